This design comes from an exercise in tuning for small area, a short achievable clock period and few clock cycles on the open sky130 flow, not from production work. At most, simulation tests tie the RTL to the original design; equivalence was not proved. The runs stand in the order in which they began. Some may have run side by side, so a run need not build on the results above it, and the first need not be the original design. Some runs may be left out. An edit can pass the tests and still lose a function that they never use. Function not checked in runs 1, 5 to 8, 12, 14, 17 to 24, 33, 36 to 38 and 41: the RTL went through the layout flow alone. Power is estimated from default activity; no workload was simulated.

[flow/run.sh]
#!/bin/bash
# synth_recipe.tcl (not shown) runs the flow's synth.tcl, then flattens the netlist and writes it again
# the make line also repeats each setting of config.mk as NAME=value (left out here)
make -C /OpenROAD-flow-scripts/flow DESIGN_CONFIG=/design/flow/config.mk WORK_HOME=/design/flow/orfs CLKGATE_MAP_FILE= SYNTH_SCRIPT=/design/flow/synth_recipe.tcl finish
[flow/config.mk]
export PLATFORM = sky130hd
export DESIGN_NAME = iono_xact
export DESIGN_NICKNAME = iono_xact
export VERILOG_FILES = /design/flow/design.v
export SDC_FILE = /design/flow/constraint.sdc
export NUM_CORES = 4
export LEC_CHECK = 0
export CAP_MARGIN = 20
export CORE_MARGIN = 2
export CORE_UTILIZATION = 40
export SLEW_MARGIN = 20
[flow/constraint.sdc]
create_clock -name core_clock -period 5.0 [get_ports {clk}]
set_input_delay 1.0000 -clock core_clock [delete_from_list [all_inputs] [get_ports {clk}]]
set_output_delay 1.0000 -clock core_clock [all_outputs]
set_load 0.01 [all_outputs]
[flow/design.v]
module iono_crc5 (
    input  wire [7:0] d2,
    input  wire [7:0] d1,
    input  wire [2:0] d0_top,
    output reg  [4:0] crc
);
    reg [23:0] v;
    reg [5:0]  r;
    integer    i;
    always @(*) begin
        v = {d2, d1, d0_top, 5'h07};
        r = {1'b0, v[23:19]};
        for (i = 18; i >= 0; i = i - 1) begin
            r = {r[4:0], v[i]};
            if (r[5]) r = r ^ 6'h35;
        end
        crc = r[4:0];
    end
endmodule
module iono_crc7 (
    input  wire [7:0] w1,
    input  wire [7:0] w0,
    output reg  [6:0] crc
);
    reg [23:0] v;
    reg [7:0]  t;
    reg [6:0]  acc;
    integer    i;
    always @(*) begin
        v   = {w1, w0, 8'h80};
        acc = 7'h7F;
        for (i = 23; i >= 0; i = i - 1) begin
            t = {acc, 1'b0};
            if (acc[6]) t = t ^ 8'hB7;
            t = t ^ {7'b0, v[i]};
            acc = t[6:0];
        end
        crc = acc;
    end
endmodule
module iono_xact (
    input  wire        clk,
    input  wire        rst,
    input  wire        req_valid,
    output wire        req_ready,
    input  wire [2:0]  req_op,
    input  wire        req_bank,
    input  wire [6:0]  req_cmd,
    input  wire [7:0]  req_reg,
    input  wire [7:0]  req_data,
    output reg         rsp_valid,
    output reg         rsp_ok,
    output reg  [7:0]  rsp_value,
    output wire        ex_valid,
    input  wire        ex_ready,
    output reg  [1:0]  ex_cs,
    output reg  [23:0] ex_tx,
    input  wire        ex_rvalid,
    input  wire [23:0] ex_rx,
    output reg  [1:0]  in_err,
    output reg  [1:0]  out_err,
    output reg  [1:0]  clr_pending,
    output reg  [7:0]  in_inputs0,
    output reg  [7:0]  in_inputs1
);
    localparam [2:0] OP_IN_READ   = 3'd0;
    localparam [2:0] OP_IN_WRITE  = 3'd1;
    localparam [2:0] OP_OUT_READ  = 3'd2;
    localparam [2:0] OP_OUT_WRITE = 3'd3;
    localparam [2:0] OP_OUT_CFG   = 3'd4;
    localparam [2:0] OP_CLEAR     = 3'd5;
    localparam [7:0]  OUT_CMD_READ_REG = 8'h7F;
    localparam [23:0] OUT_RT_FRAME     = 24'h050F03;   
    localparam [1:0]  ATTEMPTS_LAST    = 2'd2;
    localparam [2:0] S_IDLE  = 3'd0;
    localparam [2:0] S_BUILD = 3'd1;
    localparam [2:0] S_SEND  = 3'd2;
    localparam [2:0] S_WAIT  = 3'd3;
    localparam [2:0] S_CHECK = 3'd4;
    localparam [2:0] S_FIN   = 3'd5;
    reg [2:0]  state;
    reg [2:0]  op;
    reg        bank;
    reg [6:0]  cmd;
    reg [7:0]  rreg;
    reg [7:0]  data;
    reg        rb;         
    reg        ph;         
    reg [1:0]  attempt;
    reg        kbit;       
    reg        ph1_ok;     
    reg        echo_ok;    
    reg [23:0] rx;         
    wire is_in    = (op == OP_IN_READ) || (op == OP_IN_WRITE);
    wire is_write = !rb && ((op == OP_OUT_WRITE) || (op == OP_OUT_CFG));
    reg [7:0] w1, w0;
    always @(*) begin
        if (is_in) begin
            w1 = {op == OP_IN_WRITE, cmd};
            w0 = (op == OP_IN_WRITE) ? data : 8'h00;
        end else if (is_write) begin
            w1 = {clr_pending[bank], cmd};
            w0 = data;
        end else begin
            w1 = OUT_CMD_READ_REG;
            w0 = rreg;
        end
    end
    wire [4:0] tx_c5;
    wire [6:0] tx_c7;
    iono_crc5 u_tx5 (.d2(w1), .d1(w0), .d0_top(3'b000), .crc(tx_c5));
    iono_crc7 u_tx7 (.w1(w1), .w0(w0), .crc(tx_c7));
    wire [4:0] rx_c5;
    wire [6:0] rx_c7;
    iono_crc5 u_rx5 (.d2(rx[23:16]), .d1(rx[15:8]), .d0_top(rx[7:5]), .crc(rx_c5));
    iono_crc7 u_rx7 (.w1(rx[23:16]), .w0(rx[15:8]), .crc(rx_c7));
    wire crc_match = is_in ? (rx_c5 == rx[4:0]) : (rx_c7 == rx[6:0]);
    assign req_ready = (state == S_IDLE);
    assign ex_valid  = (state == S_SEND);
    always @(posedge clk) begin
        if (rst) begin
            state       <= S_IDLE;
            op          <= 3'd0;
            bank        <= 1'b0;
            cmd         <= 7'd0;
            rreg        <= 8'd0;
            data        <= 8'd0;
            rb          <= 1'b0;
            ph          <= 1'b0;
            attempt     <= 2'd0;
            kbit        <= 1'b0;
            ph1_ok      <= 1'b0;
            echo_ok     <= 1'b0;
            rx          <= 24'd0;
            ex_cs       <= 2'd0;
            ex_tx       <= 24'd0;
            rsp_valid   <= 1'b0;
            rsp_ok      <= 1'b0;
            rsp_value   <= 8'd0;
            in_err      <= 2'b00;
            out_err     <= 2'b00;
            clr_pending <= 2'b00;
            in_inputs0  <= 8'd0;
            in_inputs1  <= 8'd0;
        end else begin
            rsp_valid <= 1'b0;
            case (state)
                S_IDLE: begin
                    if (req_valid) begin
                        op      <= req_op;
                        bank    <= req_bank;
                        cmd     <= req_cmd;
                        rreg    <= req_reg;
                        data    <= req_data;
                        rb      <= 1'b0;
                        ph      <= 1'b0;
                        attempt <= 2'd0;
                        if (req_op == OP_CLEAR) begin
                            clr_pending[req_bank] <= 1'b1;
                            rsp_valid <= 1'b1;
                            rsp_ok    <= 1'b1;
                            rsp_value <= 8'd0;
                        end else if (req_op > OP_CLEAR) begin
                            rsp_valid <= 1'b1;
                            rsp_ok    <= 1'b0;
                            rsp_value <= 8'd0;
                        end else begin
                            state <= S_BUILD;
                        end
                    end
                end
                S_BUILD: begin
                    ex_cs <= {!is_in, bank};
                    if (is_write && ph) begin
                        ex_tx <= OUT_RT_FRAME;
                    end else begin
                        ex_tx <= is_in ? {w1, w0, 3'b000, tx_c5} : {w1, w0, 1'b0, tx_c7};
                        kbit  <= is_write ? clr_pending[bank] : 1'b0;
                    end
                    state <= S_SEND;
                end
                S_SEND: begin
                    if (ex_ready)
                        state <= S_WAIT;
                end
                S_WAIT: begin
                    if (ex_rvalid) begin
                        rx    <= ex_rx;
                        state <= S_CHECK;
                    end
                end
                S_CHECK: begin
                    if (is_write && !ph) begin
                        ph1_ok <= crc_match;
                        ph     <= 1'b1;
                        state  <= S_BUILD;
                    end else begin
                        echo_ok <= is_write ? (ph1_ok && crc_match) : crc_match;
                        state   <= S_FIN;
                    end
                end
                S_FIN: begin
                    ph <= 1'b0;
                    if (echo_ok) begin
                        attempt <= 2'd0;
                        if (is_in) begin
                            in_err[bank] <= 1'b0;
                            if (bank) in_inputs1 <= rx[23:16];
                            else      in_inputs0 <= rx[23:16];
                            rsp_valid <= 1'b1;
                            rsp_ok    <= 1'b1;
                            rsp_value <= (op == OP_IN_READ) ? rx[15:8] : 8'd0;
                            state     <= S_IDLE;
                        end else if (is_write) begin
                            out_err[bank] <= 1'b0;
                            if (kbit) clr_pending[bank] <= 1'b0;
                            if (op == OP_OUT_CFG) begin
                                rb    <= 1'b1;
                                state <= S_BUILD;
                            end else begin
                                rsp_valid <= 1'b1;
                                rsp_ok    <= 1'b1;
                                rsp_value <= data;
                                state     <= S_IDLE;
                            end
                        end else if (op == OP_OUT_CFG) begin
                            rsp_valid <= 1'b1;
                            state     <= S_IDLE;
                            if (rx[15:8] == data) begin
                                out_err[bank] <= 1'b0;
                                rsp_ok    <= 1'b1;
                                rsp_value <= data;
                            end else begin
                                out_err[bank] <= 1'b1;
                                rsp_ok    <= 1'b0;
                                rsp_value <= 8'd0;
                            end
                        end else begin
                            out_err[bank] <= 1'b0;
                            rsp_valid <= 1'b1;
                            rsp_ok    <= 1'b1;
                            rsp_value <= rx[15:8];
                            state     <= S_IDLE;
                        end
                    end else if (attempt == ATTEMPTS_LAST) begin
                        if (is_in) in_err[bank]  <= 1'b1;
                        else       out_err[bank] <= 1'b1;
                        rsp_valid <= 1'b1;
                        rsp_ok    <= 1'b0;
                        rsp_value <= 8'd0;
                        state     <= S_IDLE;
                    end else begin
                        attempt <= attempt + 2'd1;
                        state   <= S_BUILD;
                    end
                end
                default: state <= S_IDLE;
            endcase
        end
    end
endmodule
==> flow_summary.toml, run 1 <==
[critical_path]
r2r-start = "op[2]$_SDFFE_PP0P_"
crit_arrival_ns = 3.72
worstPathRequired_ns = 5.31
cp_top_family = "XOR/XNOR gates"
rrSetupSlack_ns = 1.60
r2r-end = "ex_tx[5]$_SDFFE_PP0P_"
crit_buf_inv = 0
worstSetupStartpointType = "flop"
worstPathCellList = "or2_1 -> a221o_1 -> a22o_4 -> xnor3_2 -> xnor3_2 -> xor2_2 -> xnor2_1 -> a22o_1"
crit_path_top_delay_cell = "a221o_1"
worst_r2r_path_depth = 8
cpPeakStageDelay_ns = 0.70
cp_max_fo = 22
cp_common_cell = "xnor3_2"
end_kind = "flop"
critPathKind = "flop to flop"

[clock_tree]
postCtsSetupRepairBufs = 0
cts_sinks = 118
root_buffer = "clkbuf_16"
cts_resized = 0
insertion_delay_ns = 0.42
cts_tree = "built"
cts_buffers = 17
cts-htree-levels = 4
cts_hold_buf = 0
clkSlewWorstSetupHoldPaths_ns = 0.06
clk_path_buf_depth = 2

[sta]
fmax_mhz = 293.8
slew_viol_final = 0
slew_headroom_pct = 29.92
rsz0062_at_grt = "false"
fin_crit_ns = 3.404
fin_setup_tns_ns = 0
finClkSkew_ns = 0.006184
worst_pin_slew_ns = 1.051
hold_violations = 0
setup_viol = 0
period_share_pct = 68.08
final.setup.worst_slack_ns = 1.596

[synth]
synth_fp_nets = 852
yosysTopAreaCellShare_pct = 35.89
netlist_area_um2 = 6583
synthTopCellsByArea = "dfxtp_1 (36%), xnor2_1 (9.6%), nand2_1 (8.3%)"
post-synth-top-area-cell = "dfxtp_1"
ys_ff_latch = 118
ys_seq_area_share_pct = 35.89
yosysWarnings = 3
async_flop_share_pct = 0
synth_edf_count = 0
synthCells = 795
synthDistinctLibCells = 57
syn-mean-instance-area_um2 = 8.280
ys.flop_type = "dfxtp_1"

[global_route]
antenna_found_initial = 0
grt-ovfl-total = 0
grt_pass1_vias = 5696
grt_start_max_net_pins = 88
grt_usage_pct = 21.31
grt_pass1_wl_um = 29750

[drt]
first_pass_iters = 5
num_vias = 5703
postRouteAntennaNets = 0
wl_per_cell_um = 16.64
drc = 0
vias_per_cell = 5.199
wirelength_um = 18250
drt-initial-drc-count = 420

[final_layout]
nNetsFinal = 925
fin_util_pct = 53.04
syn_to_final_growth_pct = 28.93
antennaDiodeCount = 0
drive_gt1_share_pct = 5.902

[pwr]
p_total_mw = 3.984
vdd_drop_max_mv = 0.2443
powerDensity_nw_per_um2 = 469.4
p_leak_nw = 3.317

[place]
hpwl_um = 13350
portBuffers = 114
pre_cts_slack_ns = 1.630
place_congestion = 0.8762

[floorplan]
core_area_um2 = 16000
die_h_um = 132.3
fp.dieW_um = 132.3
rows = 46
num_io_pins = 116
dieArea_um2 = 17500
start_util_pct = 41.14

[hold_path]
whs_path_depth = 2
hp-start = "ex_tx[19]$_SDFFE_PP0P_"
hold-path-endpoint = "ex_tx[19]$_SDFFE_PP0P_"
min_path_type = "flop to flop"

[flow_run]
maxCapViolCount = 0

[run_status]
status = "no timing/DRC/antenna violations"
[cell usage after synthesis (2+ instances only)]
library cell	instances
xnor3_2	3
a22o_4	2
o22ai_1	3
mux2i_1	21
and2_1	4
nor2b_1	5
xnor3_1	17
inv_1	8
nand3b_1	3
dfxtp_1	118
nor2_1	89
clkbuf_1	56
nand2_1	146
a22oi_1	12
nand3_1	9
and3_1	4
o21ai_0	18
or3_1	4
or2_2	2
xnor2_1	72
a22o_1	6
xor2_1	37
o31ai_1	3
a211oi_1	4
a31oi_1	7
xor2_2	2
nor3_1	16
buf_2	5
a21oi_1	77
nor4_1	8
nor3b_1	2
nand2b_1	3
buf_1	2
a221oi_1	3
xor3_1	2
[through the flow]
step,instance area (um^2),instances,hold slack [ns]
floorplan,6583,795,0.4365
global placement,7771,1065,0.4430
detailed placement,7771,1065,0.4442
CTS,8484,1097,0.4519
global route,8487,1097,0.4847
finish,8487,1097,0.4492
[registers in the layout (all words and copies together) (netlist names), 3 cells and up, named ones only]
| signal | count |
|---|---|
| ex_tx | 23 |
| data | 8 |
| rreg | 8 |
| op | 3 |
| in_inputs0 | 8 |
| rsp_value | 8 |
| state | 3 |
| rx | 24 |
| in_inputs1 | 8 |
| cmd | 7 |
[worst min-delay path: stages, from the launching register on]
cell     delay [ns]
dfxtp_1        0.30
nand2_1        0.05
a21oi_1        0.05
[layout by cell type (no fill, tap or decap), drive strengths merged, types with 5 or more instances in the layout]
cell,n
clkdlybuf4s50,113
xnor2,73
dfxtp,118
bufinv,7
mux2i,21
a21oi,77
nor2b,5
a31oi,7
nand2,146
inv,8
nor3,16
nand3,9
nor2,89
o21ai,18
buf,5
a22o,9
xnor3,20
xor2,39
nor4,8
clkbuf,20
a22oi,13
[layout make-up]
| cell class | count | area [um^2] |
|---|---|---|
| flip-flops and latches | 118 | 2362 |
| repair buffers | 118 | 1169 |
| fillers | 1525 | 7513 |
| well taps | 216 | 270.3 |
| inverters | 8 | 30.03 |
| clock inverters | 12 | 246.5 |
| clock buffers | 20 | 466.7 |
| multi-input cells | 605 | 3943 |
[cell families after synthesis]
kind of cell	count (synthesis)	share of synthesized area, %
AND/OR/NAND/NOR	297	18.95
AO/OA/AOI/OAI	151	14.60
XOR/XNOR	134	22.87
flip-flops	118	35.89
buffers and inverters	72	4.258
multiplexers	21	3.193
adder cells (fa/ha/maj)	1	0.1900
other	1	0.05697
[worst max path at each step]
stage,start,end,slack (ns),cells past startpoint
6_report,op[2]$_SDFFE_PP0P_,ex_tx[5]$_SDFFE_PP0P_,1.60,8
5_1_grt,op[2]$_SDFFE_PP0P_,ex_tx[5]$_SDFFE_PP0P_,1.38,8
3_5_place_dp,op[2]$_SDFFE_PP0P_,ex_tx[5]$_SDFFE_PP0P_,1.63,8
4_1_cts,op[2]$_SDFFE_PP0P_,ex_tx[5]$_SDFFE_PP0P_,1.60,8
3_3_place_gp,req_valid,rsp_ok$_SDFFE_PP0P_,1.71,6
2_1_floorplan,op[1]$_SDFFE_PP0P_,ex_tx[5]$_SDFFE_PP0P_,2.16,10
[per-layer routing]
layer  share of wire (%)  GRT usage [%]
met1                  48          30.02
met2                  45          32.67
met3                 5.5          4.037
met4                 1.4          7.527
met5                   0              0
[power breakdown]
part | total (mW) | internal (mW) | leakage (nW) | switching [mW]
Combinational | 1.38 | 0.692 | 2.02 | 0.690
Clock | 1.47 | 1.02 | 0.338 | 0.443
Sequential | 1.13 | 1.03 | 0.957 | 0.107
==> run 2: changes to the inputs <==
==> flow/design.v (replaced) <==
module iono_crc5 (
    input  wire [7:0] d2,
    input  wire [7:0] d1,
    input  wire [2:0] d0_top,
    output reg  [4:0] crc
);
    reg [23:0] v;
    reg [5:0]  r;
    integer    i;
    always @(*) begin
        v = {d2, d1, d0_top, 5'h07};
        r = {1'b0, v[23:19]};
        for (i = 18; i >= 0; i = i - 1) begin
            r = {r[4:0], v[i]};
            if (r[5]) r = r ^ 6'h35;
        end
        crc = r[4:0];
    end
endmodule
module iono_crc7 (
    input  wire [7:0] w1,
    input  wire [7:0] w0,
    output reg  [6:0] crc
);
    reg [23:0] v;
    reg [7:0]  t;
    reg [6:0]  acc;
    integer    i;
    always @(*) begin
        v   = {w1, w0, 8'h80};
        acc = 7'h7F;
        for (i = 23; i >= 0; i = i - 1) begin
            t = {acc, 1'b0};
            if (acc[6]) t = t ^ 8'hB7;
            t = t ^ {7'b0, v[i]};
            acc = t[6:0];
        end
        crc = acc;
    end
endmodule
module iono_xact (
    input  wire        clk,
    input  wire        rst,
    input  wire        req_valid,
    output wire        req_ready,
    input  wire [2:0]  req_op,
    input  wire        req_bank,
    input  wire [6:0]  req_cmd,
    input  wire [7:0]  req_reg,
    input  wire [7:0]  req_data,
    output reg         rsp_valid,
    output reg         rsp_ok,
    output reg  [7:0]  rsp_value,
    output wire        ex_valid,
    input  wire        ex_ready,
    output wire [1:0]  ex_cs,
    output wire [23:0] ex_tx,
    input  wire        ex_rvalid,
    input  wire [23:0] ex_rx,
    output reg  [1:0]  in_err,
    output reg  [1:0]  out_err,
    output reg  [1:0]  clr_pending,
    output reg  [7:0]  in_inputs0,
    output reg  [7:0]  in_inputs1
);
    localparam [2:0] OP_IN_READ   = 3'd0;
    localparam [2:0] OP_IN_WRITE  = 3'd1;
    localparam [2:0] OP_OUT_READ  = 3'd2;
    localparam [2:0] OP_OUT_WRITE = 3'd3;
    localparam [2:0] OP_OUT_CFG   = 3'd4;
    localparam [2:0] OP_CLEAR     = 3'd5;
    localparam [7:0]  OUT_CMD_READ_REG = 8'h7F;
    localparam [23:0] OUT_RT_FRAME     = 24'h050F03;   
    localparam [1:0]  ATTEMPTS_LAST    = 2'd2;
    reg        busy;       
    reg        vreq;       
    reg        rt;         
    reg        kin;        
    reg        wr;         
    reg        cfg;        
    reg        ldv;        
    reg        bank;
    reg [1:0]  attempt;
    reg        p1ok;       
    reg [15:0] f;          
    wire [4:0] tx_c5;
    wire [6:0] tx_c7;
    iono_crc5 u_tx5 (.d2(f[15:8]), .d1(f[7:0]), .d0_top(3'b000), .crc(tx_c5));
    iono_crc7 u_tx7 (.w1(f[15:8]), .w0(f[7:0]), .crc(tx_c7));
    assign ex_tx     = rt ? OUT_RT_FRAME : {f, kin ? {3'b000, tx_c5} : {1'b0, tx_c7}};
    assign ex_cs     = {!kin, bank};
    assign ex_valid  = vreq || (ex_rvalid && rt);
    assign req_ready = !busy;
    wire [4:0] rx_c5;
    wire [6:0] rx_c7;
    iono_crc5 u_rx5 (.d2(ex_rx[23:16]), .d1(ex_rx[15:8]), .d0_top(ex_rx[7:5]), .crc(rx_c5));
    iono_crc7 u_rx7 (.w1(ex_rx[23:16]), .w0(ex_rx[15:8]), .crc(rx_c7));
    wire ok5 = (rx_c5 == ex_rx[4:0]);
    wire ok7 = (rx_c7 == ex_rx[6:0]);
    wire ex_acc  = ex_valid && ex_ready;
    wire echo    = busy && ex_rvalid;
    wire echo_p1 = echo && wr && rt;                  
    wire echo_fin = echo && !(wr && rt);              
    wire att_ok  = kin ? ok5 : (wr ? (p1ok && ok7) : ok7);
    always @(posedge clk) begin
        if (rst) begin
            busy        <= 1'b0;
            vreq        <= 1'b0;
            rt          <= 1'b0;
            rsp_valid   <= 1'b0;
            in_err      <= 2'b00;
            out_err     <= 2'b00;
            clr_pending <= 2'b00;
            in_inputs0  <= 8'd0;
            in_inputs1  <= 8'd0;
        end else begin
            rsp_valid <= 1'b0;
            if (ex_acc) begin
                vreq <= 1'b0;
                if (wr) rt <= !rt;
            end
            if (!busy) begin
                if (req_valid) begin
                    bank    <= req_bank;
                    attempt <= 2'd0;
                    kin     <= (req_op == OP_IN_READ) || (req_op == OP_IN_WRITE);
                    wr      <= (req_op == OP_OUT_WRITE) || (req_op == OP_OUT_CFG);
                    cfg     <= (req_op == OP_OUT_CFG);
                    ldv     <= (req_op == OP_IN_READ) || (req_op == OP_OUT_READ);
                    rsp_ok  <= (req_op == OP_CLEAR);
                    case (req_op)
                        OP_IN_READ:   f <= {1'b0, req_cmd, 8'h00};
                        OP_IN_WRITE:  f <= {1'b1, req_cmd, req_data};
                        OP_OUT_READ:  f <= {OUT_CMD_READ_REG, req_reg};
                        default:      f <= {clr_pending[req_bank], req_cmd, req_data};
                    endcase
                    case (req_op)
                        OP_OUT_WRITE: rsp_value <= req_data;
                        OP_OUT_CFG:   rsp_value <= req_reg;
                        default:      rsp_value <= 8'd0;
                    endcase
                    if (req_op == OP_CLEAR)
                        clr_pending[req_bank] <= 1'b1;
                    if (req_op > OP_CLEAR) begin
                        rsp_valid <= 1'b1;
                    end else if (req_op == OP_CLEAR) begin
                        rsp_valid <= 1'b1;
                    end else begin
                        busy <= 1'b1;
                        vreq <= 1'b1;
                    end
                end
            end
            if (echo_p1) begin
                p1ok <= ok7;
                if (!ex_ready) vreq <= 1'b1;
            end
            if (echo_fin) begin
                if (att_ok) begin
                    if (ldv) rsp_value <= ex_rx[15:8];
                    if (kin) begin
                        in_err[bank] <= 1'b0;
                        if (bank) in_inputs1 <= ex_rx[23:16];
                        else      in_inputs0 <= ex_rx[23:16];
                        rsp_valid <= 1'b1;
                        rsp_ok    <= 1'b1;
                        busy      <= 1'b0;
                    end else if (wr) begin
                        out_err[bank] <= 1'b0;
                        if (f[15]) clr_pending[bank] <= 1'b0;
                        if (cfg) begin
                            f         <= {OUT_CMD_READ_REG, rsp_value};
                            rsp_value <= f[7:0];
                            wr        <= 1'b0;
                            ldv       <= 1'b1;
                            attempt   <= 2'd0;
                            vreq      <= 1'b1;
                        end else begin
                            rsp_valid <= 1'b1;
                            rsp_ok    <= 1'b1;
                            busy      <= 1'b0;
                        end
                    end else begin
                        if (cfg && ex_rx[15:8] != rsp_value) begin
                            out_err[bank] <= 1'b1;
                            rsp_ok        <= 1'b0;
                        end else begin
                            out_err[bank] <= 1'b0;
                            rsp_ok        <= 1'b1;
                        end
                        rsp_valid <= 1'b1;
                        busy      <= 1'b0;
                    end
                end else if (attempt == ATTEMPTS_LAST) begin
                    if (kin) in_err[bank]  <= 1'b1;
                    else     out_err[bank] <= 1'b1;
                    rsp_valid <= 1'b1;
                    rsp_ok    <= 1'b0;
                    busy      <= 1'b0;
                end else begin
                    attempt <= attempt + 2'd1;
                    vreq    <= 1'b1;
                end
            end
        end
    end
endmodule
==> flow_summary.toml, run 2 <==
[drt]
vias_per_cell = 5.492
wirelength_um = 15560
num_vias = 4751
wl_per_cell_um = 17.98
drc = 0
first_pass_iters = 7
drt-initial-drc-count = 467
postRouteAntennaNets = 0

[final_layout]
nNetsFinal = 740
layout_common_cells = "clkdlybuf4s50_1 (114), xnor2_1 (95), nor2_1 (47), xor2_1 (40), buf_4 (36)"
syn_to_final_growth_pct = 32.00
antennaDiodeCount = 0
largest_reg_flops = 16
top_register = "f"
drive_gt1_share_pct = 12.77
final_common_cell = "clkdlybuf4s50_1"

[floorplan]
num_io_pins = 116
fp.dieW_um = 119.3
core_area_um2 = 13090
rows = 42
die_h_um = 119.3
start_util_pct = 40.61
dieArea_um2 = 14220

[sta]
period_share_pct = 94.39
rsz0062_at_grt = "false"
fin_crit_ns = 4.719
worst_pin_slew_ns = 0.8789
slew_viol_final = 0
hold_violations = 0
setup_viol = 0
fmax_mhz = 211.9
final.setup.worst_slack_ns = 0.2806
finClkSkew_ns = 0.007643
slew_headroom_pct = 41.32

[synth]
ys_ff_latch = 59
yosysMostFrequentCell = "xnor2_1"
synthTopCellsByCount = "xnor2_1 (97), nor2_1 (47), xor2_1 (40)"
yosysWarnings = 3
yosysTopAreaCellShare_pct = 18.65
ys_seq_area_share_pct = 28.44
synthTopCellsByArea = "edfxtp_1 (19%), xnor2_1 (16%), dfxtp_1 (9.8%)"
synthCells = 571
synth_edf_count = 33
synthDistinctLibCells = 61
ys.flop_type = "edfxtp_1"
post-synth-top-area-cell = "edfxtp_1"
async_flop_share_pct = 0
netlist_area_um2 = 5314
syn-mean-instance-area_um2 = 9.306
synth_fp_nets = 627

[critical_path]
worstSetupStartpointType = "primary input"
rrSetupSlack_ns = 2.32
worstPathRequired_ns = 5.04
crit_arrival_ns = 4.76
cp_max_fo = 20
critPathKind = "primary input to flop"
end_kind = "flop"

[clock_tree]
cts_buffers = 9
clkSlewWorstSetupHoldPaths_ns = 0.05
clk_path_buf_depth = 2
cts_hold_buf = 0
cts-htree-levels = 3
cts_sinks = 59
root_buffer = "clkbuf_16"
insertion_delay_ns = 0.34
cts_tree = "built"

[place]
hpwl_um = 12110
portBuffers = 114
pre_cts_slack_ns = -0.09650
place_congestion = 0.8875

[flow_run]
maxCapViolCount = 0

[global_route]
grt_util_met2_pct = 35.31
grt-ovfl-total = 0
grt_start_max_net_pins = 31
antenna_found_initial = 0
grt_pass1_wl_um = 25290
grt_pass1_vias = 4688
use_met3_pct = 3.352
grt_usage_pct = 22.49
use_met1_pct = 32.36
gr-max-usage-layer = "met2"

[run_status]
status = "no timing/DRC/antenna violations"

[hold_path]
min_path_type = "flop to flop"
[run 2: changes by cell type after synthesis, moves of 9 or more]
cell / previous run / this run
dfxtp_1: 118 / 26
nand4_1: 0 / 13
a22oi_1: 12 / 0
clkbuf_1: 56 / 30
edfxtp_1: 0 / 33
nor2_1: 89 / 47
xnor2_1: 72 / 97
xnor3_1: 17 / 7
a21oi_1: 77 / 15
nand2_1: 146 / 34
o221ai_1: 0 / 9
[run 2: layout make-up]
type	instances	area [um^2]
fillers	1202	6071
clock inverters	7	51.30
clock buffers	9	225.2
multi-input cells	453	3553
inverters	11	41.29
repair buffers	150	1411
flip-flops and latches	59	1511
well taps	176	220.2
[run 2: per-stage QoR]
step / setup TNS [ns] / utilization (%) / hold slack [ns] / cells / cell area, um^2
finish: 0 / 53.60 / 0.4981 / 865 / 7014
global route: 0 / 53.60 / 0.5245 / 865 / 7014
CTS: 0 / 53.49 / 0.5035 / 865 / 6999
detailed placement: -0.8603 / 51.38 / 0.4885 / 849 / 6723
global placement: -0.04110 / 51.38 / 0.4790 / 849 / 6723
floorplan: 0 / - / 0.5228 / 571 / 5314
[run 2: repair_timing]
action,4_1_cts,5_1_grt
setup endpoints to repair,0,20
setup buffers,0,0
resized for setup,0,2
[run 2: worst paths after layout]
check | start | to | cells after the start
hold reg to reg | in_inputs1[3]$_SDFFE_PP0P_ | in_inputs1[3]$_SDFFE_PP0P_ | 2
setup / recovery | ex_rx[22] | rsp_value[3]$_DFFE_PN_ | 12
hold / removal | in_inputs1[3]$_SDFFE_PP0P_ | in_inputs1[3]$_SDFFE_PP0P_ | 2
setup reg to reg | kin$_DFFE_PP_ | f[5]$_DFFE_PN_ | 4
[run 2: kinds of logic (layout without fill, tap and decap cells)]
group | count (synthesis) | in the layout | synth area share, %
buffers and inverters | 59 | 177 | 5.015
AO/OA/AOI/OAI | 102 | 102 | 15.78
other | 1 | 1 | 0.07057
XOR/XNOR | 153 | 153 | 29.08
flip-flops | 59 | 59 | 28.44
AND/OR/NAND/NOR | 167 | 167 | 15.73
multiplexers | 30 | 30 | 5.887
[run 2: critical path: stages]
cell and delay, ns:
clkdlybuf4s50_1 0.58, xor2_2 0.34, xnor3_2 0.56, xnor2_2 0.18, xnor2_2 0.28, mux2_2 0.38
a32o_1 0.23, a2111oi_2 0.47, o21ai_2 0.13, buf_4 0.25, a41oi_2 0.21, o221ai_1 0.14
[run 2: per-layer routing]
layer | vias up | share of wire (%) | wire length (um)
li1 | 2272 | - | -
met1 | 2320 | 47 | 7379
met2 | 143 | 47 | 7255
met3 | 16 | 4.8 | 750
met4 | 0 | 1.1 | 170
met5 | - | 0 | 0
Testbench counts for the RTL of run 2, summed over its fixed seeds: cycles 9,977.
Power of run 2 is not shown: the default activity estimate is doubtful for this run.
==> run 3: changes to the inputs <==
--- a/flow/config.mk
+++ b/flow/config.mk
@@ -8,4 +8,5 @@
 export CAP_MARGIN = 20
 export CORE_MARGIN = 2
 export CORE_UTILIZATION = 40
+export SETUP_SLACK_MARGIN = 2.5
 export SLEW_MARGIN = 20
==> flow_summary.toml, run 3 <==
[drt]
wirelength_um = 19500
first_pass_iters = 5
num_vias = 5500
postRouteAntennaNets = 0
drc = 0
vias_per_cell = 5.629
wl_per_cell_um = 19.96
drt-initial-drc-count = 427

[critical_path]
worst_r2r_path_depth = 4
worstSetupStartpointType = "primary input"
critPathKind = "primary input to flop"
crit_buf_inv = 4
worstPathRequired_ns = 5.03
end_kind = "flop"
cp_max_fo = 8
worstPathCellList = "buf_4 -> xnor3_2 -> xnor2_2 -> xnor2_2 -> buf_4 -> xor2_1 -> mux2i_1 -> o211ai_1 -> a2111oi_4 -> o21ai_4 -> buf_6 -> buf_12 -> a41oi_2 -> o221ai_1"
crit_cells = 14
cpPeakStageDelay_ns = 0.47
cp_top_family = "XOR/XNOR gates"
rrSetupSlack_ns = 2.34
crit_path_top_delay_cell = "xnor3_2"
crit_arrival_ns = 4.16

[place]
portBuffers = 114
place_congestion = 0.8701
hpwl_um = 11800

[floorplan]
dieArea_um2 = 14220
fp.dieW_um = 119.3
num_io_pins = 116
die_h_um = 119.3
core_area_um2 = 13090
start_util_pct = 40.61
rows = 42

[clock_tree]
cts_tree = "built"
cts_hold_buf = 0
insertion_delay_ns = 0.34
cts_sinks = 59
clkSlewWorstSetupHoldPaths_ns = 0.06
cts-htree-levels = 3
cts_buffers = 9
clk_path_buf_depth = 2
root_buffer = "clkbuf_16"

[synth]
async_flop_share_pct = 0
syn-mean-instance-area_um2 = 9.306
ys_ff_latch = 59
ys.flop_type = "edfxtp_1"
synthTopCellsByArea = "edfxtp_1 (19%), xnor2_1 (16%), dfxtp_1 (9.8%)"
synth_edf_count = 33
synthDistinctLibCells = 61
netlist_area_um2 = 5314
synthCells = 571
post-synth-top-area-cell = "edfxtp_1"
yosysWarnings = 3
ys_seq_area_share_pct = 28.44
yosysMostFrequentCell = "xnor2_1"
yosysTopAreaCellShare_pct = 18.65
synth_fp_nets = 627
synthTopCellsByCount = "xnor2_1 (97), nor2_1 (47), xor2_1 (40)"

[run_status]
status = "no timing/DRC/antenna violations"

[sta]
slew_headroom_pct = 36.24
setup_viol = 0
fmax_mhz = 242.2
slew_viol_final = 0
period_share_pct = 82.58
fin_crit_ns = 4.129
rsz0062_at_grt = "true"
hold_slack_ns = 0.4985
hold_violations = 0
worst_pin_slew_ns = 0.9564
finClkSkew_ns = 0.006121

[final_layout]
final_common_cell = "buf_4"
fillCellCount = 912
top_register = "f"
drive_gt1_share_pct = 44.44
syn_to_final_growth_pct = 73.60
antennaDiodeCount = 0
layout_common_cells = "buf_4 (95), clkdlybuf4s50_1 (70), buf_6 (54), nor2_1 (46), xnor2_2 (41)"
nNetsFinal = 852
largest_reg_flops = 16

[global_route]
antenna_found_initial = 0
grt_pass1_wl_um = 28950
grt-ovfl-total = 0
grt_start_max_net_pins = 34
grt_usage_pct = 26.13
grt_pass1_vias = 5385

[hold_path]
min_path_type = "flop to flop"
whs_path_depth = 2

[flow_run]
maxCapViolCount = 0
run 3: changes by cell type in the layout (fill, tap and decap cells not counted), moves of 13 or more:
cell             before  now
xor2_2                1   14
dlygate4sd2_1         0   14
xnor2_2               5   41
xnor2_1              95   40
xnor2_4               1   20
buf_6                 0   54
clkdlybuf4s50_1     114   70
xor2_1               40   24
buf_4                36   95
run 3: area by class of cell:
cell class / instances / area, um^2 / area share [%]
Sequential cell: 59 / 1515 / 16.42
Clock inverter: 7 / 73.82 / 0.8002
Multi-Input combinational cell: 455 / 4684 / 50.78
Clock buffer: 9 / 225.2 / 2.441
Timing Repair Buffer: 260 / 2465 / 26.72
Inverter: 11 / 41.29 / 0.4476
Tap cell: 176 / 220.2 / 2.387
run 3: cell families (layout without fill, tap and decap cells):
group / Yosys count / count (layout) / synth area share [%]
AND/OR/NAND/NOR: 167 / 168 / 15.73
XOR/XNOR: 153 / 154 / 29.08
AO/OA/AOI/OAI: 102 / 102 / 15.78
flip-flops: 59 / 59 / 28.44
buffers and inverters: 59 / 287 / 5.015
multiplexers: 30 / 30 / 5.887
other: 1 / 1 / 0.07057
run 3: worst paths after layout:
kind                                              endpoint                        from
worst max-delay path                rsp_value[2]$_DFFE_PN_                   ex_rx[21]
worst min-delay path            in_inputs1[5]$_SDFFE_PP0P_  in_inputs1[5]$_SDFFE_PP0P_
worst max register to register              f[0]$_DFFE_PN_               kin$_DFFE_PP_
worst min register to register  in_inputs1[5]$_SDFFE_PP0P_  in_inputs1[5]$_SDFFE_PP0P_
run 3: worst min-delay path: cells and delay by family, from the launching register on:
family,cells,cell delay (ns)
mux,1,0.07
flops,1,0.33
simple gates,1,0.07
run 3: routing by layer:
layer  GRT usage (%)  up-vias  part of all wire [%]
li1                -     2485                     -
met1           34.84     2718                    41
met2           43.39      254                    50
met3           4.933       43                   6.6
met4           7.292        0                   2.2
met5               0        -                     0
run 3: through the flow:
stage | setup TNS, ns | setup WS, ns | area (um^2) | cells | util [%]
after floorplan | 0 | 0.8173 | 5563 | 571 | -
after global placement | -0.8716 | -0.1128 | 6898 | 843 | 52.72
after detailed placement | -1.715 | -0.1710 | 6898 | 843 | 52.72
after CTS | 0 | 0.9902 | 8738 | 958 | 66.78
after global routing | 0 | 0.7603 | 9225 | 977 | 70.50
final | 0 | 0.8712 | 9225 | 977 | 70.50
run 3: what timing repair did:
action | in CTS | in global routing
setup endpoints to repair | 80 | 71
resized for setup | 278 | 71
pin swaps | 68 | 39
setup buffers | 95 | 18
cloned | 4 | 1
Power of run 3 is not shown: the default activity estimate is doubtful for this run.
==> run 4: changes to the inputs <==
--- a/flow/config.mk
+++ b/flow/config.mk
@@ -5,8 +5,8 @@
 export SDC_FILE = /design/flow/constraint.sdc
 export NUM_CORES = 4
 export LEC_CHECK = 0
+export ABC_AREA = 1
 export CAP_MARGIN = 20
 export CORE_MARGIN = 2
 export CORE_UTILIZATION = 40
-export SETUP_SLACK_MARGIN = 2.5
 export SLEW_MARGIN = 20
==> flow_summary.toml, run 4 <==
[final_layout]
drive_gt1_share_pct = 19.61
nNetsFinal = 1173
final_cells = 1310
syn_to_final_growth_pct = 41.92
fillCellCount = 1446
layout_common_cells = "nand2_1 (241), nand3_1 (111), clkdlybuf4s50_1 (102), inv_1 (99), buf_4 (71)"
largest_reg_flops = 16
antennaDiodeCount = 0
fin_util_pct = 58.24
seqCellArea_um2 = 1511
final_common_cell = "nand2_1"
top_register = "f"
multi_input_area_um2 = 4641

[global_route]
grt-ovfl-total = 0
grt_pass1_vias = 6139
grt_pass1_wl_um = 30010
antenna_found_initial = 0
grt_start_max_net_pins = 43
grt_usage_pct = 22.77

[critical_path]
r2r-start = "wr$_DFFE_PN_"
cp-endpoint = "ex_tx[2]"
worstPathRequired_ns = 4.00
crit_path_top_delay_cell = "edfxtp_1"
cp_common_cell = "nand2_4"
cpPeakStageDelay_ns = 0.42
crit_arrival_ns = 3.85
end_kind = "output pin"
r2r-end = "f[0]$_DFFE_PN_"
worst_r2r_path_depth = 6
cp_max_fo = 4
worstSetupStartpointType = "flop"
rrSetupSlack_ns = 2.77
worstPathCellList = "buf_4 -> xnor2_4 -> xor2_4 -> xor2_4 -> nand2_2 -> nand2_4 -> nand2_1 -> nand2_2 -> nand2_2 -> nand2_4 -> nand2_4 -> nand3b_1 -> nand2_4 -> buf_4 -> xor2_2 -> xnor2_2 -> inv_1 -> buf_4 -> nand2_1 -> a32o_1 -> dlygate4sd2_1"
cp-startpoint = "f[15]$_DFFE_PN_"
critPathKind = "flop to output pin"

[clock_tree]
cts-htree-levels = 3
cts_tree = "built"
cts_sinks = 59
cts_buffers = 9
cts_hold_buf = 0
root_buffer = "clkbuf_16"
clk_path_buf_depth = 2
clkSlewWorstSetupHoldPaths_ns = 0.05
insertion_delay_ns = 0.35

[synth]
synth_fp_nets = 1002
synth_edf_count = 33
netlist_area_um2 = 6238
async_flop_share_pct = 0
ys.flop_type = "edfxtp_1"
ys_seq_area_share_pct = 24.23
synthTopCellsByArea = "nand2_1 (16%), edfxtp_1 (16%), xor2_1 (10%)"
yosysTopAreaCellShare_pct = 16.06
synthTopCellsByCount = "nand2_1 (267), nand3_1 (115), inv_1 (101)"
synthCells = 946
yosysWarnings = 3
yosysMostFrequentCell = "nand2_1"
post-synth-top-area-cell = "nand2_1"
ys_ff_latch = 59
synthDistinctLibCells = 49
syn-mean-instance-area_um2 = 6.595

[drt]
drc = 0
num_vias = 6618
vias_per_cell = 5.052
drt-initial-drc-count = 426
postRouteAntennaNets = 0
first_pass_iters = 5
wirelength_um = 18860
wl_per_cell_um = 14.40

[sta]
rsz0062_at_grt = "true"
fin_crit_ns = 4.854
slew_headroom_pct = 34.68
final.setup.worst_slack_ns = 0.1456
period_share_pct = 97.09
hold_violations = 0
slew_viol_final = 0
finClkSkew_ns = 0.01171
setup_viol = 0
hold_slack_ns = 0.4506
worst_pin_slew_ns = 0.9762
fmax_mhz = 206.0

[place]
dp_cells = 1281
pre_cts_slack_ns = -0.03663
portBuffers = 114
hpwl_um = 14720
place_congestion = 0.8768

[floorplan]
num_io_pins = 116
die_h_um = 128.9
start_util_pct = 41.04
rows = 45
core_area_um2 = 15200
fp.dieW_um = 128.9
dieArea_um2 = 16610

[flow_run]
maxCapViolCount = 0

[run_status]
status = "no timing/DRC/antenna violations"

[hold_path]
min_path_type = "flop to flop"
run 4: changes by cell type in the layout (fill, tap and decap cells not counted), sizes merged, moves of 42 or more:
cell,change
nand2,+259
inv,+96
nand3,+99
o21ai,+42
xnor2,-61
buf,-90
xor2,+43
run 4: area by class of cell:
| type | instances | share of cell area [%] |
|---|---|---|
| clock buffers | 10 | 2.586 |
| repair buffers | 191 | 19.90 |
| inverters | 113 | 4.904 |
| clock inverters | 6 | 0.4664 |
| multi-input cells | 743 | 52.42 |
| flip-flops and latches | 59 | 17.07 |
| well taps | 188 | 2.657 |
run 4: worst max-delay path: cells and delay by family (launching register included):
| family | cells | cell delay, ns |
|---|---|---|
| XOR/XNOR | 5 | 1.12 |
| AND/OR/NAND/NOR | 10 | 0.92 |
| buffers and inverters | 5 | 0.81 |
| flip-flops | 1 | 0.42 |
| AO/OA/AOI/OAI | 1 | 0.22 |
run 4: metal layers:
layer	share of wire, %	GRT usage (%)	routed length (um)	vias to the layer above
met5	0	0	0	-
met4	1.7	5.435	320	0
li1	-	-	-	3382
met1	45	30.96	8574	3003
met3	7.1	6.486	1342	28
met2	46	35.92	8624	205
run 4: stage by stage:
stage	TNS, ns	cell area (um^2)
global placement	0	7943
CTS	-0.08021	8389
floorplan	0	6238
finish	0	8853
global route	-0.2657	8853
detailed placement	-0.1399	7943
run 4: cell families (layout without fill, tap and decap cells):
logic type / count (synthesis) / in the layout / synth area share, %
other: 1 / 1 / 0.06011
flip-flops: 59 / 59 / 24.23
XOR/XNOR: 125 / 125 / 19.84
AO/OA/AOI/OAI: 108 / 108 / 9.968
AND/OR/NAND/NOR: 509 / 509 / 36.34
buffers and inverters: 144 / 320 / 9.567
run 4: how the worst min path moves through the flow:
stage	slack, ns	cells past startpoint	end
after floorplan	0.47	2	flop
after global placement	0.45	2	flop
after detailed placement	0.45	2	flop
after CTS	0.46	2	flop
after global routing	0.47	2	flop
final	0.45	2	flop
run 4: repair_timing:
action                                  4_1_cts  5_1_grt
pin swaps                                    10       21
gates resized for setup                      20       94
endpoints found under the setup margin        6       59
setup buffers                                 9        5
cloned                                        0        0
Power of run 4 is not shown: the default activity estimate is doubtful for this run.
==> run 5: changes to the inputs <==
--- a/flow/design.v
+++ b/flow/design.v
@@ -83,25 +83,45 @@
     reg [1:0]  attempt;
     reg        p1ok;       
     reg [15:0] f;          
-    wire [4:0] tx_c5;
-    wire [6:0] tx_c7;
-    iono_crc5 u_tx5 (.d2(f[15:8]), .d1(f[7:0]), .d0_top(3'b000), .crc(tx_c5));
-    iono_crc7 u_tx7 (.w1(f[15:8]), .w0(f[7:0]), .crc(tx_c7));
-    assign ex_tx     = rt ? OUT_RT_FRAME : {f, kin ? {3'b000, tx_c5} : {1'b0, tx_c7}};
+    reg [6:0]  c;          
+    wire rb = cfg && !wr;                             
+    wire [7:0] tx_w1 = rb ? OUT_CMD_READ_REG : f[15:8];
+    assign ex_tx     = rt ? OUT_RT_FRAME : {tx_w1, f[7:0], 1'b0, c};
     assign ex_cs     = {!kin, bank};
     assign ex_valid  = vreq || (ex_rvalid && rt);
     assign req_ready = !busy;
+    wire       acc_req = !busy && req_valid;
+    wire       op_in   = (req_op == OP_IN_READ) || (req_op == OP_IN_WRITE);
+    reg  [7:0] nw1, nw0;
+    always @(*) begin
+        if (!acc_req) begin
+            nw1 = OUT_CMD_READ_REG;            
+            nw0 = rsp_value;
+        end else begin
+            case (req_op)
+                OP_IN_READ:  begin nw1 = {1'b0, req_cmd}; nw0 = 8'h00; end
+                OP_IN_WRITE: begin nw1 = {1'b1, req_cmd}; nw0 = req_data; end
+                OP_OUT_READ: begin nw1 = OUT_CMD_READ_REG; nw0 = req_reg; end
+                default:     begin nw1 = {clr_pending[req_bank], req_cmd}; nw0 = req_data; end
+            endcase
+        end
+    end
+    wire [4:0] n_c5;
+    wire [6:0] n_c7;
+    iono_crc5 u_tx5 (.d2(nw1), .d1(nw0), .d0_top(3'b000), .crc(n_c5));
+    iono_crc7 u_tx7 (.w1(nw1), .w0(nw0), .crc(n_c7));
+    wire [6:0] n_c = (acc_req && op_in) ? {2'b00, n_c5} : n_c7;
     wire [4:0] rx_c5;
     wire [6:0] rx_c7;
     iono_crc5 u_rx5 (.d2(ex_rx[23:16]), .d1(ex_rx[15:8]), .d0_top(ex_rx[7:5]), .crc(rx_c5));
     iono_crc7 u_rx7 (.w1(ex_rx[23:16]), .w0(ex_rx[15:8]), .crc(rx_c7));
     wire ok5 = (rx_c5 == ex_rx[4:0]);
     wire ok7 = (rx_c7 == ex_rx[6:0]);
-    wire ex_acc  = ex_valid && ex_ready;
-    wire echo    = busy && ex_rvalid;
-    wire echo_p1 = echo && wr && rt;                  
+    wire ex_acc   = ex_valid && ex_ready;
+    wire echo     = busy && ex_rvalid;
+    wire echo_p1  = echo && wr && rt;                 
     wire echo_fin = echo && !(wr && rt);              
-    wire att_ok  = kin ? ok5 : (wr ? (p1ok && ok7) : ok7);
+    wire att_ok   = kin ? ok5 : (ok7 && (p1ok || !wr));
     always @(posedge clk) begin
         if (rst) begin
             busy        <= 1'b0;
@@ -119,36 +139,28 @@
                 vreq <= 1'b0;
                 if (wr) rt <= !rt;
             end
-            if (!busy) begin
-                if (req_valid) begin
-                    bank    <= req_bank;
-                    attempt <= 2'd0;
-                    kin     <= (req_op == OP_IN_READ) || (req_op == OP_IN_WRITE);
-                    wr      <= (req_op == OP_OUT_WRITE) || (req_op == OP_OUT_CFG);
-                    cfg     <= (req_op == OP_OUT_CFG);
-                    ldv     <= (req_op == OP_IN_READ) || (req_op == OP_OUT_READ);
-                    rsp_ok  <= (req_op == OP_CLEAR);
-                    case (req_op)
-                        OP_IN_READ:   f <= {1'b0, req_cmd, 8'h00};
-                        OP_IN_WRITE:  f <= {1'b1, req_cmd, req_data};
-                        OP_OUT_READ:  f <= {OUT_CMD_READ_REG, req_reg};
-                        default:      f <= {clr_pending[req_bank], req_cmd, req_data};
-                    endcase
-                    case (req_op)
-                        OP_OUT_WRITE: rsp_value <= req_data;
-                        OP_OUT_CFG:   rsp_value <= req_reg;
-                        default:      rsp_value <= 8'd0;
-                    endcase
-                    if (req_op == OP_CLEAR)
-                        clr_pending[req_bank] <= 1'b1;
-                    if (req_op > OP_CLEAR) begin
-                        rsp_valid <= 1'b1;
-                    end else if (req_op == OP_CLEAR) begin
-                        rsp_valid <= 1'b1;
-                    end else begin
-                        busy <= 1'b1;
-                        vreq <= 1'b1;
-                    end
+            if (acc_req) begin
+                bank    <= req_bank;
+                attempt <= 2'd0;
+                kin     <= op_in;
+                wr      <= (req_op == OP_OUT_WRITE) || (req_op == OP_OUT_CFG);
+                cfg     <= (req_op == OP_OUT_CFG);
+                ldv     <= (req_op == OP_IN_READ) || (req_op == OP_OUT_READ);
+                rsp_ok  <= (req_op == OP_CLEAR);
+                f       <= {nw1, nw0};
+                c       <= n_c;
+                case (req_op)
+                    OP_OUT_WRITE: rsp_value <= req_data;
+                    OP_OUT_CFG:   rsp_value <= req_reg;
+                    default:      rsp_value <= 8'd0;
+                endcase
+                if (req_op == OP_CLEAR)
+                    clr_pending[req_bank] <= 1'b1;
+                if (req_op >= OP_CLEAR) begin
+                    rsp_valid <= 1'b1;
+                end else begin
+                    busy <= 1'b1;
+                    vreq <= 1'b1;
                 end
             end
             if (echo_p1) begin
@@ -156,8 +168,8 @@
                 if (!ex_ready) vreq <= 1'b1;
             end
             if (echo_fin) begin
+                if (ldv || rb) rsp_value <= ex_rx[15:8];
                 if (att_ok) begin
-                    if (ldv) rsp_value <= ex_rx[15:8];
                     if (kin) begin
                         in_err[bank] <= 1'b0;
                         if (bank) in_inputs1 <= ex_rx[23:16];
@@ -169,19 +181,18 @@
                         out_err[bank] <= 1'b0;
                         if (f[15]) clr_pending[bank] <= 1'b0;
                         if (cfg) begin
-                            f         <= {OUT_CMD_READ_REG, rsp_value};
-                            rsp_value <= f[7:0];
-                            wr        <= 1'b0;
-                            ldv       <= 1'b1;
-                            attempt   <= 2'd0;
-                            vreq      <= 1'b1;
+                            f       <= {f[7:0], nw0};
+                            c       <= n_c;
+                            wr      <= 1'b0;
+                            attempt <= 2'd0;
+                            vreq    <= 1'b1;
                         end else begin
                             rsp_valid <= 1'b1;
                             rsp_ok    <= 1'b1;
                             busy      <= 1'b0;
                         end
                     end else begin
-                        if (cfg && ex_rx[15:8] != rsp_value) begin
+                        if (rb && ex_rx[15:8] != f[15:8]) begin
                             out_err[bank] <= 1'b1;
                             rsp_ok        <= 1'b0;
                         end else begin
--- a/flow/config.mk
+++ b/flow/config.mk
@@ -5,8 +5,9 @@
 export SDC_FILE = /design/flow/constraint.sdc
 export NUM_CORES = 4
 export LEC_CHECK = 0
-export ABC_AREA = 1
+export ABC_CLOCK_PERIOD_IN_PS = 2500
 export CAP_MARGIN = 20
 export CORE_MARGIN = 2
 export CORE_UTILIZATION = 40
+export SETUP_SLACK_MARGIN = 2.3
 export SLEW_MARGIN = 20
==> flow_summary.toml, run 5 <==
[run_status]
status = "no timing/DRC/antenna violations"

[place]
place_congestion = 0.8430
pre_cts_slack_ns = 0.2638
portBuffers = 114
hpwl_um = 12440

[hold_path]
whs_path_depth = 2
hold-path-endpoint = "in_inputs1[5]$_SDFFE_PP0P_"
min_path_type = "flop to flop"
hp-start = "in_inputs1[5]$_SDFFE_PP0P_"

[critical_path]
r2r-start = "busy$_SDFF_PP0_"
worstSetupStartpointType = "primary input"
worstPathCellList = "clkdlybuf4s15_2 -> xnor2_2 -> xnor3_1 -> xnor3_1 -> and2_1 -> mux2_4 -> a32oi_4 -> mux2_4 -> a221oi_2 -> nor2_1"
cpPeakStageDelay_ns = 0.42
end_kind = "flop"
rrSetupSlack_ns = 2.29
cp_max_fo = 4
crit_arrival_ns = 3.73
worstPathRequired_ns = 5.19
critPathKind = "primary input to flop"
r2r-end = "c[0]$_DFFE_PN_"
worst_r2r_path_depth = 10
crit_path_top_delay_cell = "xnor3_1"

[drt]
wl_per_cell_um = 19.56
vias_per_cell = 5.304
postRouteAntennaNets = 0
drc = 0
first_pass_iters = 5
drt-initial-drc-count = 331
num_vias = 4885
wirelength_um = 18010

[global_route]
use_met3_pct = 5.686
grt-ovfl-total = 0
grt_util_met2_pct = 38.13
antenna_found_initial = 0
grt_pass1_wl_um = 27010
gr-max-usage-layer = "met2"
use_met1_pct = 34.20
grt_pass1_vias = 4719
grt_usage_pct = 24.57
grt_start_max_net_pins = 30

[synth]
netlist_area_um2 = 5513
post-synth-top-area-cell = "edfxtp_1"
synthTopCellsByArea = "edfxtp_1 (22%), xnor2_1 (12%), xnor3_1 (11%)"
syn-mean-instance-area_um2 = 9.655
yosysTopAreaCellShare_pct = 21.79
synthDistinctLibCells = 59
ys.flop_type = "edfxtp_1"
synth_fp_nets = 627
synthTopCellsByCount = "nor2_1 (80), xnor2_1 (77), edfxtp_1 (40)"
ys_seq_area_share_pct = 31.23
async_flop_share_pct = 0
synth_edf_count = 40
yosysMostFrequentCell = "nor2_1"
ys_ff_latch = 66
yosysWarnings = 3
synthCells = 571

[final_layout]
layout_common_cells = "clkdlybuf4s50_1 (77), nor2_1 (73), buf_4 (69), xnor2_1 (57), edfxtp_1 (40)"
antennaDiodeCount = 0
nNetsFinal = 796
drive_gt1_share_pct = 31.14
syn_to_final_growth_pct = 49.50
final_common_cell = "clkdlybuf4s50_1"
top_register = "f"
largest_reg_flops = 16

[sta]
finClkSkew_ns = 0.007245
slew_headroom_pct = 23.43
rsz0062_at_grt = "true"
slew_viol_final = 0
worst_pin_slew_ns = 1.145
fin_setup_tns_ns = 0
fin_crit_ns = 3.533
fmax_mhz = 283.0
setup_viol = 0
period_share_pct = 70.67
hold_slack_ns = 0.4993
final.setup.worst_slack_ns = 1.467
hold_violations = 0

[clock_tree]
clk_path_buf_depth = 2
root_buffer = "clkbuf_16"
cts_buffers = 9
insertion_delay_ns = 0.35
clkSlewWorstSetupHoldPaths_ns = 0.06
cts_hold_buf = 0
cts-htree-levels = 3
cts_sinks = 66
cts_tree = "built"

[pwr]
vdd_drop_max_mv = 0.1448
p_total_mw = 2.570
p_leak_nw = 3.348
powerDensity_nw_per_um2 = 311.8

[floorplan]
rows = 42
num_io_pins = 116
core_area_um2 = 13350
dieArea_um2 = 14740
start_util_pct = 41.30
die_h_um = 121.4
fp.dieW_um = 121.4

[flow_run]
maxCapViolCount = 0
[run 5: final cells by class]
cell class / count / area (um^2)
multi-input combinational: 456 / 4096
inverter: 7 / 26.28
sequential: 66 / 1725
clock inverter: 6 / 40.04
fill: 1137 / 5106
timing repair buffer: 200 / 1904
tap: 176 / 220.2
clock buffer: 10 / 229.0
[run 5: how the worst max path moves through the flow]
stage                         start              end  slack [ns]  cells after the start
final                      ex_rx[8]  vreq$_SDFF_PP0_        1.47                     10
after global routing      ex_rx[17]   f[6]$_DFFE_PN_        1.39                     14
after CTS                 ex_rx[12]  vreq$_SDFF_PP0_        1.48                     12
after detailed placement  ex_rx[15]  f[15]$_DFFE_PN_        0.26                      9
after global placement    ex_rx[22]   c[3]$_DFFE_PN_        0.32                      9
after floorplan           ex_rx[22]   c[3]$_DFFE_PN_        1.21                     10
[run 5: cells by family after synthesis]
family / synth area share, %
AND/OR/NAND/NOR: 15.43
XOR/XNOR: 30.10
AO/OA/AOI/OAI: 12.87
flip-flops: 31.23
buffers and inverters: 4.312
multiplexers: 5.992
other: 0.06802
[run 5: worst max-delay path, delay by kind of cell]
family                 cells  cell delay, ns
AO/OA/AOI/OAI              2            0.44
multiplexers               2            0.65
AND/OR/NAND/NOR            2            0.23
XOR/XNOR                   3            1.10
buffers and inverters      1            0.30
[run 5: through the flow]
stage / cells / cell area (um^2) / utilization [%]
2_1_floorplan: 571 / 5669 / -
3_3_place_gp: 840 / 6947 / 52.04
3_5_place_dp: 840 / 6947 / 52.04
4_1_cts: 903 / 7889 / 59.10
5_1_grt: 921 / 8242 / 61.75
6_report: 921 / 8242 / 61.75
[run 5: what timing repair did]
action                                  4_1_cts  5_1_grt
gates resized for setup                     171       74
setup buffers                                43       17
gates cloned                                  4        1
endpoints found under the setup margin       86       82
pin swaps                                    49       38
[run 5: routing by layer]
metal  up-vias  wire length [um]  share of wire (%)
li1       2331                 -                  -
met1      2341              7830                 43
met2       188              8556                 48
met3        25              1227                6.8
met4         0               398                2.2
met5         -                 0                  0
[run 5: where the power goes]
group          leakage (nW)  internal [mW]  switching (mW)
sequential            0.600          0.643          0.0439
clock                 0.137          0.337           0.255
combinational          2.61          0.709           0.583
total                  3.35           1.69           0.882
==> run 6: changes to the inputs <==
--- a/flow/config.mk
+++ b/flow/config.mk
@@ -5,9 +5,7 @@
 export SDC_FILE = /design/flow/constraint.sdc
 export NUM_CORES = 4
 export LEC_CHECK = 0
-export ABC_CLOCK_PERIOD_IN_PS = 2500
 export CAP_MARGIN = 20
 export CORE_MARGIN = 2
 export CORE_UTILIZATION = 40
-export SETUP_SLACK_MARGIN = 2.3
 export SLEW_MARGIN = 20
==> flow_summary.toml, run 6 <==
[critical_path]
worstPathCellList = "clkdlybuf4s50_1 -> xor3_1 -> xnor2_1 -> xnor3_1 -> mux2i_1 -> a2111oi_4 -> nand4_4 -> and2_4 -> mux2_4"
crit_path_top_delay_cell = "clkdlybuf4s50_1"
cp_top_family = "XOR/XNOR gates"
worstPathRequired_ns = 5.08
crit_arrival_ns = 4.49
end_kind = "flop"
worstSetupStartpointType = "primary input"
critPathKind = "primary input to flop"
cp_max_fo = 18
cpPeakStageDelay_ns = 0.73
crit_buf_inv = 1

[final_layout]
final_common_cell = "clkdlybuf4s50_1"
top_register = "f"
nNetsFinal = 728
drive_gt1_share_pct = 9.453
seqCellArea_um2 = 1722
syn_to_final_growth_pct = 29.85
largest_reg_flops = 16
fillCellCount = 1230
antennaDiodeCount = 0
layout_common_cells = "clkdlybuf4s50_1 (114), nor2_1 (80), xnor2_1 (77), edfxtp_1 (40), nand2_1 (35)"
multi_input_area_um2 = 3562

[clock_tree]
cts_hold_buf = 0
cts_buffers = 9
postCtsSetupRepairBufs = 0
cts-htree-levels = 3
cts_sinks = 66
insertion_delay_ns = 0.33
clk_path_buf_depth = 2
cts_resized = 0
clkSlewWorstSetupHoldPaths_ns = 0.05
root_buffer = "clkbuf_16"
cts_tree = "built"

[flow_run]
maxCapViolCount = 0

[global_route]
grt_start_max_net_pins = 30
use_met1_pct = 31.83
grt-ovfl-total = 0
use_met3_pct = 2.632
grt_pass1_wl_um = 24900
antenna_found_initial = 0
grt_usage_pct = 22.21
grt_util_met2_pct = 35.50
gr-max-usage-layer = "met2"
grt_pass1_vias = 4462

[floorplan]
rows = 42
core_area_um2 = 13350
dieArea_um2 = 14740
fp.dieW_um = 121.4
num_io_pins = 116
die_h_um = 121.4
start_util_pct = 41.30

[sta]
setup_viol = 0
period_share_pct = 88.16
fin_setup_tns_ns = 0
slew_viol_final = 0
rsz0062_at_grt = "false"
final.setup.worst_slack_ns = 0.5921
fmax_mhz = 226.9
fin_crit_ns = 4.408
slew_headroom_pct = 30.27
hold_violations = 0
finClkSkew_ns = 0.004964
worst_pin_slew_ns = 1.045

[synth]
netlist_area_um2 = 5513
ys_seq_area_share_pct = 31.23
synthTopCellsByCount = "nor2_1 (80), xnor2_1 (77), edfxtp_1 (40)"
yosysTopAreaCellShare_pct = 21.79
ys_ff_latch = 66
yosysWarnings = 3
synthCells = 571
ys.flop_type = "edfxtp_1"
synth_fp_nets = 627
post-synth-top-area-cell = "edfxtp_1"
synthDistinctLibCells = 59
async_flop_share_pct = 0
syn-mean-instance-area_um2 = 9.655
yosysMostFrequentCell = "nor2_1"
synth_edf_count = 40
synthTopCellsByArea = "edfxtp_1 (22%), xnor2_1 (12%), xnor3_1 (11%)"

[pwr]
vdd_drop_max_mv = 0.2126
powerDensity_nw_per_um2 = 331.7
p_leak_nw = 2.716
p_total_mw = 2.374

[drt]
wirelength_um = 16060
postRouteAntennaNets = 0
drt-initial-drc-count = 248
num_vias = 4533
drc = 0
wl_per_cell_um = 18.83
first_pass_iters = 5
vias_per_cell = 5.314

[place]
pre_cts_slack_ns = 0.2830
place_congestion = 0.8895
hpwl_um = 12460
portBuffers = 114

[hold_path]
min_path_type = "flop to flop"

[run_status]
status = "no timing/DRC/antenna violations"
==> run 6: logic make-up (layout without fill, tap and decap cells) <==
logic type | Yosys count | count (layout) | share of synthesized area (%)
other cells | 1 | 1 | 0.06802
mux | 31 | 31 | 5.992
flops | 66 | 66 | 31.23
buf+inv | 52 | 158 | 4.312
simple gates | 180 | 180 | 15.43
compound gates | 104 | 104 | 12.87
xor+xnor | 137 | 137 | 30.10
==> run 6: path summary, 6_finish.rpt <==
check	endpoint	start	slack, ns	depth (start not counted)
worst min-delay path	in_inputs1[7]$_SDFFE_PP0P_	in_inputs1[7]$_SDFFE_PP0P_	0.50	2
worst max-delay path	c[3]$_DFFE_PN_	ex_rx[17]	0.59	9
worst max register to register	c[3]$_DFFE_PN_	busy$_SDFF_PP0_	1.87	9
worst min register to register	in_inputs1[7]$_SDFFE_PP0P_	in_inputs1[7]$_SDFFE_PP0P_	0.50	2
==> run 6: area by class of cell <==
type / instances / share of cell area [%]
sequential: 66 / 24.05
multi-input combinational: 453 / 49.76
tap: 176 / 3.076
clock buffer: 16 / 4.248
timing repair buffer: 135 / 18.49
inverter: 7 / 0.3671
==> run 6: tightest hold or removal path: stages (launching register included) <==
cell     delay, ns
dfxtp_1       0.32
mux2i_1       0.06
nor2_1        0.07
==> run 6: where the power goes <==
| part | total, mW | leakage [nW] | internal [mW] | switching, mW |
|---|---|---|---|---|
| registers | 0.688 | 0.599 | 0.643 | 0.0442 |
| clock network | 0.640 | 0.147 | 0.411 | 0.229 |
| logic | 1.05 | 1.97 | 0.559 | 0.488 |
| total | 2.37 | 2.72 | 1.61 | 0.761 |
==> run 6: per-layer routing <==
layer	vias up	share of wire, %
met3	19	3.6
met2	128	47
met1	2202	48
met5	-	0
li1	2184	-
met4	0	1.4
==> run 6: through the flow <==
| step | std cells | cell area (um^2) | hold WS [ns] | util, % |
|---|---|---|---|---|
| 2_1_floorplan | 571 | 5513 | 0.5114 | - |
| 3_3_place_gp | 837 | 6845 | 0.4769 | 51.28 |
| 3_5_place_dp | 837 | 6845 | 0.4905 | 51.28 |
| 4_1_cts | 853 | 7149 | 0.5065 | 53.56 |
| 5_1_grt | 853 | 7158 | 0.5349 | 53.63 |
| 6_report | 853 | 7158 | 0.4981 | 53.63 |
==> run 7: changes to the inputs <==
--- a/flow/config.mk
+++ b/flow/config.mk
@@ -5,7 +5,9 @@
 export SDC_FILE = /design/flow/constraint.sdc
 export NUM_CORES = 4
 export LEC_CHECK = 0
+export ABC_CLOCK_PERIOD_IN_PS = 1000
 export CAP_MARGIN = 20
 export CORE_MARGIN = 2
 export CORE_UTILIZATION = 40
+export SETUP_SLACK_MARGIN = 2.5
 export SLEW_MARGIN = 20
==> flow_summary.toml, run 7 <==
[sta]
rsz0062_at_grt = "true"
fin_crit_ns = 3.547
slew_headroom_pct = 25.05
setup_viol = 0
fin_setup_tns_ns = 0
fmax_mhz = 281.9
hold_slack_ns = 0.4978
slew_viol_final = 0
worst_pin_slew_ns = 1.124
hold_violations = 0
period_share_pct = 70.94
finClkSkew_ns = 0.008691

[pwr]
internal_power_mw = 1.690
clockPowerShare_pct = 23.0
netSwitchingPower_uw = 889.7
vdd_drop_max_mv = 0.1441
swShare_pct = 34.49
pwr-share-comb_pct = 50.4
p_leak_nw = 3.505
pwr-share-seq_pct = 26.6
powerDensity_nw_per_um2 = 308.3

[floorplan]
core_area_um2 = 13350
fp.dieW_um = 121.4
dieArea_um2 = 14740
die_h_um = 121.4
num_io_pins = 116
start_util_pct = 41.30
rows = 42

[critical_path]
cp_max_fo = 6
crit_arrival_ns = 3.63
end_kind = "flop"
worstSetupStartpointType = "primary input"
worstPathRequired_ns = 5.09
critPathKind = "primary input to flop"

[synth]
ys.flop_type = "edfxtp_1"
ys_ff_latch = 66
yosysMostFrequentCell = "nor2_1"
synthTopCellsByArea = "edfxtp_1 (22%), xnor2_1 (12%), xnor3_1 (11%)"
yosysTopAreaCellShare_pct = 21.79
synthCells = 571
post-synth-top-area-cell = "edfxtp_1"
synth_edf_count = 40
yosysWarnings = 3
synthDistinctLibCells = 59
ys_seq_area_share_pct = 31.23
synth_fp_nets = 627
async_flop_share_pct = 0
synthTopCellsByCount = "nor2_1 (80), xnor2_1 (77), edfxtp_1 (40)"
netlist_area_um2 = 5513
syn-mean-instance-area_um2 = 9.655

[final_layout]
layout_common_cells = "nor2_1 (69), buf_4 (68), clkdlybuf4s50_1 (62), xnor2_1 (57), edfxtp_1 (40)"
largest_reg_flops = 16
multi_input_area_um2 = 4146
drive_gt1_share_pct = 33.29
top_register = "f"
seqCellArea_um2 = 1725
nNetsFinal = 802
fin_util_pct = 62.68
antennaDiodeCount = 0
syn_to_final_growth_pct = 51.77
fillCellCount = 1113
final_common_cell = "nor2_1"

[global_route]
grt_usage_pct = 24.61
grt_pass1_wl_um = 27050
grt_start_max_net_pins = 30
grt-ovfl-total = 0
antenna_found_initial = 0
grt_pass1_vias = 4733

[place]
portBuffers = 114
place_congestion = 0.8430
hpwl_um = 12440

[clock_tree]
cts-htree-levels = 3
clkSlewWorstSetupHoldPaths_ns = 0.06
root_buffer = "clkbuf_16"
insertion_delay_ns = 0.34
cts_tree = "built"
cts_buffers = 9
clk_path_buf_depth = 2
cts_sinks = 66

[hold_path]
min_path_type = "flop to flop"

[run_status]
status = "no timing/DRC/antenna violations"

[drt]
vias_per_cell = 5.369
num_vias = 4977
drt-initial-drc-count = 395
first_pass_iters = 5
wl_per_cell_um = 19.93
wirelength_um = 18480
drc = 0
postRouteAntennaNets = 0

[flow_run]
maxCapViolCount = 0
==> run 7: area by class of cell <==
class                           instances  area share [%]
Clock buffer                           10           2.737
Inverter                                7          0.3140
Timing Repair Buffer                  205           23.66
Sequential cell                        66           20.62
Tap cell                              176           2.632
Multi-Input combinational cell        457           49.56
Clock inverter                          6          0.4785
==> run 7: logic make-up after synthesis <==
logic type	Yosys count	synth area share, %
flip-flops	66	31.23
buffers and inverters	52	4.312
AO/OA/AOI/OAI	104	12.87
XOR/XNOR	137	30.10
multiplexers	31	5.992
AND/OR/NAND/NOR	180	15.43
other	1	0.06802
==> run 7: timing repair <==
action	4_1_cts	5_1_grt
gates resized for setup	183	106
gates cloned	4	2
pin swaps	49	40
hold buffers	0	0
setup buffers	44	21
setup endpoints to repair	125	84
==> run 7: routing by layer <==
layer | share of wire (%) | vias to the layer above | track usage (%) | wire [um]
li1 | - | 2340 | - | -
met1 | 44 | 2406 | 34.20 | 8048
met2 | 48 | 197 | 38.24 | 8836
met3 | 6.2 | 34 | 5.686 | 1149
met4 | 2.4 | 0 | 7.399 | 443
met5 | 0 | - | 0 | 0
==> run 7: final timing paths <==
kind / from / to / slack, ns / cells after the start
worst min register to register: in_inputs1[5]$_SDFFE_PP0P_ / in_inputs1[5]$_SDFFE_PP0P_ / 0.50 / 2
worst max-delay path: ex_rx[17] / f[6]$_DFFE_PN_ / 1.45 / 14
worst min-delay path: in_inputs1[5]$_SDFFE_PP0P_ / in_inputs1[5]$_SDFFE_PP0P_ / 0.50 / 2
worst max register to register: busy$_SDFF_PP0_ / c[0]$_DFFE_PN_ / 2.29 / 10
==> run 7: metrics by stage <==
step,power (mW),instance area [um^2],setup WS (ns),cells
after floorplan,1.470,5669,1.205,571
after global placement,1.739,6947,0.3234,840
after detailed placement,1.758,6947,0.2638,840
after CTS,2.507,7896,1.477,904
after global routing,2.702,8367,1.388,927
final,2.580,8367,1.453,927
==> run 7: power by group through the flow <==
stage	combinational [mW]	sequential (mW)	clock [mW]
5_1_grt	1.39	0.692	0.624
3_3_place_gp	1.04	0.697	0
4_1_cts	1.22	0.686	0.604
6_report	1.30	0.686	0.592
2_1_floorplan	0.791	0.680	0
3_5_place_dp	1.06	0.697	0
==> run 7: worst max-delay path, stage by stage <==
cell	delay, ns
buf_8	0.11
buf_6	0.11
buf_6	0.12
xnor2_4	0.16
xnor3_1	0.25
xnor3_2	0.51
o31ai_4	0.10
a2111oi_4	0.33
buf_6	0.20
buf_4	0.14
nand4_4	0.19
and2_4	0.22
a211oi_2	0.13
a21oi_1	0.06
==> run 8: changes to the inputs <==
==> flow/config.mk (replaced) <==
export PLATFORM = sky130hd
export DESIGN_NAME = iono_xact
export DESIGN_NICKNAME = iono_xact
export VERILOG_FILES = /design/flow/design.v
export SDC_FILE = /design/flow/constraint.sdc
export NUM_CORES = 4
export LEC_CHECK = 0
export ABC_CLOCK_PERIOD_IN_PS = 1500
export CAP_MARGIN = 20
export CORE_MARGIN = 2
export CORE_UTILIZATION = 40
export SETUP_SLACK_MARGIN = 1.5
export SLEW_MARGIN = 20
==> flow_summary.toml, run 8 <==
[run_status]
status = "no timing/DRC/antenna violations"

[place]
hpwl_um = 12390
place_area_um2 = 6855
pre_cts_slack_ns = 0.2506
dp_cells = 836
portBuffers = 114
place_congestion = 0.8583

[global_route]
grt-ovfl-total = 0
grt_usage_pct = 23.82
grt_start_max_net_pins = 33
antenna_found_initial = 0
grt_pass1_vias = 4636
grt_pass1_wl_um = 26460

[final_layout]
final_cells = 889
top_register = "f"
layout_common_cells = "clkdlybuf4s50_1 (94), nor2_1 (73), xnor2_1 (65), buf_4 (41), edfxtp_1 (40)"
nNetsFinal = 764
fin_area_um2 = 7973
syn_to_final_growth_pct = 44.62
final_common_cell = "clkdlybuf4s50_1"
antennaDiodeCount = 0
fin_util_pct = 59.73
largest_reg_flops = 16
drive_gt1_share_pct = 27.35
fillCellCount = 1152

[drt]
num_vias = 4793
vias_per_cell = 5.391
drt-initial-drc-count = 311
drc = 0
postRouteAntennaNets = 0
wirelength_um = 17580
wl_per_cell_um = 19.77
first_pass_iters = 5

[critical_path]
crit_arrival_ns = 3.97
worst_r2r_path_depth = 10
r2r-end = "c[0]$_DFFE_PN_"
worstSetupStartpointType = "primary input"
cp-startpoint = "ex_rx[23]"
worstPathRequired_ns = 5.28
cp_max_fo = 8
r2r-start = "busy$_SDFF_PP0_"
rrSetupSlack_ns = 2.19
end_kind = "flop"
cp-endpoint = "rsp_valid$_SDFF_PP0_"
critPathKind = "primary input to flop"

[sta]
fin_crit_ns = 3.683
fmax_mhz = 271.5
final.setup.worst_slack_ns = 1.317
slew_headroom_pct = 29.95
finClkSkew_ns = 0.006604
hold_violations = 0
worst_pin_slew_ns = 1.044
fin_setup_tns_ns = 0
slew_viol_final = 0
period_share_pct = 73.65
rsz0062_at_grt = "true"
setup_viol = 0
hold_slack_ns = 0.4965

[pwr]
vdd_drop_max_mv = 0.1888
powerDensity_nw_per_um2 = 333.1
p_total_mw = 2.656
p_leak_nw = 3.188

[flow_run]
maxCapViolCount = 0

[clock_tree]
cts-htree-levels = 3
cts_tree = "built"
insertion_delay_ns = 0.34
cts_sinks = 66
cts_hold_buf = 0
cts_buffers = 9
clkSlewWorstSetupHoldPaths_ns = 0.06
root_buffer = "clkbuf_16"
clk_path_buf_depth = 2

[floorplan]
core_area_um2 = 13350
num_io_pins = 116
rows = 42
fp.dieW_um = 121.4
start_util_pct = 41.30
die_h_um = 121.4
dieArea_um2 = 14740

[synth]
synth_fa_ha_area_share_pct = 0
synthCells = 571
synth_edf_count = 40
ys.flop_type = "edfxtp_1"
yosysTopAreaCellShare_pct = 21.79
synth.area.mux_share_pct = 5.992
synth_compound_area_share_pct = 12.87
yosys.area_share.simple_pct = 15.43
yosysMostFrequentCell = "nor2_1"
netlist_area_um2 = 5513
ys_ff_latch = 66
syn-mean-instance-area_um2 = 9.655
synthTopCellsByCount = "nor2_1 (80), xnor2_1 (77), edfxtp_1 (40)"
async_flop_share_pct = 0
synthTopCellsByArea = "edfxtp_1 (22%), xnor2_1 (12%), xnor3_1 (11%)"
synth_comb_area_leader = "XOR/XNOR gates"
ys_seq_area_share_pct = 31.23
synth_fp_nets = 627
post-synth-top-area-cell = "edfxtp_1"
synth-xor-area-share_pct = 30.10
synthDistinctLibCells = 59
yosysWarnings = 3

[hold_path]
min_path_type = "flop to flop"
[run 8: cell counts after synthesis]
Identical to the previous run, type by type.
[run 8: worst min path at each step]
stage	end	cells past startpoint	slack [ns]
floorplan	c[5]$_DFFE_PN_	2	0.51
global placement	in_inputs1[3]$_SDFFE_PP0P_	2	0.48
detailed placement	flop	2	0.48
CTS	flop	2	0.50
global route	in_inputs1[3]$_SDFFE_PP0P_	2	0.54
finish	flop	2	0.50
[run 8: kinds of logic (layout without fill, tap and decap cells)]
group                  after synthesis  count (layout)
AND/OR/NAND/NOR                    180             182
other                                1               1
flip-flops                          66              66
buffers and inverters               52             192
AO/OA/AOI/OAI                      104             104
multiplexers                        31              31
XOR/XNOR                           137             137
[run 8: routing by layer]
| metal | up-vias | wire length (um) | part of all wire, % | global-route usage, % |
|---|---|---|---|---|
| met3 | 18 | 1002 | 5.7 | 4.417 |
| met4 | 0 | 333 | 1.9 | 6.968 |
| met1 | 2332 | 7709 | 44 | 32.78 |
| met2 | 170 | 8533 | 49 | 38.27 |
| li1 | 2273 | - | - | - |
| met5 | - | 0 | 0 | 0 |
[run 8: cell type report]
cell class              instances  area [um^2]  area share [%]
clock buffers                  13        314.1           3.939
inverters                       7        28.78          0.3610
flip-flops and latches         66         1722           21.59
repair buffers                169         1613           20.23
well taps                     176        220.2           2.762
multi-input cells             455         4030           50.55
clock inverters                 3        45.04          0.5650
[run 8: power breakdown]
group | switching (mW) | internal (mW) | total (mW)
sequential | 0.0508 | 0.644 | 0.694
combinational | 0.558 | 0.662 | 1.22
clock | 0.249 | 0.493 | 0.742
total | 0.858 | 1.80 | 2.66
[run 8: worst max-delay path: stages]
cell and delay [ns]:
clkbuf_4 0.22, xor2_1 0.22, xnor3_1 0.47, xnor3_2 0.47, o31ai_4 0.25, a2111oi_4 0.07, buf_6 0.15, buf_12 0.12
a32oi_4 0.27, mux2_4 0.35, buf_6 0.12, nor2_4 0.11, a21o_1 0.14
[run 8: timing repair]
item / 4_1_cts / 5_1_grt
setup buffers: 22 / 11
pin swaps: 25 / 37
gates cloned: 2 / 2
gates resized for setup: 125 / 81
endpoints found under the setup margin: 53 / 50
==> run 9: changes to the inputs <==
--- a/flow/design.v
+++ b/flow/design.v
@@ -48,8 +48,8 @@
     input  wire [6:0]  req_cmd,
     input  wire [7:0]  req_reg,
     input  wire [7:0]  req_data,
-    output reg         rsp_valid,
-    output reg         rsp_ok,
+    output wire        rsp_valid,
+    output wire        rsp_ok,
     output reg  [7:0]  rsp_value,
     output wire        ex_valid,
     input  wire        ex_ready,
@@ -57,11 +57,11 @@
     output wire [23:0] ex_tx,
     input  wire        ex_rvalid,
     input  wire [23:0] ex_rx,
-    output reg  [1:0]  in_err,
-    output reg  [1:0]  out_err,
-    output reg  [1:0]  clr_pending,
-    output reg  [7:0]  in_inputs0,
-    output reg  [7:0]  in_inputs1
+    output wire [1:0]  in_err,
+    output wire [1:0]  out_err,
+    output wire [1:0]  clr_pending,
+    output wire [7:0]  in_inputs0,
+    output wire [7:0]  in_inputs1
 );
     localparam [2:0] OP_IN_READ   = 3'd0;
     localparam [2:0] OP_IN_WRITE  = 3'd1;
@@ -84,11 +84,36 @@
     reg        p1ok;       
     reg [15:0] f;          
     reg [6:0]  c;          
+    reg        pend;       
+    reg        okr;        
+    reg        eqr;        
+    reg [7:0]  r0r;        
+    reg        rspv_r, rsp_ok_r;
+    reg [1:0]  in_err_r, out_err_r, clr_r;
+    reg [7:0]  in0_r, in1_r;
     wire rb = cfg && !wr;                             
+    wire last    = (attempt == ATTEMPTS_LAST);
+    wire p_done  = pend && (okr ? !(wr && cfg) : last);    
+    wire p_retry = pend && !okr && !last;
+    wire p_read  = pend && okr && wr && cfg;                
+    wire p_ok    = okr && !(rb && !eqr);
+    assign rsp_valid = rspv_r || p_done;
+    assign rsp_ok    = pend ? p_ok : rsp_ok_r;
+    wire upd_in  = pend && kin;
+    wire upd_out = pend && !kin;
+    wire [1:0] bsel = {bank, !bank};
+    assign in_err[0]      = (upd_in  && bsel[0]) ? !okr : in_err_r[0];
+    assign in_err[1]      = (upd_in  && bsel[1]) ? !okr : in_err_r[1];
+    assign out_err[0]     = (upd_out && bsel[0]) ? !p_ok : out_err_r[0];
+    assign out_err[1]     = (upd_out && bsel[1]) ? !p_ok : out_err_r[1];
+    assign clr_pending[0] = clr_r[0] && !(pend && wr && okr && f[15] && bsel[0]);
+    assign clr_pending[1] = clr_r[1] && !(pend && wr && okr && f[15] && bsel[1]);
+    assign in_inputs0     = (upd_in && okr && bsel[0]) ? r0r : in0_r;
+    assign in_inputs1     = (upd_in && okr && bsel[1]) ? r0r : in1_r;
     wire [7:0] tx_w1 = rb ? OUT_CMD_READ_REG : f[15:8];
     assign ex_tx     = rt ? OUT_RT_FRAME : {tx_w1, f[7:0], 1'b0, c};
     assign ex_cs     = {!kin, bank};
-    assign ex_valid  = vreq || (ex_rvalid && rt);
+    assign ex_valid  = vreq || p_retry || (ex_rvalid && rt);
     assign req_ready = !busy;
     wire       acc_req = !busy && req_valid;
     wire       op_in   = (req_op == OP_IN_READ) || (req_op == OP_IN_WRITE);
@@ -121,20 +146,27 @@
     wire echo     = busy && ex_rvalid;
     wire echo_p1  = echo && wr && rt;                 
     wire echo_fin = echo && !(wr && rt);              
-    wire att_ok   = kin ? ok5 : (ok7 && (p1ok || !wr));
     always @(posedge clk) begin
         if (rst) begin
-            busy        <= 1'b0;
-            vreq        <= 1'b0;
-            rt          <= 1'b0;
-            rsp_valid   <= 1'b0;
-            in_err      <= 2'b00;
-            out_err     <= 2'b00;
-            clr_pending <= 2'b00;
-            in_inputs0  <= 8'd0;
-            in_inputs1  <= 8'd0;
+            busy      <= 1'b0;
+            vreq      <= 1'b0;
+            rt        <= 1'b0;
+            pend      <= 1'b0;
+            rspv_r    <= 1'b0;
+            in_err_r  <= 2'b00;
+            out_err_r <= 2'b00;
+            clr_r     <= 2'b00;
+            in0_r     <= 8'd0;
+            in1_r     <= 8'd0;
         end else begin
-            rsp_valid <= 1'b0;
+            rspv_r    <= 1'b0;
+            rsp_ok_r  <= rsp_ok;
+            in_err_r  <= in_err;
+            out_err_r <= out_err;
+            clr_r     <= clr_pending;
+            in0_r     <= in_inputs0;
+            in1_r     <= in_inputs1;
+            pend <= echo_fin;
             if (ex_acc) begin
                 vreq <= 1'b0;
                 if (wr) rt <= !rt;
@@ -146,7 +178,7 @@
                 wr      <= (req_op == OP_OUT_WRITE) || (req_op == OP_OUT_CFG);
                 cfg     <= (req_op == OP_OUT_CFG);
                 ldv     <= (req_op == OP_IN_READ) || (req_op == OP_OUT_READ);
-                rsp_ok  <= (req_op == OP_CLEAR);
+                rsp_ok_r <= (req_op == OP_CLEAR);
                 f       <= {nw1, nw0};
                 c       <= n_c;
                 case (req_op)
@@ -155,9 +187,9 @@
                     default:      rsp_value <= 8'd0;
                 endcase
                 if (req_op == OP_CLEAR)
-                    clr_pending[req_bank] <= 1'b1;
+                    clr_r[req_bank] <= 1'b1;
                 if (req_op >= OP_CLEAR) begin
-                    rsp_valid <= 1'b1;
+                    rspv_r <= 1'b1;
                 end else begin
                     busy <= 1'b1;
                     vreq <= 1'b1;
@@ -168,50 +200,23 @@
                 if (!ex_ready) vreq <= 1'b1;
             end
             if (echo_fin) begin
+                okr <= kin ? ok5 : (ok7 && (p1ok || !wr));
+                eqr <= (ex_rx[15:8] == f[15:8]);
+                r0r <= ex_rx[23:16];
                 if (ldv || rb) rsp_value <= ex_rx[15:8];
-                if (att_ok) begin
-                    if (kin) begin
-                        in_err[bank] <= 1'b0;
-                        if (bank) in_inputs1 <= ex_rx[23:16];
-                        else      in_inputs0 <= ex_rx[23:16];
-                        rsp_valid <= 1'b1;
-                        rsp_ok    <= 1'b1;
-                        busy      <= 1'b0;
-                    end else if (wr) begin
-                        out_err[bank] <= 1'b0;
-                        if (f[15]) clr_pending[bank] <= 1'b0;
-                        if (cfg) begin
-                            f       <= {f[7:0], nw0};
-                            c       <= n_c;
-                            wr      <= 1'b0;
-                            attempt <= 2'd0;
-                            vreq    <= 1'b1;
-                        end else begin
-                            rsp_valid <= 1'b1;
-                            rsp_ok    <= 1'b1;
-                            busy      <= 1'b0;
-                        end
-                    end else begin
-                        if (rb && ex_rx[15:8] != f[15:8]) begin
-                            out_err[bank] <= 1'b1;
-                            rsp_ok        <= 1'b0;
-                        end else begin
-                            out_err[bank] <= 1'b0;
-                            rsp_ok        <= 1'b1;
-                        end
-                        rsp_valid <= 1'b1;
-                        busy      <= 1'b0;
-                    end
-                end else if (attempt == ATTEMPTS_LAST) begin
-                    if (kin) in_err[bank]  <= 1'b1;
-                    else     out_err[bank] <= 1'b1;
-                    rsp_valid <= 1'b1;
-                    rsp_ok    <= 1'b0;
-                    busy      <= 1'b0;
-                end else begin
-                    attempt <= attempt + 2'd1;
-                    vreq    <= 1'b1;
-                end
+            end
+            if (p_done)
+                busy <= 1'b0;
+            if (p_retry) begin
+                attempt <= attempt + 2'd1;
+                if (!ex_ready) vreq <= 1'b1;
+            end
+            if (p_read) begin
+                f       <= {f[7:0], nw0};
+                c       <= n_c;
+                wr      <= 1'b0;
+                attempt <= 2'd0;
+                vreq    <= 1'b1;
             end
         end
     end
--- a/flow/config.mk
+++ b/flow/config.mk
@@ -5,9 +5,8 @@
 export SDC_FILE = /design/flow/constraint.sdc
 export NUM_CORES = 4
 export LEC_CHECK = 0
-export ABC_CLOCK_PERIOD_IN_PS = 1500
 export CAP_MARGIN = 20
 export CORE_MARGIN = 2
 export CORE_UTILIZATION = 40
-export SETUP_SLACK_MARGIN = 1.5
+export SETUP_SLACK_MARGIN = 2.6
 export SLEW_MARGIN = 20
==> flow_summary.toml, run 9 <==
[run_status]
status = "no timing/DRC/antenna violations"

[floorplan]
dieArea_um2 = 14530
fp.dieW_um = 120.5
num_io_pins = 116
rows = 42
core_area_um2 = 13240
die_h_um = 120.5
start_util_pct = 41.01

[global_route]
grt_pass1_vias = 5179
grt-ovfl-total = 0
grt_pass1_wl_um = 28440
antenna_found_initial = 0
grt_start_max_net_pins = 27
grt_usage_pct = 25.48

[critical_path]
r2r-end = "c[4]$_DFFE_PP_"
cp_max_fo = 7
rrSetupSlack_ns = 2.15
worst_r2r_path_depth = 10
worstPathRequired_ns = 5.07
r2r-start = "okr$_DFFE_PP_"
crit_arrival_ns = 3.18
critPathKind = "primary input to flop"
end_kind = "flop"
worstSetupStartpointType = "primary input"

[synth]
ys_seq_area_share_pct = 37.60
yosysWarnings = 3
synthCells = 546
synthTopCellsByCount = "xnor2_1 (91), edfxtp_1 (50), nor2_1 (39)"
yosysTopAreaCellShare_pct = 27.64
yosysMostFrequentCell = "xnor2_1"
ys.flop_type = "edfxtp_1"
netlist_area_um2 = 5431
async_flop_share_pct = 0
synthDistinctLibCells = 68
syn-mean-instance-area_um2 = 9.948
ys_ff_latch = 77
post-synth-top-area-cell = "edfxtp_1"
synth_fp_nets = 603
synthTopCellsByArea = "edfxtp_1 (28%), xnor2_1 (15%), dfxtp_1 (10%)"
synth_edf_count = 50

[clock_tree]
cts_tree = "built"
cts_hold_buf = 0
cts_sinks = 77
root_buffer = "clkbuf_16"
cts-htree-levels = 3
clk_path_buf_depth = 2
clkSlewWorstSetupHoldPaths_ns = 0.06
cts_buffers = 9
insertion_delay_ns = 0.35

[drt]
drt-initial-drc-count = 377
first_pass_iters = 7
wirelength_um = 19090
vias_per_cell = 5.347
wl_per_cell_um = 19.74
postRouteAntennaNets = 0
num_vias = 5171
drc = 0

[place]
place_congestion = 0.8700
portBuffers = 114
hpwl_um = 11940

[flow_run]
maxCapViolCount = 0

[final_layout]
largest_reg_flops = 16
drive_gt1_share_pct = 47.41
fillCellCount = 952
top_register = "f"
seqCellArea_um2 = 2051
fin_util_pct = 68.90
nNetsFinal = 843
multi_input_area_um2 = 4050
layout_common_cells = "buf_4 (87), buf_6 (78), xnor2_1 (58), edfxtp_1 (50)"
antennaDiodeCount = 0
final_common_cell = "buf_4"
syn_to_final_growth_pct = 67.98

[sta]
slew_viol_final = 0
period_share_pct = 62.33
fin_crit_ns = 3.117
rsz0062_at_grt = "true"
setup_viol = 0
fin_setup_tns_ns = 0
hold_slack_ns = 0.5546
fmax_mhz = 320.9
finClkSkew_ns = 0.01324
slew_headroom_pct = 52.46
hold_violations = 0
worst_pin_slew_ns = 0.7105

[pwr]
p_total_mw = 2.939
powerDensity_nw_per_um2 = 322.1
p_leak_nw = 3.894
vdd_drop_max_mv = 0.1794

[hold_path]
hp-start = "attempt[0]$_SDFFCE_PP0P_"
hold-path-endpoint = "attempt[0]$_SDFFCE_PP0P_"
whs_path_depth = 1
min_path_type = "flop to flop"
## run 9: cell types whose count changed after synthesis, sizes merged, moves of 9 or more
cell / previous run / this run
clkbuf: 29 / 15
and2: 8 / 23
xnor3: 29 / 6
mux2: 10 / 19
xnor2: 79 / 96
a21oi: 33 / 18
nor2: 81 / 39
mux2i: 21 / 5
edfxtp: 40 / 50
## run 9: kinds of logic after synthesis
| group | synth area share, % |
|---|---|
| muxes | 4.861 |
| other | 0.06904 |
| adders and majority gates | 0.2303 |
| AOI/OAI and AO/OA | 11.93 |
| and+or+nand+nor | 16.24 |
| buffers and inverters | 4.100 |
| xor gates and xnor gates | 24.97 |
| DFF | 37.60 |
## run 9: critical path, stage by stage
cell and delay [ns]:
buf_8 0.10, nor2b_4 0.13, buf_8 0.14, buf_12 0.13, buf_4 0.14, o21ai_2 0.30, xnor2_2 0.18, xnor3_2 0.42
xnor2_4 0.19, xor2_2 0.20, and2_4 0.17, o31ai_2 0.06
## run 9: metal layers
layer	GRT usage, %	wire [um]	share of wire [%]	vias up
li1	-	-	-	2379
met1	33.58	7965	42	2522
met2	42.13	9509	50	228
met3	4.575	1077	5.6	42
met4	9.012	534	2.8	0
met5	0	0	0	-
## run 9: repair_timing
item                                    4_1_cts  5_1_grt
setup buffers                                98       39
pin swaps                                    76       54
cloned                                        4        1
endpoints found under the hold margin         0        0
gates resized for setup                     430      118
endpoints found under the setup margin      137      100
## run 9: report_power, final
group | leakage [nW] | total (mW) | internal [mW] | switching [mW]
Combinational | 3.07 | 1.51 | 0.802 | 0.709
Clock | 0.142 | 0.636 | 0.344 | 0.291
Sequential | 0.685 | 0.792 | 0.763 | 0.0293
## run 9: metrics by stage
| stage | instances | worst slack (ns) | area, um^2 |
|---|---|---|---|
| 2_1_floorplan | 546 | 1.654 | 5554 |
| 3_3_place_gp | 809 | 0.9228 | 6750 |
| 3_5_place_dp | 809 | 0.7942 | 6750 |
| 4_1_cts | 927 | 1.890 | 8361 |
| 5_1_grt | 967 | 1.852 | 9124 |
| 6_report | 967 | 1.883 | 9124 |
## run 9: cell type report
class                      instances  share of cell area, %
sequential                        77                  22.48
clock buffer                       9                  2.468
timing repair buffer             258                  26.81
inverter                          14                 0.6994
multi-input combinational        425                  44.39
clock inverter                     7                 0.6583
tap                              176                  2.414
timing repair inverter             1                0.08228
## run 9: worst max-delay path by stage
stage	cells after the start	from	slack (ns)	to
floorplan	12	req_op[0]	1.65	c[1]$_DFFE_PP_
global placement	10	req_op[2]	0.92	c[1]$_DFFE_PP_
CTS	9	req_op[0]	1.89	c[2]$_DFFE_PP_
finish	12	req_valid	1.88	c[4]$_DFFE_PP_
global route	11	req_op[2]	1.85	c[1]$_DFFE_PP_
detailed placement	10	req_op[2]	0.79	c[1]$_DFFE_PP_
Testbench counts for the RTL of run 9, summed over its fixed seeds: cycles 10,194.
==> run 10: changes to the inputs <==
--- a/flow/config.mk
+++ b/flow/config.mk
@@ -8,5 +8,4 @@
 export CAP_MARGIN = 20
 export CORE_MARGIN = 2
 export CORE_UTILIZATION = 40
-export SETUP_SLACK_MARGIN = 2.6
 export SLEW_MARGIN = 20
==> flow_summary.toml, run 10 <==
[sta]
worst_pin_slew_ns = 0.8584
slew_viol_final = 0
fmax_mhz = 255.3
setup_viol = 0
fin_setup_tns_ns = 0
period_share_pct = 78.35
finClkSkew_ns = 0.008048
hold_violations = 0
fin_crit_ns = 3.918
slew_headroom_pct = 42.71
hold_slack_ns = 0.5307
rsz0062_at_grt = "false"

[global_route]
use_met1_pct = 28.55
grt_usage_pct = 21.34
use_met3_pct = 5.708
grt-ovfl-total = 0
gr-max-usage-layer = "met2"
antenna_found_initial = 0
grt_start_max_net_pins = 30
grt_pass1_wl_um = 23750
grt_pass1_vias = 4381
grt_util_met2_pct = 33.47

[synth]
ys.flop_type = "edfxtp_1"
ys_ff_latch = 77
yosysWarnings = 3
synth_comb_area_leader = "XOR/XNOR gates"
async_flop_share_pct = 0
syn-mean-instance-area_um2 = 9.948
synth-xor-area-share_pct = 24.97
ys_seq_area_share_pct = 37.60
synth_fa_ha_area_share_pct = 0.2304
synth_compound_area_share_pct = 11.93
synth_fp_nets = 603
synthTopCellsByCount = "xnor2_1 (91), edfxtp_1 (50), nor2_1 (39)"
synthTopCellsByArea = "edfxtp_1 (28%), xnor2_1 (15%), dfxtp_1 (10%)"
synthCells = 546
post-synth-top-area-cell = "edfxtp_1"
synth.area.mux_share_pct = 4.861
yosysMostFrequentCell = "xnor2_1"
synthDistinctLibCells = 68
netlist_area_um2 = 5431
yosysTopAreaCellShare_pct = 27.64
synth_edf_count = 50
yosys.area_share.simple_pct = 16.24

[clock_tree]
clkSlewWorstSetupHoldPaths_ns = 0.06
cts_sinks = 77
root_buffer = "clkbuf_16"
cts_resized = 0
cts_buffers = 9
insertion_delay_ns = 0.34
cts_hold_buf = 0
cts_tree = "built"
clk_path_buf_depth = 2
cts-htree-levels = 3
postCtsSetupRepairBufs = 0

[final_layout]
antennaDiodeCount = 0
final_common_cell = "clkdlybuf4s50_1"
syn_to_final_growth_pct = 28.93
top_register = "f"
layout_common_cells = "clkdlybuf4s50_1 (114), xnor2_1 (91), edfxtp_1 (50), nor2_1 (39), nand2_1 (37)"
largest_reg_flops = 16
fin_area_um2 = 7003
drive_gt1_share_pct = 11.54
nNetsFinal = 702
final_cells = 826
fillCellCount = 1208
multi_input_area_um2 = 3171
seqCellArea_um2 = 2042

[critical_path]
crit_path_top_delay_cell = "clkdlybuf4s50_1"
worstPathCellList = "clkdlybuf4s50_1 -> or2_1 -> nand3_2 -> and3_1 -> or3_1 -> xnor3_2 -> xnor2_4 -> xor2_2 -> and2_1 -> o31ai_2"
cpPeakStageDelay_ns = 0.65
critPathKind = "primary input to flop"
cp_max_fo = 11
end_kind = "flop"
worstPathRequired_ns = 5.06
worstSetupStartpointType = "primary input"
crit_arrival_ns = 3.98

[drt]
drt-initial-drc-count = 327
num_vias = 4312
wl_per_cell_um = 18.01
drc = 0
wirelength_um = 14880
postRouteAntennaNets = 0
vias_per_cell = 5.220
first_pass_iters = 5

[flow_run]
maxCapViolCount = 0

[pwr]
internal_power_mw = 1.744
p_leak_nw = 2.548
clockPowerShare_pct = 27.0
netSwitchingPower_uw = 837.9
swShare_pct = 32.45
pwr-share-comb_pct = 42.4
vdd_drop_max_mv = 0.1694
powerDensity_nw_per_um2 = 368.7
pwr-share-seq_pct = 30.7

[place]
hpwl_um = 11950
dp_cells = 810
place_congestion = 0.8953
portBuffers = 114
place_area_um2 = 6671

[hold_path]
min_path_type = "flop to flop"

[floorplan]
fp.dieW_um = 120.5
core_area_um2 = 13240
num_io_pins = 116
rows = 42
start_util_pct = 41.01
dieArea_um2 = 14530
die_h_um = 120.5

[run_status]
status = "no timing/DRC/antenna violations"
==> run 10: cell count changes in the layout (fill, tap and decap cells not counted), sizes merged <==
cell           change
buf              -192
clkdlybuf4s50     +88
dlymetal6s2s      -17
dlygate4sd2        -6
clkdlybuf4s15      -4
clkbuf             -3
clkinv             -3
clkinvlp           -2
a21oi              -1
clkdlybuf4s18      -1
inv                +1
nor2b              -1
==> run 10: power by group through the flow <==
stage	Clock, mW	Sequential (mW)	Combinational, mW
floorplan	0	0.792	0.815
global placement	0	0.807	1.08
detailed placement	0	0.807	1.09
CTS	0.709	0.793	1.10
global route	0.738	0.797	1.20
finish	0.696	0.792	1.09
==> run 10: final timing paths <==
| path | startpoint | end | slack [ns] | depth (start not counted) |
|---|---|---|---|---|
| min reg2reg | busy$_SDFFE_PP0P_ | busy$_SDFFE_PP0P_ | 0.53 | 2 |
| min | busy$_SDFFE_PP0P_ | busy$_SDFFE_PP0P_ | 0.53 | 2 |
| max | req_op[2] | c[4]$_DFFE_PP_ | 1.08 | 10 |
| max reg2reg | busy$_SDFFE_PP0P_ | c[4]$_DFFE_PP_ | 1.98 | 10 |
==> run 10: final cells by class <==
| cell class | count | share of cell area [%] |
|---|---|---|
| Sequential cell | 77 | 29.16 |
| Timing Repair Buffer | 120 | 16.94 |
| Clock buffer | 12 | 4.288 |
| Inverter | 14 | 0.7504 |
| Tap cell | 176 | 3.145 |
| Multi-Input combinational cell | 423 | 45.27 |
| Clock inverter | 4 | 0.4467 |
==> run 10: worst max-delay path: cells and delay by family <==
| family | cells | cell delay [ns] |
|---|---|---|
| XOR/XNOR | 3 | 0.87 |
| AND/OR/NAND/NOR | 5 | 1.40 |
| buffers and inverters | 1 | 0.65 |
| AO/OA/AOI/OAI | 1 | 0.06 |
==> run 10: cell families after synthesis <==
group | after synthesis
mux | 24
compound gates | 91
simple gates | 169
other cells | 1
buf+inv | 46
flops | 77
xor+xnor | 137
fa+ha+maj | 1
==> run 10: metrics by stage <==
stage	power, mW	worst slack (ns)	util [%]
global placement	1.886	0.8634	50.38
CTS	2.598	1.116	52.88
detailed placement	1.898	0.7703	50.38
floorplan	1.607	1.582	-
finish	2.582	1.082	52.88
global route	2.738	0.8855	52.88
==> run 10: layer usage <==
layer	routed length (um)	vias to the layer above
met1	6861	2051
met4	281	0
li1	-	2090
met3	959	19
met5	0	-
met2	6773	152
==> run 11: changes to the inputs <==
==> flow/flow/run.sh (new file) <==
#!/bin/bash
# The standard layout, with the smallest buffer on every input and output port
# (the standard flow's buffer_ports otherwise picks a larger delay buffer).
set -euo pipefail
export BUFFER_PORTS_ARGS="-buffer_cell sky130_fd_sc_hd__buf_1"
bash standard.sh > standard.log 2>&1
==> flow/standard.sh (new file) <==
#!/bin/bash
# synth_recipe.tcl (not shown) runs the flow's synth.tcl, then flattens the netlist and writes it again
# the make line also repeats each setting of config.mk as NAME=value (left out here)
make -C /OpenROAD-flow-scripts/flow DESIGN_CONFIG=/design/flow/config.mk WORK_HOME=/design/flow/orfs CLKGATE_MAP_FILE= SYNTH_SCRIPT=/design/flow/synth_recipe.tcl "${@:-finish}"
removed: flow/run.sh
==> flow_summary.toml, run 11 <==
[drt]
postRouteAntennaNets = 0
drc = 0
wirelength_um = 14330
wl_per_cell_um = 17.37
drt-initial-drc-count = 249
vias_per_cell = 5.208
num_vias = 4297
first_pass_iters = 4

[critical_path]
r2r-start = "busy$_SDFFE_PP0P_"
crit_path_top_delay_cell = "nor2b_1"
r2r-end = "c[1]$_DFFE_PP_"
worstPathRequired_ns = 5.07
cp_common_cell = "nand3_1"
cp-startpoint = "req_valid"
cpPeakStageDelay_ns = 0.67
crit_arrival_ns = 3.80
worstPathCellList = "buf_1 -> nor2b_1 -> nand3_1 -> nand3_1 -> o221ai_2 -> xnor2_1 -> xnor3_2 -> xor2_2 -> xor2_1 -> o21ai_1"
rrSetupSlack_ns = 1.72
end_kind = "flop"
worstSetupStartpointType = "primary input"
crit_buf_inv = 1
cp_top_family = "simple AND/OR/NAND/NOR gates"
worst_r2r_path_depth = 9
cp_max_fo = 9
critPathKind = "primary input to flop"

[synth]
synthTopCellsByArea = "edfxtp_1 (28%), xnor2_1 (15%), dfxtp_1 (10%)"
ys_ff_latch = 77
syn-mean-instance-area_um2 = 9.948
yosysWarnings = 3
ys_seq_area_share_pct = 37.60
synth_edf_count = 50
synthCells = 546
netlist_area_um2 = 5431
async_flop_share_pct = 0
yosysMostFrequentCell = "xnor2_1"
synthDistinctLibCells = 68
synth_fp_nets = 603
synthTopCellsByCount = "xnor2_1 (91), edfxtp_1 (50), nor2_1 (39)"
yosysTopAreaCellShare_pct = 27.64
ys.flop_type = "edfxtp_1"
post-synth-top-area-cell = "edfxtp_1"

[hold_path]
hold-path-endpoint = "busy$_SDFFE_PP0P_"
min_path_type = "flop to flop"
hp-start = "busy$_SDFFE_PP0P_"
whs_path_depth = 2

[sta]
slew_viol_final = 0
fin_crit_ns = 3.733
worst_pin_slew_ns = 0.8776
fin_setup_tns_ns = 0
rsz0062_at_grt = "false"
setup_viol = 0
slew_headroom_pct = 41.43
period_share_pct = 74.66
finClkSkew_ns = 0.006474
hold_violations = 0
fmax_mhz = 267.9

[clock_tree]
root_buffer = "clkbuf_16"
insertion_delay_ns = 0.34
cts_sinks = 77
cts_resized = 0
postCtsSetupRepairBufs = 0
clk_path_buf_depth = 2
cts_hold_buf = 0
cts_buffers = 9
cts_tree = "built"
cts-htree-levels = 3
clkSlewWorstSetupHoldPaths_ns = 0.06

[pwr]
p_total_mw = 2.418
vdd_drop_max_mv = 0.1852
powerDensity_nw_per_um2 = 387.0
pwr-share-seq_pct = 32.8
swShare_pct = 34.24
p_leak_nw = 2.225
internal_power_mw = 1.590
clockPowerShare_pct = 26.0
netSwitchingPower_uw = 827.9
pwr-share-comb_pct = 41.2

[final_layout]
largest_reg_flops = 16
fin_util_pct = 47.18
nNetsFinal = 701
syn_to_final_growth_pct = 15.02
top_register = "f"
final_common_cell = "buf_1"
drive_gt1_share_pct = 11.56
final_cells = 825
layout_common_cells = "buf_1 (114), xnor2_1 (91), edfxtp_1 (50), nor2_1 (39), nand2_1 (37)"
antennaDiodeCount = 0
fin_area_um2 = 6247

[floorplan]
die_h_um = 120.5
fp.dieW_um = 120.5
num_io_pins = 116
rows = 42
start_util_pct = 41.01
core_area_um2 = 13240
dieArea_um2 = 14530

[place]
portBuffers = 114
place_area_um2 = 5956
dp_cells = 809
place_congestion = 0.8677
hpwl_um = 11590

[global_route]
grt_pass1_vias = 4231
antenna_found_initial = 0
grt_start_max_net_pins = 30
grt_pass1_wl_um = 22870
grt-ovfl-total = 0
grt_usage_pct = 20.60

[flow_run]
maxCapViolCount = 0

[run_status]
status = "no timing/DRC/antenna violations"
run 11: power by group through the flow:
stage	clock network [mW]	registers, mW	logic [mW]
CTS	0.641	0.794	1.00
detailed placement	0	0.808	0.995
finish	0.628	0.793	0.997
floorplan	0	0.792	0.815
global placement	0	0.807	0.981
global route	0.673	0.797	1.11
run 11: kinds of logic (layout without fill, tap and decap cells):
family | Yosys count | after routing | synth area share (%)
xor+xnor | 137 | 137 | 24.97
flops | 77 | 77 | 37.60
simple gates | 169 | 169 | 16.24
other cells | 1 | 1 | 0.06904
mux | 24 | 24 | 4.861
buf+inv | 46 | 149 | 4.100
fa+ha+maj | 1 | 1 | 0.2303
compound gates | 91 | 91 | 11.93
run 11: through the flow:
stage | worst slack (ns) | hold slack, ns
after detailed placement | 0.9573 | 0.5219
after global placement | 1.041 | 0.5321
final | 1.267 | 0.5444
after CTS | 1.307 | 0.5309
after floorplan | 1.582 | 0.5307
after global routing | 1.038 | 0.5854
run 11: routing by layer:
metal,vias to the layer above,wire (um),GRT usage [%]
met3,15,758,4.104
met5,-,0,0
li1,2086,-,-
met2,143,6689,32.70
met4,0,225,5.233
met1,2053,6658,28.83
run 11: worst max path at each step:
stage                           to  slack (ns)  cells past startpoint
floorplan           c[1]$_DFFE_PP_        1.58                     12
global placement    c[1]$_DFFE_PP_        1.04                     10
detailed placement  c[1]$_DFFE_PP_        0.96                     10
CTS                 c[1]$_DFFE_PP_        1.31                     10
global route        c[1]$_DFFE_PP_        1.04                     10
finish              c[1]$_DFFE_PP_        1.27                     10
run 11: tightest hold or removal path, delay by kind of cell, from the launching register on:
| kind | cells | cell delay [ns] |
|---|---|---|
| AO/OA/AOI/OAI | 1 | 0.07 |
| buffers and inverters | 1 | 0.09 |
| flip-flops | 1 | 0.33 |
run 11: final cells by class:
| class | count | area (um^2) |
|---|---|---|
| clock buffers | 10 | 239.0 |
| flip-flops and latches | 77 | 2042 |
| multi-input cells | 423 | 3176 |
| fillers | 1305 | 6995 |
| clock inverters | 6 | 52.55 |
| well taps | 176 | 220.2 |
| inverters | 14 | 52.55 |
| repair buffers | 119 | 465.4 |
==> run 12: changes to the inputs <==
==> flow/design.v (replaced) <==
module iono_crc5 (
    input  wire [7:0] d2,
    input  wire [7:0] d1,
    input  wire [2:0] d0_top,
    output reg  [4:0] crc
);
    reg [23:0] v;
    reg [5:0]  r;
    integer    i;
    always @(*) begin
        v = {d2, d1, d0_top, 5'h07};
        r = {1'b0, v[23:19]};
        for (i = 18; i >= 0; i = i - 1) begin
            r = {r[4:0], v[i]};
            if (r[5]) r = r ^ 6'h35;
        end
        crc = r[4:0];
    end
endmodule
module iono_crc7 (
    input  wire [7:0] w1,
    input  wire [7:0] w0,
    output reg  [6:0] crc
);
    reg [23:0] v;
    reg [7:0]  t;
    reg [6:0]  acc;
    integer    i;
    always @(*) begin
        v   = {w1, w0, 8'h80};
        acc = 7'h7F;
        for (i = 23; i >= 0; i = i - 1) begin
            t = {acc, 1'b0};
            if (acc[6]) t = t ^ 8'hB7;
            t = t ^ {7'b0, v[i]};
            acc = t[6:0];
        end
        crc = acc;
    end
endmodule
module iono_xact (
    input  wire        clk,
    input  wire        rst,
    input  wire        req_valid,
    output wire        req_ready,
    input  wire [2:0]  req_op,
    input  wire        req_bank,
    input  wire [6:0]  req_cmd,
    input  wire [7:0]  req_reg,
    input  wire [7:0]  req_data,
    output reg         rsp_valid,
    output reg         rsp_ok,
    output reg  [7:0]  rsp_value,
    output wire        ex_valid,
    input  wire        ex_ready,
    output wire [1:0]  ex_cs,
    output wire [23:0] ex_tx,
    input  wire        ex_rvalid,
    input  wire [23:0] ex_rx,
    output reg  [1:0]  in_err,
    output reg  [1:0]  out_err,
    output reg  [1:0]  clr_pending,
    output reg  [7:0]  in_inputs0,
    output reg  [7:0]  in_inputs1
);
    localparam [2:0] OP_IN_READ   = 3'd0;
    localparam [2:0] OP_IN_WRITE  = 3'd1;
    localparam [2:0] OP_OUT_READ  = 3'd2;
    localparam [2:0] OP_OUT_WRITE = 3'd3;
    localparam [2:0] OP_OUT_CFG   = 3'd4;
    localparam [2:0] OP_CLEAR     = 3'd5;
    localparam [7:0]  OUT_CMD_READ_REG = 8'h7F;
    localparam [23:0] OUT_RT_FRAME     = 24'h050F03;   
    localparam [1:0]  ATTEMPTS_LAST    = 2'd2;
    reg        busy;       
    reg        vreq;       
    reg        rt;         
    reg        kin;        
    reg        wr;         
    reg        cfg;        
    reg        ldv;        
    reg        bank;
    reg [1:0]  attempt;
    reg        p1ok;       
    reg        go;         
    reg [15:0] f;          
    reg [6:0]  c;          
    wire rb = cfg && !wr;                             
    wire [7:0] tx_w1 = rb ? OUT_CMD_READ_REG : f[15:8];
    assign ex_tx     = rt ? OUT_RT_FRAME : {tx_w1, f[7:0], 1'b0, c};
    assign ex_cs     = {!kin, bank};
    assign ex_valid  = vreq || (ex_rvalid && rt);
    assign req_ready = !busy;
    wire       acc_req = !busy && req_valid;
    wire       op_in   = (req_op == OP_IN_READ) || (req_op == OP_IN_WRITE);
    wire       op_wr   = (req_op == OP_OUT_WRITE) || (req_op == OP_OUT_CFG);
    wire       kbit    = clr_pending[req_bank];
    reg  [7:0] nw1, nw0;
    always @(*) begin
        case (req_op)
            OP_IN_READ:  begin nw1 = {1'b0, req_cmd}; nw0 = 8'h00; end
            OP_IN_WRITE: begin nw1 = {1'b1, req_cmd}; nw0 = req_data; end
            OP_OUT_READ: begin nw1 = OUT_CMD_READ_REG; nw0 = req_reg; end
            default:     begin nw1 = {kbit, req_cmd}; nw0 = req_data; end
        endcase
    end
    wire [4:0] t5_cmd, t5_dat, t5_0;
    wire [6:0] t7_cmd, t7_dat, t7_reg, t7_0;
    wire [7:0] rsrc = busy ? rsp_value : req_reg;    
    iono_crc5 u_t5c (.d2({1'b0, req_cmd}), .d1(8'h00),    .d0_top(3'b000), .crc(t5_cmd));
    iono_crc5 u_t5d (.d2(8'h80),           .d1(req_data), .d0_top(3'b000), .crc(t5_dat));
    iono_crc5 u_t50 (.d2(8'h00),           .d1(8'h00),    .d0_top(3'b000), .crc(t5_0));
    iono_crc7 u_t7c (.w1({kbit, req_cmd}), .w0(8'h00),    .crc(t7_cmd));
    iono_crc7 u_t7d (.w1(8'h00),           .w0(req_data), .crc(t7_dat));
    iono_crc7 u_t7r (.w1(OUT_CMD_READ_REG), .w0(rsrc),    .crc(t7_reg));
    iono_crc7 u_t70 (.w1(8'h00),           .w0(8'h00),    .crc(t7_0));
    wire [4:0] c5_in = req_op[0] ? (t5_cmd ^ t5_dat ^ t5_0) : t5_cmd;
    wire [6:0] c7_wr = t7_cmd ^ t7_dat ^ t7_0;
    reg  [6:0] n_c;
    always @(*) begin
        if (busy)       n_c = t7_reg;
        else if (op_in) n_c = {2'b00, c5_in};
        else if (op_wr) n_c = c7_wr;
        else            n_c = t7_reg;
    end
    wire [4:0] rx_c5;
    wire [6:0] rx_c7;
    iono_crc5 u_rx5 (.d2(ex_rx[23:16]), .d1(ex_rx[15:8]), .d0_top(ex_rx[7:5]), .crc(rx_c5));
    iono_crc7 u_rx7 (.w1(ex_rx[23:16]), .w0(ex_rx[15:8]), .crc(rx_c7));
    wire ok5 = (rx_c5 == ex_rx[4:0]);
    wire ok7 = (rx_c7 == ex_rx[6:0]);
    wire eq  = (ex_rx[15:8] == f[15:8]);
    wire ex_acc   = ex_valid && ex_ready;
    wire echo     = busy && ex_rvalid;
    wire echo_p1  = echo && wr && rt;                 
    wire echo_fin = echo && !(wr && rt);              
    wire last     = (attempt == ATTEMPTS_LAST);
    wire att_ok   = kin ? ok5 : (ok7 && (p1ok || !wr));
    wire fin_ok   = att_ok && !(rb && !eq);           
    wire ends     = att_ok ? !(wr && cfg) : last;     
    always @(posedge clk) begin
        if (rst) begin
            busy        <= 1'b0;
            vreq        <= 1'b0;
            rt          <= 1'b0;
            go          <= 1'b0;
            rsp_valid   <= 1'b0;
            in_err      <= 2'b00;
            out_err     <= 2'b00;
            clr_pending <= 2'b00;
            in_inputs0  <= 8'd0;
            in_inputs1  <= 8'd0;
        end else begin
            rsp_valid <= 1'b0;
            go        <= 1'b0;
            if (ex_acc) begin
                vreq <= 1'b0;
                if (wr) rt <= !rt;
            end
            if (acc_req) begin
                bank    <= req_bank;
                attempt <= 2'd0;
                kin     <= op_in;
                wr      <= op_wr;
                cfg     <= (req_op == OP_OUT_CFG);
                ldv     <= (req_op == OP_IN_READ) || (req_op == OP_OUT_READ);
                rsp_ok  <= (req_op == OP_CLEAR);
                f       <= {nw1, nw0};
                c       <= n_c;
                case (req_op)
                    OP_OUT_WRITE: rsp_value <= req_data;
                    OP_OUT_CFG:   rsp_value <= req_reg;
                    default:      rsp_value <= 8'd0;
                endcase
                if (req_op == OP_CLEAR)
                    clr_pending[req_bank] <= 1'b1;
                if (req_op >= OP_CLEAR) begin
                    rsp_valid <= 1'b1;
                end else begin
                    busy <= 1'b1;
                    vreq <= 1'b1;
                end
            end
            if (echo_p1) begin
                p1ok <= ok7;
                if (!ex_ready) vreq <= 1'b1;
            end
            if (echo_fin) begin
                if (ldv || rb) rsp_value <= ex_rx[15:8];
                if (kin) begin
                    in_err[bank] <= !ok5;
                    if (ok5) begin
                        if (bank) in_inputs1 <= ex_rx[23:16];
                        else      in_inputs0 <= ex_rx[23:16];
                    end
                end else begin
                    out_err[bank] <= !fin_ok;
                    if (wr && att_ok && f[15]) clr_pending[bank] <= 1'b0;
                end
                rsp_ok    <= fin_ok;
                rsp_valid <= ends;
                busy      <= !ends;
                vreq      <= !att_ok && !last;            
                go        <= att_ok && wr && cfg;
                attempt   <= attempt + 2'd1;
            end
            if (go) begin
                f       <= {f[7:0], rsp_value};
                c       <= n_c;
                wr      <= 1'b0;
                attempt <= 2'd0;
                vreq    <= 1'b1;
            end
        end
    end
endmodule
==> flow_summary.toml, run 12 <==
[clock_tree]
clkSlewWorstSetupHoldPaths_ns = 0.06
postCtsSetupRepairBufs = 0
insertion_delay_ns = 0.33
root_buffer = "clkbuf_16"
cts_hold_buf = 0
cts_resized = 0
clk_path_buf_depth = 2
cts_tree = "built"
cts-htree-levels = 3
cts_buffers = 9
cts_sinks = 67

[global_route]
grt_pass1_vias = 4385
antenna_found_initial = 0
grt-ovfl-total = 0
grt_pass1_wl_um = 23870
use_met3_pct = 3.113
grt_usage_pct = 20.94
use_met1_pct = 29.22
gr-max-usage-layer = "met2"
grt_start_max_net_pins = 33
grt_util_met2_pct = 33.72

[drt]
wirelength_um = 15310
num_vias = 4492
drt-initial-drc-count = 343
drc = 0
wl_per_cell_um = 18.01
first_pass_iters = 4
vias_per_cell = 5.285
postRouteAntennaNets = 0

[pwr]
pwr-share-comb_pct = 40.8
p_total_mw = 2.266
pwr-share-seq_pct = 29.4
powerDensity_nw_per_um2 = 357.1
swShare_pct = 32.56
clockPowerShare_pct = 29.7
vdd_drop_max_mv = 0.1594
internal_power_mw = 1.528
netSwitchingPower_uw = 737.6
p_leak_nw = 2.492

[floorplan]
rows = 43
core_area_um2 = 13770
dieArea_um2 = 14960
fp.dieW_um = 122.3
num_io_pins = 116
die_h_um = 122.3
start_util_pct = 40.64

[critical_path]
cp_top_family = "XOR/XNOR gates"
worstSetupStartpointType = "primary input"
worstPathCellList = "buf_1 -> xnor3_1 -> xnor2_1 -> xor3_1 -> nor3b_1 -> o211ai_1 -> a2111oi_0 -> nor2_1 -> o22ai_1"
worstPathRequired_ns = 5.16
crit_arrival_ns = 4.21
crit_path_top_delay_cell = "a2111oi_0"
crit_buf_inv = 1
cp_max_fo = 7
end_kind = "flop"
cpPeakStageDelay_ns = 0.70
critPathKind = "primary input to flop"

[sta]
finClkSkew_ns = 0.009142
setup_viol = 0
hold_violations = 0
slew_viol_final = 0
fin_setup_tns_ns = 0
fmax_mhz = 247.1
worst_pin_slew_ns = 1.062
fin_crit_ns = 4.047
hold_slack_ns = 0.4944
period_share_pct = 80.95
slew_headroom_pct = 29.10
rsz0062_at_grt = "false"
final.setup.worst_slack_ns = 0.9526

[synth]
synthTopCellsByCount = "xnor2_1 (104), nor2_1 (65), edfxtp_1 (40)"
synthCells = 581
async_flop_share_pct = 0
synthDistinctLibCells = 54
ys.flop_type = "edfxtp_1"
synthTopCellsByArea = "edfxtp_1 (21%), xnor2_1 (16%), dfxtp_1 (9.7%)"
netlist_area_um2 = 5598
yosysMostFrequentCell = "xnor2_1"
ys_ff_latch = 67
post-synth-top-area-cell = "edfxtp_1"
synth_fp_nets = 638
ys_seq_area_share_pct = 31.11
yosysTopAreaCellShare_pct = 21.46
syn-mean-instance-area_um2 = 9.635
yosysWarnings = 3
synth_edf_count = 40

[final_layout]
nNetsFinal = 722
final_common_cell = "buf_1"
antennaDiodeCount = 0
final_cells = 850
largest_reg_flops = 16
top_register = "f"
fin_area_um2 = 6345
syn_to_final_growth_pct = 13.34
drive_gt1_share_pct = 5.821
fin_util_pct = 46.07
fillCellCount = 1356
layout_common_cells = "buf_1 (114), xnor2_1 (104), nor2_1 (64), edfxtp_1 (40), xor2_1 (33)"

[place]
dp_cells = 834
portBuffers = 114
hpwl_um = 11970
place_area_um2 = 6021
pre_cts_slack_ns = 0.6175
place_congestion = 0.8821

[hold_path]
min_path_type = "flop to flop"

[run_status]
status = "no timing/DRC/antenna violations"

[flow_run]
maxCapViolCount = 0
-- run 12: cell count changes after synthesis, moves of 8 or more --
cell      before  now
a21oi_1       16   31
and2_1        23    0
clkbuf_1      15   28
edfxtp_1      50   40
inv_1         13   22
mux2_2        19    0
mux2i_1        5   21
nand2_1       37   29
nand3_1       11    3
nor2_1        39   65
xnor2_1       91  104
xnor3_1        4   18
-- run 12: worst paths after layout --
| check | from | end | slack (ns) | cells past startpoint |
|---|---|---|---|---|
| setup / recovery | ex_rx[23] | rsp_ok$_DFFE_PP_ | 0.95 | 9 |
| hold / removal | in_inputs0[2]$_SDFFE_PP0P_ | in_inputs0[2]$_SDFFE_PP0P_ | 0.49 | 2 |
| setup reg to reg | busy$_SDFFE_PP0P_ | c[5]$_DFFE_PP_ | 1.73 | 8 |
| hold reg to reg | in_inputs0[2]$_SDFFE_PP0P_ | in_inputs0[2]$_SDFFE_PP0P_ | 0.49 | 2 |
-- run 12: routing by layer --
layer / part of all wire, % / wire length, um
met1: 47 / 7153
met4: 1.7 / 254
met5: 0 / 0
met3: 4.9 / 757
met2: 47 / 7146
-- run 12: worst reg2reg max path: stages, from the launching register on --
cell and delay [ns]:
dfxtp_1 0.83, clkinv_1 0.53, mux2i_1 0.41, xnor2_1 0.18, xnor2_1 0.37, xnor2_1 0.26
xnor2_1 0.15, a22oi_1 0.15, o21ai_0 0.10
-- run 12: cells by family (layout without fill, tap and decap cells) --
kind of cell / Yosys count / count (layout) / synth area share [%]
AO/OA/AOI/OAI: 103 / 103 / 11.96
XOR/XNOR: 166 / 166 / 33.55
adder cells (fa/ha/maj): 1 / 1 / 0.2235
buffers and inverters: 70 / 159 / 6.526
flip-flops: 67 / 67 / 31.11
multiplexers: 21 / 21 / 3.755
other: 1 / 1 / 0.06699
AND/OR/NAND/NOR: 152 / 152 / 12.81
-- run 12: final cells by class --
class	instances	area (um^2)	area share [%]
Clock buffer	9	225.2	3.550
Sequential cell	67	1742	27.45
Timing Repair Buffer	119	465.4	7.336
Multi-Input combinational cell	444	3505	55.24
Inverter	24	90.09	1.420
Tap cell	180	225.2	3.550
Clock inverter	7	92.59	1.459
-- run 12: power by group through the flow --
stage / Sequential, mW / Clock, mW / Combinational (mW)
3_5_place_dp: 0.678 / 0 / 0.914
3_3_place_gp: 0.678 / 0 / 0.898
2_1_floorplan: 0.665 / 0 / 0.747
6_report: 0.667 / 0.674 / 0.925
4_1_cts: 0.666 / 0.683 / 0.920
5_1_grt: 0.671 / 0.710 / 1.01
==> run 13: changes to the inputs <==
==> flow/design.v: back to that of run 9 <==
--- a/flow/config.mk
+++ b/flow/config.mk
@@ -8,4 +8,5 @@
 export CAP_MARGIN = 20
 export CORE_MARGIN = 2
 export CORE_UTILIZATION = 40
+export SETUP_SLACK_MARGIN = 1.8
 export SLEW_MARGIN = 20
==> flow_summary.toml, run 13 <==
[run_status]
status = "no timing/DRC/antenna violations"

[clock_tree]
clkSlewWorstSetupHoldPaths_ns = 0.06
root_buffer = "clkbuf_16"
clk_path_buf_depth = 2
insertion_delay_ns = 0.34
cts-htree-levels = 3
cts_hold_buf = 0
cts_buffers = 9
cts_sinks = 77
cts_tree = "built"

[sta]
period_share_pct = 62.79
finClkSkew_ns = 0.008763
hold_violations = 0
fin_setup_tns_ns = 0
worst_pin_slew_ns = 0.9121
slew_viol_final = 0
fin_crit_ns = 3.140
rsz0062_at_grt = "true"
slew_headroom_pct = 39.13
hold_slack_ns = 0.5556
setup_viol = 0
fmax_mhz = 318.5

[synth]
yosysMostFrequentCell = "xnor2_1"
synthTopCellsByArea = "edfxtp_1 (28%), xnor2_1 (15%), dfxtp_1 (10%)"
async_flop_share_pct = 0
synthCells = 546
yosysWarnings = 3
ys.flop_type = "edfxtp_1"
synthTopCellsByCount = "xnor2_1 (91), edfxtp_1 (50), nor2_1 (39)"
yosysTopAreaCellShare_pct = 27.64
netlist_area_um2 = 5431
ys_ff_latch = 77
syn-mean-instance-area_um2 = 9.948
ys_seq_area_share_pct = 37.60
synth_fp_nets = 603
post-synth-top-area-cell = "edfxtp_1"
synth_edf_count = 50
synthDistinctLibCells = 68

[drt]
postRouteAntennaNets = 0
vias_per_cell = 5.329
wl_per_cell_um = 17.67
drt-initial-drc-count = 265
first_pass_iters = 5
wirelength_um = 14910
num_vias = 4498
drc = 0

[critical_path]
cp_max_fo = 12
worstSetupStartpointType = "primary input"
crit_arrival_ns = 3.20
rrSetupSlack_ns = 2.01
r2r-end = "c[4]$_DFFE_PP_"
r2r-start = "okr$_DFFE_PP_"
worstPathRequired_ns = 5.06
critPathKind = "primary input to flop"
end_kind = "flop"
worst_r2r_path_depth = 9

[floorplan]
core_area_um2 = 13240
dieArea_um2 = 14530
rows = 42
fp.dieW_um = 120.5
start_util_pct = 41.01
die_h_um = 120.5
num_io_pins = 116

[global_route]
grt_start_max_net_pins = 30
grt_pass1_vias = 4308
grt-ovfl-total = 0
grt_pass1_wl_um = 22780
antenna_found_initial = 0
grt_usage_pct = 20.47

[hold_path]
min_path_type = "flop to flop"
whs_path_depth = 1
hp-start = "attempt[0]$_SDFFCE_PP0P_"
hold-path-endpoint = "attempt[0]$_SDFFCE_PP0P_"

[final_layout]
seqCellArea_um2 = 2043
layout_common_cells = "buf_1 (103), xnor2_1 (86), edfxtp_1 (50), nor2_1 (38), nand2_1 (37)"
fillCellCount = 1245
fin_util_pct = 50.08
antennaDiodeCount = 0
syn_to_final_growth_pct = 22.09
drive_gt1_share_pct = 18.71
multi_input_area_um2 = 3356
nNetsFinal = 720
final_common_cell = "buf_1"
top_register = "f"
largest_reg_flops = 16

[place]
place_congestion = 0.9051
portBuffers = 114
hpwl_um = 11310

[flow_run]
maxCapViolCount = 0

[pwr]
p_total_mw = 2.560
powerDensity_nw_per_um2 = 386.0
vdd_drop_max_mv = 0.1952
p_leak_nw = 2.423
==> run 13: per-stage QoR <==
stage | cells | setup WS (ns) | instance area, um^2
2_1_floorplan | 546 | 1.654 | 5454
3_3_place_gp | 808 | 1.215 | 5958
3_5_place_dp | 809 | 1.082 | 5963
4_1_cts | 826 | 1.805 | 6329
5_1_grt | 844 | 1.772 | 6631
6_report | 844 | 1.860 | 6631
==> run 13: per-layer routing <==
layer | track usage (%) | wire length (um)
met4 | 7.485 | 383
met1 | 27.52 | 6684
met2 | 31.89 | 6768
met3 | 5.189 | 1078
met5 | 0 | 0
==> run 13: cell families (layout without fill, tap and decap cells) <==
logic type | after synthesis | after routing | synth area share, %
simple gates | 169 | 169 | 16.24
xor+xnor | 137 | 137 | 24.97
compound gates | 91 | 91 | 11.93
flops | 77 | 77 | 37.60
buf+inv | 46 | 168 | 4.100
mux | 24 | 24 | 4.861
fa+ha+maj | 1 | 1 | 0.2303
other cells | 1 | 1 | 0.06904
==> run 13: worst max-delay path by stage <==
stage | start | to | slack, ns | depth (start not counted)
floorplan | req_op[0] | c[1]$_DFFE_PP_ | 1.65 | 12
global placement | req_op[2] | c[1]$_DFFE_PP_ | 1.21 | 11
detailed placement | req_op[2] | c[1]$_DFFE_PP_ | 1.08 | 11
CTS | req_valid | c[1]$_DFFE_PP_ | 1.81 | 11
global route | req_valid | c[5]$_SDFFCE_PP0P_ | 1.77 | 12
finish | req_op[1] | c[4]$_DFFE_PP_ | 1.86 | 9
==> run 13: worst max-delay path: stages <==
cell and delay (ns):
buf_4 0.14, or3b_4 0.43, and4_1 0.17, or3_4 0.34, xnor3_2 0.45, xnor2_4 0.23, xor2_2 0.21, and2_1 0.17
o31ai_2 0.06
==> run 13: power breakdown <==
group / switching (mW) / total (mW) / internal [mW]
Clock: 0.267 / 0.655 / 0.387
Sequential: 0.0295 / 0.794 / 0.764
Combinational: 0.578 / 1.11 / 0.534
Total: 0.875 / 2.56 / 1.69
==> run 13: area by class of cell <==
cell class              count  area share (%)
flip-flops and latches     77           30.81
multi-input cells         423           50.60
clock inverters             4          0.5660
well taps                 176           3.321
inverters                  14          0.8302
clock buffers              12           4.038
repair buffers            138           9.830
==> run 13: what timing repair did <==
| item | CTS | global route |
|---|---|---|
| cloned | 1 | 0 |
| endpoints found under the setup margin | 7 | 8 |
| hold endpoints to repair | 0 | 0 |
| gates resized for setup | 16 | 41 |
| setup buffers | 0 | 18 |
| pin swaps | 3 | 18 |
Testbench counts for the RTL of run 13, summed over its fixed seeds: cycles 10,194.
==> run 14: changes to the inputs <==
==> flow/design.v: back to that of run 12 <==
==> flow_summary.toml, run 14 <==
[final_layout]
largest_reg_flops = 16
fin_area_um2 = 6803
top_register = "f"
final_common_cell = "buf_1"
antennaDiodeCount = 0
fillCellCount = 1339
syn_to_final_growth_pct = 21.52
nNetsFinal = 746
multi_input_area_um2 = 3706
seqCellArea_um2 = 1743
drive_gt1_share_pct = 15.27
layout_common_cells = "buf_1 (99), xnor2_1 (96), nor2_1 (63), edfxtp_1 (40), buf_4 (34)"

[pwr]
p_total_mw = 2.347
powerDensity_nw_per_um2 = 345.0
p_leak_nw = 2.732
vdd_drop_max_mv = 0.1978

[drt]
drt-initial-drc-count = 352
postRouteAntennaNets = 0
first_pass_iters = 5
num_vias = 4611
vias_per_cell = 5.276
wirelength_um = 15550
wl_per_cell_um = 17.80
drc = 0

[global_route]
grt-ovfl-total = 0
grt_start_max_net_pins = 33
grt_pass1_wl_um = 23690
grt_usage_pct = 20.74
grt_pass1_vias = 4341
antenna_found_initial = 0

[place]
place_congestion = 0.9259
hpwl_um = 11890
portBuffers = 114
place_area_um2 = 6087

[floorplan]
die_h_um = 122.3
dieArea_um2 = 14960
core_area_um2 = 13770
rows = 43
fp.dieW_um = 122.3
num_io_pins = 116
start_util_pct = 40.64

[critical_path]
worstPathRequired_ns = 5.22
crit_buf_inv = 2
end_kind = "flop"
r2r-end = "c[5]$_DFFE_PP_"
worstSetupStartpointType = "primary input"
worst_r2r_path_depth = 8
rrSetupSlack_ns = 2.11
critPathKind = "primary input to flop"
r2r-start = "busy$_SDFFE_PP0P_"
cp_top_family = "XOR/XNOR gates"
crit_path_top_delay_cell = "xor3_1"
cpPeakStageDelay_ns = 0.45
crit_arrival_ns = 3.54
worstPathCellList = "buf_12 -> xnor3_2 -> xor3_1 -> xor3_1 -> or3b_1 -> a211oi_2 -> buf_4 -> o211a_4 -> nor3_2 -> o31a_1"
cp_common_cell = "xor3_1"
cp_max_fo = 4

[synth]
synthTopCellsByArea = "edfxtp_1 (21%), xnor2_1 (16%), dfxtp_1 (9.7%)"
yosysWarnings = 3
async_flop_share_pct = 0
syn-mean-instance-area_um2 = 9.635
ys_ff_latch = 67
netlist_area_um2 = 5598
synthTopCellsByCount = "xnor2_1 (104), nor2_1 (65), edfxtp_1 (40)"
ys.flop_type = "edfxtp_1"
yosysTopAreaCellShare_pct = 21.46
post-synth-top-area-cell = "edfxtp_1"
ys_seq_area_share_pct = 31.11
yosysMostFrequentCell = "xnor2_1"
synthDistinctLibCells = 54
synthCells = 581
synth_edf_count = 40
synth_fp_nets = 638

[clock_tree]
clkSlewWorstSetupHoldPaths_ns = 0.06
cts-htree-levels = 3
cts_tree = "built"
insertion_delay_ns = 0.33
cts_buffers = 9
clk_path_buf_depth = 2
root_buffer = "clkbuf_16"
cts_sinks = 67
cts_hold_buf = 0

[sta]
setup_viol = 0
fmax_mhz = 301.0
slew_viol_final = 0
fin_crit_ns = 3.322
fin_setup_tns_ns = 0
period_share_pct = 66.44
finClkSkew_ns = 0.006706
hold_violations = 0
rsz0062_at_grt = "true"
worst_pin_slew_ns = 0.9393
slew_headroom_pct = 36.96

[hold_path]
whs_path_depth = 2
hold-path-endpoint = "in_inputs1[0]$_SDFFE_PP0P_"
hp-start = "in_inputs1[0]$_SDFFE_PP0P_"
min_path_type = "flop to flop"

[flow_run]
maxCapViolCount = 0

[run_status]
status = "no timing/DRC/antenna violations"
[run 14: cell count changes in the layout (fill, tap and decap cells not counted), sizes merged, moves of 10 or more]
cell | before | now
inv | 16 | 26
edfxtp | 50 | 40
and2 | 23 | 0
buf | 133 | 143
xnor3 | 6 | 23
mux2i | 5 | 21
mux2 | 19 | 0
a21oi | 18 | 31
nor2 | 39 | 65
[run 14: timing repair]
action / in CTS / in global routing
setup buffers: 14 / 10
pin swaps: 19 / 6
endpoints found under the hold margin: 0 / 0
gates resized for setup: 50 / 10
endpoints found under the setup margin: 29 / 27
[run 14: area by class of cell]
class | count | area share [%]
multi-input cells | 444 | 54.48
flip-flops and latches | 67 | 25.62
repair buffers | 143 | 10.94
clock buffers | 11 | 3.881
well taps | 180 | 3.311
inverters | 24 | 1.324
clock inverters | 5 | 0.4414
[run 14: power breakdown]
group	internal, mW	leakage, nW	total, mW	switching (mW)
sequential	0.635	0.595	0.667	0.0319
clock	0.379	0.152	0.615	0.236
combinational	0.550	1.98	1.06	0.514
total	1.56	2.73	2.35	0.782
[run 14: how the worst max path moves through the flow]
stage / startpoint / endpoint / slack, ns / depth (start not counted)
3_5_place_dp: ex_rx[23] / in_inputs0[5]$_SDFFE_PP0P_ / 0.71 / 9
4_1_cts: ex_rx[23] / in_inputs0[5]$_SDFFE_PP0P_ / 1.76 / 10
6_report: ex_rx[11] / vreq$_SDFF_PP0_ / 1.68 / 10
5_1_grt: ex_rx[11] / in_inputs0[5]$_SDFFE_PP0P_ / 1.58 / 10
3_3_place_gp: ex_rx[23] / in_inputs0[5]$_SDFFE_PP0P_ / 0.81 / 9
2_1_floorplan: ex_rx[12] / in_inputs0[3]$_SDFFE_PP0P_ / 1.49 / 10
[run 14: metal layers]
| metal | vias up | track usage (%) | wire length (um) |
|---|---|---|---|
| li1 | 2207 | - | - |
| met1 | 2200 | 28.91 | 7003 |
| met2 | 187 | 33.02 | 7151 |
| met3 | 17 | 3.857 | 1168 |
| met4 | 0 | 5.747 | 230 |
| met5 | - | 0 | 0 |
[run 14: worst min-delay path, delay by kind of cell, from the launching register on]
family / cells / cell delay, ns
simple gates: 1 / 0.08
flops: 1 / 0.32
mux: 1 / 0.07
[run 14: metrics by stage]
step	util (%)	setup WS [ns]	cells	hold slack, ns
after floorplan	-	1.489	581	0.5169
after global placement	44.16	0.8140	834	0.4741
after detailed placement	44.20	0.7134	834	0.4948
after CTS	48.50	1.759	864	0.5080
after global routing	49.39	1.575	874	0.5401
final	49.39	1.678	874	0.5029
[run 14: cell families after synthesis]
group / Yosys count / share of synthesized area, %
compound gates: 103 / 11.96
xor+xnor: 166 / 33.55
fa+ha+maj: 1 / 0.2235
buf+inv: 70 / 6.526
flops: 67 / 31.11
mux: 21 / 3.755
other cells: 1 / 0.06699
simple gates: 152 / 12.81
==> run 15: changes to the inputs <==
==> flow/design.v: back to that of run 9 <==
--- a/flow/config.mk
+++ b/flow/config.mk
@@ -8,5 +8,5 @@
 export CAP_MARGIN = 20
 export CORE_MARGIN = 2
 export CORE_UTILIZATION = 40
-export SETUP_SLACK_MARGIN = 1.8
+export SETUP_SLACK_MARGIN = 2.2
 export SLEW_MARGIN = 20
==> flow_summary.toml, run 15 <==
[critical_path]
worstPathRequired_ns = 5.07
end_kind = "flop"
rrSetupSlack_ns = 2.08
worstSetupStartpointType = "primary input"
r2r-start = "wr$_SDFFCE_PP0P_"
cp_max_fo = 6
r2r-end = "c[1]$_DFFE_PP_"
critPathKind = "primary input to flop"
worst_r2r_path_depth = 9
crit_arrival_ns = 3.24

[sta]
period_share_pct = 63.46
slew_viol_final = 0
final.setup.worst_slack_ns = 1.827
hold_violations = 0
finClkSkew_ns = 0.01019
slew_headroom_pct = 42.21
fin_crit_ns = 3.173
fin_setup_tns_ns = 0
worst_pin_slew_ns = 0.8658
fmax_mhz = 315.1
setup_viol = 0
rsz0062_at_grt = "true"

[place]
portBuffers = 114
dp_cells = 808
hpwl_um = 11520
pre_cts_slack_ns = 0.9317
place_congestion = 0.8874

[final_layout]
antennaDiodeCount = 0
top_register = "f"
largest_reg_flops = 16
final_cells = 884
layout_common_cells = "buf_1 (90), xnor2_1 (62), buf_4 (56), edfxtp_1 (50), nor2_1 (38)"
drive_gt1_share_pct = 30.93
syn_to_final_growth_pct = 35.54
final_common_cell = "buf_1"
nNetsFinal = 760

[global_route]
grt_start_max_net_pins = 30
antenna_found_initial = 0
grt_usage_pct = 22.11
grt_pass1_wl_um = 24610
grt-ovfl-total = 0
grt_pass1_vias = 4716

[floorplan]
rows = 42
die_h_um = 120.5
num_io_pins = 116
start_util_pct = 41.01
dieArea_um2 = 14530
fp.dieW_um = 120.5
core_area_um2 = 13240

[drt]
wirelength_um = 16250
vias_per_cell = 5.387
first_pass_iters = 5
drc = 0
num_vias = 4762
postRouteAntennaNets = 0
wl_per_cell_um = 18.39
drt-initial-drc-count = 431

[synth]
ys.flop_type = "edfxtp_1"
yosysWarnings = 3
netlist_area_um2 = 5431
yosysTopAreaCellShare_pct = 27.64
ys_ff_latch = 77
synthTopCellsByArea = "edfxtp_1 (28%), xnor2_1 (15%), dfxtp_1 (10%)"
synth_fp_nets = 603
syn-mean-instance-area_um2 = 9.948
post-synth-top-area-cell = "edfxtp_1"
async_flop_share_pct = 0
synthCells = 546
synth_edf_count = 50
ys_seq_area_share_pct = 37.60
yosysMostFrequentCell = "xnor2_1"
synthTopCellsByCount = "xnor2_1 (91), edfxtp_1 (50), nor2_1 (39)"
synthDistinctLibCells = 68

[clock_tree]
cts-htree-levels = 3
cts_tree = "built"
insertion_delay_ns = 0.35
clkSlewWorstSetupHoldPaths_ns = 0.06
cts_sinks = 77
root_buffer = "clkbuf_16"
cts_buffers = 9
cts_hold_buf = 0
clk_path_buf_depth = 2

[run_status]
status = "no timing/DRC/antenna violations"

[hold_path]
whs_path_depth = 1
min_path_type = "flop to flop"
hp-start = "attempt[0]$_SDFFCE_PP0P_"
hold-path-endpoint = "attempt[0]$_SDFFCE_PP0P_"

[flow_run]
maxCapViolCount = 0

[pwr]
p_leak_nw = 2.841
powerDensity_nw_per_um2 = 375.5
vdd_drop_max_mv = 0.1990
## run 15: cell types whose count changed in the layout (fill, tap and decap cells not counted), sizes merged, moves of 9 or more
cell	previous run	this run
and2	0	23
nand3	3	12
a21oi	31	18
buf	143	173
mux2	0	19
nor2	65	39
mux2i	21	5
xnor3	23	6
edfxtp	40	50
## run 15: how the worst max path moves through the flow
stage / slack, ns / to / cells after the start / from
after floorplan: 1.65 / c[1]$_DFFE_PP_ / 12 / req_op[0]
after global placement: 1.03 / c[1]$_DFFE_PP_ / 10 / req_valid
after detailed placement: 0.93 / c[1]$_DFFE_PP_ / 10 / req_valid
after CTS: 1.93 / c[1]$_DFFE_PP_ / 9 / req_op[2]
after global routing: 1.77 / c[1]$_DFFE_PP_ / 11 / req_op[0]
final: 1.83 / c[5]$_SDFFCE_PP0P_ / 11 / req_op[0]
## run 15: layout make-up
class,instances,area (um^2)
Clock buffer,10,250.2
Clock inverter,6,50.05
Fill cell,1159,5881
Inverter,14,55.05
Multi-Input combinational cell,424,3692
Sequential cell,77,2043
Tap cell,176,220.2
Timing Repair Buffer,177,1051
## run 15: routing by layer
layer	global-route usage [%]	part of all wire (%)
met1	28.54	41
met2	35.70	48
met3	5.472	8.2
met4	8.576	2.8
met5	0	0
## run 15: kinds of logic (layout without fill, tap and decap cells)
kind of cell | Yosys count | in the layout | share of synthesized area [%]
adder cells (fa/ha/maj) | 1 | 1 | 0.2303
flip-flops | 77 | 77 | 37.60
multiplexers | 24 | 24 | 4.861
other | 1 | 1 | 0.06904
AO/OA/AOI/OAI | 91 | 91 | 11.93
buffers and inverters | 46 | 207 | 4.100
AND/OR/NAND/NOR | 169 | 170 | 16.24
XOR/XNOR | 137 | 137 | 24.97
## run 15: where the power goes
part	internal [mW]	switching [mW]	total [mW]
Clock	0.375	0.287	0.661
Sequential	0.764	0.0312	0.795
Combinational	0.660	0.649	1.31
## run 15: worst max-delay path: stages
cell and delay (ns):
buf_12 0.11, buf_8 0.12, or4b_4 0.55, o21ai_2 0.10, a21oi_2 0.08, o21ai_2 0.19, xnor2_2 0.14, xnor3_2 0.52
xor2_4 0.21, xor2_1 0.18, nor2_1 0.05
## run 15: metrics by stage
stage	total power, mW	util [%]	instance area (um^2)	hold slack [ns]
after floorplan	1.624	-	5535	0.5307
after detailed placement	1.827	45.47	6022	0.5493
after global routing	2.897	55.59	7362	0.5876
after CTS	2.636	52.38	6937	0.5675
after global placement	1.807	45.47	6022	0.5185
final	2.765	55.59	7362	0.5666
## run 15: repair_timing
action / 4_1_cts / 5_1_grt
pin swaps: 37 / 36
endpoints found under the setup margin: 25 / 29
endpoints found under the hold margin: 0 / 0
resized for setup: 85 / 48
setup buffers: 35 / 24
gates cloned: 1 / 0
Testbench counts for the RTL of run 15, summed over its fixed seeds: cycles 10,194.
==> run 16: changes to the inputs <==
==> flow/flow/run.sh (replaced) <==
#!/bin/bash
# The standard layout, with the smallest buffer on every input and output port
# (the standard flow's buffer_ports otherwise picks a larger delay buffer), and
# without the slow 3-input XOR cells.
set -euo pipefail
export BUFFER_PORTS_ARGS="-buffer_cell sky130_fd_sc_hd__buf_1"
export DONT_USE_CELLS="sky130_fd_sc_hd__xor3_1 sky130_fd_sc_hd__xor3_2 sky130_fd_sc_hd__xor3_4 sky130_fd_sc_hd__xnor3_1 sky130_fd_sc_hd__xnor3_2 sky130_fd_sc_hd__xnor3_4"
bash standard.sh > standard.log 2>&1
==> flow_summary.toml, run 16 <==
[place]
hpwl_um = 11520
place_congestion = 0.8874
portBuffers = 114
pre_cts_slack_ns = 0.9317

[synth]
yosysMostFrequentCell = "xnor2_1"
synthDistinctLibCells = 68
yosysTopAreaCellShare_pct = 27.64
ys_ff_latch = 77
post-synth-top-area-cell = "edfxtp_1"
synth_comb_area_leader = "XOR/XNOR gates"
synth_fa_ha_area_share_pct = 0.2304
netlist_area_um2 = 5431
synth_edf_count = 50
synthCells = 546
ys.flop_type = "edfxtp_1"
yosysWarnings = 3
synth-xor-area-share_pct = 24.97
synth_compound_area_share_pct = 11.93
synth.area.mux_share_pct = 4.861
synthTopCellsByCount = "xnor2_1 (91), edfxtp_1 (50), nor2_1 (39)"
synthTopCellsByArea = "edfxtp_1 (28%), xnor2_1 (15%), dfxtp_1 (10%)"
synth_fp_nets = 603
syn-mean-instance-area_um2 = 9.948
async_flop_share_pct = 0
yosys.area_share.simple_pct = 16.24
ys_seq_area_share_pct = 37.60

[flow_run]
maxCapViolCount = 0

[drt]
drt-initial-drc-count = 431
wirelength_um = 16250
drc = 0
first_pass_iters = 5
postRouteAntennaNets = 0
vias_per_cell = 5.387
wl_per_cell_um = 18.39
num_vias = 4762

[sta]
final.setup.worst_slack_ns = 1.827
period_share_pct = 63.46
slew_viol_final = 0
worst_pin_slew_ns = 0.8658
finClkSkew_ns = 0.01019
hold_violations = 0
setup_viol = 0
fin_setup_tns_ns = 0
fmax_mhz = 315.1
slew_headroom_pct = 42.21
rsz0062_at_grt = "true"
fin_crit_ns = 3.173

[critical_path]
cp_max_fo = 6
worstPathRequired_ns = 5.07
worstSetupStartpointType = "primary input"
critPathKind = "primary input to flop"
rrSetupSlack_ns = 2.08
crit_arrival_ns = 3.24
end_kind = "flop"

[pwr]
clockPowerShare_pct = 23.9
vdd_drop_max_mv = 0.1990
pwr-share-comb_pct = 47.3
pwr-share-seq_pct = 28.8
internal_power_mw = 1.798
powerDensity_nw_per_um2 = 375.5
p_total_mw = 2.765
netSwitchingPower_uw = 966.6
swShare_pct = 34.96
p_leak_nw = 2.841

[clock_tree]
root_buffer = "clkbuf_16"
cts-htree-levels = 3
insertion_delay_ns = 0.35
clkSlewWorstSetupHoldPaths_ns = 0.06
cts_tree = "built"
clk_path_buf_depth = 2
cts_sinks = 77
cts_buffers = 9

[floorplan]
die_h_um = 120.5
num_io_pins = 116
rows = 42
start_util_pct = 41.01
core_area_um2 = 13240
fp.dieW_um = 120.5
dieArea_um2 = 14530

[global_route]
grt_start_max_net_pins = 30
grt-ovfl-total = 0
grt_pass1_wl_um = 24610
grt_usage_pct = 22.11
antenna_found_initial = 0
grt_pass1_vias = 4716

[final_layout]
antennaDiodeCount = 0
final_common_cell = "buf_1"
layout_common_cells = "buf_1 (90), xnor2_1 (62), buf_4 (56), edfxtp_1 (50), nor2_1 (38)"
largest_reg_flops = 16
syn_to_final_growth_pct = 35.54
fillCellCount = 1159
top_register = "f"
fin_util_pct = 55.59
drive_gt1_share_pct = 30.93
nNetsFinal = 760

[hold_path]
min_path_type = "flop to flop"

[run_status]
status = "no timing/DRC/antenna violations"
## run 16: cell counts after synthesis
No cell type changed its count.
## run 16: power by group through the flow
stage	combinational, mW	clock (mW)	sequential (mW)
after floorplan	0.832	0	0.792
after global placement	0.998	0	0.809
after detailed placement	1.02	0	0.809
after CTS	1.17	0.670	0.796
after global routing	1.40	0.698	0.799
final	1.31	0.661	0.795
## run 16: cells by family (layout without fill, tap and decap cells)
family | count (synthesis) | after routing
XOR/XNOR | 137 | 137
other | 1 | 1
flip-flops | 77 | 77
AND/OR/NAND/NOR | 169 | 170
multiplexers | 24 | 24
buffers and inverters | 46 | 207
adder cells (fa/ha/maj) | 1 | 1
AO/OA/AOI/OAI | 91 | 91
## run 16: worst max-delay path: stages
cell and delay (ns):
buf_12 0.11, buf_8 0.12, or4b_4 0.55, o21ai_2 0.10, a21oi_2 0.08, o21ai_2 0.19
xnor2_2 0.14, xnor3_2 0.52, xor2_4 0.21, xor2_1 0.18, nor2_1 0.05
## run 16: final timing paths
| path | startpoint | to | cells past startpoint |
|---|---|---|---|
| worst max register to register | wr$_SDFFCE_PP0P_ | c[1]$_DFFE_PP_ | 9 |
| worst min-delay path | attempt[0]$_SDFFCE_PP0P_ | attempt[0]$_SDFFCE_PP0P_ | 1 |
| worst max-delay path | req_op[0] | c[5]$_SDFFCE_PP0P_ | 11 |
| worst min register to register | attempt[0]$_SDFFCE_PP0P_ | attempt[0]$_SDFFCE_PP0P_ | 1 |
## run 16: through the flow
stage                     std cells  hold slack [ns]  cell area [um^2]
after floorplan                 546           0.5307              5535
after global placement          808           0.5185              6022
after detailed placement        808           0.5493              6022
after CTS                       860           0.5675              6937
after global routing            884           0.5876              7362
final                           884           0.5666              7362
## run 16: timing repair
action | 4_1_cts | 5_1_grt
setup buffers | 35 | 24
gates resized for setup | 85 | 48
hold buffers | 0 | 0
setup endpoints to repair | 25 | 29
gates cloned | 1 | 0
pin swaps | 37 | 36
## run 16: metal layers
layer / part of all wire (%) / global-route usage [%] / up-vias
met3: 8.2 / 5.472 / 39
li1: - / - / 2207
met1: 41 / 28.54 / 2277
met5: 0 / 0 / -
met2: 48 / 35.70 / 239
met4: 2.8 / 8.576 / 0
## run 16: layout make-up
| type | count | area (um^2) | area share [%] |
|---|---|---|---|
| multi-input cells | 424 | 3692 | 50.15 |
| flip-flops and latches | 77 | 2043 | 27.75 |
| repair buffers | 177 | 1051 | 14.28 |
| clock buffers | 10 | 250.2 | 3.399 |
| well taps | 176 | 220.2 | 2.991 |
| inverters | 14 | 55.05 | 0.7478 |
| clock inverters | 6 | 50.05 | 0.6798 |
==> run 17: changes to the inputs <==
==> flow/design.v (replaced) <==
module iono_crc5 (
    input  wire [7:0] d2,
    input  wire [7:0] d1,
    input  wire [2:0] d0_top,
    output reg  [4:0] crc
);
    reg [23:0] v;
    reg [5:0]  r;
    integer    i;
    always @(*) begin
        v = {d2, d1, d0_top, 5'h07};
        r = {1'b0, v[23:19]};
        for (i = 18; i >= 0; i = i - 1) begin
            r = {r[4:0], v[i]};
            if (r[5]) r = r ^ 6'h35;
        end
        crc = r[4:0];
    end
endmodule
module iono_crc7 (
    input  wire [7:0] w1,
    input  wire [7:0] w0,
    output reg  [6:0] crc
);
    reg [23:0] v;
    reg [7:0]  t;
    reg [6:0]  acc;
    integer    i;
    always @(*) begin
        v   = {w1, w0, 8'h80};
        acc = 7'h7F;
        for (i = 23; i >= 0; i = i - 1) begin
            t = {acc, 1'b0};
            if (acc[6]) t = t ^ 8'hB7;
            t = t ^ {7'b0, v[i]};
            acc = t[6:0];
        end
        crc = acc;
    end
endmodule
module iono_xact (
    input  wire        clk,
    input  wire        rst,
    input  wire        req_valid,
    output wire        req_ready,
    input  wire [2:0]  req_op,
    input  wire        req_bank,
    input  wire [6:0]  req_cmd,
    input  wire [7:0]  req_reg,
    input  wire [7:0]  req_data,
    output reg         rsp_valid,
    output reg         rsp_ok,
    output reg  [7:0]  rsp_value,
    output wire        ex_valid,
    input  wire        ex_ready,
    output wire [1:0]  ex_cs,
    output wire [23:0] ex_tx,
    input  wire        ex_rvalid,
    input  wire [23:0] ex_rx,
    output wire [1:0]  in_err,
    output wire [1:0]  out_err,
    output wire [1:0]  clr_pending,
    output wire [7:0]  in_inputs0,
    output wire [7:0]  in_inputs1
);
    localparam [2:0] OP_IN_READ   = 3'd0;
    localparam [2:0] OP_IN_WRITE  = 3'd1;
    localparam [2:0] OP_OUT_READ  = 3'd2;
    localparam [2:0] OP_OUT_WRITE = 3'd3;
    localparam [2:0] OP_OUT_CFG   = 3'd4;
    localparam [2:0] OP_CLEAR     = 3'd5;
    localparam [7:0]  OUT_CMD_READ_REG = 8'h7F;
    localparam [23:0] OUT_RT_FRAME     = 24'h050F03;   
    localparam [1:0]  ATTEMPTS_LAST    = 2'd2;
    reg        busy;       
    reg        vreq;       
    reg        rt;         
    reg        kin;        
    reg        wr;         
    reg        cfg;        
    reg        ldv;        
    reg        bank;
    reg [1:0]  attempt;
    reg        p1ok;       
    reg [15:0] f;          
    reg [6:0]  c;          
    reg        retry;      
    reg        go;         
    reg        ok5r;       
    reg        okor;       
    reg [1:0]  pin;        
    reg [1:0]  pout;       
    reg [1:0]  pclr;       
    reg [1:0]  upd;        
    reg [7:0]  r0r;        
    reg [1:0]  in_err_r, out_err_r, clr_r;
    reg [7:0]  in0_r, in1_r;
    wire rb = cfg && !wr;                             
    assign in_err[0]      = pin[0]  ? !ok5r : in_err_r[0];
    assign in_err[1]      = pin[1]  ? !ok5r : in_err_r[1];
    assign out_err[0]     = pout[0] ? !okor : out_err_r[0];
    assign out_err[1]     = pout[1] ? !okor : out_err_r[1];
    assign clr_pending    = clr_r & ~pclr;
    assign in_inputs0     = upd[0] ? r0r : in0_r;
    assign in_inputs1     = upd[1] ? r0r : in1_r;
    wire [7:0] tx_w1 = rb ? OUT_CMD_READ_REG : f[15:8];
    assign ex_tx     = rt ? OUT_RT_FRAME : {tx_w1, f[7:0], 1'b0, c};
    assign ex_cs     = {!kin, bank};
    assign ex_valid  = vreq || retry || (ex_rvalid && rt);
    assign req_ready = !busy;
    wire       acc_req = !busy && req_valid;
    wire       op_in   = (req_op == OP_IN_READ) || (req_op == OP_IN_WRITE);
    wire       op_wr   = (req_op == OP_OUT_WRITE) || (req_op == OP_OUT_CFG);
    wire       kbit    = clr_r[req_bank];      
    reg  [7:0] nw1, nw0;
    always @(*) begin
        case (req_op)
            OP_IN_READ:  begin nw1 = {1'b0, req_cmd}; nw0 = 8'h00; end
            OP_IN_WRITE: begin nw1 = {1'b1, req_cmd}; nw0 = req_data; end
            OP_OUT_READ: begin nw1 = OUT_CMD_READ_REG; nw0 = req_reg; end
            default:     begin nw1 = {kbit, req_cmd}; nw0 = req_data; end
        endcase
    end
    wire [4:0] t5_cmd, t5_dat, t5_0;
    wire [6:0] t7_cmd, t7_dat, t7_reg, t7_0;
    wire [7:0] rsrc = busy ? rsp_value : req_reg;    
    iono_crc5 u_t5c (.d2({1'b0, req_cmd}), .d1(8'h00),    .d0_top(3'b000), .crc(t5_cmd));
    iono_crc5 u_t5d (.d2(8'h80),           .d1(req_data), .d0_top(3'b000), .crc(t5_dat));
    iono_crc5 u_t50 (.d2(8'h00),           .d1(8'h00),    .d0_top(3'b000), .crc(t5_0));
    iono_crc7 u_t7c (.w1({kbit, req_cmd}), .w0(8'h00),    .crc(t7_cmd));
    iono_crc7 u_t7d (.w1(8'h00),           .w0(req_data), .crc(t7_dat));
    iono_crc7 u_t7r (.w1(OUT_CMD_READ_REG), .w0(rsrc),    .crc(t7_reg));
    iono_crc7 u_t70 (.w1(8'h00),           .w0(8'h00),    .crc(t7_0));
    wire [4:0] c5_in = req_op[0] ? (t5_cmd ^ t5_dat ^ t5_0) : t5_cmd;
    wire [6:0] c7_wr = t7_cmd ^ t7_dat ^ t7_0;
    reg  [6:0] n_c;
    always @(*) begin
        if (busy)       n_c = t7_reg;
        else if (op_in) n_c = {2'b00, c5_in};
        else if (op_wr) n_c = c7_wr;
        else            n_c = t7_reg;
    end
    wire [4:0] rx_c5;
    wire [6:0] rx_c7;
    iono_crc5 u_rx5 (.d2(ex_rx[23:16]), .d1(ex_rx[15:8]), .d0_top(ex_rx[7:5]), .crc(rx_c5));
    iono_crc7 u_rx7 (.w1(ex_rx[23:16]), .w0(ex_rx[15:8]), .crc(rx_c7));
    wire ok5 = (rx_c5 == ex_rx[4:0]);
    wire ok7 = (rx_c7 == ex_rx[6:0]);
    wire eq  = (ex_rx[15:8] == f[15:8]);
    wire ex_acc   = ex_valid && ex_ready;
    wire echo     = busy && ex_rvalid;
    wire echo_p1  = echo && wr && rt;                 
    wire echo_fin = echo && !(wr && rt);              
    wire last     = (attempt == ATTEMPTS_LAST);
    wire okw      = ok7 && (p1ok || !wr);             
    wire att_ok   = kin ? ok5 : okw;
    wire [1:0] bk = {bank, !bank};
    always @(posedge clk) begin
        if (rst) begin
            busy      <= 1'b0;
            vreq      <= 1'b0;
            rt        <= 1'b0;
            retry     <= 1'b0;
            go        <= 1'b0;
            pin       <= 2'b00;
            pout      <= 2'b00;
            pclr      <= 2'b00;
            upd       <= 2'b00;
            rsp_valid <= 1'b0;
            in_err_r  <= 2'b00;
            out_err_r <= 2'b00;
            clr_r     <= 2'b00;
            in0_r     <= 8'd0;
            in1_r     <= 8'd0;
        end else begin
            in_err_r  <= in_err;
            out_err_r <= out_err;
            clr_r     <= clr_pending;
            in0_r     <= in_inputs0;
            in1_r     <= in_inputs1;
            ok5r  <= ok5;
            okor  <= okw && (eq || !rb);
            r0r   <= ex_rx[23:16];
            pin   <= (echo_fin && kin)  ? bk : 2'b00;
            pout  <= (echo_fin && !kin) ? bk : 2'b00;
            pclr  <= (echo_fin && wr && okw && f[15]) ? bk : 2'b00;
            upd   <= (echo_fin && kin && ok5) ? bk : 2'b00;
            retry <= echo_fin && !att_ok && !last;
            go    <= echo_fin && okw && wr && cfg;
            rsp_valid <= echo_fin && (att_ok ? !(wr && cfg) : last);
            if (echo_fin)
                rsp_ok <= att_ok && (eq || !rb);
            if (ex_acc) begin
                vreq <= 1'b0;
                if (wr) rt <= !rt;
            end
            if (acc_req) begin
                bank    <= req_bank;
                attempt <= 2'd0;
                kin     <= op_in;
                wr      <= op_wr;
                cfg     <= (req_op == OP_OUT_CFG);
                ldv     <= (req_op == OP_IN_READ) || (req_op == OP_OUT_READ);
                rsp_ok  <= (req_op == OP_CLEAR);
                f       <= {nw1, nw0};
                c       <= n_c;
                case (req_op)
                    OP_OUT_WRITE: rsp_value <= req_data;
                    OP_OUT_CFG:   rsp_value <= req_reg;
                    default:      rsp_value <= 8'd0;
                endcase
                if (req_op == OP_CLEAR)
                    clr_r[req_bank] <= 1'b1;
                if (req_op >= OP_CLEAR) begin
                    rsp_valid <= 1'b1;
                end else begin
                    busy <= 1'b1;
                    vreq <= 1'b1;
                end
            end
            if (echo_p1) begin
                p1ok <= ok7;
                if (!ex_ready) vreq <= 1'b1;
            end
            if (echo_fin) begin
                if (ldv || rb) rsp_value <= ex_rx[15:8];
            end
            if (rsp_valid)
                busy <= 1'b0;
            if (retry) begin
                attempt <= attempt + 2'd1;
                if (!ex_ready) vreq <= 1'b1;
            end
            if (go) begin
                f       <= {f[7:0], rsp_value};
                c       <= n_c;
                wr      <= 1'b0;
                attempt <= 2'd0;
                vreq    <= 1'b1;
            end
        end
    end
endmodule
==> flow/flow/run.sh (replaced) <==
#!/bin/bash
# The standard layout, with the smallest buffer on every input and output port
# (the standard flow's buffer_ports otherwise picks a larger delay buffer).
set -euo pipefail
export BUFFER_PORTS_ARGS="-buffer_cell sky130_fd_sc_hd__buf_1"
bash standard.sh > standard.log 2>&1
--- a/flow/config.mk
+++ b/flow/config.mk
@@ -8,5 +8,5 @@
 export CAP_MARGIN = 20
 export CORE_MARGIN = 2
 export CORE_UTILIZATION = 40
-export SETUP_SLACK_MARGIN = 2.2
+export SETUP_SLACK_MARGIN = 1.8
 export SLEW_MARGIN = 20
==> flow_summary.toml, run 17 <==
[run_status]
status = "no timing/DRC/antenna violations"

[synth]
post-synth-top-area-cell = "edfxtp_1"
synth_edf_count = 50
synth.area.mux_share_pct = 7.083
synth_compound_area_share_pct = 8.202
yosysTopAreaCellShare_pct = 25.83
synthDistinctLibCells = 52
yosysWarnings = 3
ys.flop_type = "edfxtp_1"
ys_seq_area_share_pct = 38.23
synthTopCellsByArea = "edfxtp_1 (26%), xnor2_1 (13%), dfxtp_1 (12%)"
synth_comb_area_leader = "XOR/XNOR gates"
ys_ff_latch = 86
synthTopCellsByCount = "xnor2_1 (83), nor2_1 (63), edfxtp_1 (50)"
synth_fa_ha_area_share_pct = 0.2153
yosysMostFrequentCell = "xnor2_1"
netlist_area_um2 = 5812
synthCells = 589
synth_fp_nets = 646
syn-mean-instance-area_um2 = 9.867
async_flop_share_pct = 0
synth-xor-area-share_pct = 26.82
yosys.area_share.simple_pct = 14.96

[floorplan]
fp.dieW_um = 124.5
start_util_pct = 40.45
dieArea_um2 = 15510
num_io_pins = 116
die_h_um = 124.5
core_area_um2 = 14370
rows = 44

[final_layout]
syn_to_final_growth_pct = 13.99
layout_common_cells = "buf_1 (110), xnor2_1 (82), nor2_1 (62), edfxtp_1 (50), xor2_1 (48)"
drive_gt1_share_pct = 10.34
largest_reg_flops = 16
seqCellArea_um2 = 2222
fillCellCount = 1416
nNetsFinal = 729
antennaDiodeCount = 0
top_register = "f"
multi_input_area_um2 = 3346
final_common_cell = "buf_1"
fin_area_um2 = 6625

[clock_tree]
clkSlewWorstSetupHoldPaths_ns = 0.07
clk_path_buf_depth = 2
cts-htree-levels = 3
cts_buffers = 9
postCtsSetupRepairBufs = 0
cts_tree = "built"
root_buffer = "clkbuf_16"
cts_sinks = 86
cts_hold_buf = 0
insertion_delay_ns = 0.36

[critical_path]
worstPathRequired_ns = 5.09
cp_max_fo = 4
crit_path_top_delay_cell = "xnor3_2"
rrSetupSlack_ns = 2.12
worstSetupStartpointType = "primary input"
end_kind = "flop"
worst_r2r_path_depth = 7
critPathKind = "primary input to flop"
r2r-end = "c[6]$_DFFE_PP_"
cpPeakStageDelay_ns = 0.47
crit_arrival_ns = 3.21
r2r-start = "busy$_SDFFE_PP0P_"
worstPathCellList = "buf_1 -> xnor3_2 -> xnor2_2 -> xnor2_1 -> mux2i_1 -> a2bb2oi_1 -> o21a_1 -> o31ai_2"

[global_route]
grt_usage_pct = 20.04
grt_util_met2_pct = 33.94
use_met3_pct = 4.983
grt_start_max_net_pins = 39
use_met1_pct = 25.76
grt_pass1_vias = 4447
grt_pass1_wl_um = 24210
antenna_found_initial = 0
grt-ovfl-total = 0
gr-max-usage-layer = "met2"

[place]
place_congestion = 0.8860
hpwl_um = 11810
portBuffers = 114
place_area_um2 = 6302

[sta]
finClkSkew_ns = 0.01083
fmax_mhz = 319.9
fin_setup_tns_ns = 0
rsz0062_at_grt = "false"
setup_viol = 0
period_share_pct = 62.52
worst_pin_slew_ns = 0.9557
hold_slack_ns = 0.4610
slew_headroom_pct = 36.20
fin_crit_ns = 3.126
hold_violations = 0
slew_viol_final = 0

[pwr]
powerDensity_nw_per_um2 = 331.7
p_leak_nw = 2.554
vdd_drop_max_mv = 0.2084

[hold_path]
min_path_type = "flop to flop"
whs_path_depth = 1
hp-start = "rsp_valid$_SDFF_PP0_"
hold-path-endpoint = "busy$_SDFFE_PP0P_"

[flow_run]
maxCapViolCount = 0

[drt]
wl_per_cell_um = 17.85
drt-initial-drc-count = 331
drc = 0
first_pass_iters = 5
num_vias = 4486
wirelength_um = 15370
postRouteAntennaNets = 0
vias_per_cell = 5.210
==> run 17: cell types whose count changed after synthesis, moves of 8 or more <==
cell / before / now
nor2_1: 39 / 63
clkbuf_1: 15 / 33
xor2_1: 32 / 48
dfxtp_1: 27 / 36
mux2i_1: 5 / 13
xnor2_1: 91 / 83
==> run 17: metrics by stage <==
step / std cells / power, mW / setup WS, ns / util, %
after CTS: 861 / 2.209 / 1.866 / 46.01
after global routing: 861 / 2.312 / 1.801 / 46.11
final: 861 / 2.197 / 1.874 / 46.11
after detailed placement: 845 / 1.520 / 1.375 / 43.86
after floorplan: 589 / 1.368 / 1.874 / -
after global placement: 845 / 1.515 / 1.449 / 43.86
==> run 17: area by class of cell <==
class	instances	share of cell area, %
Multi-Input combinational cell	440	50.50
Tap cell	184	3.475
Clock buffer	10	3.777
Clock inverter	6	0.8687
Timing Repair Buffer	116	6.761
Inverter	19	1.076
Sequential cell	86	33.54
==> run 17: how the worst max path moves through the flow <==
stage               depth (start not counted)          endpoint       from  slack, ns
CTS                                         8  rsp_ok$_DFFE_PP_   ex_rx[9]       1.87
global placement                            8  rsp_ok$_DFFE_PP_  ex_rx[13]       1.45
global route                                8  rsp_ok$_DFFE_PP_   ex_rx[9]       1.80
detailed placement                          8  rsp_ok$_DFFE_PP_  ex_rx[13]       1.38
finish                                      8  rsp_ok$_DFFE_PP_   ex_rx[9]       1.87
floorplan                                   8  rsp_ok$_DFFE_PP_  ex_rx[21]       1.87
==> run 17: worst max-delay path: cells and delay by family <==
family / cells / cell delay, ns
AOI/OAI and AO/OA: 3 / 0.70
xor gates and xnor gates: 3 / 0.96
buffers and inverters: 1 / 0.33
muxes: 1 / 0.23
==> run 17: kinds of logic after synthesis <==
logic type | after synthesis
buffers and inverters | 63
xor gates and xnor gates | 150
adders and majority gates | 1
and+or+nand+nor | 179
AOI/OAI and AO/OA | 71
DFF | 86
other | 1
muxes | 38
==> run 17: what timing repair did <==
action / CTS / global route
resized for setup: 1 / 4
endpoints found under the setup margin: 2 / 1
cloned: 0 / 0
pin swaps: 0 / 0
==> run 17: report_power, final <==
part           leakage [nW]  switching (mW)  total, mW  internal, mW
sequential            0.770          0.0319      0.831         0.799
combinational          1.63           0.360      0.681         0.321
clock                 0.154           0.307      0.686         0.379
total                  2.55           0.699       2.20          1.50
==> run 17: metal layers <==
metal / routed length (um) / part of all wire [%]
met4: 240 / 1.6
met2: 7595 / 49
met3: 809 / 5.3
met5: 0 / 0
met1: 6723 / 44
==> run 18: changes to the inputs <==
--- a/flow/config.mk
+++ b/flow/config.mk
@@ -8,5 +8,5 @@
 export CAP_MARGIN = 20
 export CORE_MARGIN = 2
 export CORE_UTILIZATION = 40
-export SETUP_SLACK_MARGIN = 1.8
+export SETUP_SLACK_MARGIN = 2.1
 export SLEW_MARGIN = 20
==> flow_summary.toml, run 18 <==
[clock_tree]
clk_path_buf_depth = 2
cts-htree-levels = 3
root_buffer = "clkbuf_16"
cts_tree = "built"
cts_buffers = 9
cts_hold_buf = 0
cts_sinks = 86
insertion_delay_ns = 0.35
clkSlewWorstSetupHoldPaths_ns = 0.07

[sta]
period_share_pct = 58.09
final.setup.worst_slack_ns = 2.095
hold_slack_ns = 0.5077
rsz0062_at_grt = "true"
fmax_mhz = 344.3
fin_crit_ns = 2.905
setup_viol = 0
finClkSkew_ns = 0.007969
worst_pin_slew_ns = 0.9873
slew_viol_final = 0
fin_setup_tns_ns = 0
hold_violations = 0
slew_headroom_pct = 34.09

[final_layout]
top_register = "f"
syn_to_final_growth_pct = 16.79
nNetsFinal = 731
final_common_cell = "buf_1"
antennaDiodeCount = 0
fin_util_pct = 47.24
layout_common_cells = "buf_1 (98), xnor2_1 (75), nor2_1 (62), edfxtp_1 (50), xor2_1 (47)"
drive_gt1_share_pct = 14.43
largest_reg_flops = 16

[pwr]
p_total_mw = 2.274
swShare_pct = 31.83
clockPowerShare_pct = 31.7
pwr-share-seq_pct = 36.5
netSwitchingPower_uw = 723.7
vdd_drop_max_mv = 0.1678
internal_power_mw = 1.550
p_leak_nw = 2.654
pwr-share-comb_pct = 31.8
powerDensity_nw_per_um2 = 335.0

[critical_path]
cp_max_fo = 4
worstPathCellList = "buf_2 -> xnor3_2 -> xor2_2 -> xnor2_1 -> or3_1 -> a2111o_1 -> o21a_1 -> o31ai_2"
rrSetupSlack_ns = 2.42
worstSetupStartpointType = "primary input"
r2r-start = "busy$_SDFFE_PP0P_"
crit_buf_inv = 1
crit_arrival_ns = 3.09
r2r-end = "c[6]$_DFFE_PP_"
cp-startpoint = "ex_rx[20]"
worst_r2r_path_depth = 7
cp_top_family = "XOR/XNOR gates"
worstPathRequired_ns = 5.19
cpPeakStageDelay_ns = 0.49
critPathKind = "primary input to flop"
end_kind = "flop"
crit_path_top_delay_cell = "xnor3_2"

[synth]
synth_compound_area_share_pct = 8.202
yosys.area_share.simple_pct = 14.96
post-synth-top-area-cell = "edfxtp_1"
synth_edf_count = 50
synthTopCellsByArea = "edfxtp_1 (26%), xnor2_1 (13%), dfxtp_1 (12%)"
synth_comb_area_leader = "XOR/XNOR gates"
yosysTopAreaCellShare_pct = 25.83
synthDistinctLibCells = 52
synth_fa_ha_area_share_pct = 0.2153
ys_ff_latch = 86
synthCells = 589
ys.flop_type = "edfxtp_1"
yosysWarnings = 3
ys_seq_area_share_pct = 38.23
syn-mean-instance-area_um2 = 9.867
async_flop_share_pct = 0
synth-xor-area-share_pct = 26.82
synth.area.mux_share_pct = 7.083
netlist_area_um2 = 5812
yosysMostFrequentCell = "xnor2_1"
synthTopCellsByCount = "xnor2_1 (83), nor2_1 (63), edfxtp_1 (50)"
synth_fp_nets = 646

[hold_path]
whs_path_depth = 1
hp-start = "rsp_valid$_SDFF_PP0_"
min_path_type = "flop to flop"
hold-path-endpoint = "busy$_SDFFE_PP0P_"

[drt]
drc = 0
wl_per_cell_um = 18.08
num_vias = 4346
vias_per_cell = 5.036
first_pass_iters = 4
wirelength_um = 15600
drt-initial-drc-count = 244
postRouteAntennaNets = 0

[floorplan]
core_area_um2 = 14370
num_io_pins = 116
rows = 44
die_h_um = 124.5
dieArea_um2 = 15510
start_util_pct = 40.45
fp.dieW_um = 124.5

[global_route]
grt_pass1_wl_um = 24630
grt_start_max_net_pins = 39
grt-ovfl-total = 0
grt_util_met2_pct = 34.39
grt_usage_pct = 20.31
antenna_found_initial = 0
gr-max-usage-layer = "met2"
use_met3_pct = 2.363
use_met1_pct = 27.32
grt_pass1_vias = 4412

[run_status]
status = "no timing/DRC/antenna violations"

[flow_run]
maxCapViolCount = 0

[place]
hpwl_um = 12270
place_congestion = 0.8999
pre_cts_slack_ns = 1.499
portBuffers = 114
run 18: stage by stage:
step                std cells  area (um^2)
global placement          846         6337
finish                    863         6788
CTS                       862         6689
floorplan                 589         5842
global route              863         6788
detailed placement        846         6337
run 18: kinds of logic (layout without fill, tap and decap cells):
logic type / after synthesis / after routing
xor gates and xnor gates: 150 / 150
DFF: 86 / 86
muxes: 38 / 38
and+or+nand+nor: 179 / 179
adders and majority gates: 1 / 1
other: 1 / 1
AOI/OAI and AO/OA: 71 / 71
buffers and inverters: 63 / 153
run 18: how the worst max path moves through the flow:
stage	to	slack [ns]	cells after the start
after global placement	rsp_ok$_DFFE_PP_	1.59	8
final	rsp_ok$_DFFE_PP_	2.10	8
after global routing	rsp_ok$_DFFE_PP_	2.03	8
after floorplan	rsp_ok$_DFFE_PP_	2.00	8
after CTS	rsp_ok$_DFFE_PP_	2.04	8
after detailed placement	rsp_ok$_DFFE_PP_	1.50	8
run 18: worst reg2reg max path, stage by stage (launching register included):
cell      delay [ns]
dfxtp_2         0.52
clkinv_2        0.32
mux2i_1         0.45
xnor2_1         0.20
xnor2_1         0.32
xnor2_1         0.23
o22a_1          0.19
o22ai_1         0.07
run 18: final cells by class:
type | count | area (um^2)
clock buffers | 11 | 275.3
flip-flops and latches | 86 | 2223
well taps | 184 | 230.2
multi-input cells | 440 | 3457
fillers | 1352 | 7581
repair buffers | 118 | 478.0
clock inverters | 5 | 51.30
inverters | 19 | 72.57
run 18: layer usage:
metal  vias to the layer above  routed length, um  share of wire [%]
li1                       2150                  -                  -
met1                      2068               7130                 46
met2                       113               7636                 49
met3                        15                632                4.1
met4                         0                199                1.3
met5                         -                  0                  0
run 18: timing repair:
| action | CTS | global route |
|---|---|---|
| setup endpoints to repair | 13 | 9 |
| pin swaps | 1 | 6 |
| hold endpoints to repair | 0 | 0 |
| setup buffers | 0 | 1 |
| resized for setup | 11 | 20 |
run 18: power groups by stage:
stage	Sequential [mW]	Clock, mW	Combinational (mW)
finish	0.830	0.722	0.722
global route	0.835	0.759	0.785
CTS	0.831	0.739	0.709
detailed placement	0.846	0	0.695
global placement	0.845	0	0.688
floorplan	0.832	0	0.544
==> run 19: changes to the inputs <==
--- a/flow/config.mk
+++ b/flow/config.mk
@@ -8,5 +8,5 @@
 export CAP_MARGIN = 20
 export CORE_MARGIN = 2
 export CORE_UTILIZATION = 40
-export SETUP_SLACK_MARGIN = 2.1
+export SETUP_SLACK_MARGIN = 2.4
 export SLEW_MARGIN = 20
==> flow_summary.toml, run 19 <==
[run_status]
status = "no timing/DRC/antenna violations"

[synth]
ys.flop_type = "edfxtp_1"
synthTopCellsByCount = "xnor2_1 (83), nor2_1 (63), edfxtp_1 (50)"
ys_seq_area_share_pct = 38.23
yosysWarnings = 3
synthDistinctLibCells = 52
ys_ff_latch = 86
synth_fp_nets = 646
yosysMostFrequentCell = "xnor2_1"
syn-mean-instance-area_um2 = 9.867
netlist_area_um2 = 5812
synth_edf_count = 50
synthCells = 589
yosysTopAreaCellShare_pct = 25.83
synthTopCellsByArea = "edfxtp_1 (26%), xnor2_1 (13%), dfxtp_1 (12%)"
async_flop_share_pct = 0
post-synth-top-area-cell = "edfxtp_1"

[critical_path]
critPathKind = "primary input to flop"
worst_r2r_path_depth = 7
cp_top_family = "XOR/XNOR gates"
worstPathRequired_ns = 5.26
crit_arrival_ns = 3.04
crit_path_top_delay_cell = "xnor3_2"
cp_max_fo = 4
crit_cells = 9
worstPathCellList = "buf_8 -> xnor3_2 -> buf_4 -> xor2_1 -> xnor2_2 -> mux2i_1 -> a2bb2oi_2 -> a211o_4 -> nor4_4"
crit_buf_inv = 2
worstSetupStartpointType = "primary input"
cpPeakStageDelay_ns = 0.43
end_kind = "flop"

[sta]
period_share_pct = 55.67
hold_slack_ns = 0.4656
slew_headroom_pct = 30.62
final.setup.worst_slack_ns = 2.216
fmax_mhz = 359.2
rsz0062_at_grt = "true"
finClkSkew_ns = 0.01076
hold_violations = 0
slew_viol_final = 0
fin_setup_tns_ns = 0
setup_viol = 0
fin_crit_ns = 2.784
worst_pin_slew_ns = 1.039

[floorplan]
rows = 44
die_h_um = 124.5
dieArea_um2 = 15510
num_io_pins = 116
start_util_pct = 40.45
core_area_um2 = 14370
fp.dieW_um = 124.5

[pwr]
p_leak_nw = 2.789
vdd_drop_max_mv = 0.2014
powerDensity_nw_per_um2 = 315.4
p_total_mw = 2.225

[place]
place_congestion = 0.8292
hpwl_um = 11960
portBuffers = 114
pre_cts_slack_ns = 1.476
dp_cells = 844
place_area_um2 = 6402

[drt]
num_vias = 4513
wirelength_um = 15650
first_pass_iters = 4
drc = 0
wl_per_cell_um = 17.98
drt-initial-drc-count = 282
postRouteAntennaNets = 0
vias_per_cell = 5.187

[final_layout]
fin_area_um2 = 7054
layout_common_cells = "buf_1 (84), xnor2_1 (69), nor2_1 (61), edfxtp_1 (50), xor2_1 (43)"
fin_util_pct = 49.09
drive_gt1_share_pct = 20.55
largest_reg_flops = 16
top_register = "f"
nNetsFinal = 738
syn_to_final_growth_pct = 21.38
antennaDiodeCount = 0
final_cells = 870
final_common_cell = "buf_1"

[clock_tree]
cts_hold_buf = 0
cts_sinks = 86
cts_tree = "built"
root_buffer = "clkbuf_16"
insertion_delay_ns = 0.35
cts-htree-levels = 3
clkSlewWorstSetupHoldPaths_ns = 0.07
clk_path_buf_depth = 2
cts_buffers = 9

[flow_run]
maxCapViolCount = 0

[global_route]
grt_start_max_net_pins = 39
grt_pass1_wl_um = 24920
grt_usage_pct = 20.67
grt_pass1_vias = 4521
antenna_found_initial = 0
grt-ovfl-total = 0

[hold_path]
whs_path_depth = 1
min_path_type = "flop to flop"
[run 19: cell counts after synthesis]
No cell type changed its count.
[run 19: layer usage]
layer,wire length (um),up-vias,track usage [%]
li1,-,2164,-
met1,7445,2204,28.82
met2,7273,132,32.34
met3,655,13,3.565
met4,272,0,7.601
met5,0,-,0
[run 19: cell families (layout without fill, tap and decap cells)]
kind of cell    count (synthesis)  in the layout  synth area share [%]
buf+inv                        63            160                 4.413
simple gates                  179            179                 14.96
mux                            38             38                 7.083
fa+ha+maj                       1              1                0.2153
other cells                     1              1               0.06452
xor+xnor                      150            150                 26.82
compound gates                 71             71                 8.203
flops                          86             86                 38.23
[run 19: worst paths after layout]
check                                           from            endpoint  slack, ns
worst min register to register  rsp_valid$_SDFF_PP0_   busy$_SDFFE_PP0P_       0.47
worst max register to register     busy$_SDFFE_PP0P_      c[5]$_DFFE_PP_       2.67
worst max-delay path                       ex_rx[21]  pclr[0]$_SDFF_PP0_       2.22
worst min-delay path            rsp_valid$_SDFF_PP0_   busy$_SDFFE_PP0P_       0.47
[run 19: what timing repair did]
| item | CTS | global route |
|---|---|---|
| gates resized for setup | 56 | 27 |
| setup buffers | 7 | 3 |
| pin swaps | 11 | 4 |
| endpoints found under the setup margin | 33 | 42 |
| cloned | 0 | 0 |
[run 19: where the power goes]
part           total [mW]  internal (mW)  switching (mW)
Sequential          0.832          0.800          0.0324
Combinational       0.774          0.376           0.398
Clock               0.619          0.336           0.283
[run 19: layout make-up]
| type | count | area [um^2] |
|---|---|---|
| clock buffer | 10 | 229.0 |
| clock inverter | 6 | 38.79 |
| fill | 1325 | 7315 |
| inverter | 19 | 72.57 |
| multi-input combinational | 440 | 3662 |
| sequential | 86 | 2225 |
| tap | 184 | 230.2 |
| timing repair buffer | 125 | 596.8 |
[run 19: worst reg2reg max path, stage by stage (launching register included)]
cell and delay [ns]:
dfxtp_2 0.50, clkinv_2 0.31, mux2i_2 0.34, xnor2_2 0.14
xnor2_1 0.30, xnor2_1 0.21, xnor2_1 0.17, o22ai_1 0.10
==> run 20: changes to the inputs <==
--- a/flow/config.mk
+++ b/flow/config.mk
@@ -8,5 +8,5 @@
 export CAP_MARGIN = 20
 export CORE_MARGIN = 2
 export CORE_UTILIZATION = 40
-export SETUP_SLACK_MARGIN = 2.4
+export SETUP_SLACK_MARGIN = 2.7
 export SLEW_MARGIN = 20
==> flow_summary.toml, run 20 <==
[synth]
ys_seq_area_share_pct = 38.23
synth_fp_nets = 646
netlist_area_um2 = 5812
synthDistinctLibCells = 52
synthTopCellsByArea = "edfxtp_1 (26%), xnor2_1 (13%), dfxtp_1 (12%)"
synth_edf_count = 50
yosysWarnings = 3
post-synth-top-area-cell = "edfxtp_1"
yosysMostFrequentCell = "xnor2_1"
ys.flop_type = "edfxtp_1"
syn-mean-instance-area_um2 = 9.867
yosysTopAreaCellShare_pct = 25.83
synthTopCellsByCount = "xnor2_1 (83), nor2_1 (63), edfxtp_1 (50)"
synthCells = 589
ys_ff_latch = 86
async_flop_share_pct = 0

[critical_path]
cp_max_fo = 3
end_kind = "flop"
worstPathCellList = "buf_12 -> xnor3_2 -> buf_6 -> buf_6 -> xor2_4 -> xnor2_2 -> mux2i_1 -> a2bb2oi_2 -> o21a_1 -> o31ai_2"
cpPeakStageDelay_ns = 0.47
rrSetupSlack_ns = 2.66
crit_path_top_delay_cell = "xnor3_2"
critPathKind = "primary input to flop"
worstPathRequired_ns = 5.08
r2r-end = "c[5]$_DFFE_PP_"
worst_r2r_path_depth = 8
crit_arrival_ns = 3.01
cp_common_cell = "buf_6"
r2r-start = "busy$_SDFFE_PP0P_"
worstSetupStartpointType = "primary input"

[floorplan]
fp.dieW_um = 124.5
num_io_pins = 116
die_h_um = 124.5
core_area_um2 = 14370
rows = 44
start_util_pct = 40.45
dieArea_um2 = 15510

[final_layout]
nNetsFinal = 764
layout_common_cells = "buf_1 (66), nor2_1 (57), xnor2_1 (50), edfxtp_1 (50), xor2_1 (40)"
antennaDiodeCount = 0
fin_util_pct = 55.02
drive_gt1_share_pct = 32.72
syn_to_final_growth_pct = 36.04
final_common_cell = "buf_1"
top_register = "f"
largest_reg_flops = 16

[place]
hpwl_um = 12320
portBuffers = 114
place_congestion = 0.8914

[global_route]
grt_start_max_net_pins = 32
antenna_found_initial = 0
grt_usage_pct = 21.13
grt-ovfl-total = 0
grt_pass1_vias = 4724
grt_pass1_wl_um = 25640

[drt]
vias_per_cell = 5.232
postRouteAntennaNets = 0
drc = 0
wirelength_um = 16880
wl_per_cell_um = 18.84
num_vias = 4688
drt-initial-drc-count = 208
first_pass_iters = 4

[sta]
fin_crit_ns = 2.929
setup_viol = 0
slew_viol_final = 0
worst_pin_slew_ns = 0.5736
hold_violations = 0
finClkSkew_ns = 0.01514
fin_setup_tns_ns = 0
rsz0062_at_grt = "true"
hold_slack_ns = 0.4434
period_share_pct = 58.57
fmax_mhz = 341.5
slew_headroom_pct = 61.67

[pwr]
p_leak_nw = 3.184
pwr-share-seq_pct = 33.8
internal_power_mw = 1.655
vdd_drop_max_mv = 0.1521
clockPowerShare_pct = 27.5
netSwitchingPower_uw = 797.8
pwr-share-comb_pct = 38.7
swShare_pct = 32.53
powerDensity_nw_per_um2 = 310.2

[hold_path]
hold-path-endpoint = "busy$_SDFFE_PP0P_"
hp-start = "rsp_valid$_SDFF_PP0_"
min_path_type = "flop to flop"
whs_path_depth = 1

[clock_tree]
cts_sinks = 86
cts-htree-levels = 3
clk_path_buf_depth = 2
insertion_delay_ns = 0.35
cts_buffers = 9
root_buffer = "clkbuf_16"
clkSlewWorstSetupHoldPaths_ns = 0.06
cts_tree = "built"

[run_status]
status = "no timing/DRC/antenna violations"

[flow_run]
maxCapViolCount = 0
## run 20: metrics by stage
step	area (um^2)	power, mW	cells	worst slack (ns)
floorplan	6286	1.421	589	2.047
global placement	6626	1.561	846	1.584
detailed placement	6626	1.574	846	1.554
CTS	7559	2.379	888	2.105
global route	7906	2.551	896	2.024
finish	7906	2.453	896	2.071
## run 20: cell families after synthesis
kind of cell / share of synthesized area [%]
other: 0.06452
XOR/XNOR: 26.82
multiplexers: 7.083
flip-flops: 38.23
AND/OR/NAND/NOR: 14.96
buffers and inverters: 4.413
adder cells (fa/ha/maj): 0.2153
AO/OA/AOI/OAI: 8.203
## run 20: metal layers
layer  up-vias  global-route usage (%)  share of wire (%)
met3        23                   2.964                4.6
met4         0                   5.618                2.1
met1      2281                   28.32                 43
met2       160                   35.97                 50
li1       2224                       -                  -
met5         -                       0                  0
## run 20: power by group through the flow
stage	clock network [mW]	logic [mW]	registers, mW
6_report	0.674	0.950	0.829
5_1_grt	0.707	1.01	0.833
4_1_cts	0.681	0.868	0.830
3_5_place_dp	0	0.728	0.846
3_3_place_gp	0	0.716	0.845
2_1_floorplan	0	0.589	0.832
## run 20: how the worst max path moves through the flow
stage / startpoint / to / slack (ns) / cells past startpoint
after floorplan: ex_rx[20] / rsp_ok$_DFFE_PP_ / 2.05 / 7
after global placement: ex_rx[13] / rsp_ok$_DFFE_PP_ / 1.58 / 8
after detailed placement: ex_rx[9] / rsp_ok$_DFFE_PP_ / 1.55 / 8
after CTS: ex_rx[21] / rsp_ok$_DFFE_PP_ / 2.11 / 8
after global routing: ex_rx[20] / pclr[0]$_SDFF_PP0_ / 2.02 / 10
final: ex_rx[20] / rsp_ok$_DFFE_PP_ / 2.07 / 10
## run 20: worst max-delay path: cells and delay by family
family / cells / cell delay [ns]
mux: 1 / 0.26
compound gates: 3 / 0.56
xor+xnor: 3 / 0.84
buf+inv: 3 / 0.35
## run 20: timing repair
item,CTS,global route
gates cloned,2,0
setup endpoints to repair,112,68
hold buffers,0,0
pin swaps,41,24
gates resized for setup,129,57
setup buffers,24,8
## run 20: layout make-up
type	instances	area, um^2
Clock buffer	11	254.0
Clock inverter	5	40.04
Fill cell	1245	6462
Inverter	19	80.08
Multi-Input combinational cell	442	4104
Sequential cell	86	2235
Tap cell	184	230.2
Timing Repair Buffer	149	963.4
==> run 21: changes to the inputs <==
--- a/flow/design.v
+++ b/flow/design.v
@@ -48,8 +48,8 @@
     input  wire [6:0]  req_cmd,
     input  wire [7:0]  req_reg,
     input  wire [7:0]  req_data,
-    output reg         rsp_valid,
-    output reg         rsp_ok,
+    output wire        rsp_valid,
+    output wire        rsp_ok,
     output reg  [7:0]  rsp_value,
     output wire        ex_valid,
     input  wire        ex_ready,
@@ -84,25 +84,34 @@
     reg        p1ok;       
     reg [15:0] f;          
     reg [6:0]  c;          
-    reg        retry;      
-    reg        go;         
+    reg        pend;       
     reg        ok5r;       
-    reg        okor;       
+    reg        ok7r;       
+    reg        eqr;        
     reg [1:0]  pin;        
     reg [1:0]  pout;       
-    reg [1:0]  pclr;       
-    reg [1:0]  upd;        
     reg [7:0]  r0r;        
+    reg        rspv_r, rsp_ok_r;
     reg [1:0]  in_err_r, out_err_r, clr_r;
     reg [7:0]  in0_r, in1_r;
     wire rb = cfg && !wr;                             
+    wire last    = (attempt == ATTEMPTS_LAST);
+    wire okw     = ok7r && (p1ok || !wr);               
+    wire att_ok  = kin ? ok5r : okw;
+    wire p_ok    = att_ok && (eqr || !rb);              
+    wire p_done  = pend && (att_ok ? !(wr && cfg) : last);
+    wire retry   = pend && !att_ok && !last;
+    wire go      = pend && okw && wr && cfg;            
+    assign rsp_valid      = rspv_r || p_done;
+    assign rsp_ok         = pend ? p_ok : rsp_ok_r;
     assign in_err[0]      = pin[0]  ? !ok5r : in_err_r[0];
     assign in_err[1]      = pin[1]  ? !ok5r : in_err_r[1];
-    assign out_err[0]     = pout[0] ? !okor : out_err_r[0];
-    assign out_err[1]     = pout[1] ? !okor : out_err_r[1];
-    assign clr_pending    = clr_r & ~pclr;
-    assign in_inputs0     = upd[0] ? r0r : in0_r;
-    assign in_inputs1     = upd[1] ? r0r : in1_r;
+    assign out_err[0]     = pout[0] ? !(okw && (eqr || !rb)) : out_err_r[0];
+    assign out_err[1]     = pout[1] ? !(okw && (eqr || !rb)) : out_err_r[1];
+    assign clr_pending[0] = clr_r[0] && !(pout[0] && wr && f[15] && okw);
+    assign clr_pending[1] = clr_r[1] && !(pout[1] && wr && f[15] && okw);
+    assign in_inputs0     = (pin[0] && ok5r) ? r0r : in0_r;
+    assign in_inputs1     = (pin[1] && ok5r) ? r0r : in1_r;
     wire [7:0] tx_w1 = rb ? OUT_CMD_READ_REG : f[15:8];
     assign ex_tx     = rt ? OUT_RT_FRAME : {tx_w1, f[7:0], 1'b0, c};
     assign ex_cs     = {!kin, bank};
@@ -151,22 +160,16 @@
     wire echo     = busy && ex_rvalid;
     wire echo_p1  = echo && wr && rt;                 
     wire echo_fin = echo && !(wr && rt);              
-    wire last     = (attempt == ATTEMPTS_LAST);
-    wire okw      = ok7 && (p1ok || !wr);             
-    wire att_ok   = kin ? ok5 : okw;
     wire [1:0] bk = {bank, !bank};
     always @(posedge clk) begin
         if (rst) begin
             busy      <= 1'b0;
             vreq      <= 1'b0;
             rt        <= 1'b0;
-            retry     <= 1'b0;
-            go        <= 1'b0;
+            pend      <= 1'b0;
             pin       <= 2'b00;
             pout      <= 2'b00;
-            pclr      <= 2'b00;
-            upd       <= 2'b00;
-            rsp_valid <= 1'b0;
+            rspv_r    <= 1'b0;
             in_err_r  <= 2'b00;
             out_err_r <= 2'b00;
             clr_r     <= 2'b00;
@@ -178,18 +181,15 @@
             clr_r     <= clr_pending;
             in0_r     <= in_inputs0;
             in1_r     <= in_inputs1;
+            rspv_r    <= 1'b0;
+            rsp_ok_r  <= rsp_ok;
+            pend  <= echo_fin;
             ok5r  <= ok5;
-            okor  <= okw && (eq || !rb);
+            ok7r  <= ok7;
+            eqr   <= eq;
             r0r   <= ex_rx[23:16];
             pin   <= (echo_fin && kin)  ? bk : 2'b00;
             pout  <= (echo_fin && !kin) ? bk : 2'b00;
-            pclr  <= (echo_fin && wr && okw && f[15]) ? bk : 2'b00;
-            upd   <= (echo_fin && kin && ok5) ? bk : 2'b00;
-            retry <= echo_fin && !att_ok && !last;
-            go    <= echo_fin && okw && wr && cfg;
-            rsp_valid <= echo_fin && (att_ok ? !(wr && cfg) : last);
-            if (echo_fin)
-                rsp_ok <= att_ok && (eq || !rb);
             if (ex_acc) begin
                 vreq <= 1'b0;
                 if (wr) rt <= !rt;
@@ -201,7 +201,7 @@
                 wr      <= op_wr;
                 cfg     <= (req_op == OP_OUT_CFG);
                 ldv     <= (req_op == OP_IN_READ) || (req_op == OP_OUT_READ);
-                rsp_ok  <= (req_op == OP_CLEAR);
+                rsp_ok_r <= (req_op == OP_CLEAR);
                 f       <= {nw1, nw0};
                 c       <= n_c;
                 case (req_op)
@@ -212,7 +212,7 @@
                 if (req_op == OP_CLEAR)
                     clr_r[req_bank] <= 1'b1;
                 if (req_op >= OP_CLEAR) begin
-                    rsp_valid <= 1'b1;
+                    rspv_r <= 1'b1;
                 end else begin
                     busy <= 1'b1;
                     vreq <= 1'b1;
@@ -225,7 +225,7 @@
             if (echo_fin) begin
                 if (ldv || rb) rsp_value <= ex_rx[15:8];
             end
-            if (rsp_valid)
+            if (p_done)
                 busy <= 1'b0;
             if (retry) begin
                 attempt <= attempt + 2'd1;
--- a/flow/config.mk
+++ b/flow/config.mk
@@ -8,5 +8,5 @@
 export CAP_MARGIN = 20
 export CORE_MARGIN = 2
 export CORE_UTILIZATION = 40
-export SETUP_SLACK_MARGIN = 2.7
+export SETUP_SLACK_MARGIN = 2.1
 export SLEW_MARGIN = 20
==> flow_summary.toml, run 21 <==
[clock_tree]
clkSlewWorstSetupHoldPaths_ns = 0.07
root_buffer = "clkbuf_16"
cts_hold_buf = 0
cts-htree-levels = 3
insertion_delay_ns = 0.34
cts_tree = "built"
clk_path_buf_depth = 2
cts_sinks = 82
cts_buffers = 9

[global_route]
grt_pass1_wl_um = 24650
grt_pass1_vias = 4514
grt-ovfl-total = 0
grt_start_max_net_pins = 38
antenna_found_initial = 0
grt_usage_pct = 20.19

[sta]
finClkSkew_ns = 0.007833
slew_viol_final = 0
hold_violations = 0
slew_headroom_pct = 35.68
fmax_mhz = 353.1
rsz0062_at_grt = "true"
fin_crit_ns = 2.832
setup_viol = 0
worst_pin_slew_ns = 0.9635
fin_setup_tns_ns = 0
period_share_pct = 56.64

[drt]
wirelength_um = 15350
num_vias = 4611
drc = 0
first_pass_iters = 5
vias_per_cell = 5.140
postRouteAntennaNets = 0
wl_per_cell_um = 17.11
drt-initial-drc-count = 265

[final_layout]
fillCellCount = 1401
drive_gt1_share_pct = 12.62
final_common_cell = "xnor2_1"
antennaDiodeCount = 0
nNetsFinal = 765
fin_area_um2 = 6853
layout_common_cells = "xnor2_1 (105), buf_1 (101), edfxtp_1 (51), nor2_1 (42), nand2_1 (41)"
top_register = "f"
largest_reg_flops = 16
syn_to_final_growth_pct = 17.96

[synth]
netlist_area_um2 = 5809
ys.flop_type = "edfxtp_1"
synthTopCellsByCount = "xnor2_1 (116), edfxtp_1 (51), nor2_1 (44)"
yosysWarnings = 3
ys_seq_area_share_pct = 37.05
yosysMostFrequentCell = "xnor2_1"
synth.area.mux_share_pct = 4.674
async_flop_share_pct = 0
synth_edf_count = 51
yosys.area_share.simple_pct = 15.31
synth_fp_nets = 675
synthDistinctLibCells = 48
synthCells = 618
post-synth-top-area-cell = "edfxtp_1"
synth_comb_area_leader = "XOR/XNOR gates"
yosysTopAreaCellShare_pct = 26.36
synthTopCellsByArea = "edfxtp_1 (26%), xnor2_1 (17%), dfxtp_1 (11%)"
synth_fa_ha_area_share_pct = 0.2154
synth-xor-area-share_pct = 27.03
ys_ff_latch = 82
syn-mean-instance-area_um2 = 9.400
synth_compound_area_share_pct = 11.20

[floorplan]
fp.dieW_um = 124.5
die_h_um = 124.5
start_util_pct = 40.43
dieArea_um2 = 15500
core_area_um2 = 14370
rows = 44
num_io_pins = 116

[pwr]
p_leak_nw = 2.534
vdd_drop_max_mv = 0.1639
powerDensity_nw_per_um2 = 333.1

[critical_path]
end_kind = "output pin"
worstPathRequired_ns = 4.00
cp_max_fo = 5
critPathKind = "flop to output pin"
crit_arrival_ns = 1.83
worstSetupStartpointType = "flop"

[run_status]
status = "no timing/DRC/antenna violations"

[place]
portBuffers = 114
hpwl_um = 11880
place_congestion = 0.9122
place_area_um2 = 6460

[flow_run]
maxCapViolCount = 0

[hold_path]
min_path_type = "flop to flop"
-- run 21: cell type report --
type / instances / area, um^2 / area share (%)
clock buffers: 10 / 229.0 / 3.341
clock inverters: 6 / 47.55 / 0.6938
inverters: 21 / 78.83 / 1.150
multi-input cells: 471 / 3601 / 52.55
flip-flops and latches: 82 / 2152 / 31.40
well taps: 184 / 230.2 / 3.360
repair buffers: 123 / 514.2 / 7.504
-- run 21: path summary, 6_finish.rpt --
kind,from,endpoint,slack (ns),cells past startpoint
worst min register to register,bank$_DFFE_PP_,pin[0]$_SDFF_PP0_,0.54,1
worst min-delay path,bank$_DFFE_PP_,pin[0]$_SDFF_PP0_,0.54,1
worst max register to register,busy$_SDFFE_PP0P_,c[1]$_DFFE_PP_,2.36,6
worst max-delay path,wr$_SDFFCE_PP0P_,rsp_valid,2.17,7
-- run 21: worst max-delay path, stage by stage (launching register included) --
cell and delay [ns]:
edfxtp_1 0.45, nor2b_1 0.19, o31a_1 0.30, a21oi_1 0.13
a21oi_1 0.05, inv_1 0.08, a21o_1 0.11, buf_1 0.17
-- run 21: power breakdown --
group	internal [mW]	switching, mW	leakage [nW]
combinational	0.391	0.449	1.66
clock	0.342	0.293	0.134
sequential	0.771	0.0351	0.736
total	1.50	0.778	2.53
-- run 21: logic make-up (layout without fill, tap and decap cells) --
group | count (synthesis) | after routing
and+or+nand+nor | 176 | 176
xor gates and xnor gates | 165 | 165
AOI/OAI and AO/OA | 103 | 103
DFF | 82 | 82
buffers and inverters | 65 | 160
muxes | 25 | 25
adders and majority gates | 1 | 1
other | 1 | 1
-- run 21: what timing repair did --
item | 4_1_cts | 5_1_grt
endpoints found under the setup margin | 5 | 8
pin swaps | 1 | 6
gates resized for setup | 8 | 15
setup buffers | 1 | 4
-- run 21: metal layers --
metal  up-vias  global-route usage, %  share of wire [%]
li1       2267                      -                  -
met1      2188                  28.58                 48
met2       141                  31.89                 46
met3        15                  3.651                5.3
met4         0                  5.354                1.3
met5         -                      0                  0
-- run 21: through the flow --
step	std cells	hold slack, ns	total power, mW	setup WS [ns]	util [%]
2_1_floorplan	618	0.4610	1.451	2.106	-
3_3_place_gp	876	0.5213	1.604	1.707	44.96
3_5_place_dp	876	0.5338	1.619	1.606	44.96
4_1_cts	893	0.5451	2.258	2.103	47.11
5_1_grt	897	0.5649	2.411	2.072	47.69
6_report	897	0.5410	2.282	2.168	47.69
==> run 22: changes to the inputs <==
--- a/flow/config.mk
+++ b/flow/config.mk
@@ -8,5 +8,5 @@
 export CAP_MARGIN = 20
 export CORE_MARGIN = 2
 export CORE_UTILIZATION = 40
-export SETUP_SLACK_MARGIN = 2.1
+export SETUP_SLACK_MARGIN = 2.5
 export SLEW_MARGIN = 20
==> flow_summary.toml, run 22 <==
[synth]
synthTopCellsByCount = "xnor2_1 (116), edfxtp_1 (51), nor2_1 (44)"
netlist_area_um2 = 5809
synthTopCellsByArea = "edfxtp_1 (26%), xnor2_1 (17%), dfxtp_1 (11%)"
post-synth-top-area-cell = "edfxtp_1"
yosysWarnings = 3
syn-mean-instance-area_um2 = 9.400
ys_seq_area_share_pct = 37.05
ys_ff_latch = 82
synth_fp_nets = 675
yosysMostFrequentCell = "xnor2_1"
synthDistinctLibCells = 48
yosysTopAreaCellShare_pct = 26.36
ys.flop_type = "edfxtp_1"
synthCells = 618
async_flop_share_pct = 0
synth_edf_count = 51

[sta]
slew_headroom_pct = 40.05
worst_pin_slew_ns = 0.8992
slew_viol_final = 0
hold_violations = 0
period_share_pct = 56.31
rsz0062_at_grt = "true"
fin_setup_tns_ns = 0
finClkSkew_ns = 0.01092
setup_viol = 0
fmax_mhz = 355.2
fin_crit_ns = 2.816
final.setup.worst_slack_ns = 2.184

[critical_path]
crit_arrival_ns = 1.82
cp-startpoint = "wr$_SDFFCE_PP0P_"
rrSetupSlack_ns = 2.24
end_kind = "output pin"
worstPathRequired_ns = 4.00
worstSetupStartpointType = "flop"
cp_max_fo = 5
r2r-end = "busy$_SDFFE_PP0P_"
cp-endpoint = "ex_valid"
critPathKind = "flop to output pin"
r2r-start = "wr$_SDFFCE_PP0P_"
worst_r2r_path_depth = 16

[drt]
postRouteAntennaNets = 0
wl_per_cell_um = 18.62
first_pass_iters = 5
num_vias = 5000
vias_per_cell = 5.247
drc = 0
wirelength_um = 17750
drt-initial-drc-count = 304

[final_layout]
multi_input_area_um2 = 4111
final_common_cell = "xnor2_1"
layout_common_cells = "xnor2_1 (91), buf_4 (57), buf_1 (56), edfxtp_1 (51), nand2_1 (39)"
drive_gt1_share_pct = 31.73
syn_to_final_growth_pct = 38.94
fillCellCount = 1256
largest_reg_flops = 16
antennaDiodeCount = 0
top_register = "f"
seqCellArea_um2 = 2155
nNetsFinal = 821

[global_route]
grt_pass1_wl_um = 27060
use_met3_pct = 3.436
antenna_found_initial = 0
grt-ovfl-total = 0
gr-max-usage-layer = "met2"
grt_start_max_net_pins = 42
grt_usage_pct = 22.02
use_met1_pct = 30.54
grt_pass1_vias = 4908
grt_util_met2_pct = 35.62

[floorplan]
rows = 44
fp.dieW_um = 124.5
core_area_um2 = 14370
start_util_pct = 40.43
num_io_pins = 116
die_h_um = 124.5
dieArea_um2 = 15500

[place]
place_congestion = 0.9316
portBuffers = 114
pre_cts_slack_ns = 1.658
hpwl_um = 12210

[clock_tree]
cts_sinks = 82
cts-htree-levels = 3
cts_buffers = 9
root_buffer = "clkbuf_16"
cts_hold_buf = 0
insertion_delay_ns = 0.35
clk_path_buf_depth = 2
clkSlewWorstSetupHoldPaths_ns = 0.07
cts_tree = "built"

[pwr]
p_total_mw = 2.582
vdd_drop_max_mv = 0.2016
powerDensity_nw_per_um2 = 319.9
p_leak_nw = 3.233

[run_status]
status = "no timing/DRC/antenna violations"

[flow_run]
maxCapViolCount = 0

[hold_path]
min_path_type = "flop to flop"
run 22: cell counts after synthesis:
Identical to the previous run, type by type.
run 22: cell families after synthesis:
family	synth area share, %
simple gates	15.31
xor+xnor	27.03
compound gates	11.20
flops	37.05
buf+inv	4.458
mux	4.674
fa+ha+maj	0.2153
other cells	0.06455
run 22: what timing repair did:
action,4_1_cts,5_1_grt
pin swaps,23,36
cloned,1,1
setup buffers,34,27
endpoints found under the setup margin,81,75
gates resized for setup,121,98
run 22: area by class of cell:
| type | instances | share of cell area [%] |
|---|---|---|
| clock buffers | 10 | 3.100 |
| clock inverters | 6 | 0.6356 |
| inverters | 21 | 0.9766 |
| multi-input cells | 473 | 50.94 |
| flip-flops and latches | 82 | 26.69 |
| well taps | 184 | 2.852 |
| repair buffers | 177 | 14.80 |
run 22: metal layers:
layer | routed length (um) | vias up
met2 | 8517 | 173
met1 | 8037 | 2411
met5 | 0 | -
met4 | 284 | 0
met3 | 909 | 27
li1 | - | 2389
run 22: per-stage QoR:
step                      hold WS, ns  instances  instance area, um^2  utilization [%]
after floorplan                0.4610        618                 6085                -
after global placement         0.5128        874                 6521            45.38
after detailed placement       0.5315        874                 6521            45.38
after CTS                      0.5400        925                 7497            52.18
after global routing           0.5874        953                 8071            56.17
final                          0.5400        953                 8071            56.17
run 22: critical path, stage by stage, from the launching register on:
cell	delay, ns
edfxtp_1	0.45
nor2b_4	0.17
o31a_1	0.32
a31oi_1	0.26
nand2_1	0.12
buf_1	0.15
run 22: where the power goes:
part / leakage, nW / internal, mW / switching [mW]
logic: 2.34 / 0.553 / 0.536
registers: 0.736 / 0.771 / 0.0385
clock network: 0.153 / 0.377 / 0.306
run 22: worst min path at each step:
stage	startpoint	end	slack (ns)	cells after the start
after floorplan	bank$_DFFE_PP_	pin[0]$_SDFF_PP0_	0.46	1
after global placement	bank$_DFFE_PP_	pin[0]$_SDFF_PP0_	0.51	1
after detailed placement	bank$_DFFE_PP_	pout[0]$_SDFF_PP0_	0.53	1
after CTS	bank$_DFFE_PP_	pout[0]$_SDFF_PP0_	0.54	1
after global routing	bank$_DFFE_PP_	pout[0]$_SDFF_PP0_	0.59	1
final	bank$_DFFE_PP_	pout[0]$_SDFF_PP0_	0.54	1
==> run 23: changes to the inputs <==
--- a/flow/config.mk
+++ b/flow/config.mk
@@ -5,8 +5,9 @@
 export SDC_FILE = /design/flow/constraint.sdc
 export NUM_CORES = 4
 export LEC_CHECK = 0
+export ABC_CLOCK_PERIOD_IN_PS = 3000
 export CAP_MARGIN = 20
 export CORE_MARGIN = 2
 export CORE_UTILIZATION = 40
-export SETUP_SLACK_MARGIN = 2.5
+export SETUP_SLACK_MARGIN = 2.1
 export SLEW_MARGIN = 20
==> flow_summary.toml, run 23 <==
[run_status]
status = "no timing/DRC/antenna violations"

[clock_tree]
root_buffer = "clkbuf_16"
cts_buffers = 9
clkSlewWorstSetupHoldPaths_ns = 0.07
cts_tree = "built"
cts_sinks = 82
insertion_delay_ns = 0.34
cts_hold_buf = 0
cts-htree-levels = 3
clk_path_buf_depth = 2

[sta]
slew_headroom_pct = 35.68
slew_viol_final = 0
rsz0062_at_grt = "true"
fmax_mhz = 353.1
fin_crit_ns = 2.832
finClkSkew_ns = 0.007833
final.setup.worst_slack_ns = 2.168
fin_setup_tns_ns = 0
hold_violations = 0
setup_viol = 0
period_share_pct = 56.64
worst_pin_slew_ns = 0.9635

[floorplan]
core_area_um2 = 14370
start_util_pct = 40.43
num_io_pins = 116
rows = 44
fp.dieW_um = 124.5
dieArea_um2 = 15500
die_h_um = 124.5

[synth]
synthTopCellsByCount = "xnor2_1 (116), edfxtp_1 (51), nor2_1 (44)"
synth_edf_count = 51
yosysTopAreaCellShare_pct = 26.36
async_flop_share_pct = 0
yosysMostFrequentCell = "xnor2_1"
synthCells = 618
synth_fp_nets = 675
ys_seq_area_share_pct = 37.05
netlist_area_um2 = 5809
synthTopCellsByArea = "edfxtp_1 (26%), xnor2_1 (17%), dfxtp_1 (11%)"
post-synth-top-area-cell = "edfxtp_1"
syn-mean-instance-area_um2 = 9.400
ys.flop_type = "edfxtp_1"
yosysWarnings = 3
synthDistinctLibCells = 48
ys_ff_latch = 82

[drt]
postRouteAntennaNets = 0
drt-initial-drc-count = 265
wirelength_um = 15350
vias_per_cell = 5.140
first_pass_iters = 5
drc = 0
num_vias = 4611
wl_per_cell_um = 17.11

[critical_path]
end_kind = "output pin"
crit_arrival_ns = 1.83
critPathKind = "flop to output pin"
crit_buf_inv = 2
cp_top_family = "compound AO/OA/AOI/OAI gates"
cp_max_fo = 5
cpPeakStageDelay_ns = 0.45
worstPathRequired_ns = 4.00
worstPathCellList = "nor2b_1 -> o31a_1 -> a21oi_1 -> a21oi_1 -> inv_1 -> a21o_1 -> buf_1"
cp_common_cell = "a21oi_1"
worstSetupStartpointType = "flop"
crit_path_top_delay_cell = "edfxtp_1"

[final_layout]
antennaDiodeCount = 0
seqCellArea_um2 = 2152
drive_gt1_share_pct = 12.62
largest_reg_flops = 16
fin_util_pct = 47.69
top_register = "f"
fillCellCount = 1401
nNetsFinal = 765
layout_common_cells = "xnor2_1 (105), buf_1 (101), edfxtp_1 (51), nor2_1 (42), nand2_1 (41)"
final_common_cell = "xnor2_1"
multi_input_area_um2 = 3601
syn_to_final_growth_pct = 17.96

[global_route]
antenna_found_initial = 0
grt-ovfl-total = 0
grt_usage_pct = 20.19
grt_pass1_vias = 4514
grt_pass1_wl_um = 24650
grt_start_max_net_pins = 38

[pwr]
powerDensity_nw_per_um2 = 333.1
internal_power_mw = 1.504
clockPowerShare_pct = 27.9
netSwitchingPower_uw = 778.0
swShare_pct = 34.09
pwr-share-comb_pct = 36.8
vdd_drop_max_mv = 0.1639
pwr-share-seq_pct = 35.3
p_leak_nw = 2.534

[place]
pre_cts_slack_ns = 1.606
portBuffers = 114
place_congestion = 0.9122
hpwl_um = 11880

[hold_path]
min_path_type = "flop to flop"

[flow_run]
maxCapViolCount = 0
==> run 23: metal layers <==
metal	up-vias	global-route usage (%)	part of all wire (%)
met5	-	0	0
met4	0	5.354	1.3
met3	15	3.651	5.3
met2	141	31.89	46
met1	2188	28.58	48
li1	2267	-	-
==> run 23: cells by family (layout without fill, tap and decap cells) <==
logic type	Yosys count	count (layout)	share of synthesized area (%)
DFF	82	82	37.05
muxes	25	25	4.674
adders and majority gates	1	1	0.2153
buffers and inverters	65	160	4.458
and+or+nand+nor	176	176	15.31
other	1	1	0.06455
xor gates and xnor gates	165	165	27.03
AOI/OAI and AO/OA	103	103	11.20
==> run 23: area by class of cell <==
class,instances,share of cell area (%)
well taps,184,3.360
flip-flops and latches,82,31.40
inverters,21,1.150
clock buffers,10,3.341
repair buffers,123,7.504
multi-input cells,471,52.55
clock inverters,6,0.6938
==> run 23: worst reg2reg max path, delay by kind of cell, from the launching register on <==
family | cells | cell delay, ns
buffers and inverters | 1 | 0.39
flip-flops | 1 | 0.70
AO/OA/AOI/OAI | 2 | 0.72
XOR/XNOR | 3 | 0.59
==> run 23: worst paths after layout <==
check | from | endpoint | slack, ns | depth (start not counted)
setup / recovery | wr$_SDFFCE_PP0P_ | rsp_valid | 2.17 | 7
hold / removal | bank$_DFFE_PP_ | pin[0]$_SDFF_PP0_ | 0.54 | 1
setup reg to reg | busy$_SDFFE_PP0P_ | c[1]$_DFFE_PP_ | 2.36 | 6
hold reg to reg | bank$_DFFE_PP_ | pin[0]$_SDFF_PP0_ | 0.54 | 1
==> run 23: stage by stage <==
| step | total power [mW] | area (um^2) | hold WS (ns) | std cells |
|---|---|---|---|---|
| 2_1_floorplan | 1.451 | 5967 | 0.4610 | 618 |
| 3_3_place_gp | 1.604 | 6460 | 0.5213 | 876 |
| 3_5_place_dp | 1.619 | 6460 | 0.5338 | 876 |
| 4_1_cts | 2.258 | 6769 | 0.5451 | 893 |
| 5_1_grt | 2.411 | 6853 | 0.5649 | 897 |
| 6_report | 2.282 | 6853 | 0.5410 | 897 |
==> run 23: what timing repair did <==
action                     in CTS  in global routing
setup buffers                   1                  4
setup endpoints to repair       5                  8
pin swaps                       1                  6
resized for setup               8                 15
==> run 23: power groups by stage <==
stage	registers (mW)	clock network [mW]	logic [mW]
2_1_floorplan	0.805	0	0.646
3_3_place_gp	0.821	0	0.783
3_5_place_dp	0.821	0	0.798
4_1_cts	0.806	0.644	0.807
5_1_grt	0.811	0.679	0.921
6_report	0.806	0.636	0.840
==> run 24: changes to the inputs <==
--- a/flow/design.v
+++ b/flow/design.v
@@ -78,7 +78,6 @@
     reg        kin;        
     reg        wr;         
     reg        cfg;        
-    reg        ldv;        
     reg        bank;
     reg [1:0]  attempt;
     reg        p1ok;       
@@ -161,6 +160,7 @@
     wire echo_p1  = echo && wr && rt;                 
     wire echo_fin = echo && !(wr && rt);              
     wire [1:0] bk = {bank, !bank};
+    wire ldv = kin ? !f[15] : !wr;
     always @(posedge clk) begin
         if (rst) begin
             busy      <= 1'b0;
@@ -182,33 +182,14 @@
             in0_r     <= in_inputs0;
             in1_r     <= in_inputs1;
             rspv_r    <= 1'b0;
-            rsp_ok_r  <= rsp_ok;
-            pend  <= echo_fin;
-            ok5r  <= ok5;
-            ok7r  <= ok7;
-            eqr   <= eq;
-            r0r   <= ex_rx[23:16];
-            pin   <= (echo_fin && kin)  ? bk : 2'b00;
-            pout  <= (echo_fin && !kin) ? bk : 2'b00;
+            pend <= echo_fin;
+            pin  <= (echo_fin && kin)  ? bk : 2'b00;
+            pout <= (echo_fin && !kin) ? bk : 2'b00;
             if (ex_acc) begin
                 vreq <= 1'b0;
                 if (wr) rt <= !rt;
             end
             if (acc_req) begin
-                bank    <= req_bank;
-                attempt <= 2'd0;
-                kin     <= op_in;
-                wr      <= op_wr;
-                cfg     <= (req_op == OP_OUT_CFG);
-                ldv     <= (req_op == OP_IN_READ) || (req_op == OP_OUT_READ);
-                rsp_ok_r <= (req_op == OP_CLEAR);
-                f       <= {nw1, nw0};
-                c       <= n_c;
-                case (req_op)
-                    OP_OUT_WRITE: rsp_value <= req_data;
-                    OP_OUT_CFG:   rsp_value <= req_reg;
-                    default:      rsp_value <= 8'd0;
-                endcase
                 if (req_op == OP_CLEAR)
                     clr_r[req_bank] <= 1'b1;
                 if (req_op >= OP_CLEAR) begin
@@ -218,26 +199,48 @@
                     vreq <= 1'b1;
                 end
             end
-            if (echo_p1) begin
-                p1ok <= ok7;
-                if (!ex_ready) vreq <= 1'b1;
-            end
-            if (echo_fin) begin
-                if (ldv || rb) rsp_value <= ex_rx[15:8];
-            end
+            if (echo_p1 && !ex_ready)
+                vreq <= 1'b1;
             if (p_done)
                 busy <= 1'b0;
-            if (retry) begin
-                attempt <= attempt + 2'd1;
-                if (!ex_ready) vreq <= 1'b1;
-            end
-            if (go) begin
-                f       <= {f[7:0], rsp_value};
-                c       <= n_c;
-                wr      <= 1'b0;
-                attempt <= 2'd0;
-                vreq    <= 1'b1;
-            end
+            if (retry && !ex_ready)
+                vreq <= 1'b1;
+            if (go)
+                vreq <= 1'b1;
+        end
+    end
+    always @(posedge clk) begin
+        rsp_ok_r <= rsp_ok;
+        ok5r <= ok5;
+        ok7r <= ok7;
+        eqr  <= eq;
+        r0r  <= ex_rx[23:16];
+        if (acc_req) begin
+            bank     <= req_bank;
+            attempt  <= 2'd0;
+            kin      <= op_in;
+            wr       <= op_wr;
+            cfg      <= (req_op == OP_OUT_CFG);
+            rsp_ok_r <= (req_op == OP_CLEAR);
+            f        <= {nw1, nw0};
+            c        <= n_c;
+            case (req_op)
+                OP_OUT_WRITE: rsp_value <= req_data;
+                OP_OUT_CFG:   rsp_value <= req_reg;
+                default:      rsp_value <= 8'd0;
+            endcase
+        end
+        if (echo_p1)
+            p1ok <= ok7;
+        if (echo_fin && ldv)
+            rsp_value <= ex_rx[15:8];
+        if (retry)
+            attempt <= attempt + 2'd1;
+        if (go) begin
+            f       <= {f[7:0], rsp_value};
+            c       <= n_c;
+            wr      <= 1'b0;
+            attempt <= 2'd0;
         end
     end
 endmodule
--- a/flow/config.mk
+++ b/flow/config.mk
@@ -5,7 +5,6 @@
 export SDC_FILE = /design/flow/constraint.sdc
 export NUM_CORES = 4
 export LEC_CHECK = 0
-export ABC_CLOCK_PERIOD_IN_PS = 3000
 export CAP_MARGIN = 20
 export CORE_MARGIN = 2
 export CORE_UTILIZATION = 40
==> flow_summary.toml, run 24 <==
[global_route]
grt_pass1_wl_um = 22850
grt_pass1_vias = 4166
grt_usage_pct = 20.15
antenna_found_initial = 0
grt_start_max_net_pins = 36
grt-ovfl-total = 0

[final_layout]
largest_reg_flops = 16
syn_to_final_growth_pct = 17.36
drive_gt1_share_pct = 13.55
top_register = "f"
layout_common_cells = "buf_1 (97), xnor2_1 (79), nor2_1 (56), nor2b_1 (46), dfxtp_1 (44)"
antennaDiodeCount = 0
final_common_cell = "buf_1"
fillCellCount = 1330
fin_area_um2 = 6718
nNetsFinal = 716
fin_util_pct = 48.21

[drt]
drt-initial-drc-count = 173
wirelength_um = 15090
drc = 0
first_pass_iters = 5
num_vias = 4263
postRouteAntennaNets = 0
wl_per_cell_um = 17.88
vias_per_cell = 5.051

[clock_tree]
cts_sinks = 81
cts-htree-levels = 3
clk_path_buf_depth = 2
clkSlewWorstSetupHoldPaths_ns = 0.06
root_buffer = "clkbuf_16"
cts_buffers = 9
cts_tree = "built"
insertion_delay_ns = 0.34

[synth]
synth_edf_count = 35
synthDistinctLibCells = 54
synthTopCellsByArea = "edfxtp_1 (18%), dfxtp_1 (16%), xnor2_1 (13%)"
ys_ff_latch = 81
synth_fp_nets = 623
yosysTopAreaCellShare_pct = 18.36
async_flop_share_pct = 0
ys.flop_type = "dfxtp_1"
yosysWarnings = 3
synthCells = 566
synthTopCellsByCount = "xnor2_1 (85), nor2_1 (57), nor2b_1 (48)"
syn-mean-instance-area_um2 = 10.11
ys_seq_area_share_pct = 34.45
netlist_area_um2 = 5724
post-synth-top-area-cell = "edfxtp_1"
yosysMostFrequentCell = "xnor2_1"

[sta]
slew_viol_final = 0
finClkSkew_ns = 0.007188
setup_viol = 0
worst_pin_slew_ns = 1.048
fin_setup_tns_ns = 0
fin_crit_ns = 2.862
rsz0062_at_grt = "true"
fmax_mhz = 349.4
hold_violations = 0
final.setup.worst_slack_ns = 2.138
slew_headroom_pct = 29.99
period_share_pct = 57.24

[floorplan]
rows = 43
fp.dieW_um = 123.6
dieArea_um2 = 15280
start_util_pct = 41.08
die_h_um = 123.6
num_io_pins = 116
core_area_um2 = 13930

[place]
portBuffers = 114
pre_cts_slack_ns = 1.667
place_area_um2 = 6252
hpwl_um = 11920
place_congestion = 0.8884

[hold_path]
min_path_type = "flop to flop"

[critical_path]
cp_max_fo = 6
crit_arrival_ns = 3.00
critPathKind = "primary input to flop"
worstPathRequired_ns = 5.13
end_kind = "flop"
worstSetupStartpointType = "primary input"

[pwr]
vdd_drop_max_mv = 0.2093
p_leak_nw = 2.725
powerDensity_nw_per_um2 = 364.7

[flow_run]
maxCapViolCount = 0

[run_status]
status = "no timing/DRC/antenna violations"
==> run 24: changes by cell type after synthesis, moves of 16 or more <==
cell / delta
nor2b_1: +33
xnor2_1: -31
o21ai_0: -21
xnor3_1: +21
and2_1: -18
edfxtp_1: -16
==> run 24: layout make-up <==
type | instances | area, um^2 | area share (%)
Inverter | 9 | 33.78 | 0.5029
Sequential cell | 81 | 1974 | 29.39
Clock inverter | 6 | 78.83 | 1.173
Tap cell | 180 | 225.2 | 3.353
Clock buffer | 10 | 250.2 | 3.725
Multi-Input combinational cell | 438 | 3661 | 54.50
Timing Repair Buffer | 120 | 494.2 | 7.357
==> run 24: worst paths after layout <==
| check | startpoint | to | slack [ns] | depth (start not counted) |
|---|---|---|---|---|
| worst min-delay path | bank$_DFFE_PP_ | pin[0]$_SDFF_PP0_ | 0.50 | 1 |
| worst max-delay path | req_data[5] | c[1]$_DFFE_PP_ | 2.14 | 7 |
| worst min register to register | bank$_DFFE_PP_ | pin[0]$_SDFF_PP0_ | 0.50 | 1 |
| worst max register to register | busy$_SDFFE_PP0P_ | c[5]$_DFFE_PP_ | 2.45 | 6 |
==> run 24: timing repair <==
item / in CTS / in global routing
setup endpoints to repair: 6 / 14
pin swaps: 1 / 2
gates resized for setup: 11 / 25
endpoints found under the hold margin: 0 / 0
hold buffers: 0 / 0
setup buffers: 0 / 2
==> run 24: where the power goes <==
part,internal [mW],switching [mW]
sequential,0.753,0.0466
combinational,0.479,0.448
clock,0.429,0.294
total,1.66,0.789
==> run 24: worst max-delay path, stage by stage <==
cell	delay, ns
buf_1	0.29
xnor3_2	0.47
xnor2_1	0.18
xnor2_1	0.30
xnor3_1	0.32
xnor2_1	0.15
a221oi_1	0.29
==> run 24: logic make-up after synthesis <==
group                      after synthesis  share of synthesized area (%)
and+or+nand+nor                        175                          15.21
xor gates and xnor gates               156                          32.70
DFF                                     81                          34.45
AOI/OAI and AO/OA                       77                          8.525
buffers and inverters                   47                          3.563
muxes                                   28                          5.268
adders and majority gates                1                         0.2185
other                                    1                        0.06551
==> run 24: stage by stage <==
step                hold slack, ns  std cells  power, mW
floorplan                   0.4548        566      1.516
global placement            0.5095        826      1.700
detailed placement          0.4958        826      1.711
CTS                         0.5007        842      2.442
global route                0.5435        844      2.565
finish                      0.5006        844      2.450
==> run 24: metal layers <==
metal	vias to the layer above	wire [um]	GRT usage, %
li1	2101	-	-
met1	2024	7044	28.01
met2	118	7052	32.01
met3	20	723	3.663
met4	0	273	6.250
met5	-	0	0
==> run 25: changes to the inputs <==
--- a/flow/design.v
+++ b/flow/design.v
@@ -2,41 +2,26 @@
     input  wire [7:0] d2,
     input  wire [7:0] d1,
     input  wire [2:0] d0_top,
-    output reg  [4:0] crc
+    output wire [4:0] crc
 );
-    reg [23:0] v;
-    reg [5:0]  r;
-    integer    i;
-    always @(*) begin
-        v = {d2, d1, d0_top, 5'h07};
-        r = {1'b0, v[23:19]};
-        for (i = 18; i >= 0; i = i - 1) begin
-            r = {r[4:0], v[i]};
-            if (r[5]) r = r ^ 6'h35;
-        end
-        crc = r[4:0];
-    end
+    assign crc[0] = ~(d2[6] ^ d2[5] ^ d2[4] ^ d1[7] ^ d1[5] ^ d1[2] ^ d1[1] ^ d0_top[2] ^ d0_top[1] ^ d0_top[0]);
+    assign crc[1] = ~(d2[7] ^ d2[6] ^ d2[5] ^ d2[0] ^ d1[6] ^ d1[3] ^ d1[2] ^ d1[0] ^ d0_top[2] ^ d0_top[1]);
+    assign crc[2] = ~(d2[7] ^ d2[5] ^ d2[4] ^ d2[1] ^ d1[5] ^ d1[4] ^ d1[3] ^ d1[2] ^ d1[0] ^ d0_top[1] ^ d0_top[0]);
+    assign crc[3] = d2[6] ^ d2[5] ^ d2[2] ^ d1[6] ^ d1[5] ^ d1[4] ^ d1[3] ^ d1[1] ^ d0_top[2] ^ d0_top[1];
+    assign crc[4] = d2[7] ^ d2[5] ^ d2[4] ^ d2[3] ^ d1[6] ^ d1[4] ^ d1[1] ^ d1[0] ^ d0_top[1] ^ d0_top[0];
 endmodule
 module iono_crc7 (
     input  wire [7:0] w1,
     input  wire [7:0] w0,
-    output reg  [6:0] crc
+    output wire [6:0] crc
 );
-    reg [23:0] v;
-    reg [7:0]  t;
-    reg [6:0]  acc;
-    integer    i;
-    always @(*) begin
-        v   = {w1, w0, 8'h80};
-        acc = 7'h7F;
-        for (i = 23; i >= 0; i = i - 1) begin
-            t = {acc, 1'b0};
-            if (acc[6]) t = t ^ 8'hB7;
-            t = t ^ {7'b0, v[i]};
-            acc = t[6:0];
-        end
-        crc = acc;
-    end
+    assign crc[0] = ~(w1[7] ^ w1[6] ^ w1[4] ^ w1[3] ^ w1[2] ^ w1[1] ^ w0[5] ^ w0[4] ^ w0[3] ^ w0[2] ^ w0[1]);
+    assign crc[1] = ~(w1[6] ^ w1[5] ^ w1[1] ^ w0[6] ^ w0[1] ^ w0[0]);
+    assign crc[2] = w1[4] ^ w1[3] ^ w1[1] ^ w0[7] ^ w0[5] ^ w0[4] ^ w0[3] ^ w0[0];
+    assign crc[3] = w1[5] ^ w1[4] ^ w1[2] ^ w1[0] ^ w0[6] ^ w0[5] ^ w0[4] ^ w0[1] ^ w0[0];
+    assign crc[4] = w1[7] ^ w1[5] ^ w1[4] ^ w1[2] ^ w0[7] ^ w0[6] ^ w0[4] ^ w0[3];
+    assign crc[5] = w1[7] ^ w1[5] ^ w1[4] ^ w1[2] ^ w1[1] ^ w1[0] ^ w0[7] ^ w0[3] ^ w0[2] ^ w0[1] ^ w0[0];
+    assign crc[6] = w1[6] ^ w1[5] ^ w1[3] ^ w1[2] ^ w1[1] ^ w1[0] ^ w0[4] ^ w0[3] ^ w0[2] ^ w0[1] ^ w0[0];
 endmodule
 module iono_xact (
     input  wire        clk,
==> flow_summary.toml, run 25 <==
[final_layout]
layout_common_cells = "buf_1 (114), xnor2_1 (109), nor2_1 (51), dfxtp_1 (45), nand2_1 (41)"
final_common_cell = "buf_1"
fin_util_pct = 47.60
final_cells = 828
largest_reg_flops = 16
nNetsFinal = 708
antennaDiodeCount = 0
drive_gt1_share_pct = 9.146
syn_to_final_growth_pct = 16.64
top_register = "f"
fin_area_um2 = 6007

[synth]
yosysTopAreaCellShare_pct = 20.41
synth_edf_count = 35
synthCells = 557
synthDistinctLibCells = 50
netlist_area_um2 = 5150
ys_ff_latch = 81
yosysWarnings = 1
post-synth-top-area-cell = "edfxtp_1"
ys_seq_area_share_pct = 38.29
async_flop_share_pct = 0
syn-mean-instance-area_um2 = 9.246
ys.flop_type = "dfxtp_1"
synthTopCellsByArea = "edfxtp_1 (20%), xnor2_1 (19%), dfxtp_1 (18%)"
synthTopCellsByCount = "xnor2_1 (109), nor2_1 (52), dfxtp_1 (46)"
yosysMostFrequentCell = "xnor2_1"
synth_fp_nets = 614

[clock_tree]
clkSlewWorstSetupHoldPaths_ns = 0.07
cts_buffers = 9
cts_tree = "built"
cts_sinks = 81
clk_path_buf_depth = 2
insertion_delay_ns = 0.34
root_buffer = "clkbuf_16"
cts-htree-levels = 3

[critical_path]
worstPathCellList = "nand2_1 -> o21ai_1 -> nand3_1 -> o211a_1 -> or2_2 -> buf_1"
r2r-start = "busy$_SDFFE_PP0P_"
cpPeakStageDelay_ns = 0.49
cp-endpoint = "rsp_valid"
cp_max_fo = 5
crit_arrival_ns = 1.84
worstPathRequired_ns = 4.00
cp-startpoint = "kin$_DFFE_PP_"
end_kind = "output pin"
crit_path_top_delay_cell = "edfxtp_1"
worst_r2r_path_depth = 3
critPathKind = "flop to output pin"
worstSetupStartpointType = "flop"
rrSetupSlack_ns = 2.64
r2r-end = "f[12]$_DFFE_PP_"

[place]
dp_cells = 810
place_congestion = 0.9105
portBuffers = 114
hpwl_um = 10870
place_area_um2 = 5664

[drt]
wl_per_cell_um = 16.84
vias_per_cell = 5.041
postRouteAntennaNets = 0
first_pass_iters = 5
drc = 0
drt-initial-drc-count = 257
num_vias = 4174
wirelength_um = 13940

[pwr]
powerDensity_nw_per_um2 = 331.3
pwr-share-comb_pct = 27.4
clockPowerShare_pct = 33.4
swShare_pct = 31.61
internal_power_mw = 1.361
p_total_mw = 1.990
netSwitchingPower_uw = 629.2
pwr-share-seq_pct = 39.2
p_leak_nw = 2.176
vdd_drop_max_mv = 0.1599

[floorplan]
rows = 41
start_util_pct = 40.81
num_io_pins = 116
fp.dieW_um = 117.5
core_area_um2 = 12620
dieArea_um2 = 13800
die_h_um = 117.5

[global_route]
grt-ovfl-total = 0
grt_start_max_net_pins = 36
antenna_found_initial = 0
grt_pass1_wl_um = 21530
grt_pass1_vias = 4101
grt_usage_pct = 20.05

[sta]
hold_violations = 0
period_share_pct = 56.81
setup_viol = 0
fin_setup_tns_ns = 0
rsz0062_at_grt = "true"
finClkSkew_ns = 0.008260
slew_headroom_pct = 30.18
fmax_mhz = 352.0
worst_pin_slew_ns = 1.045
fin_crit_ns = 2.841
slew_viol_final = 0

[hold_path]
whs_path_depth = 1
min_path_type = "flop to flop"

[run_status]
status = "no timing/DRC/antenna violations"

[flow_run]
maxCapViolCount = 0
[run 25: changes by cell type after synthesis, moves of 3 or more]
| cell | before | now |
|---|---|---|
| xnor2_1 | 85 | 109 |
| nand2_1 | 30 | 41 |
| o21ai_0 | 14 | 17 |
| nor2_1 | 57 | 52 |
| buf_4 | 6 | 3 |
| xnor3_1 | 29 | 0 |
| nand3_1 | 5 | 15 |
| a21oi_1 | 25 | 16 |
| nor2b_1 | 48 | 36 |
| mux2i_1 | 11 | 8 |
[run 25: through the flow]
step,hold slack (ns),setup WS (ns)
global route,0.5419,2.033
finish,0.5158,2.159
CTS,0.5191,1.973
detailed placement,0.5126,1.860
global placement,0.4994,1.950
floorplan,0.4610,2.417
[run 25: worst max-delay path: cells and delay by family (launching register included)]
kind                   cells  cell delay [ns]
flip-flops                 1             0.49
AO/OA/AOI/OAI              2             0.32
buffers and inverters      1             0.14
AND/OR/NAND/NOR            3             0.55
[run 25: how the worst min path moves through the flow]
stage               slack (ns)                 to      startpoint
global route              0.54  pin[0]$_SDFF_PP0_  bank$_DFFE_PP_
finish                    0.52  pin[0]$_SDFF_PP0_  bank$_DFFE_PP_
global placement          0.50  pin[0]$_SDFF_PP0_  bank$_DFFE_PP_
detailed placement        0.51  pin[0]$_SDFF_PP0_  bank$_DFFE_PP_
floorplan                 0.46  pin[0]$_SDFF_PP0_  bank$_DFFE_PP_
CTS                       0.52  pin[0]$_SDFF_PP0_  bank$_DFFE_PP_
[run 25: layout make-up]
cell class	instances	area (um^2)
sequential	81	1973
fill	1265	6613
multi-input combinational	430	3015
clock inverter	6	50.05
inverter	10	37.54
timing repair buffer	119	465.4
tap	172	215.2
clock buffer	10	250.2
[run 25: cell families (layout without fill, tap and decap cells)]
| group | count (synthesis) | after routing | share of synthesized area [%] |
|---|---|---|---|
| AOI/OAI and AO/OA | 71 | 71 | 8.917 |
| xor gates and xnor gates | 146 | 146 | 25.70 |
| adders and majority gates | 1 | 1 | 0.2429 |
| buffers and inverters | 46 | 145 | 3.668 |
| DFF | 81 | 81 | 38.29 |
| muxes | 26 | 26 | 5.491 |
| other | 1 | 1 | 0.07282 |
| and+or+nand+nor | 185 | 185 | 17.61 |
[run 25: repair_timing]
action,in CTS,in global routing
setup endpoints to repair,5,7
gates resized for setup,3,6
hold buffers,0,0
setup buffers,0,2
[run 25: power groups by stage]
stage | combinational (mW) | clock [mW] | sequential [mW]
after floorplan | 0.411 | 0 | 0.777
after global placement | 0.533 | 0 | 0.794
after detailed placement | 0.539 | 0 | 0.794
after CTS | 0.541 | 0.681 | 0.781
after global routing | 0.593 | 0.711 | 0.786
final | 0.545 | 0.665 | 0.780
[run 25: per-layer routing]
metal / routed length (um) / global-route usage (%)
met1: 6110 / 26.17
met2: 6649 / 32.64
met3: 793 / 3.973
met4: 391 / 8.208
met5: 0 / 0
Testbench counts for the RTL of run 25, summed over its fixed seeds: cycles 10,194.
==> run 26: changes to the inputs <==
==> flow/flow/run.sh (replaced) <==
#!/bin/bash
# The standard layout, with two changes to how it is made:
# - the smallest buffer on every input and output port (the standard flow's
#   buffer_ports otherwise picks a larger delay buffer);
# - synthesis does not map to the 3-input XOR/XNOR cells (slow on the CRC trees).
set -euo pipefail
export BUFFER_PORTS_ARGS="-buffer_cell sky130_fd_sc_hd__buf_1"
cd "$(dirname "$0")/.."
plat=$(make -s --no-print-directory -C "$FLOW_HOME" DESIGN_CONFIG="$PWD/config.mk" WORK_HOME="$PWD/orfs" print-DONT_USE_CELLS | sed -n 's/^DONT_USE_CELLS: //p')
extra="sky130_fd_sc_hd__xor3_1 sky130_fd_sc_hd__xor3_2 sky130_fd_sc_hd__xor3_4 sky130_fd_sc_hd__xnor3_1 sky130_fd_sc_hd__xnor3_2 sky130_fd_sc_hd__xnor3_4"
echo "DONT_USE_CELLS: $plat $extra" > dont_use.log
bash standard.sh DONT_USE_CELLS="$plat $extra" finish > standard.log 2>&1
==> flow_summary.toml, run 26 <==
[final_layout]
drive_gt1_share_pct = 8.735
fillCellCount = 1266
layout_common_cells = "xnor2_1 (114), buf_1 (114), nor2_1 (54), dfxtp_1 (45), nand2_1 (44)"
antennaDiodeCount = 0
syn_to_final_growth_pct = 16.32
largest_reg_flops = 16
top_register = "f"
nNetsFinal = 716

[critical_path]
end_kind = "output pin"
cp_max_fo = 5
worstSetupStartpointType = "flop"
cp_top_family = "flip-flops"
critPathKind = "flop to output pin"
cpPeakStageDelay_ns = 0.48
r2r-start = "busy$_SDFFE_PP0P_"
worstPathRequired_ns = 4.00
cp-startpoint = "kin$_DFFE_PP_"
crit_buf_inv = 1
crit_arrival_ns = 1.78
crit_path_top_delay_cell = "edfxtp_1"
worstPathCellList = "o311ai_2 -> nor2b_1 -> nand2_1 -> buf_1"

[global_route]
grt_start_max_net_pins = 37
grt_usage_pct = 20.24
antenna_found_initial = 0
grt_pass1_vias = 4229
grt-ovfl-total = 0
grt_pass1_wl_um = 22030

[synth]
synth_fp_nets = 622
ys_seq_area_share_pct = 38.16
netlist_area_um2 = 5167
yosysWarnings = 1
async_flop_share_pct = 0
synthDistinctLibCells = 48
synthTopCellsByArea = "edfxtp_1 (20%), xnor2_1 (19%), dfxtp_1 (18%)"
ys_ff_latch = 81
synth_edf_count = 35
yosysTopAreaCellShare_pct = 20.34
ys.flop_type = "dfxtp_1"
synthCells = 565
post-synth-top-area-cell = "edfxtp_1"
syn-mean-instance-area_um2 = 9.146
synthTopCellsByCount = "xnor2_1 (114), nor2_1 (54), dfxtp_1 (46)"
yosysMostFrequentCell = "xnor2_1"

[hold_path]
hp-start = "bank$_DFFE_PP_"
min_path_type = "flop to flop"

[clock_tree]
clkSlewWorstSetupHoldPaths_ns = 0.07
cts_sinks = 81
cts_tree = "built"
cts_hold_buf = 0
insertion_delay_ns = 0.34
cts_buffers = 9
root_buffer = "clkbuf_16"
clk_path_buf_depth = 2
cts-htree-levels = 3

[drt]
vias_per_cell = 4.984
wl_met3_um = 701
drc = 0
drt-initial-drc-count = 245
wl_met1_um = 6401
postRouteAntennaNets = 0
wl_per_cell_um = 16.75
num_vias = 4167
dr_wl_met2_um = 6600
top_layer = "met4"
wirelength_um = 14000
first_pass_iters = 4

[floorplan]
die_h_um = 117.7
rows = 41
fp.dieW_um = 117.7
start_util_pct = 40.95
num_io_pins = 116
core_area_um2 = 12620
dieArea_um2 = 13840

[pwr]
vdd_drop_max_mv = 0.1994
p_total_mw = 1.978
p_leak_nw = 2.181
powerDensity_nw_per_um2 = 329.1

[place]
portBuffers = 114
hpwl_um = 11010
place_congestion = 0.9002

[sta]
worst_pin_slew_ns = 0.9994
setup_viol = 0
fmax_mhz = 360.2
rsz0062_at_grt = "false"
hold_violations = 0
fin_setup_tns_ns = 0
slew_headroom_pct = 33.28
slew_viol_final = 0
period_share_pct = 55.53
finClkSkew_ns = 0.008795
fin_crit_ns = 2.776

[flow_run]
maxCapViolCount = 0

[run_status]
status = "no timing/DRC/antenna violations"
run 26: what timing repair did:
action | in CTS | in global routing
endpoints found under the setup margin | 5 | 4
setup buffers | 0 | 2
gates resized for setup | 3 | 6
pin swaps | 0 | 0
run 26: cells by family (layout without fill, tap and decap cells):
kind of cell               Yosys count  count (layout)  share of synthesized area, %
AOI/OAI and AO/OA                   70              70                         8.572
xor gates and xnor gates           147             147                         25.35
adders and majority gates            1               1                        0.2421
buffers and inverters               47             146                         3.898
DFF                                 81              81                         38.16
muxes                               27              27                         5.642
other                                1               1                       0.07257
and+or+nand+nor                    191             191                         18.06
run 26: through the flow:
stage | worst slack, ns | area (um^2) | hold WS (ns) | instances | util, %
6_report | 2.224 | 6011 | 0.5384 | 836 | 47.63
3_5_place_dp | 2.003 | 5677 | 0.5202 | 818 | 44.98
4_1_cts | 2.021 | 5977 | 0.5335 | 834 | 47.36
2_1_floorplan | 2.441 | 5167 | 0.4610 | 565 | -
3_3_place_gp | 2.083 | 5677 | 0.4950 | 818 | 44.98
5_1_grt | 2.116 | 6011 | 0.5611 | 836 | 47.63
run 26: worst register-to-register path: stages, from the launching register on:
cell and delay [ns]:
dfxtp_1 0.71, inv_2 0.24, mux2i_1 0.47, xnor2_1 0.17, nand2_1 0.07, a22oi_1 0.20
o22ai_1 0.10
run 26: layout make-up:
type                            count  area, um^2  area share, %
Inverter                           10       37.54         0.6245
Tap cell                          172       215.2          3.580
Multi-Input combinational cell    437        3013          50.12
Sequential cell                    81        1976          32.87
Clock inverter                      6       46.29         0.7702
Clock buffer                       10       250.2          4.163
Timing Repair Buffer              120       473.0          7.868
run 26: layer usage:
metal,vias up,GRT usage [%]
met5,-,0
met4,0,6.099
met3,19,5.329
met2,110,33.79
met1,1975,25.63
li1,2063,-
run 26: path summary, 6_finish.rpt:
kind / slack [ns] / cells past startpoint / to
max: 2.22 / 4 / ex_valid
min: 0.54 / 1 / pin[0]$_SDFF_PP0_
max reg2reg: 2.77 / 6 / c[3]$_DFFE_PP_
min reg2reg: 0.54 / 1 / pin[0]$_SDFF_PP0_
run 26: power breakdown:
group,switching (mW),total [mW],internal (mW)
registers,0.0382,0.780,0.742
clock network,0.283,0.656,0.372
logic,0.299,0.542,0.243
total,0.621,1.98,1.36
==> run 27: changes to the inputs <==
--- a/flow/config.mk
+++ b/flow/config.mk
@@ -8,5 +8,5 @@
 export CAP_MARGIN = 20
 export CORE_MARGIN = 2
 export CORE_UTILIZATION = 40
-export SETUP_SLACK_MARGIN = 2.1
+export SETUP_SLACK_MARGIN = 2.7
 export SLEW_MARGIN = 20
==> flow_summary.toml, run 27 <==
[final_layout]
antennaDiodeCount = 0
largest_reg_flops = 16
top_register = "f"
fin_util_pct = 53.06
final_common_cell = "xnor2_1"
syn_to_final_growth_pct = 29.59
nNetsFinal = 739
layout_common_cells = "xnor2_1 (96), buf_1 (75), nor2_1 (46), nand2_1 (40), dfxtp_1 (40)"
drive_gt1_share_pct = 25.47
fillCellCount = 1237

[floorplan]
fp.dieW_um = 117.7
die_h_um = 117.7
dieArea_um2 = 13840
rows = 41
num_io_pins = 116
core_area_um2 = 12620
start_util_pct = 40.95

[sta]
finClkSkew_ns = 0.006845
period_share_pct = 53.34
hold_violations = 0
worst_pin_slew_ns = 0.5850
setup_viol = 0
fmax_mhz = 374.9
slew_headroom_pct = 60.86
fin_crit_ns = 2.667
final.setup.worst_slack_ns = 2.333
rsz0062_at_grt = "true"
fin_setup_tns_ns = 0
slew_viol_final = 0

[global_route]
antenna_found_initial = 0
grt_usage_pct = 20.36
grt_pass1_wl_um = 22100
grt-ovfl-total = 0
grt_start_max_net_pins = 37
grt_pass1_vias = 4190

[drt]
wl_per_cell_um = 16.58
wirelength_um = 14240
postRouteAntennaNets = 0
drt-initial-drc-count = 295
num_vias = 4305
vias_per_cell = 5.012
drc = 0
first_pass_iters = 4

[synth]
post-synth-top-area-cell = "edfxtp_1"
async_flop_share_pct = 0
synthTopCellsByCount = "xnor2_1 (114), nor2_1 (54), dfxtp_1 (46)"
synth.area.mux_share_pct = 5.642
synth_comb_area_leader = "XOR/XNOR gates"
ys.flop_type = "dfxtp_1"
ys_ff_latch = 81
netlist_area_um2 = 5167
ys_seq_area_share_pct = 38.16
yosysTopAreaCellShare_pct = 20.34
yosys.area_share.simple_pct = 18.06
synth_edf_count = 35
syn-mean-instance-area_um2 = 9.146
synth_compound_area_share_pct = 8.571
synth_fp_nets = 622
synth-xor-area-share_pct = 25.35
yosysWarnings = 1
yosysMostFrequentCell = "xnor2_1"
synthTopCellsByArea = "edfxtp_1 (20%), xnor2_1 (19%), dfxtp_1 (18%)"
synth_fa_ha_area_share_pct = 0.2421
synthCells = 565
synthDistinctLibCells = 48

[critical_path]
crit_path_top_delay_cell = "edfxtp_1"
end_kind = "output pin"
crit_arrival_ns = 1.67
critPathKind = "flop to output pin"
worstSetupStartpointType = "flop"
cp_max_fo = 3
cpPeakStageDelay_ns = 0.44
worstPathCellList = "o21ai_2 -> o21ai_2 -> o211a_1 -> or2_4 -> buf_6"
worstPathRequired_ns = 4.00
cp_common_cell = "o21ai_2"
rrSetupSlack_ns = 2.99

[place]
portBuffers = 114
hpwl_um = 10950
pre_cts_slack_ns = 2.055
place_congestion = 0.9696

[clock_tree]
cts_tree = "built"
clkSlewWorstSetupHoldPaths_ns = 0.06
cts_buffers = 9
root_buffer = "clkbuf_16"
insertion_delay_ns = 0.34
clk_path_buf_depth = 2
cts-htree-levels = 3
cts_sinks = 81

[pwr]
netSwitchingPower_uw = 650.6
p_leak_nw = 2.570
pwr-share-seq_pct = 37.7
internal_power_mw = 1.429
swShare_pct = 31.29
pwr-share-comb_pct = 30.2
vdd_drop_max_mv = 0.1613
clockPowerShare_pct = 32.1
powerDensity_nw_per_um2 = 310.5

[flow_run]
maxCapViolCount = 0

[run_status]
status = "no timing/DRC/antenna violations"

[hold_path]
min_path_type = "flop to flop"
==> run 27: final timing paths <==
kind	start	end	cells after the start
max	p1ok$_DFFE_PP_	rsp_valid	5
min	bank$_DFFE_PP_	pin[0]$_SDFF_PP0_	1
max reg2reg	p1ok$_DFFE_PP_	f[13]$_DFFE_PP_	5
min reg2reg	bank$_DFFE_PP_	pin[0]$_SDFF_PP0_	1
==> run 27: final cells by class <==
type | instances | area, um^2 | area share [%]
clock buffers | 11 | 264.0 | 3.942
clock inverters | 5 | 41.29 | 0.6166
inverters | 10 | 37.54 | 0.5605
repair buffers | 143 | 744.5 | 11.12
well taps | 172 | 215.2 | 3.214
flip-flops and latches | 81 | 1987 | 29.67
multi-input cells | 437 | 3407 | 50.88
==> run 27: metal layers <==
layer	vias to the layer above	track usage, %	wire length, um
li1	2114	-	-
met1	2055	26.69	6322
met2	122	34.27	7105
met3	14	3.440	636
met4	0	6.401	178
met5	-	0	0
==> run 27: power by group through the flow <==
stage | clock, mW | combinational (mW) | sequential [mW]
floorplan | 0 | 0.443 | 0.777
global placement | 0 | 0.555 | 0.793
detailed placement | 0 | 0.560 | 0.795
CTS | 0.678 | 0.598 | 0.784
global route | 0.705 | 0.677 | 0.790
finish | 0.667 | 0.627 | 0.785
==> run 27: metrics by stage <==
stage,cell area [um^2],hold WS [ns],cells,total power [mW]
after floorplan,5428,0.4610,565,1.220
after global placement,5812,0.5178,817,1.348
after detailed placement,5812,0.5214,817,1.354
after CTS,6459,0.5316,850,2.061
after global routing,6696,0.5616,859,2.171
final,6696,0.5242,859,2.079
==> run 27: critical path: cells and delay by family (launching register included) <==
| kind | cells | cell delay, ns |
|---|---|---|
| AO/OA/AOI/OAI | 3 | 0.53 |
| flip-flops | 1 | 0.44 |
| AND/OR/NAND/NOR | 1 | 0.24 |
| buffers and inverters | 1 | 0.12 |
==> run 27: kinds of logic (layout without fill, tap and decap cells) <==
kind of cell / after synthesis / after routing
compound gates: 70 / 70
xor+xnor: 147 / 147
fa+ha+maj: 1 / 1
buf+inv: 47 / 169
flops: 81 / 81
mux: 27 / 27
other cells: 1 / 1
simple gates: 191 / 191
==> run 27: what timing repair did <==
item / CTS / global route
endpoints found under the setup margin: 86 / 70
gates resized for setup: 77 / 43
pin swaps: 9 / 9
setup buffers: 17 / 9
hold buffers: 0 / 0
==> run 28: changes to the inputs <==
--- a/flow/config.mk
+++ b/flow/config.mk
@@ -8,5 +8,5 @@
 export CAP_MARGIN = 20
 export CORE_MARGIN = 2
 export CORE_UTILIZATION = 40
-export SETUP_SLACK_MARGIN = 2.7
+export SETUP_SLACK_MARGIN = 2.4
 export SLEW_MARGIN = 20
==> flow_summary.toml, run 28 <==
[sta]
fmax_mhz = 376.1
worst_pin_slew_ns = 0.6603
slew_headroom_pct = 55.82
rsz0062_at_grt = "true"
fin_setup_tns_ns = 0
hold_violations = 0
period_share_pct = 53.18
slew_viol_final = 0
setup_viol = 0
fin_crit_ns = 2.659
finClkSkew_ns = 0.008800

[critical_path]
worstPathCellList = "o21ai_2 -> o21ai_2 -> o211a_1 -> or2_4 -> buf_6"
rrSetupSlack_ns = 2.80
r2r-end = "c[3]$_DFFE_PP_"
cp_common_cell = "o21ai_2"
r2r-start = "busy$_SDFFE_PP0P_"
worstSetupStartpointType = "flop"
worstPathRequired_ns = 4.00
worst_r2r_path_depth = 6
crit_path_top_delay_cell = "edfxtp_1"
critPathKind = "flop to output pin"
cp-startpoint = "p1ok$_DFFE_PP_"
cpPeakStageDelay_ns = 0.44
end_kind = "output pin"
crit_arrival_ns = 1.66
cp_max_fo = 3
cp-endpoint = "rsp_valid"

[drt]
num_vias = 4210
wirelength_um = 14180
drt-initial-drc-count = 271
first_pass_iters = 4
vias_per_cell = 4.988
drc = 0
wl_per_cell_um = 16.80
postRouteAntennaNets = 0

[clock_tree]
cts_tree = "built"
cts_hold_buf = 0
insertion_delay_ns = 0.34
cts_buffers = 9
cts_sinks = 81
cts-htree-levels = 3
clk_path_buf_depth = 2
root_buffer = "clkbuf_16"
clkSlewWorstSetupHoldPaths_ns = 0.06

[pwr]
p_total_mw = 1.994
p_leak_nw = 2.268
vdd_drop_max_mv = 0.1981
powerDensity_nw_per_um2 = 323.9

[synth]
synth_fp_nets = 622
synthDistinctLibCells = 48
yosysWarnings = 1
post-synth-top-area-cell = "edfxtp_1"
synthCells = 565
yosysTopAreaCellShare_pct = 20.34
netlist_area_um2 = 5167
yosysMostFrequentCell = "xnor2_1"
ys_ff_latch = 81
async_flop_share_pct = 0
synthTopCellsByArea = "edfxtp_1 (20%), xnor2_1 (19%), dfxtp_1 (18%)"
synth_edf_count = 35
syn-mean-instance-area_um2 = 9.146
ys_seq_area_share_pct = 38.16
ys.flop_type = "dfxtp_1"
synthTopCellsByCount = "xnor2_1 (114), nor2_1 (54), dfxtp_1 (46)"

[final_layout]
fillCellCount = 1256
largest_reg_flops = 16
top_register = "f"
layout_common_cells = "xnor2_1 (113), buf_1 (107), nor2_1 (53), dfxtp_1 (43), nand2_1 (40)"
antennaDiodeCount = 0
drive_gt1_share_pct = 13.10
syn_to_final_growth_pct = 19.13
nNetsFinal = 724
final_common_cell = "xnor2_1"
seqCellArea_um2 = 1978
multi_input_area_um2 = 3074

[global_route]
grt_pass1_vias = 4287
grt_start_max_net_pins = 37
grt_usage_pct = 20.47
antenna_found_initial = 0
grt-ovfl-total = 0
grt_pass1_wl_um = 22260

[floorplan]
core_area_um2 = 12620
num_io_pins = 116
start_util_pct = 40.95
die_h_um = 117.7
fp.dieW_um = 117.7
rows = 41
dieArea_um2 = 13840

[place]
place_congestion = 0.9002
hpwl_um = 11010
portBuffers = 114

[flow_run]
maxCapViolCount = 0

[run_status]
status = "no timing/DRC/antenna violations"

[hold_path]
min_path_type = "flop to flop"
-- run 28: metal layers --
| metal | vias up | wire, um | track usage [%] |
|---|---|---|---|
| li1 | 2079 | - | - |
| met1 | 1981 | 6297 | 25.79 |
| met2 | 128 | 6755 | 34.45 |
| met3 | 22 | 824 | 5.281 |
| met4 | 0 | 299 | 6.099 |
| met5 | - | 0 | 0 |
-- run 28: metrics by stage --
stage | cells | setup slack, ns | hold WS, ns | utilization (%) | cell area, um^2
finish | 844 | 2.341 | 0.5375 | 48.78 | 6156
global route | 844 | 2.243 | 0.5611 | 48.78 | 6156
CTS | 839 | 2.288 | 0.5327 | 48.17 | 6078
detailed placement | 818 | 2.003 | 0.5202 | 44.98 | 5677
global placement | 818 | 2.083 | 0.4950 | 44.98 | 5677
floorplan | 565 | 2.441 | 0.4610 | - | 5167
-- run 28: layout make-up --
| type | instances | share of cell area, % |
|---|---|---|
| Clock inverter | 6 | 0.7520 |
| Tap cell | 172 | 3.496 |
| Clock buffer | 10 | 4.065 |
| Multi-Input combinational cell | 437 | 49.94 |
| Sequential cell | 81 | 32.13 |
| Timing Repair Buffer | 128 | 9.004 |
| Inverter | 10 | 0.6098 |
-- run 28: kinds of logic after synthesis --
kind of cell,count (synthesis),synth area share [%]
AND/OR/NAND/NOR,191,18.06
XOR/XNOR,147,25.35
flip-flops,81,38.16
AO/OA/AOI/OAI,70,8.572
buffers and inverters,47,3.898
multiplexers,27,5.642
adder cells (fa/ha/maj),1,0.2421
other,1,0.07257
-- run 28: power by group --
part	internal [mW]	switching [mW]	total (mW)	leakage, nW
logic	0.254	0.304	0.558	1.40
clock network	0.372	0.283	0.655	0.149
registers	0.743	0.0386	0.781	0.720
-- run 28: worst min-delay path by stage --
stage                   start  cells after the start  slack (ns)                 to
4_1_cts        bank$_DFFE_PP_                      1        0.53  pin[0]$_SDFF_PP0_
5_1_grt        bank$_DFFE_PP_                      1        0.56  pin[0]$_SDFF_PP0_
3_5_place_dp   bank$_DFFE_PP_                      1        0.52  pin[0]$_SDFF_PP0_
2_1_floorplan  bank$_DFFE_PP_                      1        0.46  pin[0]$_SDFF_PP0_
3_3_place_gp   bank$_DFFE_PP_                      1        0.50  pin[0]$_SDFF_PP0_
6_report       bank$_DFFE_PP_                      1        0.54  pin[0]$_SDFF_PP0_
-- run 28: worst max-delay path, delay by kind of cell (launching register included) --
kind	cells	cell delay (ns)
DFF	1	0.44
AOI/OAI and AO/OA	3	0.53
and+or+nand+nor	1	0.24
buffers and inverters	1	0.12
-- run 28: timing repair --
item	in CTS	in global routing
setup buffers	5	5
endpoints found under the setup margin	35	16
pin swaps	3	2
gates resized for setup	22	17
==> run 29: changes to the inputs <==
--- a/flow/design.v
+++ b/flow/design.v
@@ -68,32 +68,34 @@
     reg        p1ok;       
     reg [15:0] f;          
     reg [6:0]  c;          
-    reg        pend;       
     reg        ok5r;       
     reg        ok7r;       
-    reg        eqr;        
+    reg [7:0]  r0r;        
     reg [1:0]  pin;        
     reg [1:0]  pout;       
-    reg [7:0]  r0r;        
-    reg        rspv_r, rsp_ok_r;
+    reg        q_k;        
+    reg        q_o;        
+    reg        q_ol;       
+    reg        q_ok;       
+    reg        r_k;        
+    reg        r_o;        
+    reg        g_c;        
+    reg [1:0]  pc;         
+    reg        rv0;        
+    reg        rok0;       
     reg [1:0]  in_err_r, out_err_r, clr_r;
     reg [7:0]  in0_r, in1_r;
     wire rb = cfg && !wr;                             
-    wire last    = (attempt == ATTEMPTS_LAST);
-    wire okw     = ok7r && (p1ok || !wr);               
-    wire att_ok  = kin ? ok5r : okw;
-    wire p_ok    = att_ok && (eqr || !rb);              
-    wire p_done  = pend && (att_ok ? !(wr && cfg) : last);
-    wire retry   = pend && !att_ok && !last;
-    wire go      = pend && okw && wr && cfg;            
-    assign rsp_valid      = rspv_r || p_done;
-    assign rsp_ok         = pend ? p_ok : rsp_ok_r;
+    wire retry = (r_k && !ok5r) || (r_o && !ok7r);
+    wire go    = g_c && ok7r;                         
+    assign rsp_valid      = rv0 || (q_k && ok5r) || (q_o && ok7r) || (q_ol && !ok7r);
+    assign rsp_ok         = rok0 || (q_k && ok5r) || (q_ok && ok7r);
     assign in_err[0]      = pin[0]  ? !ok5r : in_err_r[0];
     assign in_err[1]      = pin[1]  ? !ok5r : in_err_r[1];
-    assign out_err[0]     = pout[0] ? !(okw && (eqr || !rb)) : out_err_r[0];
-    assign out_err[1]     = pout[1] ? !(okw && (eqr || !rb)) : out_err_r[1];
-    assign clr_pending[0] = clr_r[0] && !(pout[0] && wr && f[15] && okw);
-    assign clr_pending[1] = clr_r[1] && !(pout[1] && wr && f[15] && okw);
+    assign out_err[0]     = pout[0] ? !(q_ok && ok7r) : out_err_r[0];
+    assign out_err[1]     = pout[1] ? !(q_ok && ok7r) : out_err_r[1];
+    assign clr_pending[0] = clr_r[0] && !(pc[0] && ok7r);
+    assign clr_pending[1] = clr_r[1] && !(pc[1] && ok7r);
     assign in_inputs0     = (pin[0] && ok5r) ? r0r : in0_r;
     assign in_inputs1     = (pin[1] && ok5r) ? r0r : in1_r;
     wire [7:0] tx_w1 = rb ? OUT_CMD_READ_REG : f[15:8];
@@ -145,16 +147,24 @@
     wire echo_p1  = echo && wr && rt;                 
     wire echo_fin = echo && !(wr && rt);              
     wire [1:0] bk = {bank, !bank};
+    wire last     = (attempt == ATTEMPTS_LAST);
+    wire p1g      = p1ok || !wr;                      
     wire ldv = kin ? !f[15] : !wr;
     always @(posedge clk) begin
         if (rst) begin
             busy      <= 1'b0;
             vreq      <= 1'b0;
             rt        <= 1'b0;
-            pend      <= 1'b0;
             pin       <= 2'b00;
             pout      <= 2'b00;
-            rspv_r    <= 1'b0;
+            q_k       <= 1'b0;
+            q_o       <= 1'b0;
+            q_ol      <= 1'b0;
+            r_k       <= 1'b0;
+            r_o       <= 1'b0;
+            g_c       <= 1'b0;
+            pc        <= 2'b00;
+            rv0       <= 1'b0;
             in_err_r  <= 2'b00;
             out_err_r <= 2'b00;
             clr_r     <= 2'b00;
@@ -166,10 +176,16 @@
             clr_r     <= clr_pending;
             in0_r     <= in_inputs0;
             in1_r     <= in_inputs1;
-            rspv_r    <= 1'b0;
-            pend <= echo_fin;
             pin  <= (echo_fin && kin)  ? bk : 2'b00;
             pout <= (echo_fin && !kin) ? bk : 2'b00;
+            q_k  <= echo_fin && kin;
+            q_o  <= echo_fin && !kin && p1g && !(wr && cfg);
+            q_ol <= echo_fin && !kin && last;
+            r_k  <= echo_fin && kin && !last;
+            r_o  <= echo_fin && !kin && !last && p1g;
+            g_c  <= echo_fin && wr && cfg && p1ok;
+            pc   <= (echo_fin && wr && f[15] && p1ok) ? bk : 2'b00;
+            rv0  <= echo_fin && last && (kin || !p1g);
             if (ex_acc) begin
                 vreq <= 1'b0;
                 if (wr) rt <= !rt;
@@ -178,7 +194,7 @@
                 if (req_op == OP_CLEAR)
                     clr_r[req_bank] <= 1'b1;
                 if (req_op >= OP_CLEAR) begin
-                    rspv_r <= 1'b1;
+                    rv0 <= 1'b1;
                 end else begin
                     busy <= 1'b1;
                     vreq <= 1'b1;
@@ -186,7 +202,9 @@
             end
             if (echo_p1 && !ex_ready)
                 vreq <= 1'b1;
-            if (p_done)
+            if (echo_fin && !kin && !last && !p1g)
+                vreq <= 1'b1;
+            if (rsp_valid)
                 busy <= 1'b0;
             if (retry && !ex_ready)
                 vreq <= 1'b1;
@@ -195,18 +213,17 @@
         end
     end
     always @(posedge clk) begin
-        rsp_ok_r <= rsp_ok;
         ok5r <= ok5;
         ok7r <= ok7;
-        eqr  <= eq;
         r0r  <= ex_rx[23:16];
+        q_ok <= echo_fin && !kin && p1g && (eq || !rb);
+        rok0 <= acc_req && (req_op == OP_CLEAR);
         if (acc_req) begin
             bank     <= req_bank;
             attempt  <= 2'd0;
             kin      <= op_in;
             wr       <= op_wr;
             cfg      <= (req_op == OP_OUT_CFG);
-            rsp_ok_r <= (req_op == OP_CLEAR);
             f        <= {nw1, nw0};
             c        <= n_c;
             case (req_op)
@@ -219,7 +236,7 @@
             p1ok <= ok7;
         if (echo_fin && ldv)
             rsp_value <= ex_rx[15:8];
-        if (retry)
+        if (echo_fin)
             attempt <= attempt + 2'd1;
         if (go) begin
             f       <= {f[7:0], rsp_value};
--- a/flow/config.mk
+++ b/flow/config.mk
@@ -8,5 +8,5 @@
 export CAP_MARGIN = 20
 export CORE_MARGIN = 2
 export CORE_UTILIZATION = 40
-export SETUP_SLACK_MARGIN = 2.4
+export SETUP_SLACK_MARGIN = 2.6
 export SLEW_MARGIN = 20
==> flow_summary.toml, run 29 <==
[synth]
yosysTopAreaCellShare_pct = 19.51
async_flop_share_pct = 0
ys_ff_latch = 88
synthTopCellsByCount = "xnor2_1 (101), dfxtp_1 (53), nor2_1 (50)"
yosysWarnings = 1
synthDistinctLibCells = 51
syn-mean-instance-area_um2 = 9.745
ys.flop_type = "dfxtp_1"
synth_fp_nets = 615
synthTopCellsByArea = "dfxtp_1 (20%), edfxtp_1 (19%), xnor2_1 (16%)"
ys_seq_area_share_pct = 38.84
synthCells = 558
netlist_area_um2 = 5438
synth_edf_count = 35
post-synth-top-area-cell = "dfxtp_1"
yosysMostFrequentCell = "xnor2_1"

[flow_run]
maxCapViolCount = 0

[drt]
postRouteAntennaNets = 0
drc = 0
wirelength_um = 14130
num_vias = 4205
first_pass_iters = 5
wl_per_cell_um = 16.93
drt-initial-drc-count = 273
vias_per_cell = 5.036

[pwr]
pwr-share-comb_pct = 27.9
netSwitchingPower_uw = 659.7
clockPowerShare_pct = 31.3
p_leak_nw = 2.318
internal_power_mw = 1.407
vdd_drop_max_mv = 0.1543
pwr-share-seq_pct = 40.8
swShare_pct = 31.91
powerDensity_nw_per_um2 = 324.1

[sta]
hold_violations = 0
rsz0062_at_grt = "true"
fmax_mhz = 406.4
fin_setup_tns_ns = 0
setup_viol = 0
slew_headroom_pct = 39.44
final.setup.worst_slack_ns = 2.539
period_share_pct = 49.22
fin_crit_ns = 2.461
finClkSkew_ns = 0.006101
worst_pin_slew_ns = 0.9061
slew_viol_final = 0

[final_layout]
final_common_cell = "xnor2_1"
drive_gt1_share_pct = 15.17
fin_util_pct = 48.16
antennaDiodeCount = 0
top_register = "f"
largest_reg_flops = 16
syn_to_final_growth_pct = 17.28
nNetsFinal = 711
layout_common_cells = "xnor2_1 (100), buf_1 (99), nor2_1 (48), dfxtp_1 (48), xor2_1 (41)"
fin_area_um2 = 6377

[place]
place_area_um2 = 5911
place_congestion = 0.8897
pre_cts_slack_ns = 2.071
portBuffers = 114
hpwl_um = 11020

[critical_path]
crit_path_top_delay_cell = "edfxtp_1"
end_kind = "output pin"
r2r-end = "f[9]$_DFFE_PP_"
worst_r2r_path_depth = 2
cp_top_family = "simple AND/OR/NAND/NOR gates"
worstSetupStartpointType = "flop"
worstPathRequired_ns = 4.00
crit_arrival_ns = 1.46
r2r-start = "g_c$_SDFF_PP0_"
cp_max_fo = 9
cpPeakStageDelay_ns = 0.43
worstPathCellList = "nor2b_4 -> or3_1 -> buf_2"
critPathKind = "flop to output pin"
crit_cells = 3
rrSetupSlack_ns = 2.92
crit_buf_inv = 1

[floorplan]
start_util_pct = 41.06
core_area_um2 = 13240
dieArea_um2 = 14540
die_h_um = 120.6
fp.dieW_um = 120.6
rows = 42
num_io_pins = 116

[clock_tree]
cts_buffers = 9
cts_sinks = 88
insertion_delay_ns = 0.35
clkSlewWorstSetupHoldPaths_ns = 0.07
cts_hold_buf = 0
clk_path_buf_depth = 2
cts_tree = "built"
root_buffer = "clkbuf_16"
cts-htree-levels = 3

[global_route]
grt_start_max_net_pins = 30
grt_pass1_wl_um = 22020
grt_usage_pct = 19.84
grt_pass1_vias = 4107
antenna_found_initial = 0
grt-ovfl-total = 0

[hold_path]
whs_path_depth = 1
hp-start = "ok7r$_DFF_P_"
min_path_type = "flop to flop"
hold-path-endpoint = "attempt[1]$_SDFFE_PP0P_"

[run_status]
status = "no timing/DRC/antenna violations"
## run 29: cell count changes in the layout (fill, tap and decap cells not counted), moves of 8 or more
cell     change
nand2_1     -14
xnor2_1     -13
a21oi_1     +12
xor2_1      +12
xnor2_2     +10
buf_2        +9
o21ai_0      -9
buf_1        -8
buf_4        -8
nand3_1      -8
o22a_1       +8
## run 29: timing repair
item	in CTS	in global routing
pin swaps	0	2
resized for setup	22	28
endpoints found under the setup margin	88	58
setup buffers	0	5
## run 29: power groups by stage
stage / clock [mW] / sequential (mW) / combinational (mW)
3_3_place_gp: 0 / 0.854 / 0.552
5_1_grt: 0.700 / 0.848 / 0.628
6_report: 0.647 / 0.843 / 0.577
4_1_cts: 0.662 / 0.839 / 0.566
2_1_floorplan: 0 / 0.837 / 0.436
3_5_place_dp: 0 / 0.854 / 0.558
## run 29: final cells by class
type	count	area (um^2)
Fill cell	1304	6865
Tap cell	176	220.2
Multi-Input combinational cell	425	3204
Clock inverter	7	57.56
Clock buffer	9	225.2
Timing Repair Buffer	120	504.2
Sequential cell	88	2126
Inverter	10	40.04
## run 29: routing by layer
metal | share of wire (%) | up-vias | track usage [%] | wire, um
met5 | 0 | - | 0 | 0
met4 | 2.6 | 0 | 7.849 | 374
met3 | 6.6 | 32 | 4.623 | 931
met2 | 45 | 154 | 30.58 | 6377
met1 | 46 | 1962 | 26.92 | 6449
li1 | - | 2057 | - | -
## run 29: worst max-delay path by stage
stage | start | end | slack (ns)
after floorplan | req_op[1] | c[2]$_DFFE_PP_ | 2.60
final | cfg$_DFFE_PP_ | ex_tx[16] | 2.54
after global routing | cfg$_DFFE_PP_ | ex_tx[16] | 2.48
after global placement | req_op[1] | c[2]$_DFFE_PP_ | 2.17
after CTS | cfg$_DFFE_PP_ | ex_tx[16] | 2.52
after detailed placement | req_op[1] | c[2]$_DFFE_PP_ | 2.07
## run 29: logic make-up after synthesis
logic type                 share of synthesized area [%]
other                                            0.06896
and+or+nand+nor                                    15.16
buffers and inverters                              4.049
xor gates and xnor gates                           26.97
adders and majority gates                         0.2301
AOI/OAI and AO/OA                                  9.526
DFF                                                38.84
muxes                                              5.154
## run 29: per-stage QoR
step	power [mW]	std cells	hold WS (ns)
floorplan	1.274	558	0.4543
global placement	1.406	814	0.5134
detailed placement	1.412	814	0.5246
CTS	2.067	830	0.5398
global route	2.176	835	0.4984
finish	2.067	835	0.4861
Testbench counts for the RTL of run 29, summed over its fixed seeds: cycles 10,194.
==> run 30: changes to the inputs <==
--- a/flow/config.mk
+++ b/flow/config.mk
@@ -8,5 +8,6 @@
 export CAP_MARGIN = 20
 export CORE_MARGIN = 2
 export CORE_UTILIZATION = 40
-export SETUP_SLACK_MARGIN = 2.6
+export CTS_BUF_LIST = sky130_fd_sc_hd__clkbuf_8
+export SETUP_SLACK_MARGIN = 2.4
 export SLEW_MARGIN = 20
==> flow_summary.toml, run 30 <==
[synth]
yosysWarnings = 1
yosysTopAreaCellShare_pct = 19.51
synth_edf_count = 35
ys.flop_type = "dfxtp_1"
synthCells = 558
synthDistinctLibCells = 51
synth_fp_nets = 615
netlist_area_um2 = 5438
post-synth-top-area-cell = "dfxtp_1"
async_flop_share_pct = 0
yosysMostFrequentCell = "xnor2_1"
syn-mean-instance-area_um2 = 9.745
synthTopCellsByArea = "dfxtp_1 (20%), edfxtp_1 (19%), xnor2_1 (16%)"
ys_seq_area_share_pct = 38.84
synthTopCellsByCount = "xnor2_1 (101), dfxtp_1 (53), nor2_1 (50)"
ys_ff_latch = 88

[pwr]
internal_power_mw = 1.240
swShare_pct = 33.84
pwr-share-comb_pct = 29.9
vdd_drop_max_mv = 0.1452
powerDensity_nw_per_um2 = 306.0
netSwitchingPower_uw = 634.2
p_leak_nw = 2.197
pwr-share-seq_pct = 44.8
clockPowerShare_pct = 25.3

[drt]
drc = 0
wl_per_cell_um = 16.84
wirelength_um = 13980
first_pass_iters = 5
vias_per_cell = 5.031
num_vias = 4176
postRouteAntennaNets = 0
drt-initial-drc-count = 299

[sta]
period_share_pct = 51.49
fin_crit_ns = 2.574
slew_viol_final = 0
slew_headroom_pct = 36.72
fmax_mhz = 388.5
fin_setup_tns_ns = 0
setup_viol = 0
worst_pin_slew_ns = 0.9457
rsz0062_at_grt = "true"
finClkSkew_ns = 0.009378
hold_violations = 0

[clock_tree]
clkSlewWorstSetupHoldPaths_ns = 0.09
insertion_delay_ns = 0.37
cts_tree = "built"
cts-htree-levels = 3
clk_path_buf_depth = 2
root_buffer = "clkbuf_8"
postCtsSetupRepairBufs = 0
cts_hold_buf = 0
cts_buffers = 9
cts_sinks = 88

[global_route]
antenna_found_initial = 0
grt-ovfl-total = 0
grt_start_max_net_pins = 30
grt_usage_pct = 19.76
grt_pass1_vias = 4093
grt_pass1_wl_um = 21910

[critical_path]
crit_arrival_ns = 1.57
end_kind = "output pin"
worstPathCellList = "nand2_1 -> mux2_2 -> buf_1"
cp_top_family = "multiplexers"
cpPeakStageDelay_ns = 0.41
critPathKind = "flop to output pin"
worstSetupStartpointType = "flop"
crit_path_top_delay_cell = "mux2_2"
crit_buf_inv = 1
cp_max_fo = 8
worstPathRequired_ns = 4.00

[place]
portBuffers = 114
place_congestion = 0.8897
hpwl_um = 11020

[final_layout]
largest_reg_flops = 16
layout_common_cells = "buf_1 (112), xnor2_1 (101), nor2_1 (50), dfxtp_1 (49), xor2_1 (41)"
drive_gt1_share_pct = 10.86
fin_util_pct = 46.25
syn_to_final_growth_pct = 12.63
nNetsFinal = 706
top_register = "f"
antennaDiodeCount = 0
final_common_cell = "buf_1"

[flow_run]
maxCapViolCount = 0

[floorplan]
dieArea_um2 = 14540
core_area_um2 = 13240
die_h_um = 120.6
rows = 42
fp.dieW_um = 120.6
num_io_pins = 116
start_util_pct = 41.06

[hold_path]
min_path_type = "flop to flop"

[run_status]
status = "no timing/DRC/antenna violations"
[run 30: cell count changes in the layout (fill, tap and decap cells not counted), sizes merged]
cell / change
clkbuf: -2
buf: -3
[run 30: final timing paths]
path                                              start                       to  slack [ns]  cells after the start
worst max-delay path                       ok5r$_DFF_P_            in_inputs1[6]        2.43                      3
worst min register to register  attempt[1]$_SDFFE_PP0P_  attempt[1]$_SDFFE_PP0P_        0.55                      2
worst min-delay path            attempt[1]$_SDFFE_PP0P_  attempt[1]$_SDFFE_PP0P_        0.55                      2
worst max register to register          rt$_SDFFE_PP0P_   rsp_value[1]$_DFFE_PP_        2.77                      4
[run 30: repair_timing]
action                                  CTS  global route
resized for setup                         6             6
cloned                                    0             0
endpoints found under the setup margin   63            47
[run 30: cell families after synthesis]
family          share of synthesized area, %
compound gates                         9.526
xor+xnor                               26.97
fa+ha+maj                             0.2301
buf+inv                                4.049
flops                                  38.84
mux                                    5.154
other cells                          0.06896
simple gates                           15.16
[run 30: final cells by class]
type	count	area, um^2
fillers	1332	7118
inverters	10	37.54
clock buffers	9	123.9
flip-flops and latches	88	2120
repair buffers	115	437.9
well taps	176	220.2
clock inverters	7	57.56
multi-input cells	425	3128
[run 30: power by group through the flow]
| stage | registers, mW | logic, mW | clock network [mW] |
|---|---|---|---|
| detailed placement | 0.854 | 0.558 | 0 |
| global placement | 0.854 | 0.552 | 0 |
| CTS | 0.838 | 0.562 | 0.486 |
| global route | 0.845 | 0.612 | 0.522 |
| floorplan | 0.837 | 0.436 | 0 |
| finish | 0.839 | 0.560 | 0.475 |
[run 30: worst min-delay path: cells and delay by family, from the launching register on]
family	cells	cell delay (ns)
AO/OA/AOI/OAI	2	0.18
flip-flops	1	0.32
[run 30: metal layers]
metal	share of wire, %	track usage (%)	vias to the layer above
met5	0	0	-
met4	2.6	7.485	0
met3	6.7	4.717	31
met2	45	30.69	161
met1	46	26.68	1939
li1	-	-	2045
[run 30: through the flow]
stage / instance area [um^2] / std cells / hold slack, ns / setup slack [ns] / power (mW)
6_report: 6125 / 830 / 0.5485 / 2.426 / 1.874
5_1_grt: 6125 / 830 / 0.5606 / 2.326 / 1.979
4_1_cts: 6111 / 830 / 0.5435 / 2.349 / 1.887
3_5_place_dp: 5911 / 814 / 0.5246 / 2.071 / 1.412
3_3_place_gp: 5911 / 814 / 0.5134 / 2.167 / 1.406
2_1_floorplan: 5438 / 558 / 0.4543 / 2.600 / 1.274
==> run 31: changes to the inputs <==
--- a/flow/config.mk
+++ b/flow/config.mk
@@ -8,6 +8,5 @@
 export CAP_MARGIN = 20
 export CORE_MARGIN = 2
 export CORE_UTILIZATION = 40
-export CTS_BUF_LIST = sky130_fd_sc_hd__clkbuf_8
 export SETUP_SLACK_MARGIN = 2.4
 export SLEW_MARGIN = 20
==> flow_summary.toml, run 31 <==
[run_status]
status = "no timing/DRC/antenna violations"

[sta]
finClkSkew_ns = 0.006717
slew_viol_final = 0
hold_slack_ns = 0.5424
worst_pin_slew_ns = 0.9390
period_share_pct = 50.12
fin_setup_tns_ns = 0
fmax_mhz = 399.1
final.setup.worst_slack_ns = 2.494
setup_viol = 0
fin_crit_ns = 2.506
slew_headroom_pct = 37.17
hold_violations = 0
rsz0062_at_grt = "false"

[place]
place_area_um2 = 5911
portBuffers = 114
pre_cts_slack_ns = 2.071
place_congestion = 0.8897
hpwl_um = 11020
dp_cells = 814

[clock_tree]
cts-htree-levels = 3
postCtsSetupRepairBufs = 0
insertion_delay_ns = 0.35
cts_buffers = 9
clkSlewWorstSetupHoldPaths_ns = 0.07
root_buffer = "clkbuf_16"
cts_sinks = 88
cts_tree = "built"
clk_path_buf_depth = 2

[global_route]
grt-ovfl-total = 0
antenna_found_initial = 0
gr-max-usage-layer = "met2"
grt_pass1_wl_um = 21970
grt_start_max_net_pins = 30
grt_usage_pct = 19.80
grt_util_met2_pct = 30.54
grt_pass1_vias = 4109
use_met1_pct = 26.80
use_met3_pct = 4.575

[floorplan]
dieArea_um2 = 14540
fp.dieW_um = 120.6
rows = 42
start_util_pct = 41.06
num_io_pins = 116
die_h_um = 120.6
core_area_um2 = 13240

[pwr]
powerDensity_nw_per_um2 = 329.0
p_leak_nw = 2.257
vdd_drop_max_mv = 0.1540
p_total_mw = 2.051

[final_layout]
antennaDiodeCount = 0
fin_util_pct = 47.08
drive_gt1_share_pct = 11.62
largest_reg_flops = 16
fin_area_um2 = 6235
layout_common_cells = "buf_1 (108), xnor2_1 (101), nor2_1 (50), dfxtp_1 (50), xor2_1 (41)"
final_cells = 830
fillCellCount = 1317
top_register = "f"
final_common_cell = "buf_1"
syn_to_final_growth_pct = 14.66
nNetsFinal = 706

[synth]
synth_edf_count = 35
syn-mean-instance-area_um2 = 9.745
synthCells = 558
yosysWarnings = 1
ys_seq_area_share_pct = 38.84
synthTopCellsByArea = "dfxtp_1 (20%), edfxtp_1 (19%), xnor2_1 (16%)"
async_flop_share_pct = 0
netlist_area_um2 = 5438
yosysTopAreaCellShare_pct = 19.51
synth_fp_nets = 615
ys_ff_latch = 88
ys.flop_type = "dfxtp_1"
post-synth-top-area-cell = "dfxtp_1"
synthTopCellsByCount = "xnor2_1 (101), dfxtp_1 (53), nor2_1 (50)"
synthDistinctLibCells = 51
yosysMostFrequentCell = "xnor2_1"

[hold_path]
min_path_type = "flop to flop"
whs_path_depth = 2

[critical_path]
worstPathRequired_ns = 4.00
cp_max_fo = 9
crit_arrival_ns = 1.51
critPathKind = "flop to output pin"
end_kind = "output pin"
worst_r2r_path_depth = 4
worstSetupStartpointType = "flop"

[drt]
num_vias = 4157
wirelength_um = 14010
postRouteAntennaNets = 0
vias_per_cell = 5.008
first_pass_iters = 5
drt-initial-drc-count = 304
drc = 0
wl_per_cell_um = 16.88

[flow_run]
maxCapViolCount = 0
==> run 31: cell types whose count changed in the layout (fill, tap and decap cells not counted), sizes merged <==
| cell | before | now |
|---|---|---|
| buf | 113 | 109 |
| clkbuf | 11 | 15 |
==> run 31: routing by layer <==
metal	part of all wire (%)	wire, um
met4	2.6	360
met3	6.3	883
met2	45	6319
met1	46	6451
met5	0	0
==> run 31: cell type report <==
cell class              count  area, um^2  area share, %
flip-flops and latches     88        2118          33.98
clock buffers               9       225.2          3.612
repair buffers            115       442.9          7.104
multi-input cells         425        3133          50.25
clock inverters             7       57.56         0.9231
well taps                 176       220.2          3.532
inverters                  10       37.54         0.6020
==> run 31: worst max-delay path: stages, from the launching register on <==
cell and delay [ns]:
dfxtp_1 0.52, nor2b_4 0.13, or3_1 0.34, buf_1 0.16
==> run 31: path summary, 6_finish.rpt <==
path         slack, ns                      end                    start
max               2.49                ex_tx[16]          wr$_SDFFE_PP0P_
min               0.54  attempt[1]$_SDFFE_PP0P_  attempt[1]$_SDFFE_PP0P_
max reg2reg       2.76   rsp_value[1]$_DFFE_PP_          rt$_SDFFE_PP0P_
min reg2reg       0.54  attempt[1]$_SDFFE_PP0P_  attempt[1]$_SDFFE_PP0P_
==> run 31: kinds of logic after synthesis <==
kind of cell    after synthesis  share of synthesized area (%)
compound gates               81                          9.526
xor+xnor                    155                          26.97
fa+ha+maj                     1                         0.2301
buf+inv                      45                          4.049
flops                        88                          38.84
mux                          25                          5.154
other cells                   1                        0.06896
simple gates                162                          15.16
==> run 31: power breakdown <==
group | total, mW | switching, mW | internal (mW)
sequential | 0.840 | 0.0411 | 0.799
combinational | 0.562 | 0.310 | 0.252
clock | 0.649 | 0.302 | 0.347
==> run 31: repair_timing <==
item                       CTS  global route
hold buffers                 0             0
setup endpoints to repair   44            60
resized for setup            3            14
==> run 32: changes to the inputs <==
--- a/flow/config.mk
+++ b/flow/config.mk
@@ -7,6 +7,6 @@
 export LEC_CHECK = 0
 export CAP_MARGIN = 20
 export CORE_MARGIN = 2
-export CORE_UTILIZATION = 40
+export CORE_UTILIZATION = 65
 export SETUP_SLACK_MARGIN = 2.4
 export SLEW_MARGIN = 20
==> flow_summary.toml, run 32 <==
[critical_path]
crit_arrival_ns = 1.56
worst_r2r_path_depth = 4
cpPeakStageDelay_ns = 0.40
worstPathCellList = "nand2_1 -> mux2_2 -> buf_1"
end_kind = "output pin"
r2r-start = "rt$_SDFFE_PP0P_"
critPathKind = "flop to output pin"
worstPathRequired_ns = 4.00
cp_max_fo = 8
worstSetupStartpointType = "flop"
r2r-end = "rsp_value[4]$_DFFE_PP_"
rrSetupSlack_ns = 2.72
crit_path_top_delay_cell = "mux2_2"

[synth]
yosysMostFrequentCell = "xnor2_1"
async_flop_share_pct = 0
synthTopCellsByCount = "xnor2_1 (101), dfxtp_1 (53), nor2_1 (50)"
syn-mean-instance-area_um2 = 9.745
yosysTopAreaCellShare_pct = 19.51
ys_seq_area_share_pct = 38.84
ys_ff_latch = 88
ys.flop_type = "dfxtp_1"
synthDistinctLibCells = 51
synth_edf_count = 35
synthTopCellsByArea = "dfxtp_1 (20%), edfxtp_1 (19%), xnor2_1 (16%)"
synthCells = 558
synth_fp_nets = 615
yosysWarnings = 1
netlist_area_um2 = 5438
post-synth-top-area-cell = "dfxtp_1"

[clock_tree]
clkSlewWorstSetupHoldPaths_ns = 0.10
cts_sinks = 88
cts_buffers = 9
root_buffer = "clkbuf_8"
cts-htree-levels = 3
insertion_delay_ns = 0.37
cts_tree = "built"
postCtsSetupRepairBufs = 0
clk_path_buf_depth = 2

[final_layout]
syn_to_final_growth_pct = 11.80
antennaDiodeCount = 0
final_common_cell = "buf_1"
largest_reg_flops = 16
drive_gt1_share_pct = 11.01
final_cells = 759
top_register = "f"
nNetsFinal = 706
layout_common_cells = "buf_1 (111), xnor2_1 (101), nor2_1 (50), dfxtp_1 (50), xor2_1 (41)"

[floorplan]
start_util_pct = 66.51
dieArea_um2 = 9114
core_area_um2 = 8175
num_io_pins = 116
fp.dieW_um = 95.47
rows = 33
die_h_um = 95.47

[drt]
wirelength_um = 13720
drc = 0
num_vias = 4278
drt-initial-drc-count = 295
wl_per_cell_um = 18.07
vias_per_cell = 5.636
postRouteAntennaNets = 0
first_pass_iters = 5

[sta]
slew_headroom_pct = 34.55
fmax_mhz = 391.2
setup_viol = 0
fin_crit_ns = 2.556
fin_setup_tns_ns = 0
rsz0062_at_grt = "true"
slew_viol_final = 0
period_share_pct = 51.13
hold_violations = 0
finClkSkew_ns = 0.01180
worst_pin_slew_ns = 0.9794

[run_status]
status = "no timing/DRC/antenna violations"

[hold_path]
hp-start = "cfg$_DFFE_PP_"
whs_path_depth = 1
hold-path-endpoint = "g_c$_SDFF_PP0_"
min_path_type = "flop to flop"

[flow_run]
maxCapViolCount = 0

[global_route]
antenna_found_initial = 0
grt_usage_pct = 30.96
grt_pass1_wl_um = 20960
grt_start_max_net_pins = 30
grt-ovfl-total = 0
grt_pass1_vias = 4139

[place]
dp_cells = 743
place_congestion = 0.9557
portBuffers = 114
hpwl_um = 10570

[pwr]
p_leak_nw = 2.215
powerDensity_nw_per_um2 = 323.0
vdd_drop_max_mv = 0.1630
[run 32: cell count changes in the layout (fill, tap and decap cells not counted), moves of 3 or more]
| cell | previous run | this run |
|---|---|---|
| clkbuf_8 | 0 | 9 |
| clkbuf_2 | 6 | 3 |
| buf_1 | 108 | 111 |
| clkbuf_16 | 9 | 1 |
[run 32: metrics by stage]
stage / util (%) / setup slack (ns) / power [mW] / hold slack (ns) / instance area (um^2)
after floorplan: - / 2.600 / 1.274 / 0.4543 / 5438
after global placement: 71.21 / 2.103 / 1.403 / 0.4895 / 5822
after detailed placement: 71.21 / 2.084 / 1.414 / 0.4903 / 5822
after CTS: 74.09 / 2.369 / 1.958 / 0.5131 / 6057
after global routing: 74.36 / 2.348 / 2.047 / 0.5423 / 6080
final: 74.36 / 2.444 / 1.963 / 0.5129 / 6080
[run 32: kinds of logic (layout without fill, tap and decap cells)]
logic type | count (synthesis) | after routing | share of synthesized area (%)
adders and majority gates | 1 | 1 | 0.2301
xor gates and xnor gates | 155 | 155 | 26.97
and+or+nand+nor | 162 | 162 | 15.16
muxes | 25 | 25 | 5.154
AOI/OAI and AO/OA | 81 | 81 | 9.526
DFF | 88 | 88 | 38.84
buffers and inverters | 45 | 141 | 4.049
other | 1 | 1 | 0.06896
[run 32: layout make-up]
class,count,area (um^2)
clock buffer,10,148.9
clock inverter,6,81.33
fill,620,2096
inverter,10,37.54
multi-input combinational,425,3126
sequential,88,2116
tap,105,131.4
timing repair buffer,115,439.2
[run 32: metal layers]
metal	global-route usage, %	vias to the layer above	part of all wire, %
li1	-	2048	-
met1	41.52	1989	43
met2	48.94	216	46
met3	7.036	25	8.8
met4	11.79	0	2.4
met5	0	-	0
[run 32: timing repair]
item,in CTS,in global routing
setup endpoints to repair,42,46
gates resized for setup,3,8
endpoints found under the hold margin,0,0
hold buffers,0,0
[run 32: how the worst max path moves through the flow]
stage / startpoint / to / slack, ns / cells after the start
floorplan: req_op[1] / c[2]$_DFFE_PP_ / 2.60 / 6
global placement: ex_rx[12] / p1ok$_DFFE_PP_ / 2.10 / 7
detailed placement: ex_rx[12] / p1ok$_DFFE_PP_ / 2.08 / 7
CTS: ok5r$_DFF_P_ / ex_valid / 2.37 / 4
global route: req_op[0] / c[2]$_DFFE_PP_ / 2.35 / 7
finish: ok5r$_DFF_P_ / in_inputs0[6] / 2.44 / 3
[run 32: critical path, delay by kind of cell (launching register included)]
family,cells,cell delay [ns]
AND/OR/NAND/NOR,1,0.29
buffers and inverters,1,0.14
multiplexers,1,0.40
flip-flops,1,0.37
[run 32: where the power goes]
group          switching [mW]  total, mW  internal, mW
Sequential             0.0418      0.840         0.798
Combinational           0.316      0.567         0.251
Clock                   0.284      0.556         0.272
==> run 33: changes to the inputs <==
--- a/flow/design.v
+++ b/flow/design.v
@@ -66,6 +66,7 @@
     reg        bank;
     reg [1:0]  attempt;
     reg        p1ok;       
+    reg        p1pend;     
     reg [15:0] f;          
     reg [6:0]  c;          
     reg        ok5r;       
@@ -148,7 +149,8 @@
     wire echo_fin = echo && !(wr && rt);              
     wire [1:0] bk = {bank, !bank};
     wire last     = (attempt == ATTEMPTS_LAST);
-    wire p1g      = p1ok || !wr;                      
+    wire p1e      = p1pend ? ok7r : p1ok;             
+    wire p1g      = p1e || !wr;                       
     wire ldv = kin ? !f[15] : !wr;
     always @(posedge clk) begin
         if (rst) begin
@@ -183,8 +185,8 @@
             q_ol <= echo_fin && !kin && last;
             r_k  <= echo_fin && kin && !last;
             r_o  <= echo_fin && !kin && !last && p1g;
-            g_c  <= echo_fin && wr && cfg && p1ok;
-            pc   <= (echo_fin && wr && f[15] && p1ok) ? bk : 2'b00;
+            g_c  <= echo_fin && wr && cfg && p1e;
+            pc   <= (echo_fin && wr && f[15] && p1e) ? bk : 2'b00;
             rv0  <= echo_fin && last && (kin || !p1g);
             if (ex_acc) begin
                 vreq <= 1'b0;
@@ -218,7 +220,7 @@
         r0r  <= ex_rx[23:16];
         q_ok <= echo_fin && !kin && p1g && (eq || !rb);
         rok0 <= acc_req && (req_op == OP_CLEAR);
-        if (acc_req) begin
+        if (!busy) begin
             bank     <= req_bank;
             attempt  <= 2'd0;
             kin      <= op_in;
@@ -232,8 +234,9 @@
                 default:      rsp_value <= 8'd0;
             endcase
         end
-        if (echo_p1)
-            p1ok <= ok7;
+        p1pend <= echo_p1;
+        if (p1pend)
+            p1ok <= ok7r;
         if (echo_fin && ldv)
             rsp_value <= ex_rx[15:8];
         if (echo_fin)
--- a/flow/config.mk
+++ b/flow/config.mk
@@ -7,6 +7,6 @@
 export LEC_CHECK = 0
 export CAP_MARGIN = 20
 export CORE_MARGIN = 2
-export CORE_UTILIZATION = 65
+export CORE_UTILIZATION = 40
 export SETUP_SLACK_MARGIN = 2.4
 export SLEW_MARGIN = 20
==> flow_summary.toml, run 33 <==
[pwr]
clockPowerShare_pct = 32.0
pwr-share-seq_pct = 39.5
internal_power_mw = 1.506
pwr-share-comb_pct = 28.5
netSwitchingPower_uw = 714.5
p_total_mw = 2.221
swShare_pct = 32.17
vdd_drop_max_mv = 0.1862
powerDensity_nw_per_um2 = 351.2
p_leak_nw = 2.287

[critical_path]
critPathKind = "flop to output pin"
cpPeakStageDelay_ns = 0.45
crit_buf_inv = 2
worstPathCellList = "inv_1 -> a221oi_2 -> nand2_1 -> buf_1"
end_kind = "output pin"
cp_top_family = "flip-flops"
worstPathRequired_ns = 4.00
worstSetupStartpointType = "flop"
crit_path_top_delay_cell = "dfxtp_1"
cp_max_fo = 5
crit_arrival_ns = 1.53

[synth]
async_flop_share_pct = 0
synthTopCellsByArea = "dfxtp_1 (20%), xnor2_1 (19%), edfxtp_1 (19%)"
yosysTopAreaCellShare_pct = 20.10
synth_edf_count = 34
synth_fp_nets = 628
yosysWarnings = 1
yosysMostFrequentCell = "xnor2_1"
ys_ff_latch = 89
netlist_area_um2 = 5478
synthCells = 571
synthDistinctLibCells = 50
syn-mean-instance-area_um2 = 9.593
synthTopCellsByCount = "xnor2_1 (121), dfxtp_1 (55), nor2_1 (50)"
ys.flop_type = "dfxtp_1"
post-synth-top-area-cell = "dfxtp_1"
ys_seq_area_share_pct = 38.74

[clock_tree]
clkSlewWorstSetupHoldPaths_ns = 0.07
cts_sinks = 89
cts_hold_buf = 0
cts_tree = "built"
cts_buffers = 9
clk_path_buf_depth = 2
cts-htree-levels = 3
root_buffer = "clkbuf_16"
insertion_delay_ns = 0.34
postCtsSetupRepairBufs = 0

[sta]
fmax_mhz = 395.0
worst_pin_slew_ns = 0.9353
period_share_pct = 50.63
fin_setup_tns_ns = 0
slew_headroom_pct = 37.50
setup_viol = 0
fin_crit_ns = 2.532
slew_viol_final = 0
rsz0062_at_grt = "false"
hold_violations = 0
finClkSkew_ns = 0.005851
hold_slack_ns = 0.4857

[drt]
postRouteAntennaNets = 0
wirelength_um = 14330
drc = 0
first_pass_iters = 5
wl_per_cell_um = 17.04
vias_per_cell = 5.083
num_vias = 4275
drt-initial-drc-count = 316

[floorplan]
core_area_um2 = 13300
fp.dieW_um = 121.0
start_util_pct = 41.20
dieArea_um2 = 14650
die_h_um = 121.0
num_io_pins = 116
rows = 42

[hold_path]
min_path_type = "flop to flop"

[global_route]
grt-ovfl-total = 0
grt_pass1_vias = 4149
grt_start_max_net_pins = 31
use_met1_pct = 26.74
use_met3_pct = 3.102
gr-max-usage-layer = "met2"
antenna_found_initial = 0
grt_usage_pct = 19.87
grt_util_met2_pct = 32.65
grt_pass1_wl_um = 22360

[final_layout]
drive_gt1_share_pct = 10.83
fin_area_um2 = 6324
fillCellCount = 1291
top_register = "f"
syn_to_final_growth_pct = 15.44
layout_common_cells = "xnor2_1 (121), buf_1 (112), dfxtp_1 (52), nor2_1 (49), edfxtp_1 (34)"
fin_util_pct = 47.56
largest_reg_flops = 16
final_common_cell = "xnor2_1"
nNetsFinal = 717
antennaDiodeCount = 0

[place]
portBuffers = 114
place_area_um2 = 5972
place_congestion = 0.9494
hpwl_um = 11140

[flow_run]
maxCapViolCount = 0

[run_status]
status = "no timing/DRC/antenna violations"
[run 33: cell types whose count changed after synthesis, moves of 4 or more]
cell      change
clkbuf_1      +4
mux2i_1       +4
nor2b_1       -8
a21oi_1       -4
xor2_1       -11
nand3_1       +7
xnor2_2       -5
xnor2_1      +20
nand2_1       -5
[run 33: layer usage]
metal,vias to the layer above,wire (um)
li1,2100,-
met1,2034,6602
met2,120,6878
met3,21,612
met4,0,238
met5,-,0
[run 33: final timing paths]
check	slack [ns]	to	from	cells after the start
setup / recovery	2.47	ex_valid	ok5r$_DFF_P_	4
setup reg to reg	2.73	c[2]$_DFFE_PP_	busy$_SDFFE_PP0P_	6
hold reg to reg	0.49	clr_r[0]$_SDFF_PP0_	clr_r[0]$_SDFF_PP0_	2
hold / removal	0.49	clr_r[0]$_SDFF_PP0_	clr_r[0]$_SDFF_PP0_	2
[run 33: power groups by stage]
stage	combinational (mW)	clock (mW)	sequential [mW]
floorplan	0.484	0	0.867
global placement	0.618	0	0.893
detailed placement	0.626	0	0.893
CTS	0.630	0.723	0.878
global route	0.690	0.754	0.884
finish	0.632	0.711	0.878
[run 33: layout make-up]
| cell class | instances | area (um^2) | share of cell area [%] |
|---|---|---|---|
| multi-input cells | 432 | 3169 | 50.12 |
| flip-flops and latches | 89 | 2126 | 33.62 |
| repair buffers | 116 | 445.4 | 7.044 |
| clock buffers | 9 | 225.2 | 3.562 |
| well taps | 176 | 220.2 | 3.482 |
| clock inverters | 7 | 92.59 | 1.464 |
| inverters | 12 | 45.04 | 0.7123 |
[run 33: metrics by stage]
step           setup WS [ns]  instances
5_1_grt                2.358        841
6_report               2.468        841
3_3_place_gp           2.099        825
3_5_place_dp           2.025        825
2_1_floorplan          2.483        571
4_1_cts                2.401        841
[run 33: kinds of logic after synthesis]
| group | count (synthesis) | synth area share [%] |
|---|---|---|
| AO/OA/AOI/OAI | 81 | 9.662 |
| XOR/XNOR | 160 | 26.82 |
| adder cells (fa/ha/maj) | 1 | 0.2284 |
| buffers and inverters | 50 | 3.906 |
| flip-flops | 89 | 38.74 |
| multiplexers | 31 | 6.213 |
| other | 1 | 0.06846 |
| AND/OR/NAND/NOR | 158 | 14.37 |
[run 33: timing repair]
| item | 4_1_cts | 5_1_grt |
|---|---|---|
| setup endpoints to repair | 45 | 16 |
| gates resized for setup | 7 | 6 |
| hold endpoints to repair | 0 | 0 |
[run 33: tightest hold or removal path, cell delays in order (launching register included)]
cell and delay, ns:
dfxtp_1 0.31, nand2_1 0.07, a21oi_1 0.06
==> run 34: changes to the inputs <==
--- a/flow/design.v
+++ b/flow/design.v
@@ -66,7 +66,6 @@
     reg        bank;
     reg [1:0]  attempt;
     reg        p1ok;       
-    reg        p1pend;     
     reg [15:0] f;          
     reg [6:0]  c;          
     reg        ok5r;       
@@ -149,8 +148,7 @@
     wire echo_fin = echo && !(wr && rt);              
     wire [1:0] bk = {bank, !bank};
     wire last     = (attempt == ATTEMPTS_LAST);
-    wire p1e      = p1pend ? ok7r : p1ok;             
-    wire p1g      = p1e || !wr;                       
+    wire p1g      = p1ok || !wr;                      
     wire ldv = kin ? !f[15] : !wr;
     always @(posedge clk) begin
         if (rst) begin
@@ -185,8 +183,8 @@
             q_ol <= echo_fin && !kin && last;
             r_k  <= echo_fin && kin && !last;
             r_o  <= echo_fin && !kin && !last && p1g;
-            g_c  <= echo_fin && wr && cfg && p1e;
-            pc   <= (echo_fin && wr && f[15] && p1e) ? bk : 2'b00;
+            g_c  <= echo_fin && wr && cfg && p1ok;
+            pc   <= (echo_fin && wr && f[15] && p1ok) ? bk : 2'b00;
             rv0  <= echo_fin && last && (kin || !p1g);
             if (ex_acc) begin
                 vreq <= 1'b0;
@@ -220,7 +218,7 @@
         r0r  <= ex_rx[23:16];
         q_ok <= echo_fin && !kin && p1g && (eq || !rb);
         rok0 <= acc_req && (req_op == OP_CLEAR);
-        if (!busy) begin
+        if (acc_req) begin
             bank     <= req_bank;
             attempt  <= 2'd0;
             kin      <= op_in;
@@ -234,9 +232,8 @@
                 default:      rsp_value <= 8'd0;
             endcase
         end
-        p1pend <= echo_p1;
-        if (p1pend)
-            p1ok <= ok7r;
+        if (echo_p1)
+            p1ok <= ok7;
         if (echo_fin && ldv)
             rsp_value <= ex_rx[15:8];
         if (echo_fin)
--- a/flow/config.mk
+++ b/flow/config.mk
@@ -5,6 +5,7 @@
 export SDC_FILE = /design/flow/constraint.sdc
 export NUM_CORES = 4
 export LEC_CHECK = 0
+export ABC_AREA = 1
 export CAP_MARGIN = 20
 export CORE_MARGIN = 2
 export CORE_UTILIZATION = 40
==> flow_summary.toml, run 34 <==
[sta]
final.setup.worst_slack_ns = 2.488
worst_pin_slew_ns = 0.9383
fmax_mhz = 398.1
slew_viol_final = 0
fin_setup_tns_ns = 0
rsz0062_at_grt = "true"
setup_viol = 0
fin_crit_ns = 2.512
hold_slack_ns = 0.4703
hold_violations = 0
period_share_pct = 50.24
slew_headroom_pct = 37.29
finClkSkew_ns = 0.009084

[pwr]
swShare_pct = 35.17
clockPowerShare_pct = 30.8
powerDensity_nw_per_um2 = 278.9
p_leak_nw = 4.048
internal_power_mw = 1.396
pwr-share-comb_pct = 30.2
vdd_drop_max_mv = 0.1711
pwr-share-seq_pct = 39.0
netSwitchingPower_uw = 757.4

[clock_tree]
root_buffer = "clkbuf_16"
cts-htree-levels = 3
insertion_delay_ns = 0.34
cts_sinks = 88
cts_buffers = 9
clkSlewWorstSetupHoldPaths_ns = 0.06
cts_tree = "built"
clk_path_buf_depth = 2

[drt]
drc = 0
first_pass_iters = 5
num_vias = 6854
postRouteAntennaNets = 0
wl_per_cell_um = 14.50
vias_per_cell = 4.875
drt-initial-drc-count = 576
wirelength_um = 20390

[critical_path]
worstPathCellList = "buf_1 -> inv_1 -> nand2_1 -> nand3_1 -> a21o_1 -> nand2_1 -> nand2_1 -> nand2_1 -> inv_1 -> nor2_1 -> nand2_1 -> nor2_1"
worstPathRequired_ns = 5.16
cpPeakStageDelay_ns = 0.40
cp_common_cell = "nand2_1"
crit_path_top_delay_cell = "buf_1"
cp_top_family = "simple AND/OR/NAND/NOR gates"
critPathKind = "primary input to flop"
crit_buf_inv = 3
worstSetupStartpointType = "primary input"
cp_max_fo = 7
end_kind = "flop"
crit_arrival_ns = 2.68

[final_layout]
seqCellArea_um2 = 2120
nNetsFinal = 1238
final_common_cell = "nand2_1"
antennaDiodeCount = 0
largest_reg_flops = 16
syn_to_final_growth_pct = 13.19
final_cells = 1406
fin_area_um2 = 7722
drive_gt1_share_pct = 9.359
fillCellCount = 1788
multi_input_area_um2 = 3994
layout_common_cells = "nand2_1 (388), inv_1 (139), buf_1 (110), nor2_1 (86), nand3_1 (85)"
top_register = "f"

[hold_path]
min_path_type = "flop to flop"

[place]
dp_cells = 1386
hpwl_um = 16070
portBuffers = 114
pre_cts_slack_ns = 2.039
place_congestion = 0.9245
place_area_um2 = 7340

[synth]
netlist_area_um2 = 6823
synth_comb_area_leader = "simple AND/OR/NAND/NOR gates"
synthDistinctLibCells = 39
ys.flop_type = "dfxtp_1"
ys_ff_latch = 88
synth_fa_ha_area_share_pct = 0.1834
synthTopCellsByCount = "nand2_1 (390), inv_1 (142), nor2_1 (87)"
ys_seq_area_share_pct = 30.96
syn-mean-instance-area_um2 = 6.306
synth-xor-area-share_pct = 9.078
yosys.area_share.simple_pct = 40.29
yosysMostFrequentCell = "nand2_1"
post-synth-top-area-cell = "nand2_1"
synth_fp_nets = 1139
yosysTopAreaCellShare_pct = 21.46
yosysWarnings = 1
async_flop_share_pct = 0
synth_compound_area_share_pct = 8.344
synth.area.mux_share_pct = 0
synthTopCellsByArea = "nand2_1 (21%), dfxtp_1 (16%), edfxtp_1 (15%)"
synth_edf_count = 35
synthCells = 1082

[floorplan]
dieArea_um2 = 18120
start_util_pct = 41.00
fp.dieW_um = 134.6
core_area_um2 = 16640
rows = 47
num_io_pins = 116
die_h_um = 134.6

[run_status]
status = "no timing/DRC/antenna violations"

[global_route]
grt_pass1_vias = 5946
grt_pass1_wl_um = 31410
grt-ovfl-total = 0
grt_usage_pct = 22.26
grt_start_max_net_pins = 36
antenna_found_initial = 0

[flow_run]
maxCapViolCount = 0
## run 34: cell count changes after synthesis, moves of 17 or more
cell     before  now
nand2_1      26  390
nor2b_1      32    0
nand2_2       0   25
mux2_2       21    0
nand3_1      12   85
o21ai_0      12   40
xnor2_1     121   33
inv_1        11  142
or2_2         9   26
nor2_1       50   87
## run 34: worst register-to-register path, delay by kind of cell (launching register included)
kind          cells  cell delay [ns]
buf+inv           1             0.41
flops             1             0.43
simple gates      2             1.00
## run 34: cells by family after synthesis
| kind of cell | Yosys count |
|---|---|
| buf+inv | 180 |
| compound gates | 100 |
| simple gates | 643 |
| other cells | 1 |
| xor+xnor | 69 |
| flops | 88 |
| fa+ha+maj | 1 |
## run 34: what timing repair did
action | CTS | global route
hold buffers | 0 | 0
pin swaps | 0 | 2
setup buffers | 0 | 4
gates resized for setup | 8 | 17
endpoints found under the setup margin | 74 | 44
endpoints found under the hold margin | 0 | 0
## run 34: per-layer routing
metal	up-vias	GRT usage, %	part of all wire (%)
li1	3576	-	-
met1	3013	33.41	49
met2	249	33.08	42
met3	16	4.054	7.3
met4	0	5.146	1.3
met5	-	0	0
## run 34: cell type report
cell class	instances	share of cell area [%]
repair buffers	120	6.189
clock buffers	11	3.289
multi-input cells	814	51.72
clock inverters	5	0.5995
flip-flops and latches	88	27.45
inverters	148	7.194
well taps	220	3.564
## run 34: per-stage QoR
stage / utilization, % / power [mW]
final: 46.40 / 2.154
after global routing: 46.40 / 2.281
after CTS: 46.00 / 2.158
after detailed placement: 44.10 / 1.492
after global placement: 44.10 / 1.487
after floorplan: - / 1.320
## run 34: power by group through the flow
stage / combinational (mW) / clock (mW) / sequential, mW
after global placement: 0.632 / 0 / 0.855
final: 0.649 / 0.663 / 0.841
after floorplan: 0.483 / 0 / 0.836
after detailed placement: 0.638 / 0 / 0.854
after CTS: 0.642 / 0.676 / 0.840
after global routing: 0.732 / 0.703 / 0.846
## run 34: final timing paths
kind / from / end / slack [ns] / cells after the start
max: ex_rx[13] / p1ok$_DFFE_PP_ / 2.49 / 12
min: attempt[1]$_SDFFE_PP0P_ / attempt[1]$_SDFFE_PP0P_ / 0.47 / 2
max reg2reg: busy$_SDFFE_PP0P_ / c[0]$_DFFE_PP_ / 2.77 / 3
min reg2reg: attempt[1]$_SDFFE_PP0P_ / attempt[1]$_SDFFE_PP0P_ / 0.47 / 2
Testbench counts for the RTL of run 34, summed over its fixed seeds: cycles 10,194.
==> run 35: changes to the inputs <==
--- a/flow/config.mk
+++ b/flow/config.mk
@@ -5,9 +5,9 @@
 export SDC_FILE = /design/flow/constraint.sdc
 export NUM_CORES = 4
 export LEC_CHECK = 0
-export ABC_AREA = 1
 export CAP_MARGIN = 20
 export CORE_MARGIN = 2
 export CORE_UTILIZATION = 40
+export PLACE_DENSITY = 0.8
 export SETUP_SLACK_MARGIN = 2.4
 export SLEW_MARGIN = 20
==> flow_summary.toml, run 35 <==
[sta]
slew_headroom_pct = 35.10
fin_setup_tns_ns = 0
slew_viol_final = 0
fmax_mhz = 391.6
fin_crit_ns = 2.554
setup_viol = 0
worst_pin_slew_ns = 0.9699
period_share_pct = 51.07
hold_violations = 0
finClkSkew_ns = 0.007565
hold_slack_ns = 0.5095
rsz0062_at_grt = "true"

[global_route]
antenna_found_initial = 0
grt_usage_pct = 19.42
grt_pass1_vias = 4061
grt_pass1_wl_um = 21780
grt-ovfl-total = 0
grt_start_max_net_pins = 30

[drt]
postRouteAntennaNets = 0
first_pass_iters = 6
wirelength_um = 13540
num_vias = 4229
drc = 0
drt-initial-drc-count = 339
wl_per_cell_um = 16.31
wl_met3_um = 866
wl_met1_um = 6098
dr_wl_met2_um = 6272
top_layer = "met4"
vias_per_cell = 5.095

[synth]
yosysWarnings = 1
ys.flop_type = "dfxtp_1"
ys_ff_latch = 88
post-synth-top-area-cell = "dfxtp_1"
synthTopCellsByCount = "xnor2_1 (101), dfxtp_1 (53), nor2_1 (50)"
yosysTopAreaCellShare_pct = 19.51
netlist_area_um2 = 5438
synth_edf_count = 35
synthTopCellsByArea = "dfxtp_1 (20%), edfxtp_1 (19%), xnor2_1 (16%)"
synth_fp_nets = 615
synthCells = 558
yosysMostFrequentCell = "xnor2_1"
synthDistinctLibCells = 51
async_flop_share_pct = 0
syn-mean-instance-area_um2 = 9.745
ys_seq_area_share_pct = 38.84

[floorplan]
start_util_pct = 41.06
num_io_pins = 116
die_h_um = 120.6
fp.dieW_um = 120.6
rows = 42
dieArea_um2 = 14540
core_area_um2 = 13240

[critical_path]
r2r-end = "rsp_value[6]$_DFFE_PP_"
worstSetupStartpointType = "flop"
r2r-start = "rt$_SDFFE_PP0P_"
cp_max_fo = 5
worstPathRequired_ns = 4.00
crit_path_top_delay_cell = "dfxtp_1"
cp-endpoint = "ex_valid"
end_kind = "output pin"
crit_buf_inv = 2
cp-startpoint = "ok5r$_DFF_P_"
crit_cells = 4
worstPathCellList = "inv_1 -> a221oi_2 -> nand2_1 -> buf_1"
cp_top_family = "flip-flops"
cpPeakStageDelay_ns = 0.46
crit_arrival_ns = 1.55
worst_r2r_path_depth = 4
critPathKind = "flop to output pin"
rrSetupSlack_ns = 2.75

[clock_tree]
cts_sinks = 88
cts-htree-levels = 3
clkSlewWorstSetupHoldPaths_ns = 0.07
clk_path_buf_depth = 2
root_buffer = "clkbuf_16"
insertion_delay_ns = 0.35
cts_buffers = 9
cts_tree = "built"

[pwr]
p_leak_nw = 2.233
pwr-share-comb_pct = 27.5
pwr-share-seq_pct = 41.3
vdd_drop_max_mv = 0.1744
internal_power_mw = 1.393
clockPowerShare_pct = 31.2
netSwitchingPower_uw = 639.8
swShare_pct = 31.48
powerDensity_nw_per_um2 = 327.3

[run_status]
status = "no timing/DRC/antenna violations"

[final_layout]
final_common_cell = "buf_1"
seqCellArea_um2 = 2115
drive_gt1_share_pct = 10.55
final_cells = 830
syn_to_final_growth_pct = 14.22
layout_common_cells = "buf_1 (113), xnor2_1 (101), dfxtp_1 (51), nor2_1 (50), xor2_1 (41)"
multi_input_area_um2 = 3127
antennaDiodeCount = 0
top_register = "f"
fillCellCount = 1282
largest_reg_flops = 16
nNetsFinal = 706

[place]
dp_cells = 814
portBuffers = 114
hpwl_um = 10540
place_congestion = 0.9199

[hold_path]
min_path_type = "flop to flop"

[flow_run]
maxCapViolCount = 0
## run 35: changes by cell type after synthesis, sizes merged, moves of 39 or more
cell / previous run / this run
nor2: 90 / 51
nand3: 90 / 5
xnor2: 35 / 114
inv: 148 / 10
nor2b: 0 / 40
nand2: 415 / 31
## run 35: cell type report
class | instances | area share [%]
inverters | 10 | 0.6044
repair buffers | 115 | 7.031
flip-flops and latches | 88 | 34.05
clock inverters | 6 | 0.7454
clock buffers | 10 | 3.687
multi-input cells | 425 | 50.34
well taps | 176 | 3.546
## run 35: worst min-delay path by stage
stage / startpoint / end / slack, ns / cells after the start
after floorplan: cfg$_DFFE_PP_ / g_c$_SDFF_PP0_ / 0.45 / 1
after global placement: g_c$_SDFF_PP0_ / attempt[1]$_SDFFE_PP0P_ / 0.50 / 1
after detailed placement: g_c$_SDFF_PP0_ / attempt[1]$_SDFFE_PP0P_ / 0.49 / 1
after CTS: g_c$_SDFF_PP0_ / attempt[1]$_SDFFE_PP0P_ / 0.50 / 1
after global routing: g_c$_SDFF_PP0_ / attempt[1]$_SDFFE_PP0P_ / 0.55 / 1
final: g_c$_SDFF_PP0_ / attempt[1]$_SDFFE_PP0P_ / 0.51 / 1
## run 35: cells by family (layout without fill, tap and decap cells)
kind of cell / after synthesis / count (layout) / share of synthesized area (%)
AO/OA/AOI/OAI: 81 / 81 / 9.526
XOR/XNOR: 155 / 155 / 26.97
adder cells (fa/ha/maj): 1 / 1 / 0.2301
buffers and inverters: 45 / 141 / 4.049
flip-flops: 88 / 88 / 38.84
multiplexers: 25 / 25 / 5.154
other: 1 / 1 / 0.06896
AND/OR/NAND/NOR: 162 / 162 / 15.16
## run 35: power by group through the flow
stage / combinational (mW) / sequential [mW] / clock [mW]
2_1_floorplan: 0.436 / 0.837 / 0
3_3_place_gp: 0.549 / 0.853 / 0
3_5_place_dp: 0.556 / 0.853 / 0
4_1_cts: 0.558 / 0.838 / 0.643
5_1_grt: 0.611 / 0.845 / 0.679
6_report: 0.558 / 0.839 / 0.635
## run 35: stage by stage
step	power (mW)	utilization, %	setup slack, ns	cell area, um^2
2_1_floorplan	1.274	-	2.600	5438
3_3_place_gp	1.402	44.63	2.132	5911
3_5_place_dp	1.409	44.63	2.098	5911
4_1_cts	2.039	46.75	2.385	6191
5_1_grt	2.134	46.90	2.316	6211
6_report	2.033	46.90	2.447	6211
## run 35: repair_timing
action	4_1_cts	5_1_grt
setup buffers	0	0
setup endpoints to repair	40	53
resized for setup	3	6
hold buffers	0	0
## run 35: layer usage
layer | vias up | track usage, %
met2 | 156 | 31.14
met5 | - | 0
li1 | 2057 | -
met3 | 24 | 4.340
met1 | 1992 | 25.65
met4 | 0 | 7.195
==> run 36: changes to the inputs <==
--- a/flow/design.v
+++ b/flow/design.v
@@ -60,18 +60,22 @@
     reg        busy;       
     reg        vreq;       
     reg        rt;         
+    reg        rtx;        
+    reg        rbf;        
     reg        kin;        
     reg        wr;         
     reg        cfg;        
     reg        bank;
     reg [1:0]  attempt;
     reg        p1ok;       
+    reg        p1pend;     
     reg [15:0] f;          
     reg [6:0]  c;          
     reg        ok5r;       
     reg        ok7r;       
     reg [7:0]  r0r;        
     reg [1:0]  pin;        
+    reg [1:0]  upd;        
     reg [1:0]  pout;       
     reg        q_k;        
     reg        q_o;        
@@ -85,7 +89,7 @@
     reg        rok0;       
     reg [1:0]  in_err_r, out_err_r, clr_r;
     reg [7:0]  in0_r, in1_r;
-    wire rb = cfg && !wr;                             
+    wire rb = rbf;                                    
     wire retry = (r_k && !ok5r) || (r_o && !ok7r);
     wire go    = g_c && ok7r;                         
     assign rsp_valid      = rv0 || (q_k && ok5r) || (q_o && ok7r) || (q_ol && !ok7r);
@@ -96,10 +100,10 @@
     assign out_err[1]     = pout[1] ? !(q_ok && ok7r) : out_err_r[1];
     assign clr_pending[0] = clr_r[0] && !(pc[0] && ok7r);
     assign clr_pending[1] = clr_r[1] && !(pc[1] && ok7r);
-    assign in_inputs0     = (pin[0] && ok5r) ? r0r : in0_r;
-    assign in_inputs1     = (pin[1] && ok5r) ? r0r : in1_r;
-    wire [7:0] tx_w1 = rb ? OUT_CMD_READ_REG : f[15:8];
-    assign ex_tx     = rt ? OUT_RT_FRAME : {tx_w1, f[7:0], 1'b0, c};
+    assign in_inputs0     = upd[0] ? r0r : in0_r;
+    assign in_inputs1     = upd[1] ? r0r : in1_r;
+    wire [7:0] tx_w1 = rbf ? OUT_CMD_READ_REG : f[15:8];
+    assign ex_tx     = rtx ? OUT_RT_FRAME : {tx_w1, f[7:0], 1'b0, c};
     assign ex_cs     = {!kin, bank};
     assign ex_valid  = vreq || retry || (ex_rvalid && rt);
     assign req_ready = !busy;
@@ -117,20 +121,20 @@
         endcase
     end
     wire [4:0] t5_cmd, t5_dat, t5_0;
-    wire [6:0] t7_cmd, t7_dat, t7_reg, t7_0;
-    wire [7:0] rsrc = busy ? rsp_value : req_reg;    
+    wire [6:0] t7_cmd, t7_dat, t7_reg, t7_rb, t7_0;
     iono_crc5 u_t5c (.d2({1'b0, req_cmd}), .d1(8'h00),    .d0_top(3'b000), .crc(t5_cmd));
     iono_crc5 u_t5d (.d2(8'h80),           .d1(req_data), .d0_top(3'b000), .crc(t5_dat));
     iono_crc5 u_t50 (.d2(8'h00),           .d1(8'h00),    .d0_top(3'b000), .crc(t5_0));
     iono_crc7 u_t7c (.w1({kbit, req_cmd}), .w0(8'h00),    .crc(t7_cmd));
     iono_crc7 u_t7d (.w1(8'h00),           .w0(req_data), .crc(t7_dat));
-    iono_crc7 u_t7r (.w1(OUT_CMD_READ_REG), .w0(rsrc),    .crc(t7_reg));
+    iono_crc7 u_t7r (.w1(OUT_CMD_READ_REG), .w0(req_reg), .crc(t7_reg));
+    iono_crc7 u_t7b (.w1(OUT_CMD_READ_REG), .w0(rsp_value), .crc(t7_rb));
     iono_crc7 u_t70 (.w1(8'h00),           .w0(8'h00),    .crc(t7_0));
     wire [4:0] c5_in = req_op[0] ? (t5_cmd ^ t5_dat ^ t5_0) : t5_cmd;
     wire [6:0] c7_wr = t7_cmd ^ t7_dat ^ t7_0;
     reg  [6:0] n_c;
     always @(*) begin
-        if (busy)       n_c = t7_reg;
+        if (busy)       n_c = t7_rb;
         else if (op_in) n_c = {2'b00, c5_in};
         else if (op_wr) n_c = c7_wr;
         else            n_c = t7_reg;
@@ -148,14 +152,17 @@
     wire echo_fin = echo && !(wr && rt);              
     wire [1:0] bk = {bank, !bank};
     wire last     = (attempt == ATTEMPTS_LAST);
-    wire p1g      = p1ok || !wr;                      
+    wire p1e      = p1pend ? ok7r : p1ok;             
+    wire p1g      = p1e || !wr;                       
     wire ldv = kin ? !f[15] : !wr;
     always @(posedge clk) begin
         if (rst) begin
             busy      <= 1'b0;
             vreq      <= 1'b0;
             rt        <= 1'b0;
+            rtx       <= 1'b0;
             pin       <= 2'b00;
+            upd       <= 2'b00;
             pout      <= 2'b00;
             q_k       <= 1'b0;
             q_o       <= 1'b0;
@@ -177,18 +184,22 @@
             in0_r     <= in_inputs0;
             in1_r     <= in_inputs1;
             pin  <= (echo_fin && kin)  ? bk : 2'b00;
+            upd  <= (echo_fin && kin && ok5) ? bk : 2'b00;
             pout <= (echo_fin && !kin) ? bk : 2'b00;
             q_k  <= echo_fin && kin;
             q_o  <= echo_fin && !kin && p1g && !(wr && cfg);
             q_ol <= echo_fin && !kin && last;
             r_k  <= echo_fin && kin && !last;
             r_o  <= echo_fin && !kin && !last && p1g;
-            g_c  <= echo_fin && wr && cfg && p1ok;
-            pc   <= (echo_fin && wr && f[15] && p1ok) ? bk : 2'b00;
+            g_c  <= echo_fin && wr && cfg && p1e;
+            pc   <= (echo_fin && wr && f[15] && p1e) ? bk : 2'b00;
             rv0  <= echo_fin && last && (kin || !p1g);
             if (ex_acc) begin
                 vreq <= 1'b0;
-                if (wr) rt <= !rt;
+                if (wr) begin
+                    rt  <= !rt;
+                    rtx <= !rt;
+                end
             end
             if (acc_req) begin
                 if (req_op == OP_CLEAR)
@@ -216,9 +227,10 @@
         ok5r <= ok5;
         ok7r <= ok7;
         r0r  <= ex_rx[23:16];
-        q_ok <= echo_fin && !kin && p1g && (eq || !rb);
+        q_ok <= echo_fin && !kin && p1g && (eq || !rbf);
         rok0 <= acc_req && (req_op == OP_CLEAR);
-        if (acc_req) begin
+        if (!busy) begin
+            rbf      <= 1'b0;
             bank     <= req_bank;
             attempt  <= 2'd0;
             kin      <= op_in;
@@ -232,8 +244,9 @@
                 default:      rsp_value <= 8'd0;
             endcase
         end
-        if (echo_p1)
-            p1ok <= ok7;
+        p1pend <= echo_p1;
+        if (p1pend)
+            p1ok <= ok7r;
         if (echo_fin && ldv)
             rsp_value <= ex_rx[15:8];
         if (echo_fin)
@@ -242,6 +255,7 @@
             f       <= {f[7:0], rsp_value};
             c       <= n_c;
             wr      <= 1'b0;
+            rbf     <= 1'b1;
             attempt <= 2'd0;
         end
     end
--- a/flow/config.mk
+++ b/flow/config.mk
@@ -8,6 +8,5 @@
 export CAP_MARGIN = 20
 export CORE_MARGIN = 2
 export CORE_UTILIZATION = 40
-export PLACE_DENSITY = 0.8
 export SETUP_SLACK_MARGIN = 2.4
 export SLEW_MARGIN = 20
==> flow_summary.toml, run 36 <==
[pwr]
powerDensity_nw_per_um2 = 347.1
p_leak_nw = 2.347
vdd_drop_max_mv = 0.2184

[drt]
postRouteAntennaNets = 0
drc = 0
first_pass_iters = 5
wl_per_cell_um = 17.17
wirelength_um = 14360
num_vias = 4188
vias_per_cell = 5.010
drt-initial-drc-count = 314

[final_layout]
layout_common_cells = "buf_1 (114), xnor2_1 (104), dfxtp_1 (56), nor2_1 (47), nor2b_1 (38)"
final_common_cell = "buf_1"
antennaDiodeCount = 0
nNetsFinal = 708
drive_gt1_share_pct = 10.37
syn_to_final_growth_pct = 14.83
largest_reg_flops = 16
top_register = "f"
fillCellCount = 1320

[clock_tree]
cts-htree-levels = 3
insertion_delay_ns = 0.34
clkSlewWorstSetupHoldPaths_ns = 0.07
postCtsSetupRepairBufs = 0
cts_buffers = 9
cts_sinks = 92
root_buffer = "clkbuf_16"
clk_path_buf_depth = 2
cts_tree = "built"

[synth]
synthCells = 561
async_flop_share_pct = 0
yosysMostFrequentCell = "xnor2_1"
syn-mean-instance-area_um2 = 9.880
ys_seq_area_share_pct = 39.37
ys.flop_type = "dfxtp_1"
yosysWarnings = 1
synthTopCellsByCount = "xnor2_1 (104), dfxtp_1 (58), nor2_1 (48)"
synth_fp_nets = 618
post-synth-top-area-cell = "dfxtp_1"
synth_edf_count = 34
synthTopCellsByArea = "dfxtp_1 (21%), edfxtp_1 (18%), xnor2_1 (16%)"
ys_ff_latch = 92
yosysTopAreaCellShare_pct = 20.95
netlist_area_um2 = 5543
synthDistinctLibCells = 55

[floorplan]
rows = 43
fp.dieW_um = 121.7
dieArea_um2 = 14810
core_area_um2 = 13720
die_h_um = 121.7
start_util_pct = 40.40
num_io_pins = 116

[hold_path]
min_path_type = "flop to flop"
whs_path_depth = 2

[place]
place_congestion = 0.9672
hpwl_um = 11310
portBuffers = 114

[critical_path]
worstPathRequired_ns = 5.09
r2r-start = "ok7r$_DFF_P_"
cp-startpoint = "req_data[3]"
rrSetupSlack_ns = 2.66
crit_arrival_ns = 2.66
cp_max_fo = 5
worst_r2r_path_depth = 2
critPathKind = "primary input to flop"
r2r-end = "f[3]$_DFFE_PP_"
end_kind = "flop"
cp-endpoint = "c[3]$_DFFE_PP_"
worstSetupStartpointType = "primary input"

[sta]
rsz0062_at_grt = "false"
hold_violations = 0
setup_viol = 0
slew_headroom_pct = 35.63
slew_viol_final = 0
fmax_mhz = 390.5
period_share_pct = 51.22
fin_crit_ns = 2.561
worst_pin_slew_ns = 0.9632
finClkSkew_ns = 0.004320
hold_slack_ns = 0.4803
fin_setup_tns_ns = 0

[run_status]
status = "no timing/DRC/antenna violations"

[global_route]
grt_pass1_vias = 4125
grt-ovfl-total = 0
grt_start_max_net_pins = 29
grt_pass1_wl_um = 22160
grt_usage_pct = 19.83
antenna_found_initial = 0

[flow_run]
maxCapViolCount = 0
==> run 36: where the power goes <==
group / switching (mW) / internal (mW) / total, mW
Clock: 0.305 / 0.392 / 0.696
Sequential: 0.0438 / 0.843 / 0.887
Combinational: 0.347 / 0.279 / 0.626
Total: 0.695 / 1.51 / 2.21
==> run 36: layout make-up <==
type / instances / area [um^2] / area share, %
sequential: 92 / 2185 / 34.32
clock inverter: 5 / 46.29 / 0.7273
timing repair buffer: 116 / 442.9 / 6.959
inverter: 11 / 41.29 / 0.6487
clock buffer: 11 / 264.0 / 4.148
multi-input combinational: 421 / 3161 / 49.66
tap: 180 / 225.2 / 3.538
==> run 36: kinds of logic after synthesis <==
group | Yosys count | synth area share, %
other cells | 1 | 0.06766
compound gates | 80 | 9.729
mux | 24 | 4.740
buf+inv | 48 | 3.973
fa+ha+maj | 1 | 0.2257
xor+xnor | 152 | 26.73
simple gates | 163 | 15.17
flops | 92 | 39.37
==> run 36: worst min-delay path by stage <==
stage	from	to	slack [ns]
floorplan	cfg$_DFFE_PN_	g_c$_SDFF_PP0_	0.44
global route	clr_r[0]$_SDFF_PP0_	clr_r[0]$_SDFF_PP0_	0.50
finish	clr_r[0]$_SDFF_PP0_	clr_r[0]$_SDFF_PP0_	0.48
global placement	p1ok$_DFF_P_	p1ok$_DFF_P_	0.47
detailed placement	clr_r[0]$_SDFF_PP0_	clr_r[0]$_SDFF_PP0_	0.47
CTS	clr_r[0]$_SDFF_PP0_	clr_r[0]$_SDFF_PP0_	0.48
==> run 36: stage by stage <==
step / utilization, % / setup slack, ns / area (um^2) / cells / power, mW
after floorplan: - / 2.586 / 5543 / 561 / 1.360
after global placement: 43.97 / 2.083 / 6032 / 820 / 1.522
after detailed placement: 43.97 / 1.989 / 6032 / 820 / 1.528
after CTS: 46.31 / 2.453 / 6354 / 836 / 2.223
after global routing: 46.39 / 2.402 / 6365 / 836 / 2.313
final: 46.39 / 2.439 / 6365 / 836 / 2.209
==> run 36: critical path, stage by stage <==
cell     delay [ns]
buf_1          0.38
xnor2_2        0.25
xnor2_4        0.28
xnor2_2        0.15
a21oi_1        0.09
a31o_1         0.22
o31a_1         0.29
==> run 36: routing by layer <==
| metal | GRT usage (%) | vias up | part of all wire [%] |
|---|---|---|---|
| met5 | 0 | - | 0 |
| met4 | 6.753 | 0 | 2.2 |
| met3 | 4.213 | 19 | 6.0 |
| met2 | 33.29 | 138 | 48 |
| met1 | 25.40 | 1977 | 44 |
| li1 | - | 2054 | - |
==> run 36: what timing repair did <==
item,4_1_cts,5_1_grt
setup endpoints to repair,13,5
cloned,0,0
gates resized for setup,4,2
hold buffers,0,0
pin swaps,0,0
==> run 37: changes to the inputs <==
--- a/flow/config.mk
+++ b/flow/config.mk
@@ -8,5 +8,5 @@
 export CAP_MARGIN = 20
 export CORE_MARGIN = 2
 export CORE_UTILIZATION = 40
-export SETUP_SLACK_MARGIN = 2.4
+export SETUP_SLACK_MARGIN = 2.6
 export SLEW_MARGIN = 20
==> flow_summary.toml, run 37 <==
[run_status]
status = "no timing/DRC/antenna violations"

[global_route]
grt-ovfl-total = 0
antenna_found_initial = 0
use_met1_pct = 27.78
grt_start_max_net_pins = 29
use_met3_pct = 3.324
grt_usage_pct = 20.57
grt_util_met2_pct = 33.67
gr-max-usage-layer = "met2"
grt_pass1_vias = 4318
grt_pass1_wl_um = 23180

[pwr]
vdd_drop_max_mv = 0.1535
p_leak_nw = 2.488
powerDensity_nw_per_um2 = 336.6
p_total_mw = 2.212

[synth]
post-synth-top-area-cell = "dfxtp_1"
ys_ff_latch = 92
async_flop_share_pct = 0
synthCells = 561
synthTopCellsByArea = "dfxtp_1 (21%), edfxtp_1 (18%), xnor2_1 (16%)"
synthDistinctLibCells = 55
synthTopCellsByCount = "xnor2_1 (104), dfxtp_1 (58), nor2_1 (48)"
synth_edf_count = 34
syn-mean-instance-area_um2 = 9.880
yosysWarnings = 1
ys_seq_area_share_pct = 39.37
synth_fp_nets = 618
yosysTopAreaCellShare_pct = 20.95
ys.flop_type = "dfxtp_1"
netlist_area_um2 = 5543
yosysMostFrequentCell = "xnor2_1"

[flow_run]
maxCapViolCount = 0

[final_layout]
multi_input_area_um2 = 3227
fin_area_um2 = 6571
top_register = "f"
fillCellCount = 1334
syn_to_final_growth_pct = 18.56
final_cells = 850
largest_reg_flops = 16
final_common_cell = "xnor2_1"
seqCellArea_um2 = 2198
drive_gt1_share_pct = 17.01
antennaDiodeCount = 0
layout_common_cells = "xnor2_1 (104), buf_1 (95), dfxtp_1 (51), nor2_1 (46), nor2b_1 (38)"
nNetsFinal = 722

[sta]
hold_slack_ns = 0.5081
fin_setup_tns_ns = 0
rsz0062_at_grt = "false"
fin_crit_ns = 2.384
fmax_mhz = 419.5
worst_pin_slew_ns = 0.8481
finClkSkew_ns = 0.007298
setup_viol = 0
hold_violations = 0
slew_headroom_pct = 43.32
period_share_pct = 47.67
slew_viol_final = 0

[floorplan]
core_area_um2 = 13720
start_util_pct = 40.40
rows = 43
die_h_um = 121.7
fp.dieW_um = 121.7
num_io_pins = 116
dieArea_um2 = 14810

[drt]
drt-initial-drc-count = 346
first_pass_iters = 5
num_vias = 4313
drc = 0
vias_per_cell = 5.074
wirelength_um = 14930
postRouteAntennaNets = 0
wl_per_cell_um = 17.56

[critical_path]
crit_buf_inv = 2
end_kind = "output pin"
worstSetupStartpointType = "primary input"
crit_arrival_ns = 1.38
r2r-start = "ok7r$_DFF_P_"
crit_cells = 4
critPathKind = "primary input to output pin"
r2r-end = "rtx$_SDFFE_PP0P_"
worstPathCellList = "buf_8 -> nand2_4 -> nand2_4 -> buf_2"
worstPathRequired_ns = 4.00
cp_common_cell = "nand2_4"
cp_max_fo = 4
cp-startpoint = "ex_rvalid"
cp_top_family = "buffers and inverters"
cpPeakStageDelay_ns = 0.15
rrSetupSlack_ns = 2.66
cp-endpoint = "ex_valid"
worst_r2r_path_depth = 15
crit_path_top_delay_cell = "buf_2"

[hold_path]
min_path_type = "flop to flop"

[place]
place_area_um2 = 6036
hpwl_um = 11370
portBuffers = 114
dp_cells = 819
place_congestion = 0.9835

[clock_tree]
insertion_delay_ns = 0.35
clkSlewWorstSetupHoldPaths_ns = 0.06
root_buffer = "clkbuf_16"
cts_tree = "built"
clk_path_buf_depth = 2
cts-htree-levels = 3
cts_buffers = 9
cts_hold_buf = 0
cts_sinks = 92
## run 37: final cells by class
class / count / share of cell area [%]
clock buffer: 9 / 3.427
inverter: 11 / 0.6283
timing repair buffer: 130 / 8.968
multi-input combinational: 421 / 49.11
sequential: 92 / 33.45
tap: 180 / 3.427
clock inverter: 7 / 0.9901
## run 37: timing repair
action | 4_1_cts | 5_1_grt
endpoints found under the setup margin | 91 | 53
gates resized for setup | 26 | 24
pin swaps | 1 | 3
setup buffers | 12 | 3
## run 37: layer usage
metal / wire (um) / vias up / part of all wire [%]
li1: - / 2096 / -
met1: 6667 / 2039 / 45
met4: 346 / 0 / 2.3
met2: 7074 / 157 / 47
met5: 0 / - / 0
met3: 841 / 21 / 5.6
## run 37: cell families (layout without fill, tap and decap cells)
kind of cell,after synthesis,in the layout,share of synthesized area [%]
AOI/OAI and AO/OA,80,80,9.729
xor gates and xnor gates,152,152,26.73
adders and majority gates,1,1,0.2257
buffers and inverters,48,157,3.973
DFF,92,92,39.37
muxes,24,24,4.740
other,1,1,0.06766
and+or+nand+nor,163,163,15.17
## run 37: worst min path at each step
stage	startpoint	endpoint	slack, ns	cells past startpoint
global placement	p1ok$_DFF_P_	p1ok$_DFF_P_	0.47	2
global route	clr_r[0]$_SDFF_PP0_	clr_r[0]$_SDFF_PP0_	0.54	2
finish	p1ok$_DFF_P_	p1ok$_DFF_P_	0.51	2
detailed placement	clr_r[0]$_SDFF_PP0_	clr_r[0]$_SDFF_PP0_	0.48	2
floorplan	cfg$_DFFE_PN_	g_c$_SDFF_PP0_	0.44	1
CTS	p1ok$_DFF_P_	p1ok$_DFF_P_	0.50	2
## run 37: worst register-to-register path: stages, from the launching register on
cell,delay (ns)
dfxtp_4,0.37
inv_1,0.07
a221oi_4,0.34
nand2_4,0.09
buf_6,0.12
buf_4,0.12
buf_4,0.12
buf_4,0.12
buf_4,0.13
buf_4,0.12
buf_4,0.12
buf_4,0.12
buf_4,0.13
nand3_2,0.07
xor2_1,0.14
nor2_1,0.06
## run 37: report_power, final
group          switching (mW)  total (mW)  internal [mW]  leakage [nW]
logic                   0.353       0.654          0.301          1.51
registers              0.0485       0.891          0.842         0.834
clock network           0.316       0.667          0.351         0.142
## run 37: through the flow
step	utilization [%]	worst slack (ns)
final	47.90	2.616
after CTS	47.20	2.603
after global routing	47.90	2.593
after detailed placement	43.99	1.912
after floorplan	-	2.629
after global placement	43.99	2.055
==> run 38: changes to the inputs <==
==> flow/flow/run.sh (replaced) <==
#!/bin/bash
# The standard layout, with two changes to how it is made:
# - a small buffer (buf_2) on every input and output port (the standard flow's
#   buffer_ports otherwise picks a larger delay buffer);
# - synthesis does not map to the 3-input XOR/XNOR cells (slow on the CRC trees).
set -euo pipefail
export BUFFER_PORTS_ARGS="-buffer_cell sky130_fd_sc_hd__buf_2"
cd "$(dirname "$0")/.."
plat=$(make -s --no-print-directory -C "$FLOW_HOME" DESIGN_CONFIG="$PWD/config.mk" WORK_HOME="$PWD/orfs" print-DONT_USE_CELLS | sed -n 's/^DONT_USE_CELLS: //p')
extra="sky130_fd_sc_hd__xor3_1 sky130_fd_sc_hd__xor3_2 sky130_fd_sc_hd__xor3_4 sky130_fd_sc_hd__xnor3_1 sky130_fd_sc_hd__xnor3_2 sky130_fd_sc_hd__xnor3_4"
echo "DONT_USE_CELLS: $plat $extra" > dont_use.log
bash standard.sh DONT_USE_CELLS="$plat $extra" finish > standard.log 2>&1
--- a/flow/config.mk
+++ b/flow/config.mk
@@ -8,5 +8,5 @@
 export CAP_MARGIN = 20
 export CORE_MARGIN = 2
 export CORE_UTILIZATION = 40
-export SETUP_SLACK_MARGIN = 2.6
+export SETUP_SLACK_MARGIN = 2.4
 export SLEW_MARGIN = 20
==> flow_summary.toml, run 38 <==
[run_status]
status = "no timing/DRC/antenna violations"

[synth]
yosysMostFrequentCell = "xnor2_1"
synth_edf_count = 34
synthTopCellsByCount = "xnor2_1 (104), dfxtp_1 (58), nor2_1 (48)"
netlist_area_um2 = 5543
synth_fp_nets = 618
ys.flop_type = "dfxtp_1"
post-synth-top-area-cell = "dfxtp_1"
synthCells = 561
ys_ff_latch = 92
synthDistinctLibCells = 55
async_flop_share_pct = 0
yosysTopAreaCellShare_pct = 20.95
syn-mean-instance-area_um2 = 9.880
yosysWarnings = 1
synthTopCellsByArea = "dfxtp_1 (21%), edfxtp_1 (18%), xnor2_1 (16%)"
ys_seq_area_share_pct = 39.37

[drt]
top_layer = "met4"
wl_per_cell_um = 17.50
num_vias = 4174
drc = 0
drt-initial-drc-count = 270
wirelength_um = 14590
wl_met3_um = 887
postRouteAntennaNets = 0
dr_wl_met2_um = 7046
vias_per_cell = 5.005
wl_met1_um = 6392
first_pass_iters = 5

[hold_path]
min_path_type = "flop to flop"

[clock_tree]
insertion_delay_ns = 0.35
cts_sinks = 92
clk_path_buf_depth = 2
cts_resized = 3
cts-htree-levels = 3
postCtsSetupRepairBufs = 0
clkSlewWorstSetupHoldPaths_ns = 0.07
cts_hold_buf = 0
cts_buffers = 9
root_buffer = "clkbuf_16"
cts_tree = "built"

[global_route]
grt-ovfl-total = 0
grt_pass1_vias = 4134
grt_start_max_net_pins = 29
grt_pass1_wl_um = 22760
antenna_found_initial = 0
grt_usage_pct = 20.42

[sta]
worst_pin_slew_ns = 0.9931
rsz0062_at_grt = "false"
slew_viol_final = 0
fin_crit_ns = 2.478
fmax_mhz = 403.5
fin_setup_tns_ns = 0
period_share_pct = 49.56
hold_violations = 0
setup_viol = 0
slew_headroom_pct = 33.55
finClkSkew_ns = 0.007956

[final_layout]
fillCellCount = 1325
antennaDiodeCount = 0
syn_to_final_growth_pct = 16.61
drive_gt1_share_pct = 27.37
layout_common_cells = "buf_2 (114), xnor2_1 (104), dfxtp_1 (56), nor2_1 (47), nor2b_1 (38)"
nNetsFinal = 707
largest_reg_flops = 16
final_common_cell = "buf_2"
top_register = "f"

[critical_path]
worstSetupStartpointType = "flop"
worstPathRequired_ns = 4.00
end_kind = "output pin"
cp_max_fo = 10
critPathKind = "flop to output pin"
rrSetupSlack_ns = 2.68
crit_path_top_delay_cell = "dfxtp_2"
crit_arrival_ns = 1.48
worstPathCellList = "inv_1 -> a221oi_2 -> nand2_1 -> buf_2"
cpPeakStageDelay_ns = 0.46

[pwr]
p_total_mw = 2.187
p_leak_nw = 2.681
vdd_drop_max_mv = 0.1556
powerDensity_nw_per_um2 = 338.4

[floorplan]
dieArea_um2 = 14810
core_area_um2 = 13720
start_util_pct = 40.40
num_io_pins = 116
fp.dieW_um = 121.7
die_h_um = 121.7
rows = 43

[place]
hpwl_um = 11450
portBuffers = 114
place_congestion = 0.9448

[flow_run]
maxCapViolCount = 0
run 38: cell families (layout without fill, tap and decap cells):
kind of cell / after synthesis / after routing / synth area share [%]
and+or+nand+nor: 163 / 163 / 15.17
xor gates and xnor gates: 152 / 152 / 26.73
DFF: 92 / 92 / 39.37
AOI/OAI and AO/OA: 80 / 80 / 9.729
buffers and inverters: 48 / 141 / 3.973
muxes: 24 / 24 / 4.740
adders and majority gates: 1 / 1 / 0.2257
other: 1 / 1 / 0.06766
run 38: layout make-up:
cell class	count	area [um^2]	area share, %
clock buffers	11	254.0	3.930
clock inverters	4	31.28	0.4839
inverters	11	41.29	0.6388
multi-input cells	421	3149	48.72
flip-flops and latches	92	2185	33.80
well taps	180	225.2	3.484
repair buffers	115	578.1	8.943
run 38: final timing paths:
kind | start | end | cells after the start
min | clr_r[0]$_SDFF_PP0_ | clr_r[0]$_SDFF_PP0_ | 2
min reg2reg | clr_r[0]$_SDFF_PP0_ | clr_r[0]$_SDFF_PP0_ | 2
max | ok7r$_DFF_P_ | ex_valid | 4
max reg2reg | ok7r$_DFF_P_ | c[2]$_DFFE_PP_ | 2
run 38: worst max-delay path: cells and delay by family (launching register included):
family	cells	cell delay, ns
compound gates	1	0.31
buf+inv	2	0.25
flops	1	0.46
simple gates	1	0.12
run 38: per-stage QoR:
step                instance area, um^2  utilization, %  std cells  setup slack, ns  hold WS (ns)
CTS                                6461           47.10        834            2.456        0.4931
global placement                   6167           44.95        819            2.190        0.4711
finish                             6464           47.11        834            2.522        0.4913
global route                       6464           47.11        834            2.436        0.5262
floorplan                          5543               -        561            2.586        0.4419
detailed placement                 6167           44.95        819            2.098        0.4798
run 38: per-layer routing:
| metal | vias up | global-route usage, % |
|---|---|---|
| met5 | - | 0 |
| met4 | 0 | 6.825 |
| met3 | 19 | 3.839 |
| met2 | 140 | 34.02 |
| met1 | 1956 | 26.74 |
| li1 | 2059 | - |
run 38: report_power, final:
group	internal, mW	switching [mW]
Sequential	0.843	0.0450
Combinational	0.298	0.348
Clock	0.368	0.284
==> run 39: changes to the inputs <==
==> flow/design.v: back to that of run 29 <==
==> flow/flow/run.sh (replaced) <==
#!/bin/bash
# The standard layout, with two changes to how it is made:
# - the smallest buffer on every input and output port (the standard flow's
#   buffer_ports otherwise picks a larger delay buffer);
# - synthesis does not map to the 3-input XOR/XNOR cells (slow on the CRC trees).
set -euo pipefail
export BUFFER_PORTS_ARGS="-buffer_cell sky130_fd_sc_hd__buf_1"
cd "$(dirname "$0")/.."
plat=$(make -s --no-print-directory -C "$FLOW_HOME" DESIGN_CONFIG="$PWD/config.mk" WORK_HOME="$PWD/orfs" print-DONT_USE_CELLS | sed -n 's/^DONT_USE_CELLS: //p')
extra="sky130_fd_sc_hd__xor3_1 sky130_fd_sc_hd__xor3_2 sky130_fd_sc_hd__xor3_4 sky130_fd_sc_hd__xnor3_1 sky130_fd_sc_hd__xnor3_2 sky130_fd_sc_hd__xnor3_4"
echo "DONT_USE_CELLS: $plat $extra" > dont_use.log
bash standard.sh DONT_USE_CELLS="$plat $extra" finish > standard.log 2>&1
--- a/flow/config.mk
+++ b/flow/config.mk
@@ -5,6 +5,8 @@
 export SDC_FILE = /design/flow/constraint.sdc
 export NUM_CORES = 4
 export LEC_CHECK = 0
+export ABC_AREA = 1
+export ABC_CLOCK_PERIOD_IN_PS = 2000
 export CAP_MARGIN = 20
 export CORE_MARGIN = 2
 export CORE_UTILIZATION = 40
==> flow_summary.toml, run 39 <==
[run_status]
status = "no timing/DRC/antenna violations"

[final_layout]
drive_gt1_share_pct = 9.359
layout_common_cells = "nand2_1 (388), inv_1 (139), buf_1 (110), nor2_1 (86), nand3_1 (85)"
largest_reg_flops = 16
final_common_cell = "nand2_1"
nNetsFinal = 1238
top_register = "f"
syn_to_final_growth_pct = 13.19
antennaDiodeCount = 0
fillCellCount = 1788

[critical_path]
worstSetupStartpointType = "primary input"
worstPathRequired_ns = 5.16
critPathKind = "primary input to flop"
crit_arrival_ns = 2.68
cp-startpoint = "ex_rx[13]"
cp_max_fo = 7
end_kind = "flop"
r2r-start = "busy$_SDFFE_PP0P_"

[synth]
synthTopCellsByCount = "nand2_1 (390), inv_1 (142), nor2_1 (87)"
synth_edf_count = 35
syn-mean-instance-area_um2 = 6.306
synthDistinctLibCells = 39
synthTopCellsByArea = "nand2_1 (21%), dfxtp_1 (16%), edfxtp_1 (15%)"
post-synth-top-area-cell = "nand2_1"
yosysMostFrequentCell = "nand2_1"
ys_seq_area_share_pct = 30.96
async_flop_share_pct = 0
netlist_area_um2 = 6823
ys_ff_latch = 88
yosysWarnings = 1
synth_fp_nets = 1139
ys.flop_type = "dfxtp_1"
yosysTopAreaCellShare_pct = 21.46
synthCells = 1082

[sta]
worst_pin_slew_ns = 0.9383
slew_viol_final = 0
slew_headroom_pct = 37.29
final.setup.worst_slack_ns = 2.488
setup_viol = 0
hold_slack_ns = 0.4703
rsz0062_at_grt = "true"
fin_crit_ns = 2.512
period_share_pct = 50.24
fin_setup_tns_ns = 0
fmax_mhz = 398.1
finClkSkew_ns = 0.009084
hold_violations = 0

[drt]
drc = 0
vias_per_cell = 4.875
drt-initial-drc-count = 576
first_pass_iters = 5
num_vias = 6854
wl_per_cell_um = 14.50
postRouteAntennaNets = 0
wirelength_um = 20390

[place]
place_congestion = 0.9245
portBuffers = 114
pre_cts_slack_ns = 2.039
hpwl_um = 16070

[clock_tree]
cts_sinks = 88
cts_buffers = 9
cts-htree-levels = 3
clk_path_buf_depth = 2
clkSlewWorstSetupHoldPaths_ns = 0.06
root_buffer = "clkbuf_16"
cts_tree = "built"
insertion_delay_ns = 0.34

[global_route]
grt_pass1_vias = 5946
grt_usage_pct = 22.26
grt_pass1_wl_um = 31410
antenna_found_initial = 0
grt_start_max_net_pins = 36
grt-ovfl-total = 0

[pwr]
powerDensity_nw_per_um2 = 278.9
vdd_drop_max_mv = 0.1711
p_leak_nw = 4.048

[hold_path]
hp-start = "attempt[1]$_SDFFE_PP0P_"
min_path_type = "flop to flop"

[flow_run]
maxCapViolCount = 0

[floorplan]
dieArea_um2 = 18120
rows = 47
core_area_um2 = 16640
die_h_um = 134.6
num_io_pins = 116
fp.dieW_um = 134.6
start_util_pct = 41.00
-- run 39: layout make-up --
type                            instances  area [um^2]  share of cell area, %
Multi-Input combinational cell        814         3994                  51.72
Sequential cell                        88         2120                  27.45
Inverter                              148        555.5                  7.194
Timing Repair Buffer                  120        478.0                  6.189
Tap cell                              220        275.3                  3.564
Clock buffer                           11        254.0                  3.289
Clock inverter                          5        46.29                 0.5995
-- run 39: power breakdown --
part	leakage, nW	switching, mW	internal, mW
logic	3.12	0.430	0.219
clock network	0.149	0.287	0.376
registers	0.774	0.0402	0.801
total	4.05	0.757	1.40
-- run 39: cell families (layout without fill, tap and decap cells) --
kind of cell | count (synthesis) | in the layout | synth area share (%)
compound gates | 100 | 100 | 8.344
xor+xnor | 69 | 69 | 9.078
flops | 88 | 88 | 30.96
other cells | 1 | 1 | 0.05496
buf+inv | 180 | 284 | 11.09
fa+ha+maj | 1 | 1 | 0.1834
simple gates | 643 | 643 | 40.29
-- run 39: worst paths after layout --
check / to / slack [ns] / depth (start not counted)
worst max-delay path: p1ok$_DFFE_PP_ / 2.49 / 12
worst min-delay path: attempt[1]$_SDFFE_PP0P_ / 0.47 / 2
worst max register to register: c[0]$_DFFE_PP_ / 2.77 / 3
worst min register to register: attempt[1]$_SDFFE_PP0P_ / 0.47 / 2
-- run 39: routing by layer --
layer | GRT usage (%) | routed length (um) | share of wire (%)
met5 | 0 | 0 | 0
met4 | 5.146 | 259 | 1.3
met3 | 4.054 | 1491 | 7.3
met2 | 33.08 | 8603 | 42
met1 | 33.41 | 10040 | 49
-- run 39: repair_timing --
| item | CTS | global route |
|---|---|---|
| setup endpoints to repair | 74 | 44 |
| pin swaps | 0 | 2 |
| setup buffers | 0 | 4 |
| hold buffers | 0 | 0 |
| gates resized for setup | 8 | 17 |
-- run 39: through the flow --
step           power [mW]  cells  area, um^2  utilization, %
6_report            2.154   1406        7722           46.40
5_1_grt             2.281   1406        7722           46.40
4_1_cts             2.158   1402        7655           46.00
3_5_place_dp        1.492   1386        7340           44.10
3_3_place_gp        1.487   1386        7340           44.10
2_1_floorplan       1.320   1082        6823               -
-- run 39: worst max-delay path, stage by stage --
cell and delay (ns):
buf_1 0.40, inv_1 0.24, nand2_1 0.19, nand3_1 0.12
a21o_1 0.21, nand2_1 0.06, nand2_1 0.04, nand2_1 0.06
inv_1 0.05, nor2_1 0.09, nand2_1 0.05, nor2_1 0.17
Testbench counts for the RTL of run 39, summed over its fixed seeds: cycles 10,194.
==> run 40: changes to the inputs <==
--- a/flow/config.mk
+++ b/flow/config.mk
@@ -6,7 +6,7 @@
 export NUM_CORES = 4
 export LEC_CHECK = 0
 export ABC_AREA = 1
-export ABC_CLOCK_PERIOD_IN_PS = 2000
+export ABC_CLOCK_PERIOD_IN_PS = 3500
 export CAP_MARGIN = 20
 export CORE_MARGIN = 2
 export CORE_UTILIZATION = 40
==> flow_summary.toml, run 40 <==
[run_status]
status = "no timing/DRC/antenna violations"

[drt]
first_pass_iters = 5
num_vias = 6854
vias_per_cell = 4.875
drt-initial-drc-count = 576
wirelength_um = 20390
drc = 0
wl_per_cell_um = 14.50
postRouteAntennaNets = 0

[synth]
synthTopCellsByArea = "nand2_1 (21%), dfxtp_1 (16%), edfxtp_1 (15%)"
yosysMostFrequentCell = "nand2_1"
ys_ff_latch = 88
syn-mean-instance-area_um2 = 6.306
synthTopCellsByCount = "nand2_1 (390), inv_1 (142), nor2_1 (87)"
netlist_area_um2 = 6823
synth_edf_count = 35
ys.flop_type = "dfxtp_1"
synthCells = 1082
synth_fp_nets = 1139
ys_seq_area_share_pct = 30.96
synthDistinctLibCells = 39
async_flop_share_pct = 0
yosysWarnings = 1
post-synth-top-area-cell = "nand2_1"
yosysTopAreaCellShare_pct = 21.46

[clock_tree]
insertion_delay_ns = 0.34
clkSlewWorstSetupHoldPaths_ns = 0.06
clk_path_buf_depth = 2
root_buffer = "clkbuf_16"
cts-htree-levels = 3
cts_tree = "built"
cts_sinks = 88
cts_hold_buf = 0
cts_buffers = 9

[sta]
rsz0062_at_grt = "true"
fmax_mhz = 398.1
finClkSkew_ns = 0.009084
fin_setup_tns_ns = 0
period_share_pct = 50.24
fin_crit_ns = 2.512
setup_viol = 0
hold_violations = 0
final.setup.worst_slack_ns = 2.488
slew_viol_final = 0
slew_headroom_pct = 37.29
worst_pin_slew_ns = 0.9383
hold_slack_ns = 0.4703

[floorplan]
die_h_um = 134.6
start_util_pct = 41.00
core_area_um2 = 16640
num_io_pins = 116
rows = 47
dieArea_um2 = 18120
fp.dieW_um = 134.6

[final_layout]
drive_gt1_share_pct = 9.359
fin_util_pct = 46.40
final_common_cell = "nand2_1"
antennaDiodeCount = 0
top_register = "f"
final_cells = 1406
syn_to_final_growth_pct = 13.19
fillCellCount = 1788
fin_area_um2 = 7722
largest_reg_flops = 16
layout_common_cells = "nand2_1 (388), inv_1 (139), buf_1 (110), nor2_1 (86), nand3_1 (85)"
nNetsFinal = 1238

[global_route]
grt_pass1_wl_um = 31410
grt-ovfl-total = 0
grt_pass1_vias = 5946
antenna_found_initial = 0
grt_usage_pct = 22.26
grt_start_max_net_pins = 36

[critical_path]
worst_r2r_path_depth = 3
rrSetupSlack_ns = 2.77
worstSetupStartpointType = "primary input"
worstPathRequired_ns = 5.16
r2r-start = "busy$_SDFFE_PP0P_"
cp_max_fo = 7
end_kind = "flop"
critPathKind = "primary input to flop"
r2r-end = "c[0]$_DFFE_PP_"
crit_arrival_ns = 2.68

[flow_run]
maxCapViolCount = 0

[hold_path]
min_path_type = "flop to flop"
hold-path-endpoint = "attempt[1]$_SDFFE_PP0P_"
whs_path_depth = 2
hp-start = "attempt[1]$_SDFFE_PP0P_"

[place]
hpwl_um = 16070
dp_cells = 1386
place_congestion = 0.9245
portBuffers = 114
place_area_um2 = 7340
pre_cts_slack_ns = 2.039

[pwr]
powerDensity_nw_per_um2 = 278.9
vdd_drop_max_mv = 0.1711
p_leak_nw = 4.048
p_total_mw = 2.154
[run 40: worst max path at each step]
stage | startpoint | endpoint | cells past startpoint | slack (ns)
2_1_floorplan | req_data[3] | c[2]$_DFFE_PP_ | 13 | 2.74
3_3_place_gp | ex_rx[9] | p1ok$_DFFE_PP_ | 13 | 2.05
3_5_place_dp | ex_rx[9] | p1ok$_DFFE_PP_ | 13 | 2.04
4_1_cts | ok5r$_DFF_P_ | in_inputs1[0] | 6 | 2.38
5_1_grt | ex_rx[13] | p1ok$_DFFE_PP_ | 13 | 2.34
6_report | ex_rx[13] | p1ok$_DFFE_PP_ | 12 | 2.49
[run 40: layout make-up]
class	instances	area, um^2	area share (%)
clock buffers	11	254.0	3.289
flip-flops and latches	88	2120	27.45
multi-input cells	814	3994	51.72
inverters	148	555.5	7.194
well taps	220	275.3	3.564
repair buffers	120	478.0	6.189
clock inverters	5	46.29	0.5995
[run 40: logic make-up (layout without fill, tap and decap cells)]
| kind of cell | Yosys count | in the layout | share of synthesized area (%) |
|---|---|---|---|
| xor gates and xnor gates | 69 | 69 | 9.078 |
| other | 1 | 1 | 0.05496 |
| adders and majority gates | 1 | 1 | 0.1834 |
| buffers and inverters | 180 | 284 | 11.09 |
| and+or+nand+nor | 643 | 643 | 40.29 |
| DFF | 88 | 88 | 30.96 |
| AOI/OAI and AO/OA | 100 | 100 | 8.344 |
[run 40: layer usage]
layer	GRT usage, %	vias up	share of wire (%)
met5	0	-	0
met2	33.08	249	42
met3	4.054	16	7.3
met4	5.146	0	1.3
met1	33.41	3013	49
li1	-	3576	-
[run 40: repair_timing]
action	in CTS	in global routing
resized for setup	8	17
endpoints found under the setup margin	74	44
setup buffers	0	4
pin swaps	0	2
[run 40: critical path, stage by stage]
cell and delay, ns:
buf_1 0.40, inv_1 0.24, nand2_1 0.19, nand3_1 0.12, a21o_1 0.21, nand2_1 0.06
nand2_1 0.04, nand2_1 0.06, inv_1 0.05, nor2_1 0.09, nand2_1 0.05, nor2_1 0.17
[run 40: power by group]
part	switching [mW]	leakage, nW	total [mW]	internal, mW
sequential	0.0402	0.774	0.841	0.801
combinational	0.430	3.12	0.649	0.219
clock	0.287	0.149	0.663	0.376
==> run 41: changes to the inputs <==
--- a/flow/design.v
+++ b/flow/design.v
@@ -42,9 +42,9 @@
     output wire [23:0] ex_tx,
     input  wire        ex_rvalid,
     input  wire [23:0] ex_rx,
-    output wire [1:0]  in_err,
-    output wire [1:0]  out_err,
-    output wire [1:0]  clr_pending,
+    output reg  [1:0]  in_err,
+    output reg  [1:0]  out_err,
+    output reg  [1:0]  clr_pending,
     output wire [7:0]  in_inputs0,
     output wire [7:0]  in_inputs1
 );
@@ -71,8 +71,7 @@
     reg        ok5r;       
     reg        ok7r;       
     reg [7:0]  r0r;        
-    reg [1:0]  pin;        
-    reg [1:0]  pout;       
+    reg [1:0]  upd;        
     reg        q_k;        
     reg        q_o;        
     reg        q_ol;       
@@ -80,24 +79,16 @@
     reg        r_k;        
     reg        r_o;        
     reg        g_c;        
-    reg [1:0]  pc;         
     reg        rv0;        
     reg        rok0;       
-    reg [1:0]  in_err_r, out_err_r, clr_r;
     reg [7:0]  in0_r, in1_r;
     wire rb = cfg && !wr;                             
     wire retry = (r_k && !ok5r) || (r_o && !ok7r);
     wire go    = g_c && ok7r;                         
     assign rsp_valid      = rv0 || (q_k && ok5r) || (q_o && ok7r) || (q_ol && !ok7r);
     assign rsp_ok         = rok0 || (q_k && ok5r) || (q_ok && ok7r);
-    assign in_err[0]      = pin[0]  ? !ok5r : in_err_r[0];
-    assign in_err[1]      = pin[1]  ? !ok5r : in_err_r[1];
-    assign out_err[0]     = pout[0] ? !(q_ok && ok7r) : out_err_r[0];
-    assign out_err[1]     = pout[1] ? !(q_ok && ok7r) : out_err_r[1];
-    assign clr_pending[0] = clr_r[0] && !(pc[0] && ok7r);
-    assign clr_pending[1] = clr_r[1] && !(pc[1] && ok7r);
-    assign in_inputs0     = (pin[0] && ok5r) ? r0r : in0_r;
-    assign in_inputs1     = (pin[1] && ok5r) ? r0r : in1_r;
+    assign in_inputs0     = upd[0] ? r0r : in0_r;
+    assign in_inputs1     = upd[1] ? r0r : in1_r;
     wire [7:0] tx_w1 = rb ? OUT_CMD_READ_REG : f[15:8];
     assign ex_tx     = rt ? OUT_RT_FRAME : {tx_w1, f[7:0], 1'b0, c};
     assign ex_cs     = {!kin, bank};
@@ -106,7 +97,7 @@
     wire       acc_req = !busy && req_valid;
     wire       op_in   = (req_op == OP_IN_READ) || (req_op == OP_IN_WRITE);
     wire       op_wr   = (req_op == OP_OUT_WRITE) || (req_op == OP_OUT_CFG);
-    wire       kbit    = clr_r[req_bank];      
+    wire       kbit    = clr_pending[req_bank];
     reg  [7:0] nw1, nw0;
     always @(*) begin
         case (req_op)
@@ -116,31 +107,19 @@
             default:     begin nw1 = {kbit, req_cmd}; nw0 = req_data; end
         endcase
     end
-    wire [4:0] t5_cmd, t5_dat, t5_0;
-    wire [6:0] t7_cmd, t7_dat, t7_reg, t7_0;
-    wire [7:0] rsrc = busy ? rsp_value : req_reg;    
-    iono_crc5 u_t5c (.d2({1'b0, req_cmd}), .d1(8'h00),    .d0_top(3'b000), .crc(t5_cmd));
-    iono_crc5 u_t5d (.d2(8'h80),           .d1(req_data), .d0_top(3'b000), .crc(t5_dat));
-    iono_crc5 u_t50 (.d2(8'h00),           .d1(8'h00),    .d0_top(3'b000), .crc(t5_0));
-    iono_crc7 u_t7c (.w1({kbit, req_cmd}), .w0(8'h00),    .crc(t7_cmd));
-    iono_crc7 u_t7d (.w1(8'h00),           .w0(req_data), .crc(t7_dat));
-    iono_crc7 u_t7r (.w1(OUT_CMD_READ_REG), .w0(rsrc),    .crc(t7_reg));
-    iono_crc7 u_t70 (.w1(8'h00),           .w0(8'h00),    .crc(t7_0));
-    wire [4:0] c5_in = req_op[0] ? (t5_cmd ^ t5_dat ^ t5_0) : t5_cmd;
-    wire [6:0] c7_wr = t7_cmd ^ t7_dat ^ t7_0;
-    reg  [6:0] n_c;
-    always @(*) begin
-        if (busy)       n_c = t7_reg;
-        else if (op_in) n_c = {2'b00, c5_in};
-        else if (op_wr) n_c = c7_wr;
-        else            n_c = t7_reg;
-    end
-    wire [4:0] rx_c5;
-    wire [6:0] rx_c7;
-    iono_crc5 u_rx5 (.d2(ex_rx[23:16]), .d1(ex_rx[15:8]), .d0_top(ex_rx[7:5]), .crc(rx_c5));
-    iono_crc7 u_rx7 (.w1(ex_rx[23:16]), .w0(ex_rx[15:8]), .crc(rx_c7));
-    wire ok5 = (rx_c5 == ex_rx[4:0]);
-    wire ok7 = (rx_c7 == ex_rx[6:0]);
+    wire       tx_sel = !busy || g_c;
+    wire [7:0] x1 = !busy ? nw1 : (g_c ? OUT_CMD_READ_REG : ex_rx[23:16]);
+    wire [7:0] x0 = !busy ? nw0 : (g_c ? rsp_value : ex_rx[15:8]);
+    wire [7:0] x2 = tx_sel ? 8'h00 : ex_rx[7:0];
+    wire [4:0] x_c5;
+    wire [6:0] x_c7;
+    iono_crc5 u_x5 (.d2(x1), .d1(x0), .d0_top(x2[7:5]), .crc(x_c5));
+    iono_crc7 u_x7 (.w1(x1), .w0(x0), .crc(x_c7));
+    wire [4:0] s5 = x_c5 ^ x2[4:0];
+    wire [6:0] s7 = x_c7 ^ x2[6:0];
+    wire [6:0] n_c = (!busy && op_in) ? {2'b00, s5} : s7;
+    wire ok5 = (s5 == 5'd0);
+    wire ok7 = (s7 == 7'd0);
     wire eq  = (ex_rx[15:8] == f[15:8]);
     wire ex_acc   = ex_valid && ex_ready;
     wire echo     = busy && ex_rvalid;
@@ -152,47 +131,46 @@
     wire ldv = kin ? !f[15] : !wr;
     always @(posedge clk) begin
         if (rst) begin
-            busy      <= 1'b0;
-            vreq      <= 1'b0;
-            rt        <= 1'b0;
-            pin       <= 2'b00;
-            pout      <= 2'b00;
-            q_k       <= 1'b0;
-            q_o       <= 1'b0;
-            q_ol      <= 1'b0;
-            r_k       <= 1'b0;
-            r_o       <= 1'b0;
-            g_c       <= 1'b0;
-            pc        <= 2'b00;
-            rv0       <= 1'b0;
-            in_err_r  <= 2'b00;
-            out_err_r <= 2'b00;
-            clr_r     <= 2'b00;
-            in0_r     <= 8'd0;
-            in1_r     <= 8'd0;
+            busy        <= 1'b0;
+            vreq        <= 1'b0;
+            rt          <= 1'b0;
+            q_k         <= 1'b0;
+            q_o         <= 1'b0;
+            q_ol        <= 1'b0;
+            r_k         <= 1'b0;
+            r_o         <= 1'b0;
+            g_c         <= 1'b0;
+            rv0         <= 1'b0;
+            in_err      <= 2'b00;
+            out_err     <= 2'b00;
+            clr_pending <= 2'b00;
+            upd         <= 2'b11;
+            r0r         <= 8'd0;
         end else begin
-            in_err_r  <= in_err;
-            out_err_r <= out_err;
-            clr_r     <= clr_pending;
-            in0_r     <= in_inputs0;
-            in1_r     <= in_inputs1;
-            pin  <= (echo_fin && kin)  ? bk : 2'b00;
-            pout <= (echo_fin && !kin) ? bk : 2'b00;
+            r0r  <= ex_rx[23:16];
+            upd  <= (echo_fin && kin && ok5) ? bk : 2'b00;
             q_k  <= echo_fin && kin;
             q_o  <= echo_fin && !kin && p1g && !(wr && cfg);
             q_ol <= echo_fin && !kin && last;
             r_k  <= echo_fin && kin && !last;
             r_o  <= echo_fin && !kin && !last && p1g;
             g_c  <= echo_fin && wr && cfg && p1ok;
-            pc   <= (echo_fin && wr && f[15] && p1ok) ? bk : 2'b00;
             rv0  <= echo_fin && last && (kin || !p1g);
+            if (echo_fin) begin
+                if (kin)
+                    in_err[bank] <= !ok5;
+                else
+                    out_err[bank] <= !(ok7 && p1g && (eq || !rb));
+                if (wr && f[15] && p1ok && ok7)
+                    clr_pending[bank] <= 1'b0;
+            end
             if (ex_acc) begin
                 vreq <= 1'b0;
                 if (wr) rt <= !rt;
             end
             if (acc_req) begin
                 if (req_op == OP_CLEAR)
-                    clr_r[req_bank] <= 1'b1;
+                    clr_pending[req_bank] <= 1'b1;
                 if (req_op >= OP_CLEAR) begin
                     rv0 <= 1'b1;
                 end else begin
@@ -213,9 +191,12 @@
         end
     end
     always @(posedge clk) begin
+        in0_r <= in_inputs0;
+        in1_r <= in_inputs1;
+    end
+    always @(posedge clk) begin
         ok5r <= ok5;
         ok7r <= ok7;
-        r0r  <= ex_rx[23:16];
         q_ok <= echo_fin && !kin && p1g && (eq || !rb);
         rok0 <= acc_req && (req_op == OP_CLEAR);
         if (acc_req) begin
--- a/flow/config.mk
+++ b/flow/config.mk
@@ -5,8 +5,6 @@
 export SDC_FILE = /design/flow/constraint.sdc
 export NUM_CORES = 4
 export LEC_CHECK = 0
-export ABC_AREA = 1
-export ABC_CLOCK_PERIOD_IN_PS = 3500
 export CAP_MARGIN = 20
 export CORE_MARGIN = 2
 export CORE_UTILIZATION = 40
==> flow_summary.toml, run 41 <==
[clock_tree]
cts_sinks = 84
clkSlewWorstSetupHoldPaths_ns = 0.07
cts_buffers = 9
insertion_delay_ns = 0.35
cts_tree = "built"
cts_hold_buf = 0
clk_path_buf_depth = 2
root_buffer = "clkbuf_16"
cts-htree-levels = 3

[sta]
slew_viol_final = 0
fin_crit_ns = 3.376
hold_violations = 0
fin_setup_tns_ns = 0
finClkSkew_ns = 0.007692
setup_viol = 0
worst_pin_slew_ns = 0.7947
fmax_mhz = 296.2
rsz0062_at_grt = "true"
slew_headroom_pct = 46.99
period_share_pct = 67.52

[drt]
vias_per_cell = 5.503
num_vias = 4980
drc = 0
postRouteAntennaNets = 0
wirelength_um = 17390
wl_per_cell_um = 19.22
drt-initial-drc-count = 505
first_pass_iters = 5

[pwr]
p_leak_nw = 2.510
netSwitchingPower_uw = 826.4
swShare_pct = 33.77
vdd_drop_max_mv = 0.1890
pwr-share-comb_pct = 37.5
p_total_mw = 2.448
internal_power_mw = 1.621
powerDensity_nw_per_um2 = 351.8
clockPowerShare_pct = 27.9
pwr-share-seq_pct = 34.5

[place]
place_congestion = 0.9264
place_area_um2 = 5939
portBuffers = 114
hpwl_um = 12680
dp_cells = 848

[critical_path]
crit_arrival_ns = 3.60
worstSetupStartpointType = "primary input"
end_kind = "flop"
critPathKind = "primary input to flop"
cpPeakStageDelay_ns = 0.52
cp_top_family = "simple AND/OR/NAND/NOR gates"
worstPathRequired_ns = 5.23
cp_max_fo = 6
crit_path_top_delay_cell = "or4b_4"
worstPathCellList = "buf_6 -> buf_6 -> nor3b_4 -> buf_4 -> buf_12 -> or3_4 -> o221ai_4 -> xor2_4 -> xor2_2 -> xnor2_1 -> or4b_4 -> nor3_4 -> buf_4"
crit_buf_inv = 5

[final_layout]
syn_to_final_growth_pct = 29.57
multi_input_area_um2 = 3491
final_common_cell = "buf_1"
layout_common_cells = "buf_1 (108), nor2_1 (64), xnor2_1 (47), dfxtp_1 (47)"
nNetsFinal = 781
fillCellCount = 1253
fin_area_um2 = 6958
top_register = "f"
seqCellArea_um2 = 2034
final_cells = 905
fin_util_pct = 52.75
drive_gt1_share_pct = 22.22
antennaDiodeCount = 0
largest_reg_flops = 16

[synth]
ys_seq_area_share_pct = 37.84
synthDistinctLibCells = 73
synthCells = 591
netlist_area_um2 = 5370
synth_edf_count = 35
ys.flop_type = "dfxtp_1"
post-synth-top-area-cell = "edfxtp_1"
synth_fp_nets = 648
synthTopCellsByArea = "edfxtp_1 (20%), dfxtp_1 (18%), xnor2_1 (9.0%)"
yosysWarnings = 1
yosysTopAreaCellShare_pct = 19.57
yosysMostFrequentCell = "nor2_1"
ys_ff_latch = 84
async_flop_share_pct = 0
synthTopCellsByCount = "nor2_1 (66), xnor2_1 (55), dfxtp_1 (49)"
syn-mean-instance-area_um2 = 9.087

[floorplan]
num_io_pins = 116
die_h_um = 119.9
fp.dieW_um = 119.9
start_util_pct = 40.71
core_area_um2 = 13190
dieArea_um2 = 14370
rows = 42

[global_route]
grt_pass1_vias = 4857
grt_pass1_wl_um = 26110
grt-ovfl-total = 0
grt_usage_pct = 23.94
antenna_found_initial = 0
grt_start_max_net_pins = 37

[flow_run]
maxCapViolCount = 0

[hold_path]
min_path_type = "flop to flop"

[run_status]
status = "no timing/DRC/antenna violations"
==> run 41: cell count changes after synthesis, moves of 21 or more <==
| cell | change |
|---|---|
| inv_1 | -131 |
| nand2_1 | -351 |
| nand2_2 | -25 |
| nand3_1 | -76 |
| nor2_1 | -21 |
| nor2b_1 | +22 |
| xnor2_1 | +22 |
==> run 41: final timing paths <==
kind | from | end | slack (ns) | cells past startpoint
max reg2reg | busy$_SDFFE_PP0P_ | p1ok$_DFFE_PP_ | 1.77 | 9
max | req_op[0] | p1ok$_DFFE_PP_ | 1.62 | 13
min | attempt[0]$_SDFFE_PP0P_ | attempt[0]$_SDFFE_PP0P_ | 0.47 | 2
min reg2reg | attempt[0]$_SDFFE_PP0P_ | attempt[0]$_SDFFE_PP0P_ | 0.47 | 2
==> run 41: stage by stage <==
stage	hold WS, ns	worst slack (ns)
after global routing	0.4891	1.575
after floorplan	0.4435	1.604
final	0.4733	1.624
after global placement	0.4521	0.9395
after detailed placement	0.4639	0.7684
after CTS	0.4733	1.651
==> run 41: power by group through the flow <==
stage	logic [mW]	registers (mW)	clock network, mW
floorplan	0.526	0.835	0
global placement	0.679	0.857	0
detailed placement	0.690	0.859	0
CTS	0.808	0.845	0.699
global route	0.983	0.851	0.726
finish	0.918	0.845	0.684
==> run 41: cells by family (layout without fill, tap and decap cells) <==
kind of cell	Yosys count	in the layout	synth area share (%)
other cells	1	1	0.06983
fa+ha+maj	1	1	0.2330
compound gates	131	131	16.22
flops	84	84	37.84
buf+inv	51	189	4.590
mux	31	31	6.431
simple gates	203	203	19.55
xor+xnor	89	89	15.07
==> run 41: final cells by class <==
| cell class | instances | area share (%) |
|---|---|---|
| multi-input cells | 456 | 50.17 |
| flip-flops and latches | 84 | 29.24 |
| repair buffers | 162 | 12.43 |
| clock buffers | 9 | 3.237 |
| well taps | 176 | 3.165 |
| clock inverters | 7 | 1.169 |
| inverters | 11 | 0.5934 |
==> run 41: worst register-to-register path: stages, from the launching register on <==
cell and delay, ns:
dfxtp_1 0.53, inv_1 0.39, nor2_2 0.44, a2bb2oi_4 0.16, xor2_4 0.21, xor2_2 0.18, xnor2_1 0.27, or4b_4 0.52
nor3_4 0.24, buf_4 0.17
==> run 41: repair_timing <==
item,CTS,global route
gates cloned,4,0
pin swaps,26,22
setup buffers,28,9
gates resized for setup,34,44
setup endpoints to repair,32,50
==> run 41: per-layer routing <==
layer,vias up,GRT usage [%],share of wire [%]
met1,2415,30.56,42
met5,-,0,0
met3,29,4.420,6.2
li1,2339,-,-
met4,0,9.632,2.4
met2,197,40.00,49
==> run 42: changes to the inputs <==
--- a/flow/design.v
+++ b/flow/design.v
@@ -42,8 +42,8 @@
     output wire [23:0] ex_tx,
     input  wire        ex_rvalid,
     input  wire [23:0] ex_rx,
-    output reg  [1:0]  in_err,
-    output reg  [1:0]  out_err,
+    output wire [1:0]  in_err,
+    output wire [1:0]  out_err,
     output reg  [1:0]  clr_pending,
     output wire [7:0]  in_inputs0,
     output wire [7:0]  in_inputs1
@@ -82,6 +82,9 @@
     reg        rv0;        
     reg        rok0;       
     reg [7:0]  in0_r, in1_r;
+    reg        in_err0, in_err1, out_err0, out_err1;
+    assign in_err  = {in_err1, in_err0};
+    assign out_err = {out_err1, out_err0};
     wire rb = cfg && !wr;                             
     wire retry = (r_k && !ok5r) || (r_o && !ok7r);
     wire go    = g_c && ok7r;                         
@@ -107,19 +110,31 @@
             default:     begin nw1 = {kbit, req_cmd}; nw0 = req_data; end
         endcase
     end
-    wire       tx_sel = !busy || g_c;
-    wire [7:0] x1 = !busy ? nw1 : (g_c ? OUT_CMD_READ_REG : ex_rx[23:16]);
-    wire [7:0] x0 = !busy ? nw0 : (g_c ? rsp_value : ex_rx[15:8]);
-    wire [7:0] x2 = tx_sel ? 8'h00 : ex_rx[7:0];
-    wire [4:0] x_c5;
-    wire [6:0] x_c7;
-    iono_crc5 u_x5 (.d2(x1), .d1(x0), .d0_top(x2[7:5]), .crc(x_c5));
-    iono_crc7 u_x7 (.w1(x1), .w0(x0), .crc(x_c7));
-    wire [4:0] s5 = x_c5 ^ x2[4:0];
-    wire [6:0] s7 = x_c7 ^ x2[6:0];
-    wire [6:0] n_c = (!busy && op_in) ? {2'b00, s5} : s7;
-    wire ok5 = (s5 == 5'd0);
-    wire ok7 = (s7 == 7'd0);
+    wire [4:0] t5_cmd, t5_dat, t5_0;
+    wire [6:0] t7_cmd, t7_dat, t7_reg, t7_0;
+    wire [7:0] rsrc = busy ? rsp_value : req_reg;    
+    iono_crc5 u_t5c (.d2({1'b0, req_cmd}), .d1(8'h00),    .d0_top(3'b000), .crc(t5_cmd));
+    iono_crc5 u_t5d (.d2(8'h80),           .d1(req_data), .d0_top(3'b000), .crc(t5_dat));
+    iono_crc5 u_t50 (.d2(8'h00),           .d1(8'h00),    .d0_top(3'b000), .crc(t5_0));
+    iono_crc7 u_t7c (.w1({kbit, req_cmd}), .w0(8'h00),    .crc(t7_cmd));
+    iono_crc7 u_t7d (.w1(8'h00),           .w0(req_data), .crc(t7_dat));
+    iono_crc7 u_t7r (.w1(OUT_CMD_READ_REG), .w0(rsrc),    .crc(t7_reg));
+    iono_crc7 u_t70 (.w1(8'h00),           .w0(8'h00),    .crc(t7_0));
+    wire [4:0] c5_in = req_op[0] ? (t5_cmd ^ t5_dat ^ t5_0) : t5_cmd;
+    wire [6:0] c7_wr = t7_cmd ^ t7_dat ^ t7_0;
+    reg  [6:0] n_c;
+    always @(*) begin
+        if (busy)       n_c = t7_reg;
+        else if (op_in) n_c = {2'b00, c5_in};
+        else if (op_wr) n_c = c7_wr;
+        else            n_c = t7_reg;
+    end
+    wire [4:0] rx_c5;
+    wire [6:0] rx_c7;
+    iono_crc5 u_rx5 (.d2(ex_rx[23:16]), .d1(ex_rx[15:8]), .d0_top(ex_rx[7:5]), .crc(rx_c5));
+    iono_crc7 u_rx7 (.w1(ex_rx[23:16]), .w0(ex_rx[15:8]), .crc(rx_c7));
+    wire ok5 = (rx_c5 == ex_rx[4:0]);
+    wire ok7 = (rx_c7 == ex_rx[6:0]);
     wire eq  = (ex_rx[15:8] == f[15:8]);
     wire ex_acc   = ex_valid && ex_ready;
     wire echo     = busy && ex_rvalid;
@@ -141,8 +156,10 @@
             r_o         <= 1'b0;
             g_c         <= 1'b0;
             rv0         <= 1'b0;
-            in_err      <= 2'b00;
-            out_err     <= 2'b00;
+            in_err0     <= 1'b0;
+            in_err1     <= 1'b0;
+            out_err0    <= 1'b0;
+            out_err1    <= 1'b0;
             clr_pending <= 2'b00;
             upd         <= 2'b11;
             r0r         <= 8'd0;
@@ -157,10 +174,10 @@
             g_c  <= echo_fin && wr && cfg && p1ok;
             rv0  <= echo_fin && last && (kin || !p1g);
             if (echo_fin) begin
-                if (kin)
-                    in_err[bank] <= !ok5;
-                else
-                    out_err[bank] <= !(ok7 && p1g && (eq || !rb));
+                if (kin && !bank) in_err0 <= !ok5;
+                if (kin && bank)  in_err1 <= !ok5;
+                if (!kin && !bank) out_err0 <= !(ok7 && p1g && (eq || !rb));
+                if (!kin && bank)  out_err1 <= !(ok7 && p1g && (eq || !rb));
                 if (wr && f[15] && p1ok && ok7)
                     clr_pending[bank] <= 1'b0;
             end
==> flow_summary.toml, run 42 <==
[run_status]
status = "no timing/DRC/antenna violations"

[synth]
yosysTopAreaCellShare_pct = 20.52
yosysWarnings = 1
synthTopCellsByCount = "xnor2_1 (99), dfxtp_1 (49), nor2_1 (49)"
async_flop_share_pct = 0
ys.flop_type = "dfxtp_1"
synth_fp_nets = 600
synth_edf_count = 35
synthTopCellsByArea = "edfxtp_1 (21%), dfxtp_1 (19%), xnor2_1 (17%)"
ys_ff_latch = 84
post-synth-top-area-cell = "edfxtp_1"
ys_seq_area_share_pct = 39.67
yosysMostFrequentCell = "xnor2_1"
netlist_area_um2 = 5122
synthDistinctLibCells = 47
synthCells = 543
syn-mean-instance-area_um2 = 9.434

[floorplan]
start_util_pct = 40.76
fp.dieW_um = 117.2
dieArea_um2 = 13730
core_area_um2 = 12570
num_io_pins = 116
rows = 41
die_h_um = 117.2

[place]
dp_cells = 788
hpwl_um = 11100
portBuffers = 114
place_congestion = 0.9406

[critical_path]
cp_top_family = "buffers and inverters"
cpPeakStageDelay_ns = 0.18
crit_buf_inv = 2
rrSetupSlack_ns = 2.82
worstPathRequired_ns = 4.00
worstSetupStartpointType = "primary input"
cp_max_fo = 4
crit_path_top_delay_cell = "buf_1"
crit_arrival_ns = 1.54
critPathKind = "primary input to output pin"
worst_r2r_path_depth = 6
end_kind = "output pin"
worstPathCellList = "buf_1 -> nand2_1 -> nand2_1 -> buf_1"
r2r-end = "c[5]$_DFFE_PP_"
r2r-start = "busy$_SDFFE_PP0P_"

[sta]
period_share_pct = 50.84
fin_setup_tns_ns = 0
fmax_mhz = 393.4
fin_crit_ns = 2.542
slew_viol_final = 0
hold_violations = 0
slew_headroom_pct = 42.55
rsz0062_at_grt = "false"
worst_pin_slew_ns = 0.8597
finClkSkew_ns = 0.005891
setup_viol = 0

[final_layout]
layout_common_cells = "buf_1 (101), xnor2_1 (93), nor2_1 (48), dfxtp_1 (45), edfxtp_1 (35)"
final_common_cell = "buf_1"
largest_reg_flops = 16
top_register = "f"
final_cells = 804
nNetsFinal = 684
syn_to_final_growth_pct = 17.66
drive_gt1_share_pct = 12.97
antennaDiodeCount = 0

[clock_tree]
insertion_delay_ns = 0.34
cts_sinks = 84
root_buffer = "clkbuf_16"
cts_tree = "built"
cts_buffers = 9
postCtsSetupRepairBufs = 0
clk_path_buf_depth = 2
cts-htree-levels = 3
clkSlewWorstSetupHoldPaths_ns = 0.06

[drt]
drt-initial-drc-count = 215
vias_per_cell = 5.107
num_vias = 4106
wirelength_um = 13990
wl_per_cell_um = 17.40
first_pass_iters = 4
postRouteAntennaNets = 0
drc = 0

[hold_path]
hold-path-endpoint = "in1_r[6]$_DFF_P_"
hp-start = "in1_r[6]$_DFF_P_"
whs_path_depth = 1
min_path_type = "flop to flop"

[global_route]
grt_pass1_vias = 4019
grt_start_max_net_pins = 30
grt-ovfl-total = 0
grt_usage_pct = 21.21
grt_pass1_wl_um = 21850
antenna_found_initial = 0

[flow_run]
maxCapViolCount = 0

[pwr]
p_total_mw = 2.056
p_leak_nw = 2.159
powerDensity_nw_per_um2 = 341.1
vdd_drop_max_mv = 0.2064
-- run 42: worst max path at each step --
| stage | startpoint | endpoint | slack [ns] | cells after the start |
|---|---|---|---|---|
| final | ex_rvalid | ex_valid | 2.46 | 4 |
| after global routing | req_op[0] | c[2]$_DFFE_PP_ | 2.41 | 6 |
| after CTS | wr$_SDFFE_PP0P_ | ex_tx[16] | 2.39 | 3 |
| after detailed placement | ex_rx[10] | in_err1$_SDFFE_PP0P_ | 1.90 | 8 |
| after global placement | ex_rx[10] | in_err1$_SDFFE_PP0P_ | 1.99 | 8 |
| after floorplan | ex_rx[10] | in_err1$_SDFFE_PP0P_ | 2.37 | 8 |
-- run 42: cell families after synthesis --
family / count (synthesis) / share of synthesized area (%)
buffers and inverters: 54 / 4.519
DFF: 84 / 39.67
adders and majority gates: 1 / 0.2442
and+or+nand+nor: 152 / 14.44
muxes: 22 / 4.690
xor gates and xnor gates: 140 / 24.82
AOI/OAI and AO/OA: 89 / 11.55
other: 1 / 0.07321
-- run 42: report_power, final --
group / switching, mW / internal [mW]
Combinational: 0.323 / 0.258
Clock: 0.287 / 0.359
Sequential: 0.0470 / 0.782
Total: 0.658 / 1.40
-- run 42: layout make-up --
type	count	area, um^2
Fill cell	1243	6541
Multi-Input combinational cell	405	2987
Sequential cell	84	2037
Timing Repair Buffer	115	451.7
Clock buffer	10	239.0
Tap cell	172	215.2
Clock inverter	6	52.55
Inverter	12	45.04
-- run 42: stage by stage --
step                hold WS (ns)  utilization [%]  setup slack (ns)  instance area [um^2]
floorplan                 0.4509                -             2.374                  5207
detailed placement        0.4599            44.96             1.895                  5650
global placement          0.4578            44.96             1.986                  5650
global route              0.4902            47.95             2.405                  6027
CTS                       0.4756            47.46             2.392                  5964
finish                    0.4716            47.95             2.458                  6027
-- run 42: metal layers --
| metal | vias to the layer above | wire (um) | share of wire, % | track usage [%] |
|---|---|---|---|---|
| met5 | - | 0 | 0 | 0 |
| met4 | 0 | 245 | 1.8 | 5.725 |
| met3 | 18 | 743 | 5.3 | 4.222 |
| met2 | 124 | 6718 | 48 | 34.90 |
| met1 | 1958 | 6279 | 45 | 28.57 |
| li1 | 2006 | - | - | - |
-- run 42: repair_timing --
action                                 CTS  global route
endpoints found under the hold margin    0             0
hold buffers                             0             0
gates cloned                             0             0
setup endpoints to repair               70            53
pin swaps                                0             1
gates resized for setup                 11            16
Testbench counts for the RTL of run 42, summed over its fixed seeds: cycles 10,194.
==> run 43: changes to the inputs <==
--- a/flow/config.mk
+++ b/flow/config.mk
@@ -8,5 +8,5 @@
 export CAP_MARGIN = 20
 export CORE_MARGIN = 2
 export CORE_UTILIZATION = 40
-export SETUP_SLACK_MARGIN = 2.4
+export SETUP_SLACK_MARGIN = 2.5
 export SLEW_MARGIN = 20
==> flow_summary.toml, run 43 <==
[run_status]
status = "no timing/DRC/antenna violations"

[global_route]
grt_pass1_vias = 4027
grt_usage_pct = 21.30
grt-ovfl-total = 0
grt_pass1_wl_um = 21820
grt_start_max_net_pins = 30
antenna_found_initial = 0

[critical_path]
cpPeakStageDelay_ns = 0.42
rrSetupSlack_ns = 2.82
worstPathCellList = "nor2b_4 -> or3_1 -> buf_1"
worstPathRequired_ns = 4.00
crit_path_top_delay_cell = "edfxtp_1"
critPathKind = "flop to output pin"
end_kind = "output pin"
worstSetupStartpointType = "flop"
cp_top_family = "simple AND/OR/NAND/NOR gates"
crit_buf_inv = 1
cp_max_fo = 9
crit_arrival_ns = 1.47

[place]
portBuffers = 114
place_congestion = 0.9484
pre_cts_slack_ns = 1.960
place_area_um2 = 5688
hpwl_um = 11050

[flow_run]
maxCapViolCount = 0

[clock_tree]
insertion_delay_ns = 0.35
clkSlewWorstSetupHoldPaths_ns = 0.07
cts_sinks = 84
root_buffer = "clkbuf_16"
clk_path_buf_depth = 2
cts_tree = "built"
cts_buffers = 9
cts_hold_buf = 0
cts-htree-levels = 3

[synth]
synth_edf_count = 35
ys.flop_type = "dfxtp_1"
yosysMostFrequentCell = "xnor2_1"
synthTopCellsByArea = "edfxtp_1 (21%), dfxtp_1 (19%), xnor2_1 (17%)"
netlist_area_um2 = 5122
synthDistinctLibCells = 47
ys_ff_latch = 84
async_flop_share_pct = 0
yosysTopAreaCellShare_pct = 20.52
yosysWarnings = 1
post-synth-top-area-cell = "edfxtp_1"
syn-mean-instance-area_um2 = 9.434
synthCells = 543
synth_fp_nets = 600
ys_seq_area_share_pct = 39.67
synthTopCellsByCount = "xnor2_1 (99), dfxtp_1 (49), nor2_1 (49)"

[drt]
postRouteAntennaNets = 0
drt-initial-drc-count = 247
wl_per_cell_um = 17.55
vias_per_cell = 5.175
first_pass_iters = 4
drc = 0
num_vias = 4181
wirelength_um = 14180

[pwr]
internal_power_mw = 1.455
clockPowerShare_pct = 33.0
pwr-share-comb_pct = 28.1
p_leak_nw = 2.246
powerDensity_nw_per_um2 = 345.6
p_total_mw = 2.137
netSwitchingPower_uw = 682.1
vdd_drop_max_mv = 0.1951
pwr-share-seq_pct = 38.8
swShare_pct = 31.92

[floorplan]
start_util_pct = 40.76
core_area_um2 = 12570
num_io_pins = 116
fp.dieW_um = 117.2
die_h_um = 117.2
rows = 41
dieArea_um2 = 13730

[sta]
setup_viol = 0
fmax_mhz = 404.3
worst_pin_slew_ns = 0.8717
hold_violations = 0
final.setup.worst_slack_ns = 2.527
rsz0062_at_grt = "true"
slew_viol_final = 0
fin_crit_ns = 2.473
period_share_pct = 49.46
slew_headroom_pct = 41.74
finClkSkew_ns = 0.01088
fin_setup_tns_ns = 0

[final_layout]
multi_input_area_um2 = 3065
top_register = "f"
fillCellCount = 1221
drive_gt1_share_pct = 16.19
seqCellArea_um2 = 2042
syn_to_final_growth_pct = 20.71
fin_util_pct = 49.20
largest_reg_flops = 16
antennaDiodeCount = 0
layout_common_cells = "buf_1 (96), xnor2_1 (86), nor2_1 (48), dfxtp_1 (43), edfxtp_1 (35)"
fin_area_um2 = 6183
final_common_cell = "buf_1"
nNetsFinal = 688

[hold_path]
min_path_type = "flop to flop"
[run 43: power groups by stage]
stage / combinational (mW) / sequential, mW / clock, mW
final: 0.601 / 0.830 / 0.706
after global routing: 0.655 / 0.837 / 0.744
after CTS: 0.578 / 0.830 / 0.716
after detailed placement: 0.571 / 0.844 / 0
after global placement: 0.567 / 0.842 / 0
after floorplan: 0.443 / 0.818 / 0
[run 43: layout make-up]
type	instances	share of cell area [%]
Multi-Input combinational cell	405	49.58
Sequential cell	84	33.02
Timing Repair Buffer	119	8.114
Clock buffer	9	3.642
Tap cell	172	3.480
Clock inverter	7	1.437
Inverter	12	0.7285
[run 43: logic make-up after synthesis]
kind of cell	synth area share, %
buffers and inverters	4.519
XOR/XNOR	24.82
multiplexers	4.690
adder cells (fa/ha/maj)	0.2442
AO/OA/AOI/OAI	11.55
AND/OR/NAND/NOR	14.44
other	0.07321
flip-flops	39.67
[run 43: path summary, 6_finish.rpt]
path / start / endpoint / depth (start not counted)
min reg2reg: in0_r[7]$_DFF_P_ / in0_r[7]$_DFF_P_ / 1
max reg2reg: busy$_SDFFE_PP0P_ / vreq$_SDFF_PP0_ / 6
min: in0_r[7]$_DFF_P_ / in0_r[7]$_DFF_P_ / 1
max: cfg$_DFFE_PP_ / ex_tx[18] / 3
[run 43: timing repair]
item | in CTS | in global routing
pin swaps | 1 | 13
setup endpoints to repair | 73 | 66
endpoints found under the hold margin | 0 | 0
resized for setup | 18 | 35
setup buffers | 0 | 3
[run 43: per-stage QoR]
stage / instances / hold WS, ns
global placement: 789 / 0.4572
detailed placement: 789 / 0.4637
global route: 808 / 0.4917
finish: 808 / 0.4779
floorplan: 543 / 0.4509
CTS: 805 / 0.4799
[run 43: layer usage]
metal	GRT usage, %	routed length, um	up-vias
met2	35.25	6922	141
li1	-	-	2025
met5	0	0	-
met4	8.235	382	0
met1	27.18	5983	1992
met3	4.737	894	23
[run 43: worst register-to-register path: stages, from the launching register on]
cell	delay, ns
dfxtp_2	0.57
inv_1	0.29
nand2_1	0.32
inv_1	0.20
and2_1	0.22
a2111oi_0	0.40
nor2_1	0.07
==> run 44: changes to the inputs <==
--- a/flow/config.mk
+++ b/flow/config.mk
@@ -8,5 +8,7 @@
 export CAP_MARGIN = 20
 export CORE_MARGIN = 2
 export CORE_UTILIZATION = 40
+export CTS_CLUSTER_DIAMETER = 150
+export CTS_CLUSTER_SIZE = 40
 export SETUP_SLACK_MARGIN = 2.5
 export SLEW_MARGIN = 20
==> flow_summary.toml, run 44 <==
[run_status]
status = "no timing/DRC/antenna violations"

[synth]
synth_comb_area_leader = "XOR/XNOR gates"
ys.flop_type = "dfxtp_1"
yosysTopAreaCellShare_pct = 20.52
synthCells = 543
synthTopCellsByCount = "xnor2_1 (99), dfxtp_1 (49), nor2_1 (49)"
ys_seq_area_share_pct = 39.67
async_flop_share_pct = 0
synth_fa_ha_area_share_pct = 0.2443
yosysWarnings = 1
synth-xor-area-share_pct = 24.82
synth_edf_count = 35
synth_compound_area_share_pct = 11.55
yosys.area_share.simple_pct = 14.44
post-synth-top-area-cell = "edfxtp_1"
netlist_area_um2 = 5122
yosysMostFrequentCell = "xnor2_1"
synth.area.mux_share_pct = 4.690
syn-mean-instance-area_um2 = 9.434
synth_fp_nets = 600
synthTopCellsByArea = "edfxtp_1 (21%), dfxtp_1 (19%), xnor2_1 (17%)"
ys_ff_latch = 84
synthDistinctLibCells = 47

[floorplan]
rows = 41
fp.dieW_um = 117.2
dieArea_um2 = 13730
die_h_um = 117.2
start_util_pct = 40.76
core_area_um2 = 12570
num_io_pins = 116

[sta]
rsz0062_at_grt = "true"
worst_pin_slew_ns = 0.8717
final.setup.worst_slack_ns = 2.527
slew_headroom_pct = 41.74
slew_viol_final = 0
period_share_pct = 49.46
setup_viol = 0
hold_violations = 0
finClkSkew_ns = 0.01088
fmax_mhz = 404.3
fin_crit_ns = 2.473
fin_setup_tns_ns = 0

[pwr]
p_leak_nw = 2.246
netSwitchingPower_uw = 682.1
clockPowerShare_pct = 33.0
powerDensity_nw_per_um2 = 345.6
pwr-share-seq_pct = 38.8
vdd_drop_max_mv = 0.1951
swShare_pct = 31.92
pwr-share-comb_pct = 28.1
internal_power_mw = 1.455

[final_layout]
syn_to_final_growth_pct = 20.71
final_cells = 808
fin_util_pct = 49.20
top_register = "f"
antennaDiodeCount = 0
largest_reg_flops = 16
final_common_cell = "buf_1"
layout_common_cells = "buf_1 (96), xnor2_1 (86), nor2_1 (48), dfxtp_1 (43), edfxtp_1 (35)"
nNetsFinal = 688
drive_gt1_share_pct = 16.19

[hold_path]
whs_path_depth = 1
hp-start = "in0_r[7]$_DFF_P_"
hold-path-endpoint = "in0_r[7]$_DFF_P_"
min_path_type = "flop to flop"

[drt]
wirelength_um = 14180
num_vias = 4181
postRouteAntennaNets = 0
vias_per_cell = 5.175
wl_per_cell_um = 17.55
drt-initial-drc-count = 247
drc = 0
first_pass_iters = 4

[critical_path]
cpPeakStageDelay_ns = 0.42
worstSetupStartpointType = "flop"
r2r-start = "busy$_SDFFE_PP0P_"
crit_path_top_delay_cell = "edfxtp_1"
worstPathRequired_ns = 4.00
r2r-end = "vreq$_SDFF_PP0_"
critPathKind = "flop to output pin"
rrSetupSlack_ns = 2.82
end_kind = "output pin"
worst_r2r_path_depth = 6
cp_max_fo = 9
crit_arrival_ns = 1.47
worstPathCellList = "nor2b_4 -> or3_1 -> buf_1"

[global_route]
grt-ovfl-total = 0
grt_start_max_net_pins = 30
antenna_found_initial = 0
grt_pass1_vias = 4027
grt_pass1_wl_um = 21820
grt_usage_pct = 21.30

[clock_tree]
cts_sinks = 84
cts_buffers = 9
cts_hold_buf = 0
insertion_delay_ns = 0.35
clkSlewWorstSetupHoldPaths_ns = 0.07
cts_tree = "built"
cts-htree-levels = 3
root_buffer = "clkbuf_16"
clk_path_buf_depth = 2

[place]
hpwl_um = 11050
place_congestion = 0.9484
dp_cells = 789
pre_cts_slack_ns = 1.960
portBuffers = 114

[flow_run]
maxCapViolCount = 0
## run 44: cell counts after synthesis
No cell type changed its count.
## run 44: metrics by stage
step	hold WS, ns	area, um^2	power (mW)
after CTS	0.4799	6037	2.124
after global placement	0.4572	5688	1.409
after floorplan	0.4509	5253	1.261
final	0.4779	6183	2.137
after global routing	0.4917	6183	2.235
after detailed placement	0.4637	5688	1.415
## run 44: metal layers
layer / share of wire [%] / track usage [%]
met5: 0 / 0
met1: 42 / 27.18
met3: 6.3 / 4.737
met2: 49 / 35.25
met4: 2.7 / 8.235
## run 44: worst max-delay path: cells and delay by family, from the launching register on
kind | cells | cell delay (ns)
buffers and inverters | 1 | 0.15
flip-flops | 1 | 0.42
AND/OR/NAND/NOR | 2 | 0.55
## run 44: what timing repair did
item	CTS	global route
setup buffers	0	3
resized for setup	18	35
setup endpoints to repair	73	66
pin swaps	1	13
cloned	0	0
## run 44: area by class of cell
class / count / area, um^2
fillers: 1221 / 6385
clock inverters: 7 / 88.84
repair buffers: 119 / 501.7
inverters: 12 / 45.04
clock buffers: 9 / 225.2
multi-input cells: 405 / 3065
well taps: 172 / 215.2
flip-flops and latches: 84 / 2042
## run 44: cell families after synthesis
family                   after synthesis
AND/OR/NAND/NOR                      152
XOR/XNOR                             140
AO/OA/AOI/OAI                         89
flip-flops                            84
buffers and inverters                 54
multiplexers                          22
adder cells (fa/ha/maj)                1
other                                  1
## run 44: how the worst max path moves through the flow
stage / startpoint / to
2_1_floorplan: ex_rx[10] / in_err1$_SDFFE_PP0P_
3_3_place_gp: ex_rx[9] / clr_pending[1]$_SDFF_PP0_
3_5_place_dp: ex_rx[9] / out_err1$_SDFFE_PP0P_
4_1_cts: ex_rx[11] / in_err1$_SDFFE_PP0P_
5_1_grt: ex_rx[11] / in_err1$_SDFFE_PP0P_
6_report: cfg$_DFFE_PP_ / ex_tx[18]
## run 44: power by group through the flow
stage / clock network (mW) / logic, mW / registers (mW)
2_1_floorplan: 0 / 0.443 / 0.818
3_3_place_gp: 0 / 0.567 / 0.842
3_5_place_dp: 0 / 0.571 / 0.844
4_1_cts: 0.716 / 0.578 / 0.830
5_1_grt: 0.744 / 0.655 / 0.837
6_report: 0.706 / 0.601 / 0.830
==> run 45: changes to the inputs <==
--- a/flow/config.mk
+++ b/flow/config.mk
@@ -8,7 +8,5 @@
 export CAP_MARGIN = 20
 export CORE_MARGIN = 2
 export CORE_UTILIZATION = 40
-export CTS_CLUSTER_DIAMETER = 150
-export CTS_CLUSTER_SIZE = 40
-export SETUP_SLACK_MARGIN = 2.5
+export SETUP_SLACK_MARGIN = 2.6
 export SLEW_MARGIN = 20
==> flow_summary.toml, run 45 <==
[clock_tree]
insertion_delay_ns = 0.35
cts_buffers = 9
clk_path_buf_depth = 2
cts_hold_buf = 0
cts-htree-levels = 3
cts_sinks = 84
root_buffer = "clkbuf_16"
cts_tree = "built"
clkSlewWorstSetupHoldPaths_ns = 0.06

[sta]
finClkSkew_ns = 0.006716
setup_viol = 0
slew_viol_final = 0
worst_pin_slew_ns = 0.9361
final.setup.worst_slack_ns = 2.544
slew_headroom_pct = 37.45
period_share_pct = 49.13
hold_violations = 0
fin_setup_tns_ns = 0
fin_crit_ns = 2.457
fmax_mhz = 407.1
rsz0062_at_grt = "true"

[drt]
wl_per_cell_um = 17.86
postRouteAntennaNets = 0
num_vias = 4259
drt-initial-drc-count = 228
drc = 0
vias_per_cell = 5.162
wirelength_um = 14740
first_pass_iters = 5

[critical_path]
worstSetupStartpointType = "flop"
crit_arrival_ns = 1.46
cp_max_fo = 4
critPathKind = "flop to output pin"
end_kind = "output pin"
worstPathRequired_ns = 4.00

[run_status]
status = "no timing/DRC/antenna violations"

[final_layout]
drive_gt1_share_pct = 23.12
final_common_cell = "buf_1"
fin_util_pct = 52.33
syn_to_final_growth_pct = 28.41
top_register = "f"
nNetsFinal = 706
layout_common_cells = "buf_1 (80), xnor2_1 (79), nor2_1 (45), dfxtp_1 (42), edfxtp_1 (35)"
fillCellCount = 1207
antennaDiodeCount = 0
final_cells = 825
largest_reg_flops = 16

[place]
dp_cells = 788
place_congestion = 0.9351
portBuffers = 114
hpwl_um = 11180
pre_cts_slack_ns = 1.862

[global_route]
grt_usage_pct = 22.12
antenna_found_initial = 0
grt_pass1_wl_um = 22430
grt_start_max_net_pins = 30
grt-ovfl-total = 0
grt_pass1_vias = 4106

[synth]
synthDistinctLibCells = 47
post-synth-top-area-cell = "edfxtp_1"
synthTopCellsByCount = "xnor2_1 (99), dfxtp_1 (49), nor2_1 (49)"
synth_edf_count = 35
async_flop_share_pct = 0
synthCells = 543
ys.flop_type = "dfxtp_1"
synth_fp_nets = 600
ys_seq_area_share_pct = 39.67
yosysWarnings = 1
yosysTopAreaCellShare_pct = 20.52
synthTopCellsByArea = "edfxtp_1 (21%), dfxtp_1 (19%), xnor2_1 (17%)"
yosysMostFrequentCell = "xnor2_1"
syn-mean-instance-area_um2 = 9.434
netlist_area_um2 = 5122
ys_ff_latch = 84

[pwr]
p_leak_nw = 2.460
powerDensity_nw_per_um2 = 327.7
p_total_mw = 2.156
vdd_drop_max_mv = 0.1924

[floorplan]
num_io_pins = 116
core_area_um2 = 12570
start_util_pct = 40.76
fp.dieW_um = 117.2
die_h_um = 117.2
rows = 41
dieArea_um2 = 13730

[flow_run]
maxCapViolCount = 0

[hold_path]
min_path_type = "flop to flop"
## run 45: repair_timing
item / CTS / global route
setup buffers: 15 / 6
gates resized for setup: 59 / 52
pin swaps: 13 / 17
gates cloned: 0 / 1
endpoints found under the setup margin: 95 / 31
## run 45: layout make-up
type | instances | area [um^2] | share of cell area [%]
Inverter | 12 | 45.04 | 0.6848
Clock buffer | 10 | 250.2 | 3.804
Clock inverter | 5 | 41.29 | 0.6277
Multi-Input combinational cell | 406 | 3237 | 49.21
Timing Repair Buffer | 136 | 740.7 | 11.26
Tap cell | 172 | 215.2 | 3.272
Sequential cell | 84 | 2048 | 31.14
## run 45: cells by family after synthesis
kind of cell	count (synthesis)	synth area share [%]
other	1	0.07321
AND/OR/NAND/NOR	152	14.44
XOR/XNOR	140	24.82
multiplexers	22	4.690
flip-flops	84	39.67
AO/OA/AOI/OAI	89	11.55
adder cells (fa/ha/maj)	1	0.2442
buffers and inverters	54	4.519
## run 45: critical path: stages, from the launching register on
cell and delay, ns:
edfxtp_1 0.45, nor2b_4 0.19, or3_1 0.33, clkbuf_2 0.14
## run 45: worst paths after layout
| kind | from | end | slack (ns) | cells after the start |
|---|---|---|---|---|
| worst min-delay path | in1_r[6]$_DFF_P_ | in1_r[6]$_DFF_P_ | 0.47 | 1 |
| worst min register to register | in1_r[6]$_DFF_P_ | in1_r[6]$_DFF_P_ | 0.47 | 1 |
| worst max register to register | ok7r$_DFF_P_ | rt$_SDFFE_PP0P_ | 2.80 | 14 |
| worst max-delay path | cfg$_DFFE_PP_ | ex_tx[16] | 2.54 | 3 |
## run 45: routing by layer
metal  up-vias  global-route usage (%)  share of wire [%]
li1       2054                       -                  -
met1      2021                   28.73                 43
met3        28                   6.179                6.7
met4         0                   8.471                2.7
met5         -                       0                  0
met2       156                   35.13                 48
## run 45: stage by stage
stage	hold slack, ns	cell area [um^2]
floorplan	0.4509	5328
global placement	0.4576	5737
detailed placement	0.4653	5737
CTS	0.4800	6329
global route	0.4898	6578
finish	0.4743	6578
## run 45: power breakdown
part	switching [mW]	internal, mW
Clock	0.283	0.369
Sequential	0.0501	0.782
Combinational	0.349	0.323
Total	0.682	1.47

## port drivers added, routing unchanged
The flow's constraints put no driver on any port. The routed layouts listed below were extracted and timed again, unchanged, in two steps. Step 1 assumes that a clkbuf_16 drives the clock port and a buf_2 every other input. Step 2 also shifts input and output timing later by t, the mid clock arrival at the registers, as if the neighbouring blocks saw the same clock. a / b / c = ideal ports / drivers / drivers and shift; a / b = the first two.
run | t (ns) | setup slack, ns | hold slack, ns | worst setup path after step 2 | cell pins on the clock port's net
run 1 | 0.462 | 1.596 / 1.596 / 1.596 | 0.449 / 0.449 / 0.449 | register to register | 1
run 2 | 0.369 | 0.281 / 0.295 / -0.074 | 0.498 / 0.498 / 0.498 | input to register | 1
run 3 | 0.380 | 0.871 / 0.860 / 0.481 | 0.499 / 0.499 / 0.499 | input to register | 1
run 4 | 0.381 | 0.146 / 0.106 / 0.115 | 0.451 / 0.451 / 0.451 | input to register | 1
run 5 | 0.381 | 1.467 / 1.460 / 1.079 | 0.499 / 0.499 / 0.499 | input to register | 1
run 6 | 0.364 | 0.592 / 0.597 / 0.233 | 0.498 / 0.498 / 0.498 | input to register | 1
run 7 | 0.379 | 1.453 / 1.438 / 1.059 | 0.498 / 0.498 / 0.498 | input to register | 1
run 8 | 0.377 | 1.317 / 1.317 / 0.940 | 0.496 / 0.496 / 0.496 | input to register | 1
run 9 | 0.381 | 1.883 / 1.855 / 1.475 | 0.555 / 0.555 / 0.555 | input to register | 1
run 10 | 0.380 | 1.082 / 1.100 / 0.720 | 0.531 / 0.531 / 0.531 | input to register | 1
run 11 | 0.374 | 1.267 / 1.272 / 0.897 | 0.544 / 0.544 / 0.544 | input to register | 1
run 12 | 0.359 | 0.953 / 0.966 / 0.607 | 0.494 / 0.494 / 0.494 | input to register | 1
run 13 | 0.377 | 1.860 / 1.863 / 1.486 | 0.556 / 0.556 / 0.556 | input to register | 1
run 14 | 0.365 | 1.678 / 1.649 / 1.284 | 0.503 / 0.503 / 0.503 | input to register | 1
run 15 | 0.381 | 1.827 / 1.818 / 1.438 | 0.567 / 0.567 / 0.567 | input to register | 1
run 16 | 0.381 | 1.827 / 1.818 / 1.438 | 0.567 / 0.567 / 0.567 | input to register | 1
run 17 | 0.391 | 1.874 / 1.889 / 1.498 | 0.461 / 0.461 / 0.461 | input to register | 1
run 18 | 0.384 | 2.095 / 2.112 / 1.728 | 0.508 / 0.508 / 0.508 | input to register | 1
run 19 | 0.389 | 2.216 / 2.193 / 1.804 | 0.466 / 0.466 / 0.466 | input to register | 1
run 20 | 0.388 | 2.071 / 2.013 / 1.625 | 0.443 / 0.443 / 0.443 | input to register | 1
run 21 | 0.381 | 2.168 / 2.127 / 1.819 | 0.541 / 0.541 / 0.541 | input to register | 1
run 22 | 0.391 | 2.184 / 2.139 / 1.844 | 0.540 / 0.540 / 0.540 | input to register | 1
run 23 | 0.381 | 2.168 / 2.127 / 1.819 | 0.541 / 0.541 / 0.541 | input to register | 1
run 24 | 0.377 | 2.138 / 2.155 / 1.778 | 0.501 / 0.501 / 0.501 | input to register | 1
run 25 | 0.375 | 2.159 / 2.122 / 1.897 | 0.516 / 0.516 / 0.516 | input to register | 1
run 26 | 0.379 | 2.224 / 2.184 / 1.946 | 0.538 / 0.538 / 0.538 | input to register | 1
run 27 | 0.380 | 2.333 / 2.292 / 2.346 | 0.524 / 0.524 / 0.524 | input to register | 1
run 28 | 0.378 | 2.341 / 2.301 / 2.132 | 0.538 / 0.538 / 0.538 | input to register | 1
run 29 | 0.379 | 2.539 / 2.502 / 2.266 | 0.486 / 0.486 / 0.486 | input to register | 1
run 30 | 0.403 | 2.426 / 2.393 / 2.141 | 0.548 / 0.548 / 0.548 | input to register | 1
run 31 | 0.381 | 2.494 / 2.449 / 2.175 | 0.542 / 0.542 / 0.542 | input to register | 1
run 32 | 0.393 | 2.444 / 2.409 / 2.098 | 0.513 / 0.513 / 0.513 | input to register | 1
run 33 | 0.382 | 2.468 / 2.424 / 2.154 | 0.486 / 0.486 / 0.486 | input to register | 1
run 34 | 0.376 | 2.488 / 2.457 / 2.124 | 0.470 / 0.470 / 0.470 | input to register | 1
run 35 | 0.385 | 2.446 / 2.408 / 2.127 | 0.509 / 0.509 / 0.509 | input to register | 1
run 36 | 0.378 | 2.439 / 2.451 / 2.073 | 0.480 / 0.480 / 0.480 | input to register | 1
run 37 | 0.382 | 2.616 / 2.575 / 2.241 | 0.508 / 0.508 / 0.508 | input to register | 1
run 38 | 0.380 | 2.522 / 2.486 / 2.181 | 0.491 / 0.491 / 0.491 | input to register | 1
run 39 | 0.376 | 2.488 / 2.457 / 2.124 | 0.470 / 0.470 / 0.470 | input to register | 1
run 40 | 0.376 | 2.488 / 2.457 / 2.124 | 0.470 / 0.470 / 0.470 | input to register | 1
run 41 | 0.386 | 1.624 / 1.606 / 1.220 | 0.473 / 0.473 / 0.473 | input to register | 1
run 42 | 0.376 | 2.458 / 2.427 / 2.170 | 0.472 / 0.472 / 0.472 | input to register | 1
run 43 | 0.391 | 2.527 / 2.483 / 2.176 | 0.478 / 0.478 / 0.478 | input to register | 1
run 44 | 0.391 | 2.527 / 2.483 / 2.176 | 0.478 / 0.478 / 0.478 | input to register | 1
run 45 | 0.389 | 2.544 / 2.501 / 2.233 | 0.474 / 0.474 / 0.474 | input to register | 1
With both steps, setup timing fails in run 2, where it was met with ideal ports. The setup slack of run 20, which loses most, moves by -0.058 ns with the drivers and by -0.446 ns with both steps.
